This design comes from an exercise in tuning for small area, a short achievable clock period and few clock cycles per item on the open sky130 flow, not from production work.
At most, simulation tests tie the RTL to the original design; equivalence was not proved.
The runs stand in the order in which they began. Some may have run side by side, so a run need not build on the results above it, and the first need not be the original design.
Not every run is shown, and edits may drop behaviour that the tests do not exercise.
Only the layout flow was run in runs 10, 19 and 23; the RTL was not checked for function there.
Power figures rest on the tool's default switching activity, not on a simulated workload.

===== flow/config.mk =====
export PLATFORM = sky130hd
export DESIGN_NAME = motor_ui_core
export DESIGN_NICKNAME = motor_ui_core
export VERILOG_FILES = /design/flow/design.v
export SDC_FILE = /design/flow/constraint.sdc
export NUM_CORES = 4
export LEC_CHECK = 0
export CAP_MARGIN = 20
export CORE_MARGIN = 2
export CORE_UTILIZATION = 40
export SLEW_MARGIN = 20

===== flow/constraint.sdc =====
create_clock -name core_clock -period 10.0 [get_ports {clk}]
set_input_delay 2.0000 -clock core_clock [delete_from_list [all_inputs] [get_ports {clk}]]
set_output_delay 2.0000 -clock core_clock [all_outputs]
set_load 0.01 [all_outputs]

===== flow/design.v =====
module rhu_div #(
    parameter W = 33
) (
    input  wire         clk,
    input  wire         rst,
    input  wire         start,
    input  wire [W-1:0] num,
    input  wire [W-1:0] den,
    output reg          busy,
    output wire [W-1:0] quo
);
    reg [W-1:0] q;       
    reg [W-1:0] r;       
    reg [W-1:0] d;
    reg [6:0]   cnt;
    wire [W:0] r_sh  = {r, q[W-1]};
    wire       ge    = (r_sh >= {1'b0, d});
    wire [W:0] r_sub = r_sh - {1'b0, d};
    assign quo = q;
    always @(posedge clk) begin
        if (rst) begin
            busy <= 1'b0;
            cnt  <= 7'd0;
        end else if (start) begin
            busy <= 1'b1;
            cnt  <= W[6:0];
            q    <= num;
            r    <= {W{1'b0}};
            d    <= den;
        end else if (busy) begin
            if (!ge) begin
                r <= r_sh[W-1:0];
                q <= {q[W-2:0], 1'b0};
            end else begin
                r <= r_sub[W-1:0];
                q <= {q[W-2:0], 1'b1};
            end
            cnt <= cnt - 7'd1;
            if (cnt == 7'd1)
                busy <= 1'b0;
        end
    end
endmodule
module motor_ui_core (
    input  wire        clk,
    input  wire        rst,             
    input  wire        op_valid,
    input  wire [15:0] op_word,
    output wire        op_ready,
    output reg         done,
    output reg  [15:0] result,
    output reg         refused,
    output wire [3:0]  col_drive,
    output wire [13:0] duty_hb,
    output wire [13:0] duty_boost,
    output wire [13:0] duty_buck,
    output wire        pwm_out_en,
    output wire [31:0] rpm,
    output wire        running,
    output wire        vth,
    output wire [16:0] sp_volt,
    output wire [16:0] sp_speed,
    output wire [16:0] sp_max,
    output wire [1:0]  cur_row,
    output wire [2:0]  cur_col,
    output wire [19:0] dig_buf,         
    output wire        digit_entered
);
    localparam [11:0] THRESH_RAW  = 12'd1229;
    localparam [31:0] RPM_NUM     = 32'd6000000;    
    localparam [31:0] STALL_TICKS = 32'd1000;
    localparam [16:0] BATT_CV     = 17'd900;
    localparam [16:0] CEIL_CV     = 17'd2400;
    localparam [13:0] DUTY_FULL   = 14'd10000;
    localparam        DW          = 33;             
    localparam [3:0] OPC_SCAN  = 4'h1;
    localparam [3:0] OPC_SPEED = 4'h2;
    localparam [3:0] OPC_CTRL  = 4'h3;
    localparam [3:0] OPC_EDGE  = 4'h4;
    localparam [3:0] OPC_POP   = 4'h5;
    localparam [3:0] OPC_KEY   = 4'h6;
    localparam [3:0] OPC_RESET = 4'h7;
    localparam [2:0] S_IDLE    = 3'd0;
    localparam [2:0] S_SPD_DIV = 3'd1;    
    localparam [2:0] S_CT_V    = 3'd2;    
    localparam [2:0] S_CT_H    = 3'd3;    
    localparam [2:0] S_CT_END  = 3'd4;    
    reg [127:0] hist;          
    reg [1:0]  scan_col;
    reg [9:0]  qslot0, qslot1;
    reg        qin, qout;
    reg        sp_state;
    reg [31:0] elapsed;
    reg [31:0] rpm_r;
    reg [1:0]  cur_row_r;
    reg [2:0]  cur_col_r;
    reg [19:0] dig;            
    reg        dig_ent_r;
    reg [16:0] sp_volt_r, sp_speed_r, sp_max_r;
    reg        running_r, pwm_enabled, vth_r;
    reg [13:0] duty_hb_r, duty_boost_r, duty_buck_r;
    reg        pwm_out_en_r;
    reg [2:0]  state;
    reg        ct_vth;
    reg [13:0] ct_buck, ct_boost, ct_hb;
    reg        ct_vdiv;           
    assign col_drive     = 4'b0001 << scan_col;
    assign duty_hb       = duty_hb_r;
    assign duty_boost    = duty_boost_r;
    assign duty_buck     = duty_buck_r;
    assign pwm_out_en    = pwm_out_en_r;
    assign rpm           = rpm_r;
    assign running       = running_r;
    assign vth           = vth_r;
    assign sp_volt       = sp_volt_r;
    assign sp_speed      = sp_speed_r;
    assign sp_max        = sp_max_r;
    assign cur_row       = cur_row_r;
    assign cur_col       = cur_col_r;
    assign dig_buf       = dig;
    assign digit_entered = dig_ent_r;
    assign op_ready = (state == S_IDLE);
    wire accept = op_valid && op_ready;
    wire [3:0] opc = op_word[15:12];
    wire is_scan  = (opc == OPC_SCAN)  && (op_word[11:4] == 8'd0);
    wire is_speed = (opc == OPC_SPEED);
    wire is_ctrl  = (opc == OPC_CTRL)  && (op_word[11:0] == 12'd0);
    wire is_edge  = (opc == OPC_EDGE)  && (op_word[11:0] == 12'd0);
    wire is_pop   = (opc == OPC_POP)   && (op_word[11:0] == 12'd0);
    wire is_key   = (opc == OPC_KEY)   && (op_word[11:8] == 4'd0);
    wire is_reset = (opc == OPC_RESET) && (op_word[11:0] == 12'd0);
    wire is_legal = is_scan | is_speed | is_ctrl | is_edge | is_pop | is_key | is_reset;
    function [7:0] keymap;
        input [3:0] k;
        begin
            case (k)
                4'd0:  keymap = "1";
                4'd1:  keymap = "4";
                4'd2:  keymap = "7";
                4'd3:  keymap = "*";
                4'd4:  keymap = "2";
                4'd5:  keymap = "5";
                4'd6:  keymap = "8";
                4'd7:  keymap = "0";
                4'd8:  keymap = "3";
                4'd9:  keymap = "6";
                4'd10: keymap = "9";
                4'd11: keymap = "#";
                4'd12: keymap = "A";
                4'd13: keymap = "B";
                4'd14: keymap = "C";
                default: keymap = "D";
            endcase
        end
    endfunction
    reg [31:0] scan_h;         
    reg [9:0] scan_q0, scan_q1;
    reg       scan_qin;
    reg [7:0] h_new;
    reg [3:0] k_idx;
    integer   ri;
    always @* begin
        scan_q0  = qslot0;
        scan_q1  = qslot1;
        scan_qin = qin;
        for (ri = 0; ri < 4; ri = ri + 1) begin
            k_idx      = {scan_col, ri[1:0]};
            h_new      = {hist[8*k_idx +: 7], op_word[ri]};
            scan_h[8*ri +: 8] = h_new;
            if (h_new == 8'h01 || h_new == 8'hFE) begin
                if (scan_qin == 1'b0) begin
                    if (!scan_q0[9]) begin
                        scan_q0  = {1'b1, (h_new == 8'h01), keymap(k_idx)};
                        scan_qin = 1'b1;
                    end
                end else begin
                    if (!scan_q1[9]) begin
                        scan_q1  = {1'b1, (h_new == 8'h01), keymap(k_idx)};
                        scan_qin = 1'b0;
                    end
                end
            end
        end
    end
    wire [31:0] elapsed_inc = (elapsed == 32'hFFFF_FFFF) ? elapsed : elapsed + 32'd1;
    wire        above       = (op_word[11:0] >= THRESH_RAW);
    wire        rising      = !sp_state && above;
    wire [7:0] code      = op_word[7:0];
    wire       k_digit   = (code >= 8'h30) && (code <= 8'h39);
    wire [3:0] k_dval    = code[3:0];
    wire       k_up      = (code == 8'h41);
    wire       k_down    = (code == 8'h42);
    wire       k_left    = (code == 8'h43);
    wire       k_right   = (code == 8'h44);
    wire       k_commit  = (code == 8'h23);
    wire       k_star    = (code == 8'h2A);
    wire [16:0] commit_val = dig[3:0] * 17'd10000 + dig[7:4] * 17'd1000 + dig[11:8] * 17'd100
                           + dig[15:12] * 17'd10 + {13'd0, dig[19:16]};
    reg           div_start;
    reg  [DW-1:0] div_num, div_den;
    wire          div_busy;
    wire [DW-1:0] div_q;
    rhu_div #(.W(DW)) u_div (
        .clk   (clk),
        .rst   (rst),
        .start (div_start),
        .num   (div_num),
        .den   (div_den),
        .busy  (div_busy),
        .quo   (div_q)
    );
    wire        v_low   = (sp_volt_r <= BATT_CV);
    wire        v_mid   = !v_low && (sp_volt_r <= CEIL_CV);
    wire        v_high  = (sp_volt_r > CEIL_CV);
    wire        hb_zero = v_high || (sp_max_r == 17'd0);
    wire [DW-1:0] buck_num  = 20000 * sp_volt_r + BATT_CV;
    wire [DW-1:0] buck_den  = 2 * BATT_CV;
    wire [DW-1:0] boost_num = 20000 * (sp_volt_r - BATT_CV) + sp_volt_r;
    wire [DW-1:0] boost_den = 2 * sp_volt_r;
    wire [DW-1:0] hb_num    = 20000 * sp_speed_r + sp_max_r;
    wire [DW-1:0] hb_den    = 2 * sp_max_r;
    wire [DW-1:0] rpm_num   = 2 * RPM_NUM + elapsed_inc;
    wire [DW-1:0] rpm_den   = 2 * elapsed_inc;
    wire [13:0] hb_clamped = (div_q > DUTY_FULL) ? DUTY_FULL : div_q[13:0];
    always @* begin
        div_start = 1'b0;
        div_num   = rpm_num;
        div_den   = rpm_den;
        if (state == S_IDLE && accept) begin
            if (is_speed && rising) begin
                div_start = 1'b1;
            end else if (is_ctrl) begin
                if (v_low) begin
                    div_start = 1'b1;
                    div_num   = buck_num;
                    div_den   = buck_den;
                end else if (v_mid) begin
                    div_start = 1'b1;
                    div_num   = boost_num;
                    div_den   = boost_den;
                end else if (!hb_zero) begin
                    div_start = 1'b1;
                    div_num   = hb_num;
                    div_den   = hb_den;
                end
            end
        end else if (state == S_CT_V && !div_busy && !hb_zero) begin
            div_start = 1'b1;
            div_num   = hb_num;
            div_den   = hb_den;
        end
    end
    always @(posedge clk) begin
        if (rst || (accept && is_reset)) begin
            hist         <= 128'd0;
            scan_col     <= 2'd0;
            qslot0       <= 10'd0;
            qslot1       <= 10'd0;
            qin          <= 1'b0;
            qout         <= 1'b0;
            sp_state     <= 1'b0;
            elapsed      <= 32'd0;
            rpm_r        <= 32'd0;
            cur_row_r    <= 2'd0;
            cur_col_r    <= 3'd0;
            dig          <= 20'd0;
            dig_ent_r    <= 1'b0;
            sp_volt_r    <= 17'd0;
            sp_speed_r   <= 17'd0;
            sp_max_r     <= 17'd0;
            running_r    <= 1'b0;
            pwm_enabled  <= 1'b0;
            vth_r        <= 1'b0;
            duty_hb_r    <= 14'd0;
            duty_boost_r <= 14'd0;
            duty_buck_r  <= 14'd0;
            pwm_out_en_r <= 1'b0;
            state        <= S_IDLE;
            done         <= rst ? 1'b0 : 1'b1;
            result       <= 16'd0;
            refused      <= 1'b0;
        end else begin
            done    <= 1'b0;
            case (state)
            S_IDLE: if (accept) begin
                result  <= 16'd0;
                refused <= !is_legal;
                done    <= 1'b1;
                if (is_scan) begin
                    hist[32*scan_col +: 32] <= scan_h;
                    qslot0   <= scan_q0;
                    qslot1   <= scan_q1;
                    qin      <= scan_qin;
                    scan_col <= scan_col + 2'd1;
                end
                if (is_speed) begin
                    if (rising) begin
                        elapsed <= elapsed_inc;
                        done    <= 1'b0;
                        state   <= S_SPD_DIV;
                    end else begin
                        elapsed <= elapsed_inc;
                        if (sp_state && !above)
                            sp_state <= 1'b0;
                        if ((sp_state && above) == 1'b0 && elapsed_inc > STALL_TICKS)
                            rpm_r <= 32'd0;
                    end
                end
                if (is_ctrl) begin
                    done     <= 1'b0;
                    ct_vth   <= v_high;
                    ct_vdiv  <= v_low;
                    ct_buck  <= v_mid ? DUTY_FULL : 14'd0;
                    ct_boost <= 14'd0;
                    ct_hb    <= 14'd0;
                    if (v_low || v_mid)
                        state <= S_CT_V;
                    else if (!hb_zero)
                        state <= S_CT_H;
                    else
                        state <= S_CT_END;
                end
                if (is_edge)
                    toggle_latch();
                if (is_pop) begin
                    if (qout == 1'b0) begin
                        if (qslot0[9]) begin
                            result <= {6'd0, qslot0};
                            qslot0 <= 10'd0;
                            qout   <= 1'b1;
                        end
                    end else begin
                        if (qslot1[9]) begin
                            result <= {6'd0, qslot1};
                            qslot1 <= 10'd0;
                            qout   <= 1'b0;
                        end
                    end
                end
                if (is_key) begin
                    if (k_digit) begin
                        dig[4*cur_col_r +: 4] <= k_dval;
                        dig_ent_r      <= 1'b1;
                    end else if (k_up) begin
                        if (cur_row_r != 2'd0)
                            cur_row_r <= cur_row_r - 2'd1;
                    end else if (k_down) begin
                        if (cur_row_r != 2'd2)
                            cur_row_r <= cur_row_r + 2'd1;
                    end else if (k_left) begin
                        if (cur_col_r != 3'd0)
                            cur_col_r <= cur_col_r - 3'd1;
                    end else if (k_right) begin
                        if (cur_col_r != 3'd4)
                            cur_col_r <= cur_col_r + 3'd1;
                    end else if (k_commit) begin
                        case (cur_row_r)
                            2'd0:    sp_volt_r  <= commit_val;
                            2'd1:    sp_speed_r <= commit_val;
                            default: sp_max_r   <= commit_val;
                        endcase
                        dig       <= 20'd0;
                        cur_row_r <= (cur_row_r == 2'd2) ? 2'd0 : cur_row_r + 2'd1;
                        cur_col_r <= 3'd0;
                        dig_ent_r <= 1'b0;
                    end else if (k_star) begin
                        toggle_latch();
                    end
                end
            end
            S_SPD_DIV: if (!div_busy) begin
                rpm_r    <= div_q[31:0];
                elapsed  <= 32'd0;
                sp_state <= 1'b1;
                done     <= 1'b1;
                state    <= S_IDLE;
            end
            S_CT_V: if (!div_busy) begin
                if (ct_vdiv)
                    ct_buck  <= div_q[13:0];
                else
                    ct_boost <= div_q[13:0];
                state <= hb_zero ? S_CT_END : S_CT_H;
            end
            S_CT_H: if (!div_busy) begin
                ct_hb <= hb_clamped;
                state <= S_CT_END;
            end
            S_CT_END: begin
                vth_r <= ct_vth;
                if (pwm_enabled) begin
                    duty_hb_r    <= ct_hb;
                    duty_boost_r <= ct_boost;
                    duty_buck_r  <= ct_buck;
                    pwm_out_en_r <= 1'b1;
                end else begin
                    duty_hb_r    <= 14'd0;
                    duty_boost_r <= 14'd0;
                    duty_buck_r  <= 14'd0;
                    pwm_out_en_r <= 1'b0;
                end
                if (dig_ent_r) begin
                    if (cur_col_r != 3'd4)
                        cur_col_r <= cur_col_r + 3'd1;
                    dig_ent_r <= 1'b0;
                end
                done  <= 1'b1;
                state <= S_IDLE;
            end
            default: state <= S_IDLE;
            endcase
        end
    end
    task toggle_latch;
        begin
            if (running_r || pwm_enabled) begin
                running_r   <= 1'b0;
                pwm_enabled <= 1'b0;
            end else if (!vth_r) begin
                running_r   <= 1'b1;
                pwm_enabled <= 1'b1;
            end
        end
    endtask
endmodule

===== flow/run.sh =====
#!/bin/bash
# synth_recipe.tcl (not shown) runs the flow's synth.tcl, then flattens the netlist and writes it again
# the make line also repeats each setting of config.mk as NAME=value (left out here)
make -C /OpenROAD-flow-scripts/flow DESIGN_CONFIG=/design/flow/config.mk WORK_HOME=/design/flow/orfs CLKGATE_MAP_FILE= SYNTH_SCRIPT=/design/flow/synth_recipe.tcl finish

==> notes.md, run 1 <==
- Ys async rst share: 0%
- Synth top area share: 17.9%
- Gr ovfl total: 0
- Met2 usage: 38.5%
- Final nets: 5184
- Yosys reg bits: 489
- Ys Warns: 2
- H-tree levels: 2
- Drt first pass iters: 6
- Crit-path most repeated cell: inv_1
- CP max FO: 12
- # setup viols final: 0
- Crit Path Class: flip-flop to flip-flop
- Hold Path Class: flip-flop to flip-flop
- Least-Margin Pin Slew: 1.18 ns
- Global-route wire length before repair: 192 mm
- Commonest non-fill, non-tap cells in the layout: inv_1, nor2_1, ha_1, dfxtp_1, nand2_1
- Register area: 11200 um^2
- Vias: 33500
- Multi-input gate area: 24900 um^2
- Maxcap violations: 0
- Max_slew headroom: 20.3%
- Starting density of the core: 40.3%
- Slowest CP cell: dfxtp_1
- Hold violation count in the final report: 0
- Arr. time, crit path: 8.78 ns
- Element type at the critical path end: flip-flop
- Critical path's largest stage delay: 0.69 ns
- Clock latency on the worst-skew pair: 0.62 ns
- Mapped Cells: 4528
- Post-Syn Area: 38800 um^2
- GR Util met1: 34.4%
- Average routed wire per standard cell: 20.9 um
- Worst EP required: 10.36 ns
- Num CTS Buffers: 55
- Leakage power: 18.5 nW
- Clock Path Buffers: 3
- Vias in the first global route: 32000
- Total track usage: 24.6%
- Die Wd: 316 um
- # DRC: 0
- Startpoint type of the worst setup path: flip-flop
- Most area-hungry cell type in the Yosys netlist: dfxtp_1
- M3 GR Usage: 3.83%
- DR vias/cell: 5.63
- Site Rows: 114
- Cell family contributing the most delay on the critical path: adder cells
- GPL Wtd Cong: 0.980
- Clock transition at path regs: 0.07 ns
- CTS tree: built
- Cts repair resizes: 0
- Final Critical Period: 8.42 ns
- Layout cell share with drive strength beyond 1: 4.92%
- Outcome: no timing/DRC/antenna violations
- Pin count of the biggest net entering global routing: 196
- Core area: 96400 um^2
- Synth cell types: 100
- RSZ-0062 raised after global routing: no
- Setup TNS: 0 ns
- Synth area leaders: dfxtp_1, ha_1, edfxtp_1, fa_1, inv_1
- Seq/Total Area, Yosys: 28.9%
- Post-synth EDFFs: 142
- Routed Antenna Nets: 0
- Root Driver: clkbuf_16
- Commonest non-fill, non-tap cell in the layout: inv_1
- Initial drt markers: 3195
- Synthesis-to-finish area growth: 13.0%
- HPWL Detailed: 92.6 mm
- Worst vdd ir: 0.139 mV
- DIE HEIGHT: 316 um
- Total power divided by cell area: 104 nW/um^2
- Ys flop type: dfxtp_1
- Hold Buf Count CTS: 0
- Syn avg cell area: 8.57 um^2
- GR peak layer: met2
- Tcrit/Tclk final: 84.2%
- Die area: 99500 um^2
- CP bufs+invs: 5
- Routed Wire Length: 125 mm
- # Post-CTS Setup Buffers: 0
- Fmax: 119 MHz
- Final Max Tran Viols: 0
- Placed cells: 5847
- # fillers: 9563
- Initial antenna violation count: 4
- Finished Layout Cells: 5949
- Clock skew: 0.0277 ns
- Port-buffer cells: 189
- # IOs: 196
- Clock sinks: 489
- R2r setup slk: 1.58 ns
[tightest hold or removal path, delay by kind of cell (launching register included)]
family / cells / cell delay, ns
buf+inv: 1 / 0.05
simple gates: 1 / 0.04
flops: 1 / 0.31
[where the power goes]
part	internal [mW]	switching, mW
sequential	2.08	0.0329
clock	1.22	0.862
combinational	0.132	0.227
total	3.44	1.12
[sequential cells by signal, indices dropped and copies added, names as in the netlist, 20 cells and up]
signal   count
u_div.d     32
dig         20
rpm_r       32
hist       112
elapsed     32
u_div.q     33
u_div.r     33
[Yosys cell counts (36+ instances only)]
cell type	number
a21o_1	50
a21oi_1	297
a22oi_1	168
and2_1	90
clkbuf_1	175
dfxtp_1	347
edfxtp_1	142
fa_1	149
ha_1	388
inv_1	512
mux2i_1	78
nand2_1	340
nand2b_1	36
nand3_1	118
nand4_1	42
nor2_1	465
nor3_1	83
o21ai_0	176
xnor2_1	172
xor2_1	84
[cell families (layout without fill, tap and decap cells)]
kind of cell | count (synthesis) | count (layout) | share of synthesized area, %
AO/OA/AOI/OAI | 1012 | 1012 | 16.9
XOR/XNOR | 257 | 257 | 5.82
adder cells (fa/ha/maj) | 538 | 538 | 20.2
buffers and inverters | 730 | 869 | 7.33
flip-flops | 489 | 489 | 28.9
multiplexers | 109 | 109 | 3.72
other | 1 | 7 | 0.00966
AND/OR/NAND/NOR | 1392 | 1392 | 17.2
[worst paths after layout]
kind | depth (start not counted) | end | from
setup / recovery | 26 | u_div.q[31] | sp_volt_r[4]
hold / removal | 2 | qslot0[7] | qslot0[7]
setup reg to reg | 26 | u_div.q[31] | sp_volt_r[4]
hold reg to reg | 2 | qslot0[7] | qslot0[7]
[routing by layer]
metal,wire (um),share of wire (%),vias to the layer above
met5,34,0.027,-
met4,4420,3.5,6
met3,9110,7.3,197
met2,55300,44,1172
met1,55700,45,16100
li1,-,-,16000
[per-stage QoR]
step           hold WS [ns]  area [um^2]  setup slack [ns]  power [mW]  utilization, %
6_report              0.439        43900              1.58        4.56            45.5
5_1_grt               0.458        43900             0.754        4.71            45.5
4_1_cts               0.438        43900              1.55        4.59            45.5
3_5_place_dp          0.429        42000              1.56        2.52            43.6
3_3_place_gp          0.426        42000              1.73        2.51            43.6
2_1_floorplan         0.415        38800              2.19        2.41               -
[final cells by class]
class | count | share of cell area [%]
diodes | 1 | 0.00571
clock buffers | 83 | 3.70
clock inverters | 18 | 0.508
inverters | 513 | 4.39
multi-input cells | 3314 | 56.7
flip-flops and latches | 489 | 25.6
well taps | 1276 | 3.64
repair buffers | 255 | 5.47
Testbench counts, summed over its fixed seeds: cycles 139,854, ops 24,000.
==> inputs of run 2 (changes only) <==
==> flow/design.v (replaced) <==
module rhu_div (
    input  wire        clk,
    input  wire        start,
    input  wire [23:0] den,
    output reg         done,
    output wire        last,         
    output wire [22:0] rnd           
);
    localparam [23:0] NUM = 24'd12000000;
    reg [23:0] r;
    reg [23:0] q;
    reg [4:0]  cnt;                  
    wire [24:0] t   = {r, NUM[5'd23 - cnt]};
    wire [25:0] dif = {1'b0, t} - {2'b0, den};
    wire        ge  = !dif[25];
    assign rnd  = q[23:1] + {22'd0, q[0]};
    assign last = !done && (cnt == 5'd23);
    always @(posedge clk) begin
        if (start) begin
            r    <= 24'd0;
            cnt  <= 5'd0;
            done <= 1'b0;
        end else if (!done) begin
            r   <= ge ? dif[23:0] : t[23:0];
            q   <= {q[22:0], ge};
            cnt <= cnt + 5'd1;
            if (last)
                done <= 1'b1;
        end
    end
endmodule
module motor_ui_core (
    input  wire        clk,
    input  wire        rst,             
    input  wire        op_valid,
    input  wire [15:0] op_word,
    output wire        op_ready,
    output reg         done,
    output reg  [15:0] result,
    output reg         refused,
    output wire [3:0]  col_drive,
    output reg  [13:0] duty_hb,
    output reg  [13:0] duty_boost,
    output reg  [13:0] duty_buck,
    output reg         pwm_out_en,
    output wire [31:0] rpm,
    output reg         running,
    output reg         vth,
    output reg  [16:0] sp_volt,
    output reg  [16:0] sp_speed,
    output reg  [16:0] sp_max,
    output reg  [1:0]  cur_row,
    output reg  [2:0]  cur_col,
    output reg  [19:0] dig_buf,         
    output reg         digit_entered
);
    localparam [16:0] BATT_CV   = 17'd900;
    localparam [16:0] CEIL_CV   = 17'd2400;
    localparam [13:0] DUTY_FULL = 14'd10000;
    localparam [23:0] EP_MAX    = 24'hFFFFFF;
    reg [15:0] hb;
    reg [47:0] hr;
    reg [3:0]  col_oh;                  
    reg [5:0]  qs0, qs1;                
    reg        qin, qout;
    reg        sp_state;                
    reg [23:0] ep;                      
    reg [22:0] rpm_r;
    assign col_drive = col_oh;
    assign rpm       = {9'd0, rpm_r};
    reg       ib_v;
    reg       ib_scan, ib_speed, ib_ctrl, ib_edge, ib_pop, ib_reset, ib_ref;
    reg       ib_kdig, ib_kup, ib_kdn, ib_klt, ib_krt, ib_kcom, ib_kstar;
    reg [3:0] ib_lo;                    
    reg       ib_above;                 
    reg       ready_r;
    assign op_ready = ready_r;
    wire accept = op_valid && ready_r && !rst;
    wire [3:0] opc   = op_word[15:12];
    wire       z11_0 = (op_word[11:0] == 12'd0);
    wire [7:0] code  = op_word[7:0];
    wire       d_scan  = (opc == 4'h1) && (op_word[11:4] == 8'd0);
    wire       d_speed = (opc == 4'h2);
    wire       d_ctrl  = (opc == 4'h3) && z11_0;
    wire       d_edge  = (opc == 4'h4) && z11_0;
    wire       d_pop   = (opc == 4'h5) && z11_0;
    wire       d_key   = (opc == 4'h6) && (op_word[11:8] == 4'd0);
    wire       d_reset = (opc == 4'h7) && z11_0;
    wire       d_ref   = !(d_scan | d_speed | d_ctrl | d_edge | d_pop | d_key | d_reset);
    wire       d_kdig  = d_key && (code[7:4] == 4'h3) && (code[3:0] <= 4'd9);
    wire       d_kup   = d_key && (code == 8'h41);
    wire       d_kdn   = d_key && (code == 8'h42);
    wire       d_klt   = d_key && (code == 8'h43);
    wire       d_krt   = d_key && (code == 8'h44);
    wire       d_kcom  = d_key && (code == 8'h23);
    wire       d_kstar = d_key && (code == 8'h2A);
    wire       d_above = (op_word[11:0] >= 12'd1229);
    reg         rd_start;
    wire        rd_done, rd_last;
    wire [22:0] rd_rpm;
    rhu_div u_div (
        .clk   (clk),
        .start (rd_start),
        .den   (ep),
        .done  (rd_done),
        .last  (rd_last),
        .rnd   (rd_rpm)
    );
    reg        bb_ok, hb_ok;            
    reg [13:0] p_bb, p_hb;
    reg        bg_busy, bg_job;         
    reg [4:0]  bg_cnt;
    reg [16:0] bg_hi;
    reg [14:0] bg_lo;
    wire v_low  = (sp_volt <= BATT_CV);
    wire v_high = (sp_volt >  CEIL_CV);
    wire v_mid  = !v_low && !v_high;
    wire hb_zero = v_high || (sp_max == 17'd0);
    wire [16:0] v_m900 = sp_volt - BATT_CV;
    wire [16:0] bg_a   = bg_job ? sp_speed : (v_low ? sp_volt : v_m900);
    wire [16:0] bg_b   = bg_job ? sp_max   : (v_low ? BATT_CV : sp_volt);
    wire [26:0] bg_acc  = {bg_hi[16:0], bg_lo[14:5]};
    wire [26:0] bg_x5   = bg_acc + {bg_acc[24:0], 2'b00};
    wire [17:0] bg_t    = {bg_hi, bg_lo[14]};
    wire [18:0] bg_dif  = {1'b0, bg_t} - {2'b0, bg_b};
    wire        bg_ge   = !bg_dif[18];
    wire [13:0] bg_res  = bg_lo[14:1] + {13'd0, bg_lo[0]};
    wire rising  = ib_speed && ib_above && !sp_state;
    wire stall   = (rising && !rd_done) || (ib_ctrl && !(bb_ok && hb_ok));
    wire exec    = ib_v && !stall;
    function [7:0] keymap;
        input [3:0] k;
        begin
            case (k)
                4'd0:  keymap = "1";
                4'd1:  keymap = "4";
                4'd2:  keymap = "7";
                4'd3:  keymap = "*";
                4'd4:  keymap = "2";
                4'd5:  keymap = "5";
                4'd6:  keymap = "8";
                4'd7:  keymap = "0";
                4'd8:  keymap = "3";
                4'd9:  keymap = "6";
                4'd10: keymap = "9";
                4'd11: keymap = "#";
                4'd12: keymap = "A";
                4'd13: keymap = "B";
                4'd14: keymap = "C";
                default: keymap = "D";
            endcase
        end
    endfunction
    reg [1:0]  scol;
    reg [3:0]  s_hb;                    
    reg [11:0] s_hr;                    
    reg [5:0]  s_q0, s_q1;
    reg        s_qin;
    reg        s_b, s_x, s_sat;
    reg [2:0]  s_r;
    integer    ri;
    always @* begin
        scol = {col_oh[3] | col_oh[2], col_oh[3] | col_oh[1]};
        s_q0  = qs0;
        s_q1  = qs1;
        s_qin = qin;
        for (ri = 0; ri < 4; ri = ri + 1) begin
            s_b   = hb[{scol, ri[1:0]}];
            s_r   = hr[3*{scol, ri[1:0]} +: 3];
            s_x   = ib_lo[ri];
            s_sat = (s_r == 3'd7);
            s_hb[ri] = s_x;
            s_hr[3*ri +: 3] = (s_x != s_b) ? 3'd1 : (s_sat ? 3'd7 : s_r + 3'd1);
            if ((s_x != s_b) && s_sat) begin
                if (s_qin == 1'b0) begin
                    if (!s_q0[5]) begin
                        s_q0  = {1'b1, s_x, scol, ri[1:0]};
                        s_qin = 1'b1;
                    end
                end else begin
                    if (!s_q1[5]) begin
                        s_q1  = {1'b1, s_x, scol, ri[1:0]};
                        s_qin = 1'b0;
                    end
                end
            end
        end
    end
    wire [5:0]  pop_slot   = qout ? qs1 : qs0;
    wire [16:0] commit_val = dig_buf[3:0] * 17'd10000 + dig_buf[7:4] * 17'd1000
                           + dig_buf[11:8] * 17'd100 + dig_buf[15:12] * 17'd10
                           + {13'd0, dig_buf[19:16]};
    wire do_toggle = exec && (ib_edge || ib_kstar);
    wire do_commit = exec && ib_kcom;
    wire commit_v  = do_commit && (cur_row == 2'd0);
    wire commit_sm = do_commit && (cur_row != 2'd0);
    wire do_speed  = exec && ib_speed && !rising;   
    wire do_reset  = rst || (exec && ib_reset);
    reg ib_v_n, sp_state_n, rd_done_n, allok_n, bb_ok_n, hb_ok_n;
    reg n_speed_above, n_ctrl;
    always @* begin
        ib_v_n        = accept ? 1'b1 : (exec ? 1'b0 : ib_v);
        n_speed_above = accept ? (d_speed && d_above) : (ib_speed && ib_above);
        n_ctrl        = accept ? d_ctrl : ib_ctrl;
        if (do_reset)
            sp_state_n = 1'b0;
        else if (exec && rising)
            sp_state_n = 1'b1;
        else if (exec && ib_speed && !ib_above)
            sp_state_n = 1'b0;
        else
            sp_state_n = sp_state;
        rd_done_n = rd_start ? 1'b0 : (rd_done || rd_last);
        bb_ok_n   = do_reset || (!commit_v  && (bb_ok || bg_fin_bb));
        hb_ok_n   = do_reset || (!commit_sm && (hb_ok || bg_fin_hb));
        allok_n   = bb_ok_n && hb_ok_n;
    end
    wire bg_last   = bg_busy && (bg_cnt == 5'd19);
    wire bg_fin_bb = (bg_last && !bg_job) || bg_skip_bb;
    wire bg_fin_hb = (bg_last &&  bg_job) || bg_skip_hb;
    wire bg_pick   = !bg_busy && (!bb_ok || !hb_ok) && !do_commit;
    wire bg_pjob   = bb_ok;             
    wire bg_skip_bb = bg_pick && !bg_pjob && v_high;
    wire bg_skip_hb = bg_pick &&  bg_pjob && ((sp_max == 17'd0) || (sp_speed >= sp_max));
    always @* begin
        rd_start = do_reset || do_speed || (exec && rising);
    end
    always @(posedge clk) begin
        if (rst) begin
            ib_v    <= 1'b0;
            ready_r <= 1'b1;
        end else begin
            ib_v    <= ib_v_n;
            ready_r <= !(ib_v_n && ((n_speed_above && !sp_state_n && !rd_done_n)
                                   || (n_ctrl && !allok_n)));
        end
        if (accept) begin
            ib_scan  <= d_scan;
            ib_speed <= d_speed;
            ib_ctrl  <= d_ctrl;
            ib_edge  <= d_edge;
            ib_pop   <= d_pop;
            ib_reset <= d_reset;
            ib_ref   <= d_ref;
            ib_kdig  <= d_kdig;
            ib_kup   <= d_kup;
            ib_kdn   <= d_kdn;
            ib_klt   <= d_klt;
            ib_krt   <= d_krt;
            ib_kcom  <= d_kcom;
            ib_kstar <= d_kstar;
            ib_lo    <= op_word[3:0];
            ib_above <= d_above;
        end
        done <= !rst && exec;
        if (exec)
            refused <= ib_ref;
        if (exec && ib_pop)
            result <= pop_slot[5] ? {6'd0, 1'b1, pop_slot[4], keymap(pop_slot[3:0])} : 16'd0;
        if (do_reset) begin
            hb            <= 16'd0;
            hr            <= {16{3'd7}};
            col_oh        <= 4'b0001;
            qs0           <= 6'd0;
            qs1           <= 6'd0;
            qin           <= 1'b0;
            qout          <= 1'b0;
            sp_state      <= 1'b0;
            ep            <= 24'd1;
            rpm_r         <= 23'd0;
            cur_row       <= 2'd0;
            cur_col       <= 3'd0;
            dig_buf       <= 20'd0;
            digit_entered <= 1'b0;
            sp_volt       <= 17'd0;
            sp_speed      <= 17'd0;
            sp_max        <= 17'd0;
            running       <= 1'b0;
            vth           <= 1'b0;
            duty_hb       <= 14'd0;
            duty_boost    <= 14'd0;
            duty_buck     <= 14'd0;
            pwm_out_en    <= 1'b0;
            result        <= 16'd0;
            refused       <= 1'b0;
        end else if (exec) begin
            if (ib_scan) begin
                case (scol)
                    2'd0: begin hb[3:0]   <= s_hb; hr[11:0]  <= s_hr; end
                    2'd1: begin hb[7:4]   <= s_hb; hr[23:12] <= s_hr; end
                    2'd2: begin hb[11:8]  <= s_hb; hr[35:24] <= s_hr; end
                    default: begin hb[15:12] <= s_hb; hr[47:36] <= s_hr; end
                endcase
                qs0    <= s_q0;
                qs1    <= s_q1;
                qin    <= s_qin;
                col_oh <= {col_oh[2:0], col_oh[3]};
            end
            if (ib_speed) begin
                if (rising) begin
                    rpm_r    <= rd_rpm;
                    ep       <= 24'd1;
                    sp_state <= 1'b1;
                end else begin
                    if (!ib_above)
                        sp_state <= 1'b0;
                    if (!(sp_state && ib_above) && (ep > 24'd1000))
                        rpm_r <= 23'd0;
                    if (ep != EP_MAX)
                        ep <= ep + 24'd1;
                end
            end
            if (ib_ctrl) begin
                vth <= v_high;
                if (running) begin
                    duty_buck    <= v_low ? p_bb : (v_mid ? DUTY_FULL : 14'd0);
                    duty_boost   <= v_mid ? p_bb : 14'd0;
                    duty_hb      <= hb_zero ? 14'd0 : p_hb;
                    pwm_out_en   <= 1'b1;
                end else begin
                    duty_buck    <= 14'd0;
                    duty_boost   <= 14'd0;
                    duty_hb      <= 14'd0;
                    pwm_out_en   <= 1'b0;
                end
                if (digit_entered) begin
                    if (cur_col != 3'd4)
                        cur_col <= cur_col + 3'd1;
                    digit_entered <= 1'b0;
                end
            end
            if (ib_pop) begin
                if (pop_slot[5]) begin
                    if (qout) qs1 <= 6'd0;
                    else      qs0 <= 6'd0;
                    qout <= !qout;
                end
            end
            if (ib_kdig) begin
                case (cur_col)
                    3'd0: dig_buf[3:0]   <= ib_lo;
                    3'd1: dig_buf[7:4]   <= ib_lo;
                    3'd2: dig_buf[11:8]  <= ib_lo;
                    3'd3: dig_buf[15:12] <= ib_lo;
                    default: dig_buf[19:16] <= ib_lo;
                endcase
                digit_entered <= 1'b1;
            end
            if (ib_kup && cur_row != 2'd0)
                cur_row <= cur_row - 2'd1;
            if (ib_kdn && cur_row != 2'd2)
                cur_row <= cur_row + 2'd1;
            if (ib_klt && cur_col != 3'd0)
                cur_col <= cur_col - 3'd1;
            if (ib_krt && cur_col != 3'd4)
                cur_col <= cur_col + 3'd1;
            if (ib_kcom) begin
                case (cur_row)
                    2'd0:    sp_volt  <= commit_val;
                    2'd1:    sp_speed <= commit_val;
                    default: sp_max   <= commit_val;
                endcase
                dig_buf       <= 20'd0;
                cur_row       <= (cur_row == 2'd2) ? 2'd0 : cur_row + 2'd1;
                cur_col       <= 3'd0;
                digit_entered <= 1'b0;
            end
            if (ib_edge || ib_kstar) begin
                if (running)
                    running <= 1'b0;
                else if (!vth)
                    running <= 1'b1;
            end
        end
        if (do_reset) begin
            bb_ok   <= 1'b1;
            hb_ok   <= 1'b1;
            p_bb    <= 14'd0;
            p_hb    <= DUTY_FULL;
            bg_busy <= 1'b0;
        end else begin
            if (bg_busy) begin
                bg_cnt <= bg_cnt + 5'd1;
                if (bg_cnt < 5'd4) begin
                    {bg_hi, bg_lo[14:5]} <= bg_x5;
                end else if (!bg_last) begin
                    bg_hi <= bg_ge ? bg_dif[16:0] : bg_t[16:0];
                    bg_lo <= {bg_lo[13:0], bg_ge};
                end
                if (bg_last) begin
                    bg_busy <= 1'b0;
                    if (bg_job) begin p_hb <= bg_res; hb_ok <= 1'b1; end
                    else        begin p_bb <= bg_res; bb_ok <= 1'b1; end
                end
            end else if (bg_pick) begin
                bg_job <= bg_pjob;
                if (bg_skip_bb) begin
                    bb_ok <= 1'b1;
                end else if (bg_skip_hb) begin
                    hb_ok <= 1'b1;
                    p_hb  <= DUTY_FULL;
                end else begin
                    bg_busy <= 1'b1;
                    bg_cnt  <= 5'd0;
                end
            end
            if (bg_pick && !bg_skip_bb && !bg_skip_hb) begin
                {bg_hi, bg_lo} <= {10'd0, (bg_pjob ? sp_speed : (v_low ? sp_volt : v_m900)), 5'd0};
            end
            if (commit_v) begin
                bb_ok <= 1'b0;
                if (bg_busy && !bg_job) bg_busy <= 1'b0;
            end
            if (commit_sm) begin
                hb_ok <= 1'b0;
                if (bg_busy && bg_job) bg_busy <= 1'b0;
            end
        end
    end
endmodule
==> run 2 against run 1 <==
Final area decreased by 35%; hold slack improved by 0.019 ns; sequential share of layout area increased by 5.8 points; count of clock-buffer cells in the layout fell by 18; utilization grew 1.8 points; flip-flop and latch count is 82 lower; non-clock buffer count fell by 53; sequential power shrank 15%; combinational power grew to 2.5 times the previous value; total power about the same; register-to-register slack improved by 3.0 ns; critical path depth down 10.
==> notes.md, run 2 <==
- Placed cells: 3714 (-36%)
- H-tree levels: 2 (unchanged)
- Clock latency on the worst-skew pair: 0.60 ns (-0.02 ns)
- Commonest cells post-synth: dfxtp_1, nor2_1, nand2_1
- Initial drt markers: 1461 (-54%)
- Num CTS Buffers: 48 (-13%)
- Hold Buf Count CTS: 0 (unchanged)
- Leakage power: 11.3 nW (-39%)
- Total power divided by cell area: 160 nW/um^2 (+54%)
- Vias in the first global route: 20500 (-36%)
- Yosys reg bits: 407 (-17%)
- Synth top area share: 26.8% (+8.9 points)
- GR peak layer: met2
- Element type at the critical path end: flip-flop
- M3 GR Usage: 3.30% (-0.53 points)
- Most area-hungry cell type in the Yosys netlist: dfxtp_1
- Most frequent cell after synthesis: dfxtp_1
- Maxcap violations: 0 (unchanged)
- Crit Path Class: flip-flop to flip-flop
- Clock sinks: 407 (-17%)
- Vias: 21300 (-36%)
- GR Util met1: 29.0% (-5.5 points)
- Register area: 8950 um^2 (-20%)
- Routed Antenna Nets: 0 (unchanged)
- Core area: 60400 um^2 (-37%)
- Setup TNS: 0 ns (unchanged)
- Ys async rst share: 0% (unchanged)
- Final nets: 3214 (-38%)
- HPWL Detailed: 51.2 mm (-45%)
- Layout cell share with drive strength beyond 1: 5.30% (+0.37 points)
- Hold violation count in the final report: 0 (unchanged)
- Global-route wire length before repair: 111 mm (-42%)
- Routed Wire Length: 70.2 mm (-44%)
- Commonest non-fill, non-tap cell in the layout: dfxtp_1
- Outcome: no timing/DRC/antenna violations
- Mapped Cells: 2869 (-37%)
- Met2 usage: 36.2% (-2.3 points)
- Max_slew headroom: 27.0% (+6.6 points)
- Starting density of the core: 40.4% (+0.16 points)
- DIE HEIGHT: 251 um (-20%)
- Root Driver: clkbuf_16
- Ys flop type: dfxtp_1
- Seq/Total Area, Yosys: 36.7% (+7.8 points)
- Placement Cell Area: 26800 um^2 (-36%)
- Post-Syn Area: 24400 um^2 (-37%)
- Clock transition at path regs: 0.07 ns (about the same)
- Ys Warns: 2 (unchanged)
- # DRC: 0 (unchanged)
- Fmax: 183 MHz (+54%)
- Gr ovfl total: 0 (unchanged)
- Port-buffer cells: 179 (-5.3%)
- Average routed wire per standard cell: 18.4 um (-12%)
- Final Critical Period: 5.45 ns (-2.97 ns)
- Die Wd: 251 um (-20%)
- Synth cell types: 87 (-13%)
- Cts repair resizes: 0 (unchanged)
- CTS tree: built
- # Post-CTS Setup Buffers: 0 (unchanged)
- Site Rows: 90 (-21%)
- Startpoint type of the worst setup path: flip-flop
- Finished layout cell area: 28500 um^2 (-35%)
- Total track usage: 21.7% (-2.8 points)
- Diode count: 0 (-1)
- Worst vdd ir: 0.119 mV (-15%)
- # fillers: 5747 (-40%)
- Tcrit/Tclk final: 54.5% (-30 points)
- Pin count of the biggest net entering global routing: 91 (-54%)
- Multi-input gate area: 14300 um^2 (-42%)
- Least-Margin Pin Slew: 1.09 ns (-0.0866 ns)
- Clock Path Buffers: 3 (unchanged)
- CP max FO: 8 (-4)
- # IOs: 196 (unchanged)
- Drt first pass iters: 6 (unchanged)
- Synth area leaders: dfxtp_1, edfxtp_1, ha_1, nor2_1, nand2_1
- Tot Pwr: 4.56 mW (about the same)
- Hold_ws: 0.458 ns (+0.0193 ns)
- Syn avg cell area: 8.50 um^2 (-0.82%)
- Post-synth EDFFs: 80 (-44%)
- Arr. time, crit path: 5.90 ns (-2.88 ns)
- Finished Layout Cells: 3803 (-36%)
- Hold Path Class: flip-flop to flip-flop
- Final Max Tran Viols: 0 (unchanged)
- Worst EP required: 10.45 ns (+0.09 ns)
- Top reg by flops: hr
- Clock skew: 0.0316 ns (+0.00386 ns)
- Die area: 63000 um^2 (-37%)
- RSZ-0062 raised after global routing: no
- GPL Wtd Cong: 0.930 (-5.1%)
- Initial antenna violation count: 0 (-4)
- Commonest non-fill, non-tap cells in the layout: dfxtp_1, nor2_1, nand2_1, a21oi_1, ha_1
- Max reg flops: 48 (-57%)
- Synthesis-to-finish area growth: 16.9%
- DR vias/cell: 5.60 (-0.49%)
- # setup viols final: 0 (unchanged)
[run 2: layout make-up]
type	instances	area share (%)
flip-flops and latches	407	31.4
multi-input cells	2167	50.3
repair buffers	202	6.89
well taps	782	3.43
clock buffers	65	5.05
inverters	156	2.05
clock inverters	24	0.895
[run 2: path summary, 6_finish.rpt]
kind | from | endpoint | slack (ns) | depth (start not counted)
max | dig_buf[6] | sp_max[15] | 4.55 | 16
min | duty_buck[13] | duty_buck[13] | 0.46 | 2
max reg2reg | dig_buf[6] | sp_max[15] | 4.55 | 16
min reg2reg | duty_buck[13] | duty_buck[13] | 0.46 | 2
[run 2: kinds of logic after synthesis]
group                    after synthesis  synth area share, %
AO/OA/AOI/OAI                        729                 19.4
buffers and inverters                310                 5.13
multiplexers                          79                 3.37
AND/OR/NAND/NOR                      984                 18.3
adder cells (fa/ha/maj)              214                 11.9
XOR/XNOR                             145                 5.21
flip-flops                           407                 36.7
other                                  1               0.0154
[run 2: critical path, cell delays in order (launching register included)]
cell	delay, ns
dfxtp_1	0.54
ha_1	0.32
fa_1	0.52
fa_1	0.53
fa_1	0.54
inv_1	0.05
fa_1	0.50
inv_1	0.05
ha_1	0.32
a21boi_0	0.15
o21ai_0	0.23
a21boi_0	0.15
o21ai_0	0.26
a21oi_1	0.13
o41ai_1	0.68
or4_1	0.21
o311ai_0	0.13
[run 2: report_power, final]
| group | internal [mW] | leakage, nW | total, mW | switching [mW] |
|---|---|---|---|---|
| Sequential | 1.74 | 3.39 | 1.80 | 0.0590 |
| Clock | 1.10 | 0.842 | 1.85 | 0.756 |
| Combinational | 0.378 | 7.08 | 0.908 | 0.530 |
[run 2: metrics by stage]
stage               worst slack (ns)  util [%]
floorplan                       5.05         -
global placement                4.75      44.4
detailed placement              4.61      44.4
CTS                             4.54      47.2
global route                    4.13      47.2
finish                          4.55      47.2
[run 2: metal layers]
layer	up-vias	part of all wire, %
met5	-	0
met4	0	2.4
met3	99	5.3
met2	572	47
met1	10300	45
li1	10400	-
Testbench counts for the RTL of run 2, summed over its fixed seeds: cycles 31,338, ops 24,000.
==> inputs of run 3 (changes only) <==
--- a/flow/design.v
+++ b/flow/design.v
@@ -6,3 +6,3 @@
     output wire        last,         
-    output wire [22:0] rnd           
+    output wire [16:0] rnd
 );
@@ -10,12 +10,12 @@
     reg [23:0] r;
-    reg [23:0] q;
+    reg [17:0] q;
     reg [4:0]  cnt;                  
-    wire [24:0] t   = {r, NUM[5'd23 - cnt]};
+    wire [24:0] t   = {r, NUM[5'd17 - cnt]};
     wire [25:0] dif = {1'b0, t} - {2'b0, den};
     wire        ge  = !dif[25];
-    assign rnd  = q[23:1] + {22'd0, q[0]};
-    assign last = !done && (cnt == 5'd23);
+    assign rnd  = q[17:1] + {16'd0, q[0]};
+    assign last = !done && (cnt == 5'd17);
     always @(posedge clk) begin
         if (start) begin
-            r    <= 24'd0;
+            r    <= NUM >> 18;
             cnt  <= 5'd0;
@@ -24,3 +24,3 @@
             r   <= ge ? dif[23:0] : t[23:0];
-            q   <= {q[22:0], ge};
+            q   <= {q[16:0], ge};
             cnt <= cnt + 5'd1;
@@ -99,3 +99,4 @@
     wire        rd_done, rd_last;
-    wire [22:0] rd_rpm;
+    wire [16:0] rd_rpm;
+    wire        ep_small = (ep[23:6] == 18'd0);
     rhu_div u_div (
@@ -128,3 +129,3 @@
     wire rising  = ib_speed && ib_above && !sp_state;
-    wire stall   = (rising && !rd_done) || (ib_ctrl && !(bb_ok && hb_ok));
+    wire stall   = (rising && !ep_small && !rd_done) || (ib_ctrl && !(bb_ok && hb_ok));
     wire exec    = ib_v && !stall;
@@ -153,2 +154,73 @@
     endfunction
+    function [22:0] rpm_rom;
+        input [5:0] e;
+        begin
+            case (e)
+                6'd1: rpm_rom = 23'd6000000;
+                6'd2: rpm_rom = 23'd3000000;
+                6'd3: rpm_rom = 23'd2000000;
+                6'd4: rpm_rom = 23'd1500000;
+                6'd5: rpm_rom = 23'd1200000;
+                6'd6: rpm_rom = 23'd1000000;
+                6'd7: rpm_rom = 23'd857143;
+                6'd8: rpm_rom = 23'd750000;
+                6'd9: rpm_rom = 23'd666667;
+                6'd10: rpm_rom = 23'd600000;
+                6'd11: rpm_rom = 23'd545455;
+                6'd12: rpm_rom = 23'd500000;
+                6'd13: rpm_rom = 23'd461538;
+                6'd14: rpm_rom = 23'd428571;
+                6'd15: rpm_rom = 23'd400000;
+                6'd16: rpm_rom = 23'd375000;
+                6'd17: rpm_rom = 23'd352941;
+                6'd18: rpm_rom = 23'd333333;
+                6'd19: rpm_rom = 23'd315789;
+                6'd20: rpm_rom = 23'd300000;
+                6'd21: rpm_rom = 23'd285714;
+                6'd22: rpm_rom = 23'd272727;
+                6'd23: rpm_rom = 23'd260870;
+                6'd24: rpm_rom = 23'd250000;
+                6'd25: rpm_rom = 23'd240000;
+                6'd26: rpm_rom = 23'd230769;
+                6'd27: rpm_rom = 23'd222222;
+                6'd28: rpm_rom = 23'd214286;
+                6'd29: rpm_rom = 23'd206897;
+                6'd30: rpm_rom = 23'd200000;
+                6'd31: rpm_rom = 23'd193548;
+                6'd32: rpm_rom = 23'd187500;
+                6'd33: rpm_rom = 23'd181818;
+                6'd34: rpm_rom = 23'd176471;
+                6'd35: rpm_rom = 23'd171429;
+                6'd36: rpm_rom = 23'd166667;
+                6'd37: rpm_rom = 23'd162162;
+                6'd38: rpm_rom = 23'd157895;
+                6'd39: rpm_rom = 23'd153846;
+                6'd40: rpm_rom = 23'd150000;
+                6'd41: rpm_rom = 23'd146341;
+                6'd42: rpm_rom = 23'd142857;
+                6'd43: rpm_rom = 23'd139535;
+                6'd44: rpm_rom = 23'd136364;
+                6'd45: rpm_rom = 23'd133333;
+                6'd46: rpm_rom = 23'd130435;
+                6'd47: rpm_rom = 23'd127660;
+                6'd48: rpm_rom = 23'd125000;
+                6'd49: rpm_rom = 23'd122449;
+                6'd50: rpm_rom = 23'd120000;
+                6'd51: rpm_rom = 23'd117647;
+                6'd52: rpm_rom = 23'd115385;
+                6'd53: rpm_rom = 23'd113208;
+                6'd54: rpm_rom = 23'd111111;
+                6'd55: rpm_rom = 23'd109091;
+                6'd56: rpm_rom = 23'd107143;
+                6'd57: rpm_rom = 23'd105263;
+                6'd58: rpm_rom = 23'd103448;
+                6'd59: rpm_rom = 23'd101695;
+                6'd60: rpm_rom = 23'd100000;
+                6'd61: rpm_rom = 23'd98361;
+                6'd62: rpm_rom = 23'd96774;
+                6'd63: rpm_rom = 23'd95238;
+                default: rpm_rom = 23'd0;
+            endcase
+        end
+    endfunction
     reg [1:0]  scol;
@@ -198,2 +270,4 @@
     wire do_reset  = rst || (exec && ib_reset);
+    reg [23:0] ep_n;
+    reg rd_ok_n;
     reg ib_v_n, sp_state_n, rd_done_n, allok_n, bb_ok_n, hb_ok_n;
@@ -213,2 +287,9 @@
         rd_done_n = rd_start ? 1'b0 : (rd_done || rd_last);
+        if (do_reset || (exec && rising))
+            ep_n = 24'd1;
+        else if (do_speed && ep != EP_MAX)
+            ep_n = ep + 24'd1;
+        else
+            ep_n = ep;
+        rd_ok_n = rd_done_n || (ep_n[23:6] == 18'd0);
         bb_ok_n   = do_reset || (!commit_v  && (bb_ok || bg_fin_bb));
@@ -233,3 +314,3 @@
             ib_v    <= ib_v_n;
-            ready_r <= !(ib_v_n && ((n_speed_above && !sp_state_n && !rd_done_n)
+            ready_r <= !(ib_v_n && ((n_speed_above && !sp_state_n && !rd_ok_n)
                                    || (n_ctrl && !allok_n)));
@@ -300,3 +381,3 @@
                 if (rising) begin
-                    rpm_r    <= rd_rpm;
+                    rpm_r    <= ep_small ? rpm_rom(ep[5:0]) : {6'd0, rd_rpm};
                     ep       <= 24'd1;
@@ -308,4 +389,3 @@
                         rpm_r <= 23'd0;
-                    if (ep != EP_MAX)
-                        ep <= ep + 24'd1;
+                    ep <= ep_n;
                 end
==> run 3 against run 2 <==
Fmax down 3.1%; register-to-register slack worse by 0.18 ns; hold slack worse by 0.0075 ns; count of clock-buffer cells in the layout up 3; synthesized cell count up 14%; cell count up 12%; flip-flop and latch count up 17; sequential power about the same; worst setup slack worse by 0.18 ns; global-route usage up 0.94 points; routed wire length up 15%; via count up 12%; critical endpoint is now bg_hi[4]; largest cell class unchanged.
==> notes.md, run 3 <==
- Outcome: no timing/DRC/antenna violations
- Pre-CTS setup slack: 4.29 ns (-0.321 ns)
- Element type at the critical path end: flip-flop
- Port-buffer cells: 179 (unchanged)
- Tcrit/Tclk final: 56.3% (+1.8 points)
- Mapped Cells: 3263 (+14%)
- Post-Syn Area: 26900 um^2 (+10%)
- Least-Margin Pin Slew: 1.07 ns (-0.0275 ns)
- Synth area leaders: dfxtp_1, ha_1, edfxtp_1, nand2_1, nor2_1
- Hold EP: result[2]
- Final Max Tran Viols: 0 (unchanged)
- Maxcap violations: 0 (unchanged)
- R2R Path End: bg_hi[4]
- Most area-hungry cell type in the Yosys netlist: dfxtp_1
- Hold_ws: 0.451 ns (-0.00752 ns)
- Hold violation count in the final report: 0 (unchanged)
- Vias in the first global route: 22100 (+8.2%)
- R2r setup slk: 4.37 ns (-0.18 ns)
- Worst setup margin: 4.37 ns (-0.177 ns)
- Num CTS Buffers: 49 (+2.1%)
- DIE HEIGHT: 263 um (+5.0%)
- Clock sinks: 424 (+4.2%)
- Drt first pass iters: 8 (+2)
- Fmax: 178 MHz (-3.1%)
- Xor-xnor portion of the synthesized cell area: 4.72% (-0.49 points)
- Placed cells: 4171 (+12%)
- Top reg by flops: hr
- Gr ovfl total: 0 (unchanged)
- Final nets: 3591 (+12%)
- Initial antenna violation count: 6 (+6)
- Most frequent cell after synthesis: nand2_1
- Leakage power: 12.1 nW (+6.7%)
- CTS tree: built
- Largest family of logic cells by synthesized area: compound AO/OA/AOI/OAI gates
- R2r worst-path depth: 18 (+2)
- Post-synthesis simple-gate area fraction: 19.3% (+1.0 points)
- # DRC: 0 (unchanged)
- Yosys reg bits: 424 (+4.2%)
- Adder-Cell Fraction of Synth Area: 11.2% (-0.69 points)
- Hold Buf Count CTS: 0 (unchanged)
- Clock transition at path regs: 0.06 ns (about the same)
- Routed Wire Length: 80.6 mm (+15%)
- Global-route wire length before repair: 127 mm (+15%)
- Arr. time, crit path: 6.08 ns (+0.18 ns)
- Clock Path Buffers: 3 (unchanged)
- Setup TNS: 0 ns (unchanged)
- # IOs: 196 (unchanged)
- # setup viols final: 0 (unchanged)
- # fillers: 6570 (+14%)
- Total power divided by cell area: 144 nW/um^2 (-9.9%)
- Finished Layout Cells: 4262 (+12%)
- Root Driver: clkbuf_16
- Commonest cells post-synth: nand2_1, nor2_1, dfxtp_1
- Seq/Total Area, Yosys: 34.3% (-2.4 points)
- Clock skew: 0.0487 ns (+0.0171 ns)
- GPL Wtd Cong: 0.937 (+0.69%)
- Site Rows: 95 (+5.6%)
- Core Util, Final: 46.3% (-0.92 points)
- Die Wd: 263 um (+5.0%)
- Worst EP required: 10.45 ns (about the same)
- Ys Warns: 2 (unchanged)
- Hold Path Class: flip-flop to flip-flop
- # Post-CTS Setup Buffers: 0 (unchanged)
- Hold Crit Start: result[2]
- Initial drt markers: 1976 (+35%)
- Total track usage: 22.7% (+0.94 points)
- Clock latency on the worst-skew pair: 0.62 ns (+0.02 ns)
- Starting density of the core: 40.2% (-0.20 points)
- Syn avg cell area: 8.25 um^2 (-3.0%)
- Ys flop type: dfxtp_1
- Max reg flops: 48 (unchanged)
- Commonest non-fill, non-tap cells in the layout: nand2_1, nor2_1, dfxtp_1, a21oi_1, ha_1
- H-tree levels: 2 (unchanged)
- Commonest non-fill, non-tap cell in the layout: nand2_1
- Area fraction in compound gates after synthesis: 22.1% (+2.7 points)
- Regs by FF count: hr (48), ep (24), u_div.r (24)
- Average routed wire per standard cell: 18.9 um (+2.5%)
- Post-synth EDFFs: 74 (-7.5%)
- Vias: 23900 (+12%)
- Crit Path Class: flip-flop to flip-flop
- Max_slew headroom: 28.9% (+2.0 points)
- Worst reg2reg startpoint: sp_volt[12]
- Hold path cells: 2 (unchanged)
- Layout cell share with drive strength beyond 1: 6.17% (+0.87 points)
- Synth cell types: 112 (+29%)
- Routed Antenna Nets: 0 (unchanged)
- Core area: 66900 um^2 (+11%)
- Pin count of the biggest net entering global routing: 98 (+7.7%)
- Mux contribution to synthesized area: 2.83% (-0.54 points)
- CP max FO: 32 (+24)
- Final Critical Period: 5.63 ns (+0.177 ns)
- Startpoint type of the worst setup path: flip-flop
- RSZ-0062 raised after global routing: no
- Die area: 69400 um^2 (+10%)
- DR vias/cell: 5.61 (+0.14%)
- Synthesis-to-finish area growth: 15.2%
- HPWL Detailed: 58.7 mm (+15%)
- Cts repair resizes: 0 (unchanged)
- Ys async rst share: 0% (unchanged)
- Worst vdd ir: 0.179 mV (+51%)
- Synth top area share: 26.0% (-0.80 points)
## run 3: how the worst max path moves through the flow
stage / from / endpoint / slack (ns) / cells past startpoint
6_report: sp_volt[12] / bg_hi[4] / 4.37 / 18
5_1_grt: sp_volt[12] / bg_hi[4] / 3.99 / 18
4_1_cts: sp_volt[12] / bg_hi[4] / 4.43 / 18
3_5_place_dp: rst / flip-flop / 4.29 / 13
3_3_place_gp: rst / flip-flop / 4.34 / 12
2_1_floorplan: dig_buf[6] / sp_max[15] / 5.16 / 17
## run 3: kinds of logic (layout without fill, tap and decap cells)
| kind of cell | Yosys count | after routing |
|---|---|---|
| AO/OA/AOI/OAI | 907 | 907 |
| adder cells (fa/ha/maj) | 223 | 223 |
| multiplexers | 74 | 74 |
| flip-flops | 424 | 424 |
| other | 1 | 17 |
| buffers and inverters | 347 | 457 |
| XOR/XNOR | 145 | 145 |
| AND/OR/NAND/NOR | 1142 | 1142 |
## run 3: where the power goes
| part | internal, mW | switching [mW] |
|---|---|---|
| clock network | 1.17 | 0.761 |
| registers | 1.79 | 0.0425 |
| logic | 0.296 | 0.411 |
| total | 3.25 | 1.21 |
## run 3: routing by layer
| metal | vias up | wire [um] | share of wire [%] | GRT usage (%) |
|---|---|---|---|---|
| li1 | 11800 | - | - | - |
| met1 | 11200 | 35900 | 45 | 30.8 |
| met2 | 707 | 37400 | 46 | 37.3 |
| met3 | 167 | 4760 | 5.9 | 3.04 |
| met4 | 10 | 2400 | 3.0 | 7.18 |
| met5 | - | 67 | 0.083 | 0 |
## run 3: worst max-delay path: stages (launching register included)
cell       delay, ns
dfxtp_1         0.39
or4_1           0.58
or2_2           0.34
a2111oi_4       0.72
inv_1           0.42
nand2_1         0.15
o21ai_0         0.12
ha_1            0.25
fa_1            0.40
nand2b_1        0.18
a21oi_1         0.29
o211ai_1        0.19
a31o_2          0.24
a21oi_1         0.24
a21boi_2        0.09
buf_4           0.23
o311ai_0        0.33
o21ai_0         0.14
o21ai_0         0.16
## run 3: area by class of cell
| class | instances | area [um^2] | area share [%] |
|---|---|---|---|
| Clock buffer | 68 | 1440 | 4.65 |
| Multi-Input combinational cell | 2507 | 16300 | 52.5 |
| Timing Repair Buffer | 213 | 2050 | 6.62 |
| Tap cell | 873 | 1090 | 3.52 |
| Antenna cell | 1 | 2.50 | 0.00807 |
| Sequential cell | 424 | 9230 | 29.8 |
| Inverter | 155 | 583 | 1.88 |
| Clock inverter | 21 | 309 | 0.997 |
## run 3: per-stage QoR
step / cell area [um^2] / power [mW]
after floorplan: 27000 / 2.42
after global placement: 29200 / 2.57
after detailed placement: 29200 / 2.57
after CTS: 31000 / 4.51
after global routing: 31000 / 4.67
final: 31000 / 4.47
Testbench counts for the RTL of run 3, summed over its fixed seeds: cycles 25,458, ops 24,000.
==> inputs of run 4 (changes only) <==
--- a/flow/design.v
+++ b/flow/design.v
@@ -8,20 +8,25 @@
 );
-    localparam [23:0] NUM = 24'd12000000;
-    reg [23:0] r;
-    reg [17:0] q;
-    reg [4:0]  cnt;                  
-    wire [24:0] t   = {r, NUM[5'd17 - cnt]};
-    wire [25:0] dif = {1'b0, t} - {2'b0, den};
-    wire        ge  = !dif[25];
+    localparam [23:0] NUM  = 24'd12000000;
+    localparam [31:0] NUMX = {8'd0, NUM};
+    reg  [24:0] r;                   
+    reg  [17:0] q;
+    reg  [4:0]  cnt;                 
+    reg         nb;                  
+    wire        sub = !r[24];
+    wire [25:0] t   = {r, nb};
+    wire [25:0] dx  = sub ? ~{2'b00, den} : {2'b00, den};
+    wire [25:0] nr  = t + dx + {25'd0, sub};
     assign rnd  = q[17:1] + {16'd0, q[0]};
-    assign last = !done && (cnt == 5'd17);
+    assign last = !done && (cnt == 5'd0);
     always @(posedge clk) begin
         if (start) begin
-            r    <= NUM >> 18;
-            cnt  <= 5'd0;
+            r    <= {1'b0, NUM >> 18};
+            cnt  <= 5'd17;
+            nb   <= NUM[17];
             done <= 1'b0;
         end else if (!done) begin
-            r   <= ge ? dif[23:0] : t[23:0];
-            q   <= {q[16:0], ge};
-            cnt <= cnt + 5'd1;
+            r    <= nr[24:0];
+            q    <= {q[16:0], !nr[25]};
+            cnt  <= cnt - 5'd1;
+            nb   <= NUMX[cnt - 5'd1];
             if (last)
@@ -67,3 +72,5 @@
     reg [23:0] ep;                      
+    reg        ep_small;                
     reg [22:0] rpm_r;
+    reg        vlow_r, vhigh_r, mzero_r;    
     assign col_drive = col_oh;
@@ -75,5 +82,8 @@
     reg       ib_above;                 
-    reg       ready_r;
+    reg       ib_sa;                    
+    reg       ready_r;                  
+    reg       go_r;                     
     assign op_ready = ready_r;
     wire accept = op_valid && ready_r && !rst;
+    wire exec   = ib_v && go_r;
     wire [3:0] opc   = op_word[15:12];
@@ -100,3 +110,2 @@
     wire [16:0] rd_rpm;
-    wire        ep_small = (ep[23:6] == 18'd0);
     rhu_div u_div (
@@ -109,47 +118,2 @@
     );
-    reg        bb_ok, hb_ok;            
-    reg [13:0] p_bb, p_hb;
-    reg        bg_busy, bg_job;         
-    reg [4:0]  bg_cnt;
-    reg [16:0] bg_hi;
-    reg [14:0] bg_lo;
-    wire v_low  = (sp_volt <= BATT_CV);
-    wire v_high = (sp_volt >  CEIL_CV);
-    wire v_mid  = !v_low && !v_high;
-    wire hb_zero = v_high || (sp_max == 17'd0);
-    wire [16:0] v_m900 = sp_volt - BATT_CV;
-    wire [16:0] bg_a   = bg_job ? sp_speed : (v_low ? sp_volt : v_m900);
-    wire [16:0] bg_b   = bg_job ? sp_max   : (v_low ? BATT_CV : sp_volt);
-    wire [26:0] bg_acc  = {bg_hi[16:0], bg_lo[14:5]};
-    wire [26:0] bg_x5   = bg_acc + {bg_acc[24:0], 2'b00};
-    wire [17:0] bg_t    = {bg_hi, bg_lo[14]};
-    wire [18:0] bg_dif  = {1'b0, bg_t} - {2'b0, bg_b};
-    wire        bg_ge   = !bg_dif[18];
-    wire [13:0] bg_res  = bg_lo[14:1] + {13'd0, bg_lo[0]};
-    wire rising  = ib_speed && ib_above && !sp_state;
-    wire stall   = (rising && !ep_small && !rd_done) || (ib_ctrl && !(bb_ok && hb_ok));
-    wire exec    = ib_v && !stall;
-    function [7:0] keymap;
-        input [3:0] k;
-        begin
-            case (k)
-                4'd0:  keymap = "1";
-                4'd1:  keymap = "4";
-                4'd2:  keymap = "7";
-                4'd3:  keymap = "*";
-                4'd4:  keymap = "2";
-                4'd5:  keymap = "5";
-                4'd6:  keymap = "8";
-                4'd7:  keymap = "0";
-                4'd8:  keymap = "3";
-                4'd9:  keymap = "6";
-                4'd10: keymap = "9";
-                4'd11: keymap = "#";
-                4'd12: keymap = "A";
-                4'd13: keymap = "B";
-                4'd14: keymap = "C";
-                default: keymap = "D";
-            endcase
-        end
-    endfunction
     function [22:0] rpm_rom;
@@ -225,43 +189,89 @@
     endfunction
-    reg [1:0]  scol;
-    reg [3:0]  s_hb;                    
-    reg [11:0] s_hr;                    
-    reg [5:0]  s_q0, s_q1;
-    reg        s_qin;
-    reg        s_b, s_x, s_sat;
-    reg [2:0]  s_r;
-    integer    ri;
+    reg        bb_ok, hb_ok;            
+    reg [13:0] p_bb, p_hb;
+    reg        bg_busy, bg_job;         
+    reg [4:0]  bg_cnt;
+    reg [16:0] bg_hi;
+    reg [14:0] bg_lo;
+    wire vmid_r  = !vlow_r && !vhigh_r;
+    wire hb_zero = vhigh_r || mzero_r;
+    wire [16:0] bg_b    = bg_job ? sp_max : (vlow_r ? BATT_CV : sp_volt);
+    wire [26:0] bg_acc  = {bg_hi[16:0], bg_lo[14:5]};
+    wire [26:0] bg_x5   = bg_acc + {bg_acc[24:0], 2'b00};
+    wire [17:0] bg_t    = {bg_hi, bg_lo[14]};
+    wire [18:0] bg_dif  = {1'b0, bg_t} - {2'b0, bg_b};
+    wire        bg_ge   = !bg_dif[18];
+    wire [13:0] bg_res  = bg_lo[14:1] + {13'd0, bg_lo[0]};
+    reg [16:0] cv;
+    reg [2:0]  cv_i;
+    reg        cv_ok;                   
+    reg [3:0]  cv_d;
     always @* begin
-        scol = {col_oh[3] | col_oh[2], col_oh[3] | col_oh[1]};
-        s_q0  = qs0;
-        s_q1  = qs1;
-        s_qin = qin;
+        case (cv_i)
+            3'd0:    cv_d = dig_buf[3:0];
+            3'd1:    cv_d = dig_buf[7:4];
+            3'd2:    cv_d = dig_buf[11:8];
+            3'd3:    cv_d = dig_buf[15:12];
+            default: cv_d = dig_buf[19:16];
+        endcase
+    end
+    wire cv_last = !cv_ok && (cv_i == 3'd4);
+    function [7:0] keymap;
+        input [3:0] k;
+        begin
+            case (k)
+                4'd0:  keymap = "1";
+                4'd1:  keymap = "4";
+                4'd2:  keymap = "7";
+                4'd3:  keymap = "*";
+                4'd4:  keymap = "2";
+                4'd5:  keymap = "5";
+                4'd6:  keymap = "8";
+                4'd7:  keymap = "0";
+                4'd8:  keymap = "3";
+                4'd9:  keymap = "6";
+                4'd10: keymap = "9";
+                4'd11: keymap = "#";
+                4'd12: keymap = "A";
+                4'd13: keymap = "B";
+                4'd14: keymap = "C";
+                default: keymap = "D";
+            endcase
+        end
+    endfunction
+    wire [1:0] scol = {col_oh[3] | col_oh[2], col_oh[3] | col_oh[1]};
+    reg  [3:0]  s_b;                    
+    reg  [11:0] s_r;                    
+    reg  [11:0] s_hr;                   
+    reg  [3:0]  s_ev;                   
+    integer     ri;
+    always @* begin
+        case (scol)
+            2'd0:    begin s_b = hb[3:0];   s_r = hr[11:0];  end
+            2'd1:    begin s_b = hb[7:4];   s_r = hr[23:12]; end
+            2'd2:    begin s_b = hb[11:8];  s_r = hr[35:24]; end
+            default: begin s_b = hb[15:12]; s_r = hr[47:36]; end
+        endcase
         for (ri = 0; ri < 4; ri = ri + 1) begin
-            s_b   = hb[{scol, ri[1:0]}];
-            s_r   = hr[3*{scol, ri[1:0]} +: 3];
-            s_x   = ib_lo[ri];
-            s_sat = (s_r == 3'd7);
-            s_hb[ri] = s_x;
-            s_hr[3*ri +: 3] = (s_x != s_b) ? 3'd1 : (s_sat ? 3'd7 : s_r + 3'd1);
-            if ((s_x != s_b) && s_sat) begin
-                if (s_qin == 1'b0) begin
-                    if (!s_q0[5]) begin
-                        s_q0  = {1'b1, s_x, scol, ri[1:0]};
-                        s_qin = 1'b1;
-                    end
-                end else begin
-                    if (!s_q1[5]) begin
-                        s_q1  = {1'b1, s_x, scol, ri[1:0]};
-                        s_qin = 1'b0;
-                    end
-                end
-            end
+            s_ev[ri] = (ib_lo[ri] != s_b[ri]) && (s_r[3*ri +: 3] == 3'd7);
+            s_hr[3*ri +: 3] = (ib_lo[ri] != s_b[ri]) ? 3'd1 :
+                              ((s_r[3*ri +: 3] == 3'd7) ? 3'd7 : s_r[3*ri +: 3] + 3'd1);
         end
     end
-    wire [5:0]  pop_slot   = qout ? qs1 : qs0;
-    wire [16:0] commit_val = dig_buf[3:0] * 17'd10000 + dig_buf[7:4] * 17'd1000
-                           + dig_buf[11:8] * 17'd100 + dig_buf[15:12] * 17'd10
-                           + {13'd0, dig_buf[19:16]};
-    wire do_toggle = exec && (ib_edge || ib_kstar);
+    wire       e1_v = |s_ev;
+    wire [1:0] e1   = s_ev[0] ? 2'd0 : s_ev[1] ? 2'd1 : s_ev[2] ? 2'd2 : 2'd3;
+    wire [3:0] s_ev2 = s_ev & ~(4'b0001 << e1);
+    wire       e2_v = |s_ev2;
+    wire [1:0] e2   = s_ev2[1] ? 2'd1 : s_ev2[2] ? 2'd2 : 2'd3;
+    wire       f_in  = qin ? !qs1[5] : !qs0[5];
+    wire       f_oth = qin ? !qs0[5] : !qs1[5];
+    wire       w1    = e1_v && f_in;
+    wire       w2    = e2_v && f_in && f_oth;
+    wire [5:0] d1    = {1'b1, ib_lo[e1], scol, e1};
+    wire [5:0] d2    = {1'b1, ib_lo[e2], scol, e2};
+    wire [5:0] pop_slot = qout ? qs1 : qs0;
+    wire rising    = ib_sa && !sp_state;
+    wire do_reset  = rst || (exec && ib_reset);
     wire do_commit = exec && ib_kcom;
+    wire do_digit  = exec && ib_kdig;
     wire commit_v  = do_commit && (cur_row == 2'd0);
@@ -269,11 +279,17 @@
     wire do_speed  = exec && ib_speed && !rising;   
-    wire do_reset  = rst || (exec && ib_reset);
-    reg [23:0] ep_n;
-    reg rd_ok_n;
-    reg ib_v_n, sp_state_n, rd_done_n, allok_n, bb_ok_n, hb_ok_n;
-    reg n_speed_above, n_ctrl;
+    wire bg_last    = bg_busy && (bg_cnt == 5'd19);
+    wire bg_pick    = !bg_busy && (!bb_ok || !hb_ok) && !do_commit;
+    wire bg_pjob    = bb_ok;            
+    wire bg_skip_bb = bg_pick && !bg_pjob && vhigh_r;
+    wire bg_skip_hb = bg_pick &&  bg_pjob && (mzero_r || (sp_speed >= sp_max));
+    wire bg_fin_bb  = (bg_last && !bg_job) || bg_skip_bb;
+    wire bg_fin_hb  = (bg_last &&  bg_job) || bg_skip_hb;
+    always @* rd_start = do_reset || do_speed || (exec && rising);
+    reg ib_v_n, n_sa, n_ctrl, n_kcom;
+    reg sp_state_n, ep_small_n, rd_ok_n, bb_ok_n, hb_ok_n, cv_ok_n, go_n;
     always @* begin
-        ib_v_n        = accept ? 1'b1 : (exec ? 1'b0 : ib_v);
-        n_speed_above = accept ? (d_speed && d_above) : (ib_speed && ib_above);
-        n_ctrl        = accept ? d_ctrl : ib_ctrl;
+        ib_v_n = accept ? 1'b1 : (exec ? 1'b0 : ib_v);
+        n_sa   = accept ? (d_speed && d_above) : ib_sa;
+        n_ctrl = accept ? d_ctrl : ib_ctrl;
+        n_kcom = accept ? d_kcom : ib_kcom;
         if (do_reset)
@@ -286,23 +302,15 @@
             sp_state_n = sp_state;
-        rd_done_n = rd_start ? 1'b0 : (rd_done || rd_last);
         if (do_reset || (exec && rising))
-            ep_n = 24'd1;
-        else if (do_speed && ep != EP_MAX)
-            ep_n = ep + 24'd1;
+            ep_small_n = 1'b1;
+        else if (do_speed)
+            ep_small_n = ep_small && (ep[5:0] != 6'd63);
         else
-            ep_n = ep;
-        rd_ok_n = rd_done_n || (ep_n[23:6] == 18'd0);
-        bb_ok_n   = do_reset || (!commit_v  && (bb_ok || bg_fin_bb));
-        hb_ok_n   = do_reset || (!commit_sm && (hb_ok || bg_fin_hb));
-        allok_n   = bb_ok_n && hb_ok_n;
-    end
-    wire bg_last   = bg_busy && (bg_cnt == 5'd19);
-    wire bg_fin_bb = (bg_last && !bg_job) || bg_skip_bb;
-    wire bg_fin_hb = (bg_last &&  bg_job) || bg_skip_hb;
-    wire bg_pick   = !bg_busy && (!bb_ok || !hb_ok) && !do_commit;
-    wire bg_pjob   = bb_ok;             
-    wire bg_skip_bb = bg_pick && !bg_pjob && v_high;
-    wire bg_skip_hb = bg_pick &&  bg_pjob && ((sp_max == 17'd0) || (sp_speed >= sp_max));
-    always @* begin
-        rd_start = do_reset || do_speed || (exec && rising);
+            ep_small_n = ep_small;
+        rd_ok_n = ep_small_n || (!rd_start && (rd_done || rd_last));
+        bb_ok_n = do_reset || (!commit_v  && (bb_ok || bg_fin_bb));
+        hb_ok_n = do_reset || (!commit_sm && (hb_ok || bg_fin_hb));
+        cv_ok_n = do_reset || do_commit || (!do_digit && (cv_ok || cv_last));
+        go_n    = !((n_sa && !sp_state_n && !rd_ok_n)
+                  || (n_ctrl && !(bb_ok_n && hb_ok_n))
+                  || (n_kcom && !cv_ok_n));
     end
@@ -312,6 +320,7 @@
             ready_r <= 1'b1;
+            go_r    <= 1'b1;
         end else begin
             ib_v    <= ib_v_n;
-            ready_r <= !(ib_v_n && ((n_speed_above && !sp_state_n && !rd_ok_n)
-                                   || (n_ctrl && !allok_n)));
+            ready_r <= !ib_v_n || go_n;
+            go_r    <= go_n;
         end
@@ -334,2 +343,3 @@
             ib_above <= d_above;
+            ib_sa    <= d_speed && d_above;
         end
@@ -350,2 +360,3 @@
             ep            <= 24'd1;
+            ep_small      <= 1'b1;
             rpm_r         <= 23'd0;
@@ -358,2 +369,5 @@
             sp_max        <= 17'd0;
+            vlow_r        <= 1'b1;
+            vhigh_r       <= 1'b0;
+            mzero_r       <= 1'b1;
             running       <= 1'b0;
@@ -369,10 +383,16 @@
                 case (scol)
-                    2'd0: begin hb[3:0]   <= s_hb; hr[11:0]  <= s_hr; end
-                    2'd1: begin hb[7:4]   <= s_hb; hr[23:12] <= s_hr; end
-                    2'd2: begin hb[11:8]  <= s_hb; hr[35:24] <= s_hr; end
-                    default: begin hb[15:12] <= s_hb; hr[47:36] <= s_hr; end
+                    2'd0: begin hb[3:0]   <= ib_lo; hr[11:0]  <= s_hr; end
+                    2'd1: begin hb[7:4]   <= ib_lo; hr[23:12] <= s_hr; end
+                    2'd2: begin hb[11:8]  <= ib_lo; hr[35:24] <= s_hr; end
+                    default: begin hb[15:12] <= ib_lo; hr[47:36] <= s_hr; end
                 endcase
-                qs0    <= s_q0;
-                qs1    <= s_q1;
-                qin    <= s_qin;
+                if (w1) begin
+                    if (qin) qs1 <= d1;
+                    else     qs0 <= d1;
+                end
+                if (w2) begin
+                    if (qin) qs0 <= d2;
+                    else     qs1 <= d2;
+                end
+                qin    <= qin ^ (w1 && !w2);
                 col_oh <= {col_oh[2:0], col_oh[3]};
@@ -383,2 +403,3 @@
                     ep       <= 24'd1;
+                    ep_small <= 1'b1;
                     sp_state <= 1'b1;
@@ -389,3 +410,5 @@
                         rpm_r <= 23'd0;
-                    ep <= ep_n;
+                    if (ep != EP_MAX)
+                        ep <= ep + 24'd1;
+                    ep_small <= ep_small_n;
                 end
@@ -393,6 +416,6 @@
             if (ib_ctrl) begin
-                vth <= v_high;
+                vth <= vhigh_r;
                 if (running) begin
-                    duty_buck    <= v_low ? p_bb : (v_mid ? DUTY_FULL : 14'd0);
-                    duty_boost   <= v_mid ? p_bb : 14'd0;
+                    duty_buck    <= vlow_r ? p_bb : (vmid_r ? DUTY_FULL : 14'd0);
+                    duty_boost   <= vmid_r ? p_bb : 14'd0;
                     duty_hb      <= hb_zero ? 14'd0 : p_hb;
@@ -438,5 +461,12 @@
                 case (cur_row)
-                    2'd0:    sp_volt  <= commit_val;
-                    2'd1:    sp_speed <= commit_val;
-                    default: sp_max   <= commit_val;
+                    2'd0: begin
+                        sp_volt <= cv;
+                        vlow_r  <= (cv <= BATT_CV);
+                        vhigh_r <= (cv >  CEIL_CV);
+                    end
+                    2'd1: sp_speed <= cv;
+                    default: begin
+                        sp_max  <= cv;
+                        mzero_r <= (cv == 17'd0);
+                    end
                 endcase
@@ -454,2 +484,15 @@
         end
+        if (do_reset || do_commit) begin
+            cv    <= 17'd0;
+            cv_ok <= 1'b1;
+        end else if (do_digit) begin
+            cv    <= 17'd0;
+            cv_i  <= 3'd0;
+            cv_ok <= 1'b0;
+        end else if (!cv_ok) begin
+            cv    <= cv * 17'd10 + {13'd0, cv_d};
+            cv_i  <= cv_i + 3'd1;
+            if (cv_last)
+                cv_ok <= 1'b1;
+        end
         if (do_reset) begin
@@ -484,7 +527,6 @@
                     bg_cnt  <= 5'd0;
+                    {bg_hi, bg_lo} <= {10'd0, (bg_pjob ? sp_speed :
+                                               (vlow_r ? sp_volt : sp_volt - BATT_CV)), 5'd0};
                 end
             end
-            if (bg_pick && !bg_skip_bb && !bg_skip_hb) begin
-                {bg_hi, bg_lo} <= {10'd0, (bg_pjob ? sp_speed : (v_low ? sp_volt : v_m900)), 5'd0};
-            end
             if (commit_v) begin
==> run 4 against run 3 <==
Clock power is 9% higher; flip-flop and latch count is 29 higher; hold slack worse by 0.0037 ns; die area is 2.0% lower; fmax is 1.7% higher; routed wire length is 1.3% lower; via count is 1.4% lower; highest routed layer is now met4; still clean; register-to-register slack better by 0.43 ns; synthesized cell count is 1.0% lower; sequential power is 8% higher; largest power group unchanged.
==> notes.md, run 4 <==
- Outcome: no timing/DRC/antenna violations
- Worst setup margin: 4.47 ns (+0.0957 ns)
- Placement Cell Area: 28800 um^2 (-1.5%)
- Worst vdd ir: 0.137 mV (-23%)
- HPWL Detailed: 56.7 mm (-3.4%)
- Regs by FF count: hr (48), u_div.r (25), ep (24)
- Commonest cells post-synth: nand2_1, nor2_1, dfxtp_1
- Drt first pass iters: 7 (-1)
- Post-synth EDFFs: 76 (+2.7%)
- Final Max Tran Viols: 0 (unchanged)
- Port-buffer cells: 179 (unchanged)
- Ys async rst share: 0% (unchanged)
- Final nets: 3500 (-2.5%)
- CP Depth: 10 (-8)
- Mapped Cells: 3230 (-1.0%)
- Crit-path cells: clkdlybuf4s50_1, a21o_4, nor3_1, mux2i_4, ha_1, nor2_1, o21ai_0, a31oi_1, a31oi_1, a221o_1
- Global-route wire length before repair: 126 mm (-1.1%)
- Hold Path Class: flip-flop to flip-flop
- Max reg flops: 48 (unchanged)
- Pre-CTS setup slack: 3.91 ns (-0.384 ns)
- Least-Margin Pin Slew: 1.07 ns (+0.00465 ns)
- Pin count of the biggest net entering global routing: 74 (-24%)
- DIE HEIGHT: 261 um (-1.0%)
- Ys Warns: 2 (unchanged)
- Synth area leaders: dfxtp_1, edfxtp_1, ha_1, nand2_1, nor2_1
- Worst reg2reg startpoint: vlow_r
- Tcrit/Tclk final: 55.3% (-0.96 points)
- Top reg by flops: hr
- Commonest non-fill, non-tap cells in the layout: nand2_1, nor2_1, dfxtp_1, a21oi_1, clkdlybuf4s50_1
- Crit Path Class: primary input to flip-flop
- Critical path's largest stage delay: 0.65 ns (-0.07 ns)
- Synth cell types: 85 (-24%)
- Maxcap violations: 0 (unchanged)
- Total power divided by cell area: 164 nW/um^2 (+14%)
- Synth top area share: 28.6% (+2.6 points)
- Initial drt markers: 1835 (-7.1%)
- Num CTS Buffers: 53 (+8.2%)
- Setup TNS: 0 ns (unchanged)
- # setup viols final: 0 (unchanged)
- Fmax: 181 MHz (+1.7%)
- Total track usage: 23.0% (+0.35 points)
- Clock transition at path regs: 0.06 ns (about the same)
- Diode count: 0 (-1)
- Core area: 65500 um^2 (-2.1%)
- Routed Wire Length: 79.6 mm (-1.3%)
- Max_slew headroom: 28.4% (-0.57 points)
- CP max FO: 63 (+97%)
- Crit-path most repeated cell: a31oi_1
- # DRC: 0 (unchanged)
- GPL Wtd Cong: 0.966 (+3.1%)
- # IOs: 196 (unchanged)
- Initial antenna violation count: 0 (-6)
- Slowest CP cell: nor2_1
- Final Critical Period: 5.53 ns (-0.0957 ns)
- Vias in the first global route: 22100 (-0.16%)
- Clock sinks: 453 (+6.8%)
- Element type at the critical path end: flip-flop
- Worst EP required: 10.51 ns (+0.06 ns)
- Hold violation count in the final report: 0 (unchanged)
- Cts repair resizes: 0 (unchanged)
- Die area: 68000 um^2 (-2.0%)
- Startpoint type of the worst setup path: primary input
- Layout cell share with drive strength beyond 1: 5.15% (-1.0 points)
- Post-Syn Area: 26400 um^2 (-2.0%)
- Root Driver: clkbuf_16
- Routed Antenna Nets: 0 (unchanged)
- Hold Buf Count CTS: 0 (unchanged)
- Average routed wire per standard cell: 18.8 um (-0.37%)
- Die Wd: 261 um (-1.0%)
- H-tree levels: 2 (unchanged)
- Clock latency on the worst-skew pair: 0.63 ns (about the same)
- Most area-hungry cell type in the Yosys netlist: dfxtp_1
- Arr. time, crit path: 6.04 ns (-0.04 ns)
- Syn avg cell area: 8.16 um^2 (-1.0%)
- Starting density of the core: 40.2% (about the same)
- Seq/Total Area, Yosys: 37.3% (+3.0 points)
- Site Rows: 94 (-1.1%)
- Critical Path Source: rst
- Hold_ws: 0.447 ns (-0.00371 ns)
- Leakage power: 11.8 nW (-2.1%)
- CTS tree: built
- Cell family contributing the most delay on the critical path: compound AO/OA/AOI/OAI gates
- Commonest non-fill, non-tap cell in the layout: nand2_1
- Ys flop type: dfxtp_1
- Synthesis-to-finish area growth: 16.4%
- CP bufs+invs: 1 (-1)
- R2r setup slk: 4.80 ns (+0.43 ns)
- Most frequent cell after synthesis: nand2_1
- DR vias/cell: 5.58 (-0.50%)
- Clock skew: 0.0154 ns (-0.0332 ns)
- R2r worst-path depth: 14 (-4)
- Clock Path Buffers: 3 (unchanged)
- Vias: 23600 (-1.4%)
- RSZ-0062 raised after global routing: no
- Gr ovfl total: 0 (unchanged)
- Yosys reg bits: 453 (+6.8%)
- Finished layout cell area: 30700 um^2 (-0.98%)
- # Post-CTS Setup Buffers: 0 (unchanged)
- R2R Path End: bg_hi[14]
-- run 4: through the flow --
step | utilization [%] | cells | total power, mW
detailed placement | 43.9 | 4126 | 2.95
finish | 46.9 | 4222 | 5.03
global route | 46.9 | 4222 | 5.28
CTS | 46.8 | 4222 | 5.07
global placement | 43.9 | 4125 | 2.94
floorplan | - | 3245 | 2.76
-- run 4: worst min path at each step --
| stage | start | end | slack, ns | depth (start not counted) |
|---|---|---|---|---|
| 2_1_floorplan | qs0[0] | qs0[0] | 0.41 | 2 |
| 3_3_place_gp | qs0[0] | qs0[0] | 0.44 | 2 |
| 3_5_place_dp | p_hb[2] | p_hb[2] | 0.44 | 2 |
| 4_1_cts | duty_buck[2] | duty_buck[2] | 0.45 | 2 |
| 5_1_grt | duty_buck[2] | duty_buck[2] | 0.47 | 2 |
| 6_report | duty_buck[2] | duty_buck[2] | 0.45 | 2 |
-- run 4: layer usage --
| metal | track usage, % | part of all wire [%] |
|---|---|---|
| met1 | 31.6 | 46 |
| met2 | 37.1 | 45 |
| met3 | 3.01 | 5.1 |
| met4 | 7.86 | 3.1 |
| met5 | 0 | 0 |
-- run 4: worst min-delay path, stage by stage, from the launching register on --
cell and delay, ns:
dfxtp_1 0.31, nand2_1 0.05, a21oi_1 0.05
-- run 4: power by group --
group / internal, mW / leakage (nW) / switching, mW
logic: 0.412 / 7.14 / 0.541
clock network: 1.27 / 0.936 / 0.837
registers: 1.92 / 3.75 / 0.0496
-- run 4: logic make-up (layout without fill, tap and decap cells) --
logic type	Yosys count	after routing	share of synthesized area [%]
adder cells (fa/ha/maj)	165	165	7.96
multiplexers	73	73	2.98
flip-flops	453	453	37.3
AO/OA/AOI/OAI	877	877	21.1
other	1	16	0.0142
XOR/XNOR	162	162	5.38
AND/OR/NAND/NOR	1203	1203	20.7
buffers and inverters	296	409	4.53
-- run 4: cell type report --
| type | instances | area (um^2) |
|---|---|---|
| Multi-Input combinational cell | 2496 | 15500 |
| Tap cell | 864 | 1080 |
| Fill cell | 6487 | 34800 |
| Sequential cell | 453 | 9830 |
| Timing Repair Buffer | 211 | 2040 |
| Clock buffer | 68 | 1500 |
| Inverter | 102 | 388 |
| Clock inverter | 28 | 398 |
Testbench counts for the RTL of run 4, summed over its fixed seeds: cycles 25,458, ops 24,000.
==> inputs of run 5 (changes only) <==
--- a/flow/design.v
+++ b/flow/design.v
@@ -118,73 +118,20 @@
     );
-    function [22:0] rpm_rom;
-        input [5:0] e;
-        begin
-            case (e)
-                6'd1: rpm_rom = 23'd6000000;
-                6'd2: rpm_rom = 23'd3000000;
-                6'd3: rpm_rom = 23'd2000000;
-                6'd4: rpm_rom = 23'd1500000;
-                6'd5: rpm_rom = 23'd1200000;
-                6'd6: rpm_rom = 23'd1000000;
-                6'd7: rpm_rom = 23'd857143;
-                6'd8: rpm_rom = 23'd750000;
-                6'd9: rpm_rom = 23'd666667;
-                6'd10: rpm_rom = 23'd600000;
-                6'd11: rpm_rom = 23'd545455;
-                6'd12: rpm_rom = 23'd500000;
-                6'd13: rpm_rom = 23'd461538;
-                6'd14: rpm_rom = 23'd428571;
-                6'd15: rpm_rom = 23'd400000;
-                6'd16: rpm_rom = 23'd375000;
-                6'd17: rpm_rom = 23'd352941;
-                6'd18: rpm_rom = 23'd333333;
-                6'd19: rpm_rom = 23'd315789;
-                6'd20: rpm_rom = 23'd300000;
-                6'd21: rpm_rom = 23'd285714;
-                6'd22: rpm_rom = 23'd272727;
-                6'd23: rpm_rom = 23'd260870;
-                6'd24: rpm_rom = 23'd250000;
-                6'd25: rpm_rom = 23'd240000;
-                6'd26: rpm_rom = 23'd230769;
-                6'd27: rpm_rom = 23'd222222;
-                6'd28: rpm_rom = 23'd214286;
-                6'd29: rpm_rom = 23'd206897;
-                6'd30: rpm_rom = 23'd200000;
-                6'd31: rpm_rom = 23'd193548;
-                6'd32: rpm_rom = 23'd187500;
-                6'd33: rpm_rom = 23'd181818;
-                6'd34: rpm_rom = 23'd176471;
-                6'd35: rpm_rom = 23'd171429;
-                6'd36: rpm_rom = 23'd166667;
-                6'd37: rpm_rom = 23'd162162;
-                6'd38: rpm_rom = 23'd157895;
-                6'd39: rpm_rom = 23'd153846;
-                6'd40: rpm_rom = 23'd150000;
-                6'd41: rpm_rom = 23'd146341;
-                6'd42: rpm_rom = 23'd142857;
-                6'd43: rpm_rom = 23'd139535;
-                6'd44: rpm_rom = 23'd136364;
-                6'd45: rpm_rom = 23'd133333;
-                6'd46: rpm_rom = 23'd130435;
-                6'd47: rpm_rom = 23'd127660;
-                6'd48: rpm_rom = 23'd125000;
-                6'd49: rpm_rom = 23'd122449;
-                6'd50: rpm_rom = 23'd120000;
-                6'd51: rpm_rom = 23'd117647;
-                6'd52: rpm_rom = 23'd115385;
-                6'd53: rpm_rom = 23'd113208;
-                6'd54: rpm_rom = 23'd111111;
-                6'd55: rpm_rom = 23'd109091;
-                6'd56: rpm_rom = 23'd107143;
-                6'd57: rpm_rom = 23'd105263;
-                6'd58: rpm_rom = 23'd103448;
-                6'd59: rpm_rom = 23'd101695;
-                6'd60: rpm_rom = 23'd100000;
-                6'd61: rpm_rom = 23'd98361;
-                6'd62: rpm_rom = 23'd96774;
-                6'd63: rpm_rom = 23'd95238;
-                default: rpm_rom = 23'd0;
-            endcase
-        end
-    endfunction
+    localparam [64*23-1:0] RPM_TAB = {
+        23'd95238, 23'd96774, 23'd98361, 23'd100000,
+        23'd101695, 23'd103448, 23'd105263, 23'd107143,
+        23'd109091, 23'd111111, 23'd113208, 23'd115385,
+        23'd117647, 23'd120000, 23'd122449, 23'd125000,
+        23'd127660, 23'd130435, 23'd133333, 23'd136364,
+        23'd139535, 23'd142857, 23'd146341, 23'd150000,
+        23'd153846, 23'd157895, 23'd162162, 23'd166667,
+        23'd171429, 23'd176471, 23'd181818, 23'd187500,
+        23'd193548, 23'd200000, 23'd206897, 23'd214286,
+        23'd222222, 23'd230769, 23'd240000, 23'd250000,
+        23'd260870, 23'd272727, 23'd285714, 23'd300000,
+        23'd315789, 23'd333333, 23'd352941, 23'd375000,
+        23'd400000, 23'd428571, 23'd461538, 23'd500000,
+        23'd545455, 23'd600000, 23'd666667, 23'd750000,
+        23'd857143, 23'd1000000, 23'd1200000, 23'd1500000,
+        23'd2000000, 23'd3000000, 23'd6000000, 23'd0
+    };
     reg        bb_ok, hb_ok;            
@@ -218,25 +165,3 @@
     wire cv_last = !cv_ok && (cv_i == 3'd4);
-    function [7:0] keymap;
-        input [3:0] k;
-        begin
-            case (k)
-                4'd0:  keymap = "1";
-                4'd1:  keymap = "4";
-                4'd2:  keymap = "7";
-                4'd3:  keymap = "*";
-                4'd4:  keymap = "2";
-                4'd5:  keymap = "5";
-                4'd6:  keymap = "8";
-                4'd7:  keymap = "0";
-                4'd8:  keymap = "3";
-                4'd9:  keymap = "6";
-                4'd10: keymap = "9";
-                4'd11: keymap = "#";
-                4'd12: keymap = "A";
-                4'd13: keymap = "B";
-                4'd14: keymap = "C";
-                default: keymap = "D";
-            endcase
-        end
-    endfunction
+    localparam [16*8-1:0] KEYMAP = {"D", "C", "B", "A", "#", "9", "6", "3", "0", "8", "5", "2", "*", "7", "4", "1"};
     wire [1:0] scol = {col_oh[3] | col_oh[2], col_oh[3] | col_oh[1]};
@@ -276,2 +201,3 @@
     wire do_digit  = exec && ib_kdig;
+    wire do_toggle = exec && (ib_edge || ib_kstar);
     wire commit_v  = do_commit && (cur_row == 2'd0);
@@ -288,2 +214,3 @@
     reg ib_v_n, n_sa, n_ctrl, n_kcom;
+    reg running_n, vhigh_n, mzero_n;
     reg sp_state_n, ep_small_n, rd_ok_n, bb_ok_n, hb_ok_n, cv_ok_n, go_n;
@@ -312,4 +239,13 @@
         cv_ok_n = do_reset || do_commit || (!do_digit && (cv_ok || cv_last));
+        if (do_reset)
+            running_n = 1'b0;
+        else if (do_toggle)
+            running_n = !running && !vth;
+        else
+            running_n = running;
+        vhigh_n = do_reset ? 1'b0 : (commit_v ? (cv >  CEIL_CV) : vhigh_r);
+        mzero_n = do_reset ? 1'b1 : ((commit_sm && cur_row == 2'd2) ? (cv == 17'd0) : mzero_r);
         go_n    = !((n_sa && !sp_state_n && !rd_ok_n)
-                  || (n_ctrl && !(bb_ok_n && hb_ok_n))
+                  || (n_ctrl && running_n && ((!bb_ok_n && !vhigh_n)
+                                             || (!hb_ok_n && !vhigh_n && !mzero_n)))
                   || (n_kcom && !cv_ok_n));
@@ -349,3 +285,3 @@
         if (exec && ib_pop)
-            result <= pop_slot[5] ? {6'd0, 1'b1, pop_slot[4], keymap(pop_slot[3:0])} : 16'd0;
+            result <= pop_slot[5] ? {6'd0, 1'b1, pop_slot[4], KEYMAP[8*pop_slot[3:0] +: 8]} : 16'd0;
         if (do_reset) begin
@@ -401,3 +337,3 @@
                 if (rising) begin
-                    rpm_r    <= ep_small ? rpm_rom(ep[5:0]) : {6'd0, rd_rpm};
+                    rpm_r    <= ep_small ? RPM_TAB[23*ep[5:0] +: 23] : {6'd0, rd_rpm};
                     ep       <= 24'd1;
==> run 5 against run 4 <==
Total power fell by 8.2%; utilization fell by 0.18 points; worst setup slack improved by 0.54 ns; sequential power fell by 5%; register-to-register slack improved by 0.21 ns; synthesized area fell by 1.6%; still clean on timing, DRC and antenna; die area fell by 1.6%.
==> notes.md, run 5 <==
- # DRC: 0 (unchanged)
- Met3 Wirelength: 4.59 mm (+14%)
- Setup TNS: 0 ns (unchanged)
- Top reg by flops: hr
- Clock transition at path regs: 0.07 ns (about the same)
- Regs by FF count: hr (48), u_div.r (25), ep (24)
- Hold Path Class: flip-flop to flip-flop
- Arr. time, crit path: 5.33 ns (-0.71 ns)
- Commonest non-fill, non-tap cells in the layout: nand2_1, dfxtp_1, nor2_1, a21oi_1, clkdlybuf4s50_1
- Cts repair resizes: 0 (unchanged)
- GPL Wtd Cong: 0.897 (-7.1%)
- M1 WL: 35.8 mm (-3.0%)
- Num CTS Buffers: 48 (-9.4%)
- CTS tree: built
- Commonest non-fill, non-tap cell in the layout: nand2_1
- Total track usage: 22.7% (-0.31 points)
- Yosys reg bits: 430 (-5.1%)
- Ys flop type: dfxtp_1
- Synth cell types: 92 (+8.2%)
- # setup viols final: 0 (unchanged)
- Element type at the critical path end: flip-flop
- Starting density of the core: 40.4% (+0.14 points)
- Fmax: 200 MHz (+11%)
- Vias: 23800 (+1.0%)
- Die area: 66900 um^2 (-1.6%)
- Die Wd: 259 um (-0.80%)
- HPWL Detailed: 56.7 mm (about the same)
- Routed Wire Length: 78.6 mm (-1.2%)
- Most area-hungry cell type in the Yosys netlist: dfxtp_1
- Initial drt markers: 2008 (+9.4%)
- Synth top area share: 27.3% (-1.3 points)
- Maxcap violations: 0 (unchanged)
- Slowest CP cell: dfxtp_1
- Crit Path Class: flip-flop to flip-flop
- CP bufs+invs: 1 (unchanged)
- Post-synth EDFFs: 76 (unchanged)
- Mapped Cells: 3185 (-1.4%)
- Total power divided by cell area: 154 nW/um^2 (-6.0%)
- # Post-CTS Setup Buffers: 0 (unchanged)
- RSZ-0062 raised after global routing: no
- Uppermost layer routed: met4
- Root Driver: clkbuf_16
- Worst vdd ir: 0.117 mV (-15%)
- Diode count: 0 (unchanged)
- Final nets: 3443 (-1.6%)
- Hold Buf Count CTS: 0 (unchanged)
- Ys async rst share: 0% (unchanged)
- Synthesis-to-finish area growth: 15.6%
- Cell family contributing the most delay on the critical path: compound AO/OA/AOI/OAI gates
- Initial antenna violation count: 0 (unchanged)
- Final Critical Period: 4.99 ns (-0.543 ns)
- Core area: 64200 um^2 (-2.0%)
- Port-buffer cells: 179 (unchanged)
- Tot Pwr: 4.62 mW (-8.2%)
- Seq/Total Area, Yosys: 36.1% (-1.2 points)
- # fillers: 6279 (-3.2%)
- Max_slew headroom: 29.8% (+1.4 points)
- Average routed wire per standard cell: 18.9 um (+0.32%)
- Crit-path cells: inv_1, ha_1, mux2_2, ha_1, nor2b_1, o31a_1, o211ai_1, nand3_1, a41oi_1, o21ai_2, mux2_2, a21oi_1, nor2_1
- Clock skew: 0.0309 ns (+0.0154 ns)
- Final Max Tran Viols: 0 (unchanged)
- Core Util, Final: 46.7% (-0.18 points)
- Layout cell share with drive strength beyond 1: 5.21% (+0.059 points)
- Vias in the first global route: 22200 (+0.36%)
- Worst EP required: 10.34 ns (-0.17 ns)
- Clock Path Buffers: 3 (unchanged)
- Global-route wire length before repair: 124 mm (-1.5%)
- Outcome: no timing/DRC/antenna violations
- Critical path's largest stage delay: 0.88 ns (+0.23 ns)
- Leakage power: 11.3 nW (-4.9%)
- CP max FO: 25 (-60%)
- Synth area leaders: dfxtp_1, edfxtp_1, ha_1, nand2_1, a21oi_1
- DR WL met2: 36.2 mm (+0.22%)
- Startpoint type of the worst setup path: flip-flop
- Ys Warns: 2 (unchanged)
- Routed Antenna Nets: 0 (unchanged)
- # IOs: 196 (unchanged)
- Commonest cells post-synth: nand2_1, dfxtp_1, nor2_1
- Clock latency on the worst-skew pair: 0.61 ns (-0.02 ns)
- H-tree levels: 2 (unchanged)
- Hold violation count in the final report: 0 (unchanged)
- DR vias/cell: 5.73 (+2.6%)
- Site Rows: 93 (-1.1%)
- Gr ovfl total: 0 (unchanged)
- Max reg flops: 48 (unchanged)
- Most frequent cell after synthesis: nand2_1
- Syn avg cell area: 8.14 um^2 (-0.23%)
- Post-Syn Area: 25900 um^2 (-1.6%)
- Tcrit/Tclk final: 49.9% (-5.4 points)
- DIE HEIGHT: 259 um (-0.80%)
- Least-Margin Pin Slew: 1.05 ns (-0.0167 ns)
- Pin count of the biggest net entering global routing: 89 (+20%)
- Clock sinks: 430 (-5.1%)
- Drt first pass iters: 6 (-1)
run 5: cell count changes in the layout (fill, tap and decap cells not counted), moves of 8 or more:
cell / delta
o211ai_1: +11
and3_1: -8
a21o_1: -12
o22ai_1: -13
a211oi_1: +11
nor2_1: -31
a2111oi_0: -8
clkbuf_8: +11
inv_1: -10
a32oi_1: -8
nor2b_1: +15
a22oi_1: +17
dfxtp_1: -24
run 5: worst paths after layout:
check / end / cells after the start / slack, ns / from
setup / recovery: bg_hi[5] / 13 / 5.01 / vlow_r
hold / removal: duty_buck[10] / 2 / 0.45 / duty_buck[10]
setup reg to reg: bg_hi[5] / 13 / 5.01 / vlow_r
hold reg to reg: duty_buck[10] / 2 / 0.45 / duty_buck[10]
run 5: area by class of cell:
type | instances | area [um^2] | share of cell area [%]
inverter | 92 | 345 | 1.15
sequential | 430 | 9370 | 31.3
tap | 855 | 1070 | 3.57
clock buffer | 78 | 1540 | 5.14
clock inverter | 10 | 108 | 0.359
timing repair buffer | 213 | 2050 | 6.83
multi-input combinational | 2478 | 15500 | 51.7
run 5: cells by family after synthesis:
kind of cell	synth area share (%)
xor gates and xnor gates	5.60
adders and majority gates	7.95
and+or+nand+nor	20.6
DFF	36.1
other	0.0145
muxes	3.28
AOI/OAI and AO/OA	21.9
buffers and inverters	4.55
run 5: worst min-delay path: stages, from the launching register on:
cell and delay, ns:
dfxtp_1 0.31, nand2_1 0.05, a21oi_1 0.05
run 5: power by group:
| group | leakage (nW) | total (mW) | switching (mW) | internal [mW] |
|---|---|---|---|---|
| registers | 3.61 | 1.87 | 0.0466 | 1.83 |
| logic | 6.82 | 0.907 | 0.508 | 0.400 |
| clock network | 0.821 | 1.83 | 0.753 | 1.08 |
run 5: routing by layer:
layer,up-vias,track usage (%)
li1,11600,-
met1,11400,31.0
met2,737,37.0
met3,130,3.36
met4,0,6.74
met5,-,0
run 5: stage by stage:
step                setup slack, ns  std cells  hold slack (ns)  instance area, um^2
detailed placement             5.11       4068            0.441                28300
floorplan                      5.72       3200            0.431                26000
global route                   4.54       4156            0.474                30000
global placement               5.24       4068            0.442                28300
CTS                            5.09       4156            0.453                30000
finish                         5.01       4156            0.454                30000
Testbench counts for the RTL of run 5, summed over its fixed seeds: cycles 24,813, ops 24,000.
==> inputs of run 6 (changes only) <==
--- a/flow/config.mk
+++ b/flow/config.mk
@@ -10,2 +10,3 @@
 export CORE_UTILIZATION = 40
+export SETUP_SLACK_MARGIN = 5
 export SLEW_MARGIN = 20
==> run 6 against run 5 <==
Still clean on timing, DRC and antenna; worst setup slack better by 0.63 ns; cell count unchanged; combinational power about the same; synthesized area unchanged; non-clock buffer count unchanged; utilization about the same; sequential power about the same; critical endpoint unchanged.
==> notes.md, run 6 <==
- Outcome: no timing/DRC/antenna violations
- # DRC: 0 (unchanged)
- Clock sinks: 430 (unchanged)
- R2r setup slk: 5.64 ns (+0.63 ns)
- Clock network fraction of total power: 39.7% (about the same)
- Crit Path Class: flip-flop to flip-flop
- Hold Path Class: flip-flop to flip-flop
- Core area: 64200 um^2 (unchanged)
- # Post-CTS Setup Buffers: 0 (unchanged)
- Top reg by flops: hr
- Clock transition at path regs: 0.07 ns (about the same)
- Ys flop type: dfxtp_1
- H-tree levels: 2 (unchanged)
- Final Critical Period: 4.36 ns (-0.633 ns)
- Startpoint type of the worst setup path: flip-flop
- Seq/Total Area, Yosys: 36.1% (unchanged)
- Leakage power: 11.3 nW (about the same)
- Cell internal pwr: 3.31 mW (about the same)
- Synth top area share: 27.3% (unchanged)
- Layout cell share with drive strength beyond 1: 5.24% (+0.030 points)
- Post-Syn Area: 25900 um^2 (unchanged)
- Clock Path Buffers: 3 (unchanged)
- Diode count: 0 (unchanged)
- Max_slew headroom: 29.4% (-0.31 points)
- Site Rows: 93 (unchanged)
- Total power divided by cell area: 154 nW/um^2 (about the same)
- Die area: 66900 um^2 (unchanged)
- Die Wd: 259 um (unchanged)
- DR vias/cell: 5.74 (+0.10%)
- Post-synth EDFFs: 76 (unchanged)
- CP max FO: 25 (unchanged)
- Total track usage: 22.7% (unchanged)
- Ys async rst share: 0% (unchanged)
- Drt first pass iters: 5 (-1)
- Commonest non-fill, non-tap cell in the layout: nand2_1
- Regs by FF count: hr (48), u_div.r (25), ep (24)
- Routed Antenna Nets: 0 (unchanged)
- Hold path cells: 2 (unchanged)
- Commonest cells post-synth: nand2_1, dfxtp_1, nor2_1
- Combinational power share: 19.7% (about the same)
- Global-route wire length before repair: 124 mm (unchanged)
- Commonest non-fill, non-tap cells in the layout: nand2_1, dfxtp_1, nor2_1, a21oi_1, clkdlybuf4s50_1
- Vias in the first global route: 22200 (unchanged)
- RSZ-0062 raised after global routing: no
- Initial drt markers: 2007 (-0.050%)
- Num CTS Buffers: 48 (unchanged)
- Pin count of the biggest net entering global routing: 89 (unchanged)
- Maxcap violations: 0 (unchanged)
- Yosys reg bits: 430 (unchanged)
- Setup TNS: 0 ns (unchanged)
- # setup viols final: 0 (unchanged)
- Synthesis-to-finish area growth: 15.6% (about the same)
- Fmax: 230 MHz (+15%)
- R2R Path End: bg_hi[5]
- Hold Crit Start: duty_buck[10]
- Finished layout cell area: 30000 um^2 (about the same)
- Synth cell types: 92 (unchanged)
- Max reg flops: 48 (unchanged)
- Average routed wire per standard cell: 18.9 um (about the same)
- Multi-input gate area: 15500 um^2 (about the same)
- Synth area leaders: dfxtp_1, edfxtp_1, ha_1, nand2_1, a21oi_1
- Arr. time, crit path: 4.70 ns (-0.63 ns)
- Final Max Tran Viols: 0 (unchanged)
- Mapped Cells: 3185 (unchanged)
- Syn avg cell area: 8.14 um^2 (unchanged)
- CTS tree: built
- Gr ovfl total: 0 (unchanged)
- Placement Cell Area: 28300 um^2 (unchanged)
- R2r worst-path depth: 13 (unchanged)
- Root Driver: clkbuf_16
- Clock latency on the worst-skew pair: 0.61 ns (about the same)
- Port-buffer cells: 179 (unchanged)
- Clock skew: 0.0307 ns (-0.000123 ns)
- Core Util, Final: 46.7% (about the same)
- Seq pwr share: 40.6% (about the same)
- HPWL Detailed: 56.7 mm (unchanged)
- Initial antenna violation count: 0 (unchanged)
- Routed Wire Length: 78.5 mm (about the same)
- # IOs: 196 (unchanged)
- Register area: 9370 um^2 (about the same)
- Ys Warns: 2 (unchanged)
- Worst vdd ir: 0.117 mV (about the same)
- Most frequent cell after synthesis: nand2_1
- Element type at the critical path end: flip-flop
- Worst reg2reg startpoint: vlow_r
- DIE HEIGHT: 259 um (unchanged)
- # fillers: 6279 (unchanged)
- Hold EP: duty_buck[10]
- Final nets: 3443 (unchanged)
- Tot Pwr: 4.61 mW (about the same)
- Switching pwr: 1.31 mW (about the same)
- GPL Wtd Cong: 0.897 (unchanged)
- Switching share of power: 28.3% (about the same)
- Hold violation count in the final report: 0 (unchanged)
- Worst EP required: 10.34 ns (about the same)
- Starting density of the core: 40.4% (unchanged)
- Vias: 23800 (+0.10%)
- Tcrit/Tclk final: 43.6% (-6.3 points)
- Least-Margin Pin Slew: 1.06 ns (+0.00214 ns)
- Most area-hungry cell type in the Yosys netlist: dfxtp_1
## run 6: cell counts after synthesis
No cell type changed its count.
## run 6: layout make-up
type / instances / area share (%)
multi-input cells: 2478 / 51.7
flip-flops and latches: 430 / 31.3
repair buffers: 213 / 6.83
clock buffers: 78 / 5.14
well taps: 855 / 3.57
inverters: 92 / 1.15
clock inverters: 10 / 0.359
## run 6: worst max-delay path by stage
| stage | start | endpoint | slack [ns] | cells after the start |
|---|---|---|---|---|
| after floorplan | rst | bg_hi[0] | 5.72 | 5 |
| after global placement | rst | qs1[4] | 5.24 | 7 |
| after detailed placement | vlow_r | bg_hi[5] | 5.11 | 13 |
| after CTS | vlow_r | bg_hi[5] | 5.09 | 13 |
| after global routing | vlow_r | bg_hi[6] | 5.26 | 13 |
| final | vlow_r | bg_hi[5] | 5.64 | 13 |
## run 6: routing by layer
| metal | vias up | track usage, % | wire [um] |
|---|---|---|---|
| met2 | 729 | 37.0 | 36200 |
| li1 | 11600 | - | - |
| met5 | - | 0 | 0 |
| met1 | 11400 | 31.0 | 35800 |
| met4 | 0 | 6.74 | 1940 |
| met3 | 129 | 3.36 | 4570 |
## run 6: power by group through the flow
stage          clock network [mW]  logic (mW)  registers, mW
6_report                     1.83       0.907           1.87
3_5_place_dp                    0       0.900           1.91
4_1_cts                      1.87       0.904           1.87
3_3_place_gp                    0       0.873           1.91
2_1_floorplan                   0       0.740           1.89
5_1_grt                      1.94        1.03           1.88
## run 6: critical path, cell delays in order, from the launching register on
cell and delay, ns:
dfxtp_2 0.62, inv_1 0.36, ha_1 0.29, mux2_2 0.26, ha_1 0.32, nor2b_1 0.26, o31a_1 0.24, o211ai_1 0.14
nand3_1 0.13, a41oi_1 0.22, o21ai_4 0.61, mux2_2 0.41, a21oi_1 0.15, nor2_1 0.05
## run 6: metrics by stage
step,hold slack (ns),cells,worst slack (ns)
2_1_floorplan,0.431,3200,5.72
3_3_place_gp,0.442,4068,5.24
3_5_place_dp,0.441,4068,5.11
4_1_cts,0.453,4156,5.09
5_1_grt,0.474,4156,5.26
6_report,0.454,4156,5.64
## run 6: what timing repair did
item | 4_1_cts | 5_1_grt
resized for setup | 0 | 2
endpoints found under the setup margin | 0 | 16
hold buffers | 0 | 0
## run 6: cell families (layout without fill, tap and decap cells)
group                      after synthesis  in the layout  synth area share [%]
DFF                                    430            430                  36.1
buffers and inverters                  292            393                  4.55
AOI/OAI and AO/OA                      881            881                  21.9
other                                    1             16                0.0145
muxes                                   79             79                  3.28
adders and majority gates              162            162                  7.95
and+or+nand+nor                       1175           1175                  20.6
xor gates and xnor gates               165            165                  5.60
==> inputs of run 7 (changes only) <==
--- a/flow/design.v
+++ b/flow/design.v
@@ -77,3 +77,5 @@
     assign rpm       = {9'd0, rpm_r};
-    reg       ib_v;
+    reg        a_v;                     
+    reg [15:0] a_w;
+    reg       ib_v;                     
     reg       ib_scan, ib_speed, ib_ctrl, ib_edge, ib_pop, ib_reset, ib_ref;
@@ -85,9 +87,12 @@
     reg       go_r;                     
+    reg       exec;                     
+    reg       rst_q;                    
     assign op_ready = ready_r;
     wire accept = op_valid && ready_r && !rst;
-    wire exec   = ib_v && go_r;
-    wire [3:0] opc   = op_word[15:12];
-    wire       z11_0 = (op_word[11:0] == 12'd0);
-    wire [7:0] code  = op_word[7:0];
-    wire       d_scan  = (opc == 4'h1) && (op_word[11:4] == 8'd0);
+    wire b_free = !ib_v || exec;
+    wire move   = a_v && b_free;        
+    wire [3:0] opc   = a_w[15:12];
+    wire       z11_0 = (a_w[11:0] == 12'd0);
+    wire [7:0] code  = a_w[7:0];
+    wire       d_scan  = (opc == 4'h1) && (a_w[11:4] == 8'd0);
     wire       d_speed = (opc == 4'h2);
@@ -96,3 +101,3 @@
     wire       d_pop   = (opc == 4'h5) && z11_0;
-    wire       d_key   = (opc == 4'h6) && (op_word[11:8] == 4'd0);
+    wire       d_key   = (opc == 4'h6) && (a_w[11:8] == 4'd0);
     wire       d_reset = (opc == 4'h7) && z11_0;
@@ -106,3 +111,3 @@
     wire       d_kstar = d_key && (code == 8'h2A);
-    wire       d_above = (op_word[11:0] >= 12'd1229);
+    wire       d_above = (a_w[11:0] >= 12'd1229);
     reg         rd_start;
@@ -140,3 +145,3 @@
     reg [4:0]  bg_cnt;
-    reg [16:0] bg_hi;
+    reg [17:0] bg_hi;                   
     reg [14:0] bg_lo;
@@ -147,5 +152,5 @@
     wire [26:0] bg_x5   = bg_acc + {bg_acc[24:0], 2'b00};
-    wire [17:0] bg_t    = {bg_hi, bg_lo[14]};
-    wire [18:0] bg_dif  = {1'b0, bg_t} - {2'b0, bg_b};
-    wire        bg_ge   = !bg_dif[18];
+    wire        bg_sub  = !bg_hi[17];
+    wire [18:0] bg_t    = {bg_hi, bg_lo[14]};
+    wire [18:0] bg_nr   = bg_t + (bg_sub ? ~{2'b00, bg_b} : {2'b00, bg_b}) + {18'd0, bg_sub};
     wire [13:0] bg_res  = bg_lo[14:1] + {13'd0, bg_lo[0]};
@@ -198,3 +203,4 @@
     wire rising    = ib_sa && !sp_state;
-    wire do_reset  = rst || (exec && ib_reset);
+    wire do_reset  = rst   || (exec && ib_reset);    
+    wire do_reset_i = rst_q || (exec && ib_reset);   
     wire do_commit = exec && ib_kcom;
@@ -212,4 +218,4 @@
     wire bg_fin_hb  = (bg_last &&  bg_job) || bg_skip_hb;
-    always @* rd_start = do_reset || do_speed || (exec && rising);
-    reg ib_v_n, n_sa, n_ctrl, n_kcom;
+    always @* rd_start = do_reset_i || do_speed || (exec && rising);
+    reg a_v_n, ib_v_n, n_sa, n_ctrl, n_kcom;
     reg running_n, vhigh_n, mzero_n;
@@ -217,7 +223,8 @@
     always @* begin
-        ib_v_n = accept ? 1'b1 : (exec ? 1'b0 : ib_v);
-        n_sa   = accept ? (d_speed && d_above) : ib_sa;
-        n_ctrl = accept ? d_ctrl : ib_ctrl;
-        n_kcom = accept ? d_kcom : ib_kcom;
-        if (do_reset)
+        a_v_n  = accept || (a_v && !move);
+        ib_v_n = move || (ib_v && !exec);
+        n_sa   = move ? (d_speed && d_above) : ib_sa;
+        n_ctrl = move ? d_ctrl : ib_ctrl;
+        n_kcom = move ? d_kcom : ib_kcom;
+        if (do_reset_i)
             sp_state_n = 1'b0;
@@ -229,3 +236,3 @@
             sp_state_n = sp_state;
-        if (do_reset || (exec && rising))
+        if (do_reset_i || (exec && rising))
             ep_small_n = 1'b1;
@@ -236,5 +243,5 @@
         rd_ok_n = ep_small_n || (!rd_start && (rd_done || rd_last));
-        bb_ok_n = do_reset || (!commit_v  && (bb_ok || bg_fin_bb));
-        hb_ok_n = do_reset || (!commit_sm && (hb_ok || bg_fin_hb));
-        cv_ok_n = do_reset || do_commit || (!do_digit && (cv_ok || cv_last));
+        bb_ok_n = do_reset_i || (!commit_v  && (bb_ok || bg_fin_bb));
+        hb_ok_n = do_reset_i || (!commit_sm && (hb_ok || bg_fin_hb));
+        cv_ok_n = do_reset_i || do_commit || (!do_digit && (cv_ok || cv_last));
         if (do_reset)
@@ -245,4 +252,4 @@
             running_n = running;
-        vhigh_n = do_reset ? 1'b0 : (commit_v ? (cv >  CEIL_CV) : vhigh_r);
-        mzero_n = do_reset ? 1'b1 : ((commit_sm && cur_row == 2'd2) ? (cv == 17'd0) : mzero_r);
+        vhigh_n = do_reset_i ? 1'b0 : (commit_v ? (cv >  CEIL_CV) : vhigh_r);
+        mzero_n = do_reset_i ? 1'b1 : ((commit_sm && cur_row == 2'd2) ? (cv == 17'd0) : mzero_r);
         go_n    = !((n_sa && !sp_state_n && !rd_ok_n)
@@ -253,3 +260,5 @@
     always @(posedge clk) begin
+        rst_q <= rst;
         if (rst) begin
+            a_v     <= 1'b0;
             ib_v    <= 1'b0;
@@ -257,8 +266,13 @@
             go_r    <= 1'b1;
+            exec    <= 1'b0;
         end else begin
+            a_v     <= a_v_n;
             ib_v    <= ib_v_n;
-            ready_r <= !ib_v_n || go_n;
+            ready_r <= !a_v_n || !ib_v_n || go_n;
             go_r    <= go_n;
+            exec    <= ib_v_n && go_n;
         end
-        if (accept) begin
+        if (accept)
+            a_w <= op_word;
+        if (move) begin
             ib_scan  <= d_scan;
@@ -277,3 +291,3 @@
             ib_kstar <= d_kstar;
-            ib_lo    <= op_word[3:0];
+            ib_lo    <= a_w[3:0];
             ib_above <= d_above;
@@ -286,33 +300,3 @@
             result <= pop_slot[5] ? {6'd0, 1'b1, pop_slot[4], KEYMAP[8*pop_slot[3:0] +: 8]} : 16'd0;
-        if (do_reset) begin
-            hb            <= 16'd0;
-            hr            <= {16{3'd7}};
-            col_oh        <= 4'b0001;
-            qs0           <= 6'd0;
-            qs1           <= 6'd0;
-            qin           <= 1'b0;
-            qout          <= 1'b0;
-            sp_state      <= 1'b0;
-            ep            <= 24'd1;
-            ep_small      <= 1'b1;
-            rpm_r         <= 23'd0;
-            cur_row       <= 2'd0;
-            cur_col       <= 3'd0;
-            dig_buf       <= 20'd0;
-            digit_entered <= 1'b0;
-            sp_volt       <= 17'd0;
-            sp_speed      <= 17'd0;
-            sp_max        <= 17'd0;
-            vlow_r        <= 1'b1;
-            vhigh_r       <= 1'b0;
-            mzero_r       <= 1'b1;
-            running       <= 1'b0;
-            vth           <= 1'b0;
-            duty_hb       <= 14'd0;
-            duty_boost    <= 14'd0;
-            duty_buck     <= 14'd0;
-            pwm_out_en    <= 1'b0;
-            result        <= 16'd0;
-            refused       <= 1'b0;
-        end else if (exec) begin
+        if (exec) begin
             if (ib_scan) begin
@@ -420,3 +404,36 @@
         end
-        if (do_reset || do_commit) begin
+        if (do_reset_i) begin
+            hb            <= 16'd0;
+            hr            <= {16{3'd7}};
+            qs0           <= 6'd0;
+            qs1           <= 6'd0;
+            qin           <= 1'b0;
+            qout          <= 1'b0;
+            sp_state      <= 1'b0;
+            ep            <= 24'd1;
+            ep_small      <= 1'b1;
+            vlow_r        <= 1'b1;
+            vhigh_r       <= 1'b0;
+            mzero_r       <= 1'b1;
+        end
+        if (do_reset) begin
+            col_oh        <= 4'b0001;
+            rpm_r         <= 23'd0;
+            cur_row       <= 2'd0;
+            cur_col       <= 3'd0;
+            dig_buf       <= 20'd0;
+            digit_entered <= 1'b0;
+            sp_volt       <= 17'd0;
+            sp_speed      <= 17'd0;
+            sp_max        <= 17'd0;
+            running       <= 1'b0;
+            vth           <= 1'b0;
+            duty_hb       <= 14'd0;
+            duty_boost    <= 14'd0;
+            duty_buck     <= 14'd0;
+            pwm_out_en    <= 1'b0;
+            result        <= 16'd0;
+            refused       <= 1'b0;
+        end
+        if (do_reset_i || do_commit) begin
             cv    <= 17'd0;
@@ -433,3 +450,3 @@
         end
-        if (do_reset) begin
+        if (do_reset_i) begin
             bb_ok   <= 1'b1;
@@ -443,6 +460,6 @@
                 if (bg_cnt < 5'd4) begin
-                    {bg_hi, bg_lo[14:5]} <= bg_x5;
+                    {bg_hi[16:0], bg_lo[14:5]} <= bg_x5;
                 end else if (!bg_last) begin
-                    bg_hi <= bg_ge ? bg_dif[16:0] : bg_t[16:0];
-                    bg_lo <= {bg_lo[13:0], bg_ge};
+                    bg_hi <= bg_nr[17:0];
+                    bg_lo <= {bg_lo[13:0], !bg_nr[18]};
                 end
@@ -463,3 +480,3 @@
                     bg_cnt  <= 5'd0;
-                    {bg_hi, bg_lo} <= {10'd0, (bg_pjob ? sp_speed :
+                    {bg_hi, bg_lo} <= {11'd0, (bg_pjob ? sp_speed :
                                                (vlow_r ? sp_volt : sp_volt - BATT_CV)), 5'd0};
==> run 7 against run 6 <==
Still clean; synthesized area rose by 1.5%; synthesized cell count rose by 0.28%; clock power rose by 3%; cell count rose by 0.53%; flip-flop and latch count rose by 19; first-iteration DRC count fell by 3.5%; register-to-register slack improved by 0.09 ns; via count fell by 2.8%; fmax rose by 0.70%; hold slack got worse by 0.0016 ns; utilization fell by 0.27 points; total power rose by 4.8%; critical path type is now flip-flop to output pin.
==> notes.md, run 7 <==
- Worst EP required: 8.00 ns (-2.34 ns)
- RSZ-0062 raised after global routing: no
- # IOs: 196 (unchanged)
- Arr. time, crit path: 2.32 ns (-2.38 ns)
- Cts repair resizes: 0 (unchanged)
- # DRC: 0 (unchanged)
- DIE HEIGHT: 261 um (+0.75%)
- Core Util, Final: 46.4% (-0.27 points)
- Vias: 23200 (-2.8%)
- Synthesis-to-finish area growth: 15.4%
- Post-Syn Area: 26300 um^2 (+1.5%)
- Total power divided by cell area: 159 nW/um^2 (+3.3%)
- Routed Wire Length: 76.6 mm (-2.5%)
- Register area: 9920 um^2 (+5.9%)
- Hold Path Class: flip-flop to flip-flop
- Port-buffer cells: 179 (unchanged)
- Most area-hungry cell type in the Yosys netlist: dfxtp_1
- Synth area leaders: dfxtp_1, edfxtp_1, ha_1, a21oi_1, nand2_1
- Die Wd: 261 um (+0.75%)
- Routed Antenna Nets: 0 (unchanged)
- Placement Cell Area: 28700 um^2 (+1.4%)
- Synth top area share: 27.1% (-0.26 points)
- Average routed wire per standard cell: 18.3 um (-3.0%)
- Commonest non-fill, non-tap cells in the layout: nand2_1, nor2_1, dfxtp_1, a21oi_1, clkdlybuf4s50_1
- Tot Pwr: 4.84 mW (+4.8%)
- Final Critical Period: 4.32 ns (-0.0304 ns)
- Vias in the first global route: 21700 (-2.0%)
- Clock skew: 0.0162 ns (-0.0146 ns)
- Leakage power: 11.4 nW (+1.1%)
- Yosys reg bits: 449 (+4.4%)
- Clock sinks: 449 (+4.4%)
- Tcrit/Tclk final: 43.2% (-0.30 points)
- Clock Path Buffers: 3 (unchanged)
- # setup viols final: 0 (unchanged)
- Met2 usage: 35.9% (-1.1 points)
- Regs by FF count: hr (48), u_div.r (25), ep (24)
- Syn avg cell area: 8.25 um^2 (+1.3%)
- Ys flop type: dfxtp_1
- Most frequent cell after synthesis: nand2_1
- Commonest cells post-synth: nand2_1, nor2_1, dfxtp_1
- Num CTS Buffers: 50 (+4.2%)
- Hold violation count in the final report: 0 (unchanged)
- M3 GR Usage: 2.81% (-0.56 points)
- Outcome: no timing/DRC/antenna violations
- Top reg by flops: hr
- CP max FO: 18 (-28%)
- Ys async rst share: 0% (unchanged)
- Clock latency on the worst-skew pair: 0.59 ns (-0.02 ns)
- Initial drt markers: 1936 (-3.5%)
- H-tree levels: 2 (unchanged)
- Die area: 67900 um^2 (+1.5%)
- Core area: 65500 um^2 (+2.0%)
- Multi-input gate area: 15300 um^2 (-1.0%)
- Max reg flops: 48 (unchanged)
- Drt first pass iters: 6 (+1)
- Global-route wire length before repair: 121 mm (-2.4%)
- Final nets: 3455 (+0.35%)
- Finished layout cell area: 30400 um^2 (+1.4%)
- Mapped Cells: 3194 (+0.28%)
- Pin count of the biggest net entering global routing: 78 (-12%)
- Post-synth EDFFs: 93 (+22%)
- Fmax: 231 MHz (+0.70%)
- GR Util met1: 30.2% (-0.87 points)
- Total track usage: 22.1% (-0.57 points)
- Commonest non-fill, non-tap cell in the layout: nand2_1
- Least-Margin Pin Slew: 0.988 ns (-0.0676 ns)
- Setup TNS: 0 ns (unchanged)
- Worst vdd ir: 0.163 mV (+40%)
- Hold Buf Count CTS: 0 (unchanged)
- Layout cell share with drive strength beyond 1: 4.83% (-0.41 points)
- Clock transition at path regs: 0.06 ns (about the same)
- # fillers: 6438 (+2.5%)
- GPL Wtd Cong: 0.947 (+5.6%)
- # Post-CTS Setup Buffers: 0 (unchanged)
- HPWL Detailed: 54.6 mm (-3.7%)
- Root Driver: clkbuf_16
- Initial antenna violation count: 1 (+1)
- Element type at the critical path end: output pin
- CTS tree: built
- GR peak layer: met2
- Ys Warns: 2 (unchanged)
- Final Max Tran Viols: 0 (unchanged)
- Gr ovfl total: 0 (unchanged)
- Maxcap violations: 0 (unchanged)
- DR vias/cell: 5.55 (-3.3%)
- Site Rows: 94 (+1.1%)
- Seq/Total Area, Yosys: 37.7% (+1.5 points)
- Max_slew headroom: 34.0% (+4.6 points)
- Starting density of the core: 40.2% (-0.18 points)
- Crit Path Class: flip-flop to output pin
- Synth cell types: 91 (-1.1%)
- Startpoint type of the worst setup path: flip-flop
[run 7: layer usage]
layer	share of wire (%)	vias to the layer above
li1	-	11600
met1	46	10800
met2	46	648
met3	5.0	137
met4	3.1	0
met5	0	-
[run 7: worst max-delay path: stages (launching register included)]
cell,delay (ns)
dfxtp_1,0.69
buf_4,0.40
clkdlybuf4s50_1,0.64
[run 7: layout make-up]
type,instances,area share (%)
multi-input cells,2469,50.5
clock inverters,28,0.996
well taps,864,3.56
inverters,93,1.15
clock buffers,63,4.51
flip-flops and latches,449,32.6
diodes,1,0.00823
repair buffers,211,6.68
[run 7: where the power goes]
| group | switching [mW] | internal [mW] | total, mW |
|---|---|---|---|
| clock | 0.766 | 1.12 | 1.89 |
| sequential | 0.0571 | 1.92 | 1.98 |
| combinational | 0.553 | 0.414 | 0.967 |
| total | 1.38 | 3.46 | 4.84 |
[run 7: cells by family (layout without fill, tap and decap cells)]
| group | Yosys count | after routing | synth area share [%] |
|---|---|---|---|
| adder cells (fa/ha/maj) | 164 | 164 | 7.92 |
| other | 1 | 17 | 0.0142 |
| multiplexers | 60 | 60 | 2.45 |
| AO/OA/AOI/OAI | 892 | 892 | 21.7 |
| XOR/XNOR | 188 | 188 | 6.25 |
| flip-flops | 449 | 449 | 37.7 |
| AND/OR/NAND/NOR | 1149 | 1149 | 19.6 |
| buffers and inverters | 291 | 395 | 4.48 |
[run 7: worst paths after layout]
check                start            end  slack [ns]  depth (start not counted)
max              col_oh[1]   col_drive[1]        5.68                          2
min          duty_buck[10]  duty_buck[10]        0.45                          2
max reg2reg         vlow_r       bg_lo[0]        5.73                         14
min reg2reg  duty_buck[10]  duty_buck[10]        0.45                          2
[run 7: metrics by stage]
stage                     setup slack [ns]  hold slack, ns  instances
after CTS                             5.64           0.456       4177
final                                 5.68           0.452       4178
after detailed placement              5.80           0.448       4086
after floorplan                       6.58           0.406       3209
after global placement                5.92           0.442       4086
after global routing                  5.37           0.468       4177
Testbench counts for the RTL of run 7, summed over its fixed seeds: cycles 24,821, ops 24,000.
==> inputs of run 8 (changes only) <==
--- a/flow/config.mk
+++ b/flow/config.mk
@@ -7,2 +7,3 @@
 export LEC_CHECK = 0
+export ABC_AREA = 1
 export CAP_MARGIN = 20
==> run 8 against run 7 <==
Still clean; clock power is 5% higher; worst setup slack improved by 0.28 ns; final area grew 1.7%; combinational power up 15%; largest cell class unchanged; largest power group unchanged.
==> notes.md, run 8 <==
- Num CTS Buffers: 53 (+6.0%)
- Hold Path Class: flip-flop to flip-flop
- Seq pwr share: 39.3% (-1.6 points)
- Syn avg cell area: 7.33 um^2 (-11%)
- Combinational power share: 21.8% (+1.8 points)
- CP max FO: 10 (-8)
- Critical path's largest stage delay: 0.77 ns (+0.08 ns)
- DR vias/cell: 5.39 (-2.8%)
- GPL Wtd Cong: 0.984 (+3.9%)
- Clock sinks: 449 (unchanged)
- CTS tree: built
- Total track usage: 24.4% (+2.2 points)
- Crit Path Class: flip-flop to output pin
- R2r setup slk: 6.05 ns (+0.32 ns)
- Fmax: 247 MHz (+6.8%)
- Die Wd: 262 um (+0.55%)
- HPWL Detailed: 62.2 mm (+14%)
- Max reg flops: 48 (unchanged)
- Post-Syn Area: 26600 um^2 (+1.1%)
- Slowest CP cell: dfxtp_1
- Port-buffer cells: 179 (unchanged)
- Root Driver: clkbuf_16
- Pin count of the biggest net entering global routing: 81 (+3.8%)
- DIE HEIGHT: 262 um (+0.55%)
- Startpoint type of the worst setup path: flip-flop
- Commonest non-fill, non-tap cell in the layout: nand2_1
- Seq/Total Area, Yosys: 37.2% (-0.42 points)
- Worst reg2reg startpoint: ep[0]
- Yosys reg bits: 449 (unchanged)
- # setup viols final: 0 (unchanged)
- R2R Path End: rpm_r[6]
- Cell internal pwr: 3.50 mW (+1.2%)
- Worst vdd ir: 0.140 mV (-14%)
- Hold violation count in the final report: 0 (unchanged)
- Diode count: 0 (-1)
- Switching pwr: 1.58 mW (+15%)
- RSZ-0062 raised after global routing: no
- R2r worst-path depth: 9 (-5)
- Site Rows: 94 (unchanged)
- Arr. time, crit path: 2.05 ns (-0.27 ns)
- Maxcap violations: 0 (unchanged)
- CP Depth: 1 (-1)
- Synthesis-to-finish area growth: 16.1%
- Routed Wire Length: 85.3 mm (+11%)
- # IOs: 196 (unchanged)
- Pre-CTS setup slack: 5.50 ns (-0.302 ns)
- Switching share of power: 31.1% (+2.7 points)
- Starting density of the core: 40.4% (+0.23 points)
- Gr ovfl total: 0 (unchanged)
- Setup TNS: 0 ns (unchanged)
- Leakage power: 12.7 nW (+11%)
- Hold Buf Count CTS: 0 (unchanged)
- Least-Margin Pin Slew: 1.10 ns (+0.113 ns)
- Die area: 68700 um^2 (+1.1%)
- Tcrit/Tclk final: 40.5% (-2.8 points)
- Clock Path Buffers: 3 (unchanged)
- Max_slew headroom: 26.3% (-7.8 points)
- Worst setup margin: 5.95 ns (+0.276 ns)
- Vias: 25200 (+8.6%)
- Total power divided by cell area: 165 nW/um^2 (+3.5%)
- Global-route wire length before repair: 133 mm (+9.5%)
- Most area-hungry cell type in the Yosys netlist: dfxtp_1
- Layout cell share with drive strength beyond 1: 5.00% (+0.17 points)
- Final nets: 3943 (+14%)
- Core area: 65900 um^2 (+0.54%)
- Initial antenna violation count: 0 (-1)
- Synth top area share: 26.8% (-0.30 points)
- Clock latency on the worst-skew pair: 0.61 ns (+0.02 ns)
- Vias in the first global route: 23400 (+7.7%)
- Clock transition at path regs: 0.06 ns (about the same)
- Routed Antenna Nets: 0 (unchanged)
- Hold_ws: 0.446 ns (-0.00608 ns)
- Synth area leaders: dfxtp_1, edfxtp_1, nand2_1, a21oi_1, ha_1
- Ys Warns: 2 (unchanged)
- Critical Path Source: col_oh[1]
- Drt first pass iters: 5 (-1)
- Clock skew: 0.0177 ns (+0.00146 ns)
- Top reg by flops: hr
- Clock network fraction of total power: 38.9% (-0.2 points)
- Most frequent cell after synthesis: nand2_1
- Crit-path cells: clkdlybuf4s50_1
- Ys async rst share: 0% (unchanged)
- Cts repair resizes: 0 (unchanged)
- Regs by FF count: hr (48), u_div.r (25), ep (24)
- CP bufs+invs: 1 (-1)
- Final Max Tran Viols: 0 (unchanged)
- H-tree levels: 2 (unchanged)
- # DRC: 0 (unchanged)
- Final Critical Period: 4.05 ns (-0.276 ns)
- Mapped Cells: 3634 (+14%)
- # Post-CTS Setup Buffers: 0 (unchanged)
- Cell family contributing the most delay on the critical path: flip-flops
- Synth cell types: 71 (-22%)
- Commonest non-fill, non-tap cells in the layout: nand2_1, a21oi_1, inv_1, dfxtp_1, o21ai_0
- Commonest cells post-synth: nand2_1, a21oi_1, inv_1
- # fillers: 6781 (+5.3%)
- Ys flop type: dfxtp_1
- Worst Setup EP: col_drive[1]
- Worst EP required: 8.00 ns (about the same)
- Element type at the critical path end: output pin
- Tot Pwr: 5.09 mW (+5.2%)
- Outcome: no timing/DRC/antenna violations
- Post-synth EDFFs: 93 (unchanged)
- Average routed wire per standard cell: 18.3 um (-0.26%)
- Initial drt markers: 2082 (+7.5%)
## run 8: cell count changes in the layout (fill, tap and decap cells not counted), moves of 30 or more
cell | previous run | this run
inv_1 | 90 | 376
nor2b_1 | 30 | 0
o211ai_1 | 72 | 32
nor2_1 | 390 | 324
o21ai_0 | 136 | 355
a21oi_1 | 307 | 426
nand3_1 | 74 | 186
xnor2_1 | 124 | 48
a22oi_1 | 70 | 39
mux2i_1 | 48 | 0
nand2_1 | 397 | 669
a211oi_1 | 58 | 18
## run 8: worst min path at each step
stage          slack, ns  cells after the start         end        from
6_report            0.45                      0  u_div.q[8]  u_div.q[7]
4_1_cts             0.45                      0  u_div.q[8]  u_div.q[7]
3_5_place_dp        0.43                      0  u_div.q[8]  u_div.q[7]
2_1_floorplan       0.41                      0      bg_job       bb_ok
3_3_place_gp        0.44                      0  u_div.q[2]  u_div.q[1]
5_1_grt             0.47                      2      hr[31]      hr[31]
## run 8: per-layer routing
layer | routed length (um) | part of all wire [%] | GRT usage, % | up-vias
li1 | - | - | - | 12600
met1 | 40700 | 48 | 35.5 | 11700
met2 | 36800 | 43 | 37.3 | 752
met3 | 5630 | 6.6 | 3.39 | 130
met4 | 2120 | 2.5 | 7.06 | 0
met5 | 0 | 0 | 0 | -
## run 8: layout make-up
type	instances	area (um^2)	share of cell area, %
repair buffers	210	2020	6.55
flip-flops and latches	449	9920	32.1
well taps	864	1080	3.50
clock buffers	66	1460	4.72
clock inverters	30	313	1.01
inverters	391	1490	4.80
multi-input cells	2657	14600	47.3
## run 8: kinds of logic (layout without fill, tap and decap cells)
family,after synthesis,in the layout,synth area share [%]
AO/OA/AOI/OAI,1015,1015,21.2
multiplexers,1,1,0.0423
XOR/XNOR,113,113,3.72
other,1,16,0.0141
flip-flops,449,449,37.2
AND/OR/NAND/NOR,1349,1349,21.8
buffers and inverters,543,697,8.12
adder cells (fa/ha/maj),163,163,7.79
## run 8: per-stage QoR
stage,util [%],instances,instance area (um^2)
after floorplan,-,3649,26700
after global placement,44.2,4571,29100
after detailed placement,44.2,4571,29100
after CTS,46.9,4667,30900
after global routing,46.9,4667,30900
final,46.9,4667,30900
## run 8: power groups by stage
stage          registers, mW  clock network [mW]  logic, mW
6_report                2.00                1.98       1.11
5_1_grt                 2.01                2.10       1.27
4_1_cts                 2.00                2.03       1.11
3_5_place_dp            2.04                   0       1.10
3_3_place_gp            2.03                   0       1.10
2_1_floorplan           2.01                   0      0.866
==> inputs of run 9 (changes only) <==
==> flow/flow/run.sh (new file) <==
#!/bin/bash
set -euo pipefail
MARGIN=$(cat flow/margin.txt)
bash standard.sh SETUP_SLACK_MARGIN="$MARGIN" finish > layout_make.log 2>&1
==> flow/flow/margin.txt (new file) <==
6.2
==> flow/standard.sh (new file) <==
#!/bin/bash
# synth_recipe.tcl (not shown) runs the flow's synth.tcl, then flattens the netlist and writes it again
# the make line also repeats each setting of config.mk as NAME=value (left out here)
make -C /OpenROAD-flow-scripts/flow DESIGN_CONFIG=/design/flow/config.mk WORK_HOME=/design/flow/orfs CLKGATE_MAP_FILE= SYNTH_SCRIPT=/design/flow/synth_recipe.tcl "${@:-finish}"
--- a/flow/config.mk
+++ b/flow/config.mk
@@ -7,3 +7,2 @@
 export LEC_CHECK = 0
-export ABC_AREA = 1
 export CAP_MARGIN = 20
@@ -11,3 +10,2 @@
 export CORE_UTILIZATION = 40
-export SETUP_SLACK_MARGIN = 5
 export SLEW_MARGIN = 20
removed: flow/run.sh
==> run 9 against run 8 <==
First-iteration DRC count shrank 4.4%; critical path depth stayed put; cell count is 10% lower; still clean on timing, DRC and antenna; hold slack gained 0.0058 ns; sequential power is essentially flat; die area decreased by 1.1%; critical path type unchanged; sequential share of layout area rose by 0.44 points.
==> notes.md, run 9 <==
- Finished Layout Cells: 4186 (-10%)
- Routed Antenna Nets: 0 (unchanged)
- Ys Warns: 2 (unchanged)
- Total power divided by cell area: 158 nW/um^2 (-3.7%)
- Vias in the first global route: 21800 (-6.9%)
- Starting density of the core: 40.2% (-0.23 points)
- Worst vdd ir: 0.163 mV (+17%)
- Setup TNS: 0 ns (unchanged)
- R2r worst-path depth: 14 (+5)
- Placement Cell Area: 28700 um^2 (-1.5%)
- Outcome: no timing/DRC/antenna violations
- Syn avg cell area: 8.25 um^2 (+13%)
- Register area: 9940 um^2 (+0.21%)
- Clock latency on the worst-skew pair: 0.59 ns (-0.02 ns)
- Initial antenna violation count: 1 (+1)
- Global-route wire length before repair: 121 mm (-8.6%)
- Tcrit/Tclk final: 37.4% (-3.1 points)
- Crit-path cells: clkdlybuf4s50_1
- RSZ-0062 raised after global routing: no
- Regs by FF count: hr (48), u_div.r (25), ep (24)
- Root Driver: clkbuf_16
- Post-Syn Area: 26300 um^2 (-1.1%)
- Post-synth EDFFs: 93 (unchanged)
- HPWL Detailed: 54.6 mm (-12%)
- GPL Wtd Cong: 0.947 (-3.7%)
- Clock sinks: 449 (unchanged)
- Final Max Tran Viols: 0 (unchanged)
- Startpoint type of the worst setup path: flip-flop
- CTS tree: built
- Average routed wire per standard cell: 18.3 um (+0.33%)
- Multi-input gate area: 15400 um^2 (+5.1%)
- Drt first pass iters: 6 (+1)
- Maxcap violations: 0 (unchanged)
- Core Util, Final: 46.7% (-0.28 points)
- Clock transition at path regs: 0.06 ns (about the same)
- Port-buffer cells: 179 (unchanged)
- Synth cell types: 91 (+28%)
- Gr ovfl total: 0 (unchanged)
- Die Wd: 261 um (-0.55%)
- Vias: 23200 (-7.7%)
- Max_slew headroom: 33.5% (+7.3 points)
- Clock skew: 0.0157 ns (-0.00198 ns)
- Worst EP required: 8.00 ns (about the same)
- Synth top area share: 27.1% (+0.30 points)
- # setup viols final: 0 (unchanged)
- Least-Margin Pin Slew: 0.997 ns (-0.105 ns)
- Most area-hungry cell type in the Yosys netlist: dfxtp_1
- Hold Buf Count CTS: 0 (unchanged)
- Top reg by flops: hr
- # fillers: 6440 (-5.0%)
- CP max FO: 5 (-5)
- Crit Path Class: flip-flop to output pin
- Finished layout cell area: 30600 um^2 (-1.1%)
- Hold Path Class: flip-flop to flip-flop
- Arr. time, crit path: 1.74 ns (-0.31 ns)
- Cell family contributing the most delay on the critical path: buffers and inverters
- # DRC: 0 (unchanged)
- Total track usage: 22.1% (-2.2 points)
- Hold path cells: 2 (+2)
- Final Critical Period: 3.74 ns (-0.312 ns)
- Initial drt markers: 1990 (-4.4%)
- # IOs: 196 (unchanged)
- Hold violation count in the final report: 0 (unchanged)
- Ys async rst share: 0% (unchanged)
- Commonest cells post-synth: nand2_1, nor2_1, dfxtp_1
- Synth area leaders: dfxtp_1, edfxtp_1, ha_1, a21oi_1, nand2_1
- Routed Wire Length: 76.8 mm (-10%)
- Synthesis-to-finish area growth: 16.1% (about the same)
- Element type at the critical path end: output pin
- Site Rows: 94 (unchanged)
- Most frequent cell after synthesis: nand2_1
- Die area: 67900 um^2 (-1.1%)
- Yosys reg bits: 449 (unchanged)
- Commonest non-fill, non-tap cells in the layout: nand2_1, nor2_1, dfxtp_1, a21oi_1, clkdlybuf4s50_1
- CP bufs+invs: 1 (unchanged)
- Max reg flops: 48 (unchanged)
- Commonest non-fill, non-tap cell in the layout: nand2_1
- Ys flop type: dfxtp_1
- Layout cell share with drive strength beyond 1: 5.63% (+0.63 points)
- Leakage power: 11.5 nW (-9.7%)
- Seq/Total Area, Yosys: 37.7% (+0.42 points)
- Pin count of the biggest net entering global routing: 78 (-3.7%)
- Fmax: 268 MHz (+8.3%)
- Final nets: 3464 (-12%)
- CP Depth: 1 (unchanged)
- DR vias/cell: 5.55 (+2.9%)
- Critical path's largest stage delay: 0.61 ns (-0.16 ns)
- Diode count: 0 (unchanged)
- Slowest CP cell: clkdlybuf4s50_1
- Mapped Cells: 3194 (-12%)
- Num CTS Buffers: 50 (-5.7%)
- Core area: 65500 um^2 (-0.54%)
- DIE HEIGHT: 261 um (-0.55%)
- Clock Path Buffers: 3 (unchanged)
- Placed cells: 4086 (-11%)
- H-tree levels: 2 (unchanged)
## run 9: cell types whose count changed in the layout (fill, tap and decap cells not counted), moves of 31 or more
cell,previous run,this run
a211oi_1,18,58
a21oi_1,426,306
a22oi_1,39,70
inv_1,376,88
mux2i_1,0,48
nand2_1,669,397
nand3_1,186,74
nor2_1,324,390
o211ai_1,32,72
o21ai_0,355,135
xnor2_1,48,124
## run 9: stage by stage
step	power [mW]	worst slack [ns]	hold WS [ns]
2_1_floorplan	2.79	6.58	0.406
3_3_place_gp	2.97	5.92	0.442
3_5_place_dp	2.97	5.80	0.448
4_1_cts	4.88	6.21	0.456
5_1_grt	5.09	6.21	0.468
6_report	4.84	6.26	0.452
## run 9: final cells by class
class	count	share of cell area [%]
clock inverter	28	0.991
sequential	449	32.5
inverter	93	1.17
clock buffer	63	4.49
multi-input combinational	2469	50.3
tap	864	3.54
timing repair buffer	220	6.99
## run 9: final timing paths
kind | slack (ns) | start | end
setup / recovery | 6.26 | sp_volt[6] | sp_volt[6]
setup reg to reg | 6.45 | vlow_r | bg_lo[0]
hold / removal | 0.45 | duty_buck[10] | duty_buck[10]
hold reg to reg | 0.45 | duty_buck[10] | duty_buck[10]
## run 9: kinds of logic (layout without fill, tap and decap cells)
kind of cell    after synthesis  count (layout)  share of synthesized area, %
mux                          60              60                          2.45
flops                       449             449                          37.7
other cells                   1              16                        0.0142
compound gates              892             892                          21.7
fa+ha+maj                   164             164                          7.92
buf+inv                     291             404                          4.48
simple gates               1149            1149                          19.6
xor+xnor                    188             188                          6.25
## run 9: repair_timing
action                                  in CTS  in global routing
gates cloned                                 0                  0
endpoints found under the setup margin      16                 53
gates resized for setup                     18                 15
setup buffers                                0                  9
endpoints found under the hold margin        0                  0
pin swaps                                    0                  0
## run 9: tightest hold or removal path: cells and delay by family, from the launching register on
family / cells / cell delay (ns)
and+or+nand+nor: 1 / 0.05
AOI/OAI and AO/OA: 1 / 0.05
DFF: 1 / 0.31
## run 9: routing by layer
layer / share of wire (%) / vias up / global-route usage, % / wire length (um)
met5: 0 / - / 0 / 0
met4: 3.4 / 0 / 8.05 / 2600
met3: 4.8 / 156 / 2.80 / 3680
met2: 46 / 640 / 36.0 / 35100
met1: 46 / 10900 / 30.1 / 35400
li1: - / 11600 / - / -
## run 9: where the power goes
group / switching [mW] / total (mW) / internal [mW]
logic: 0.555 / 0.973 / 0.418
registers: 0.0574 / 1.98 / 1.92
clock network: 0.767 / 1.89 / 1.12
==> inputs of run 10 (changes only) <==
--- a/flow/design.v
+++ b/flow/design.v
@@ -178,8 +178,4 @@
     always @* begin
-        case (scol)
-            2'd0:    begin s_b = hb[3:0];   s_r = hr[11:0];  end
-            2'd1:    begin s_b = hb[7:4];   s_r = hr[23:12]; end
-            2'd2:    begin s_b = hb[11:8];  s_r = hr[35:24]; end
-            default: begin s_b = hb[15:12]; s_r = hr[47:36]; end
-        endcase
+        s_b = hb[3:0];
+        s_r = hr[11:0];
         for (ri = 0; ri < 4; ri = ri + 1) begin
@@ -302,8 +298,4 @@
             if (ib_scan) begin
-                case (scol)
-                    2'd0: begin hb[3:0]   <= ib_lo; hr[11:0]  <= s_hr; end
-                    2'd1: begin hb[7:4]   <= ib_lo; hr[23:12] <= s_hr; end
-                    2'd2: begin hb[11:8]  <= ib_lo; hr[35:24] <= s_hr; end
-                    default: begin hb[15:12] <= ib_lo; hr[47:36] <= s_hr; end
-                endcase
+                hb <= {ib_lo, hb[15:4]};
+                hr <= {s_hr, hr[47:12]};
                 if (w1) begin
==> flow/run.sh (new file) <==
#!/bin/bash
# synth_recipe.tcl (not shown) runs the flow's synth.tcl, then flattens the netlist and writes it again
# the make line also repeats each setting of config.mk as NAME=value (left out here)
make -C /OpenROAD-flow-scripts/flow DESIGN_CONFIG=/design/flow/config.mk WORK_HOME=/design/flow/orfs CLKGATE_MAP_FILE= SYNTH_SCRIPT=/design/flow/synth_recipe.tcl finish
--- a/flow/config.mk
+++ b/flow/config.mk
@@ -7,2 +7,3 @@
 export LEC_CHECK = 0
+export ABC_AREA = 1
 export CAP_MARGIN = 20
@@ -10,2 +11,3 @@
 export CORE_UTILIZATION = 40
+export SETUP_SLACK_MARGIN = 5
 export SLEW_MARGIN = 20
removed: flow/flow/run.sh
removed: flow/flow/margin.txt
removed: flow/standard.sh
==> run 10 against run 9 <==
Still clean; sequential power hardly changed; die area rose by 1.8%; flip-flop and latch count unchanged; non-clock buffer count down 17; synthesized cell count rose by 17%; cell count grew 14%; hold slack improved by 0.0030 ns; sequential share of layout area decreased by 0.56 points; utilization is 0.30 points higher; first-iteration DRC count increased by 13%; via count grew 9.4%; fmax down 3.8%; critical path type unchanged; critical endpoint is now sp_volt[4]; largest cell class unchanged; largest power group is now the clock network.
==> notes.md, run 10 <==
- Seq/Total Area, Yosys: 37.0% (-0.67 points)
- Largest family of logic cells by synthesized area: simple AND/OR/NAND/NOR gates
- Worst setup margin: 6.12 ns (-0.147 ns)
- Least-Margin Pin Slew: 1.10 ns (+0.105 ns)
- DR vias/cell: 5.34 (-3.8%)
- Gr ovfl total: 0 (unchanged)
- Final Critical Period: 3.88 ns (+0.147 ns)
- Ys flop type: dfxtp_1
- Max_slew headroom: 26.1% (-7.4 points)
- Most frequent cell after synthesis: nand2_1
- Average routed wire per standard cell: 18.1 um (-1.4%)
- H-tree levels: 2 (unchanged)
- Starting density of the core: 40.6% (+0.36 points)
- Hold violation count in the final report: 0 (unchanged)
- Syn avg cell area: 7.18 um^2 (-13%)
- Routed Antenna Nets: 0 (unchanged)
- Fmax: 258 MHz (-3.8%)
- Final nets: 4030 (+16%)
- Top reg by flops: hr
- Layout cell share with drive strength beyond 1: 5.21% (-0.42 points)
- Outcome: no timing/DRC/antenna violations
- Arr. time, crit path: 1.88 ns (+0.14 ns)
- Pin count of the biggest net entering global routing: 77 (-1.3%)
- Adder-Cell Fraction of Synth Area: 7.65% (-0.27 points)
- Slowest CP cell: clkdlybuf4s50_1
- Post-synth EDFFs: 93 (unchanged)
- Clock sinks: 449 (unchanged)
- Num CTS Buffers: 53 (+6.0%)
- Finished Layout Cells: 4760 (+14%)
- Tot Pwr: 5.06 mW (+4.5%)
- Clock skew: 0.0302 ns (+0.0146 ns)
- Mapped Cells: 3735 (+17%)
- Clock transition at path regs: 0.06 ns (about the same)
- Drt first pass iters: 5 (-1)
- Hold Crit Start: u_div.q[1]
- Initial drt markers: 2252 (+13%)
- Element type at the critical path end: output pin
- Hold Path Class: flip-flop to flip-flop
- Crit Path Class: flip-flop to output pin
- Crit-path cells: clkdlybuf4s50_1
- R2R Path End: bg_hi[14]
- CTS tree: built
- Die Wd: 263 um (+0.88%)
- # setup viols final: 0 (unchanged)
- # DRC: 0 (unchanged)
- Synth top area share: 26.6% (-0.48 points)
- Clock Path Buffers: 3 (unchanged)
- Total power divided by cell area: 163 nW/um^2 (+2.9%)
- Worst reg2reg startpoint: vlow_r
- Commonest cells post-synth: nand2_1, a21oi_1, inv_1
- R2r worst-path depth: 14 (unchanged)
- Port-buffer cells: 179 (unchanged)
- R2r setup slk: 6.47 ns (+0.02 ns)
- DIE HEIGHT: 263 um (+0.88%)
- Initial antenna violation count: 1 (unchanged)
- Worst EP required: 8.00 ns (about the same)
- Commonest non-fill, non-tap cell in the layout: nand2_1
- Xor-xnor portion of the synthesized cell area: 3.59% (-2.7 points)
- Maxcap violations: 0 (unchanged)
- Ys Warns: 2 (unchanged)
- Most area-hungry cell type in the Yosys netlist: dfxtp_1
- # IOs: 196 (unchanged)
- Commonest non-fill, non-tap cells in the layout: nand2_1, a21oi_1, inv_1, dfxtp_1, nor2_1
- Clock latency on the worst-skew pair: 0.63 ns (+0.04 ns)
- GPL Wtd Cong: 0.962 (+1.6%)
- Hold path cells: 0 (-2)
- Hold_ws: 0.455 ns (+0.00303 ns)
- Total track usage: 24.2% (+2.1 points)
- Hold EP: u_div.q[2]
- Post-synthesis simple-gate area fraction: 24.6% (+5.0 points)
- Regs by FF count: hr (48), u_div.r (25), ep (24)
- Placed cells: 4659 (+14%)
- Die area: 69100 um^2 (+1.8%)
- # Post-CTS Setup Buffers: 0 (unchanged)
- Yosys reg bits: 449 (unchanged)
- Vias: 25400 (+9.4%)
- HPWL Detailed: 63.3 mm (+16%)
- Pre-CTS setup slack: 5.86 ns (+0.0591 ns)
- Worst vdd ir: 0.210 mV (+28%)
- Synthesis-to-finish area growth: 15.8%
- Ys async rst share: 0% (unchanged)
- Leakage power: 13.0 nW (+14%)
- Core area: 66100 um^2 (+0.90%)
- Mux contribution to synthesized area: 0% (-2.5 points)
- Vias in the first global route: 23500 (+8.0%)
- RSZ-0062 raised after global routing: no
- Setup TNS: 0 ns (unchanged)
- Hold Buf Count CTS: 0 (unchanged)
- Synth cell types: 70 (-23%)
- CP bufs+invs: 1 (unchanged)
- Cts repair resizes: 0 (-18)
- Critical path's largest stage delay: 0.65 ns (+0.04 ns)
- Root Driver: clkbuf_16
- Synth area leaders: dfxtp_1, nand2_1, edfxtp_1, a21oi_1, ha_1
- Site Rows: 94 (unchanged)
- CP max FO: 6 (+1)
- Max reg flops: 48 (unchanged)
- Global-route wire length before repair: 134 mm (+11%)
- Post-Syn Area: 26800 um^2 (+1.8%)
- Startpoint type of the worst setup path: flip-flop
- Final Max Tran Viols: 0 (unchanged)
- Area fraction in compound gates after synthesis: 18.7% (-2.9 points)
- Routed Wire Length: 86.1 mm (+12%)
- Tcrit/Tclk final: 38.8% (+1.5 points)
- Cell family contributing the most delay on the critical path: buffers and inverters
run 10: cell types whose count changed after synthesis, sizes merged, moves of 55 or more:
| cell | delta |
|---|---|
| a21oi | +80 |
| clkbuf | -55 |
| inv | +315 |
| nand2 | +395 |
| nand3 | +182 |
| o21ai | +189 |
| xnor2 | -80 |
run 10: cell type report:
class                           instances  area, um^2
Antenna cell                            1        2.50
Clock buffer                           66        1470
Clock inverter                         34         345
Fill cell                            6704       35100
Inverter                              410        1540
Multi-Input combinational cell       2733       14700
Sequential cell                       449        9920
Tap cell                              864        1080
Timing Repair Buffer                  203        1970
run 10: kinds of logic (layout without fill, tap and decap cells):
logic type                 Yosys count  after routing
other                                1             17
and+or+nand+nor                   1539           1539
adders and majority gates          161            161
buffers and inverters              568            713
xor gates and xnor gates           109            109
DFF                                449            449
AOI/OAI and AO/OA                  908            908
run 10: worst max-delay path by stage:
stage / start / end / slack, ns / cells past startpoint
3_5_place_dp: rst / sp_volt[16] / 5.86 / 6
2_1_floorplan: rst / sp_speed[3] / 7.01 / 5
5_1_grt: vlow_r / bg_hi[14] / 6.09 / 14
3_3_place_gp: rst / sp_volt[16] / 5.86 / 6
4_1_cts: sp_volt[4] / sp_volt[4] / 6.13 / 1
6_report: sp_volt[4] / sp_volt[4] / 6.12 / 1
run 10: power by group:
| group | internal (mW) | switching, mW | leakage, nW |
|---|---|---|---|
| registers | 1.93 | 0.0733 | 3.75 |
| logic | 0.385 | 0.661 | 8.39 |
| clock network | 1.17 | 0.841 | 0.898 |
| total | 3.49 | 1.58 | 13.0 |
run 10: routing by layer:
metal / GRT usage [%] / vias up / share of wire (%)
met1: 34.9 / 11700 / 48
met3: 3.86 / 134 / 6.8
met5: 0 / - / 0
met4: 8.88 / 0 / 3.5
li1: - / 12800 / -
met2: 36.4 / 764 / 42
run 10: metrics by stage:
stage          cell area (um^2)  util, %
6_report                  31000     47.0
5_1_grt                   31000     47.0
4_1_cts                   31000     47.0
3_5_place_dp              29200     44.2
3_3_place_gp              29200     44.2
2_1_floorplan             26900        -
==> inputs of run 11 (changes only) <==
--- a/flow/design.v
+++ b/flow/design.v
@@ -1,36 +1,8 @@
-module rhu_div (
-    input  wire        clk,
-    input  wire        start,
-    input  wire [23:0] den,
-    output reg         done,
-    output wire        last,         
-    output wire [16:0] rnd
+module rhu_div #(
+    parameter W = 18                 
+) (
+    input  wire [W-1:0] q,
+    output wire [W-2:0] rnd
 );
-    localparam [23:0] NUM  = 24'd12000000;
-    localparam [31:0] NUMX = {8'd0, NUM};
-    reg  [24:0] r;                   
-    reg  [17:0] q;
-    reg  [4:0]  cnt;                 
-    reg         nb;                  
-    wire        sub = !r[24];
-    wire [25:0] t   = {r, nb};
-    wire [25:0] dx  = sub ? ~{2'b00, den} : {2'b00, den};
-    wire [25:0] nr  = t + dx + {25'd0, sub};
-    assign rnd  = q[17:1] + {16'd0, q[0]};
-    assign last = !done && (cnt == 5'd0);
-    always @(posedge clk) begin
-        if (start) begin
-            r    <= {1'b0, NUM >> 18};
-            cnt  <= 5'd17;
-            nb   <= NUM[17];
-            done <= 1'b0;
-        end else if (!done) begin
-            r    <= nr[24:0];
-            q    <= {q[16:0], !nr[25]};
-            cnt  <= cnt - 5'd1;
-            nb   <= NUMX[cnt - 5'd1];
-            if (last)
-                done <= 1'b1;
-        end
-    end
+    assign rnd = q[W-1:1] + {{(W-2){1'b0}}, q[0]};
 endmodule
@@ -112,13 +84,12 @@
     wire       d_above = (a_w[11:0] >= 12'd1229);
+    localparam [1:0] DU_IDLE = 2'd0, DU_RPM = 2'd1, DU_BG = 2'd2;
+    reg  [1:0]  du_st;
+    reg  [25:0] du_r;                   
+    reg  [17:0] du_q;                   
+    reg  [4:0]  du_cnt;
+    reg         du_nb;                  
+    reg         rd_done;                
     reg         rd_start;
-    wire        rd_done, rd_last;
     wire [16:0] rd_rpm;
-    rhu_div u_div (
-        .clk   (clk),
-        .start (rd_start),
-        .den   (ep),
-        .done  (rd_done),
-        .last  (rd_last),
-        .rnd   (rd_rpm)
-    );
+    rhu_div #(.W(18)) u_rnd_rpm (.q(du_q), .rnd(rd_rpm));
     localparam [64*23-1:0] RPM_TAB = {
@@ -143,6 +114,5 @@
     reg [13:0] p_bb, p_hb;
-    reg        bg_busy, bg_job;         
-    reg [4:0]  bg_cnt;
-    reg [17:0] bg_hi;                   
-    reg [14:0] bg_lo;
+    reg        bg_job;                  
+    wire [13:0] bg_res;
+    rhu_div #(.W(15)) u_rnd_duty (.q(du_q[14:0]), .rnd(bg_res));
     wire vmid_r  = !vlow_r && !vhigh_r;
@@ -150,8 +120,13 @@
     wire [16:0] bg_b    = bg_job ? sp_max : (vlow_r ? BATT_CV : sp_volt);
-    wire [26:0] bg_acc  = {bg_hi[16:0], bg_lo[14:5]};
-    wire [26:0] bg_x5   = bg_acc + {bg_acc[24:0], 2'b00};
-    wire        bg_sub  = !bg_hi[17];
-    wire [18:0] bg_t    = {bg_hi, bg_lo[14]};
-    wire [18:0] bg_nr   = bg_t + (bg_sub ? ~{2'b00, bg_b} : {2'b00, bg_b}) + {18'd0, bg_sub};
-    wire [13:0] bg_res  = bg_lo[14:1] + {13'd0, bg_lo[0]};
+    localparam [23:0] RPM_NUM  = 24'd12000000;
+    localparam [31:0] RPM_NUMX = {8'd0, RPM_NUM};
+    wire        du_bg   = (du_st == DU_BG);
+    wire        du_mul  = du_bg && (du_cnt < 5'd4);
+    wire        du_sub  = !du_r[25];
+    wire [23:0] du_den  = du_bg ? {7'd0, bg_b} : ep;
+    wire        du_in   = du_bg ? du_q[17] : du_nb;
+    wire [26:0] du_p    = du_mul ? {1'b0, du_r} : {du_r, du_in};
+    wire [26:0] du_y    = du_mul ? {1'b0, du_r[23:0], 2'b00}
+                                 : (du_sub ? ~{3'd0, du_den} : {3'd0, du_den});
+    wire [26:0] du_s    = du_p + du_y + {26'd0, du_sub && !du_mul};
     reg [16:0] cv;
@@ -207,4 +182,4 @@
     wire do_speed  = exec && ib_speed && !rising;   
-    wire bg_last    = bg_busy && (bg_cnt == 5'd19);
-    wire bg_pick    = !bg_busy && (!bb_ok || !hb_ok) && !do_commit;
+    wire bg_last    = du_bg && (du_cnt == 5'd19);
+    wire bg_pick    = !du_bg && (!bb_ok || !hb_ok) && !do_commit;
     wire bg_pjob    = bb_ok;            
@@ -212,4 +187,7 @@
     wire bg_skip_hb = bg_pick &&  bg_pjob && (mzero_r || (sp_speed >= sp_max));
+    wire bg_start   = bg_pick && !bg_skip_bb && !bg_skip_hb;
+    wire bg_abort   = du_bg && ((commit_v && !bg_job) || (commit_sm && bg_job));
     wire bg_fin_bb  = (bg_last && !bg_job) || bg_skip_bb;
     wire bg_fin_hb  = (bg_last &&  bg_job) || bg_skip_hb;
+    wire rd_last    = (du_st == DU_RPM) && (du_cnt == 5'd0);
     always @* rd_start = do_reset_i || do_speed || (exec && rising);
@@ -238,3 +216,3 @@
             ep_small_n = ep_small;
-        rd_ok_n = ep_small_n || (!rd_start && (rd_done || rd_last));
+        rd_ok_n = ep_small_n || (!rd_start && !bg_start && !do_reset_i && (rd_done || rd_last));
         bb_ok_n = do_reset_i || (!commit_v  && (bb_ok || bg_fin_bb));
@@ -447,14 +425,26 @@
             p_hb    <= DUTY_FULL;
-            bg_busy <= 1'b0;
+            du_st   <= DU_IDLE;
+            rd_done <= 1'b0;
         end else begin
-            if (bg_busy) begin
-                bg_cnt <= bg_cnt + 5'd1;
-                if (bg_cnt < 5'd4) begin
-                    {bg_hi[16:0], bg_lo[14:5]} <= bg_x5;
+            if (bg_start || (bg_pick && !bg_start))
+                bg_job <= bg_pjob;
+            if (bg_skip_bb)
+                bb_ok <= 1'b1;
+            if (bg_skip_hb) begin
+                hb_ok <= 1'b1;
+                p_hb  <= DUTY_FULL;
+            end
+            if (du_bg) begin
+                du_cnt <= du_cnt + 5'd1;
+                if (du_cnt == 5'd3) begin
+                    du_r <= {10'd0, du_s[25:10]};
+                    du_q <= {du_s[9:0], 8'd0};
+                end else if (du_mul) begin
+                    du_r <= du_s[25:0];
                 end else if (!bg_last) begin
-                    bg_hi <= bg_nr[17:0];
-                    bg_lo <= {bg_lo[13:0], !bg_nr[18]};
+                    du_r <= du_s[25:0];
+                    du_q <= {du_q[16:0], !du_s[26]};
                 end
                 if (bg_last) begin
-                    bg_busy <= 1'b0;
+                    du_st <= DU_IDLE;
                     if (bg_job) begin p_hb <= bg_res; hb_ok <= 1'b1; end
@@ -462,24 +452,31 @@
                 end
-            end else if (bg_pick) begin
-                bg_job <= bg_pjob;
-                if (bg_skip_bb) begin
-                    bb_ok <= 1'b1;
-                end else if (bg_skip_hb) begin
-                    hb_ok <= 1'b1;
-                    p_hb  <= DUTY_FULL;
-                end else begin
-                    bg_busy <= 1'b1;
-                    bg_cnt  <= 5'd0;
-                    {bg_hi, bg_lo} <= {11'd0, (bg_pjob ? sp_speed :
-                                               (vlow_r ? sp_volt : sp_volt - BATT_CV)), 5'd0};
+                if (bg_abort)
+                    du_st <= DU_IDLE;
+            end else if (bg_start) begin
+                du_st   <= DU_BG;
+                du_cnt  <= 5'd0;
+                du_r    <= {9'd0, (bg_pjob ? sp_speed : (vlow_r ? sp_volt : sp_volt - BATT_CV))};
+                rd_done <= 1'b0;
+            end else if (rd_start || (du_st == DU_IDLE && !ep_small && !rd_done)) begin
+                du_st   <= DU_RPM;
+                du_r    <= {2'd0, RPM_NUM >> 18};
+                du_cnt  <= 5'd17;
+                du_nb   <= RPM_NUM[17];
+                rd_done <= 1'b0;
+            end else if (du_st == DU_RPM) begin
+                du_r    <= du_s[25:0];
+                du_q    <= {du_q[16:0], !du_s[26]};
+                du_cnt  <= du_cnt - 5'd1;
+                du_nb   <= RPM_NUMX[du_cnt - 5'd1];
+                if (rd_last) begin
+                    du_st   <= DU_IDLE;
+                    rd_done <= 1'b1;
                 end
             end
-            if (commit_v) begin
+            if (rd_start)
+                rd_done <= 1'b0;
+            if (commit_v)
                 bb_ok <= 1'b0;
-                if (bg_busy && !bg_job) bg_busy <= 1'b0;
-            end
-            if (commit_sm) begin
+            if (commit_sm)
                 hb_ok <= 1'b0;
-                if (bg_busy && bg_job) bg_busy <= 1'b0;
-            end
         end
==> flow/flow/run.sh (new file) <==
#!/bin/bash
set -euo pipefail
MARGIN=$(cat flow/margin.txt)
bash standard.sh SETUP_SLACK_MARGIN="$MARGIN" finish > layout_make.log 2>&1
==> flow/flow/margin.txt (new file) <==
6.5
==> flow/standard.sh (new file) <==
#!/bin/bash
# synth_recipe.tcl (not shown) runs the flow's synth.tcl, then flattens the netlist and writes it again
# the make line also repeats each setting of config.mk as NAME=value (left out here)
make -C /OpenROAD-flow-scripts/flow DESIGN_CONFIG=/design/flow/config.mk WORK_HOME=/design/flow/orfs CLKGATE_MAP_FILE= SYNTH_SCRIPT=/design/flow/synth_recipe.tcl "${@:-finish}"
--- a/flow/config.mk
+++ b/flow/config.mk
@@ -7,3 +7,2 @@
 export LEC_CHECK = 0
-export ABC_AREA = 1
 export CAP_MARGIN = 20
@@ -11,3 +10,2 @@
 export CORE_UTILIZATION = 40
-export SETUP_SLACK_MARGIN = 5
 export SLEW_MARGIN = 20
removed: flow/run.sh
==> run 11 against run 10 <==
Non-clock buffer count up 105; register-to-register slack got worse by 0.33 ns; total power down 9.1%; first-iteration DRC count fell by 5.3%; clock power fell by 13%; global-route usage is 2.5 points higher; highest routed layer is now met5; routed wire length is 0.42% lower.
==> notes.md, run 11 <==
- Outcome: no timing/DRC/antenna violations
- Layout cell share with drive strength beyond 1: 14.6% (+9.4 points)
- Synth cell types: 100 (+43%)
- Drt first pass iters: 6 (+1)
- Clock Path Buffers: 3 (unchanged)
- # setup viols final: 0 (unchanged)
- Final Critical Period: 3.86 ns (-0.0274 ns)
- Site Rows: 89 (-5.3%)
- Commonest cells post-synth: nand2_1, dfxtp_1, nor2_1
- Mapped Cells: 2972 (-20%)
- Syn avg cell area: 8.06 um^2 (+12%)
- # IOs: 196 (unchanged)
- Core area: 59100 um^2 (-11%)
- M1 WL: 34.9 mm (-15%)
- CP max FO: 46 (+40)
- Core Util, Final: 49.9% (+3.0 points)
- Seq pwr share: 38.9% (-0.6 points)
- Max reg flops: 48 (unchanged)
- H-tree levels: 2 (unchanged)
- Element type at the critical path end: flip-flop
- Synth area leaders: dfxtp_1, edfxtp_1, nand2_1, a21oi_1, ha_1
- # fillers: 5659 (-16%)
- Switching share of power: 30.3% (-0.86 points)
- Ys flop type: dfxtp_1
- Worst vdd ir: 0.145 mV (-31%)
- Starting density of the core: 40.5% (about the same)
- Die Wd: 249 um (-5.4%)
- Least-Margin Pin Slew: 1.19 ns (+0.0853 ns)
- DIE HEIGHT: 249 um (-5.4%)
- Average routed wire per standard cell: 21.6 um (+20%)
- Routed Antenna Nets: 0 (unchanged)
- Setup TNS: 0 ns (unchanged)
- Clock transition at path regs: 0.06 ns (about the same)
- Commonest non-fill, non-tap cells in the layout: nand2_1, nor2_1, dfxtp_1, a21oi_1, dlygate4sd2_1
- Synth top area share: 27.2% (+0.65 points)
- Pin count of the biggest net entering global routing: 101 (+31%)
- Clock sinks: 413 (-8.0%)
- Final Max Tran Viols: 0 (unchanged)
- Tcrit/Tclk final: 38.6% (-0.27 points)
- Gr ovfl total: 0 (unchanged)
- Die area: 61900 um^2 (-10%)
- Seq/Total Area, Yosys: 38.1% (+1.1 points)
- Synthesis-to-finish area growth: 23.1%
- Initial drt markers: 2132 (-5.3%)
- Final nets: 3292 (-18%)
- Hold violation count in the final report: 0 (unchanged)
- Switching pwr: 1.39 mW (-12%)
- Slowest CP cell: xor2_1
- Total track usage: 26.7% (+2.5 points)
- Global-route wire length before repair: 131 mm (-2.2%)
- Met3 Wirelength: 7.80 mm (+34%)
- CTS tree: built
- Combinational power share: 23.1% (+2.4 points)
- Ys async rst share: 0% (unchanged)
- DR vias/cell: 5.86 (+9.8%)
- Routed Wire Length: 85.7 mm (-0.42%)
- Vias: 23200 (-8.6%)
- GPL Wtd Cong: 0.922 (-4.2%)
- Total power divided by cell area: 156 nW/um^2 (-4.3%)
- Leakage power: 11.9 nW (-9.1%)
- Maxcap violations: 0 (unchanged)
- Hold Path Class: flip-flop to flip-flop
- Arr. time, crit path: 4.20 ns (+2.32 ns)
- Clock network fraction of total power: 38.0% (-1.8 points)
- Yosys reg bits: 413 (-8.0%)
- Cell internal pwr: 3.21 mW (-7.9%)
- Most frequent cell after synthesis: nand2_1
- Vias in the first global route: 22300 (-5.3%)
- Clock skew: 0.0183 ns (-0.0119 ns)
- Ys Warns: 1 (-1)
- Num CTS Buffers: 47 (-11%)
- Uppermost layer routed: met5
- Worst EP required: 10.35 ns (+2.35 ns)
- Root Driver: clkbuf_16
- HPWL Detailed: 59.9 mm (-5.3%)
- Critical path's largest stage delay: 0.45 ns (-0.20 ns)
- Fmax: 259 MHz (+0.71%)
- DR WL met2: 39.0 mm (+7.8%)
- Regs by FF count: hr (48), du_r (26), ep (24)
- Crit-path cells: buf_8, xor2_1, o22ai_2, fa_2, a211oi_2, o31a_1, a211oi_4, o2111ai_2, a31oi_4, a311o_1, a21oi_2, mux2_4
- Startpoint type of the worst setup path: flip-flop
- Commonest non-fill, non-tap cell in the layout: nand2_1
- Post-synth EDFFs: 87 (-6.5%)
- Post-Syn Area: 24000 um^2 (-11%)
- Clock latency on the worst-skew pair: 0.61 ns (-0.02 ns)
- # DRC: 0 (unchanged)
- Crit Path Class: flip-flop to flip-flop
- RSZ-0062 raised after global routing: yes
- Initial antenna violation count: 5 (+4)
- Top reg by flops: hr
- Port-buffer cells: 179 (unchanged)
- Max_slew headroom: 20.3% (-5.9 points)
- Most area-hungry cell type in the Yosys netlist: dfxtp_1
[run 11: cell count changes after synthesis, moves of 33 or more]
cell / before / now
inv_1: 390 / 67
o21ai_0: 319 / 142
mux2i_1: 0 / 33
nand3_1: 248 / 102
xnor2_1: 43 / 86
nand2_1: 781 / 483
a21oi_1: 391 / 293
clkbuf_1: 89 / 139
ha_1: 156 / 117
mux2_2: 0 / 34
[run 11: kinds of logic (layout without fill, tap and decap cells)]
family / Yosys count / after routing / synth area share [%]
AND/OR/NAND/NOR: 1181 / 1183 / 22.1
AO/OA/AOI/OAI: 784 / 784 / 20.6
flip-flops: 413 / 413 / 38.1
buffers and inverters: 265 / 465 / 4.51
XOR/XNOR: 136 / 136 / 5.00
adder cells (fa/ha/maj): 122 / 122 / 6.48
multiplexers: 70 / 70 / 3.21
other: 1 / 18 / 0.0156
[run 11: worst paths after layout]
check	cells after the start	startpoint	to	slack [ns]
min reg2reg	2	qs0[2]	qs0[2]	0.45
max	12	du_r[25]	du_q[0]	6.14
min	2	qs0[2]	qs0[2]	0.45
max reg2reg	12	du_r[25]	du_q[0]	6.14
[run 11: per-stage QoR]
stage | cells | power, mW | cell area (um^2) | hold slack (ns) | setup slack [ns]
after global placement | 3774 | 2.57 | 26300 | 0.436 | 5.29
after detailed placement | 3774 | 2.58 | 26300 | 0.437 | 5.18
after floorplan | 2987 | 2.37 | 24100 | 0.403 | 6.04
after global routing | 3963 | 4.78 | 29500 | 0.457 | 5.99
final | 3964 | 4.60 | 29500 | 0.445 | 6.14
after CTS | 3932 | 4.47 | 28800 | 0.446 | 6.12
[run 11: final cells by class]
class	count	area, um^2	share of cell area, %
Antenna cell	2	5.00	0.0170
Clock buffer	65	1360	4.59
Sequential cell	413	9260	31.4
Tap cell	773	967	3.28
Multi-Input combinational cell	2311	14600	49.5
Inverter	69	274	0.928
Clock inverter	21	203	0.687
Timing Repair Buffer	308	2820	9.54
Timing Repair inverter	2	15.0	0.0509
[run 11: power by group through the flow]
stage / Combinational (mW) / Sequential (mW) / Clock [mW]
after floorplan: 0.552 / 1.82 / 0
after global placement: 0.744 / 1.83 / 0
after detailed placement: 0.748 / 1.83 / 0
after CTS: 0.898 / 1.79 / 1.78
after global routing: 1.14 / 1.79 / 1.85
final: 1.06 / 1.79 / 1.75
[run 11: worst max-delay path, delay by kind of cell (launching register included)]
kind | cells | cell delay [ns]
flip-flops | 1 | 0.35
adder cells (fa/ha/maj) | 1 | 0.42
buffers and inverters | 1 | 0.34
multiplexers | 1 | 0.31
XOR/XNOR | 1 | 0.45
AO/OA/AOI/OAI | 8 | 1.66
[run 11: routing by layer]
metal / up-vias / global-route usage, %
met1: 11200 / 34.0
met3: 179 / 6.67
met4: 4 / 11.8
met5: - / 0
met2: 963 / 42.9
li1: 10900 / -
[run 11: what timing repair did]
action                     in CTS  in global routing
gates cloned                    6                  1
hold buffers                    0                  0
pin swaps                      39                 33
gates resized for setup       319                110
setup endpoints to repair     327                174
setup buffers                  66                 29
Testbench counts for the RTL of run 11, summed over its fixed seeds: cycles 24,865, ops 24,000.
==> inputs of run 12 (changes only) <==
==> flow/flow/margin.txt (replaced) <==
6.8
==> run 12 against run 11 <==
Largest cell class unchanged; global-route usage grew 0.84 points; via count grew 3.2%; synthesized area stayed put; worst setup slack lost 0.22 ns; clock power about the same.
==> notes.md, run 12 <==
- Global-route wire length before repair: 134 mm (+2.5%)
- Finished layout cell area: 30700 um^2 (+3.9%)
- Site Rows: 89 (unchanged)
- Die area: 61900 um^2 (unchanged)
- Synth area leaders: dfxtp_1, edfxtp_1, nand2_1, a21oi_1, ha_1
- # setup viols final: 0 (unchanged)
- Maxcap violations: 0 (unchanged)
- Layout cell share with drive strength beyond 1: 25.6% (+11 points)
- Post-Syn Area: 24000 um^2 (unchanged)
- Root Driver: clkbuf_16
- HPWL Detailed: 60.4 mm (+0.78%)
- Placed cells: 3770 (-0.11%)
- GPL Wtd Cong: 0.966 (+4.9%)
- Gr ovfl total: 0 (unchanged)
- Vias in the first global route: 22400 (+0.78%)
- Regs by FF count: hr (48), du_r (26), ep (24)
- Fmax: 245 MHz (-5.4%)
- Port-buffer cells: 179 (unchanged)
- Least-Margin Pin Slew: 1.22 ns (+0.0292 ns)
- Post-synth EDFFs: 87 (unchanged)
- Vias: 24000 (+3.2%)
- Crit Path Class: flip-flop to flip-flop
- Register area: 9440 um^2 (+1.9%)
- Startpoint type of the worst setup path: flip-flop
- Finished Layout Cells: 4047 (+2.1%)
- RSZ-0062 raised after global routing: yes
- Commonest non-fill, non-tap cell in the layout: nand2_1
- Setup TNS: 0 ns (unchanged)
- Max reg flops: 48 (unchanged)
- Num CTS Buffers: 47 (unchanged)
- CTS tree: built
- # IOs: 196 (unchanged)
- Synth top area share: 27.2% (unchanged)
- Die Wd: 249 um (unchanged)
- DR vias/cell: 5.93 (+1.1%)
- Multi-input gate area: 15100 um^2 (+3.4%)
- Ys Warns: 1 (unchanged)
- Final Max Tran Viols: 0 (unchanged)
- Clock transition at path regs: 0.07 ns (about the same)
- Clock skew: 0.0167 ns (-0.00165 ns)
- Worst vdd ir: 0.149 mV (+3.2%)
- Core area: 59100 um^2 (unchanged)
- Max_slew headroom: 18.3% (-2.0 points)
- Yosys reg bits: 413 (unchanged)
- Mapped Cells: 2972 (unchanged)
- DIE HEIGHT: 249 um (unchanged)
- Final nets: 3373 (+2.5%)
- Outcome: no timing/DRC/antenna violations
- Ys async rst share: 0% (unchanged)
- Worst EP required: 10.43 ns (+0.08 ns)
- Core Util, Final: 51.9% (+2.0 points)
- Syn avg cell area: 8.06 um^2 (unchanged)
- Routed Antenna Nets: 0 (unchanged)
- Arr. time, crit path: 4.51 ns (+0.31 ns)
- Ys flop type: dfxtp_1
- Final Critical Period: 4.08 ns (+0.220 ns)
- H-tree levels: 2 (unchanged)
- Hold violation count in the final report: 0 (unchanged)
- Hold Path Class: flip-flop to flip-flop
- Seq/Total Area, Yosys: 38.1% (unchanged)
- Clock Path Buffers: 3 (unchanged)
- Commonest cells post-synth: nand2_1, dfxtp_1, nor2_1
- Synth cell types: 100 (unchanged)
- Placement Cell Area: 26300 um^2 (+0.18%)
- Initial drt markers: 2696 (+26%)
- Average routed wire per standard cell: 22.3 um (+3.2%)
- Leakage power: 11.9 nW (about the same)
- Drt first pass iters: 9 (+3)
- Synthesis-to-finish area growth: 28.0%
- Total track usage: 27.6% (+0.84 points)
- Most frequent cell after synthesis: nand2_1
- Element type at the critical path end: flip-flop
- Total power divided by cell area: 155 nW/um^2 (-0.89%)
- Initial antenna violation count: 5 (unchanged)
- Clock sinks: 413 (unchanged)
- Clock latency on the worst-skew pair: 0.61 ns (about the same)
- # DRC: 0 (unchanged)
- CP max FO: 5 (-89%)
- Hold Buf Count CTS: 0 (unchanged)
- # fillers: 5512 (-2.6%)
- Starting density of the core: 40.5% (unchanged)
- Routed Wire Length: 90.3 mm (+5.4%)
- Most area-hungry cell type in the Yosys netlist: dfxtp_1
- Pin count of the biggest net entering global routing: 95 (-5.9%)
- Commonest non-fill, non-tap cells in the layout: nand2_1, nor2_1, a21oi_1, dfxtp_1, buf_4
- Tcrit/Tclk final: 40.8% (+2.2 points)
- Top reg by flops: hr
==> run 12: path summary, 6_finish.rpt <==
kind | slack, ns | startpoint | depth (start not counted) | end
setup / recovery | 5.92 | bg_job | 20 | du_r[8]
hold reg to reg | 0.45 | rpm_r[11] | 2 | rpm_r[11]
setup reg to reg | 5.92 | bg_job | 20 | du_r[8]
hold / removal | 0.45 | rpm_r[11] | 2 | rpm_r[11]
==> run 12: critical path, stage by stage (launching register included) <==
cell,delay [ns]
edfxtp_1,0.53
buf_6,0.16
clkinvlp_4,0.15
and3_4,0.22
a21oi_2,0.12
xnor2_1,0.13
nand2_1,0.07
o211ai_1,0.09
o21ai_1,0.10
ha_1,0.38
nand2_4,0.07
o31a_1,0.35
a211oi_4,0.32
buf_4,0.17
buf_6,0.11
o21ai_4,0.08
o21ai_4,0.22
a21boi_2,0.08
xor2_1,0.16
buf_4,0.16
a221oi_2,0.23
==> run 12: logic make-up after synthesis <==
family / after synthesis / synth area share (%)
compound gates: 784 / 20.6
other cells: 1 / 0.0156
mux: 70 / 3.21
xor+xnor: 136 / 5.00
flops: 413 / 38.1
buf+inv: 265 / 4.51
fa+ha+maj: 122 / 6.48
simple gates: 1181 / 22.1
==> run 12: area by class of cell <==
class	instances	area share [%]
tap	773	3.15
inverter	69	0.918
clock buffer	69	4.54
clock inverter	18	0.665
multi-input combinational	2313	49.3
antenna	3	0.0245
timing repair buffer	386	10.6
sequential	413	30.8
timing repair inverter	3	0.0653
==> run 12: routing by layer <==
metal	wire length, um	vias to the layer above	track usage [%]
li1	-	11100	-
met1	35700	11400	35.1
met2	40400	1189	43.4
met3	8710	309	6.45
met4	5500	6	14.6
met5	36	-	0
==> run 12: repair_timing <==
action | in CTS | in global routing
gates cloned | 9 | 1
pin swaps | 50 | 69
endpoints found under the setup margin | 353 | 229
resized for setup | 898 | 186
setup buffers | 122 | 54
==> run 12: metrics by stage <==
| stage | setup slack, ns | hold WS, ns | power, mW |
|---|---|---|---|
| after floorplan | 6.05 | 0.403 | 2.39 |
| after global placement | 5.26 | 0.437 | 2.60 |
| after detailed placement | 5.19 | 0.440 | 2.61 |
| after CTS | 6.07 | 0.450 | 4.52 |
| after global routing | 5.86 | 0.468 | 4.90 |
| final | 5.92 | 0.446 | 4.74 |
==> run 12: where the power goes <==
group | internal (mW) | switching, mW | leakage, nW
registers | 1.74 | 0.0414 | 3.54
logic | 0.496 | 0.680 | 7.53
clock network | 1.05 | 0.738 | 0.789
==> inputs of run 13 (changes only) <==
==> flow/flow/run.sh (replaced) <==
#!/bin/bash
set -euo pipefail
args=()
while IFS= read -r line; do
  [[ -z "$line" || "$line" == \#* ]] && continue
  args+=("$line")
done < flow/make_args.txt
bash standard.sh "${args[@]}" finish > layout_make.log 2>&1
==> flow/flow/make_args.txt (new file) <==
SETUP_SLACK_MARGIN=6.2
BUFFER_PORTS_ARGS=-buffer_cell sky130_fd_sc_hd__buf_2
--- a/flow/config.mk
+++ b/flow/config.mk
@@ -7,2 +7,3 @@
 export LEC_CHECK = 0
+export ABC_AREA = 1
 export CAP_MARGIN = 20
removed: flow/flow/margin.txt
==> run 13 against run 12 <==
Routed wire length is 9.7% lower; worst setup slack better by 0.38 ns; die area is 0.65% higher; largest power group is now combinational logic; combinational power is 75% higher; fmax is 10% higher.
==> notes.md, run 13 <==
- Pre-CTS setup slack: 5.02 ns (-0.171 ns)
- Switching pwr: 2.12 mW (+45%)
- Ys async rst share: 0% (unchanged)
- Clock network fraction of total power: 29.8% (-7.8 points)
- Hold violation count in the final report: 0 (unchanged)
- Num CTS Buffers: 46 (-2.1%)
- Gr ovfl total: 0 (unchanged)
- Largest family of logic cells by synthesized area: simple AND/OR/NAND/NOR gates
- Ys Warns: 1 (unchanged)
- Xor-xnor portion of the synthesized cell area: 2.67% (-2.3 points)
- Synth cell types: 67 (-33%)
- Area fraction in compound gates after synthesis: 19.1% (-1.5 points)
- Initial drt markers: 2138 (-21%)
- Cell family contributing the most delay on the critical path: simple AND/OR/NAND/NOR gates
- Hold Buf Count CTS: 0 (unchanged)
- Post-Syn Area: 24100 um^2 (+0.66%)
- GPL Wtd Cong: 1.01 (+4.5%)
- Tcrit/Tclk final: 36.9% (-3.8 points)
- Mapped Cells: 3342 (+12%)
- H-tree levels: 2 (unchanged)
- Regs by FF count: hr (48), du_r (26), ep (24)
- Element type at the critical path end: flip-flop
- Seq pwr share: 33.9% (-3.7 points)
- Least-Margin Pin Slew: 0.948 ns (-0.269 ns)
- Post-synthesis simple-gate area fraction: 24.3% (+2.2 points)
- Clock Path Buffers: 3 (unchanged)
- HPWL Detailed: 59.9 mm (-0.87%)
- Clock skew: 0.0326 ns (+0.0160 ns)
- Total track usage: 25.4% (-2.2 points)
- Most frequent cell after synthesis: nand2_1
- Max reg flops: 48 (unchanged)
- Die Wd: 250 um (+0.32%)
- Global-route wire length before repair: 126 mm (-6.4%)
- Slowest CP cell: ha_2
- Startpoint type of the worst setup path: flip-flop
- Site Rows: 90 (+1.1%)
- Most area-hungry cell type in the Yosys netlist: dfxtp_1
- Clock latency on the worst-skew pair: 0.60 ns (about the same)
- Post-synth EDFFs: 87 (unchanged)
- Diode count: 0 (-3)
- Cell internal pwr: 3.54 mW (+7.7%)
- Clock transition at path regs: 0.07 ns (about the same)
- Arr. time, crit path: 4.01 ns (-0.50 ns)
- Crit Path Class: flip-flop to flip-flop
- Placed cells: 4190 (+11%)
- Starting density of the core: 40.2% (-0.34 points)
- Vias: 23300 (-2.8%)
- CP bufs+invs: 6 (+1)
- CTS tree: built
- Commonest cells post-synth: nand2_1, inv_1, a21oi_1
- Routed Antenna Nets: 0 (unchanged)
- Pin count of the biggest net entering global routing: 80 (-16%)
- # setup viols final: 0 (unchanged)
- Ys flop type: dfxtp_1
- Total power divided by cell area: 203 nW/um^2 (+31%)
- Leakage power: 12.2 nW (+2.8%)
- # DRC: 0 (unchanged)
- Initial antenna violation count: 3 (-2)
- Finished Layout Cells: 4323 (+6.8%)
- Yosys reg bits: 413 (unchanged)
- Worst setup margin: 6.31 ns (+0.384 ns)
- Tot Pwr: 5.66 mW (+19%)
- Final nets: 3647 (+8.1%)
- Mux contribution to synthesized area: 0.913% (-2.3 points)
- Layout cell share with drive strength beyond 1: 13.2% (-12 points)
- Clock sinks: 413 (unchanged)
- Adder-Cell Fraction of Synth Area: 6.40% (-0.084 points)
- Setup TNS: 0 ns (unchanged)
- Commonest non-fill, non-tap cell in the layout: nand2_1
- Average routed wire per standard cell: 18.9 um (-16%)
- # IOs: 196 (unchanged)
- Syn avg cell area: 7.22 um^2 (-10%)
- Maxcap violations: 0 (unchanged)
- DR vias/cell: 5.39 (-9.0%)
- Worst vdd ir: 0.147 mV (-1.6%)
- Worst EP required: 10.32 ns (-0.11 ns)
- Vias in the first global route: 21600 (-3.7%)
- Fmax: 271 MHz (+10%)
- Drt first pass iters: 8 (-1)
- Synth area leaders: dfxtp_1, nand2_1, edfxtp_1, a21oi_1, ha_1
- CP max FO: 13 (+8)
- Top reg by flops: hr
- Final Critical Period: 3.69 ns (-0.384 ns)
- Die area: 62300 um^2 (+0.65%)
- Critical path's largest stage delay: 0.40 ns (-0.13 ns)
- Port-buffer cells: 179 (unchanged)
- Switching share of power: 37.5% (+6.7 points)
- RSZ-0062 raised after global routing: yes
- Crit-path cells: inv_2, ha_4, buf_12, clkinv_2, nor2_4, buf_4, bufbuf_16, mux2i_1, inv_1, ha_2, nand4_1, nor2_2, nand4_1, nand3_2, a21oi_2, xor2_1, nand2_1, nand3_1, nand2_1
- Final Max Tran Viols: 0 (unchanged)
- Commonest non-fill, non-tap cells in the layout: nand2_1, inv_1, a21oi_1, dfxtp_1, o21ai_0
- Seq/Total Area, Yosys: 37.9% (-0.25 points)
- Core area: 60000 um^2 (+1.5%)
- Synthesis-to-finish area growth: 15.8%
- DIE HEIGHT: 250 um (+0.32%)
- Combinational power share: 36.3% (+12 points)
- Synth top area share: 27.1% (-0.18 points)
- Max_slew headroom: 36.5% (+18 points)
- # fillers: 6220 (+13%)
- Routed Wire Length: 81.5 mm (-9.7%)
- Root Driver: clkbuf_16
- Outcome: no timing/DRC/antenna violations
- Hold Path Class: flip-flop to flip-flop
[run 13: changes by cell type in the layout (fill, tap and decap cells not counted), moves of 50 or more]
| cell | delta |
|---|---|
| dfxtp_4 | -56 |
| xnor2_1 | -50 |
| inv_1 | +299 |
| a21oi_1 | +76 |
| dfxtp_2 | -70 |
| o21ai_0 | +157 |
| dfxtp_1 | +126 |
| nand3_1 | +90 |
| nand2_1 | +260 |
| buf_2 | +98 |
| buf_4 | -116 |
[run 13: area by class of cell]
cell class                 count  area (um^2)  area share (%)
multi-input combinational   2410        13300            47.6
sequential                   413         9140            32.7
timing repair buffer         249         1540            5.52
inverter                     386         1480            5.30
clock buffer                  65         1350            4.82
tap                          782          978            3.50
clock inverter                17          145           0.520
timing repair inverter         1         6.26          0.0224
[run 13: power by group through the flow]
stage | logic [mW] | clock network [mW] | registers, mW
2_1_floorplan | 1.23 | 0 | 1.91
3_3_place_gp | 1.71 | 0 | 1.96
3_5_place_dp | 1.70 | 0 | 1.95
4_1_cts | 1.84 | 1.72 | 1.92
5_1_grt | 2.25 | 1.78 | 1.92
6_report | 2.06 | 1.69 | 1.92
[run 13: final timing paths]
check / cells after the start / from / endpoint / slack, ns
setup / recovery: 19 / du_st[0] / du_r[11] / 6.31
hold / removal: 2 / rpm_r[5] / rpm_r[5] / 0.46
setup reg to reg: 19 / du_st[0] / du_r[11] / 6.31
hold reg to reg: 2 / rpm_r[5] / rpm_r[5] / 0.46
[run 13: per-layer routing]
metal | share of wire, % | GRT usage, % | wire length, um | up-vias
li1 | - | - | - | 11600
met1 | 44 | 33.8 | 36000 | 10900
met2 | 47 | 42.1 | 38100 | 709
met3 | 5.6 | 3.61 | 4530 | 154
met4 | 3.5 | 9.05 | 2880 | 0
met5 | 0 | 0 | 0 | -
[run 13: what timing repair did]
item                       in CTS  in global routing
cloned                          4                  1
setup buffers                  17                 29
pin swaps                       6                 13
resized for setup              34                 61
setup endpoints to repair      36                106
[run 13: logic make-up after synthesis]
group                    Yosys count
XOR/XNOR                          71
multiplexers                      22
AND/OR/NAND/NOR                 1368
buffers and inverters            535
adder cells (fa/ha/maj)          121
AO/OA/AOI/OAI                    811
flip-flops                       413
other                              1
[run 13: stage by stage]
step           hold WS, ns  instance area [um^2]  util, %
6_report             0.459                 27900     46.5
5_1_grt              0.478                 27900     46.5
4_1_cts              0.461                 27400     45.7
3_5_place_dp         0.452                 25600     42.6
3_3_place_gp         0.448                 25600     42.6
2_1_floorplan        0.406                 24200        -
[run 13: worst register-to-register path, cell delays in order (launching register included)]
cell	delay, ns
dfxtp_1	0.33
inv_2	0.08
ha_4	0.15
buf_12	0.10
clkinv_2	0.08
nor2_4	0.24
buf_4	0.18
bufbuf_16	0.30
mux2i_1	0.21
inv_1	0.07
ha_2	0.40
nand4_1	0.19
nor2_2	0.22
nand4_1	0.19
nand3_2	0.16
a21oi_2	0.06
xor2_1	0.20
nand2_1	0.12
nand3_1	0.08
nand2_1	0.05
==> inputs of run 14 (changes only) <==
--- a/flow/config.mk
+++ b/flow/config.mk
@@ -7,3 +7,2 @@
 export LEC_CHECK = 0
-export ABC_AREA = 1
 export CAP_MARGIN = 20
==> run 14 against run 13 <==
Still clean; first-iteration DRC count is 6.7% higher; cell count is 9.1% lower; die area is 0.64% lower; routed wire length is 2.7% higher; synthesized cell count is 11% lower; worst setup slack worse by 0.26 ns; total power is 18% lower; register-to-register slack worse by 0.26 ns; final area is 1.0% higher; fmax is 6.7% lower; highest routed layer unchanged.
==> notes.md, run 14 <==
- Mux contribution to synthesized area: 3.21% (+2.3 points)
- HPWL Detailed: 60.0 mm (+0.18%)
- Num CTS Buffers: 47 (+2.2%)
- Outcome: no timing/DRC/antenna violations
- DIE HEIGHT: 249 um (-0.32%)
- Finished Layout Cells: 3930 (-9.1%)
- Fmax: 253 MHz (-6.7%)
- Post-synthesis simple-gate area fraction: 22.1% (-2.2 points)
- Startpoint type of the worst setup path: flip-flop
- # setup viols final: 0 (unchanged)
- Average routed wire per standard cell: 21.3 um (+13%)
- Hold Path Class: flip-flop to flip-flop
- Layout cell share with drive strength beyond 1: 16.4% (+3.3 points)
- Least-Margin Pin Slew: 1.10 ns (+0.148 ns)
- Site Rows: 89 (-1.1%)
- Pre-CTS setup slack: 5.26 ns (+0.243 ns)
- Worst setup margin: 6.04 ns (-0.265 ns)
- Initial antenna violation count: 0 (-3)
- Vias in the first global route: 21300 (-1.4%)
- Core area: 59100 um^2 (-1.5%)
- Arr. time, crit path: 4.29 ns (+0.28 ns)
- Met2 usage: 41.8% (-0.27 points)
- Total track usage: 26.1% (+0.72 points)
- Total power divided by cell area: 165 nW/um^2 (-19%)
- H-tree levels: 2 (unchanged)
- Commonest cells post-synth: nand2_1, dfxtp_1, nor2_1
- Mapped Cells: 2972 (-11%)
- Port-buffer cells: 179 (unchanged)
- Worst reg2reg startpoint: bg_job
- Most area-hungry cell type in the Yosys netlist: dfxtp_1
- Critical path's largest stage delay: 0.34 ns (-0.06 ns)
- GPL Wtd Cong: 0.950 (-5.9%)
- Worst EP required: 10.34 ns (+0.02 ns)
- Worst vdd ir: 0.130 mV (-11%)
- Setup TNS: 0 ns (unchanged)
- Clock Path Buffers: 3 (unchanged)
- RSZ-0062 raised after global routing: yes
- Largest family of logic cells by synthesized area: simple AND/OR/NAND/NOR gates
- Crit-path cells: buf_6, clkinvlp_4, buf_12, and3_4, a21oi_4, xnor2_1, nand2_1, o211ai_1, o21ai_1, ha_2, a211o_1, a21oi_2, o21ai_1, a31oi_2, buf_4, buf_4, buf_4, buf_4, buf_4, nand2_1, xnor2_2, o211a_1, nor2_1
- Die area: 61900 um^2 (-0.64%)
- Top reg by flops: hr
- Diode count: 0 (unchanged)
- CTS tree: built
- Seq/Total Area, Yosys: 38.1% (+0.25 points)
- Root Driver: clkbuf_16
- Critical Path Source: bg_job
- Element type at the critical path end: flip-flop
- Hold_ws: 0.450 ns (-0.00891 ns)
- Synth cell types: 100 (+49%)
- Synth top area share: 27.2% (+0.18 points)
- Synthesis-to-finish area growth: 17.7%
- Register area: 9150 um^2 (about the same)
- Max reg flops: 48 (unchanged)
- Xor-xnor portion of the synthesized cell area: 5.00% (+2.3 points)
- Yosys reg bits: 413 (unchanged)
- Clock sinks: 413 (unchanged)
- Crit-path most repeated cell: buf_4
- Final nets: 3258 (-11%)
- Maxcap violations: 0 (unchanged)
- # IOs: 196 (unchanged)
- GR peak layer: met2
- Ys flop type: dfxtp_1
- GR Util met1: 34.4% (+0.65 points)
- Tcrit/Tclk final: 39.6% (+2.6 points)
- Leakage power: 11.1 nW (-9.0%)
- Most frequent cell after synthesis: nand2_1
- Hold violation count in the final report: 0 (unchanged)
- Clock latency on the worst-skew pair: 0.62 ns (+0.02 ns)
- R2r setup slk: 6.04 ns (-0.26 ns)
- Drt first pass iters: 9 (+1)
- Post-Syn Area: 24000 um^2 (-0.65%)
- Final Critical Period: 3.96 ns (+0.265 ns)
- Area fraction in compound gates after synthesis: 20.6% (+1.5 points)
- Slowest CP cell: edfxtp_1
- Initial drt markers: 2282 (+6.7%)
- Final Max Tran Viols: 0 (unchanged)
- Crit Path Class: flip-flop to flip-flop
- DR vias/cell: 5.81 (+7.8%)
- Ys async rst share: 0% (unchanged)
- Clock transition at path regs: 0.06 ns (about the same)
- Regs by FF count: hr (48), du_r (26), ep (24)
- Ys Warns: 1 (unchanged)
- Die Wd: 249 um (-0.32%)
- Placed cells: 3772 (-10%)
- Routed Antenna Nets: 0 (unchanged)
- Clock skew: 0.0357 ns (+0.00309 ns)
- Max_slew headroom: 26.4% (-10 points)
- M3 GR Usage: 5.78% (+2.2 points)
- Routed Wire Length: 83.7 mm (+2.7%)
- Commonest non-fill, non-tap cells in the layout: nand2_1, dfxtp_1, nor2_1, a21oi_1, buf_2
- Pin count of the biggest net entering global routing: 97 (+21%)
- Hold Buf Count CTS: 0 (unchanged)
- Vias: 22800 (-2.0%)
- CP max FO: 6 (-7)
- Global-route wire length before repair: 128 mm (+1.7%)
- # fillers: 5665 (-8.9%)
- Adder-Cell Fraction of Synth Area: 6.48% (+0.084 points)
- Post-synth EDFFs: 87 (unchanged)
- Starting density of the core: 40.5% (+0.34 points)
- Commonest non-fill, non-tap cell in the layout: nand2_1
- Gr ovfl total: 0 (unchanged)
- Hold Crit Start: qs0[2]
- Syn avg cell area: 8.06 um^2 (+12%)
- # DRC: 0 (unchanged)
- Multi-input gate area: 14300 um^2 (+7.3%)
- Synth area leaders: dfxtp_1, edfxtp_1, nand2_1, a21oi_1, ha_1
## run 14: path summary, 6_finish.rpt
| check | to | depth (start not counted) |
|---|---|---|
| max | du_r[10] | 23 |
| min | qs0[2] | 2 |
| max reg2reg | du_r[10] | 23 |
| min reg2reg | qs0[2] | 2 |
## run 14: kinds of logic (layout without fill, tap and decap cells)
logic type	after synthesis	after routing
simple gates	1181	1182
compound gates	784	784
flops	413	413
buf+inv	265	434
xor+xnor	136	136
fa+ha+maj	122	122
mux	70	70
other cells	1	16
## run 14: routing by layer
| metal | vias up | routed length [um] |
|---|---|---|
| met1 | 11000 | 36000 |
| li1 | 10800 | - |
| met2 | 856 | 37800 |
| met5 | - | 0 |
| met4 | 0 | 3280 |
| met3 | 179 | 6640 |
## run 14: timing repair
action,4_1_cts,5_1_grt
gates resized for setup,54,72
setup buffers,41,23
gates cloned,6,0
pin swaps,21,40
endpoints found under the setup margin,74,45
## run 14: per-stage QoR
| stage | power, mW | utilization [%] | instance area [um^2] |
|---|---|---|---|
| CTS | 4.56 | 47.0 | 27800 |
| finish | 4.64 | 47.7 | 28200 |
| detailed placement | 2.56 | 42.9 | 25400 |
| global placement | 2.56 | 42.9 | 25400 |
| floorplan | 2.37 | - | 24100 |
| global route | 4.82 | 47.7 | 28200 |
## run 14: power breakdown
| part | total, mW | switching (mW) | internal, mW | leakage (nW) |
|---|---|---|---|---|
| Sequential | 1.80 | 0.0410 | 1.76 | 3.46 |
| Combinational | 0.906 | 0.540 | 0.365 | 6.77 |
| Clock | 1.94 | 0.768 | 1.17 | 0.864 |
| Total | 4.64 | 1.35 | 3.29 | 11.1 |
## run 14: critical path, delay by kind of cell, from the launching register on
kind | cells | cell delay, ns
compound gates | 8 | 1.36
buf+inv | 8 | 0.99
simple gates | 4 | 0.35
xor+xnor | 2 | 0.35
flops | 1 | 0.34
fa+ha+maj | 1 | 0.32
## run 14: final cells by class
cell class | instances | share of cell area (%)
tap | 773 | 3.43
timing repair buffer | 275 | 6.38
clock buffer | 59 | 4.62
timing repair inverter | 2 | 0.0532
multi-input combinational | 2310 | 50.6
inverter | 69 | 0.958
sequential | 413 | 32.4
clock inverter | 29 | 1.61
==> inputs of run 15 (changes only) <==
--- a/flow/design.v
+++ b/flow/design.v
@@ -90,2 +90,4 @@
     reg         du_nb;                  
+    reg         du_neg;                 
+    reg         du_mul;                 
     reg         rd_done;                
@@ -123,4 +125,3 @@
     wire        du_bg   = (du_st == DU_BG);
-    wire        du_mul  = du_bg && (du_cnt < 5'd4);
-    wire        du_sub  = !du_r[25];
+    wire        du_sub  = !du_neg;
     wire [23:0] du_den  = du_bg ? {7'd0, bg_b} : ep;
@@ -130,3 +131,4 @@
                                  : (du_sub ? ~{3'd0, du_den} : {3'd0, du_den});
-    wire [26:0] du_s    = du_p + du_y + {26'd0, du_sub && !du_mul};
+    wire [27:0] du_sc   = {du_p, 1'b1} + {du_y, du_sub && !du_mul};
+    wire [26:0] du_s    = du_sc[27:1];
     reg [16:0] cv;
@@ -426,2 +428,3 @@
             du_st   <= DU_IDLE;
+            du_mul  <= 1'b0;
             rd_done <= 1'b0;
@@ -438,2 +441,6 @@
                 du_cnt <= du_cnt + 5'd1;
+                if (du_cnt == 5'd3)
+                    du_mul <= 1'b0;
+                if (!du_mul && !bg_last)
+                    du_neg <= du_s[26];
                 if (du_cnt == 5'd3) begin
@@ -457,2 +464,4 @@
                 du_cnt  <= 5'd0;
+                du_mul  <= 1'b1;
+                du_neg  <= 1'b0;
                 du_r    <= {9'd0, (bg_pjob ? sp_speed : (vlow_r ? sp_volt : sp_volt - BATT_CV))};
@@ -461,2 +470,4 @@
                 du_st   <= DU_RPM;
+                du_mul  <= 1'b0;
+                du_neg  <= 1'b0;
                 du_r    <= {2'd0, RPM_NUM >> 18};
@@ -467,2 +478,3 @@
                 du_r    <= du_s[25:0];
+                du_neg  <= du_s[26];
                 du_q    <= {du_q[16:0], !du_s[26]};
--- a/flow/config.mk
+++ b/flow/config.mk
@@ -7,2 +7,3 @@
 export LEC_CHECK = 0
+export ABC_AREA = 1
 export CAP_MARGIN = 20
==> run 15 against run 14 <==
Final area decreased by 2.2%; hold slack better by 0.0071 ns; sequential share of layout area up 0.87 points; critical path depth shrank 8; first-iteration DRC count down 13%; critical endpoint is now du_neg; largest cell class unchanged.
==> notes.md, run 15 <==
- Synthesis-to-finish area growth: 14.1%
- Hold Path Class: flip-flop to flip-flop
- Final Critical Period: 3.62 ns (-0.339 ns)
- Site Rows: 90 (+1.1%)
- Finished Layout Cells: 4318 (+9.9%)
- Port-buffer cells: 179 (unchanged)
- Routed Antenna Nets: 0 (unchanged)
- Tcrit/Tclk final: 36.2% (-3.4 points)
- # fillers: 6215 (+9.7%)
- CP bufs+invs: 2 (-6)
- DR vias/cell: 5.36 (-7.7%)
- Core area: 60100 um^2 (+1.7%)
- Least-Margin Pin Slew: 0.995 ns (-0.101 ns)
- Vias: 23200 (+1.4%)
- Drt first pass iters: 6 (-3)
- Arr. time, crit path: 3.95 ns (-0.34 ns)
- DIE HEIGHT: 250 um (+0.49%)
- H-tree levels: 2 (unchanged)
- Clock Path Buffers: 3 (unchanged)
- # DRC: 0 (unchanged)
- Starting density of the core: 40.3% (-0.28 points)
- Worst EP required: 10.33 ns (about the same)
- # IOs: 196 (unchanged)
- Ys flop type: dfxtp_1
- Num CTS Buffers: 47 (unchanged)
- Setup TNS: 0 ns (unchanged)
- Diode count: 0 (unchanged)
- Ys async rst share: 0% (unchanged)
- Startpoint type of the worst setup path: flip-flop
- Total track usage: 25.0% (-1.1 points)
- Total power divided by cell area: 155 nW/um^2 (-5.9%)
- Seq/Total Area, Yosys: 38.0% (-0.17 points)
- GPL Wtd Cong: 0.940 (-1.0%)
- Maxcap violations: 0 (unchanged)
- Hold Buf Count CTS: 0 (unchanged)
- Seq pwr share: 42.0% (+3.3 points)
- Switching pwr: 1.22 mW (-9.8%)
- CTS tree: built
- Routed Wire Length: 80.7 mm (-3.6%)
- Layout cell share with drive strength beyond 1: 11.7% (-4.8 points)
- Clock network fraction of total power: 42.9% (+1.1 points)
- Clock skew: 0.0332 ns (-0.00250 ns)
- Cell internal pwr: 3.06 mW (-7.1%)
- Syn avg cell area: 7.17 um^2 (-11%)
- Synth cell types: 62 (-38%)
- Yosys reg bits: 415 (+0.48%)
- Root Driver: clkbuf_16
- Die Wd: 250 um (+0.49%)
- Cell family contributing the most delay on the critical path: compound AO/OA/AOI/OAI gates
- Crit-path cells: clkinvlp_4, buf_6, nand2_8, o221ai_2, o21ai_0, or2_2, a31oi_1, ha_1, nand2_1, o21ai_0, a21oi_1, o211a_1, nand2_1, xnor2_2, nor2_1
- Hold violation count in the final report: 0 (unchanged)
- Die area: 62500 um^2 (+0.99%)
- Placed cells: 4222 (+12%)
- Gr ovfl total: 0 (unchanged)
- Clock transition at path regs: 0.07 ns (about the same)
- Most frequent cell after synthesis: nand2_1
- Ys Warns: 1 (unchanged)
- Clock sinks: 415 (+0.48%)
- Register area: 9190 um^2 (+0.47%)
- Crit Path Class: flip-flop to flip-flop
- Vias in the first global route: 21700 (+1.9%)
- Tot Pwr: 4.27 mW (-7.9%)
- Initial drt markers: 1988 (-13%)
- Clock latency on the worst-skew pair: 0.62 ns (about the same)
- Post-synth EDFFs: 88 (+1.1%)
- Commonest non-fill, non-tap cells in the layout: nand2_1, a21oi_1, dfxtp_1, nor2_1, inv_1
- Pin count of the biggest net entering global routing: 76 (-22%)
- Final nets: 3639 (+12%)
- HPWL Detailed: 59.0 mm (-1.6%)
- Switching share of power: 28.5% (-0.60 points)
- Combinational power share: 15.2% (-4.3 points)
- Most area-hungry cell type in the Yosys netlist: dfxtp_1
- Commonest cells post-synth: nand2_1, a21oi_1, nor2_1
- Commonest non-fill, non-tap cell in the layout: nand2_1
- Synth area leaders: dfxtp_1, nand2_1, edfxtp_1, a21oi_1, ha_1
- Slowest CP cell: edfxtp_1
- Multi-input gate area: 13300 um^2 (-6.6%)
- Outcome: no timing/DRC/antenna violations
- # setup viols final: 0 (unchanged)
- Initial antenna violation count: 0 (unchanged)
- Mapped Cells: 3378 (+14%)
- Max reg flops: 48 (unchanged)
- Element type at the critical path end: flip-flop
- Worst vdd ir: 0.118 mV (-9.3%)
- Final Max Tran Viols: 0 (unchanged)
- Regs by FF count: hr (48), du_r (26), ep (24)
- Global-route wire length before repair: 125 mm (-2.5%)
- CP max FO: 16 (+10)
- R2r setup slk: 6.38 ns (+0.34 ns)
- RSZ-0062 raised after global routing: no
- Fmax: 276 MHz (+9.4%)
- Critical path's largest stage delay: 0.45 ns (+0.11 ns)
- Post-Syn Area: 24200 um^2 (+1.0%)
- Average routed wire per standard cell: 18.7 um (-12%)
- Leakage power: 11.8 nW (+6.2%)
- Top reg by flops: hr
- Synth top area share: 27.0% (-0.19 points)
- Max_slew headroom: 33.6% (+7.2 points)
run 15: cell types whose count changed after synthesis, moves of 27 or more:
cell      before  now
inv_1         67  315
or3_1         27    0
nand2b_1      31    0
nand2_1      483  775
clkbuf_1     139   88
xnor2_1       86   22
a21oi_1      293  335
nand3_1      102  180
mux2_2        34    0
o21ai_0      142  269
mux2i_1       33    0
a22oi_1       65   38
and3_1        33    3
run 15: area by class of cell:
type | instances | area share (%)
inverters | 333 | 4.65
multi-input cells | 2490 | 48.3
clock inverters | 24 | 1.16
repair buffers | 211 | 4.30
repair inverters | 1 | 0.0272
flip-flops and latches | 415 | 33.3
well taps | 782 | 3.54
clock buffers | 62 | 4.76
run 15: cells by family after synthesis:
group,count (synthesis),synth area share [%]
xor gates and xnor gates,77,2.79
and+or+nand+nor,1468,26.0
AOI/OAI and AO/OA,808,18.8
adders and majority gates,121,6.35
buffers and inverters,488,8.09
DFF,415,38.0
other,1,0.0155
run 15: path summary, 6_finish.rpt:
path / start / end / cells past startpoint
setup reg to reg: bg_job / du_neg / 15
hold / removal: a_w[0] / ib_lo[0] / 0
hold reg to reg: a_w[0] / ib_lo[0] / 0
setup / recovery: bg_job / du_neg / 15
run 15: what timing repair did:
action	CTS	global route
gates cloned	1	2
pin swaps	0	5
resized for setup	13	39
setup endpoints to repair	34	55
setup buffers	0	7
run 15: per-layer routing:
metal	up-vias	share of wire, %	global-route usage [%]
li1	11600	-	-
met5	-	0	0
met3	167	6.6	4.46
met1	10600	45	33.7
met2	775	45	39.6
met4	0	3.8	9.70
run 15: through the flow:
step           util [%]  worst slack [ns]  hold slack [ns]  area, um^2
2_1_floorplan         -              6.62            0.406       24300
3_3_place_gp       42.6              5.59            0.448       25600
3_5_place_dp       42.6              5.56            0.453       25600
4_1_cts            45.4              6.17            0.462       27300
5_1_grt            45.9              6.20            0.468       27600
6_report           45.9              6.38            0.457       27600
run 15: worst reg2reg max path: cells and delay by family (launching register included):
family	cells	cell delay, ns
AOI/OAI and AO/OA	6	1.22
xor gates and xnor gates	1	0.25
adders and majority gates	1	0.33
buffers and inverters	2	0.29
DFF	1	0.45
and+or+nand+nor	5	0.81
run 15: power by group through the flow:
stage	Combinational, mW	Sequential [mW]	Clock [mW]
CTS	0.614	1.79	1.86
finish	0.649	1.79	1.83
floorplan	0.449	1.81	0
global placement	0.612	1.83	0
global route	0.715	1.80	1.93
detailed placement	0.609	1.83	0
Testbench counts for the RTL of run 15, summed over its fixed seeds: cycles 24,865, ops 24,000.
==> inputs of run 16 (changes only) <==
--- a/flow/config.mk
+++ b/flow/config.mk
@@ -11,2 +11,4 @@
 export CORE_UTILIZATION = 40
+export CTS_BUF_LIST = sky130_fd_sc_hd__clkbuf_8
+export CTS_CLUSTER_SIZE = 30
 export SLEW_MARGIN = 20
==> run 16 against run 15 <==
Still clean; flip-flop and latch count unchanged; synthesized area unchanged; combinational power decreased by 0.9%; hold slack got worse by 0.015 ns; sequential power about the same; die area unchanged; global-route usage increased by 0.18 points.
==> notes.md, run 16 <==
- Ys async rst share: 0% (unchanged)
- Worst setup margin: 6.38 ns (-0.00320 ns)
- Hold_ws: 0.442 ns (-0.0153 ns)
- Final Max Tran Viols: 0 (unchanged)
- Yosys reg bits: 415 (unchanged)
- Average routed wire per standard cell: 18.5 um (-0.90%)
- Vias: 23400 (+1.1%)
- Synth cell types: 62 (unchanged)
- Core Util, Final: 45.7% (-0.23 points)
- Mapped Cells: 3378 (unchanged)
- Starting density of the core: 40.3% (unchanged)
- Register area: 9190 um^2 (about the same)
- Crit Path Class: flip-flop to flip-flop
- Pre-CTS setup slack: 5.56 ns (unchanged)
- DIE HEIGHT: 250 um (unchanged)
- Commonest cells post-synth: nand2_1, a21oi_1, nor2_1
- Vias in the first global route: 22000 (+1.1%)
- CTS tree: built
- Maxcap violations: 0 (unchanged)
- Setup TNS: 0 ns (unchanged)
- H-tree levels: 3 (+1)
- Outcome: no timing/DRC/antenna violations
- Least-Margin Pin Slew: 0.988 ns (-0.00762 ns)
- RSZ-0062 raised after global routing: yes
- Commonest non-fill, non-tap cell in the layout: nand2_1
- Drt first pass iters: 6 (unchanged)
- # fillers: 6271 (+0.90%)
- Startpoint type of the worst setup path: flip-flop
- Layout cell share with drive strength beyond 1: 12.3% (+0.60 points)
- Initial drt markers: 2046 (+2.9%)
- GPL Wtd Cong: 0.940 (unchanged)
- Clock sinks: 415 (unchanged)
- Commonest non-fill, non-tap cells in the layout: nand2_1, inv_1, a21oi_1, nor2_1, dfxtp_1
- Final nets: 3666 (+0.74%)
- Multi-input gate area: 13300 um^2 (-0.43%)
- Initial antenna violation count: 1 (+1)
- Final Critical Period: 3.62 ns (+0.00320 ns)
- Port-buffer cells: 179 (unchanged)
- Post-Syn Area: 24200 um^2 (unchanged)
- Routed Wire Length: 80.9 mm (+0.20%)
- CP max FO: 5 (-11)
- Leakage power: 11.9 nW (+0.94%)
- Num CTS Buffers: 73 (+55%)
- Synthesis-to-finish area growth: 13.5%
- Hold Path Class: flip-flop to flip-flop
- Pin count of the biggest net entering global routing: 76 (unchanged)
- Most frequent cell after synthesis: nand2_1
- Die area: 62500 um^2 (unchanged)
- Gr ovfl total: 0 (unchanged)
- Finished Layout Cells: 4366 (+1.1%)
- Max reg flops: 48 (unchanged)
- Die Wd: 250 um (unchanged)
- Clock latency on the worst-skew pair: 0.67 ns (+0.05 ns)
- Core area: 60100 um^2 (unchanged)
- Hold Buf Count CTS: 0 (unchanged)
- Most area-hungry cell type in the Yosys netlist: dfxtp_1
- # IOs: 196 (unchanged)
- Arr. time, crit path: 4.03 ns (+0.08 ns)
- Root Driver: clkbuf_8
- Routed Antenna Nets: 0 (unchanged)
- Total power divided by cell area: 149 nW/um^2 (-3.5%)
- Tcrit/Tclk final: 36.2% (about the same)
- Worst EP required: 10.41 ns (+0.08 ns)
- Synth area leaders: dfxtp_1, nand2_1, edfxtp_1, a21oi_1, ha_1
- Seq/Total Area, Yosys: 38.0% (unchanged)
- # setup viols final: 0 (unchanged)
- Max_slew headroom: 34.1% (+0.51 points)
- Clock Path Buffers: 3 (unchanged)
- Placed cells: 4222 (unchanged)
- Ys Warns: 1 (unchanged)
- Site Rows: 90 (unchanged)
- DR vias/cell: 5.36 (about the same)
- Hold violation count in the final report: 0 (unchanged)
- Ys flop type: dfxtp_1
- Regs by FF count: hr (48), du_r (26), ep (24)
- Clock transition at path regs: 0.06 ns (about the same)
- # DRC: 0 (unchanged)
- Top reg by flops: hr
- Clock skew: 0.0406 ns (+0.00743 ns)
- Syn avg cell area: 7.17 um^2 (unchanged)
- Element type at the critical path end: flip-flop
- HPWL Detailed: 59.0 mm (unchanged)
- Total track usage: 25.1% (+0.18 points)
- Fmax: 276 MHz (about the same)
- Synth top area share: 27.0% (unchanged)
- Global-route wire length before repair: 125 mm (+0.33%)
- Worst vdd ir: 0.105 mV (-11%)
- Post-synth EDFFs: 88 (unchanged)
[run 16: per-stage QoR]
| step | power [mW] | area, um^2 |
|---|---|---|
| 2_1_floorplan | 2.26 | 24300 |
| 4_1_cts | 4.11 | 27300 |
| 3_3_place_gp | 2.44 | 25600 |
| 3_5_place_dp | 2.44 | 25600 |
| 6_report | 4.10 | 27500 |
| 5_1_grt | 4.29 | 27500 |
[run 16: critical path: stages, from the launching register on]
cell and delay, ns:
edfxtp_1 0.42, clkinvlp_4 0.20, buf_4 0.20, o221ai_2 0.26, o21ai_0 0.25, or2_2 0.33
a31oi_1 0.16, ha_1 0.34, nand2_1 0.17, nor2_1 0.06, inv_1 0.08, nor2_1 0.05
nor2_1 0.15, o21a_1 0.13, nand2_1 0.06, xor2_1 0.26, nand2_1 0.10, nand3_1 0.09
nand2_1 0.05
[run 16: final timing paths]
path / from / endpoint / slack (ns) / cells after the start
hold reg to reg: hr[25] / hr[13] / 0.44 / 2
setup / recovery: bg_job / du_r[14] / 6.38 / 18
setup reg to reg: bg_job / du_r[14] / 6.38 / 18
hold / removal: hr[25] / hr[13] / 0.44 / 2
[run 16: per-layer routing]
layer | vias up | GRT usage, % | wire, um
met5 | - | 0 | 0
met4 | 0 | 11.0 | 3110
met3 | 177 | 5.07 | 5530
met2 | 790 | 39.6 | 36100
met1 | 10800 | 33.4 | 36200
li1 | 11600 | - | -
[run 16: cell type report]
class                      instances  area share, %
timing repair inverter             1         0.0273
multi-input combinational       2490           48.3
clock buffer                      91           4.56
sequential                       415           33.5
inverter                         333           4.65
tap                              782           3.56
antenna                            1        0.00911
timing repair buffer             212           4.34
clock inverter                    41           1.08
[run 16: repair_timing]
item,4_1_cts,5_1_grt
resized for setup,13,28
cloned,1,2
endpoints found under the setup margin,34,56
pin swaps,0,4
setup buffers,3,5
[run 16: cells by family after synthesis]
family / after synthesis / share of synthesized area, %
xor gates and xnor gates: 77 / 2.79
adders and majority gates: 121 / 6.35
DFF: 415 / 38.0
and+or+nand+nor: 1468 / 26.0
buffers and inverters: 488 / 8.09
other: 1 / 0.0155
AOI/OAI and AO/OA: 808 / 18.8
[run 16: power breakdown]
part | switching [mW] | total [mW] | internal (mW)
combinational | 0.434 | 0.643 | 0.209
sequential | 0.0335 | 1.79 | 1.76
clock | 0.739 | 1.67 | 0.927
total | 1.21 | 4.10 | 2.90
==> inputs of run 17 (changes only) <==
--- a/flow/design.v
+++ b/flow/design.v
@@ -92,2 +92,3 @@
     reg         du_mul;                 
+    reg         du_sel_ep, du_sel_m, du_sel_v, du_sel_c;   
     reg         rd_done;                
@@ -121,3 +122,2 @@
     wire hb_zero = vhigh_r || mzero_r;
-    wire [16:0] bg_b    = bg_job ? sp_max : (vlow_r ? BATT_CV : sp_volt);
     localparam [23:0] RPM_NUM  = 24'd12000000;
@@ -126,3 +126,6 @@
     wire        du_sub  = !du_neg;
-    wire [23:0] du_den  = du_bg ? {7'd0, bg_b} : ep;
+    wire [23:0] du_den  = ({24{du_sel_ep}} & ep)
+                        | ({24{du_sel_m}}  & {7'd0, sp_max})
+                        | ({24{du_sel_v}}  & {7'd0, sp_volt})
+                        | ({24{du_sel_c}}  & {7'd0, BATT_CV});
     wire        du_in   = du_bg ? du_q[17] : du_nb;
@@ -466,2 +469,6 @@
                 du_neg  <= 1'b0;
+                du_sel_ep <= 1'b0;
+                du_sel_m  <= bg_pjob;
+                du_sel_v  <= !bg_pjob && !vlow_r;
+                du_sel_c  <= !bg_pjob &&  vlow_r;
                 du_r    <= {9'd0, (bg_pjob ? sp_speed : (vlow_r ? sp_volt : sp_volt - BATT_CV))};
@@ -472,2 +479,6 @@
                 du_neg  <= 1'b0;
+                du_sel_ep <= 1'b1;
+                du_sel_m  <= 1'b0;
+                du_sel_v  <= 1'b0;
+                du_sel_c  <= 1'b0;
                 du_r    <= {2'd0, RPM_NUM >> 18};
==> run 17 against run 16 <==
Sequential share of layout area grew 0.60 points; largest power group unchanged; utilization is 0.14 points lower; final area shrank 0.49%; register-to-register slack gained 0.15 ns; critical path type unchanged; global-route usage fell by 0.91 points; die area decreased by 0.21%; fmax rose by 4.3%; still clean on timing, DRC and antenna; cell count barely moved; total power down 0.49%; routed wire length down 4.0%; first-iteration DRC count down 12%; sequential power hardly changed.
==> notes.md, run 17 <==
- Initial drt markers: 1793 (-12%)
- Worst setup margin: 6.53 ns (+0.149 ns)
- Worst EP required: 10.43 ns (+0.02 ns)
- Drt first pass iters: 5 (-1)
- Post-Syn Area: 24200 um^2 (-0.21%)
- Starting density of the core: 40.2% (about the same)
- Post-synth EDFFs: 92 (+4.5%)
- DIE HEIGHT: 250 um (-0.10%)
- Hold Path Class: flip-flop to flip-flop
- Fmax: 288 MHz (+4.3%)
- Clock skew: 0.0387 ns (-0.00195 ns)
- Clock Path Buffers: 3 (unchanged)
- Most area-hungry cell type in the Yosys netlist: dfxtp_1
- Clock network fraction of total power: 42.5% (+1.9 points)
- CP max FO: 16 (+11)
- Switching pwr: 1.18 mW (-2.3%)
- Global-route wire length before repair: 121 mm (-3.5%)
- Ys flop type: dfxtp_1
- Ys async rst share: 0% (unchanged)
- Final Critical Period: 3.47 ns (-0.149 ns)
- Seq/Total Area, Yosys: 38.5% (+0.58 points)
- # setup viols final: 0 (unchanged)
- Port-buffer cells: 179 (unchanged)
- Synthesis-to-finish area growth: 13.2%
- Seq pwr share: 44.2% (+0.5 points)
- Combinational power share: 13.3% (-2.4 points)
- Total track usage: 24.2% (-0.91 points)
- Synth top area share: 27.1% (+0.057 points)
- Worst vdd ir: 0.0985 mV (-5.9%)
- Total power divided by cell area: 149 nW/um^2 (about the same)
- Die Wd: 250 um (-0.10%)
- Cell internal pwr: 2.90 mW (+0.27%)
- RSZ-0062 raised after global routing: yes
- Finished Layout Cells: 4370 (+0.092%)
- Top reg by flops: hr
- # fillers: 6263 (-0.13%)
- Tcrit/Tclk final: 34.7% (-1.5 points)
- Routed Antenna Nets: 0 (unchanged)
- Syn avg cell area: 7.17 um^2 (+0.11%)
- Final nets: 3661 (-0.14%)
- Clock transition at path regs: 0.07 ns (about the same)
- DR vias/cell: 5.25 (-2.0%)
- Clock sinks: 419 (+0.96%)
- Pin count of the biggest net entering global routing: 66 (-13%)
- Site Rows: 90 (unchanged)
- Leakage power: 12.2 nW (+2.5%)
- Gr ovfl total: 0 (unchanged)
- Max reg flops: 48 (unchanged)
- HPWL Detailed: 57.8 mm (-2.0%)
- Commonest non-fill, non-tap cells in the layout: nand2_1, inv_1, nor2_1, a21oi_1, dfxtp_1
- Commonest cells post-synth: nand2_1, nor2_1, inv_1
- GPL Wtd Cong: 0.976 (+3.8%)
- Vias in the first global route: 21400 (-2.5%)
- Core area: 60000 um^2 (-0.19%)
- Yosys reg bits: 419 (+0.96%)
- Element type at the critical path end: flip-flop
- Max_slew headroom: 30.8% (-3.3 points)
- Layout cell share with drive strength beyond 1: 10.6% (-1.6 points)
- # DRC: 0 (unchanged)
- CTS tree: built
- Setup TNS: 0 ns (unchanged)
- Average routed wire per standard cell: 17.8 um (-4.0%)
- Initial antenna violation count: 1 (unchanged)
- Outcome: no timing/DRC/antenna violations
- Synth area leaders: dfxtp_1, nand2_1, edfxtp_1, a21oi_1, ha_1
- Placement Cell Area: 25600 um^2 (about the same)
- Num CTS Buffers: 80 (+9.6%)
- Switching share of power: 28.9% (-0.54 points)
- Commonest non-fill, non-tap cell in the layout: nand2_1
- Maxcap violations: 0 (unchanged)
- Root Driver: clkbuf_8
- Vias: 22900 (-1.9%)
- H-tree levels: 3 (unchanged)
- Mapped Cells: 3367 (-0.33%)
- Placed cells: 4219 (-0.071%)
- Ys Warns: 1 (unchanged)
- Arr. time, crit path: 3.90 ns (-0.13 ns)
- Least-Margin Pin Slew: 1.03 ns (+0.0442 ns)
- Clock latency on the worst-skew pair: 0.68 ns (about the same)
- Routed Wire Length: 77.7 mm (-4.0%)
- Final Max Tran Viols: 0 (unchanged)
- Core Util, Final: 45.5% (-0.14 points)
- Synth cell types: 69 (+11%)
- Hold Buf Count CTS: 0 (unchanged)
- Hold violation count in the final report: 0 (unchanged)
- Die area: 62400 um^2 (-0.21%)
- Finished layout cell area: 27300 um^2 (-0.49%)
- # IOs: 196 (unchanged)
- Crit Path Class: flip-flop to flip-flop
- Most frequent cell after synthesis: nand2_1
- Regs by FF count: hr (48), du_r (26), ep (24)
- Pre-CTS setup slack: 6.32 ns (+0.761 ns)
- Startpoint type of the worst setup path: flip-flop
[run 17: cell types whose count changed after synthesis, sizes merged, moves of 14 or more]
cell   previous run  this run
o21ai           288       265
a31oi            26         6
inv             329       360
buf              67        53
nor2            349       365
nand2           795       777
[run 17: stage by stage]
step	power [mW]	hold WS [ns]
floorplan	2.22	0.406
global placement	2.38	0.448
detailed placement	2.37	0.453
CTS	4.12	0.452
global route	4.27	0.476
finish	4.08	0.444
[run 17: power groups by stage]
stage / Combinational, mW / Sequential (mW) / Clock (mW)
floorplan: 0.395 / 1.83 / 0
global placement: 0.538 / 1.84 / 0
detailed placement: 0.536 / 1.84 / 0
CTS: 0.539 / 1.80 / 1.78
global route: 0.607 / 1.81 / 1.85
finish: 0.544 / 1.80 / 1.73
[run 17: worst paths after layout]
check	from	to	slack, ns	depth (start not counted)
hold / removal	hb[12]	hb[8]	0.44	2
setup / recovery	du_sel_m	du_r[9]	6.53	18
setup reg to reg	du_sel_m	du_r[9]	6.53	18
hold reg to reg	hb[12]	hb[8]	0.44	2
[run 17: logic make-up after synthesis]
logic type / Yosys count / synth area share (%)
mux: 1 / 0.0414
buf+inv: 517 / 8.52
flops: 419 / 38.5
other cells: 1 / 0.0155
compound gates: 789 / 18.7
xor+xnor: 87 / 3.22
simple gates: 1433 / 24.7
fa+ha+maj: 120 / 6.31
[run 17: per-layer routing]
layer	track usage [%]	vias to the layer above	wire length [um]	part of all wire, %
li1	-	11500	-	-
met1	32.1	10600	35000	45
met2	39.4	660	35600	46
met3	4.31	142	4470	5.7
met4	9.05	0	2640	3.4
met5	0	-	0	0
[run 17: critical path, stage by stage (launching register included)]
cell and delay (ns):
edfxtp_1 0.40, clkinvlp_4 0.29, o22ai_1 0.40, o21ai_0 0.13, nand2_1 0.09, o22ai_1 0.08, inv_1 0.09, ha_1 0.27
a21oi_1 0.27, nand2_1 0.11, a21oi_1 0.20, nand2_1 0.12, nand2_1 0.07, nand2_1 0.11, a21oi_1 0.19, or2_1 0.14
nand2_1 0.09, nand2_1 0.08, nand3_1 0.06
[run 17: cell type report]
cell class | count | area [um^2] | share of cell area [%]
tap | 782 | 978 | 3.58
clock buffer | 93 | 1280 | 4.68
timing repair buffer | 207 | 1110 | 4.06
inverter | 368 | 1400 | 5.13
multi-input combinational | 2446 | 12900 | 47.1
antenna | 1 | 2.50 | 0.00915
clock inverter | 54 | 365 | 1.34
sequential | 419 | 9310 | 34.1
[run 17: what timing repair did]
| action | 4_1_cts | 5_1_grt |
|---|---|---|
| gates resized for setup | 0 | 9 |
| setup buffers | 0 | 3 |
| setup endpoints to repair | 0 | 24 |
Testbench counts for the RTL of run 17, summed over its fixed seeds: cycles 24,865, ops 24,000.
==> inputs of run 18 (changes only) <==
--- a/flow/config.mk
+++ b/flow/config.mk
@@ -10,3 +10,3 @@
 export CORE_MARGIN = 2
-export CORE_UTILIZATION = 40
+export CORE_UTILIZATION = 55
 export CTS_BUF_LIST = sky130_fd_sc_hd__clkbuf_8
==> run 18 against run 17 <==
Still clean; routed wire length grew 3.5%; hold slack better by 0.016 ns; die area is 27% lower; critical endpoint is now du_r[7].
==> notes.md, run 18 <==
- Outcome: no timing/DRC/antenna violations
- Combinational power share: 14.0% (+0.7 points)
- R2r worst-path depth: 19 (+1)
- Worst Setup EP: du_r[7]
- Multi-input gate area: 12900 um^2 (about the same)
- Tcrit/Tclk final: 36.1% (+1.4 points)
- Core area: 43200 um^2 (-28%)
- Startpoint type of the worst setup path: flip-flop
- # IOs: 196 (unchanged)
- CTS tree: built
- Post-Syn Area: 24200 um^2 (unchanged)
- Post-synth EDFFs: 92 (unchanged)
- Synth cell types: 69 (unchanged)
- Seq/Total Area, Yosys: 38.5% (unchanged)
- Top reg by flops: hr
- Critical path's largest stage delay: 0.49 ns (+0.09 ns)
- Total power divided by cell area: 149 nW/um^2 (-0.51%)
- Least-Margin Pin Slew: 1.02 ns (-0.0153 ns)
- Site Rows: 76 (-16%)
- Hold Path Class: flip-flop to flip-flop
- Commonest non-fill, non-tap cell in the layout: nand2_1
- Initial antenna violation count: 1 (unchanged)
- Most frequent cell after synthesis: nand2_1
- R2r setup slk: 6.39 ns (-0.14 ns)
- Crit Path Class: flip-flop to flip-flop
- RSZ-0062 raised after global routing: yes
- # fillers: 4066 (-35%)
- Hold_ws: 0.460 ns (+0.0161 ns)
- Average routed wire per standard cell: 19.4 um (+9.0%)
- Seq pwr share: 45.2% (+1.0 points)
- Root Driver: clkbuf_8
- Slowest CP cell: o221ai_1
- Switching share of power: 28.9% (+0.081 points)
- Layout cell share with drive strength beyond 1: 10.4% (-0.27 points)
- Clock network fraction of total power: 40.8% (-1.7 points)
- Synth area leaders: dfxtp_1, nand2_1, edfxtp_1, a21oi_1, ha_1
- Synth top area share: 27.1% (unchanged)
- Worst vdd ir: 0.167 mV (+69%)
- Yosys reg bits: 419 (unchanged)
- Num CTS Buffers: 73 (-8.8%)
- CP max FO: 16 (unchanged)
- Vias: 24300 (+5.9%)
- Gr ovfl total: 0 (unchanged)
- Clock Path Buffers: 3 (unchanged)
- Cell internal pwr: 2.84 mW (-2.2%)
- Most area-hungry cell type in the Yosys netlist: dfxtp_1
- # DRC: 0 (unchanged)
- Routed Wire Length: 80.4 mm (+3.5%)
- Final nets: 3651 (-0.27%)
- Regs by FF count: hr (48), du_r (26), ep (24)
- H-tree levels: 3 (unchanged)
- Clock latency on the worst-skew pair: 0.67 ns (about the same)
- Synthesis-to-finish area growth: 11.4%
- Crit-path cells: clkinvlp_4, o221ai_1, xor2_1, o21bai_1, inv_1, ha_1, nand2_1, nor2_1, inv_1, nor3_1, nand2_1, nand2_1, nand2_1, nand2_1, nand3_1, nand2_1, nand2_1, nand2_1, o211ai_2
- Ys flop type: dfxtp_1
- Clock skew: 0.0365 ns (-0.00223 ns)
- Final Max Tran Viols: 0 (unchanged)
- GPL Wtd Cong: 0.968 (-0.82%)
- DIE HEIGHT: 214 um (-14%)
- Critical Path Source: du_sel_m
- Crit-path most repeated cell: nand2_1
- Finished layout cell area: 26900 um^2 (-1.6%)
- Arr. time, crit path: 4.01 ns (+0.11 ns)
- Commonest cells post-synth: nand2_1, nor2_1, inv_1
- Element type at the critical path end: flip-flop
- Ys async rst share: 0% (unchanged)
- Max_slew headroom: 31.9% (+1.0 points)
- Worst setup margin: 6.39 ns (-0.138 ns)
- HPWL Detailed: 60.6 mm (+4.7%)
- Syn avg cell area: 7.17 um^2 (unchanged)
- Global-route wire length before repair: 123 mm (+2.0%)
- Hold violation count in the final report: 0 (unchanged)
- Total track usage: 34.7% (+11 points)
- Vias in the first global route: 22700 (+5.9%)
- Port-buffer cells: 179 (unchanged)
- Worst EP required: 10.40 ns (-0.03 ns)
- Finished Layout Cells: 4150 (-5.0%)
- Placement Cell Area: 25400 um^2 (-1.1%)
- Drt first pass iters: 8 (+3)
- Ys Warns: 1 (unchanged)
- Clock sinks: 419 (unchanged)
- Leakage power: 12.1 nW (-0.96%)
- Clock transition at path regs: 0.06 ns (about the same)
- Placed cells: 4018 (-4.8%)
- Met2 usage: 58.0% (+19 points)
- Routed Antenna Nets: 0 (unchanged)
- Mapped Cells: 3367 (unchanged)
- Maxcap violations: 0 (unchanged)
- Pre-CTS setup slack: 6.09 ns (-0.232 ns)
- Register area: 9310 um^2 (about the same)
- # setup viols final: 0 (unchanged)
- Die Wd: 214 um (-14%)
- Starting density of the core: 56.0% (+16 points)
- Final Critical Period: 3.61 ns (+0.138 ns)
- Switching pwr: 1.16 mW (-1.8%)
- Commonest non-fill, non-tap cells in the layout: nand2_1, inv_1, nor2_1, a21oi_1, dfxtp_1
- Setup TNS: 0 ns (unchanged)
- M3 GR Usage: 7.28% (+3.0 points)
- R2R Path End: du_r[7]
- Worst reg2reg startpoint: du_sel_m
- Fmax: 277 MHz (-3.8%)
- Pin count of the biggest net entering global routing: 107 (+62%)
- DR vias/cell: 5.85 (+11%)
- GR peak layer: met2
- Max reg flops: 48 (unchanged)
- GR Util met1: 42.9% (+11 points)
- Die area: 45600 um^2 (-27%)
- Initial drt markers: 2238 (+25%)
==> run 18: per-stage QoR <==
stage	total power, mW	utilization [%]
6_report	4.00	62.3
3_3_place_gp	2.38	58.7
2_1_floorplan	2.22	-
5_1_grt	4.15	62.3
4_1_cts	4.00	62.2
3_5_place_dp	2.39	58.7
==> run 18: how the worst min path moves through the flow <==
stage / from / to / slack (ns) / cells after the start
floorplan: bb_ok / bg_job / 0.41 / 0
global placement: hr[40] / hr[40] / 0.45 / 2
detailed placement: refused / refused / 0.45 / 2
CTS: hb[14] / hb[10] / 0.45 / 2
global route: hb[6] / hb[6] / 0.48 / 2
finish: hb[6] / hb[6] / 0.46 / 2
==> run 18: timing repair <==
item | CTS | global route
setup buffers | 0 | 4
endpoints found under the setup margin | 0 | 31
hold buffers | 0 | 0
endpoints found under the hold margin | 0 | 0
resized for setup | 0 | 10
==> run 18: power by group through the flow <==
| stage | Sequential [mW] | Combinational (mW) | Clock [mW] |
|---|---|---|---|
| finish | 1.81 | 0.561 | 1.63 |
| global route | 1.81 | 0.619 | 1.72 |
| CTS | 1.81 | 0.549 | 1.64 |
| detailed placement | 1.84 | 0.545 | 0 |
| global placement | 1.84 | 0.540 | 0 |
| floorplan | 1.83 | 0.395 | 0 |
==> run 18: worst max-delay path: cells and delay by family, from the launching register on <==
| family | cells | cell delay [ns] |
|---|---|---|
| buffers and inverters | 3 | 0.43 |
| flip-flops | 1 | 0.40 |
| XOR/XNOR | 1 | 0.15 |
| AO/OA/AOI/OAI | 3 | 0.72 |
| adder cells (fa/ha/maj) | 1 | 0.40 |
| AND/OR/NAND/NOR | 11 | 1.24 |
==> run 18: per-layer routing <==
layer	vias to the layer above	share of wire, %
met2	1117	47
met5	-	0
met3	232	8.2
met4	0	4.6
met1	11400	40
li1	11500	-
==> run 18: area by class of cell <==
cell class	count	share of cell area, %
Multi-Input combinational cell	2446	47.9
Sequential cell	419	34.6
Inverter	368	5.22
Clock buffer	87	4.45
Timing Repair Buffer	204	4.04
Tap cell	585	2.72
Clock inverter	40	1.09
Antenna cell	1	0.00930
==> run 18: cell families after synthesis <==
family,count (synthesis),synth area share [%]
and+or+nand+nor,1433,24.7
adders and majority gates,120,6.31
buffers and inverters,517,8.52
DFF,419,38.5
AOI/OAI and AO/OA,789,18.7
muxes,1,0.0414
other,1,0.0155
xor gates and xnor gates,87,3.22
==> inputs of run 19 (changes only) <==
--- a/flow/design.v
+++ b/flow/design.v
@@ -49,4 +49,2 @@
     assign rpm       = {9'd0, rpm_r};
-    reg        a_v;                     
-    reg [15:0] a_w;
     reg       ib_v;                     
@@ -63,8 +61,7 @@
     wire accept = op_valid && ready_r && !rst;
-    wire b_free = !ib_v || exec;
-    wire move   = a_v && b_free;        
-    wire [3:0] opc   = a_w[15:12];
-    wire       z11_0 = (a_w[11:0] == 12'd0);
-    wire [7:0] code  = a_w[7:0];
-    wire       d_scan  = (opc == 4'h1) && (a_w[11:4] == 8'd0);
+    wire move   = accept;
+    wire [3:0] opc   = op_word[15:12];
+    wire       z11_0 = (op_word[11:0] == 12'd0);
+    wire [7:0] code  = op_word[7:0];
+    wire       d_scan  = (opc == 4'h1) && (op_word[11:4] == 8'd0);
     wire       d_speed = (opc == 4'h2);
@@ -73,3 +70,3 @@
     wire       d_pop   = (opc == 4'h5) && z11_0;
-    wire       d_key   = (opc == 4'h6) && (a_w[11:8] == 4'd0);
+    wire       d_key   = (opc == 4'h6) && (op_word[11:8] == 4'd0);
     wire       d_reset = (opc == 4'h7) && z11_0;
@@ -83,3 +80,3 @@
     wire       d_kstar = d_key && (code == 8'h2A);
-    wire       d_above = (a_w[11:0] >= 12'd1229);
+    wire       d_above = (op_word[11:0] >= 12'd1229);
     localparam [1:0] DU_IDLE = 2'd0, DU_RPM = 2'd1, DU_BG = 2'd2;
@@ -198,3 +195,3 @@
     always @* rd_start = do_reset_i || do_speed || (exec && rising);
-    reg a_v_n, ib_v_n, n_sa, n_ctrl, n_kcom;
+    reg ib_v_n, n_sa, n_ctrl, n_kcom;
     reg running_n, vhigh_n, mzero_n;
@@ -202,3 +199,2 @@
     always @* begin
-        a_v_n  = accept || (a_v && !move);
         ib_v_n = move || (ib_v && !exec);
@@ -241,3 +237,2 @@
         if (rst) begin
-            a_v     <= 1'b0;
             ib_v    <= 1'b0;
@@ -247,5 +242,4 @@
         end else begin
-            a_v     <= a_v_n;
             ib_v    <= ib_v_n;
-            ready_r <= !a_v_n || !ib_v_n || go_n;
+            ready_r <= !ib_v_n || go_n;
             go_r    <= go_n;
@@ -253,4 +247,2 @@
         end
-        if (accept)
-            a_w <= op_word;
         if (move) begin
@@ -270,3 +262,3 @@
             ib_kstar <= d_kstar;
-            ib_lo    <= a_w[3:0];
+            ib_lo    <= op_word[3:0];
             ib_above <= d_above;
--- a/flow/config.mk
+++ b/flow/config.mk
@@ -10,3 +10,3 @@
 export CORE_MARGIN = 2
-export CORE_UTILIZATION = 55
+export CORE_UTILIZATION = 40
 export CTS_BUF_LIST = sky130_fd_sc_hd__clkbuf_8
==> run 19 against run 18 <==
First-iteration DRC count decreased by 18%; combinational power decreased by 16%; final area is the same; clock power fell by 7%; hold slack about the same; sequential share of layout area is 1.9 points lower; via count down 3.1%; cell count grew 5.6%; critical path type unchanged; largest cell class unchanged.
==> notes.md, run 19 <==
- Vias in the first global route: 22400 (-1.2%)
- DR vias/cell: 5.37 (-8.3%)
- Hold path cells: 2 (unchanged)
- Global-route wire length before repair: 127 mm (+2.8%)
- Tcrit/Tclk final: 35.7% (-0.35 points)
- CP bufs+invs: 3 (unchanged)
- CTS tree: built
- Arr. time, crit path: 3.91 ns (-0.10 ns)
- R2r worst-path depth: 7 (-12)
- Most frequent cell after synthesis: nand2_1
- Crit-path cells: clkinvlp_4, a31oi_4, nor2_2, nor2_4, inv_2, a211oi_2, buf_4
- GPL Wtd Cong: 0.968 (about the same)
- Num CTS Buffers: 72 (-1.4%)
- Leakage power: 11.9 nW (-1.5%)
- Starting density of the core: 40.5% (-15 points)
- Seq/Total Area, Yosys: 36.7% (-1.8 points)
- Synthesis-to-finish area growth: 12.2%
- RSZ-0062 raised after global routing: no
- Worst vdd ir: 0.0742 mV (-55%)
- Root Driver: clkbuf_8
- Ys async rst share: 0% (unchanged)
- Regs by FF count: hr (48), du_r (26), ep (24)
- Average routed wire per standard cell: 18.4 um (-4.9%)
- Drt first pass iters: 8 (unchanged)
- Least-Margin Pin Slew: 1.05 ns (+0.0337 ns)
- Die area: 61900 um^2 (+36%)
- Worst reg2reg startpoint: ep_small
- Hold Buf Count CTS: 0 (unchanged)
- Syn avg cell area: 7.04 um^2 (-1.8%)
- Die Wd: 249 um (+17%)
- Total power divided by cell area: 137 nW/um^2 (-7.7%)
- Port-buffer cells: 179 (unchanged)
- Synth cell types: 65 (-5.8%)
- Vias: 23500 (-3.1%)
- Total track usage: 25.5% (-9.3 points)
- Layout cell share with drive strength beyond 1: 11.1% (+0.67 points)
- Outcome: no timing/DRC/antenna violations
- Yosys reg bits: 402 (-4.1%)
- Most area-hungry cell type in the Yosys netlist: dfxtp_1
- Hold violation count in the final report: 0 (unchanged)
- Max reg flops: 48 (unchanged)
- Maxcap violations: 0 (unchanged)
- Pin count of the biggest net entering global routing: 78 (-27%)
- Core area: 59100 um^2 (+37%)
- Mapped Cells: 3404 (+1.1%)
- Final Max Tran Viols: 0 (unchanged)
- Slowest CP cell: dfxtp_1
- # setup viols final: 0 (unchanged)
- # DRC: 0 (unchanged)
- Synth top area share: 27.2% (+0.12 points)
- Worst EP required: 10.34 ns (-0.06 ns)
- Routed Antenna Nets: 0 (unchanged)
- H-tree levels: 3 (unchanged)
- Clock Path Buffers: 3 (unchanged)
- Final nets: 3691 (+1.1%)
- Top reg by flops: hr
- Synth area leaders: dfxtp_1, nand2_1, edfxtp_1, a21oi_1, ha_1
- # fillers: 6228 (+53%)
- Element type at the critical path end: flip-flop
- Clock sinks: 402 (-4.1%)
- Site Rows: 89 (+17%)
- Setup TNS: 0 ns (unchanged)
- R2R Path End: du_q[14]
- Core Util, Final: 45.5% (-17 points)
- Critical path's largest stage delay: 0.99 ns (+0.50 ns)
- Hold Path Class: flip-flop to flip-flop
- R2r setup slk: 6.43 ns (+0.04 ns)
- Initial antenna violation count: 1 (unchanged)
- Ys flop type: dfxtp_1
- Clock latency on the worst-skew pair: 0.66 ns (about the same)
- Commonest cells post-synth: nand2_1, nor2_1, inv_1
- HPWL Detailed: 60.2 mm (-0.61%)
- DIE HEIGHT: 249 um (+17%)
- Fmax: 280 MHz (+0.98%)
- Hold EP: hb[11]
- Cell family contributing the most delay on the critical path: buffers and inverters
- Commonest non-fill, non-tap cells in the layout: nand2_1, inv_1, nor2_1, a21oi_1, dfxtp_1
- Commonest non-fill, non-tap cell in the layout: nand2_1
- Hold Crit Start: hb[11]
- Post-synth EDFFs: 76 (-17%)
- Final Critical Period: 3.57 ns (-0.0351 ns)
- Post-Syn Area: 24000 um^2 (-0.76%)
- # IOs: 196 (unchanged)
- Max_slew headroom: 29.6% (-2.3 points)
- CP max FO: 24 (+8)
- Crit Path Class: flip-flop to flip-flop
- Routed Wire Length: 80.8 mm (+0.45%)
- Startpoint type of the worst setup path: flip-flop
- Gr ovfl total: 0 (unchanged)
- Initial drt markers: 1841 (-18%)
- Ys Warns: 1 (unchanged)
- Clock transition at path regs: 0.06 ns (about the same)
- Clock skew: 0.0345 ns (-0.00197 ns)
[run 19: cell types whose count changed after synthesis, moves of 9 or more]
cell and change:
edfxtp_1 -16, nand2_1 -45, nand2_2 +9, nand3_1 +29, nor2_1 +14, o21ai_0 +30
[run 19: worst max path at each step]
stage	startpoint	to	slack [ns]	depth (start not counted)
floorplan	sp_max[8]	du_r[0]	6.56	16
global placement	rst	rpm_r[19]	6.02	6
detailed placement	rst	rpm_r[20]	6.00	6
CTS	du_neg	du_r[4]	6.20	13
global route	du_st[0]	du_r[13]	6.21	19
finish	ep_small	du_q[14]	6.43	7
[run 19: metrics by stage]
step	instances	area [um^2]	setup WS, ns	total power [mW]	hold WS [ns]
after global routing	4383	26900	6.21	3.85	0.477
after detailed placement	4238	25400	6.00	2.18	0.452
after CTS	4370	26800	6.20	3.72	0.463
after global placement	4238	25400	6.02	2.19	0.446
final	4383	26900	6.43	3.69	0.460
after floorplan	3419	24000	6.56	2.06	0.437
[run 19: layer usage]
layer | global-route usage, % | routed length (um) | up-vias
met5 | 0 | 0 | -
met4 | 10.5 | 2750 | 0
met3 | 5.21 | 5700 | 149
met1 | 32.8 | 35500 | 11000
li1 | - | - | 11700
met2 | 41.6 | 36800 | 763
[run 19: power by group]
part | internal [mW] | leakage (nW) | switching [mW] | total (mW)
sequential | 1.68 | 3.36 | 0.0168 | 1.70
clock | 0.803 | 0.833 | 0.718 | 1.52
combinational | 0.146 | 7.69 | 0.323 | 0.469
total | 2.63 | 11.9 | 1.06 | 3.69
[run 19: worst min-delay path: cells and delay by family (launching register included)]
kind / cells / cell delay [ns]
DFF: 1 / 0.31
and+or+nand+nor: 1 / 0.06
AOI/OAI and AO/OA: 1 / 0.05
[run 19: logic make-up after synthesis]
family,after synthesis,share of synthesized area [%]
other,1,0.0156
adder cells (fa/ha/maj),120,6.36
AO/OA/AOI/OAI,800,18.9
multiplexers,1,0.0418
flip-flops,402,36.7
AND/OR/NAND/NOR,1467,26.0
buffers and inverters,527,8.79
XOR/XNOR,86,3.14
[run 19: cell type report]
type	count	area, um^2	area share (%)
multi-input combinational	2490	13100	48.8
sequential	402	8810	32.7
inverter	373	1420	5.28
clock buffer	85	1170	4.35
timing repair buffer	212	1150	4.26
tap	773	967	3.60
clock inverter	46	240	0.893
timing repair inverter	1	7.51	0.0279
antenna	1	2.50	0.00930
[run 19: what timing repair did]
item	in CTS	in global routing
setup buffers	1	11
cloned	0	1
setup endpoints to repair	1	51
gates resized for setup	0	9
==> inputs of run 20 (changes only) <==
--- a/flow/design.v
+++ b/flow/design.v
@@ -49,2 +49,4 @@
     assign rpm       = {9'd0, rpm_r};
+    reg        a_v;                     
+    reg [15:0] a_w;
     reg       ib_v;                     
@@ -61,7 +63,8 @@
     wire accept = op_valid && ready_r && !rst;
-    wire move   = accept;
-    wire [3:0] opc   = op_word[15:12];
-    wire       z11_0 = (op_word[11:0] == 12'd0);
-    wire [7:0] code  = op_word[7:0];
-    wire       d_scan  = (opc == 4'h1) && (op_word[11:4] == 8'd0);
+    wire b_free = !ib_v || exec;
+    wire move   = a_v && b_free;        
+    wire [3:0] opc   = a_w[15:12];
+    wire       z11_0 = (a_w[11:0] == 12'd0);
+    wire [7:0] code  = a_w[7:0];
+    wire       d_scan  = (opc == 4'h1) && (a_w[11:4] == 8'd0);
     wire       d_speed = (opc == 4'h2);
@@ -70,3 +73,3 @@
     wire       d_pop   = (opc == 4'h5) && z11_0;
-    wire       d_key   = (opc == 4'h6) && (op_word[11:8] == 4'd0);
+    wire       d_key   = (opc == 4'h6) && (a_w[11:8] == 4'd0);
     wire       d_reset = (opc == 4'h7) && z11_0;
@@ -80,3 +83,3 @@
     wire       d_kstar = d_key && (code == 8'h2A);
-    wire       d_above = (op_word[11:0] >= 12'd1229);
+    wire       d_above = (a_w[11:0] >= 12'd1229);
     localparam [1:0] DU_IDLE = 2'd0, DU_RPM = 2'd1, DU_BG = 2'd2;
@@ -195,3 +198,3 @@
     always @* rd_start = do_reset_i || do_speed || (exec && rising);
-    reg ib_v_n, n_sa, n_ctrl, n_kcom;
+    reg a_v_n, ib_v_n, n_sa, n_ctrl, n_kcom;
     reg running_n, vhigh_n, mzero_n;
@@ -199,2 +202,3 @@
     always @* begin
+        a_v_n  = accept || (a_v && !move);
         ib_v_n = move || (ib_v && !exec);
@@ -237,2 +241,3 @@
         if (rst) begin
+            a_v     <= 1'b0;
             ib_v    <= 1'b0;
@@ -242,4 +247,5 @@
         end else begin
+            a_v     <= a_v_n;
             ib_v    <= ib_v_n;
-            ready_r <= !ib_v_n || go_n;
+            ready_r <= !a_v_n || !ib_v_n || go_n;
             go_r    <= go_n;
@@ -247,2 +253,4 @@
         end
+        if (accept)
+            a_w <= op_word;
         if (move) begin
@@ -262,3 +270,3 @@
             ib_kstar <= d_kstar;
-            ib_lo    <= op_word[3:0];
+            ib_lo    <= a_w[3:0];
             ib_above <= d_above;
==> flow/flow/make_args.txt (replaced) <==
SETUP_SLACK_MARGIN=6.45
BUFFER_PORTS_ARGS=-buffer_cell sky130_fd_sc_hd__buf_2
==> run 20 against run 19 <==
Sequential power increased by 6%; non-clock buffer count increased by 10; still clean; routed wire length decreased by 3.3%; cell count is essentially flat; final area up 2.4%; register-to-register slack better by 0.22 ns.
==> notes.md, run 20 <==
- CP bufs+invs: 1 (-2)
- Max reg flops: 48 (unchanged)
- Syn avg cell area: 7.17 um^2 (+1.9%)
- Area fraction in compound gates after synthesis: 18.7% (-0.21 points)
- Arr. time, crit path: 1.40 ns (-2.51 ns)
- Seq pwr share: 44.0% (-2.1 points)
- Adder-Cell Fraction of Synth Area: 6.31% (-0.048 points)
- HPWL Detailed: 57.8 mm (-3.9%)
- Pin count of the biggest net entering global routing: 66 (-15%)
- Hold_ws: 0.453 ns (-0.00657 ns)
- Fmax: 294 MHz (+5.2%)
- Synth cell types: 69 (+6.2%)
- R2r setup slk: 6.65 ns (+0.22 ns)
- Placement Cell Area: 25600 um^2 (+1.1%)
- Worst EP required: 8.00 ns (-2.34 ns)
- Clock skew: 0.0376 ns (+0.00316 ns)
- Post-Syn Area: 24200 um^2 (+0.76%)
- Cell family contributing the most delay on the critical path: flip-flops
- Most frequent cell after synthesis: nand2_1
- Most area-hungry cell type in the Yosys netlist: dfxtp_1
- Regs by FF count: hr (48), du_r (26), ep (24)
- Yosys reg bits: 419 (+4.2%)
- # setup viols final: 0 (unchanged)
- Crit-path cells: buf_2
- Num CTS Buffers: 80 (+11%)
- Synth top area share: 27.1% (-0.12 points)
- Final Max Tran Viols: 0 (unchanged)
- Final Critical Period: 3.40 ns (-0.178 ns)
- DR WL met2: 35.9 mm (-2.7%)
- Clock sinks: 419 (+4.2%)
- Global-route wire length before repair: 121 mm (-4.5%)
- Vias in the first global route: 21400 (-4.5%)
- Core Util, Final: 45.9% (+0.38 points)
- Ys async rst share: 0% (unchanged)
- DR vias/cell: 5.24 (-2.4%)
- Critical path's largest stage delay: 0.52 ns (-0.47 ns)
- Synthesis-to-finish area growth: 14.0%
- Commonest non-fill, non-tap cell in the layout: nand2_1
- Met3 Wirelength: 4.31 mm (-24%)
- Hold violation count in the final report: 0 (unchanged)
- Combinational power share: 13.7% (+1.0 points)
- Ys Warns: 1 (unchanged)
- Seq/Total Area, Yosys: 38.5% (+1.8 points)
- Site Rows: 90 (+1.1%)
- Outcome: no timing/DRC/antenna violations
- Clock latency on the worst-skew pair: 0.68 ns (+0.02 ns)
- Layout cell share with drive strength beyond 1: 11.5% (+0.46 points)
- Core area: 60000 um^2 (+1.5%)
- Uppermost layer routed: met4
- Clock transition at path regs: 0.07 ns (about the same)
- Synth area leaders: dfxtp_1, nand2_1, edfxtp_1, a21oi_1, ha_1
- Die Wd: 250 um (+0.37%)
- Routed Wire Length: 78.1 mm (-3.3%)
- Total power divided by cell area: 149 nW/um^2 (+8.5%)
- Clock network fraction of total power: 42.3% (+1.1 points)
- Post-synth EDFFs: 92 (+21%)
- Switching share of power: 28.9% (+0.28 points)
- Hold Path Class: flip-flop to flip-flop
- DIE HEIGHT: 250 um (+0.37%)
- Initial antenna violation count: 1 (unchanged)
- M1 WL: 35.2 mm (-0.76%)
- Gr ovfl total: 0 (unchanged)
- Vias: 23000 (-2.4%)
- Startpoint type of the worst setup path: flip-flop
- Routed Antenna Nets: 0 (unchanged)
- Xor-xnor portion of the synthesized cell area: 3.22% (+0.075 points)
- Final nets: 3678 (-0.35%)
- Hold Buf Count CTS: 0 (unchanged)
- CTS tree: built
- Slowest CP cell: dfxtp_1
- Element type at the critical path end: output pin
- Total track usage: 24.3% (-1.2 points)
- Average routed wire per standard cell: 17.8 um (-3.4%)
- Mux contribution to synthesized area: 0.0414% (-0.00032 points)
- Root Driver: clkbuf_8
- # IOs: 196 (unchanged)
- Mapped Cells: 3367 (-1.1%)
- Port-buffer cells: 179 (unchanged)
- Top reg by flops: hr
- Initial drt markers: 1673 (-9.1%)
- Die area: 62400 um^2 (+0.75%)
- H-tree levels: 3 (unchanged)
- Commonest cells post-synth: nand2_1, nor2_1, inv_1
- Cell internal pwr: 2.91 mW (+11%)
- Finished layout cell area: 27500 um^2 (+2.4%)
- Drt first pass iters: 5 (-3)
- Post-synthesis simple-gate area fraction: 24.7% (-1.3 points)
- Switching pwr: 1.19 mW (+12%)
- GPL Wtd Cong: 0.976 (+0.82%)
- Clock Path Buffers: 3 (unchanged)
- Worst vdd ir: 0.0986 mV (+33%)
- Commonest non-fill, non-tap cells in the layout: nand2_1, inv_1, nor2_1, a21oi_1, dfxtp_1
- Maxcap violations: 0 (unchanged)
- Finished Layout Cells: 4387 (+0.091%)
- Least-Margin Pin Slew: 1.03 ns (-0.0202 ns)
- Largest family of logic cells by synthesized area: simple AND/OR/NAND/NOR gates
- # fillers: 6252 (+0.39%)
- Placed cells: 4219 (-0.45%)
- Ys flop type: dfxtp_1
- # DRC: 0 (unchanged)
- Max_slew headroom: 31.0% (+1.4 points)
- Leakage power: 12.3 nW (+3.2%)
- Starting density of the core: 40.2% (-0.30 points)
- Setup TNS: 0 ns (unchanged)
- CP max FO: 5 (-79%)
- Crit Path Class: flip-flop to output pin
- Tcrit/Tclk final: 34.0% (-1.8 points)
- RSZ-0062 raised after global routing: no
-- run 20: changes by cell type after synthesis, moves of 7 or more --
cell,delta
nand2_1,+45
nor2_1,-14
o21ai_0,-30
nand3_1,-29
edfxtp_1,+16
nor3_1,-7
nand2_2,-9
o22ai_1,+7
a31oi_1,-7
-- run 20: logic make-up after synthesis --
family | count (synthesis)
compound gates | 789
other cells | 1
buf+inv | 517
flops | 419
fa+ha+maj | 120
mux | 1
simple gates | 1433
xor+xnor | 87
-- run 20: cell type report --
type                            instances  area, um^2  area share [%]
Inverter                              368        1410            5.10
Sequential cell                       419        9310            33.8
Clock inverter                         54         365            1.33
Timing Repair inverter                  2        15.0          0.0545
Clock buffer                           93        1280            4.65
Timing Repair Buffer                  222        1220            4.43
Antenna cell                            1        2.50         0.00909
Tap cell                              782         978            3.55
Multi-Input combinational cell       2446       13000            47.1
-- run 20: what timing repair did --
action	CTS	global route
setup endpoints to repair	19	72
cloned	0	2
pin swaps	0	2
resized for setup	1	31
setup buffers	1	17
-- run 20: stage by stage --
stage / power, mW / worst slack (ns)
floorplan: 2.22 / 6.50
global placement: 2.38 / 6.37
detailed placement: 2.37 / 6.32
CTS: 4.12 / 6.39
global route: 4.28 / 6.45
finish: 4.10 / 6.60
-- run 20: routing by layer --
metal,global-route usage (%),vias up
met1,32.2,10600
li1,-,11600
met3,4.31,144
met4,9.16,0
met2,39.4,639
met5,0,-
-- run 20: final timing paths --
path / start / end / depth (start not counted)
worst max-delay path: sp_volt[3] / sp_volt[3] / 1
worst min-delay path: hb[12] / hb[8] / 2
worst max register to register: du_sel_m / du_r[11] / 14
worst min register to register: hb[12] / hb[8] / 2
-- run 20: power by group through the flow --
stage	clock network (mW)	logic [mW]	registers (mW)
3_5_place_dp	0	0.536	1.84
3_3_place_gp	0	0.538	1.84
5_1_grt	1.85	0.623	1.81
6_report	1.74	0.560	1.80
4_1_cts	1.78	0.539	1.80
2_1_floorplan	0	0.395	1.83
-- run 20: worst min-delay path: cells and delay by family (launching register included) --
family           cells  cell delay (ns)
AO/OA/AOI/OAI        1             0.06
flip-flops           1             0.31
AND/OR/NAND/NOR      1             0.06
Testbench counts for the RTL of run 20, summed over its fixed seeds: cycles 24,865, ops 24,000.
==> inputs of run 21 (changes only) <==
==> flow/flow/make_args.txt (replaced) <==
SETUP_SLACK_MARGIN=6.7
BUFFER_PORTS_ARGS=-buffer_cell sky130_fd_sc_hd__buf_2
==> run 21 against run 20 <==
Clock skew shrank 0.0069 ns; non-clock buffer count down 3; register-to-register slack improved by 0.14 ns; cell count decreased by 0.23%; routed wire length up 1.0%; sequential power about the same; utilization up 0.33 points; critical endpoint is now sp_volt[4].
==> notes.md, run 21 <==
- Outcome: no timing/DRC/antenna violations
- R2r worst-path depth: 18 (+4)
- Most frequent cell after synthesis: nand2_1
- Worst reg2reg startpoint: du_sel_ep
- Yosys reg bits: 419 (unchanged)
- Leakage power: 12.3 nW (about the same)
- Clock sinks: 419 (unchanged)
- Hold EP: hb[5]
- Post-synth EDFFs: 92 (unchanged)
- H-tree levels: 3 (unchanged)
- Commonest cells post-synth: nand2_1, nor2_1, inv_1
- Drt first pass iters: 5 (unchanged)
- Regs by FF count: hr (48), du_r (26), ep (24)
- Seq/Total Area, Yosys: 38.5% (unchanged)
- Largest family of logic cells by synthesized area: simple AND/OR/NAND/NOR gates
- Port-buffer cells: 179 (unchanged)
- Cell family contributing the most delay on the critical path: flip-flops
- Ys Warns: 1 (unchanged)
- Site Rows: 90 (unchanged)
- Synthesis-to-finish area growth: 14.8%
- Final nets: 3671 (-0.19%)
- Global-route wire length before repair: 123 mm (+1.8%)
- Tot Pwr: 4.00 mW (-2.4%)
- Layout cell share with drive strength beyond 1: 13.2% (+1.7 points)
- Vias in the first global route: 22000 (+2.8%)
- Core Util, Final: 46.2% (+0.33 points)
- Slowest CP cell: dfxtp_2
- Clock skew: 0.0308 ns (-0.00687 ns)
- Routed Antenna Nets: 0 (unchanged)
- Setup TNS: 0 ns (unchanged)
- Initial antenna violation count: 1 (unchanged)
- Pin count of the biggest net entering global routing: 66 (unchanged)
- Average routed wire per standard cell: 18.0 um (+1.3%)
- Hold Crit Start: hb[9]
- Starting density of the core: 40.2% (unchanged)
- Synth cell types: 69 (unchanged)
- Arr. time, crit path: 1.26 ns (-0.14 ns)
- CTS tree: built
- Mapped Cells: 3367 (unchanged)
- CP bufs+invs: 1 (unchanged)
- Hold Path Class: flip-flop to flip-flop
- HPWL Detailed: 58.0 mm (+0.31%)
- Worst vdd ir: 0.0947 mV (-4.0%)
- Vias: 23100 (+0.68%)
- Commonest non-fill, non-tap cells in the layout: nand2_1, inv_1, nor2_1, a21oi_1, dfxtp_1
- Post-synthesis simple-gate area fraction: 24.7% (unchanged)
- Fmax: 307 MHz (+4.2%)
- RSZ-0062 raised after global routing: yes
- Final Critical Period: 3.26 ns (-0.138 ns)
- # fillers: 6233 (-0.30%)
- Most area-hungry cell type in the Yosys netlist: dfxtp_1
- Tcrit/Tclk final: 32.6% (-1.4 points)
- Area fraction in compound gates after synthesis: 18.7% (unchanged)
- Die area: 62400 um^2 (unchanged)
- CP max FO: 6 (+1)
- Ys async rst share: 0% (unchanged)
- Final Max Tran Viols: 0 (unchanged)
- Hold violation count in the final report: 0 (unchanged)
- Element type at the critical path end: output pin
- Worst EP required: 8.00 ns (about the same)
- Clock transition at path regs: 0.06 ns (about the same)
- Adder-Cell Fraction of Synth Area: 6.31% (unchanged)
- GPL Wtd Cong: 0.972 (-0.34%)
- Die Wd: 250 um (unchanged)
- Top reg by flops: hr
- Initial drt markers: 1837 (+9.8%)
- Synth area leaders: dfxtp_1, nand2_1, edfxtp_1, a21oi_1, ha_1
- Xor-xnor portion of the synthesized cell area: 3.22% (unchanged)
- Least-Margin Pin Slew: 0.986 ns (-0.0440 ns)
- Clock Path Buffers: 3 (unchanged)
- Clock latency on the worst-skew pair: 0.67 ns (about the same)
- # IOs: 196 (unchanged)
- # DRC: 0 (unchanged)
- Max reg flops: 48 (unchanged)
- DIE HEIGHT: 250 um (unchanged)
- Post-Syn Area: 24200 um^2 (unchanged)
- Hold path cells: 2 (unchanged)
- Crit-path cells: buf_2
- Commonest non-fill, non-tap cell in the layout: nand2_1
- DR vias/cell: 5.28 (+0.91%)
- Routed Wire Length: 78.9 mm (+1.0%)
- Core area: 60000 um^2 (unchanged)
- Total power divided by cell area: 144 nW/um^2 (-3.0%)
- Mux contribution to synthesized area: 0.0414% (unchanged)
- Max_slew headroom: 33.9% (+2.9 points)
- Root Driver: clkbuf_8
- Ys flop type: dfxtp_1
- # setup viols final: 0 (unchanged)
- R2r setup slk: 6.79 ns (+0.14 ns)
- Hold_ws: 0.454 ns (+0.000389 ns)
- Num CTS Buffers: 77 (-3.8%)
- Maxcap violations: 0 (unchanged)
- Startpoint type of the worst setup path: flip-flop
- Synth top area share: 27.1% (unchanged)
- Gr ovfl total: 0 (unchanged)
- Total track usage: 24.7% (+0.37 points)
- R2R Path End: du_r[15]
- Syn avg cell area: 7.17 um^2 (unchanged)
- Crit Path Class: flip-flop to output pin
- Critical path's largest stage delay: 0.43 ns (-0.09 ns)
run 21: cell count changes in the layout (fill, tap and decap cells not counted), sizes merged:
cell      delta
nor2         +1
buf          -4
clkinvlp     -2
clkinv       -1
clkbuf       +1
inv          -1
bufinv       -4
run 21: per-stage QoR:
stage,cell area [um^2],setup WS (ns),std cells
floorplan,24200,6.86,3382
detailed placement,25600,5.95,4219
CTS,27300,6.68,4366
global route,27700,6.62,4377
finish,27700,6.74,4377
global placement,25600,5.99,4219
run 21: worst reg2reg max path: cells and delay by family (launching register included):
family	cells	cell delay, ns
xor gates and xnor gates	2	0.51
DFF	1	0.44
AOI/OAI and AO/OA	3	0.41
adders and majority gates	1	0.30
buffers and inverters	3	0.36
and+or+nand+nor	9	1.02
run 21: per-layer routing:
| layer | part of all wire [%] | global-route usage (%) | vias to the layer above | wire length [um] |
|---|---|---|---|---|
| met1 | 44 | 32.7 | 10700 | 35100 |
| met3 | 6.0 | 3.95 | 143 | 4760 |
| met2 | 46 | 40.2 | 716 | 36500 |
| li1 | - | - | 11600 | - |
| met5 | 0 | 0 | - | 0 |
| met4 | 3.2 | 9.59 | 0 | 2550 |
run 21: final cells by class:
class | instances | area [um^2] | share of cell area [%]
Antenna cell | 1 | 2.50 | 0.00902
Clock buffer | 93 | 1280 | 4.62
Clock inverter | 48 | 228 | 0.821
Inverter | 368 | 1430 | 5.16
Multi-Input combinational cell | 2447 | 13200 | 47.6
Sequential cell | 419 | 9350 | 33.7
Tap cell | 782 | 978 | 3.53
Timing Repair Buffer | 219 | 1270 | 4.57
run 21: power breakdown:
| group | internal [mW] | total (mW) | switching, mW |
|---|---|---|---|
| Combinational | 0.195 | 0.595 | 0.400 |
| Sequential | 1.78 | 1.80 | 0.0280 |
| Clock | 0.848 | 1.60 | 0.755 |
run 21: logic make-up (layout without fill, tap and decap cells):
kind of cell / Yosys count / count (layout)
AND/OR/NAND/NOR: 1433 / 1434
AO/OA/AOI/OAI: 789 / 789
buffers and inverters: 517 / 728
flip-flops: 419 / 419
adder cells (fa/ha/maj): 120 / 120
XOR/XNOR: 87 / 87
other: 1 / 17
multiplexers: 1 / 1
run 21: worst max path at each step:
stage | startpoint | to | slack (ns) | cells after the start
global route | du_sel_ep | du_r[15] | 6.62 | 18
detailed placement | rst | duty_boost[4] | 5.95 | 6
global placement | rst | duty_buck[6] | 5.99 | 6
floorplan | du_st[0] | du_r[7] | 6.86 | 21
CTS | du_mul | du_r[15] | 6.68 | 15
finish | sp_volt[4] | sp_volt[4] | 6.74 | 1
run 21: repair_timing:
| action | CTS | global route |
|---|---|---|
| resized for setup | 41 | 81 |
| endpoints found under the setup margin | 138 | 70 |
| gates cloned | 1 | 1 |
| pin swaps | 2 | 5 |
| hold buffers | 0 | 0 |
| setup buffers | 5 | 9 |
==> inputs of run 22 (changes only) <==
==> flow/flow/make_args.txt (replaced) <==
SETUP_SLACK_MARGIN=6.9
BUFFER_PORTS_ARGS=-buffer_cell sky130_fd_sc_hd__buf_2
==> run 22 against run 21 <==
Still clean on timing, DRC and antenna; sequential share of layout area down 2.4 points; first-iteration DRC count up 5.4%; non-clock buffer count up 125; die area unchanged; clock power up 6%; count of clock-buffer cells in the layout down 4; cell count up 2.9%; routed wire length up 4.4%; register-to-register slack better by 0.10 ns; via count up 3.1%; global-route usage up 0.56 points; utilization up 5.0 points; largest power group unchanged.
==> notes.md, run 22 <==
- Fmax: 314 MHz (+2.4%)
- Ys Warns: 1 (unchanged)
- Syn avg cell area: 7.17 um^2 (unchanged)
- Final Critical Period: 3.18 ns (-0.0774 ns)
- Switching pwr: 1.28 mW (+8.1%)
- Placement Cell Area: 25600 um^2 (about the same)
- DR vias/cell: 5.30 (+0.28%)
- Layout cell share with drive strength beyond 1: 22.8% (+9.6 points)
- Regs by FF count: hr (48), du_r (26), ep (24)
- Hold Path Class: flip-flop to flip-flop
- Post-Syn Area: 24200 um^2 (unchanged)
- Leakage power: 13.2 nW (+7.7%)
- Crit-path cells: buf_6
- Synth top area share: 27.1% (unchanged)
- Initial antenna violation count: 1 (unchanged)
- Synth cell types: 69 (unchanged)
- Average routed wire per standard cell: 18.3 um (+1.5%)
- Die area: 62400 um^2 (unchanged)
- Hold_ws: 0.460 ns (+0.00626 ns)
- Finished layout cell area: 30700 um^2 (+11%)
- Clock sinks: 419 (unchanged)
- Die Wd: 250 um (unchanged)
- # IOs: 196 (unchanged)
- Post-synth EDFFs: 92 (unchanged)
- Most area-hungry cell type in the Yosys netlist: dfxtp_1
- Vias: 23900 (+3.1%)
- Seq pwr share: 42.5% (-2.6 points)
- Tot Pwr: 4.21 mW (+5.2%)
- Tcrit/Tclk final: 31.8% (-0.77 points)
- CTS tree: built
- Ys flop type: dfxtp_1
- Outcome: no timing/DRC/antenna violations
- Initial drt markers: 1937 (+5.4%)
- Vias in the first global route: 22400 (+1.6%)
- Slowest CP cell: dfxtp_4
- HPWL Detailed: 58.0 mm (about the same)
- Ys async rst share: 0% (unchanged)
- RSZ-0062 raised after global routing: yes
- CP bufs+invs: 1 (unchanged)
- GPL Wtd Cong: 0.981 (+0.92%)
- Element type at the critical path end: output pin
- Commonest non-fill, non-tap cell in the layout: nand2_1
- CP max FO: 2 (-4)
- Max reg flops: 48 (unchanged)
- Cell family contributing the most delay on the critical path: flip-flops
- Routed Antenna Nets: 0 (unchanged)
- Maxcap violations: 0 (unchanged)
- Pin count of the biggest net entering global routing: 69 (+4.5%)
- Arr. time, crit path: 1.18 ns (-0.08 ns)
- Startpoint type of the worst setup path: flip-flop
- Final Max Tran Viols: 0 (unchanged)
- Routed Wire Length: 82.4 mm (+4.4%)
- Core Util, Final: 51.2% (+5.0 points)
- Global-route wire length before repair: 125 mm (+1.7%)
- Total track usage: 25.2% (+0.56 points)
- Finished Layout Cells: 4502 (+2.9%)
- Clock transition at path regs: 0.06 ns (about the same)
- Mapped Cells: 3367 (unchanged)
- Worst EP required: 8.00 ns (about the same)
- Core area: 60000 um^2 (unchanged)
- Setup TNS: 0 ns (unchanged)
- Yosys reg bits: 419 (unchanged)
- Pre-CTS setup slack: 5.97 ns (+0.0209 ns)
- Switching share of power: 30.4% (+0.82 points)
- Top reg by flops: hr
- Clock skew: 0.0550 ns (+0.0242 ns)
- Worst vdd ir: 0.118 mV (+25%)
- Critical path's largest stage delay: 0.39 ns (-0.04 ns)
- Commonest non-fill, non-tap cells in the layout: nand2_1, inv_1, nor2_1, a21oi_1, o21ai_0
- Final nets: 3795 (+3.4%)
- Hold violation count in the final report: 0 (unchanged)
- Worst setup margin: 6.82 ns (+0.0774 ns)
- Least-Margin Pin Slew: 1.05 ns (+0.0682 ns)
- Cell internal pwr: 2.93 mW (+4.0%)
- Starting density of the core: 40.2% (unchanged)
- Clock latency on the worst-skew pair: 0.69 ns (+0.02 ns)
- DIE HEIGHT: 250 um (unchanged)
- Site Rows: 90 (unchanged)
- Clock network fraction of total power: 40.0% (about the same)
- Crit Path Class: flip-flop to output pin
- Max_slew headroom: 29.3% (-4.6 points)
- Seq/Total Area, Yosys: 38.5% (unchanged)
- Num CTS Buffers: 77 (unchanged)
- Synthesis-to-finish area growth: 27.2%
- # DRC: 0 (unchanged)
- Drt first pass iters: 5 (unchanged)
- Placed cells: 4218 (-0.024%)
- Clock Path Buffers: 3 (unchanged)
- Hold Buf Count CTS: 0 (unchanged)
- Root Driver: clkbuf_8
- Commonest cells post-synth: nand2_1, nor2_1, inv_1
- Port-buffer cells: 179 (unchanged)
- Total power divided by cell area: 137 nW/um^2 (-5.1%)
- H-tree levels: 3 (unchanged)
- Combinational power share: 17.4% (+2.5 points)
- # setup viols final: 0 (unchanged)
- Synth area leaders: dfxtp_1, nand2_1, edfxtp_1, a21oi_1, ha_1
- Most frequent cell after synthesis: nand2_1
- Gr ovfl total: 0 (unchanged)
## run 22: path summary, 6_finish.rpt
path                            startpoint         end  slack [ns]  cells past startpoint
worst max register to register     cv_i[0]      cv[12]        6.89                     20
worst min-delay path                hb[12]       hb[8]        0.46                      2
worst min register to register      hb[12]       hb[8]        0.46                      2
worst max-delay path            sp_volt[3]  sp_volt[3]        6.82                      1
## run 22: layout make-up
cell class / instances / area (um^2)
multi-input combinational: 2446 / 13900
tap: 782 / 978
sequential: 419 / 9630
timing repair buffer: 344 / 3240
antenna: 2 / 5.00
clock inverter: 52 / 345
clock buffer: 89 / 1220
fill: 5895 / 29300
inverter: 368 / 1420
## run 22: routing by layer
metal  part of all wire (%)  track usage, %  vias up
met5                      0               0        -
met3                    6.1            4.42      174
met4                    3.7            9.71        0
met2                     46            41.3      734
met1                     44            33.0    11100
li1                       -               -    11800
## run 22: kinds of logic (layout without fill, tap and decap cells)
family	count (synthesis)	after routing	share of synthesized area, %
flip-flops	419	419	38.5
AO/OA/AOI/OAI	789	789	18.7
multiplexers	1	1	0.0414
AND/OR/NAND/NOR	1433	1433	24.7
other	1	18	0.0155
adder cells (fa/ha/maj)	120	120	6.31
XOR/XNOR	87	87	3.22
buffers and inverters	517	853	8.52
## run 22: power by group through the flow
stage               clock, mW  sequential, mW  combinational, mW
detailed placement          0            1.84              0.540
finish                   1.69            1.79              0.734
global route             1.80            1.79              0.792
floorplan                   0            1.83              0.395
global placement            0            1.84              0.543
CTS                      1.72            1.79              0.568
## run 22: repair_timing
item                                    CTS  global route
pin swaps                                 5            62
setup buffers                            96            43
endpoints found under the setup margin  311           293
gates cloned                              0             2
gates resized for setup                 432           200
==> inputs of run 23 (changes only) <==
--- a/flow/design.v
+++ b/flow/design.v
@@ -49,4 +49,2 @@
     assign rpm       = {9'd0, rpm_r};
-    reg        a_v;                     
-    reg [15:0] a_w;
     reg       ib_v;                     
@@ -63,8 +61,7 @@
     wire accept = op_valid && ready_r && !rst;
-    wire b_free = !ib_v || exec;
-    wire move   = a_v && b_free;        
-    wire [3:0] opc   = a_w[15:12];
-    wire       z11_0 = (a_w[11:0] == 12'd0);
-    wire [7:0] code  = a_w[7:0];
-    wire       d_scan  = (opc == 4'h1) && (a_w[11:4] == 8'd0);
+    wire move   = accept;
+    wire [3:0] opc   = op_word[15:12];
+    wire       z11_0 = (op_word[11:0] == 12'd0);
+    wire [7:0] code  = op_word[7:0];
+    wire       d_scan  = (opc == 4'h1) && (op_word[11:4] == 8'd0);
     wire       d_speed = (opc == 4'h2);
@@ -73,3 +70,3 @@
     wire       d_pop   = (opc == 4'h5) && z11_0;
-    wire       d_key   = (opc == 4'h6) && (a_w[11:8] == 4'd0);
+    wire       d_key   = (opc == 4'h6) && (op_word[11:8] == 4'd0);
     wire       d_reset = (opc == 4'h7) && z11_0;
@@ -83,3 +80,3 @@
     wire       d_kstar = d_key && (code == 8'h2A);
-    wire       d_above = (a_w[11:0] >= 12'd1229);
+    wire       d_above = (op_word[11:0] >= 12'd1229);
     localparam [1:0] DU_IDLE = 2'd0, DU_RPM = 2'd1, DU_BG = 2'd2;
@@ -198,3 +195,3 @@
     always @* rd_start = do_reset_i || do_speed || (exec && rising);
-    reg a_v_n, ib_v_n, n_sa, n_ctrl, n_kcom;
+    reg ib_v_n, n_sa, n_ctrl, n_kcom;
     reg running_n, vhigh_n, mzero_n;
@@ -202,3 +199,2 @@
     always @* begin
-        a_v_n  = accept || (a_v && !move);
         ib_v_n = move || (ib_v && !exec);
@@ -241,3 +237,2 @@
         if (rst) begin
-            a_v     <= 1'b0;
             ib_v    <= 1'b0;
@@ -247,5 +242,4 @@
         end else begin
-            a_v     <= a_v_n;
             ib_v    <= ib_v_n;
-            ready_r <= !a_v_n || !ib_v_n || go_n;
+            ready_r <= !ib_v_n || go_n;
             go_r    <= go_n;
@@ -253,4 +247,2 @@
         end
-        if (accept)
-            a_w <= op_word;
         if (move) begin
@@ -270,3 +262,3 @@
             ib_kstar <= d_kstar;
-            ib_lo    <= a_w[3:0];
+            ib_lo    <= op_word[3:0];
             ib_above <= d_above;
==> flow/flow/make_args.txt (replaced) <==
SETUP_SLACK_MARGIN=6.7
BUFFER_PORTS_ARGS=-buffer_cell sky130_fd_sc_hd__buf_2
--- a/flow/config.mk
+++ b/flow/config.mk
@@ -11,4 +11,5 @@
 export CORE_UTILIZATION = 40
-export CTS_BUF_LIST = sky130_fd_sc_hd__clkbuf_8
-export CTS_CLUSTER_SIZE = 30
+export CTS_BUF_LIST = sky130_fd_sc_hd__clkbuf_16
+export CTS_CLUSTER_DIAMETER = 60
+export CTS_CLUSTER_SIZE = 20
 export SLEW_MARGIN = 20
==> run 23 against run 22 <==
Fmax is 3.2% lower; flip-flop and latch count is 17 lower; synthesized cell count is 1.1% higher; die area is 0.74% lower; synthesized area is 0.76% lower; total power is 12% lower; routed wire length is 1.8% lower; final area is 11% lower; highest routed layer is now met5.
==> notes.md, run 23 <==
- Outcome: no timing/DRC/antenna violations
- Synth area leaders: dfxtp_1, nand2_1, edfxtp_1, a21oi_1, ha_1
- Num CTS Buffers: 38 (-51%)
- GPL Wtd Cong: 1.05 (+6.6%)
- Hold Buf Count CTS: 0 (unchanged)
- CTS tree: built
- # IOs: 196 (unchanged)
- M1 WL: 34.9 mm (-2.9%)
- Ys async rst share: 0% (unchanged)
- H-tree levels: 2 (-1)
- Syn avg cell area: 7.04 um^2 (-1.8%)
- Commonest non-fill, non-tap cell in the layout: nand2_1
- Critical path's largest stage delay: 0.49 ns (+0.10 ns)
- Max reg flops: 48 (unchanged)
- CP bufs+invs: 1 (unchanged)
- Placement Cell Area: 25400 um^2 (-1.0%)
- Hold Path Class: flip-flop to flip-flop
- Ys flop type: dfxtp_1
- Pin count of the biggest net entering global routing: 73 (+5.8%)
- Arr. time, crit path: 1.29 ns (+0.11 ns)
- Clock skew: 0.0445 ns (-0.0104 ns)
- Switching share of power: 30.1% (-0.25 points)
- Synth top area share: 27.2% (+0.12 points)
- Commonest cells post-synth: nand2_1, nor2_1, inv_1
- Met3 Wirelength: 6.17 mm (+22%)
- Synthesis-to-finish area growth: 14.7%
- Initial antenna violation count: 3 (+2)
- Port-buffer cells: 179 (unchanged)
- Yosys reg bits: 402 (-4.1%)
- Finished layout cell area: 27500 um^2 (-11%)
- Clock Path Buffers: 3 (unchanged)
- Hold violation count in the final report: 0 (unchanged)
- HPWL Detailed: 59.3 mm (+2.4%)
- Switching pwr: 1.12 mW (-12%)
- Startpoint type of the worst setup path: flip-flop
- Element type at the critical path end: output pin
- Average routed wire per standard cell: 18.6 um (+1.7%)
- Final Max Tran Viols: 0 (unchanged)
- Commonest non-fill, non-tap cells in the layout: nand2_1, nor2_1, inv_1, a21oi_1, dfxtp_1
- # DRC: 0 (unchanged)
- Fmax: 304 MHz (-3.2%)
- Die Wd: 249 um (-0.37%)
- Most frequent cell after synthesis: nand2_1
- Root Driver: clkbuf_16
- DIE HEIGHT: 249 um (-0.37%)
- Mapped Cells: 3404 (+1.1%)
- Worst vdd ir: 0.135 mV (+14%)
- Clock latency on the worst-skew pair: 0.62 ns (-0.07 ns)
- Tcrit/Tclk final: 32.9% (+1.1 points)
- Die area: 61900 um^2 (-0.74%)
- Crit Path Class: flip-flop to output pin
- Cell family contributing the most delay on the critical path: flip-flops
- Maxcap violations: 0 (unchanged)
- Initial drt markers: 2222 (+15%)
- Site Rows: 89 (-1.1%)
- Uppermost layer routed: met5
- Top reg by flops: hr
- # setup viols final: 0 (unchanged)
- Final nets: 3687 (-2.8%)
- Starting density of the core: 40.5% (+0.30 points)
- CP max FO: 4 (+2)
- Combinational power share: 14.0% (-3.4 points)
- Regs by FF count: hr (48), du_r (26), ep (24)
- Core Util, Final: 46.5% (-4.7 points)
- Crit-path cells: buf_2
- Routed Wire Length: 80.9 mm (-1.8%)
- DR vias/cell: 5.43 (+2.4%)
- Seq pwr share: 45.6% (+3.1 points)
- Worst EP required: 8.00 ns (about the same)
- Clock sinks: 402 (-4.1%)
- Max_slew headroom: 32.4% (+3.0 points)
- Ys Warns: 1 (unchanged)
- RSZ-0062 raised after global routing: yes
- Drt first pass iters: 6 (+1)
- Clock transition at path regs: 0.09 ns (+0.03 ns)
- Final Critical Period: 3.29 ns (+0.105 ns)
- Vias in the first global route: 21800 (-2.4%)
- Seq/Total Area, Yosys: 36.7% (-1.8 points)
- # fillers: 6101 (+3.5%)
- Core area: 59100 um^2 (-1.5%)
- Layout cell share with drive strength beyond 1: 13.4% (-9.4 points)
- Post-Syn Area: 24000 um^2 (-0.76%)
- Setup TNS: 0 ns (unchanged)
- Least-Margin Pin Slew: 1.01 ns (-0.0450 ns)
- Cell internal pwr: 2.60 mW (-11%)
- DR WL met2: 37.1 mm (-3.0%)
- Hold_ws: 0.460 ns (+0.0000370 ns)
- Routed Antenna Nets: 0 (unchanged)
- Global-route wire length before repair: 125 mm (-0.41%)
- Gr ovfl total: 0 (unchanged)
- Clock network fraction of total power: 40.4% (+0.4 points)
- Most area-hungry cell type in the Yosys netlist: dfxtp_1
- Slowest CP cell: dfxtp_1
- Diode count: 0 (-2)
- Total power divided by cell area: 135 nW/um^2 (-1.3%)
- Total track usage: 25.1% (-0.12 points)
- Leakage power: 11.9 nW (-10%)
- Post-synth EDFFs: 76 (-17%)
- Vias: 23600 (-1.1%)
- Synth cell types: 65 (-5.8%)
run 23: changes by cell type after synthesis, moves of 9 or more:
cell / previous run / this run
nand2_1: 769 / 724
o21ai_0: 254 / 284
nand3_1: 175 / 204
edfxtp_1: 92 / 76
nor2_1: 353 / 367
nand2_2: 5 / 14
run 23: final cells by class:
cell class,count,area (um^2),area share (%)
tap,773,967,3.52
inverter,373,1440,5.22
clock inverter,31,318,1.16
clock buffer,38,951,3.46
multi-input combinational,2490,13500,49.1
timing repair inverter,2,12.5,0.0455
timing repair buffer,241,1500,5.44
sequential,402,8830,32.1
run 23: worst paths after layout:
kind	start	endpoint	slack (ns)	depth (start not counted)
min reg2reg	rpm_r[3]	rpm_r[3]	0.46	2
max	sp_speed[6]	sp_speed[6]	6.71	1
min	rpm_r[3]	rpm_r[3]	0.46	2
max reg2reg	du_neg	du_r[12]	6.82	15
run 23: power by group through the flow:
stage | combinational [mW] | clock (mW) | sequential (mW)
4_1_cts | 0.456 | 1.54 | 1.70
2_1_floorplan | 0.329 | 0 | 1.73
6_report | 0.519 | 1.50 | 1.70
3_3_place_gp | 0.449 | 0 | 1.74
3_5_place_dp | 0.447 | 0 | 1.74
5_1_grt | 0.562 | 1.60 | 1.70
run 23: logic make-up (layout without fill, tap and decap cells):
family / Yosys count / in the layout / share of synthesized area, %
and+or+nand+nor: 1467 / 1467 / 26.0
AOI/OAI and AO/OA: 800 / 800 / 18.9
buffers and inverters: 527 / 685 / 8.79
DFF: 402 / 402 / 36.7
adders and majority gates: 120 / 120 / 6.36
xor gates and xnor gates: 86 / 86 / 3.14
other: 1 / 16 / 0.0156
muxes: 1 / 1 / 0.0418
run 23: timing repair:
action,CTS,global route
gates resized for setup,32,98
cloned,2,4
setup endpoints to repair,153,115
pin swaps,3,11
setup buffers,13,23
run 23: routing by layer:
layer | GRT usage, % | up-vias
li1 | - | 11600
met1 | 33.3 | 10900
met2 | 40.9 | 846
met3 | 4.73 | 171
met4 | 8.69 | 4
met5 | 0 | -
run 23: metrics by stage:
step | total power [mW] | setup WS, ns | instances
after floorplan | 2.06 | 6.70 | 3419
after global placement | 2.18 | 5.97 | 4238
after detailed placement | 2.18 | 5.95 | 4238
after CTS | 3.69 | 6.70 | 4322
after global routing | 3.86 | 6.62 | 4350
final | 3.72 | 6.71 | 4350
==> inputs of run 24 (changes only) <==
--- a/flow/design.v
+++ b/flow/design.v
@@ -49,2 +49,4 @@
     assign rpm       = {9'd0, rpm_r};
+    reg        a_v;                     
+    reg [15:0] a_w;
     reg       ib_v;                     
@@ -61,7 +63,8 @@
     wire accept = op_valid && ready_r && !rst;
-    wire move   = accept;
-    wire [3:0] opc   = op_word[15:12];
-    wire       z11_0 = (op_word[11:0] == 12'd0);
-    wire [7:0] code  = op_word[7:0];
-    wire       d_scan  = (opc == 4'h1) && (op_word[11:4] == 8'd0);
+    wire b_free = !ib_v || exec;
+    wire move   = a_v && b_free;        
+    wire [3:0] opc   = a_w[15:12];
+    wire       z11_0 = (a_w[11:0] == 12'd0);
+    wire [7:0] code  = a_w[7:0];
+    wire       d_scan  = (opc == 4'h1) && (a_w[11:4] == 8'd0);
     wire       d_speed = (opc == 4'h2);
@@ -70,3 +73,3 @@
     wire       d_pop   = (opc == 4'h5) && z11_0;
-    wire       d_key   = (opc == 4'h6) && (op_word[11:8] == 4'd0);
+    wire       d_key   = (opc == 4'h6) && (a_w[11:8] == 4'd0);
     wire       d_reset = (opc == 4'h7) && z11_0;
@@ -80,3 +83,3 @@
     wire       d_kstar = d_key && (code == 8'h2A);
-    wire       d_above = (op_word[11:0] >= 12'd1229);
+    wire       d_above = (a_w[11:0] >= 12'd1229);
     localparam [1:0] DU_IDLE = 2'd0, DU_RPM = 2'd1, DU_BG = 2'd2;
@@ -195,3 +198,3 @@
     always @* rd_start = do_reset_i || do_speed || (exec && rising);
-    reg ib_v_n, n_sa, n_ctrl, n_kcom;
+    reg a_v_n, ib_v_n, n_sa, n_ctrl, n_kcom;
     reg running_n, vhigh_n, mzero_n;
@@ -199,2 +202,3 @@
     always @* begin
+        a_v_n  = accept || (a_v && !move);
         ib_v_n = move || (ib_v && !exec);
@@ -237,2 +241,3 @@
         if (rst) begin
+            a_v     <= 1'b0;
             ib_v    <= 1'b0;
@@ -242,4 +247,5 @@
         end else begin
+            a_v     <= a_v_n;
             ib_v    <= ib_v_n;
-            ready_r <= !ib_v_n || go_n;
+            ready_r <= !a_v_n || !ib_v_n || go_n;
             go_r    <= go_n;
@@ -247,2 +253,4 @@
         end
+        if (accept)
+            a_w <= op_word;
         if (move) begin
@@ -262,3 +270,3 @@
             ib_kstar <= d_kstar;
-            ib_lo    <= op_word[3:0];
+            ib_lo    <= a_w[3:0];
             ib_above <= d_above;
--- a/flow/config.mk
+++ b/flow/config.mk
@@ -12,4 +12,4 @@
 export CTS_BUF_LIST = sky130_fd_sc_hd__clkbuf_16
-export CTS_CLUSTER_DIAMETER = 60
-export CTS_CLUSTER_SIZE = 20
+export CTS_CLUSTER_DIAMETER = 75
+export CTS_CLUSTER_SIZE = 28
 export SLEW_MARGIN = 20
==> run 24 against run 23 <==
Still clean on timing, DRC and antenna; sequential share of layout area grew 1.7 points; register-to-register slack worse by 0.04 ns; non-clock buffer count shrank 18; via count shrank 3.0%; die area up 0.75%; critical path depth unchanged; worst setup slack improved by 0.017 ns; first-iteration DRC count fell by 14%; count of clock-buffer cells in the layout down 2; total power up 5.9%.
==> notes.md, run 24 <==
- Site Rows: 90 (+1.1%)
- Starting density of the core: 40.2% (-0.30 points)
- DIE HEIGHT: 250 um (+0.37%)
- Fmax: 306 MHz (+0.51%)
- Global-route wire length before repair: 121 mm (-2.9%)
- Final nets: 3633 (-1.5%)
- Clock network fraction of total power: 38.3% (-2.1 points)
- Ys async rst share: 0% (unchanged)
- Combinational power share: 16.0% (+2.0 points)
- Clock transition at path regs: 0.10 ns (about the same)
- Commonest cells post-synth: nand2_1, nor2_1, inv_1
- Yosys reg bits: 419 (+4.2%)
- Synth area leaders: dfxtp_1, nand2_1, edfxtp_1, a21oi_1, ha_1
- Switching share of power: 30.4% (+0.22 points)
- Die Wd: 250 um (+0.37%)
- R2R Path End: du_r[0]
- Placement Cell Area: 25600 um^2 (+1.0%)
- Most frequent cell after synthesis: nand2_1
- Met3 Wirelength: 4.30 mm (-30%)
- Vias in the first global route: 21500 (-1.6%)
- Total power divided by cell area: 143 nW/um^2 (+5.5%)
- Post-synth EDFFs: 92 (+21%)
- Regs by FF count: hr (48), du_r (26), ep (24)
- R2r worst-path depth: 16 (+1)
- Tot Pwr: 3.94 mW (+5.9%)
- Setup TNS: 0 ns (unchanged)
- CP bufs+invs: 1 (unchanged)
- Root Driver: clkbuf_16
- Ys flop type: dfxtp_1
- Crit-path cells: buf_2
- # fillers: 6199 (+1.6%)
- Port-buffer cells: 179 (unchanged)
- Hold path cells: 2 (unchanged)
- Diode count: 0 (unchanged)
- # DRC: 0 (unchanged)
- M1 WL: 35.1 mm (+0.45%)
- Cell family contributing the most delay on the critical path: flip-flops
- Cell internal pwr: 2.74 mW (+5.6%)
- Multi-input gate area: 13400 um^2 (-0.92%)
- DR WL met2: 36.0 mm (-3.2%)
- Critical path's largest stage delay: 0.49 ns (about the same)
- Final Critical Period: 3.27 ns (-0.0167 ns)
- Hold Crit Start: rpm_r[18]
- Worst reg2reg startpoint: du_sel_m
- Clock latency on the worst-skew pair: 0.58 ns (-0.04 ns)
- GPL Wtd Cong: 0.972 (-7.0%)
- DR vias/cell: 5.32 (-1.9%)
- Hold violation count in the final report: 0 (unchanged)
- Seq pwr share: 45.7% (about the same)
- Clock sinks: 419 (+4.2%)
- RSZ-0062 raised after global routing: yes
- Most area-hungry cell type in the Yosys netlist: dfxtp_1
- Switching pwr: 1.20 mW (+6.7%)
- Worst EP required: 8.00 ns (about the same)
- Tcrit/Tclk final: 32.7% (-0.17 points)
- Pin count of the biggest net entering global routing: 66 (-9.6%)
- Top reg by flops: hr
- Gr ovfl total: 0 (unchanged)
- H-tree levels: 2 (unchanged)
- Synth cell types: 69 (+6.2%)
- Core area: 60000 um^2 (+1.5%)
- Slowest CP cell: dfxtp_1
- Arr. time, crit path: 1.27 ns (-0.02 ns)
- Hold Path Class: flip-flop to flip-flop
- Uppermost layer routed: met4
- Max reg flops: 48 (unchanged)
- Seq/Total Area, Yosys: 38.5% (+1.8 points)
- Initial drt markers: 1913 (-14%)
- Finished Layout Cells: 4301 (-1.1%)
- Maxcap violations: 0 (unchanged)
- Outcome: no timing/DRC/antenna violations
- Leakage power: 12.0 nW (+1.0%)
- Final Max Tran Viols: 0 (unchanged)
- Placed cells: 4219 (-0.45%)
- Initial antenna violation count: 0 (-3)
- Routed Antenna Nets: 0 (unchanged)
- Synth top area share: 27.1% (-0.12 points)
- Hold Buf Count CTS: 0 (unchanged)
- Synthesis-to-finish area growth: 14.3%
- Worst vdd ir: 0.141 mV (+4.9%)
- Die area: 62400 um^2 (+0.75%)
- # IOs: 196 (unchanged)
- Drt first pass iters: 6 (unchanged)
- Max_slew headroom: 31.2% (-1.2 points)
- CP max FO: 4 (unchanged)
- Startpoint type of the worst setup path: flip-flop
- Layout cell share with drive strength beyond 1: 12.1% (-1.3 points)
- Hold EP: rpm_r[18]
- Post-Syn Area: 24200 um^2 (+0.76%)
- Total track usage: 24.3% (-0.79 points)
- HPWL Detailed: 58.0 mm (-2.3%)
- Average routed wire per standard cell: 18.2 um (-2.3%)
- Commonest non-fill, non-tap cells in the layout: nand2_1, inv_1, nor2_1, a21oi_1, dfxtp_1
- Routed Wire Length: 78.2 mm (-3.4%)
- Vias: 22900 (-3.0%)
- Mapped Cells: 3367 (-1.1%)
- Register area: 9320 um^2 (+5.6%)
- Crit Path Class: flip-flop to output pin
- R2r setup slk: 6.78 ns (-0.04 ns)
- Finished layout cell area: 27600 um^2 (+0.37%)
- Clock skew: 0.0416 ns (-0.00298 ns)
- Element type at the critical path end: output pin
- Commonest non-fill, non-tap cell in the layout: nand2_1
- Syn avg cell area: 7.17 um^2 (+1.9%)
- # setup viols final: 0 (unchanged)
- CTS tree: built
- Num CTS Buffers: 34 (-11%)
- Ys Warns: 1 (unchanged)
- Clock Path Buffers: 3 (unchanged)
- Least-Margin Pin Slew: 1.03 ns (+0.0177 ns)
run 24: worst max-delay path by stage:
stage / cells past startpoint / endpoint / startpoint / slack [ns]
final: 1 / sp_speed[4] / sp_speed[4] / 6.73
after global routing: 20 / du_r[7] / du_sel_m / 6.55
after CTS: 15 / du_r[15] / du_neg / 6.67
after detailed placement: 6 / duty_boost[4] / rst / 5.95
after global placement: 6 / duty_buck[6] / rst / 5.99
after floorplan: 21 / du_r[7] / du_st[0] / 6.86
run 24: area by class of cell:
| class | instances | share of cell area [%] |
|---|---|---|
| Clock buffer | 36 | 3.26 |
| Sequential cell | 419 | 33.8 |
| Timing Repair Buffer | 223 | 4.61 |
| Inverter | 368 | 5.20 |
| Multi-Input combinational cell | 2447 | 48.4 |
| Timing Repair inverter | 1 | 0.0272 |
| Clock inverter | 25 | 1.15 |
| Tap cell | 782 | 3.54 |
run 24: through the flow:
step	hold slack (ns)	setup WS, ns	utilization [%]
floorplan	0.406	6.86	-
global placement	0.449	5.99	42.7
detailed placement	0.450	5.95	42.7
CTS	0.464	6.67	45.0
global route	0.481	6.55	46.0
finish	0.462	6.73	46.0
run 24: timing repair:
action,in CTS,in global routing
setup buffers,5,14
endpoints found under the setup margin,146,126
gates cloned,1,1
pin swaps,2,12
resized for setup,23,112
run 24: routing by layer:
metal / up-vias / global-route usage, %
li1: 11500 / -
met1: 10600 / 32.5
met2: 650 / 39.7
met3: 143 / 3.61
met4: 0 / 9.17
met5: - / 0
run 24: logic make-up (layout without fill, tap and decap cells):
group | Yosys count | in the layout | synth area share (%)
other | 1 | 16 | 0.0155
flip-flops | 419 | 419 | 38.5
multiplexers | 1 | 1 | 0.0414
adder cells (fa/ha/maj) | 120 | 120 | 6.31
buffers and inverters | 517 | 653 | 8.52
XOR/XNOR | 87 | 87 | 3.22
AND/OR/NAND/NOR | 1433 | 1434 | 24.7
AO/OA/AOI/OAI | 789 | 789 | 18.7
run 24: power by group through the flow:
| stage | Sequential, mW | Clock, mW | Combinational, mW |
|---|---|---|---|
| 2_1_floorplan | 1.83 | 0 | 0.395 |
| 3_3_place_gp | 1.84 | 0 | 0.542 |
| 3_5_place_dp | 1.84 | 0 | 0.540 |
| 4_1_cts | 1.80 | 1.54 | 0.545 |
| 5_1_grt | 1.81 | 1.60 | 0.691 |
| 6_report | 1.80 | 1.51 | 0.629 |
Testbench counts for the RTL of run 24, summed over its fixed seeds: cycles 24,865, ops 24,000.
==> inputs of run 25 (changes only) <==
--- a/flow/config.mk
+++ b/flow/config.mk
@@ -12,4 +12,4 @@
 export CTS_BUF_LIST = sky130_fd_sc_hd__clkbuf_16
-export CTS_CLUSTER_DIAMETER = 75
-export CTS_CLUSTER_SIZE = 28
+export CTS_CLUSTER_DIAMETER = 60
+export CTS_CLUSTER_SIZE = 20
 export SLEW_MARGIN = 20
==> run 25 against run 24 <==
Utilization is 0.19 points lower; critical path depth did not move; flip-flop and latch count unchanged; die area unchanged; largest cell class unchanged; total power is 0.17% higher; fmax up 0.71%.
==> notes.md, run 25 <==
- Critical path's largest stage delay: 0.48 ns (about the same)
- Vias in the first global route: 21500 (+0.16%)
- Commonest cells post-synth: nand2_1, nor2_1, inv_1
- H-tree levels: 2 (unchanged)
- Tcrit/Tclk final: 32.5% (-0.23 points)
- Final Max Tran Viols: 0 (unchanged)
- # DRC: 0 (unchanged)
- GPL Wtd Cong: 0.972 (unchanged)
- Max_slew headroom: 34.4% (+3.2 points)
- Cell internal pwr: 2.75 mW (+0.35%)
- Fmax: 308 MHz (+0.71%)
- Post-Syn Area: 24200 um^2 (unchanged)
- Finished Layout Cells: 4303 (+0.047%)
- Drt first pass iters: 6 (unchanged)
- Pre-CTS setup slack: 5.95 ns (unchanged)
- Leakage power: 12.0 nW (about the same)
- Global-route wire length before repair: 122 mm (+0.68%)
- Worst setup margin: 6.75 ns (+0.0229 ns)
- Multi-input gate area: 13200 um^2 (-1.2%)
- Hold violation count in the final report: 0 (unchanged)
- Synth top area share: 27.1% (unchanged)
- Combinational power share: 15.2% (-0.8 points)
- Slowest CP cell: dfxtp_1
- Diode count: 0 (unchanged)
- Setup TNS: 0 ns (unchanged)
- Startpoint type of the worst setup path: flip-flop
- Maxcap violations: 0 (unchanged)
- RSZ-0062 raised after global routing: yes
- # IOs: 196 (unchanged)
- Post-synth EDFFs: 92 (unchanged)
- Clock Path Buffers: 3 (unchanged)
- Least-Margin Pin Slew: 0.979 ns (-0.0478 ns)
- Die area: 62400 um^2 (unchanged)
- Core area: 60000 um^2 (unchanged)
- Commonest non-fill, non-tap cells in the layout: nand2_1, inv_1, nor2_1, a21oi_1, dfxtp_1
- Crit-path cells: buf_2
- Clock network fraction of total power: 39.2% (+0.9 points)
- Initial drt markers: 1828 (-4.4%)
- Layout cell share with drive strength beyond 1: 11.7% (-0.40 points)
- CTS tree: built
- Mapped Cells: 3367 (unchanged)
- Most frequent cell after synthesis: nand2_1
- Synthesis-to-finish area growth: 13.8%
- Worst EP required: 8.00 ns (about the same)
- Gr ovfl total: 0 (unchanged)
- Core Util, Final: 45.8% (-0.19 points)
- Clock transition at path regs: 0.08 ns (-0.02 ns)
- CP max FO: 5 (+1)
- Clock skew: 0.0471 ns (+0.00557 ns)
- Commonest non-fill, non-tap cell in the layout: nand2_1
- DIE HEIGHT: 250 um (unchanged)
- Final Critical Period: 3.25 ns (-0.0229 ns)
- Num CTS Buffers: 38 (+12%)
- Ys flop type: dfxtp_1
- Crit Path Class: flip-flop to output pin
- Most area-hungry cell type in the Yosys netlist: dfxtp_1
- Starting density of the core: 40.2% (unchanged)
- Yosys reg bits: 419 (unchanged)
- CP bufs+invs: 1 (unchanged)
- Hold Path Class: flip-flop to flip-flop
- Regs by FF count: hr (48), du_r (26), ep (24)
- Syn avg cell area: 7.17 um^2 (unchanged)
- Routed Antenna Nets: 0 (unchanged)
- Arr. time, crit path: 1.25 ns (-0.02 ns)
- Final nets: 3631 (-0.055%)
- Die Wd: 250 um (unchanged)
- Worst vdd ir: 0.159 mV (+12%)
- Hold Buf Count CTS: 0 (unchanged)
- Total track usage: 24.4% (+0.058 points)
- Total power divided by cell area: 144 nW/um^2 (+0.58%)
- Hold_ws: 0.463 ns (+0.000621 ns)
- Routed Wire Length: 77.9 mm (-0.34%)
- Seq/Total Area, Yosys: 38.5% (unchanged)
- Clock latency on the worst-skew pair: 0.60 ns (+0.02 ns)
- Synth cell types: 69 (unchanged)
- Clock sinks: 419 (unchanged)
- # fillers: 6206 (+0.11%)
- Site Rows: 90 (unchanged)
- Root Driver: clkbuf_16
- Top reg by flops: hr
- Ys async rst share: 0% (unchanged)
- Pin count of the biggest net entering global routing: 66 (unchanged)
- # setup viols final: 0 (unchanged)
- Max reg flops: 48 (unchanged)
- Placed cells: 4219 (unchanged)
- HPWL Detailed: 58.0 mm (unchanged)
- DR vias/cell: 5.30 (-0.50%)
- Ys Warns: 1 (unchanged)
- Cell family contributing the most delay on the critical path: flip-flops
- Seq pwr share: 45.6% (about the same)
- Port-buffer cells: 179 (unchanged)
- Initial antenna violation count: 0 (unchanged)
- Element type at the critical path end: output pin
- Register area: 9320 um^2 (about the same)
- Switching share of power: 30.2% (-0.13 points)
- Switching pwr: 1.19 mW (-0.25%)
- Vias: 22800 (-0.45%)
- Average routed wire per standard cell: 18.1 um (-0.39%)
- Synth area leaders: dfxtp_1, nand2_1, edfxtp_1, a21oi_1, ha_1
- Outcome: no timing/DRC/antenna violations
-- run 25: through the flow --
stage	cell area [um^2]	power (mW)
final	27500	3.95
after global routing	27500	4.11
after CTS	27100	3.93
after detailed placement	25600	2.38
after global placement	25600	2.38
after floorplan	24200	2.22
-- run 25: worst paths after layout --
kind              start  cells past startpoint         end  slack [ns]
max          sp_volt[6]                      1  sp_volt[6]        6.75
min           rpm_r[18]                      2   rpm_r[18]        0.46
max reg2reg   du_sel_ep                     20     du_r[7]        6.82
min reg2reg   rpm_r[18]                      2   rpm_r[18]        0.46
-- run 25: routing by layer --
layer | wire (um) | global-route usage (%)
met5 | 0 | 0
met4 | 2410 | 7.76
met3 | 4260 | 3.74
met2 | 35900 | 40.1
met1 | 35400 | 32.8
-- run 25: cell type report --
cell class,instances,area share [%]
multi-input cells,2447,48.1
inverters,368,5.22
repair buffers,218,4.52
well taps,782,3.56
clock inverters,29,1.09
clock buffers,40,3.64
flip-flops and latches,419,33.9
-- run 25: repair_timing --
| item | 4_1_cts | 5_1_grt |
|---|---|---|
| gates cloned | 1 | 0 |
| endpoints found under the setup margin | 147 | 125 |
| setup buffers | 5 | 9 |
| pin swaps | 2 | 6 |
| resized for setup | 24 | 81 |
-- run 25: cell families (layout without fill, tap and decap cells) --
family	count (synthesis)	after routing	share of synthesized area, %
buffers and inverters	517	655	8.52
AND/OR/NAND/NOR	1433	1434	24.7
AO/OA/AOI/OAI	789	789	18.7
multiplexers	1	1	0.0414
adder cells (fa/ha/maj)	120	120	6.31
flip-flops	419	419	38.5
other	1	16	0.0155
XOR/XNOR	87	87	3.22
-- run 25: power by group through the flow --
stage / Combinational [mW] / Clock [mW] / Sequential, mW
floorplan: 0.395 / 0 / 1.83
global placement: 0.542 / 0 / 1.84
detailed placement: 0.540 / 0 / 1.84
CTS: 0.546 / 1.58 / 1.80
global route: 0.663 / 1.65 / 1.81
finish: 0.600 / 1.55 / 1.80
==> inputs of run 26 (changes only) <==
==> flow/flow/make_args.txt (replaced) <==
SETUP_SLACK_MARGIN=6.8
BUFFER_PORTS_ARGS=-buffer_cell sky130_fd_sc_hd__buf_2
==> run 26 against run 25 <==
Total power grew 0.84%; clock skew grew 0.0013 ns; flip-flop and latch count is the same; global-route usage is essentially flat; count of clock-buffer cells in the layout is the same; critical endpoint is now sp_volt[15]; highest routed layer unchanged.
==> notes.md, run 26 <==
- Ys async rst share: 0% (unchanged)
- Startpoint type of the worst setup path: flip-flop
- # fillers: 6154 (-0.84%)
- CP max FO: 5 (unchanged)
- Maxcap violations: 0 (unchanged)
- Mapped Cells: 3367 (unchanged)
- Max reg flops: 48 (unchanged)
- Outcome: no timing/DRC/antenna violations
- Met3 Wirelength: 4.47 mm (+4.9%)
- Hold Path Class: flip-flop to flip-flop
- Average routed wire per standard cell: 18.2 um (+0.70%)
- Switching pwr: 1.21 mW (+1.1%)
- CP bufs+invs: 1 (unchanged)
- Least-Margin Pin Slew: 0.982 ns (+0.00287 ns)
- Yosys reg bits: 419 (unchanged)
- Crit Path Class: flip-flop to output pin
- Regs by FF count: hr (48), du_r (26), ep (24)
- Worst vdd ir: 0.159 mV (-0.19%)
- Commonest cells post-synth: nand2_1, nor2_1, inv_1
- # setup viols final: 0 (unchanged)
- Die Wd: 250 um (unchanged)
- Routed Antenna Nets: 0 (unchanged)
- Ys flop type: dfxtp_1
- Finished layout cell area: 27900 um^2 (+1.3%)
- Clock skew: 0.0484 ns (+0.00126 ns)
- Synth top area share: 27.1% (unchanged)
- Die area: 62400 um^2 (unchanged)
- GPL Wtd Cong: 0.972 (unchanged)
- Site Rows: 90 (unchanged)
- Top reg by flops: hr
- Pre-CTS setup slack: 5.95 ns (unchanged)
- Seq/Total Area, Yosys: 38.5% (unchanged)
- Total power divided by cell area: 143 nW/um^2 (-0.48%)
- Critical path's largest stage delay: 0.44 ns (-0.04 ns)
- Global-route wire length before repair: 122 mm (about the same)
- Vias in the first global route: 21500 (-0.0093%)
- DIE HEIGHT: 250 um (unchanged)
- Uppermost layer routed: met4
- Placement Cell Area: 25600 um^2 (unchanged)
- Most frequent cell after synthesis: nand2_1
- H-tree levels: 2 (unchanged)
- Tcrit/Tclk final: 31.7% (-0.73 points)
- Hold violation count in the final report: 0 (unchanged)
- Synth cell types: 69 (unchanged)
- Initial drt markers: 1836 (+0.44%)
- Layout cell share with drive strength beyond 1: 13.8% (+2.0 points)
- Post-synth EDFFs: 92 (unchanged)
- Drt first pass iters: 8 (+2)
- Crit-path cells: buf_2
- Seq pwr share: 45.2% (-0.4 points)
- # IOs: 196 (unchanged)
- Worst setup margin: 6.83 ns (+0.0731 ns)
- Element type at the critical path end: output pin
- HPWL Detailed: 58.0 mm (unchanged)
- Clock Path Buffers: 3 (unchanged)
- Starting density of the core: 40.2% (unchanged)
- Final Critical Period: 3.17 ns (-0.0731 ns)
- Routed Wire Length: 78.7 mm (+0.91%)
- Clock sinks: 419 (unchanged)
- Total track usage: 24.4% (+0.032 points)
- Commonest non-fill, non-tap cells in the layout: nand2_1, inv_1, nor2_1, a21oi_1, dfxtp_1
- Root Driver: clkbuf_16
- Cell family contributing the most delay on the critical path: flip-flops
- M1 WL: 35.4 mm (about the same)
- Hold Buf Count CTS: 0 (unchanged)
- Diode count: 0 (unchanged)
- Most area-hungry cell type in the Yosys netlist: dfxtp_1
- Slowest CP cell: dfxtp_1
- RSZ-0062 raised after global routing: yes
- Switching share of power: 30.3% (+0.065 points)
- Gr ovfl total: 0 (unchanged)
- Worst EP required: 8.00 ns (about the same)
- Core area: 60000 um^2 (unchanged)
- Clock transition at path regs: 0.08 ns (about the same)
- Port-buffer cells: 179 (unchanged)
- Clock network fraction of total power: 38.7% (-0.5 points)
- Syn avg cell area: 7.17 um^2 (unchanged)
- Register area: 9370 um^2 (+0.58%)
- Initial antenna violation count: 0 (unchanged)
- Cell internal pwr: 2.77 mW (+0.75%)
- DR vias/cell: 5.34 (+0.83%)
- Synthesis-to-finish area growth: 15.3%
- CTS tree: built
- Multi-input gate area: 13500 um^2 (+1.8%)
- Max_slew headroom: 34.2% (-0.19 points)
- Pin count of the biggest net entering global routing: 66 (unchanged)
- Vias: 23000 (+1.0%)
- Combinational power share: 16.0% (+0.8 points)
- Core Util, Final: 46.4% (+0.61 points)
- Commonest non-fill, non-tap cell in the layout: nand2_1
- DR WL met2: 36.3 mm (+1.3%)
- Final nets: 3640 (+0.25%)
- Post-Syn Area: 24200 um^2 (unchanged)
- Clock latency on the worst-skew pair: 0.60 ns (about the same)
- Fmax: 315 MHz (+2.3%)
- Final Max Tran Viols: 0 (unchanged)
- Arr. time, crit path: 1.17 ns (-0.08 ns)
- Leakage power: 12.1 nW (+0.59%)
- Ys Warns: 1 (unchanged)
- Num CTS Buffers: 38 (unchanged)
- Setup TNS: 0 ns (unchanged)
- # DRC: 0 (unchanged)
- Synth area leaders: dfxtp_1, nand2_1, edfxtp_1, a21oi_1, ha_1
-- run 26: cell counts after synthesis --
No cell type changed its count.
-- run 26: logic make-up (layout without fill, tap and decap cells) --
logic type	count (synthesis)	count (layout)	share of synthesized area, %
simple gates	1433	1434	24.7
compound gates	789	789	18.7
buf+inv	517	664	8.52
flops	419	419	38.5
fa+ha+maj	120	120	6.31
xor+xnor	87	87	3.22
other cells	1	16	0.0155
mux	1	1	0.0414
-- run 26: final timing paths --
path / startpoint / to / slack (ns) / depth (start not counted)
max: sp_volt[15] / sp_volt[15] / 6.83 / 1
min: rpm_r[18] / rpm_r[18] / 0.46 / 2
max reg2reg: ep[5] / du_r[16] / 6.90 / 16
min reg2reg: rpm_r[18] / rpm_r[18] / 0.46 / 2
-- run 26: cell type report --
cell class	instances	share of cell area, %
well taps	782	3.51
repair inverters	1	0.0180
clock buffers	40	3.59
repair buffers	226	4.71
clock inverters	29	1.08
multi-input cells	2447	48.3
inverters	368	5.14
flip-flops and latches	419	33.6
-- run 26: repair_timing --
action,CTS,global route
setup endpoints to repair,178,120
pin swaps,2,19
setup buffers,7,15
resized for setup,71,118
gates cloned,1,1
-- run 26: power groups by stage --
stage | registers [mW] | logic [mW] | clock network (mW)
after floorplan | 1.83 | 0.395 | 0
after global placement | 1.84 | 0.542 | 0
after detailed placement | 1.84 | 0.540 | 0
after CTS | 1.80 | 0.560 | 1.58
after global routing | 1.81 | 0.700 | 1.65
final | 1.80 | 0.638 | 1.54
-- run 26: through the flow --
step | instances | power [mW] | hold WS [ns]
floorplan | 3382 | 2.22 | 0.406
global placement | 4219 | 2.38 | 0.449
detailed placement | 4219 | 2.38 | 0.450
CTS | 4296 | 3.94 | 0.463
global route | 4312 | 4.15 | 0.482
finish | 4312 | 3.98 | 0.462
-- run 26: metal layers --
layer  track usage (%)  vias to the layer above
met5                 0                        -
met4              7.66                        0
met3              3.70                      126
met2              40.2                      678
met1              32.9                    10700
li1                  -                    11500
==> inputs of run 27 (changes only) <==
--- a/flow/config.mk
+++ b/flow/config.mk
@@ -14,2 +14,3 @@
 export CTS_CLUSTER_SIZE = 20
+export PLACE_DENSITY = 0.7
 export SLEW_MARGIN = 20
==> run 27 against run 26 <==
Clock skew decreased by 0.012 ns; combinational power down 2%; first-iteration DRC count up 15%; worst setup slack worse by 0.011 ns; total power down 1.3%; hold slack worse by 0.0021 ns; critical path depth did not move; die area unchanged; count of clock-buffer cells in the layout down 3; final area shrank 0.48%; critical path type unchanged.
==> notes.md, run 27 <==
- Outcome: no timing/DRC/antenna violations
- Num CTS Buffers: 37 (-2.6%)
- Leakage power: 12.0 nW (-0.46%)
- Site Rows: 90 (unchanged)
- Maxcap violations: 0 (unchanged)
- Element type at the critical path end: output pin
- Hold violation count in the final report: 0 (unchanged)
- HPWL Detailed: 56.1 mm (-3.2%)
- # fillers: 6011 (-2.3%)
- Vias: 23300 (+0.94%)
- Ys flop type: dfxtp_1
- Worst Setup EP: sp_volt[6]
- Crit Path Class: flip-flop to output pin
- Final Critical Period: 3.18 ns (+0.0109 ns)
- # IOs: 196 (unchanged)
- Arr. time, crit path: 1.18 ns (about the same)
- CP Depth: 1 (unchanged)
- Clock Path Buffers: 3 (unchanged)
- Starting density of the core: 40.2% (unchanged)
- Top reg by flops: hr
- RSZ-0062 raised after global routing: yes
- Diode count: 0 (unchanged)
- Slowest CP cell: dfxtp_2
- Hold Path Class: flip-flop to flip-flop
- Post-synth EDFFs: 92 (unchanged)
- Clock skew: 0.0364 ns (-0.0120 ns)
- Drt first pass iters: 6 (-2)
- Clock sinks: 419 (unchanged)
- Worst reg2reg startpoint: ep[0]
- Synth area leaders: dfxtp_1, nand2_1, edfxtp_1, a21oi_1, ha_1
- H-tree levels: 2 (unchanged)
- Setup TNS: 0 ns (unchanged)
- Tot Pwr: 3.93 mW (-1.3%)
- Worst vdd ir: 0.135 mV (-15%)
- Routed Antenna Nets: 0 (unchanged)
- Global-route wire length before repair: 119 mm (-2.6%)
- Die Wd: 250 um (unchanged)
- Seq/Total Area, Yosys: 38.5% (unchanged)
- Clock latency on the worst-skew pair: 0.59 ns (about the same)
- R2R Path End: du_r[9]
- Clock transition at path regs: 0.08 ns (about the same)
- Placed cells: 4215 (-0.095%)
- GPL Wtd Cong: 0.998 (+2.6%)
- Regs by FF count: hr (48), du_r (26), ep (24)
- Port-buffer cells: 179 (unchanged)
- Ys Warns: 1 (unchanged)
- R2r setup slk: 6.86 ns (-0.04 ns)
- # setup viols final: 0 (unchanged)
- Cell family contributing the most delay on the critical path: flip-flops
- Ys async rst share: 0% (unchanged)
- Pin count of the biggest net entering global routing: 88 (+33%)
- Commonest non-fill, non-tap cell in the layout: nand2_1
- Final nets: 3637 (-0.082%)
- Average routed wire per standard cell: 17.8 um (-2.4%)
- Initial antenna violation count: 1 (+1)
- Initial drt markers: 2115 (+15%)
- Post-Syn Area: 24200 um^2 (unchanged)
- Vias in the first global route: 21500 (-0.17%)
- Startpoint type of the worst setup path: flip-flop
- Gr ovfl total: 0 (unchanged)
- Max reg flops: 48 (unchanged)
- CP bufs+invs: 1 (unchanged)
- Critical Path Source: sp_volt[6]
- Total track usage: 23.7% (-0.71 points)
- DIE HEIGHT: 250 um (unchanged)
- Critical path's largest stage delay: 0.43 ns (about the same)
- Total power divided by cell area: 142 nW/um^2 (-0.87%)
- Worst EP required: 8.00 ns (about the same)
- Syn avg cell area: 7.17 um^2 (unchanged)
- DR vias/cell: 5.40 (+1.1%)
- Root Driver: clkbuf_16
- Most frequent cell after synthesis: nand2_1
- Commonest cells post-synth: nand2_1, nor2_1, inv_1
- Die area: 62400 um^2 (unchanged)
- Fmax: 314 MHz (-0.34%)
- CP max FO: 5 (unchanged)
- CTS tree: built
- Synth cell types: 69 (unchanged)
- # DRC: 0 (unchanged)
- Max_slew headroom: 30.5% (-3.6 points)
- Crit-path cells: buf_2
- Least-Margin Pin Slew: 1.04 ns (+0.0559 ns)
- Commonest non-fill, non-tap cells in the layout: nand2_1, inv_1, nor2_1, a21oi_1, dfxtp_1
- Synth top area share: 27.1% (unchanged)
- Layout cell share with drive strength beyond 1: 13.7% (-0.094 points)
- Tcrit/Tclk final: 31.8% (+0.11 points)
- Core Util, Final: 46.2% (-0.22 points)
- Finished Layout Cells: 4307 (-0.12%)
- Yosys reg bits: 419 (unchanged)
- Routed Wire Length: 76.7 mm (-2.5%)
- Synthesis-to-finish area growth: 14.8%
- Core area: 60000 um^2 (unchanged)
- Most area-hungry cell type in the Yosys netlist: dfxtp_1
- Mapped Cells: 3367 (unchanged)
- R2r worst-path depth: 18 (+2)
- Final Max Tran Viols: 0 (unchanged)
-- run 27: metal layers --
metal / vias to the layer above / share of wire, % / GRT usage (%)
met2: 748 / 47 / 39.1
met3: 145 / 6.8 / 4.02
met5: - / 0 / 0
met1: 10900 / 43 / 31.0
li1: 11500 / - / -
met4: 0 / 3.5 / 9.07
-- run 27: layout make-up --
| class | instances | area, um^2 | area share [%] |
|---|---|---|---|
| well taps | 782 | 978 | 3.53 |
| inverters | 368 | 1420 | 5.12 |
| clock inverters | 29 | 323 | 1.16 |
| repair buffers | 223 | 1270 | 4.59 |
| multi-input cells | 2448 | 13400 | 48.4 |
| clock buffers | 37 | 926 | 3.34 |
| repair inverters | 1 | 5.00 | 0.0181 |
| flip-flops and latches | 419 | 9380 | 33.8 |
-- run 27: through the flow --
stage	setup WS, ns	cell area, um^2	hold WS [ns]
6_report	6.82	27700	0.460
3_5_place_dp	5.32	25600	0.451
2_1_floorplan	6.86	24200	0.406
4_1_cts	6.80	27100	0.463
3_3_place_gp	5.36	25600	0.447
5_1_grt	6.73	27700	0.478
-- run 27: power breakdown --
part,leakage [nW],total [mW],internal [mW],switching [mW]
combinational,7.88,0.624,0.214,0.411
clock,0.630,1.50,0.785,0.718
sequential,3.53,1.80,1.77,0.0281
-- run 27: worst min-delay path by stage --
stage               from        end  slack, ns  cells after the start
2_1_floorplan      bb_ok     bg_job       0.41                      0
6_report         p_hb[6]    p_hb[6]       0.46                      2
3_5_place_dp      hb[15]     hb[11]       0.45                      2
5_1_grt        rpm_r[11]  rpm_r[11]       0.48                      2
3_3_place_gp      hr[43]     hr[43]       0.45                      2
4_1_cts        rpm_r[11]  rpm_r[11]       0.46                      2
-- run 27: cells by family (layout without fill, tap and decap cells) --
logic type / Yosys count / count (layout) / synth area share (%)
DFF: 419 / 419 / 38.5
and+or+nand+nor: 1433 / 1435 / 24.7
adders and majority gates: 120 / 120 / 6.31
xor gates and xnor gates: 87 / 87 / 3.22
buffers and inverters: 517 / 658 / 8.52
other: 1 / 16 / 0.0155
muxes: 1 / 1 / 0.0414
AOI/OAI and AO/OA: 789 / 789 / 18.7
-- run 27: timing repair --
action / in CTS / in global routing
resized for setup: 68 / 112
hold buffers: 0 / 0
setup buffers: 10 / 13
endpoints found under the setup margin: 226 / 94
pin swaps: 2 / 15
endpoints found under the hold margin: 0 / 0
cloned: 2 / 1
==> inputs of run 28 (changes only) <==
--- a/flow/config.mk
+++ b/flow/config.mk
@@ -7,3 +7,4 @@
 export LEC_CHECK = 0
-export ABC_AREA = 1
+export ABC_AREA = 0
+export ABC_CLOCK_PERIOD_IN_PS = 3300
 export CAP_MARGIN = 20
@@ -14,3 +15,2 @@
 export CTS_CLUSTER_SIZE = 20
-export PLACE_DENSITY = 0.7
 export SLEW_MARGIN = 20
==> run 28 against run 27 <==
Cell count shrank 9.8%; synthesized area decreased by 1.4%; combinational power up 49%; die area is 1.3% lower; hold slack got worse by 0.0098 ns; synthesized cell count down 13%; register-to-register slack worse by 0.44 ns; global-route usage grew 2.5 points.
==> notes.md, run 28 <==
- Outcome: no timing/DRC/antenna violations
- Hold violation count in the final report: 0 (unchanged)
- Num CTS Buffers: 41 (+11%)
- Pin count of the biggest net entering global routing: 106 (+20%)
- Element type at the critical path end: flip-flop
- Core area: 58900 um^2 (-1.9%)
- Clock Path Buffers: 3 (unchanged)
- Final Critical Period: 3.58 ns (+0.399 ns)
- Startpoint type of the worst setup path: flip-flop
- Routed Antenna Nets: 0 (unchanged)
- Multi-input gate area: 14300 um^2 (+6.4%)
- Hold path cells: 2 (unchanged)
- Ys Warns: 1 (unchanged)
- Layout cell share with drive strength beyond 1: 19.9% (+6.2 points)
- # setup viols final: 0 (unchanged)
- Mapped Cells: 2924 (-13%)
- Commonest non-fill, non-tap cells in the layout: nand2_1, nor2_1, dfxtp_1, a21oi_1, buf_2
- Least-Margin Pin Slew: 1.10 ns (+0.0627 ns)
- Ys async rst share: 0% (unchanged)
- Final Max Tran Viols: 0 (unchanged)
- RSZ-0062 raised after global routing: yes
- H-tree levels: 2 (unchanged)
- Hold Path Class: flip-flop to flip-flop
- Drt first pass iters: 7 (+1)
- Commonest non-fill, non-tap cell in the layout: nand2_1
- Gr ovfl total: 0 (unchanged)
- CTS tree: built
- Top reg by flops: hr
- Synth top area share: 27.5% (+0.38 points)
- Synthesis-to-finish area growth: 19.1%
- Setup TNS: 0 ns (unchanged)
- Tcrit/Tclk final: 35.8% (+4.0 points)
- Global-route wire length before repair: 125 mm (+4.9%)
- Syn avg cell area: 8.15 um^2 (+14%)
- Routed Wire Length: 82.9 mm (+8.1%)
- Yosys reg bits: 419 (unchanged)
- Site Rows: 89 (-1.1%)
- Post-synth EDFFs: 92 (unchanged)
- # fillers: 5626 (-6.4%)
- DR vias/cell: 5.85 (+8.4%)
- Fmax: 279 MHz (-11%)
- Maxcap violations: 0 (unchanged)
- Diode count: 0 (unchanged)
- Max reg flops: 48 (unchanged)
- Clock sinks: 419 (unchanged)
- Clock transition at path regs: 0.08 ns (about the same)
- Max_slew headroom: 26.2% (-4.3 points)
- Die area: 61500 um^2 (-1.3%)
- # IOs: 196 (unchanged)
- Starting density of the core: 40.4% (+0.20 points)
- R2r setup slk: 6.42 ns (-0.44 ns)
- Clock latency on the worst-skew pair: 0.61 ns (+0.02 ns)
- DIE HEIGHT: 248 um (-0.68%)
- Die Wd: 248 um (-0.68%)
- GPL Wtd Cong: 0.983 (-1.5%)
- Initial antenna violation count: 0 (-1)
- Crit Path Class: flip-flop to flip-flop
- Hold Crit Start: qs0[0]
- Vias in the first global route: 21300 (-0.72%)
- Arr. time, crit path: 3.88 ns (+2.70 ns)
- Post-Syn Area: 23800 um^2 (-1.4%)
- Ys flop type: dfxtp_1
- HPWL Detailed: 59.1 mm (+5.4%)
- Port-buffer cells: 179 (unchanged)
- CP max FO: 6 (+1)
- Hold EP: qs0[0]
- Synth cell types: 99 (+43%)
- Seq/Total Area, Yosys: 39.1% (+0.54 points)
- Leakage power: 11.2 nW (-7.3%)
- Synth area leaders: dfxtp_1, edfxtp_1, nand2_1, ha_1, a21oi_1
- Register area: 9490 um^2 (+1.2%)
- Clock skew: 0.0486 ns (+0.0122 ns)
- Worst reg2reg startpoint: du_sel_ep
- Most area-hungry cell type in the Yosys netlist: dfxtp_1
- Tot Pwr: 4.40 mW (+12%)
- Commonest cells post-synth: nand2_1, dfxtp_1, nor2_1
- Vias: 22700 (-2.2%)
- Most frequent cell after synthesis: nand2_1
- Initial drt markers: 2305 (+9.0%)
- # DRC: 0 (unchanged)
- Total power divided by cell area: 155 nW/um^2 (+9.6%)
- Average routed wire per standard cell: 21.3 um (+20%)
- Total track usage: 26.2% (+2.5 points)
- R2R Path End: du_r[15]
- Final nets: 3219 (-11%)
- Worst vdd ir: 0.118 mV (-13%)
- R2r worst-path depth: 13 (-5)
- Regs by FF count: hr (48), du_r (26), ep (24)
- Worst EP required: 10.30 ns (+2.30 ns)
- Root Driver: clkbuf_16
==> run 28: changes by cell type after synthesis, sizes merged, moves of 36 or more <==
cell	previous run	this run
clkbuf	96	132
a21oi	338	265
nand2b	0	42
nand2	777	467
o21ai	265	171
nor2	365	323
xnor2	19	88
inv	360	85
nand3	178	94
==> run 28: worst max-delay path by stage <==
stage | startpoint | end | slack (ns) | cells past startpoint
after floorplan | du_sel_v | du_r[15] | 6.74 | 14
after global placement | du_st[0] | du_r[7] | 6.02 | 9
after detailed placement | du_st[0] | du_r[18] | 5.88 | 9
after CTS | du_sel_m | du_neg | 6.52 | 13
after global routing | du_sel_m | du_r[14] | 6.26 | 14
final | du_sel_ep | du_r[15] | 6.42 | 13
==> run 28: metrics by stage <==
step / instances / cell area, um^2 / setup WS, ns / hold slack, ns / utilization, %
after floorplan: 2939 / 24100 / 6.74 / 0.412 / -
after global placement: 3729 / 25200 / 6.02 / 0.427 / 42.8
after detailed placement: 3729 / 25200 / 5.88 / 0.434 / 42.8
after CTS: 3859 / 27800 / 6.52 / 0.446 / 47.1
after global routing: 3886 / 28400 / 6.26 / 0.463 / 48.2
final: 3886 / 28400 / 6.42 / 0.450 / 48.2
==> run 28: report_power, final <==
part	internal, mW	switching, mW
Combinational	0.380	0.549
Sequential	1.77	0.0373
Clock	0.857	0.807
Total	3.01	1.39
==> run 28: cell type report <==
cell class	count	share of cell area, %
clock buffer	41	3.62
clock inverter	35	1.43
inverter	90	1.25
multi-input combinational	2244	50.3
sequential	419	33.4
tap	773	3.41
timing repair buffer	284	6.52
==> run 28: repair_timing <==
item                       in CTS  in global routing
gates cloned                    1                  0
setup buffers                  53                 27
hold buffers                    0                  0
resized for setup             221                106
pin swaps                      83                 70
setup endpoints to repair     257                215
==> run 28: critical path, cell delays in order, from the launching register on <==
cell and delay (ns):
edfxtp_1 0.47, buf_4 0.20, buf_4 0.14, a222oi_1 0.45
xnor2_1 0.19, o21ai_1 0.26, ha_4 0.26, and3_1 0.21
and3_2 0.26, a211oi_4 0.31, buf_4 0.16, o21ai_2 0.06
xnor2_2 0.18, o221ai_1 0.13
==> run 28: cells by family after synthesis <==
group | Yosys count | share of synthesized area (%)
AND/OR/NAND/NOR | 1145 | 21.5
AO/OA/AOI/OAI | 786 | 21.1
flip-flops | 419 | 39.1
buffers and inverters | 277 | 4.85
XOR/XNOR | 128 | 4.71
adder cells (fa/ha/maj) | 122 | 6.49
multiplexers | 46 | 2.28
other | 1 | 0.0157
==> run 28: metal layers <==
metal  share of wire [%]  global-route usage (%)
met1                  42                    35.6
met2                  45                    40.8
met3                 8.4                    4.82
met4                 4.4                    10.7
met5                   0                       0
==> inputs of run 29 (changes only) <==
--- a/flow/config.mk
+++ b/flow/config.mk
@@ -7,3 +7,3 @@
 export LEC_CHECK = 0
-export ABC_AREA = 0
+export ABC_AREA = 1
 export ABC_CLOCK_PERIOD_IN_PS = 3300
==> run 29 against run 28 <==
Global-route usage shrank 1.8 points; flip-flop and latch count is the same; critical endpoint is now sp_volt[15]; worst setup slack gained 0.41 ns; final area shrank 1.8%; first-iteration DRC count shrank 20%; critical path type is now flip-flop to output pin; still clean on timing, DRC and antenna; cell count grew 11%.
==> notes.md, run 29 <==
- Most frequent cell after synthesis: nand2_1
- Starting density of the core: 40.2% (-0.20 points)
- Tcrit/Tclk final: 31.7% (-4.1 points)
- Layout cell share with drive strength beyond 1: 13.8% (-6.1 points)
- Commonest non-fill, non-tap cell in the layout: nand2_1
- Seq/Total Area, Yosys: 38.5% (-0.54 points)
- Top reg by flops: hr
- Combinational power share: 16.0% (-5.1 points)
- Commonest cells post-synth: nand2_1, nor2_1, inv_1
- Synthesis-to-finish area growth: 15.3%
- Worst vdd ir: 0.159 mV (+34%)
- H-tree levels: 2 (unchanged)
- Vias in the first global route: 21500 (+0.90%)
- Mux contribution to synthesized area: 0.0414% (-2.2 points)
- Die area: 62400 um^2 (+1.4%)
- Cell internal pwr: 2.77 mW (-7.9%)
- Switching share of power: 30.3% (-1.3 points)
- Ys Warns: 1 (unchanged)
- Die Wd: 250 um (+0.68%)
- Core area: 60000 um^2 (+1.9%)
- Clock transition at path regs: 0.08 ns (about the same)
- # IOs: 196 (unchanged)
- Final Max Tran Viols: 0 (unchanged)
- Least-Margin Pin Slew: 0.982 ns (-0.119 ns)
- Post-synth EDFFs: 92 (unchanged)
- Finished layout cell area: 27900 um^2 (-1.8%)
- Largest family of logic cells by synthesized area: simple AND/OR/NAND/NOR gates
- Clock skew: 0.0484 ns (-0.000236 ns)
- Setup TNS: 0 ns (unchanged)
- # setup viols final: 0 (unchanged)
- Element type at the critical path end: output pin
- Vias: 23000 (+1.3%)
- R2r worst-path depth: 16 (+3)
- Mapped Cells: 3367 (+15%)
- Gr ovfl total: 0 (unchanged)
- Critical path's largest stage delay: 0.44 ns (-0.03 ns)
- Post-Syn Area: 24200 um^2 (+1.4%)
- Hold EP: rpm_r[18]
- Routed Antenna Nets: 0 (unchanged)
- Clock network fraction of total power: 38.7% (+0.9 points)
- # DRC: 0 (unchanged)
- Port-buffer cells: 179 (unchanged)
- Synth cell types: 69 (-30%)
- Total power divided by cell area: 143 nW/um^2 (-7.9%)
- Outcome: no timing/DRC/antenna violations
- Ys async rst share: 0% (unchanged)
- Hold Buf Count CTS: 0 (unchanged)
- Num CTS Buffers: 38 (-7.3%)
- Clock latency on the worst-skew pair: 0.60 ns (about the same)
- CTS tree: built
- Synth top area share: 27.1% (-0.38 points)
- CP bufs+invs: 1 (-2)
- Fmax: 315 MHz (+13%)
- DIE HEIGHT: 250 um (+0.68%)
- Yosys reg bits: 419 (unchanged)
- Site Rows: 90 (+1.1%)
- Global-route wire length before repair: 122 mm (-2.1%)
- Regs by FF count: hr (48), du_r (26), ep (24)
- Max reg flops: 48 (unchanged)
- Final nets: 3640 (+13%)
- GPL Wtd Cong: 0.972 (-1.1%)
- Placement Cell Area: 25600 um^2 (+1.6%)
- Commonest non-fill, non-tap cells in the layout: nand2_1, inv_1, nor2_1, a21oi_1, dfxtp_1
- Root Driver: clkbuf_16
- Area fraction in compound gates after synthesis: 18.7% (-2.4 points)
- Routed Wire Length: 78.7 mm (-5.1%)
- Most area-hungry cell type in the Yosys netlist: dfxtp_1
- CP Depth: 1 (-12)
- Worst reg2reg startpoint: ep[5]
- Crit Path Class: flip-flop to output pin
- Leakage power: 12.1 nW (+8.3%)
- Xor-xnor portion of the synthesized cell area: 3.22% (-1.5 points)
- Hold path cells: 2 (unchanged)
- Cell family contributing the most delay on the critical path: flip-flops
- Diode count: 0 (unchanged)
- Post-synthesis simple-gate area fraction: 24.7% (+3.2 points)
- Ys flop type: dfxtp_1
- Initial antenna violation count: 0 (unchanged)
- Adder-Cell Fraction of Synth Area: 6.31% (-0.18 points)
- RSZ-0062 raised after global routing: yes
- Initial drt markers: 1836 (-20%)
- Average routed wire per standard cell: 18.2 um (-14%)
- Synth area leaders: dfxtp_1, nand2_1, edfxtp_1, a21oi_1, ha_1
- Syn avg cell area: 7.17 um^2 (-12%)
- Core Util, Final: 46.4% (-1.8 points)
- Pin count of the biggest net entering global routing: 66 (-38%)
- Total track usage: 24.4% (-1.8 points)
- Final Critical Period: 3.17 ns (-0.410 ns)
- Slowest CP cell: dfxtp_1
- Arr. time, crit path: 1.17 ns (-2.71 ns)
- Hold violation count in the final report: 0 (unchanged)
- Seq pwr share: 45.2% (+4.1 points)
- R2R Path End: du_r[16]
- R2r setup slk: 6.90 ns (+0.48 ns)
- Clock Path Buffers: 3 (unchanged)
- Maxcap violations: 0 (unchanged)
- Crit-path cells: buf_2
- CP max FO: 5 (-1)
- Max_slew headroom: 34.2% (+8.0 points)
- Clock sinks: 419 (unchanged)
- Drt first pass iters: 8 (+1)
- Hold Crit Start: rpm_r[18]
- Hold Path Class: flip-flop to flip-flop
- HPWL Detailed: 58.0 mm (-1.9%)
- Switching pwr: 1.21 mW (-13%)
- Worst EP required: 8.00 ns (-2.30 ns)
- Startpoint type of the worst setup path: flip-flop
- DR vias/cell: 5.34 (-8.7%)
run 29: cell families after synthesis:
logic type,after synthesis
buf+inv,517
simple gates,1433
mux,1
compound gates,789
fa+ha+maj,120
other cells,1
flops,419
xor+xnor,87
run 29: through the flow:
step,instances,hold slack (ns),worst slack [ns],power [mW]
4_1_cts,4296,0.463,6.80,3.94
3_3_place_gp,4219,0.449,5.99,2.38
3_5_place_dp,4219,0.450,5.95,2.38
2_1_floorplan,3382,0.406,6.86,2.22
6_report,4312,0.462,6.83,3.98
5_1_grt,4312,0.482,6.70,4.15
run 29: metal layers:
layer  up-vias  wire (um)  global-route usage [%]
met4         0       2430                    7.66
met1     10700      35400                    32.9
li1      11500          -                       -
met3       126       4470                    3.70
met2       678      36300                    40.2
met5         -          0                       0
run 29: how the worst max path moves through the flow:
| stage | start | endpoint | slack (ns) |
|---|---|---|---|
| 4_1_cts | du_sel_m | du_r[15] | 6.80 |
| 3_5_place_dp | rst | duty_boost[4] | 5.95 |
| 3_3_place_gp | rst | duty_buck[6] | 5.99 |
| 6_report | sp_volt[15] | sp_volt[15] | 6.83 |
| 5_1_grt | du_sel_m | du_r[9] | 6.70 |
| 2_1_floorplan | du_st[0] | du_r[7] | 6.86 |
run 29: layout make-up:
class | count | area (um^2)
Sequential cell | 419 | 9370
Clock inverter | 29 | 300
Fill cell | 6154 | 32200
Clock buffer | 40 | 1000
Timing Repair inverter | 1 | 5.00
Tap cell | 782 | 978
Inverter | 368 | 1430
Timing Repair Buffer | 226 | 1310
Multi-Input combinational cell | 2447 | 13500
run 29: power by group through the flow:
stage	combinational (mW)	clock (mW)	sequential, mW
floorplan	0.395	0	1.83
global placement	0.542	0	1.84
detailed placement	0.540	0	1.84
CTS	0.560	1.58	1.80
global route	0.700	1.65	1.81
finish	0.638	1.54	1.80
run 29: timing repair:
action,4_1_cts,5_1_grt
pin swaps,2,19
setup buffers,7,15
gates resized for setup,71,118
setup endpoints to repair,178,120
cloned,1,1

[static timing again, ports no longer ideal]
In the flow no input, the clock included, has a driving cell. The finished layouts below were timed again as built, in two steps. Step 1 (the two cells are an assumption about what drives the block):
set clk [get_ports {clk}]
set_driving_cell -lib_cell sky130_fd_sc_hd__clkbuf_16 $clk
set_driving_cell -lib_cell sky130_fd_sc_hd__buf_2 [delete_from_list [all_inputs] $clk]
Step 2 moves the port delays by t, midway between the first and last clock arrival at a register: inputs arrive t later, outputs are due t later. That takes back most of the time a late clock gives input paths. Three values: no drivers, after step 1, after step 2; two values: the first two.
run	shift t [ns]	setup WS [ns]	worst register clock-pin slew, ns	worst data-port slew with drivers (ns)
run 1	0.676	1.582 / 1.582 / 1.582	0.07 / 0.07	0.09
run 2	0.643	4.549 / 4.549 / 4.549	0.07 / 0.07	0.04
run 3	0.653	4.372 / 4.372 / 4.065	0.07 / 0.07	0.10
run 4	0.686	4.468 / 4.488 / 3.801	0.07 / 0.07	0.05
run 5	0.663	5.012 / 5.012 / 5.012	0.07 / 0.07	0.04
run 6	0.662	5.645 / 5.645 / 5.113	0.07 / 0.07	0.04
run 7	0.653	5.675 / 5.609 / 5.732	0.06 / 0.06	0.16
run 8	0.669	5.951 / 5.888 / 5.524	0.06 / 0.06	0.03
run 9	0.647	6.263 / 6.202 / 5.777	0.06 / 0.06	0.15
run 10	0.677	6.117 / 6.057 / 5.804	0.08 / 0.08	0.09
run 11	0.661	6.144 / 6.144 / 6.039	0.06 / 0.06	0.06
run 12	0.664	5.925 / 5.925 / 5.925	0.07 / 0.07	0.06
run 13	0.640	6.309 / 6.309 / 5.977	0.07 / 0.07	0.06
run 14	0.666	6.044 / 6.044 / 5.955	0.07 / 0.07	0.04
run 15	0.659	6.383 / 6.383 / 5.926	0.07 / 0.07	0.03
run 16	0.712	6.380 / 6.380 / 5.926	0.07 / 0.07	0.03
run 17	0.720	6.529 / 6.529 / 6.380	0.07 / 0.07	0.03
run 18	0.712	6.391 / 6.391 / 6.315	0.07 / 0.07	0.03
run 19	0.703	6.426 / 6.426 / 6.009	0.07 / 0.07	0.05
run 20	0.720	6.604 / 6.546 / 6.376	0.07 / 0.07	0.03
run 21	0.712	6.741 / 6.679 / 6.173	0.07 / 0.07	0.03
run 22	0.718	6.819 / 6.760 / 6.376	0.07 / 0.07	0.03
run 23	0.652	6.714 / 6.654 / 6.221	0.09 / 0.09	0.03
run 24	0.621	6.730 / 6.670 / 6.276	0.10 / 0.10	0.03
run 25	0.639	6.753 / 6.688 / 6.277	0.09 / 0.09	0.03
run 26	0.637	6.826 / 6.762 / 6.390	0.09 / 0.09	0.03
run 27	0.633	6.816 / 6.756 / 6.306	0.08 / 0.08	0.04
run 28	0.653	6.417 / 6.417 / 6.384	0.09 / 0.09	0.03
run 29	0.637	6.826 / 6.762 / 6.390	0.09 / 0.09	0.03
After both steps every run listed still meets setup and hold. For run 4, which loses most, drivers alone change the setup slack by +0.020 ns; drivers and shift together by -0.667 ns.
